Source: an optimization exercise on an open RTL-to-GDS flow (aim: small area, a short achievable clock period and few clock cycles per item). Production flows keep margins and buffers that such runs may drop.
RTL that was checked went through simulation tests only; none was proved equivalent to the original.
Order is by start time. A run may have started before the one above it ended, and the first run may already hold edits.
Not every run is shown, and edits may drop behaviour that the tests do not exercise.
For runs 2 to 5, 8 to 12 and 16, only the layout was checked, not whether the RTL still works.
Power is estimated from default activity; no workload was simulated.

==> design/flow/design.v <==
module conv3x3 (
    input  wire         clk,
    input  wire         rst,           
    input  wire         cfg_we,
    input  wire [3:0]   cfg_addr,      
    input  wire [31:0]  cfg_wdata,
    input  wire         in_valid,
    output wire         in_ready,
    input  wire [143:0] in_pix,        
    input  wire [8:0]   in_mask,       
    output wire         out_valid,
    input  wire         out_ready,
    output wire [15:0]  out_pix
);
    localparam SW = 54;    
    localparam DW = 38;    
    localparam S_IDLE = 2'd0;
    localparam S_MAC  = 2'd1;
    localparam S_DIV  = 2'd2;
    localparam S_OUT  = 2'd3;
    reg signed [31:0] wt [0:8];
    reg signed [31:0] divisor;
    reg signed [31:0] threshold;
    reg               div_auto;
    reg               dyn_div;
    reg               lane16;
    integer n;
    always @(posedge clk) begin
        if (cfg_we) begin
            case (cfg_addr)
                4'd9:    divisor   <= cfg_wdata;
                4'd10:   threshold <= cfg_wdata;
                4'd11:   begin
                             div_auto <= cfg_wdata[0];
                             dyn_div  <= cfg_wdata[1];
                             lane16   <= cfg_wdata[2];
                         end
                default: begin
                             for (n = 0; n < 9; n = n + 1)
                                 if (cfg_addr == n) wt[n] <= cfg_wdata;
                         end
            endcase
        end
    end
    reg signed [DW-1:0] tot;
    always @(*) begin
        tot = 0;
        for (n = 0; n < 9; n = n + 1)
            tot = tot + {{(DW-32){wt[n][31]}}, wt[n]};
    end
    wire signed [DW-1:0] cdiv = div_auto ? ((tot != 0) ? tot : {{(DW-1){1'b0}}, 1'b1})
                                         : {{(DW-32){divisor[31]}}, divisor};
    reg [1:0]           state;
    reg [143:0]         pix_r;
    reg [8:0]           mask_r;
    reg [3:0]           k;
    reg signed [SW-1:0] sum;
    reg signed [DW-1:0] wsum;
    reg                 neg;           
    reg [SW-1:0]        num;           
    reg [DW-1:0]        den;           
    reg [DW:0]          rem;           
    reg [5:0]           cnt;
    reg signed [SW-1:0] quo;
    reg  [15:0] pix_raw;
    wire [15:0] pixv     = lane16 ? pix_raw : {8'd0, pix_raw[7:0]};
    reg  signed [31:0] wk;
    always @(*) begin
        wk      = wt[0];
        pix_raw = pix_r[15:0];
        for (n = 0; n < 9; n = n + 1)
            if (k == n) begin
                wk      = wt[n];
                pix_raw = pix_r[16*n +: 16];
            end
    end
    wire signed [48:0] prod = wk * $signed({1'b0, pixv});
    wire                 clipped = ~&mask_r;
    wire signed [DW-1:0] dv      = (clipped && dyn_div) ? wsum : cdiv;
    wire [DW:0] rem_sh  = {rem[DW-1:0], num[SW-1]};
    wire [DW:0] rem_sub = rem_sh - {1'b0, den};
    wire signed [SW:0] biased  = {quo[SW-1], quo} + {{(SW+1-32){threshold[31]}}, threshold};
    wire [15:0]        lanemax = lane16 ? 16'hffff : 16'h00ff;
    wire [15:0]        clamped = biased[SW] ? 16'd0 :
                                 (biased > $signed({{(SW+1-16){1'b0}}, lanemax})) ? lanemax :
                                 biased[15:0];
    always @(posedge clk) begin
        if (rst) begin
            state <= S_IDLE;
        end else begin
            case (state)
                S_IDLE: begin
                    if (in_valid) begin
                        pix_r  <= in_pix;
                        mask_r <= in_mask;
                        k      <= 4'd0;
                        sum    <= 0;
                        wsum   <= 0;
                        state  <= S_MAC;
                    end
                end
                S_MAC: begin
                    if (k == 4'd9) begin
                        if (dv == 0) begin
                            quo   <= sum;
                            state <= S_OUT;
                        end else begin
                            neg   <= sum[SW-1] ^ dv[DW-1];
                            num   <= sum[SW-1] ? -sum : sum;
                            den   <= dv[DW-1] ? -dv : dv;
                            rem   <= 0;
                            cnt   <= 6'd0;
                            state <= S_DIV;
                        end
                    end else begin
                        if (mask_r[k]) begin
                            sum  <= sum + {{(SW-49){prod[48]}}, prod};
                            wsum <= wsum + {{(DW-32){wk[31]}}, wk};
                        end
                        k <= k + 4'd1;
                    end
                end
                S_DIV: begin
                    if (cnt == SW) begin
                        quo   <= neg ? -$signed(num) : $signed(num);
                        state <= S_OUT;
                    end else begin
                        if (!rem_sub[DW]) begin
                            rem <= rem_sub;
                            num <= {num[SW-2:0], 1'b1};
                        end else begin
                            rem <= rem_sh;
                            num <= {num[SW-2:0], 1'b0};
                        end
                        cnt <= cnt + 6'd1;
                    end
                end
                S_OUT: begin
                    if (out_ready) state <= S_IDLE;
                end
            endcase
        end
    end
    assign in_ready  = (state == S_IDLE);
    assign out_valid = (state == S_OUT);
    assign out_pix   = clamped;
endmodule
==> design/flow/run.sh <==
#!/bin/bash
# synth_recipe.tcl (not shown) runs the flow's synth.tcl, then flattens the netlist and writes it again
# the make line also repeats each setting of config.mk as NAME=value (left out here)
make -C /OpenROAD-flow-scripts/flow DESIGN_CONFIG=/design/flow/config.mk WORK_HOME=/design/flow/orfs CLKGATE_MAP_FILE= SYNTH_SCRIPT=/design/flow/synth_recipe.tcl finish
==> design/flow/config.mk <==
export PLATFORM = sky130hd
export DESIGN_NAME = conv3x3
export DESIGN_NICKNAME = conv3x3
export VERILOG_FILES = /design/flow/design.v
export SDC_FILE = /design/flow/constraint.sdc
export NUM_CORES = 4
export LEC_CHECK = 0
export CAP_MARGIN = 20
export CORE_MARGIN = 2
export CORE_UTILIZATION = 40
export SLEW_MARGIN = 20
==> design/flow/constraint.sdc <==
create_clock -name core_clock -period 12.5 [get_ports {clk}]
set_input_delay 2.5000 -clock core_clock [delete_from_list [all_inputs] [get_ports {clk}]]
set_output_delay 2.5000 -clock core_clock [all_outputs]
set_load 0.01 [all_outputs]
==> results of run 1 <==
flip-flops by register name, summed over array words and instances (netlist names), 9 cells and up:
| name | count |
|---|---|
| mask_r | 9 |
| quo | 54 |
| wt | 288 |
| rem | 38 |
| den | 38 |
| divisor | 32 |
| pix_r | 144 |
| num | 54 |
| wsum | 38 |
| sum | 54 |
| threshold | 32 |
cell usage after synthesis (12+ instances only):
library cell	instances	area share (%)
a2111oi_0	14	0.18
a211o_1	46	0.58
a211oi_1	141	1.5
a21o_1	145	1.6
a21oi_1	410	3.0
a31oi_1	57	0.51
and2_1	156	1.4
and3_1	38	0.34
buf_1	18	0.098
clkbuf_1	237	1.3
edfxtp_1	795	34
fa_1	720	21
ha_1	358	6.5
inv_1	987	5.3
mux2i_1	117	1.7
nand2_1	607	3.3
nand2b_1	56	0.51
nand3_1	61	0.44
nand4_1	32	0.29
nor2_1	495	2.7
nor2b_1	136	1.2
nor3_1	71	0.51
nor4_1	16	0.14
o211ai_1	19	0.21
o21a_1	45	0.49
o21ai_0	267	1.9
o21bai_1	38	0.41
o311ai_0	12	0.15
o31ai_1	50	0.54
o41ai_1	23	0.29
or2_2	14	0.13
or3_1	33	0.30
or4_1	31	0.34
xnor2_1	154	1.9
xor2_1	188	2.4
layer usage:
layer	up-vias	share of wire [%]	track usage, %
met5	-	0.019	0
met4	6	2.8	6.42
met3	256	6.8	3.49
met2	1690	45	37.3
met1	25592	45	33.1
li1	23507	-	-
kinds of logic after synthesis:
logic type | Yosys count | share of synthesized area (%)
buffers and inverters | 1249 | 6.77
XOR/XNOR | 343 | 4.36
multiplexers | 126 | 1.85
adder cells (fa/ha/maj) | 1078 | 27.3
flip-flops | 797 | 34.5
AO/OA/AOI/OAI | 1384 | 12.8
AND/OR/NAND/NOR | 1807 | 12.4
worst reg2reg max path, delay by kind of cell (launching register included):
kind                       cells  cell delay, ns
AOI/OAI and AO/OA             18            4.14
adders and majority gates      8            3.57
and+or+nand+nor               11            1.99
buffers and inverters          6            0.86
DFF                            1            0.51
xor gates and xnor gates       2            0.34
muxes                          1            0.10
path summary, 6_finish.rpt:
| path | start | end | slack (ns) |
|---|---|---|---|
| min | num[48] | num[49] | 0.60 |
| max | k[3] | sum[52] | 0.76 |
| min reg2reg | num[48] | num[49] | 0.60 |
| max reg2reg | k[3] | sum[52] | 0.76 |
layout make-up:
| type | instances | area [µm²] | area share, % |
|---|---|---|---|
| timing repair buffer | 375 | 3480 | 4.45 |
| antenna | 8 | 20.0 | 0.0256 |
| inverter | 993 | 3730 | 4.76 |
| sequential | 797 | 23900 | 30.5 |
| clock inverter | 60 | 643 | 0.821 |
| clock buffer | 112 | 2480 | 3.17 |
| multi-input combinational | 4738 | 41200 | 52.6 |
| tap | 2310 | 2890 | 3.69 |
through the flow:
step	hold WS (ns)	worst slack, ns	util [%]
6_report	0.600	0.757	45.6
5_1_grt	0.628	0.00761	45.6
4_1_cts	0.604	0.387	45.5
3_5_place_dp	0.589	0.392	43.6
3_3_place_gp	0.583	0.497	43.6
2_1_floorplan	0.536	0.927	-
timing repair:
action,CTS,global route
resized for setup,0,20
endpoints found under the setup margin,0,9
setup buffers,0,6
==> impl_metrics.csv, run 1 <==
group,metric,value,unit
status,status,"complete, no violations",
timing,final-hold-violation-count,0,
cts,hold_buffers,0,
cts,clockBufferDepth,3,
route,vias_per_cell,5.44,
cts,clk_latency,0.77,ns
worst_hold_path,holdPathStages,2,
global_route,antenna_found_initial,10,
setup_path,critPathBufInv,6,
global_route,grt_pass1_wl,313,mm
logic_synthesis,syn_inst,6784,
logic_synthesis,synth-seq-cells,797,
timing,clock.fmax,85.2,MHz
die,ios,212,
final_layout,post-route-cell-area,0.0783,mm²
setup_path,path_depth,46,
final_layout,final_cell_mix,"inv_1 (987), edfxtp_1 (795), fa_1 (720)",
logic_synthesis,async_reset_ff_share,0,%
place,dpl.hpwl,159,mm
logic_synthesis,syn_nets,8056,
worst_hold_path,min_path_type,"reg -> reg",
die,num_rows,152,
die,die_h,420,µm
route,ant_nets,0,
timing,slew_headroom,24.0,%
timing,tns,0,ns
timing,slew_viol_final,0,
route,post_drt_wl_per_cell,21.8,µm
setup_path,worstRegToRegCells,46,
setup_path,cp_max_fo,10,
place,placed_area,0.0750,mm²
logic_synthesis,synth_area_per_cell,10.2,µm²
cts,path_clk_slew,0.06,ns
global_route,overflow,0,
die,start_util,40.3,%
flow_run,drv_cap,0,
setup_path,critPathSlowestCell,"fa_1",
final_layout,final_common_cell,"inv_1",
place,routabilityCongestion,0.939,
final_layout,nets,8270,
timing,fin_crit,11.74,ns
cts,cts_tree,"built",
cts,cts_buffers,93,
place,place_inst,9205,
route,drt_iter0_drc,4217,
logic_synthesis,yosysUniqueCellTypes,80,
setup_path,critPathKind,"reg -> reg",
global_route,grt_max_degree,222,
route,vias,51051,
die,die_w,420,µm
timing,fin_crit_sh,93.9,%
logic_synthesis,syn_area,0.0693,mm²
setup_path,critical_path_required,12.98,ns
setup_path,cpLargestDelayFamily,"compound AO/OA/AOI/OAI gates",
route,drc,0,
setup_path,cp.arrival,12.23,ns
die,coreArea,0.172,mm²
place,port_buffers,211,
final_layout,layout-drive-gt1-share,5.99,%
route,routed_wl,205,mm
logic_synthesis,synthFlopType,"edfxtp_1",
timing,max_slew.worst_pin.slew,1.14,ns
final_layout,fillers,16151,
die,die_area,0.177,mm²
final_layout,final_cells,9393,
cts,htreeDepth,3,
cts,clockRootBuffer,"clkbuf_16",
logic_synthesis,yosysSeqAreaShare,34.5,%
global_route,track_usage,23.3,%
final_layout,syn_to_final_growth,13.1,%
setup_path,crit_path_end_kind,"register",
timing,setup_viol,0,
timing,rsz0062_at_grt,"no",
cts,cts_sinks,797,
timing,fin_skew,0.0677,ns
global_route,grt_pass1_vias,51487,
setup_path,critPathLaunchType,"register",
logic_synthesis,ys_warn_count,2,
setup_path,path_common_cell,"fa_1",
route,dr.pass1.iters,6,
setup_path,critPathMaxStageDelay,0.58,ns
logic_synthesis,synth-edff-count,795,
Testbench counts, summed over its fixed seeds: cycles 271,733, items 4,096.
Power of run 1 is left out: the tool's default activity adds up to more than one toggle a clock period on the data nets, which glitch-free logic cannot reach.
==> run 2, diff against run 1 <==
==> design/flow/design.v (replaced) <==
module conv3x3 (
    input  wire         clk,
    input  wire         rst,
    input  wire         cfg_we,
    input  wire [3:0]   cfg_addr,
    input  wire [31:0]  cfg_wdata,
    input  wire         in_valid,
    output wire         in_ready,
    input  wire [143:0] in_pix,
    input  wire [8:0]   in_mask,
    output wire         out_valid,
    input  wire         out_ready,
    output wire [15:0]  out_pix
);
    localparam SW = 52;      
    localparam DM = 35;      
    localparam QW = 34;      
    localparam K_TOT = 2'd0;
    localparam K_WS  = 2'd1;
    localparam K_PIX = 2'd2;
    reg [31:0] wt [0:8];
    reg [31:0] divisor;
    reg [31:0] threshold;
    reg        div_auto;
    reg        dyn_div;
    reg        lane16;
    integer n;
    always @(posedge clk) begin
        if (cfg_we) begin
            case (cfg_addr)
                4'd9:    divisor   <= cfg_wdata;
                4'd10:   threshold <= cfg_wdata;
                4'd11:   begin
                             div_auto <= cfg_wdata[0];
                             dyn_div  <= cfg_wdata[1];
                             lane16   <= cfg_wdata[2];
                         end
                default: begin
                             for (n = 0; n < 9; n = n + 1)
                                 if (cfg_addr == n) wt[n] <= cfg_wdata;
                         end
            endcase
        end
    end
    reg        active;        
    reg [1:0]  ph;            
    reg [3:0]  jj;            
    reg        cd_ok;         
    reg        in_ready_r;
    reg        mac_busy;      
    reg        dig_v;
    reg [1:0]  dig_kind;
    reg        dig_first;
    reg        dig_last;
    reg        dig_usew;
    reg [26:0] dig;           
    reg        acc_done;
    reg [1:0]  acc_kind;
    reg        acc_usew;
    reg [SW-1:0] acc;
    wire [3:0] jtop      = lane16 ? 4'd8 : 4'd4;
    wire       need_wsum = dyn_div & ~&in_mask;
    wire       prep;
    wire       start    = ~active & in_valid & (~mac_busy | prep);
    wire       issue    = active | start;
    wire [1:0] cur_ph   = active ? ph : (~cd_ok ? K_TOT : need_wsum ? K_WS : K_PIX);
    wire [3:0] cur_j    = active ? jj : jtop;
    wire       cur_last = (cur_ph == K_PIX) && (cur_j == 4'd0);
    reg [26:0] pdig;
    reg [18:0] pad;
    integer k;
    always @(*) begin
        for (k = 0; k < 9; k = k + 1) begin
            pad = {2'b00, (lane16 ? in_pix[16*k+8 +: 8] : 8'd0), in_pix[16*k +: 8], 1'b0};
            pdig[3*k +: 3] = pad[2*cur_j +: 3];
            case (cur_ph)
                K_TOT:   pdig[3*k +: 3] = 3'b010;
                K_WS:    pdig[3*k +: 3] = {1'b0, in_mask[k], 1'b0};
                default: if (!in_mask[k]) pdig[3*k +: 3] = 3'b000;
            endcase
        end
    end
    always @(posedge clk) begin
        if (rst) begin
            active     <= 1'b0;
            in_ready_r <= 1'b0;
            cd_ok      <= 1'b0;
            dig_v      <= 1'b0;
            mac_busy   <= 1'b0;
        end else begin
            if (cfg_we) cd_ok <= 1'b0;
            in_ready_r <= issue && (cur_ph == K_PIX) && (cur_j == 4'd1);
            dig_v <= issue;
            if (issue) begin
                dig       <= pdig;
                dig_kind  <= cur_ph;
                dig_first <= (cur_ph != K_PIX) || (cur_j == jtop);
                dig_last  <= (cur_ph != K_PIX) || (cur_j == 4'd0);
                dig_usew  <= need_wsum;
                if (cur_ph == K_TOT) cd_ok <= 1'b1;
                case (cur_ph)
                    K_TOT: begin ph <= need_wsum ? K_WS : K_PIX; jj <= jtop; end
                    K_WS:  begin ph <= K_PIX; jj <= jtop; end
                    default: jj <= cur_j - 4'd1;
                endcase
                active <= ~cur_last;
            end
            if (start) mac_busy <= 1'b1;
            else if (prep) mac_busy <= 1'b0;
        end
    end
    assign in_ready = in_ready_r;
    wire [287:0] wflat = {wt[8], wt[7], wt[6], wt[5], wt[4], wt[3], wt[2], wt[1], wt[0]};
    wire [SW-1:0] acc4 = dig_first ? {SW{1'b0}} : {acc[SW-3:0], 2'b00};
    wire [SW-1:0] ra, rb;
    c3_mac u_mac (.dig(dig), .w(wflat), .acc4(acc4), .ra(ra), .rb(rb));
    wire [SW-1:0] psum = ra + rb;
    always @(posedge clk) begin
        if (rst) begin
            acc_done <= 1'b0;
        end else begin
            if (dig_v) begin
                acc      <= psum;
                acc_done <= dig_last;
                acc_kind <= dig_kind;
                acc_usew <= dig_usew;
            end else if (acc_done && (acc_kind != K_PIX || prep)) begin
                acc_done <= 1'b0;
            end
        end
    end
    wire [SW-1:0] abs_in  = (acc_kind == K_TOT && !div_auto) ? {{(SW-32){divisor[31]}}, divisor} : acc;
    wire          abs_neg = abs_in[SW-1];
    wire [SW-1:0] abs_out = abs_neg ? (~abs_in + 1'b1) : abs_in;
    wire          abs_zero = ~|abs_in;
    reg [DM-1:0] cd_r;  reg cd_neg;
    reg [DM-1:0] dw_r;  reg dw_neg;
    always @(posedge clk) begin
        if (acc_done && acc_kind == K_TOT) begin
            cd_r   <= abs_zero ? {{(DM-1){1'b0}}, 1'b1} : abs_out[DM-1:0];
            cd_neg <= abs_neg;
        end
        if (acc_done && acc_kind == K_WS) begin
            dw_r   <= abs_zero ? {{(DM-1){1'b0}}, 1'b1} : abs_out[DM-1:0];
            dw_neg <= abs_neg;
        end
    end
    localparam D_IDLE = 2'd0;
    localparam D_ITER = 2'd1;
    localparam D_FIN  = 2'd2;
    reg [1:0]     dst;
    reg [4:0]     dcnt;
    reg [DM-1:0]  rem;
    reg [QW-1:0]  nq;
    reg [DM-1:0]  dd;
    reg           qneg;
    reg           sat;
    reg [15:0]    out_r;
    reg           out_v;
    wire out_free = ~out_v | out_ready;
    wire div_free = (dst == D_IDLE) | ((dst == D_FIN) & out_free);
    assign prep   = acc_done & (acc_kind == K_PIX) & div_free;
    wire [31:0] T = threshold;
    wire t_small8  = (T[31:10] == 22'd0) | ((&T[31:10]) & (T[9:8] != 2'b00));
    wire t_small16 = (T[31:18] == 14'd0) | ((&T[31:18]) & (T[17:16] != 2'b00));
    wire [1:0] msel = lane16 ? (t_small16 ? 2'd1 : 2'd2) : (t_small8 ? 2'd0 : 2'd2);
    wire [50:0]   nmag = abs_out[50:0];
    wire [DM-1:0] dsel = acc_usew ? dw_r : cd_r;
    wire          dneg = acc_usew ? dw_neg : cd_neg;
    reg  [40:0]   nhi;     
    reg  [QW-1:0] nlo;     
    reg  [4:0]    kit;     
    always @(*) begin
        case (msel)
            2'd0:    begin nhi = nmag >> 10; nlo = {nmag[9:0],  24'd0}; kit = 5'd4;  end
            2'd1:    begin nhi = nmag >> 18;                               nlo = {nmag[17:0], 16'd0}; kit = 5'd8;  end
            default: begin nhi = nmag >> 34;                               nlo = nmag[33:0];          kit = 5'd16; end
        endcase
    end
    wire ovf = (nhi >= {6'd0, dsel});
    wire [DM:0]   t1   = {rem, nq[QW-1]} - {1'b0, dd};
    wire          q1   = ~t1[DM];
    wire [DM-1:0] r1   = q1 ? t1[DM-1:0] : {rem[DM-2:0], nq[QW-1]};
    wire [DM:0]   t2   = {r1, nq[QW-2]} - {1'b0, dd};
    wire          q2   = ~t2[DM];
    wire [DM-1:0] r2   = q2 ? t2[DM-1:0] : {r1[DM-2:0], nq[QW-2]};
    wire [15:0]   lanemax = lane16 ? 16'hffff : 16'h00ff;
    wire signed [35:0] qs = qneg ? -$signed({2'b00, nq}) : $signed({2'b00, nq});
    wire signed [35:0] v  = qs + $signed({{4{T[31]}}, T});
    wire [15:0]   clamped = sat ? (qneg ? 16'd0 : lanemax) :
                            v[35] ? 16'd0 :
                            (v > $signed({20'd0, lanemax})) ? lanemax : v[15:0];
    always @(posedge clk) begin
        if (rst) begin
            dst   <= D_IDLE;
            out_v <= 1'b0;
        end else begin
            if (out_v && out_ready) out_v <= 1'b0;
            case (dst)
                D_ITER: begin
                    rem  <= r2;
                    nq   <= {nq[QW-3:0], q1, q2};
                    dcnt <= dcnt - 5'd1;
                    if (dcnt == 5'd0) dst <= D_FIN;
                end
                D_FIN: begin
                    if (out_free) begin
                        out_r <= clamped;
                        out_v <= 1'b1;
                        dst   <= D_IDLE;
                    end
                end
                default: ;
            endcase
            if (prep) begin
                qneg <= acc[SW-1] ^ dneg;
                dd   <= dsel;
                rem  <= nhi[DM-1:0];
                nq   <= nlo;
                dcnt <= kit;
                sat  <= ovf;
                dst  <= ovf ? D_FIN : D_ITER;
            end
        end
    end
    assign out_valid = out_v;
    assign out_pix   = out_r;
endmodule
module c3_mac (
    input  wire [26:0]  dig,
    input  wire [287:0] w,
    input  wire [51:0]  acc4,
    output wire [51:0]  ra,
    output wire [51:0]  rb
);
    wire hi0 = dig[2], mi0 = dig[1], lo0 = dig[0];
    wire one0 = mi0 ^ lo0;
    wire two0 = (hi0 & ~mi0 & ~lo0) | (~hi0 & mi0 & lo0);
    wire ng0 = hi0 & ~(mi0 & lo0);
    wire [33:0] w0 = {{2{w[31]}}, w[31:0]};
    wire [33:0] pp0 = (({34{one0}} & w0) | ({34{two0}} & {w0[32:0], 1'b0})) ^ {34{ng0}};
    wire hi1 = dig[5], mi1 = dig[4], lo1 = dig[3];
    wire one1 = mi1 ^ lo1;
    wire two1 = (hi1 & ~mi1 & ~lo1) | (~hi1 & mi1 & lo1);
    wire ng1 = hi1 & ~(mi1 & lo1);
    wire [33:0] w1 = {{2{w[63]}}, w[63:32]};
    wire [33:0] pp1 = (({34{one1}} & w1) | ({34{two1}} & {w1[32:0], 1'b0})) ^ {34{ng1}};
    wire hi2 = dig[8], mi2 = dig[7], lo2 = dig[6];
    wire one2 = mi2 ^ lo2;
    wire two2 = (hi2 & ~mi2 & ~lo2) | (~hi2 & mi2 & lo2);
    wire ng2 = hi2 & ~(mi2 & lo2);
    wire [33:0] w2 = {{2{w[95]}}, w[95:64]};
    wire [33:0] pp2 = (({34{one2}} & w2) | ({34{two2}} & {w2[32:0], 1'b0})) ^ {34{ng2}};
    wire hi3 = dig[11], mi3 = dig[10], lo3 = dig[9];
    wire one3 = mi3 ^ lo3;
    wire two3 = (hi3 & ~mi3 & ~lo3) | (~hi3 & mi3 & lo3);
    wire ng3 = hi3 & ~(mi3 & lo3);
    wire [33:0] w3 = {{2{w[127]}}, w[127:96]};
    wire [33:0] pp3 = (({34{one3}} & w3) | ({34{two3}} & {w3[32:0], 1'b0})) ^ {34{ng3}};
    wire hi4 = dig[14], mi4 = dig[13], lo4 = dig[12];
    wire one4 = mi4 ^ lo4;
    wire two4 = (hi4 & ~mi4 & ~lo4) | (~hi4 & mi4 & lo4);
    wire ng4 = hi4 & ~(mi4 & lo4);
    wire [33:0] w4 = {{2{w[159]}}, w[159:128]};
    wire [33:0] pp4 = (({34{one4}} & w4) | ({34{two4}} & {w4[32:0], 1'b0})) ^ {34{ng4}};
    wire hi5 = dig[17], mi5 = dig[16], lo5 = dig[15];
    wire one5 = mi5 ^ lo5;
    wire two5 = (hi5 & ~mi5 & ~lo5) | (~hi5 & mi5 & lo5);
    wire ng5 = hi5 & ~(mi5 & lo5);
    wire [33:0] w5 = {{2{w[191]}}, w[191:160]};
    wire [33:0] pp5 = (({34{one5}} & w5) | ({34{two5}} & {w5[32:0], 1'b0})) ^ {34{ng5}};
    wire hi6 = dig[20], mi6 = dig[19], lo6 = dig[18];
    wire one6 = mi6 ^ lo6;
    wire two6 = (hi6 & ~mi6 & ~lo6) | (~hi6 & mi6 & lo6);
    wire ng6 = hi6 & ~(mi6 & lo6);
    wire [33:0] w6 = {{2{w[223]}}, w[223:192]};
    wire [33:0] pp6 = (({34{one6}} & w6) | ({34{two6}} & {w6[32:0], 1'b0})) ^ {34{ng6}};
    wire hi7 = dig[23], mi7 = dig[22], lo7 = dig[21];
    wire one7 = mi7 ^ lo7;
    wire two7 = (hi7 & ~mi7 & ~lo7) | (~hi7 & mi7 & lo7);
    wire ng7 = hi7 & ~(mi7 & lo7);
    wire [33:0] w7 = {{2{w[255]}}, w[255:224]};
    wire [33:0] pp7 = (({34{one7}} & w7) | ({34{two7}} & {w7[32:0], 1'b0})) ^ {34{ng7}};
    wire hi8 = dig[26], mi8 = dig[25], lo8 = dig[24];
    wire one8 = mi8 ^ lo8;
    wire two8 = (hi8 & ~mi8 & ~lo8) | (~hi8 & mi8 & lo8);
    wire ng8 = hi8 & ~(mi8 & lo8);
    wire [33:0] w8 = {{2{w[287]}}, w[287:256]};
    wire [33:0] pp8 = (({34{one8}} & w8) | ({34{two8}} & {w8[32:0], 1'b0})) ^ {34{ng8}};
    wire m_s1;
    wire m_c2;
    assign m_s1 = pp0[0] ^ ng0 ^ pp1[0];
    assign m_c2 = (pp0[0] & ng0) | (pp0[0] & pp1[0]) | (ng0 & pp1[0]);
    wire m_s3;
    wire m_c4;
    assign m_s3 = ng1 ^ pp2[0] ^ ng2;
    assign m_c4 = (ng1 & pp2[0]) | (ng1 & ng2) | (pp2[0] & ng2);
    wire m_s5;
    wire m_c6;
    assign m_s5 = pp3[0] ^ ng3;
    assign m_c6 = pp3[0] & ng3;
    wire m_s7;
    wire m_c8;
    assign m_s7 = m_s1 ^ m_s3 ^ m_s5;
    assign m_c8 = (m_s1 & m_s3) | (m_s1 & m_s5) | (m_s3 & m_s5);
    wire m_s9;
    wire m_c10;
    assign m_s9 = pp4[0] ^ ng4 ^ pp5[0];
    assign m_c10 = (pp4[0] & ng4) | (pp4[0] & pp5[0]) | (ng4 & pp5[0]);
    wire m_s11;
    wire m_c12;
    assign m_s11 = pp0[1] ^ pp1[1] ^ pp2[1];
    assign m_c12 = (pp0[1] & pp1[1]) | (pp0[1] & pp2[1]) | (pp1[1] & pp2[1]);
    wire m_s13;
    wire m_c14;
    assign m_s13 = pp3[1] ^ pp4[1] ^ pp5[1];
    assign m_c14 = (pp3[1] & pp4[1]) | (pp3[1] & pp5[1]) | (pp4[1] & pp5[1]);
    wire m_s15;
    wire m_c16;
    assign m_s15 = pp6[1] ^ pp7[1];
    assign m_c16 = pp6[1] & pp7[1];
    wire m_s17;
    wire m_c18;
    assign m_s17 = pp0[2] ^ pp1[2] ^ pp2[2];
    assign m_c18 = (pp0[2] & pp1[2]) | (pp0[2] & pp2[2]) | (pp1[2] & pp2[2]);
    wire m_s19;
    wire m_c20;
    assign m_s19 = pp3[2] ^ pp4[2] ^ pp5[2];
    assign m_c20 = (pp3[2] & pp4[2]) | (pp3[2] & pp5[2]) | (pp4[2] & pp5[2]);
    wire m_s21;
    wire m_c22;
    assign m_s21 = pp0[3] ^ pp1[3] ^ pp2[3];
    assign m_c22 = (pp0[3] & pp1[3]) | (pp0[3] & pp2[3]) | (pp1[3] & pp2[3]);
    wire m_s23;
    wire m_c24;
    assign m_s23 = pp3[3] ^ pp4[3];
    assign m_c24 = pp3[3] & pp4[3];
    wire m_s25;
    wire m_c26;
    assign m_s25 = pp0[4] ^ pp1[4] ^ pp2[4];
    assign m_c26 = (pp0[4] & pp1[4]) | (pp0[4] & pp2[4]) | (pp1[4] & pp2[4]);
    wire m_s27;
    wire m_c28;
    assign m_s27 = pp3[4] ^ pp4[4];
    assign m_c28 = pp3[4] & pp4[4];
    wire m_s29;
    wire m_c30;
    assign m_s29 = pp0[5] ^ pp1[5] ^ pp2[5];
    assign m_c30 = (pp0[5] & pp1[5]) | (pp0[5] & pp2[5]) | (pp1[5] & pp2[5]);
    wire m_s31;
    wire m_c32;
    assign m_s31 = pp3[5] ^ pp4[5];
    assign m_c32 = pp3[5] & pp4[5];
    wire m_s33;
    wire m_c34;
    assign m_s33 = pp0[6] ^ pp1[6] ^ pp2[6];
    assign m_c34 = (pp0[6] & pp1[6]) | (pp0[6] & pp2[6]) | (pp1[6] & pp2[6]);
    wire m_s35;
    wire m_c36;
    assign m_s35 = pp3[6] ^ pp4[6];
    assign m_c36 = pp3[6] & pp4[6];
    wire m_s37;
    wire m_c38;
    assign m_s37 = pp0[7] ^ pp1[7] ^ pp2[7];
    assign m_c38 = (pp0[7] & pp1[7]) | (pp0[7] & pp2[7]) | (pp1[7] & pp2[7]);
    wire m_s39;
    wire m_c40;
    assign m_s39 = pp3[7] ^ pp4[7];
    assign m_c40 = pp3[7] & pp4[7];
    wire m_s41;
    wire m_c42;
    assign m_s41 = pp0[8] ^ pp1[8] ^ pp2[8];
    assign m_c42 = (pp0[8] & pp1[8]) | (pp0[8] & pp2[8]) | (pp1[8] & pp2[8]);
    wire m_s43;
    wire m_c44;
    assign m_s43 = pp3[8] ^ pp4[8];
    assign m_c44 = pp3[8] & pp4[8];
    wire m_s45;
    wire m_c46;
    assign m_s45 = pp0[9] ^ pp1[9] ^ pp2[9];
    assign m_c46 = (pp0[9] & pp1[9]) | (pp0[9] & pp2[9]) | (pp1[9] & pp2[9]);
    wire m_s47;
    wire m_c48;
    assign m_s47 = pp3[9] ^ pp4[9];
    assign m_c48 = pp3[9] & pp4[9];
    wire m_s49;
    wire m_c50;
    assign m_s49 = pp0[10] ^ pp1[10] ^ pp2[10];
    assign m_c50 = (pp0[10] & pp1[10]) | (pp0[10] & pp2[10]) | (pp1[10] & pp2[10]);
    wire m_s51;
    wire m_c52;
    assign m_s51 = pp3[10] ^ pp4[10];
    assign m_c52 = pp3[10] & pp4[10];
    wire m_s53;
    wire m_c54;
    assign m_s53 = pp0[11] ^ pp1[11] ^ pp2[11];
    assign m_c54 = (pp0[11] & pp1[11]) | (pp0[11] & pp2[11]) | (pp1[11] & pp2[11]);
    wire m_s55;
    wire m_c56;
    assign m_s55 = pp3[11] ^ pp4[11];
    assign m_c56 = pp3[11] & pp4[11];
    wire m_s57;
    wire m_c58;
    assign m_s57 = pp0[12] ^ pp1[12] ^ pp2[12];
    assign m_c58 = (pp0[12] & pp1[12]) | (pp0[12] & pp2[12]) | (pp1[12] & pp2[12]);
    wire m_s59;
    wire m_c60;
    assign m_s59 = pp3[12] ^ pp4[12];
    assign m_c60 = pp3[12] & pp4[12];
    wire m_s61;
    wire m_c62;
    assign m_s61 = pp0[13] ^ pp1[13] ^ pp2[13];
    assign m_c62 = (pp0[13] & pp1[13]) | (pp0[13] & pp2[13]) | (pp1[13] & pp2[13]);
    wire m_s63;
    wire m_c64;
    assign m_s63 = pp3[13] ^ pp4[13];
    assign m_c64 = pp3[13] & pp4[13];
    wire m_s65;
    wire m_c66;
    assign m_s65 = pp0[14] ^ pp1[14] ^ pp2[14];
    assign m_c66 = (pp0[14] & pp1[14]) | (pp0[14] & pp2[14]) | (pp1[14] & pp2[14]);
    wire m_s67;
    wire m_c68;
    assign m_s67 = pp3[14] ^ pp4[14];
    assign m_c68 = pp3[14] & pp4[14];
    wire m_s69;
    wire m_c70;
    assign m_s69 = pp0[15] ^ pp1[15] ^ pp2[15];
    assign m_c70 = (pp0[15] & pp1[15]) | (pp0[15] & pp2[15]) | (pp1[15] & pp2[15]);
    wire m_s71;
    wire m_c72;
    assign m_s71 = pp3[15] ^ pp4[15];
    assign m_c72 = pp3[15] & pp4[15];
    wire m_s73;
    wire m_c74;
    assign m_s73 = pp0[16] ^ pp1[16] ^ pp2[16];
    assign m_c74 = (pp0[16] & pp1[16]) | (pp0[16] & pp2[16]) | (pp1[16] & pp2[16]);
    wire m_s75;
    wire m_c76;
    assign m_s75 = pp3[16] ^ pp4[16];
    assign m_c76 = pp3[16] & pp4[16];
    wire m_s77;
    wire m_c78;
    assign m_s77 = pp0[17] ^ pp1[17] ^ pp2[17];
    assign m_c78 = (pp0[17] & pp1[17]) | (pp0[17] & pp2[17]) | (pp1[17] & pp2[17]);
    wire m_s79;
    wire m_c80;
    assign m_s79 = pp3[17] ^ pp4[17];
    assign m_c80 = pp3[17] & pp4[17];
    wire m_s81;
    wire m_c82;
    assign m_s81 = pp0[18] ^ pp1[18] ^ pp2[18];
    assign m_c82 = (pp0[18] & pp1[18]) | (pp0[18] & pp2[18]) | (pp1[18] & pp2[18]);
    wire m_s83;
    wire m_c84;
    assign m_s83 = pp3[18] ^ pp4[18];
    assign m_c84 = pp3[18] & pp4[18];
    wire m_s85;
    wire m_c86;
    assign m_s85 = pp0[19] ^ pp1[19] ^ pp2[19];
    assign m_c86 = (pp0[19] & pp1[19]) | (pp0[19] & pp2[19]) | (pp1[19] & pp2[19]);
    wire m_s87;
    wire m_c88;
    assign m_s87 = pp3[19] ^ pp4[19];
    assign m_c88 = pp3[19] & pp4[19];
    wire m_s89;
    wire m_c90;
    assign m_s89 = pp0[20] ^ pp1[20] ^ pp2[20];
    assign m_c90 = (pp0[20] & pp1[20]) | (pp0[20] & pp2[20]) | (pp1[20] & pp2[20]);
    wire m_s91;
    wire m_c92;
    assign m_s91 = pp3[20] ^ pp4[20];
    assign m_c92 = pp3[20] & pp4[20];
    wire m_s93;
    wire m_c94;
    assign m_s93 = pp0[21] ^ pp1[21] ^ pp2[21];
    assign m_c94 = (pp0[21] & pp1[21]) | (pp0[21] & pp2[21]) | (pp1[21] & pp2[21]);
    wire m_s95;
    wire m_c96;
    assign m_s95 = pp3[21] ^ pp4[21];
    assign m_c96 = pp3[21] & pp4[21];
    wire m_s97;
    wire m_c98;
    assign m_s97 = pp0[22] ^ pp1[22] ^ pp2[22];
    assign m_c98 = (pp0[22] & pp1[22]) | (pp0[22] & pp2[22]) | (pp1[22] & pp2[22]);
    wire m_s99;
    wire m_c100;
    assign m_s99 = pp3[22] ^ pp4[22];
    assign m_c100 = pp3[22] & pp4[22];
    wire m_s101;
    wire m_c102;
    assign m_s101 = pp0[23] ^ pp1[23] ^ pp2[23];
    assign m_c102 = (pp0[23] & pp1[23]) | (pp0[23] & pp2[23]) | (pp1[23] & pp2[23]);
    wire m_s103;
    wire m_c104;
    assign m_s103 = pp3[23] ^ pp4[23];
    assign m_c104 = pp3[23] & pp4[23];
    wire m_s105;
    wire m_c106;
    assign m_s105 = pp0[24] ^ pp1[24] ^ pp2[24];
    assign m_c106 = (pp0[24] & pp1[24]) | (pp0[24] & pp2[24]) | (pp1[24] & pp2[24]);
    wire m_s107;
    wire m_c108;
    assign m_s107 = pp3[24] ^ pp4[24];
    assign m_c108 = pp3[24] & pp4[24];
    wire m_s109;
    wire m_c110;
    assign m_s109 = pp0[25] ^ pp1[25] ^ pp2[25];
    assign m_c110 = (pp0[25] & pp1[25]) | (pp0[25] & pp2[25]) | (pp1[25] & pp2[25]);
    wire m_s111;
    wire m_c112;
    assign m_s111 = pp3[25] ^ pp4[25];
    assign m_c112 = pp3[25] & pp4[25];
    wire m_s113;
    wire m_c114;
    assign m_s113 = pp0[26] ^ pp1[26] ^ pp2[26];
    assign m_c114 = (pp0[26] & pp1[26]) | (pp0[26] & pp2[26]) | (pp1[26] & pp2[26]);
    wire m_s115;
    wire m_c116;
    assign m_s115 = pp3[26] ^ pp4[26];
    assign m_c116 = pp3[26] & pp4[26];
    wire m_s117;
    wire m_c118;
    assign m_s117 = pp0[27] ^ pp1[27] ^ pp2[27];
    assign m_c118 = (pp0[27] & pp1[27]) | (pp0[27] & pp2[27]) | (pp1[27] & pp2[27]);
    wire m_s119;
    wire m_c120;
    assign m_s119 = pp3[27] ^ pp4[27];
    assign m_c120 = pp3[27] & pp4[27];
    wire m_s121;
    wire m_c122;
    assign m_s121 = pp0[28] ^ pp1[28] ^ pp2[28];
    assign m_c122 = (pp0[28] & pp1[28]) | (pp0[28] & pp2[28]) | (pp1[28] & pp2[28]);
    wire m_s123;
    wire m_c124;
    assign m_s123 = pp3[28] ^ pp4[28];
    assign m_c124 = pp3[28] & pp4[28];
    wire m_s125;
    wire m_c126;
    assign m_s125 = pp0[29] ^ pp1[29] ^ pp2[29];
    assign m_c126 = (pp0[29] & pp1[29]) | (pp0[29] & pp2[29]) | (pp1[29] & pp2[29]);
    wire m_s127;
    wire m_c128;
    assign m_s127 = pp3[29] ^ pp4[29];
    assign m_c128 = pp3[29] & pp4[29];
    wire m_s129;
    wire m_c130;
    assign m_s129 = pp0[30] ^ pp1[30] ^ pp2[30];
    assign m_c130 = (pp0[30] & pp1[30]) | (pp0[30] & pp2[30]) | (pp1[30] & pp2[30]);
    wire m_s131;
    wire m_c132;
    assign m_s131 = pp3[30] ^ pp4[30];
    assign m_c132 = pp3[30] & pp4[30];
    wire m_s133;
    wire m_c134;
    assign m_s133 = pp0[31] ^ pp1[31] ^ pp2[31];
    assign m_c134 = (pp0[31] & pp1[31]) | (pp0[31] & pp2[31]) | (pp1[31] & pp2[31]);
    wire m_s135;
    wire m_c136;
    assign m_s135 = pp3[31] ^ pp4[31];
    assign m_c136 = pp3[31] & pp4[31];
    wire m_s137;
    wire m_c138;
    assign m_s137 = pp0[32] ^ pp1[32] ^ pp2[32];
    assign m_c138 = (pp0[32] & pp1[32]) | (pp0[32] & pp2[32]) | (pp1[32] & pp2[32]);
    wire m_s139;
    wire m_c140;
    assign m_s139 = pp3[32] ^ pp4[32];
    assign m_c140 = pp3[32] & pp4[32];
    wire m_s141;
    wire m_c142;
    assign m_s141 = ~pp0[33] ^ ~pp1[33] ^ ~pp2[33];
    assign m_c142 = (~pp0[33] & ~pp1[33]) | (~pp0[33] & ~pp2[33]) | (~pp1[33] & ~pp2[33]);
    wire m_s143;
    wire m_c144;
    assign m_s143 = ~pp3[33] ^ ~pp4[33] ^ ~pp5[33];
    assign m_c144 = (~pp3[33] & ~pp4[33]) | (~pp3[33] & ~pp5[33]) | (~pp4[33] & ~pp5[33]);
    wire m_s145;
    wire m_c146;
    assign m_s145 = m_s7 ^ m_s9 ^ ng5;
    assign m_c146 = (m_s7 & m_s9) | (m_s7 & ng5) | (m_s9 & ng5);
    wire m_s147;
    wire m_c148;
    assign m_s147 = pp6[0] ^ ng6;
    assign m_c148 = pp6[0] & ng6;
    wire m_s149;
    wire m_c150;
    assign m_s149 = m_s11 ^ m_s13 ^ m_s15;
    assign m_c150 = (m_s11 & m_s13) | (m_s11 & m_s15) | (m_s13 & m_s15);
    wire m_s151;
    wire m_c152;
    assign m_s151 = pp8[1] ^ m_c2 ^ m_c4;
    assign m_c152 = (pp8[1] & m_c2) | (pp8[1] & m_c4) | (m_c2 & m_c4);
    wire m_s153;
    wire m_c154;
    assign m_s153 = m_c6 ^ m_c8;
    assign m_c154 = m_c6 & m_c8;
    wire m_s155;
    wire m_c156;
    assign m_s155 = m_s17 ^ m_s19 ^ pp6[2];
    assign m_c156 = (m_s17 & m_s19) | (m_s17 & pp6[2]) | (m_s19 & pp6[2]);
    wire m_s157;
    wire m_c158;
    assign m_s157 = pp7[2] ^ pp8[2] ^ acc4[2];
    assign m_c158 = (pp7[2] & pp8[2]) | (pp7[2] & acc4[2]) | (pp8[2] & acc4[2]);
    wire m_s159;
    wire m_c160;
    assign m_s159 = m_c12 ^ m_c14 ^ m_c16;
    assign m_c160 = (m_c12 & m_c14) | (m_c12 & m_c16) | (m_c14 & m_c16);
    wire m_s161;
    wire m_c162;
    assign m_s161 = m_s21 ^ m_s23 ^ pp5[3];
    assign m_c162 = (m_s21 & m_s23) | (m_s21 & pp5[3]) | (m_s23 & pp5[3]);
    wire m_s163;
    wire m_c164;
    assign m_s163 = pp6[3] ^ pp7[3] ^ pp8[3];
    assign m_c164 = (pp6[3] & pp7[3]) | (pp6[3] & pp8[3]) | (pp7[3] & pp8[3]);
    wire m_s165;
    wire m_c166;
    assign m_s165 = acc4[3] ^ m_c18 ^ m_c20;
    assign m_c166 = (acc4[3] & m_c18) | (acc4[3] & m_c20) | (m_c18 & m_c20);
    wire m_s167;
    wire m_c168;
    assign m_s167 = m_s25 ^ m_s27 ^ pp5[4];
    assign m_c168 = (m_s25 & m_s27) | (m_s25 & pp5[4]) | (m_s27 & pp5[4]);
    wire m_s169;
    wire m_c170;
    assign m_s169 = pp6[4] ^ pp7[4] ^ pp8[4];
    assign m_c170 = (pp6[4] & pp7[4]) | (pp6[4] & pp8[4]) | (pp7[4] & pp8[4]);
    wire m_s171;
    wire m_c172;
    assign m_s171 = acc4[4] ^ m_c22 ^ m_c24;
    assign m_c172 = (acc4[4] & m_c22) | (acc4[4] & m_c24) | (m_c22 & m_c24);
    wire m_s173;
    wire m_c174;
    assign m_s173 = m_s29 ^ m_s31 ^ pp5[5];
    assign m_c174 = (m_s29 & m_s31) | (m_s29 & pp5[5]) | (m_s31 & pp5[5]);
    wire m_s175;
    wire m_c176;
    assign m_s175 = pp6[5] ^ pp7[5] ^ pp8[5];
    assign m_c176 = (pp6[5] & pp7[5]) | (pp6[5] & pp8[5]) | (pp7[5] & pp8[5]);
    wire m_s177;
    wire m_c178;
    assign m_s177 = acc4[5] ^ m_c26 ^ m_c28;
    assign m_c178 = (acc4[5] & m_c26) | (acc4[5] & m_c28) | (m_c26 & m_c28);
    wire m_s179;
    wire m_c180;
    assign m_s179 = m_s33 ^ m_s35 ^ pp5[6];
    assign m_c180 = (m_s33 & m_s35) | (m_s33 & pp5[6]) | (m_s35 & pp5[6]);
    wire m_s181;
    wire m_c182;
    assign m_s181 = pp6[6] ^ pp7[6] ^ pp8[6];
    assign m_c182 = (pp6[6] & pp7[6]) | (pp6[6] & pp8[6]) | (pp7[6] & pp8[6]);
    wire m_s183;
    wire m_c184;
    assign m_s183 = acc4[6] ^ m_c30 ^ m_c32;
    assign m_c184 = (acc4[6] & m_c30) | (acc4[6] & m_c32) | (m_c30 & m_c32);
    wire m_s185;
    wire m_c186;
    assign m_s185 = m_s37 ^ m_s39 ^ pp5[7];
    assign m_c186 = (m_s37 & m_s39) | (m_s37 & pp5[7]) | (m_s39 & pp5[7]);
    wire m_s187;
    wire m_c188;
    assign m_s187 = pp6[7] ^ pp7[7] ^ pp8[7];
    assign m_c188 = (pp6[7] & pp7[7]) | (pp6[7] & pp8[7]) | (pp7[7] & pp8[7]);
    wire m_s189;
    wire m_c190;
    assign m_s189 = acc4[7] ^ m_c34 ^ m_c36;
    assign m_c190 = (acc4[7] & m_c34) | (acc4[7] & m_c36) | (m_c34 & m_c36);
    wire m_s191;
    wire m_c192;
    assign m_s191 = m_s41 ^ m_s43 ^ pp5[8];
    assign m_c192 = (m_s41 & m_s43) | (m_s41 & pp5[8]) | (m_s43 & pp5[8]);
    wire m_s193;
    wire m_c194;
    assign m_s193 = pp6[8] ^ pp7[8] ^ pp8[8];
    assign m_c194 = (pp6[8] & pp7[8]) | (pp6[8] & pp8[8]) | (pp7[8] & pp8[8]);
    wire m_s195;
    wire m_c196;
    assign m_s195 = acc4[8] ^ m_c38 ^ m_c40;
    assign m_c196 = (acc4[8] & m_c38) | (acc4[8] & m_c40) | (m_c38 & m_c40);
    wire m_s197;
    wire m_c198;
    assign m_s197 = m_s45 ^ m_s47 ^ pp5[9];
    assign m_c198 = (m_s45 & m_s47) | (m_s45 & pp5[9]) | (m_s47 & pp5[9]);
    wire m_s199;
    wire m_c200;
    assign m_s199 = pp6[9] ^ pp7[9] ^ pp8[9];
    assign m_c200 = (pp6[9] & pp7[9]) | (pp6[9] & pp8[9]) | (pp7[9] & pp8[9]);
    wire m_s201;
    wire m_c202;
    assign m_s201 = acc4[9] ^ m_c42 ^ m_c44;
    assign m_c202 = (acc4[9] & m_c42) | (acc4[9] & m_c44) | (m_c42 & m_c44);
    wire m_s203;
    wire m_c204;
    assign m_s203 = m_s49 ^ m_s51 ^ pp5[10];
    assign m_c204 = (m_s49 & m_s51) | (m_s49 & pp5[10]) | (m_s51 & pp5[10]);
    wire m_s205;
    wire m_c206;
    assign m_s205 = pp6[10] ^ pp7[10] ^ pp8[10];
    assign m_c206 = (pp6[10] & pp7[10]) | (pp6[10] & pp8[10]) | (pp7[10] & pp8[10]);
    wire m_s207;
    wire m_c208;
    assign m_s207 = acc4[10] ^ m_c46 ^ m_c48;
    assign m_c208 = (acc4[10] & m_c46) | (acc4[10] & m_c48) | (m_c46 & m_c48);
    wire m_s209;
    wire m_c210;
    assign m_s209 = m_s53 ^ m_s55 ^ pp5[11];
    assign m_c210 = (m_s53 & m_s55) | (m_s53 & pp5[11]) | (m_s55 & pp5[11]);
    wire m_s211;
    wire m_c212;
    assign m_s211 = pp6[11] ^ pp7[11] ^ pp8[11];
    assign m_c212 = (pp6[11] & pp7[11]) | (pp6[11] & pp8[11]) | (pp7[11] & pp8[11]);
    wire m_s213;
    wire m_c214;
    assign m_s213 = acc4[11] ^ m_c50 ^ m_c52;
    assign m_c214 = (acc4[11] & m_c50) | (acc4[11] & m_c52) | (m_c50 & m_c52);
    wire m_s215;
    wire m_c216;
    assign m_s215 = m_s57 ^ m_s59 ^ pp5[12];
    assign m_c216 = (m_s57 & m_s59) | (m_s57 & pp5[12]) | (m_s59 & pp5[12]);
    wire m_s217;
    wire m_c218;
    assign m_s217 = pp6[12] ^ pp7[12] ^ pp8[12];
    assign m_c218 = (pp6[12] & pp7[12]) | (pp6[12] & pp8[12]) | (pp7[12] & pp8[12]);
    wire m_s219;
    wire m_c220;
    assign m_s219 = acc4[12] ^ m_c54 ^ m_c56;
    assign m_c220 = (acc4[12] & m_c54) | (acc4[12] & m_c56) | (m_c54 & m_c56);
    wire m_s221;
    wire m_c222;
    assign m_s221 = m_s61 ^ m_s63 ^ pp5[13];
    assign m_c222 = (m_s61 & m_s63) | (m_s61 & pp5[13]) | (m_s63 & pp5[13]);
    wire m_s223;
    wire m_c224;
    assign m_s223 = pp6[13] ^ pp7[13] ^ pp8[13];
    assign m_c224 = (pp6[13] & pp7[13]) | (pp6[13] & pp8[13]) | (pp7[13] & pp8[13]);
    wire m_s225;
    wire m_c226;
    assign m_s225 = acc4[13] ^ m_c58 ^ m_c60;
    assign m_c226 = (acc4[13] & m_c58) | (acc4[13] & m_c60) | (m_c58 & m_c60);
    wire m_s227;
    wire m_c228;
    assign m_s227 = m_s65 ^ m_s67 ^ pp5[14];
    assign m_c228 = (m_s65 & m_s67) | (m_s65 & pp5[14]) | (m_s67 & pp5[14]);
    wire m_s229;
    wire m_c230;
    assign m_s229 = pp6[14] ^ pp7[14] ^ pp8[14];
    assign m_c230 = (pp6[14] & pp7[14]) | (pp6[14] & pp8[14]) | (pp7[14] & pp8[14]);
    wire m_s231;
    wire m_c232;
    assign m_s231 = acc4[14] ^ m_c62 ^ m_c64;
    assign m_c232 = (acc4[14] & m_c62) | (acc4[14] & m_c64) | (m_c62 & m_c64);
    wire m_s233;
    wire m_c234;
    assign m_s233 = m_s69 ^ m_s71 ^ pp5[15];
    assign m_c234 = (m_s69 & m_s71) | (m_s69 & pp5[15]) | (m_s71 & pp5[15]);
    wire m_s235;
    wire m_c236;
    assign m_s235 = pp6[15] ^ pp7[15] ^ pp8[15];
    assign m_c236 = (pp6[15] & pp7[15]) | (pp6[15] & pp8[15]) | (pp7[15] & pp8[15]);
    wire m_s237;
    wire m_c238;
    assign m_s237 = acc4[15] ^ m_c66 ^ m_c68;
    assign m_c238 = (acc4[15] & m_c66) | (acc4[15] & m_c68) | (m_c66 & m_c68);
    wire m_s239;
    wire m_c240;
    assign m_s239 = m_s73 ^ m_s75 ^ pp5[16];
    assign m_c240 = (m_s73 & m_s75) | (m_s73 & pp5[16]) | (m_s75 & pp5[16]);
    wire m_s241;
    wire m_c242;
    assign m_s241 = pp6[16] ^ pp7[16] ^ pp8[16];
    assign m_c242 = (pp6[16] & pp7[16]) | (pp6[16] & pp8[16]) | (pp7[16] & pp8[16]);
    wire m_s243;
    wire m_c244;
    assign m_s243 = acc4[16] ^ m_c70 ^ m_c72;
    assign m_c244 = (acc4[16] & m_c70) | (acc4[16] & m_c72) | (m_c70 & m_c72);
    wire m_s245;
    wire m_c246;
    assign m_s245 = m_s77 ^ m_s79 ^ pp5[17];
    assign m_c246 = (m_s77 & m_s79) | (m_s77 & pp5[17]) | (m_s79 & pp5[17]);
    wire m_s247;
    wire m_c248;
    assign m_s247 = pp6[17] ^ pp7[17] ^ pp8[17];
    assign m_c248 = (pp6[17] & pp7[17]) | (pp6[17] & pp8[17]) | (pp7[17] & pp8[17]);
    wire m_s249;
    wire m_c250;
    assign m_s249 = acc4[17] ^ m_c74 ^ m_c76;
    assign m_c250 = (acc4[17] & m_c74) | (acc4[17] & m_c76) | (m_c74 & m_c76);
    wire m_s251;
    wire m_c252;
    assign m_s251 = m_s81 ^ m_s83 ^ pp5[18];
    assign m_c252 = (m_s81 & m_s83) | (m_s81 & pp5[18]) | (m_s83 & pp5[18]);
    wire m_s253;
    wire m_c254;
    assign m_s253 = pp6[18] ^ pp7[18] ^ pp8[18];
    assign m_c254 = (pp6[18] & pp7[18]) | (pp6[18] & pp8[18]) | (pp7[18] & pp8[18]);
    wire m_s255;
    wire m_c256;
    assign m_s255 = acc4[18] ^ m_c78 ^ m_c80;
    assign m_c256 = (acc4[18] & m_c78) | (acc4[18] & m_c80) | (m_c78 & m_c80);
    wire m_s257;
    wire m_c258;
    assign m_s257 = m_s85 ^ m_s87 ^ pp5[19];
    assign m_c258 = (m_s85 & m_s87) | (m_s85 & pp5[19]) | (m_s87 & pp5[19]);
    wire m_s259;
    wire m_c260;
    assign m_s259 = pp6[19] ^ pp7[19] ^ pp8[19];
    assign m_c260 = (pp6[19] & pp7[19]) | (pp6[19] & pp8[19]) | (pp7[19] & pp8[19]);
    wire m_s261;
    wire m_c262;
    assign m_s261 = acc4[19] ^ m_c82 ^ m_c84;
    assign m_c262 = (acc4[19] & m_c82) | (acc4[19] & m_c84) | (m_c82 & m_c84);
    wire m_s263;
    wire m_c264;
    assign m_s263 = m_s89 ^ m_s91 ^ pp5[20];
    assign m_c264 = (m_s89 & m_s91) | (m_s89 & pp5[20]) | (m_s91 & pp5[20]);
    wire m_s265;
    wire m_c266;
    assign m_s265 = pp6[20] ^ pp7[20] ^ pp8[20];
    assign m_c266 = (pp6[20] & pp7[20]) | (pp6[20] & pp8[20]) | (pp7[20] & pp8[20]);
    wire m_s267;
    wire m_c268;
    assign m_s267 = acc4[20] ^ m_c86 ^ m_c88;
    assign m_c268 = (acc4[20] & m_c86) | (acc4[20] & m_c88) | (m_c86 & m_c88);
    wire m_s269;
    wire m_c270;
    assign m_s269 = m_s93 ^ m_s95 ^ pp5[21];
    assign m_c270 = (m_s93 & m_s95) | (m_s93 & pp5[21]) | (m_s95 & pp5[21]);
    wire m_s271;
    wire m_c272;
    assign m_s271 = pp6[21] ^ pp7[21] ^ pp8[21];
    assign m_c272 = (pp6[21] & pp7[21]) | (pp6[21] & pp8[21]) | (pp7[21] & pp8[21]);
    wire m_s273;
    wire m_c274;
    assign m_s273 = acc4[21] ^ m_c90 ^ m_c92;
    assign m_c274 = (acc4[21] & m_c90) | (acc4[21] & m_c92) | (m_c90 & m_c92);
    wire m_s275;
    wire m_c276;
    assign m_s275 = m_s97 ^ m_s99 ^ pp5[22];
    assign m_c276 = (m_s97 & m_s99) | (m_s97 & pp5[22]) | (m_s99 & pp5[22]);
    wire m_s277;
    wire m_c278;
    assign m_s277 = pp6[22] ^ pp7[22] ^ pp8[22];
    assign m_c278 = (pp6[22] & pp7[22]) | (pp6[22] & pp8[22]) | (pp7[22] & pp8[22]);
    wire m_s279;
    wire m_c280;
    assign m_s279 = acc4[22] ^ m_c94 ^ m_c96;
    assign m_c280 = (acc4[22] & m_c94) | (acc4[22] & m_c96) | (m_c94 & m_c96);
    wire m_s281;
    wire m_c282;
    assign m_s281 = m_s101 ^ m_s103 ^ pp5[23];
    assign m_c282 = (m_s101 & m_s103) | (m_s101 & pp5[23]) | (m_s103 & pp5[23]);
    wire m_s283;
    wire m_c284;
    assign m_s283 = pp6[23] ^ pp7[23] ^ pp8[23];
    assign m_c284 = (pp6[23] & pp7[23]) | (pp6[23] & pp8[23]) | (pp7[23] & pp8[23]);
    wire m_s285;
    wire m_c286;
    assign m_s285 = acc4[23] ^ m_c98 ^ m_c100;
    assign m_c286 = (acc4[23] & m_c98) | (acc4[23] & m_c100) | (m_c98 & m_c100);
    wire m_s287;
    wire m_c288;
    assign m_s287 = m_s105 ^ m_s107 ^ pp5[24];
    assign m_c288 = (m_s105 & m_s107) | (m_s105 & pp5[24]) | (m_s107 & pp5[24]);
    wire m_s289;
    wire m_c290;
    assign m_s289 = pp6[24] ^ pp7[24] ^ pp8[24];
    assign m_c290 = (pp6[24] & pp7[24]) | (pp6[24] & pp8[24]) | (pp7[24] & pp8[24]);
    wire m_s291;
    wire m_c292;
    assign m_s291 = acc4[24] ^ m_c102 ^ m_c104;
    assign m_c292 = (acc4[24] & m_c102) | (acc4[24] & m_c104) | (m_c102 & m_c104);
    wire m_s293;
    wire m_c294;
    assign m_s293 = m_s109 ^ m_s111 ^ pp5[25];
    assign m_c294 = (m_s109 & m_s111) | (m_s109 & pp5[25]) | (m_s111 & pp5[25]);
    wire m_s295;
    wire m_c296;
    assign m_s295 = pp6[25] ^ pp7[25] ^ pp8[25];
    assign m_c296 = (pp6[25] & pp7[25]) | (pp6[25] & pp8[25]) | (pp7[25] & pp8[25]);
    wire m_s297;
    wire m_c298;
    assign m_s297 = acc4[25] ^ m_c106 ^ m_c108;
    assign m_c298 = (acc4[25] & m_c106) | (acc4[25] & m_c108) | (m_c106 & m_c108);
    wire m_s299;
    wire m_c300;
    assign m_s299 = m_s113 ^ m_s115 ^ pp5[26];
    assign m_c300 = (m_s113 & m_s115) | (m_s113 & pp5[26]) | (m_s115 & pp5[26]);
    wire m_s301;
    wire m_c302;
    assign m_s301 = pp6[26] ^ pp7[26] ^ pp8[26];
    assign m_c302 = (pp6[26] & pp7[26]) | (pp6[26] & pp8[26]) | (pp7[26] & pp8[26]);
    wire m_s303;
    wire m_c304;
    assign m_s303 = acc4[26] ^ m_c110 ^ m_c112;
    assign m_c304 = (acc4[26] & m_c110) | (acc4[26] & m_c112) | (m_c110 & m_c112);
    wire m_s305;
    wire m_c306;
    assign m_s305 = m_s117 ^ m_s119 ^ pp5[27];
    assign m_c306 = (m_s117 & m_s119) | (m_s117 & pp5[27]) | (m_s119 & pp5[27]);
    wire m_s307;
    wire m_c308;
    assign m_s307 = pp6[27] ^ pp7[27] ^ pp8[27];
    assign m_c308 = (pp6[27] & pp7[27]) | (pp6[27] & pp8[27]) | (pp7[27] & pp8[27]);
    wire m_s309;
    wire m_c310;
    assign m_s309 = acc4[27] ^ m_c114 ^ m_c116;
    assign m_c310 = (acc4[27] & m_c114) | (acc4[27] & m_c116) | (m_c114 & m_c116);
    wire m_s311;
    wire m_c312;
    assign m_s311 = m_s121 ^ m_s123 ^ pp5[28];
    assign m_c312 = (m_s121 & m_s123) | (m_s121 & pp5[28]) | (m_s123 & pp5[28]);
    wire m_s313;
    wire m_c314;
    assign m_s313 = pp6[28] ^ pp7[28] ^ pp8[28];
    assign m_c314 = (pp6[28] & pp7[28]) | (pp6[28] & pp8[28]) | (pp7[28] & pp8[28]);
    wire m_s315;
    wire m_c316;
    assign m_s315 = acc4[28] ^ m_c118 ^ m_c120;
    assign m_c316 = (acc4[28] & m_c118) | (acc4[28] & m_c120) | (m_c118 & m_c120);
    wire m_s317;
    wire m_c318;
    assign m_s317 = m_s125 ^ m_s127 ^ pp5[29];
    assign m_c318 = (m_s125 & m_s127) | (m_s125 & pp5[29]) | (m_s127 & pp5[29]);
    wire m_s319;
    wire m_c320;
    assign m_s319 = pp6[29] ^ pp7[29] ^ pp8[29];
    assign m_c320 = (pp6[29] & pp7[29]) | (pp6[29] & pp8[29]) | (pp7[29] & pp8[29]);
    wire m_s321;
    wire m_c322;
    assign m_s321 = acc4[29] ^ m_c122 ^ m_c124;
    assign m_c322 = (acc4[29] & m_c122) | (acc4[29] & m_c124) | (m_c122 & m_c124);
    wire m_s323;
    wire m_c324;
    assign m_s323 = m_s129 ^ m_s131 ^ pp5[30];
    assign m_c324 = (m_s129 & m_s131) | (m_s129 & pp5[30]) | (m_s131 & pp5[30]);
    wire m_s325;
    wire m_c326;
    assign m_s325 = pp6[30] ^ pp7[30] ^ pp8[30];
    assign m_c326 = (pp6[30] & pp7[30]) | (pp6[30] & pp8[30]) | (pp7[30] & pp8[30]);
    wire m_s327;
    wire m_c328;
    assign m_s327 = acc4[30] ^ m_c126 ^ m_c128;
    assign m_c328 = (acc4[30] & m_c126) | (acc4[30] & m_c128) | (m_c126 & m_c128);
    wire m_s329;
    wire m_c330;
    assign m_s329 = m_s133 ^ m_s135 ^ pp5[31];
    assign m_c330 = (m_s133 & m_s135) | (m_s133 & pp5[31]) | (m_s135 & pp5[31]);
    wire m_s331;
    wire m_c332;
    assign m_s331 = pp6[31] ^ pp7[31] ^ pp8[31];
    assign m_c332 = (pp6[31] & pp7[31]) | (pp6[31] & pp8[31]) | (pp7[31] & pp8[31]);
    wire m_s333;
    wire m_c334;
    assign m_s333 = acc4[31] ^ m_c130 ^ m_c132;
    assign m_c334 = (acc4[31] & m_c130) | (acc4[31] & m_c132) | (m_c130 & m_c132);
    wire m_s335;
    wire m_c336;
    assign m_s335 = m_s137 ^ m_s139 ^ pp5[32];
    assign m_c336 = (m_s137 & m_s139) | (m_s137 & pp5[32]) | (m_s139 & pp5[32]);
    wire m_s337;
    wire m_c338;
    assign m_s337 = pp6[32] ^ pp7[32] ^ pp8[32];
    assign m_c338 = (pp6[32] & pp7[32]) | (pp6[32] & pp8[32]) | (pp7[32] & pp8[32]);
    wire m_s339;
    wire m_c340;
    assign m_s339 = acc4[32] ^ m_c134 ^ m_c136;
    assign m_c340 = (acc4[32] & m_c134) | (acc4[32] & m_c136) | (m_c134 & m_c136);
    wire m_s341;
    wire m_c342;
    assign m_s341 = m_s141 ^ m_s143 ^ ~pp6[33];
    assign m_c342 = (m_s141 & m_s143) | (m_s141 & ~pp6[33]) | (m_s143 & ~pp6[33]);
    wire m_s343;
    wire m_c344;
    assign m_s343 = ~pp7[33] ^ ~pp8[33] ^ 1'b1;
    assign m_c344 = (~pp7[33] & ~pp8[33]) | (~pp7[33] & 1'b1) | (~pp8[33] & 1'b1);
    wire m_s345;
    wire m_c346;
    assign m_s345 = acc4[33] ^ m_c138 ^ m_c140;
    assign m_c346 = (acc4[33] & m_c138) | (acc4[33] & m_c140) | (m_c138 & m_c140);
    wire m_s347;
    wire m_c348;
    assign m_s347 = 1'b1 ^ acc4[34];
    assign m_c348 = 1'b1 & acc4[34];
    wire m_s349;
    wire m_c350;
    assign m_s349 = m_s145 ^ m_s147 ^ pp7[0];
    assign m_c350 = (m_s145 & m_s147) | (m_s145 & pp7[0]) | (m_s147 & pp7[0]);
    wire m_s351;
    wire m_c352;
    assign m_s351 = m_s149 ^ m_s151 ^ m_s153;
    assign m_c352 = (m_s149 & m_s151) | (m_s149 & m_s153) | (m_s151 & m_s153);
    wire m_s353;
    wire m_c354;
    assign m_s353 = m_c10 ^ m_c146;
    assign m_c354 = m_c10 & m_c146;
    wire m_s355;
    wire m_c356;
    assign m_s355 = m_s155 ^ m_s157 ^ m_s159;
    assign m_c356 = (m_s155 & m_s157) | (m_s155 & m_s159) | (m_s157 & m_s159);
    wire m_s357;
    wire m_c358;
    assign m_s357 = m_c150 ^ m_c152 ^ m_c154;
    assign m_c358 = (m_c150 & m_c152) | (m_c150 & m_c154) | (m_c152 & m_c154);
    wire m_s359;
    wire m_c360;
    assign m_s359 = m_s161 ^ m_s163 ^ m_s165;
    assign m_c360 = (m_s161 & m_s163) | (m_s161 & m_s165) | (m_s163 & m_s165);
    wire m_s361;
    wire m_c362;
    assign m_s361 = m_c156 ^ m_c158 ^ m_c160;
    assign m_c362 = (m_c156 & m_c158) | (m_c156 & m_c160) | (m_c158 & m_c160);
    wire m_s363;
    wire m_c364;
    assign m_s363 = m_s167 ^ m_s169 ^ m_s171;
    assign m_c364 = (m_s167 & m_s169) | (m_s167 & m_s171) | (m_s169 & m_s171);
    wire m_s365;
    wire m_c366;
    assign m_s365 = m_c162 ^ m_c164 ^ m_c166;
    assign m_c366 = (m_c162 & m_c164) | (m_c162 & m_c166) | (m_c164 & m_c166);
    wire m_s367;
    wire m_c368;
    assign m_s367 = m_s173 ^ m_s175 ^ m_s177;
    assign m_c368 = (m_s173 & m_s175) | (m_s173 & m_s177) | (m_s175 & m_s177);
    wire m_s369;
    wire m_c370;
    assign m_s369 = m_c168 ^ m_c170 ^ m_c172;
    assign m_c370 = (m_c168 & m_c170) | (m_c168 & m_c172) | (m_c170 & m_c172);
    wire m_s371;
    wire m_c372;
    assign m_s371 = m_s179 ^ m_s181 ^ m_s183;
    assign m_c372 = (m_s179 & m_s181) | (m_s179 & m_s183) | (m_s181 & m_s183);
    wire m_s373;
    wire m_c374;
    assign m_s373 = m_c174 ^ m_c176 ^ m_c178;
    assign m_c374 = (m_c174 & m_c176) | (m_c174 & m_c178) | (m_c176 & m_c178);
    wire m_s375;
    wire m_c376;
    assign m_s375 = m_s185 ^ m_s187 ^ m_s189;
    assign m_c376 = (m_s185 & m_s187) | (m_s185 & m_s189) | (m_s187 & m_s189);
    wire m_s377;
    wire m_c378;
    assign m_s377 = m_c180 ^ m_c182 ^ m_c184;
    assign m_c378 = (m_c180 & m_c182) | (m_c180 & m_c184) | (m_c182 & m_c184);
    wire m_s379;
    wire m_c380;
    assign m_s379 = m_s191 ^ m_s193 ^ m_s195;
    assign m_c380 = (m_s191 & m_s193) | (m_s191 & m_s195) | (m_s193 & m_s195);
    wire m_s381;
    wire m_c382;
    assign m_s381 = m_c186 ^ m_c188 ^ m_c190;
    assign m_c382 = (m_c186 & m_c188) | (m_c186 & m_c190) | (m_c188 & m_c190);
    wire m_s383;
    wire m_c384;
    assign m_s383 = m_s197 ^ m_s199 ^ m_s201;
    assign m_c384 = (m_s197 & m_s199) | (m_s197 & m_s201) | (m_s199 & m_s201);
    wire m_s385;
    wire m_c386;
    assign m_s385 = m_c192 ^ m_c194 ^ m_c196;
    assign m_c386 = (m_c192 & m_c194) | (m_c192 & m_c196) | (m_c194 & m_c196);
    wire m_s387;
    wire m_c388;
    assign m_s387 = m_s203 ^ m_s205 ^ m_s207;
    assign m_c388 = (m_s203 & m_s205) | (m_s203 & m_s207) | (m_s205 & m_s207);
    wire m_s389;
    wire m_c390;
    assign m_s389 = m_c198 ^ m_c200 ^ m_c202;
    assign m_c390 = (m_c198 & m_c200) | (m_c198 & m_c202) | (m_c200 & m_c202);
    wire m_s391;
    wire m_c392;
    assign m_s391 = m_s209 ^ m_s211 ^ m_s213;
    assign m_c392 = (m_s209 & m_s211) | (m_s209 & m_s213) | (m_s211 & m_s213);
    wire m_s393;
    wire m_c394;
    assign m_s393 = m_c204 ^ m_c206 ^ m_c208;
    assign m_c394 = (m_c204 & m_c206) | (m_c204 & m_c208) | (m_c206 & m_c208);
    wire m_s395;
    wire m_c396;
    assign m_s395 = m_s215 ^ m_s217 ^ m_s219;
    assign m_c396 = (m_s215 & m_s217) | (m_s215 & m_s219) | (m_s217 & m_s219);
    wire m_s397;
    wire m_c398;
    assign m_s397 = m_c210 ^ m_c212 ^ m_c214;
    assign m_c398 = (m_c210 & m_c212) | (m_c210 & m_c214) | (m_c212 & m_c214);
    wire m_s399;
    wire m_c400;
    assign m_s399 = m_s221 ^ m_s223 ^ m_s225;
    assign m_c400 = (m_s221 & m_s223) | (m_s221 & m_s225) | (m_s223 & m_s225);
    wire m_s401;
    wire m_c402;
    assign m_s401 = m_c216 ^ m_c218 ^ m_c220;
    assign m_c402 = (m_c216 & m_c218) | (m_c216 & m_c220) | (m_c218 & m_c220);
    wire m_s403;
    wire m_c404;
    assign m_s403 = m_s227 ^ m_s229 ^ m_s231;
    assign m_c404 = (m_s227 & m_s229) | (m_s227 & m_s231) | (m_s229 & m_s231);
    wire m_s405;
    wire m_c406;
    assign m_s405 = m_c222 ^ m_c224 ^ m_c226;
    assign m_c406 = (m_c222 & m_c224) | (m_c222 & m_c226) | (m_c224 & m_c226);
    wire m_s407;
    wire m_c408;
    assign m_s407 = m_s233 ^ m_s235 ^ m_s237;
    assign m_c408 = (m_s233 & m_s235) | (m_s233 & m_s237) | (m_s235 & m_s237);
    wire m_s409;
    wire m_c410;
    assign m_s409 = m_c228 ^ m_c230 ^ m_c232;
    assign m_c410 = (m_c228 & m_c230) | (m_c228 & m_c232) | (m_c230 & m_c232);
    wire m_s411;
    wire m_c412;
    assign m_s411 = m_s239 ^ m_s241 ^ m_s243;
    assign m_c412 = (m_s239 & m_s241) | (m_s239 & m_s243) | (m_s241 & m_s243);
    wire m_s413;
    wire m_c414;
    assign m_s413 = m_c234 ^ m_c236 ^ m_c238;
    assign m_c414 = (m_c234 & m_c236) | (m_c234 & m_c238) | (m_c236 & m_c238);
    wire m_s415;
    wire m_c416;
    assign m_s415 = m_s245 ^ m_s247 ^ m_s249;
    assign m_c416 = (m_s245 & m_s247) | (m_s245 & m_s249) | (m_s247 & m_s249);
    wire m_s417;
    wire m_c418;
    assign m_s417 = m_c240 ^ m_c242 ^ m_c244;
    assign m_c418 = (m_c240 & m_c242) | (m_c240 & m_c244) | (m_c242 & m_c244);
    wire m_s419;
    wire m_c420;
    assign m_s419 = m_s251 ^ m_s253 ^ m_s255;
    assign m_c420 = (m_s251 & m_s253) | (m_s251 & m_s255) | (m_s253 & m_s255);
    wire m_s421;
    wire m_c422;
    assign m_s421 = m_c246 ^ m_c248 ^ m_c250;
    assign m_c422 = (m_c246 & m_c248) | (m_c246 & m_c250) | (m_c248 & m_c250);
    wire m_s423;
    wire m_c424;
    assign m_s423 = m_s257 ^ m_s259 ^ m_s261;
    assign m_c424 = (m_s257 & m_s259) | (m_s257 & m_s261) | (m_s259 & m_s261);
    wire m_s425;
    wire m_c426;
    assign m_s425 = m_c252 ^ m_c254 ^ m_c256;
    assign m_c426 = (m_c252 & m_c254) | (m_c252 & m_c256) | (m_c254 & m_c256);
    wire m_s427;
    wire m_c428;
    assign m_s427 = m_s263 ^ m_s265 ^ m_s267;
    assign m_c428 = (m_s263 & m_s265) | (m_s263 & m_s267) | (m_s265 & m_s267);
    wire m_s429;
    wire m_c430;
    assign m_s429 = m_c258 ^ m_c260 ^ m_c262;
    assign m_c430 = (m_c258 & m_c260) | (m_c258 & m_c262) | (m_c260 & m_c262);
    wire m_s431;
    wire m_c432;
    assign m_s431 = m_s269 ^ m_s271 ^ m_s273;
    assign m_c432 = (m_s269 & m_s271) | (m_s269 & m_s273) | (m_s271 & m_s273);
    wire m_s433;
    wire m_c434;
    assign m_s433 = m_c264 ^ m_c266 ^ m_c268;
    assign m_c434 = (m_c264 & m_c266) | (m_c264 & m_c268) | (m_c266 & m_c268);
    wire m_s435;
    wire m_c436;
    assign m_s435 = m_s275 ^ m_s277 ^ m_s279;
    assign m_c436 = (m_s275 & m_s277) | (m_s275 & m_s279) | (m_s277 & m_s279);
    wire m_s437;
    wire m_c438;
    assign m_s437 = m_c270 ^ m_c272 ^ m_c274;
    assign m_c438 = (m_c270 & m_c272) | (m_c270 & m_c274) | (m_c272 & m_c274);
    wire m_s439;
    wire m_c440;
    assign m_s439 = m_s281 ^ m_s283 ^ m_s285;
    assign m_c440 = (m_s281 & m_s283) | (m_s281 & m_s285) | (m_s283 & m_s285);
    wire m_s441;
    wire m_c442;
    assign m_s441 = m_c276 ^ m_c278 ^ m_c280;
    assign m_c442 = (m_c276 & m_c278) | (m_c276 & m_c280) | (m_c278 & m_c280);
    wire m_s443;
    wire m_c444;
    assign m_s443 = m_s287 ^ m_s289 ^ m_s291;
    assign m_c444 = (m_s287 & m_s289) | (m_s287 & m_s291) | (m_s289 & m_s291);
    wire m_s445;
    wire m_c446;
    assign m_s445 = m_c282 ^ m_c284 ^ m_c286;
    assign m_c446 = (m_c282 & m_c284) | (m_c282 & m_c286) | (m_c284 & m_c286);
    wire m_s447;
    wire m_c448;
    assign m_s447 = m_s293 ^ m_s295 ^ m_s297;
    assign m_c448 = (m_s293 & m_s295) | (m_s293 & m_s297) | (m_s295 & m_s297);
    wire m_s449;
    wire m_c450;
    assign m_s449 = m_c288 ^ m_c290 ^ m_c292;
    assign m_c450 = (m_c288 & m_c290) | (m_c288 & m_c292) | (m_c290 & m_c292);
    wire m_s451;
    wire m_c452;
    assign m_s451 = m_s299 ^ m_s301 ^ m_s303;
    assign m_c452 = (m_s299 & m_s301) | (m_s299 & m_s303) | (m_s301 & m_s303);
    wire m_s453;
    wire m_c454;
    assign m_s453 = m_c294 ^ m_c296 ^ m_c298;
    assign m_c454 = (m_c294 & m_c296) | (m_c294 & m_c298) | (m_c296 & m_c298);
    wire m_s455;
    wire m_c456;
    assign m_s455 = m_s305 ^ m_s307 ^ m_s309;
    assign m_c456 = (m_s305 & m_s307) | (m_s305 & m_s309) | (m_s307 & m_s309);
    wire m_s457;
    wire m_c458;
    assign m_s457 = m_c300 ^ m_c302 ^ m_c304;
    assign m_c458 = (m_c300 & m_c302) | (m_c300 & m_c304) | (m_c302 & m_c304);
    wire m_s459;
    wire m_c460;
    assign m_s459 = m_s311 ^ m_s313 ^ m_s315;
    assign m_c460 = (m_s311 & m_s313) | (m_s311 & m_s315) | (m_s313 & m_s315);
    wire m_s461;
    wire m_c462;
    assign m_s461 = m_c306 ^ m_c308 ^ m_c310;
    assign m_c462 = (m_c306 & m_c308) | (m_c306 & m_c310) | (m_c308 & m_c310);
    wire m_s463;
    wire m_c464;
    assign m_s463 = m_s317 ^ m_s319 ^ m_s321;
    assign m_c464 = (m_s317 & m_s319) | (m_s317 & m_s321) | (m_s319 & m_s321);
    wire m_s465;
    wire m_c466;
    assign m_s465 = m_c312 ^ m_c314 ^ m_c316;
    assign m_c466 = (m_c312 & m_c314) | (m_c312 & m_c316) | (m_c314 & m_c316);
    wire m_s467;
    wire m_c468;
    assign m_s467 = m_s323 ^ m_s325 ^ m_s327;
    assign m_c468 = (m_s323 & m_s325) | (m_s323 & m_s327) | (m_s325 & m_s327);
    wire m_s469;
    wire m_c470;
    assign m_s469 = m_c318 ^ m_c320 ^ m_c322;
    assign m_c470 = (m_c318 & m_c320) | (m_c318 & m_c322) | (m_c320 & m_c322);
    wire m_s471;
    wire m_c472;
    assign m_s471 = m_s329 ^ m_s331 ^ m_s333;
    assign m_c472 = (m_s329 & m_s331) | (m_s329 & m_s333) | (m_s331 & m_s333);
    wire m_s473;
    wire m_c474;
    assign m_s473 = m_c324 ^ m_c326 ^ m_c328;
    assign m_c474 = (m_c324 & m_c326) | (m_c324 & m_c328) | (m_c326 & m_c328);
    wire m_s475;
    wire m_c476;
    assign m_s475 = m_s335 ^ m_s337 ^ m_s339;
    assign m_c476 = (m_s335 & m_s337) | (m_s335 & m_s339) | (m_s337 & m_s339);
    wire m_s477;
    wire m_c478;
    assign m_s477 = m_c330 ^ m_c332 ^ m_c334;
    assign m_c478 = (m_c330 & m_c332) | (m_c330 & m_c334) | (m_c332 & m_c334);
    wire m_s479;
    wire m_c480;
    assign m_s479 = m_s341 ^ m_s343 ^ m_s345;
    assign m_c480 = (m_s341 & m_s343) | (m_s341 & m_s345) | (m_s343 & m_s345);
    wire m_s481;
    wire m_c482;
    assign m_s481 = m_c336 ^ m_c338 ^ m_c340;
    assign m_c482 = (m_c336 & m_c338) | (m_c336 & m_c340) | (m_c338 & m_c340);
    wire m_s483;
    wire m_c484;
    assign m_s483 = m_s347 ^ m_c142 ^ m_c144;
    assign m_c484 = (m_s347 & m_c142) | (m_s347 & m_c144) | (m_c142 & m_c144);
    wire m_s485;
    wire m_c486;
    assign m_s485 = m_c342 ^ m_c344 ^ m_c346;
    assign m_c486 = (m_c342 & m_c344) | (m_c342 & m_c346) | (m_c344 & m_c346);
    wire m_s487;
    wire m_c488;
    assign m_s487 = 1'b1 ^ acc4[35];
    assign m_c488 = 1'b1 & acc4[35];
    wire m_s489;
    wire m_c490;
    assign m_s489 = m_s349 ^ ng7;
    assign m_c490 = m_s349 & ng7;
    wire m_s491;
    wire m_c492;
    assign m_s491 = m_s351 ^ m_s353 ^ m_c148;
    assign m_c492 = (m_s351 & m_s353) | (m_s351 & m_c148) | (m_s353 & m_c148);
    wire m_s493;
    wire m_c494;
    assign m_s493 = m_s355 ^ m_s357 ^ m_c352;
    assign m_c494 = (m_s355 & m_s357) | (m_s355 & m_c352) | (m_s357 & m_c352);
    wire m_s495;
    wire m_c496;
    assign m_s495 = m_s359 ^ m_s361 ^ m_c356;
    assign m_c496 = (m_s359 & m_s361) | (m_s359 & m_c356) | (m_s361 & m_c356);
    wire m_s497;
    wire m_c498;
    assign m_s497 = m_s363 ^ m_s365 ^ m_c360;
    assign m_c498 = (m_s363 & m_s365) | (m_s363 & m_c360) | (m_s365 & m_c360);
    wire m_s499;
    wire m_c500;
    assign m_s499 = m_s367 ^ m_s369 ^ m_c364;
    assign m_c500 = (m_s367 & m_s369) | (m_s367 & m_c364) | (m_s369 & m_c364);
    wire m_s501;
    wire m_c502;
    assign m_s501 = m_s371 ^ m_s373 ^ m_c368;
    assign m_c502 = (m_s371 & m_s373) | (m_s371 & m_c368) | (m_s373 & m_c368);
    wire m_s503;
    wire m_c504;
    assign m_s503 = m_s375 ^ m_s377 ^ m_c372;
    assign m_c504 = (m_s375 & m_s377) | (m_s375 & m_c372) | (m_s377 & m_c372);
    wire m_s505;
    wire m_c506;
    assign m_s505 = m_s379 ^ m_s381 ^ m_c376;
    assign m_c506 = (m_s379 & m_s381) | (m_s379 & m_c376) | (m_s381 & m_c376);
    wire m_s507;
    wire m_c508;
    assign m_s507 = m_s383 ^ m_s385 ^ m_c380;
    assign m_c508 = (m_s383 & m_s385) | (m_s383 & m_c380) | (m_s385 & m_c380);
    wire m_s509;
    wire m_c510;
    assign m_s509 = m_s387 ^ m_s389 ^ m_c384;
    assign m_c510 = (m_s387 & m_s389) | (m_s387 & m_c384) | (m_s389 & m_c384);
    wire m_s511;
    wire m_c512;
    assign m_s511 = m_s391 ^ m_s393 ^ m_c388;
    assign m_c512 = (m_s391 & m_s393) | (m_s391 & m_c388) | (m_s393 & m_c388);
    wire m_s513;
    wire m_c514;
    assign m_s513 = m_s395 ^ m_s397 ^ m_c392;
    assign m_c514 = (m_s395 & m_s397) | (m_s395 & m_c392) | (m_s397 & m_c392);
    wire m_s515;
    wire m_c516;
    assign m_s515 = m_s399 ^ m_s401 ^ m_c396;
    assign m_c516 = (m_s399 & m_s401) | (m_s399 & m_c396) | (m_s401 & m_c396);
    wire m_s517;
    wire m_c518;
    assign m_s517 = m_s403 ^ m_s405 ^ m_c400;
    assign m_c518 = (m_s403 & m_s405) | (m_s403 & m_c400) | (m_s405 & m_c400);
    wire m_s519;
    wire m_c520;
    assign m_s519 = m_s407 ^ m_s409 ^ m_c404;
    assign m_c520 = (m_s407 & m_s409) | (m_s407 & m_c404) | (m_s409 & m_c404);
    wire m_s521;
    wire m_c522;
    assign m_s521 = m_s411 ^ m_s413 ^ m_c408;
    assign m_c522 = (m_s411 & m_s413) | (m_s411 & m_c408) | (m_s413 & m_c408);
    wire m_s523;
    wire m_c524;
    assign m_s523 = m_s415 ^ m_s417 ^ m_c412;
    assign m_c524 = (m_s415 & m_s417) | (m_s415 & m_c412) | (m_s417 & m_c412);
    wire m_s525;
    wire m_c526;
    assign m_s525 = m_s419 ^ m_s421 ^ m_c416;
    assign m_c526 = (m_s419 & m_s421) | (m_s419 & m_c416) | (m_s421 & m_c416);
    wire m_s527;
    wire m_c528;
    assign m_s527 = m_s423 ^ m_s425 ^ m_c420;
    assign m_c528 = (m_s423 & m_s425) | (m_s423 & m_c420) | (m_s425 & m_c420);
    wire m_s529;
    wire m_c530;
    assign m_s529 = m_s427 ^ m_s429 ^ m_c424;
    assign m_c530 = (m_s427 & m_s429) | (m_s427 & m_c424) | (m_s429 & m_c424);
    wire m_s531;
    wire m_c532;
    assign m_s531 = m_s431 ^ m_s433 ^ m_c428;
    assign m_c532 = (m_s431 & m_s433) | (m_s431 & m_c428) | (m_s433 & m_c428);
    wire m_s533;
    wire m_c534;
    assign m_s533 = m_s435 ^ m_s437 ^ m_c432;
    assign m_c534 = (m_s435 & m_s437) | (m_s435 & m_c432) | (m_s437 & m_c432);
    wire m_s535;
    wire m_c536;
    assign m_s535 = m_s439 ^ m_s441 ^ m_c436;
    assign m_c536 = (m_s439 & m_s441) | (m_s439 & m_c436) | (m_s441 & m_c436);
    wire m_s537;
    wire m_c538;
    assign m_s537 = m_s443 ^ m_s445 ^ m_c440;
    assign m_c538 = (m_s443 & m_s445) | (m_s443 & m_c440) | (m_s445 & m_c440);
    wire m_s539;
    wire m_c540;
    assign m_s539 = m_s447 ^ m_s449 ^ m_c444;
    assign m_c540 = (m_s447 & m_s449) | (m_s447 & m_c444) | (m_s449 & m_c444);
    wire m_s541;
    wire m_c542;
    assign m_s541 = m_s451 ^ m_s453 ^ m_c448;
    assign m_c542 = (m_s451 & m_s453) | (m_s451 & m_c448) | (m_s453 & m_c448);
    wire m_s543;
    wire m_c544;
    assign m_s543 = m_s455 ^ m_s457 ^ m_c452;
    assign m_c544 = (m_s455 & m_s457) | (m_s455 & m_c452) | (m_s457 & m_c452);
    wire m_s545;
    wire m_c546;
    assign m_s545 = m_s459 ^ m_s461 ^ m_c456;
    assign m_c546 = (m_s459 & m_s461) | (m_s459 & m_c456) | (m_s461 & m_c456);
    wire m_s547;
    wire m_c548;
    assign m_s547 = m_s463 ^ m_s465 ^ m_c460;
    assign m_c548 = (m_s463 & m_s465) | (m_s463 & m_c460) | (m_s465 & m_c460);
    wire m_s549;
    wire m_c550;
    assign m_s549 = m_s467 ^ m_s469 ^ m_c464;
    assign m_c550 = (m_s467 & m_s469) | (m_s467 & m_c464) | (m_s469 & m_c464);
    wire m_s551;
    wire m_c552;
    assign m_s551 = m_s471 ^ m_s473 ^ m_c468;
    assign m_c552 = (m_s471 & m_s473) | (m_s471 & m_c468) | (m_s473 & m_c468);
    wire m_s553;
    wire m_c554;
    assign m_s553 = m_s475 ^ m_s477 ^ m_c472;
    assign m_c554 = (m_s475 & m_s477) | (m_s475 & m_c472) | (m_s477 & m_c472);
    wire m_s555;
    wire m_c556;
    assign m_s555 = m_s479 ^ m_s481 ^ m_c476;
    assign m_c556 = (m_s479 & m_s481) | (m_s479 & m_c476) | (m_s481 & m_c476);
    wire m_s557;
    wire m_c558;
    assign m_s557 = m_s483 ^ m_s485 ^ m_c480;
    assign m_c558 = (m_s483 & m_s485) | (m_s483 & m_c480) | (m_s485 & m_c480);
    wire m_s559;
    wire m_c560;
    assign m_s559 = m_s487 ^ m_c348 ^ m_c484;
    assign m_c560 = (m_s487 & m_c348) | (m_s487 & m_c484) | (m_c348 & m_c484);
    wire m_s561;
    wire m_c562;
    assign m_s561 = m_s489 ^ pp8[0];
    assign m_c562 = m_s489 & pp8[0];
    wire m_s563;
    wire m_c564;
    assign m_s563 = m_s491 ^ m_c350 ^ m_c490;
    assign m_c564 = (m_s491 & m_c350) | (m_s491 & m_c490) | (m_c350 & m_c490);
    wire m_s565;
    wire m_c566;
    assign m_s565 = m_s493 ^ m_c354 ^ m_c492;
    assign m_c566 = (m_s493 & m_c354) | (m_s493 & m_c492) | (m_c354 & m_c492);
    wire m_s567;
    wire m_c568;
    assign m_s567 = m_s495 ^ m_c358 ^ m_c494;
    assign m_c568 = (m_s495 & m_c358) | (m_s495 & m_c494) | (m_c358 & m_c494);
    wire m_s569;
    wire m_c570;
    assign m_s569 = m_s497 ^ m_c362 ^ m_c496;
    assign m_c570 = (m_s497 & m_c362) | (m_s497 & m_c496) | (m_c362 & m_c496);
    wire m_s571;
    wire m_c572;
    assign m_s571 = m_s499 ^ m_c366 ^ m_c498;
    assign m_c572 = (m_s499 & m_c366) | (m_s499 & m_c498) | (m_c366 & m_c498);
    wire m_s573;
    wire m_c574;
    assign m_s573 = m_s501 ^ m_c370 ^ m_c500;
    assign m_c574 = (m_s501 & m_c370) | (m_s501 & m_c500) | (m_c370 & m_c500);
    wire m_s575;
    wire m_c576;
    assign m_s575 = m_s503 ^ m_c374 ^ m_c502;
    assign m_c576 = (m_s503 & m_c374) | (m_s503 & m_c502) | (m_c374 & m_c502);
    wire m_s577;
    wire m_c578;
    assign m_s577 = m_s505 ^ m_c378 ^ m_c504;
    assign m_c578 = (m_s505 & m_c378) | (m_s505 & m_c504) | (m_c378 & m_c504);
    wire m_s579;
    wire m_c580;
    assign m_s579 = m_s507 ^ m_c382 ^ m_c506;
    assign m_c580 = (m_s507 & m_c382) | (m_s507 & m_c506) | (m_c382 & m_c506);
    wire m_s581;
    wire m_c582;
    assign m_s581 = m_s509 ^ m_c386 ^ m_c508;
    assign m_c582 = (m_s509 & m_c386) | (m_s509 & m_c508) | (m_c386 & m_c508);
    wire m_s583;
    wire m_c584;
    assign m_s583 = m_s511 ^ m_c390 ^ m_c510;
    assign m_c584 = (m_s511 & m_c390) | (m_s511 & m_c510) | (m_c390 & m_c510);
    wire m_s585;
    wire m_c586;
    assign m_s585 = m_s513 ^ m_c394 ^ m_c512;
    assign m_c586 = (m_s513 & m_c394) | (m_s513 & m_c512) | (m_c394 & m_c512);
    wire m_s587;
    wire m_c588;
    assign m_s587 = m_s515 ^ m_c398 ^ m_c514;
    assign m_c588 = (m_s515 & m_c398) | (m_s515 & m_c514) | (m_c398 & m_c514);
    wire m_s589;
    wire m_c590;
    assign m_s589 = m_s517 ^ m_c402 ^ m_c516;
    assign m_c590 = (m_s517 & m_c402) | (m_s517 & m_c516) | (m_c402 & m_c516);
    wire m_s591;
    wire m_c592;
    assign m_s591 = m_s519 ^ m_c406 ^ m_c518;
    assign m_c592 = (m_s519 & m_c406) | (m_s519 & m_c518) | (m_c406 & m_c518);
    wire m_s593;
    wire m_c594;
    assign m_s593 = m_s521 ^ m_c410 ^ m_c520;
    assign m_c594 = (m_s521 & m_c410) | (m_s521 & m_c520) | (m_c410 & m_c520);
    wire m_s595;
    wire m_c596;
    assign m_s595 = m_s523 ^ m_c414 ^ m_c522;
    assign m_c596 = (m_s523 & m_c414) | (m_s523 & m_c522) | (m_c414 & m_c522);
    wire m_s597;
    wire m_c598;
    assign m_s597 = m_s525 ^ m_c418 ^ m_c524;
    assign m_c598 = (m_s525 & m_c418) | (m_s525 & m_c524) | (m_c418 & m_c524);
    wire m_s599;
    wire m_c600;
    assign m_s599 = m_s527 ^ m_c422 ^ m_c526;
    assign m_c600 = (m_s527 & m_c422) | (m_s527 & m_c526) | (m_c422 & m_c526);
    wire m_s601;
    wire m_c602;
    assign m_s601 = m_s529 ^ m_c426 ^ m_c528;
    assign m_c602 = (m_s529 & m_c426) | (m_s529 & m_c528) | (m_c426 & m_c528);
    wire m_s603;
    wire m_c604;
    assign m_s603 = m_s531 ^ m_c430 ^ m_c530;
    assign m_c604 = (m_s531 & m_c430) | (m_s531 & m_c530) | (m_c430 & m_c530);
    wire m_s605;
    wire m_c606;
    assign m_s605 = m_s533 ^ m_c434 ^ m_c532;
    assign m_c606 = (m_s533 & m_c434) | (m_s533 & m_c532) | (m_c434 & m_c532);
    wire m_s607;
    wire m_c608;
    assign m_s607 = m_s535 ^ m_c438 ^ m_c534;
    assign m_c608 = (m_s535 & m_c438) | (m_s535 & m_c534) | (m_c438 & m_c534);
    wire m_s609;
    wire m_c610;
    assign m_s609 = m_s537 ^ m_c442 ^ m_c536;
    assign m_c610 = (m_s537 & m_c442) | (m_s537 & m_c536) | (m_c442 & m_c536);
    wire m_s611;
    wire m_c612;
    assign m_s611 = m_s539 ^ m_c446 ^ m_c538;
    assign m_c612 = (m_s539 & m_c446) | (m_s539 & m_c538) | (m_c446 & m_c538);
    wire m_s613;
    wire m_c614;
    assign m_s613 = m_s541 ^ m_c450 ^ m_c540;
    assign m_c614 = (m_s541 & m_c450) | (m_s541 & m_c540) | (m_c450 & m_c540);
    wire m_s615;
    wire m_c616;
    assign m_s615 = m_s543 ^ m_c454 ^ m_c542;
    assign m_c616 = (m_s543 & m_c454) | (m_s543 & m_c542) | (m_c454 & m_c542);
    wire m_s617;
    wire m_c618;
    assign m_s617 = m_s545 ^ m_c458 ^ m_c544;
    assign m_c618 = (m_s545 & m_c458) | (m_s545 & m_c544) | (m_c458 & m_c544);
    wire m_s619;
    wire m_c620;
    assign m_s619 = m_s547 ^ m_c462 ^ m_c546;
    assign m_c620 = (m_s547 & m_c462) | (m_s547 & m_c546) | (m_c462 & m_c546);
    wire m_s621;
    wire m_c622;
    assign m_s621 = m_s549 ^ m_c466 ^ m_c548;
    assign m_c622 = (m_s549 & m_c466) | (m_s549 & m_c548) | (m_c466 & m_c548);
    wire m_s623;
    wire m_c624;
    assign m_s623 = m_s551 ^ m_c470 ^ m_c550;
    assign m_c624 = (m_s551 & m_c470) | (m_s551 & m_c550) | (m_c470 & m_c550);
    wire m_s625;
    wire m_c626;
    assign m_s625 = m_s553 ^ m_c474 ^ m_c552;
    assign m_c626 = (m_s553 & m_c474) | (m_s553 & m_c552) | (m_c474 & m_c552);
    wire m_s627;
    wire m_c628;
    assign m_s627 = m_s555 ^ m_c478 ^ m_c554;
    assign m_c628 = (m_s555 & m_c478) | (m_s555 & m_c554) | (m_c478 & m_c554);
    wire m_s629;
    wire m_c630;
    assign m_s629 = m_s557 ^ m_c482 ^ m_c556;
    assign m_c630 = (m_s557 & m_c482) | (m_s557 & m_c556) | (m_c482 & m_c556);
    wire m_s631;
    wire m_c632;
    assign m_s631 = m_s559 ^ m_c486 ^ m_c558;
    assign m_c632 = (m_s559 & m_c486) | (m_s559 & m_c558) | (m_c486 & m_c558);
    wire m_s633;
    wire m_c634;
    assign m_s633 = acc4[36] ^ m_c488 ^ m_c560;
    assign m_c634 = (acc4[36] & m_c488) | (acc4[36] & m_c560) | (m_c488 & m_c560);
    wire m_s635;
    wire m_c636;
    assign m_s635 = 1'b1 ^ acc4[37];
    assign m_c636 = 1'b1 & acc4[37];
    wire m_s637;
    wire m_c638;
    assign m_s637 = 1'b1 ^ acc4[38];
    assign m_c638 = 1'b1 & acc4[38];
    wire m_s639;
    wire m_c640;
    assign m_s639 = 1'b1 ^ acc4[39];
    assign m_c640 = 1'b1 & acc4[39];
    wire m_s641;
    wire m_c642;
    assign m_s641 = 1'b1 ^ acc4[40];
    assign m_c642 = 1'b1 & acc4[40];
    wire m_s643;
    wire m_c644;
    assign m_s643 = 1'b1 ^ acc4[41];
    assign m_c644 = 1'b1 & acc4[41];
    wire m_s645;
    wire m_c646;
    assign m_s645 = 1'b1 ^ acc4[42];
    assign m_c646 = 1'b1 & acc4[42];
    wire m_s647;
    wire m_c648;
    assign m_s647 = 1'b1 ^ acc4[43];
    assign m_c648 = 1'b1 & acc4[43];
    wire m_s649;
    wire m_c650;
    assign m_s649 = 1'b1 ^ acc4[44];
    assign m_c650 = 1'b1 & acc4[44];
    wire m_s651;
    wire m_c652;
    assign m_s651 = 1'b1 ^ acc4[45];
    assign m_c652 = 1'b1 & acc4[45];
    wire m_s653;
    wire m_c654;
    assign m_s653 = 1'b1 ^ acc4[46];
    assign m_c654 = 1'b1 & acc4[46];
    wire m_s655;
    wire m_c656;
    assign m_s655 = 1'b1 ^ acc4[47];
    assign m_c656 = 1'b1 & acc4[47];
    wire m_s657;
    wire m_c658;
    assign m_s657 = 1'b1 ^ acc4[48];
    assign m_c658 = 1'b1 & acc4[48];
    wire m_s659;
    wire m_c660;
    assign m_s659 = 1'b1 ^ acc4[49];
    assign m_c660 = 1'b1 & acc4[49];
    wire m_s661;
    wire m_c662;
    assign m_s661 = 1'b1 ^ acc4[50];
    assign m_c662 = 1'b1 & acc4[50];
    wire m_s663;
    wire m_c664;
    assign m_s663 = 1'b1 ^ acc4[51];
    assign m_c664 = 1'b1 & acc4[51];
    assign ra = {m_s663, m_s661, m_s659, m_s657, m_s655, m_s653, m_s651, m_s649, m_s647, m_s645, m_s643, m_s641, m_s639, m_s637, m_s635, m_s633, m_s631, m_s629, m_s627, m_s625, m_s623, m_s621, m_s619, m_s617, m_s615, m_s613, m_s611, m_s609, m_s607, m_s605, m_s603, m_s601, m_s599, m_s597, m_s595, m_s593, m_s591, m_s589, m_s587, m_s585, m_s583, m_s581, m_s579, m_s577, m_s575, m_s573, m_s571, m_s569, m_s567, m_s565, m_s563, m_s561};
    assign rb = {m_c662, m_c660, m_c658, m_c656, m_c654, m_c652, m_c650, m_c648, m_c646, m_c644, m_c642, m_c640, m_c638, m_c636, m_c634, m_c632, m_c630, m_c628, m_c626, m_c624, m_c622, m_c620, m_c618, m_c616, m_c614, m_c612, m_c610, m_c608, m_c606, m_c604, m_c602, m_c600, m_c598, m_c596, m_c594, m_c592, m_c590, m_c588, m_c586, m_c584, m_c582, m_c580, m_c578, m_c576, m_c574, m_c572, m_c570, m_c568, m_c566, m_c564, m_c562, ng8};
endmodule
==> run 2 against run 1 <==
  * Final area down 28%
  * Maximum frequency up 46%
  * Utilization about the same
  * Cell count down 31%
  * Non-clock buffer count down 98
  * Sequential share of layout area up 4.4 points
  * Via count down 28%
  * Synthesized area down 29%
  * Largest cell class unchanged
==> impl_metrics.csv, run 2 <==
group,metric,value,unit
cts,path_clk_slew,0.06,ns
final_layout,largest_register_ffs,288,
timing,clock.fmax,124,MHz
cts,clockBufferDepth,3,
timing,setup_viol,0,
place,place_ws,4.29,ns
route,post_drt_wl_per_cell,22.0,µm
logic_synthesis,synthFlopType,"edfxtp_1",
global_route,antenna_found_initial,6,
logic_synthesis,synth_compound_area_share,16.5,%
global_route,grt_max_degree,75,
timing,final-hold-violation-count,0,
logic_synthesis,syn_inst,4645,
logic_synthesis,synthTopCellsByArea,"edfxtp_1 (39%), fa_1 (11%), ha_1 (6.4%)",
logic_synthesis,syn_nets,5367,
setup_path,worstReg2RegEnd,"acc[50]",
final_layout,final_common_cell,"edfxtp_1",
logic_synthesis,ys_warn_count,2,
route,routed_wl,143,mm
timing,max_slew.worst_pin.slew,1.16,ns
die,die_w,356,µm
setup_path,r2r_slack,4.45,ns
cts,cts_sinks,656,
timing,rsz0062_at_grt,"no",
status,status,"complete, no violations",
final_layout,syn_to_final_growth,13.5,%
setup_path,critical_path_required,12.89,ns
setup_path,worstRegToRegCells,24,
timing,fin_crit_sh,64.4,%
final_layout,top_register,"wt",
global_route,track_usage,22.4,%
place,port_buffers,211,
logic_synthesis,synth-edff-count,647,
setup_path,critPathLaunchType,"register",
die,start_util,40.2,%
place,placed_area,0.0534,mm²
die,ios,212,
cts,post_cts_buffers,0,
global_route,grt_pass1_vias,36656,
logic_synthesis,synth_largest_area_cell,"edfxtp_1",
timing,slew_headroom,22.9,%
timing,fin_skew,0.0342,ns
place,routabilityCongestion,0.898,
final_layout,nets,5497,
setup_path,crit_path_end_kind,"register",
logic_synthesis,syn_area,0.0495,mm²
route,dr.pass1.iters,6,
logic_synthesis,synthAdderAreaFrac,17.6,%
final_layout,post-route-cell-area,0.0562,mm²
final_layout,top_regs,"wt (288), acc (52)",
cts,clockRootBuffer,"clkbuf_16",
final_layout,layout-drive-gt1-share,6.16,%
global_route,overflow,0,
logic_synthesis,synth-seq-cells,656,
flow_run,drv_cap,0,
route,ant_nets,0,
logic_synthesis,yosys.cell_count.top_type,"edfxtp_1",
route,drc,0,
setup_path,crit_end,"acc[50]",
setup_path,rr_startpoint,"dig[0]",
logic_synthesis,yosysUniqueCellTypes,93,
timing,setup_ws,4.45,ns
route,vias,36506,
die,die_area,0.126,mm²
setup_path,cp.arrival,8.44,ns
logic_synthesis,async_reset_ff_share,0,%
logic_synthesis,synth_comb_area_leader,"adder cells",
die,die_h,356,µm
worst_hold_path,min_path_type,"reg -> reg",
logic_synthesis,yosys.area.top_type_share,39.3,%
timing,fin_crit,8.05,ns
setup_path,cp_max_fo,33,
timing,tns,0,ns
die,coreArea,0.123,mm²
setup_path,critPathLaunch,"dig[0]",
logic_synthesis,synth_area_per_cell,10.6,µm²
logic_synthesis,synth_xor_area_share,9.03,%
cts,hold_buffers,0,
cts,clk_latency,0.68,ns
setup_path,critPathKind,"reg -> reg",
cts,cts_tree,"built",
timing,slew_viol_final,0,
cts,cts_buffers,78,
logic_synthesis,muxShareOfSynthArea,2.84,%
logic_synthesis,yosysSeqAreaShare,39.6,%
place,dpl.hpwl,111,mm
route,drt_iter0_drc,3462,
route,vias_per_cell,5.64,
die,num_rows,129,
cts,htreeDepth,3,
logic_synthesis,synthSimpleGateAreaFrac,9.80,%
cts,cts_resized,0,
final_layout,final_cell_mix,"edfxtp_1 (647), inv_1 (375), xnor2_1 (318)",
logic_synthesis,synthTopCellsByCount,"edfxtp_1 (647), inv_1 (376), xnor2_1 (319), nand2_1 (297), a22oi_1 (295)",
global_route,grt_pass1_wl,220,mm
-- run 2: cell count changes in the layout (fill, tap and decap cells not counted), sizes merged, moves of 106 or more --
cell    delta
inv      -613
fa       -444
nand2    -310
a22oi    +294
nor2     -261
xnor2    +165
a21oi    -153
edfxtp   -148
and2     -139
ha       -106
-- run 2: worst min-delay path by stage --
stage                start           to  cells past startpoint
2_1_floorplan  dig_kind[0]  acc_kind[0]                      0
3_3_place_gp   dig_kind[1]  acc_kind[1]                      0
3_5_place_dp   dig_kind[1]  acc_kind[1]                      0
4_1_cts        dig_kind[1]  acc_kind[1]                      0
5_1_grt        dig_kind[1]  acc_kind[1]                      0
6_report       dig_kind[1]  acc_kind[1]                      0
-- run 2: worst max-delay path, stage by stage, from the launching register on --
cell,delay [ns]
edfxtp_1,0.43
ha_1,0.21
nand2b_2,0.70
xor2_1,0.40
fa_1,0.55
fa_1,0.52
fa_1,0.55
inv_1,0.06
fa_1,0.53
inv_1,0.05
fa_1,0.48
ha_1,0.36
and3_1,0.22
nor2b_1,0.13
or3_1,0.37
a211oi_1,0.35
o31ai_1,0.28
and4_1,0.30
nor2_1,0.23
o311ai_0,0.16
buf_4,0.19
a21oi_1,0.18
nand2b_1,0.10
a221oi_1,0.30
xnor2_1,0.11
-- run 2: cells by family (layout without fill, tap and decap cells) --
group / Yosys count / in the layout
buffers and inverters: 608 / 801
XOR/XNOR: 510 / 510
AO/OA/AOI/OAI: 1220 / 1220
adder cells (fa/ha/maj): 529 / 529
multiplexers: 136 / 136
other: 0 / 2
AND/OR/NAND/NOR: 986 / 986
flip-flops: 656 / 656
-- run 2: area by class of cell --
class	count	area, µm²
clock inverters	48	632
multi-input cells	3381	27800
inverters	381	1430
repair buffers	277	2640
fillers	11526	67000
well taps	1637	2050
clock buffers	95	2030
diodes	2	5.00
flip-flops and latches	656	19600
-- run 2: layer usage --
metal / track usage (%) / vias to the layer above / share of wire (%)
li1: - / 17130 / -
met1: 31.7 / 17988 / 46
met2: 35.5 / 1174 / 45
met3: 3.42 / 210 / 6.3
met4: 6.10 / 4 / 2.8
met5: 0 / - / 0.019
-- run 2: through the flow --
| stage | hold slack, ns | util [%] | instances |
|---|---|---|---|
| after floorplan | 0.400 | - | 4645 |
| final | 0.424 | 45.6 | 6477 |
| after global placement | 0.403 | 43.4 | 6330 |
| after global routing | 0.436 | 45.6 | 6477 |
| after detailed placement | 0.413 | 43.4 | 6330 |
| after CTS | 0.428 | 45.5 | 6473 |
Power of run 2 is not shown: the default activity estimate is doubtful for this run.
==> run 3, diff against run 2 <==
==> design/flow/design.v (replaced) <==
module conv3x3 (
    input  wire         clk,
    input  wire         rst,
    input  wire         cfg_we,
    input  wire [3:0]   cfg_addr,
    input  wire [31:0]  cfg_wdata,
    input  wire         in_valid,
    output wire         in_ready,
    input  wire [143:0] in_pix,
    input  wire [8:0]   in_mask,
    output wire         out_valid,
    input  wire         out_ready,
    output wire [15:0]  out_pix
);
    localparam SW = 52;      
    localparam DM = 35;      
    localparam QW = 34;      
    localparam K_TOT = 2'd0;
    localparam K_WS  = 2'd1;
    localparam K_PIX = 2'd2;
    localparam D_IDLE = 2'd0;
    localparam D_ITER = 2'd1;
    localparam D_FIN  = 2'd2;
    reg [31:0] wt [0:8];
    reg [31:0] divisor;
    reg [31:0] threshold;
    reg        div_auto;
    reg        dyn_div;
    reg        lane16;
    integer n;
    always @(posedge clk) begin
        if (cfg_we) begin
            case (cfg_addr)
                4'd9:    divisor   <= cfg_wdata;
                4'd10:   threshold <= cfg_wdata;
                4'd11:   begin
                             div_auto <= cfg_wdata[0];
                             dyn_div  <= cfg_wdata[1];
                             lane16   <= cfg_wdata[2];
                         end
                default: begin
                             for (n = 0; n < 9; n = n + 1)
                                 if (cfg_addr == n) wt[n] <= cfg_wdata;
                         end
            endcase
        end
    end
    reg        active;        
    reg [1:0]  ph;            
    reg [3:0]  jj;            
    reg        cd_ok;         
    reg        in_ready_r;
    reg        dig_v;
    reg [1:0]  dig_kind;
    reg        dig_first;
    reg        dig_last;
    reg        dig_usew;
    reg [8:0]  d_one, d_two, d_neg;
    reg          acc_done;
    reg [1:0]    acc_kind;
    reg          acc_usew;
    reg [SW-1:0] acc_s, acc_c;
    reg          s2_v, s2_wait;
    reg [50:0]   s2_n;
    reg          s2_sneg;
    reg [DM-1:0] s2_d;
    reg          s2_dneg;
    reg [DM-1:0] cd_r;
    reg          cd_neg;
    reg [1:0]    dst;
    reg [4:0]    dcnt;
    reg [DM-1:0] rem;
    reg [QW-1:0] nq;
    reg [DM-1:0] dd;
    reg          qneg;
    reg          sat;
    reg [15:0]   out_r;
    reg          out_v;
    wire [3:0] jtop      = lane16 ? 4'd8 : 4'd4;
    wire       need_wsum = dyn_div & ~&in_mask;
    wire div_free = (dst == D_IDLE) | ((dst == D_FIN) & ~out_v);
    wire prep     = s2_v & div_free;
    wire acc_pix  = acc_done & (acc_kind == K_PIX);
    wire s2_free  = (~s2_v & ~s2_wait) | prep;
    wire blocked  = acc_pix & ~s2_free;
    wire cpa_go   = acc_done & ~blocked;
    wire csa_go   = dig_v & ~blocked;
    wire dig_free = ~dig_v | ~blocked;
    wire [1:0] cur_ph   = active ? ph : (cd_ok ? K_PIX : K_TOT);
    wire [3:0] cur_j    = active ? jj : jtop;
    wire       cur_last = (cur_ph == K_WS) | ((cur_ph == K_PIX) & (cur_j == 4'd0) & ~need_wsum);
    wire       issue    = cur_last ? (in_ready_r & in_valid) : ((active | in_valid) & dig_free);
    reg [8:0]  p_one, p_two, p_neg;
    reg [18:0] pad;
    reg [2:0]  bb;
    integer k;
    always @(*) begin
        for (k = 0; k < 9; k = k + 1) begin
            pad = {2'b00, (lane16 ? in_pix[16*k+8 +: 8] : 8'd0), in_pix[16*k +: 8], 1'b0};
            case (cur_ph)
                K_TOT:   bb = 3'b010;
                K_WS:    bb = {1'b0, in_mask[k], 1'b0};
                default: bb = in_mask[k] ? pad[2*cur_j +: 3] : 3'b000;
            endcase
            p_one[k] = bb[1] ^ bb[0];
            p_two[k] = (bb[2] & ~bb[1] & ~bb[0]) | (~bb[2] & bb[1] & bb[0]);
            p_neg[k] = bb[2] & ~(bb[1] & bb[0]);
        end
    end
    reg        active_n;
    reg [1:0]  ph_n;
    reg [3:0]  jj_n;
    always @(*) begin
        active_n = active;
        ph_n     = ph;
        jj_n     = jj;
        if (issue) begin
            active_n = 1'b1;
            case (cur_ph)
                K_TOT: begin ph_n = K_PIX; jj_n = jtop; end
                K_PIX: begin
                    if (cur_j != 4'd0) begin ph_n = K_PIX; jj_n = cur_j - 4'd1; end
                    else if (need_wsum) ph_n = K_WS;
                    else active_n = 1'b0;
                end
                default: active_n = 1'b0;
            endcase
        end
    end
    wire [287:0] wflat = {wt[8], wt[7], wt[6], wt[5], wt[4], wt[3], wt[2], wt[1], wt[0]};
    wire [SW-1:0] as4 = dig_first ? {SW{1'b0}} : {acc_s[SW-3:0], 2'b00};
    wire [SW-1:0] ac4 = dig_first ? {SW{1'b0}} : {acc_c[SW-3:0], 2'b00};
    wire [SW-1:0] ra, rb;
    c3_mac u_mac (.one(d_one), .two(d_two), .neg(d_neg), .w(wflat), .as(as4), .ac(ac4), .ra(ra), .rb(rb));
    wire [SW-1:0] racc    = acc_s + acc_c;
    wire [SW-1:0] abs_in  = ((acc_kind == K_TOT) && !div_auto) ? {{(SW-32){divisor[31]}}, divisor} : racc;
    wire          abs_neg = abs_in[SW-1];
    wire [SW-1:0] abs_out = abs_neg ? (~abs_in + 1'b1) : abs_in;
    wire          abs_zero = ~|abs_in;
    wire [DM-1:0] abs_d   = abs_zero ? {{(DM-1){1'b0}}, 1'b1} : abs_out[DM-1:0];
    wire [31:0] T = threshold;
    wire t_small8  = (T[31:10] == 22'd0) | ((&T[31:10]) & (T[9:8] != 2'b00));
    wire t_small16 = (T[31:18] == 14'd0) | ((&T[31:18]) & (T[17:16] != 2'b00));
    wire [1:0] msel = lane16 ? (t_small16 ? 2'd1 : 2'd2) : (t_small8 ? 2'd0 : 2'd2);
    reg  [40:0]   nhi;     
    reg  [QW-1:0] nlo;     
    reg  [4:0]    kit;     
    always @(*) begin
        case (msel)
            2'd0:    begin nhi = s2_n >> 10; nlo = {s2_n[9:0],  24'd0}; kit = 5'd3;  end
            2'd1:    begin nhi = s2_n >> 18; nlo = {s2_n[17:0], 16'd0}; kit = 5'd7;  end
            default: begin nhi = s2_n >> 34; nlo = s2_n[33:0];          kit = 5'd15; end
        endcase
    end
    wire ovf = (nhi >= {6'd0, s2_d});
    wire [DM-1:0] rin = prep ? nhi[DM-1:0] : rem;
    wire [QW-1:0] qin = prep ? nlo : nq;
    wire [DM-1:0] din = prep ? s2_d : dd;
    wire [DM:0]   t1 = {rin, qin[QW-1]} - {1'b0, din};
    wire          q1 = ~t1[DM];
    wire [DM-1:0] r1 = q1 ? t1[DM-1:0] : {rin[DM-2:0], qin[QW-1]};
    wire [DM:0]   t2 = {r1, qin[QW-2]} - {1'b0, din};
    wire          q2 = ~t2[DM];
    wire [DM-1:0] r2 = q2 ? t2[DM-1:0] : {r1[DM-2:0], qin[QW-2]};
    wire [15:0]   lanemax = lane16 ? 16'hffff : 16'h00ff;
    wire [35:0]   vsum    = {{4{T[31]}}, T} + ({2'b00, nq} ^ {36{qneg}}) + {35'd0, qneg};
    wire          v_hi    = lane16 ? (|vsum[34:16]) : (|vsum[34:8]);
    wire [15:0]   clamped = sat ? (qneg ? 16'd0 : lanemax) :
                            vsum[35] ? 16'd0 :
                            v_hi ? lanemax : (vsum[15:0] & lanemax);
    reg       dig_v_n, acc_done_n, s2_v_n, s2_wait_n, out_v_n;
    reg [1:0] acc_kind_n, dst_n;
    always @(*) begin
        dig_v_n = issue | (dig_v & blocked);
        acc_done_n = acc_done;
        acc_kind_n = acc_kind;
        if (csa_go) begin
            acc_done_n = dig_last;
            acc_kind_n = dig_kind;
        end else if (cpa_go) begin
            acc_done_n = 1'b0;
        end
        s2_v_n    = s2_v & ~prep;
        s2_wait_n = s2_wait;
        if (cpa_go && acc_kind == K_PIX) begin
            if (acc_usew) s2_wait_n = 1'b1;
            else          s2_v_n    = 1'b1;
        end
        if (cpa_go && acc_kind == K_WS) begin
            s2_wait_n = 1'b0;
            s2_v_n    = 1'b1;
        end
        out_v_n = out_v & ~out_ready;
        dst_n   = dst;
        case (dst)
            D_ITER: if (dcnt == 5'd0) dst_n = D_FIN;
            D_FIN:  if (!out_v) begin dst_n = D_IDLE; out_v_n = 1'b1; end
            default: ;
        endcase
        if (prep) dst_n = ovf ? D_FIN : D_ITER;
    end
    wire prep_n     = s2_v_n & ((dst_n == D_IDLE) | ((dst_n == D_FIN) & ~out_v_n));
    wire s2_free_n  = (~s2_v_n & ~s2_wait_n) | prep_n;
    wire blocked_n  = acc_done_n & (acc_kind_n == K_PIX) & ~s2_free_n;
    wire is_last_n  = active_n & ((ph_n == K_WS) | ((ph_n == K_PIX) & (jj_n == 4'd0) & ~need_wsum));
    wire in_ready_n = is_last_n & (~dig_v_n | ~blocked_n);
    always @(posedge clk) begin
        if (rst) begin
            active     <= 1'b0;
            in_ready_r <= 1'b0;
            cd_ok      <= 1'b0;
            dig_v      <= 1'b0;
            acc_done   <= 1'b0;
            s2_v       <= 1'b0;
            s2_wait    <= 1'b0;
            dst        <= D_IDLE;
            out_v      <= 1'b0;
        end else begin
            active     <= active_n;
            ph         <= ph_n;
            jj         <= jj_n;
            in_ready_r <= in_ready_n;
            if (cfg_we) cd_ok <= 1'b0;
            else if (issue && cur_ph == K_TOT) cd_ok <= 1'b1;
            dig_v      <= dig_v_n;
            acc_done   <= acc_done_n;
            acc_kind   <= acc_kind_n;
            s2_v       <= s2_v_n;
            s2_wait    <= s2_wait_n;
            dst        <= dst_n;
            out_v      <= out_v_n;
        end
    end
    always @(posedge clk) begin
        if (issue) begin
            d_one     <= p_one;
            d_two     <= p_two;
            d_neg     <= p_neg;
            dig_kind  <= cur_ph;
            dig_first <= (cur_ph != K_PIX) || (cur_j == jtop);
            dig_last  <= (cur_ph != K_PIX) || (cur_j == 4'd0);
            dig_usew  <= need_wsum;
        end
        if (csa_go) begin
            acc_s    <= ra;
            acc_c    <= rb;
            acc_usew <= dig_usew;
        end
        if (cpa_go) begin
            case (acc_kind)
                K_PIX: begin
                    s2_n    <= abs_out[50:0];
                    s2_sneg <= abs_neg;
                    if (!acc_usew) begin
                        s2_d    <= cd_r;
                        s2_dneg <= cd_neg;
                    end
                end
                K_WS: begin
                    s2_d    <= abs_d;
                    s2_dneg <= abs_neg;
                end
                default: begin
                    cd_r   <= abs_d;
                    cd_neg <= abs_neg;
                end
            endcase
        end
        if (prep || dst == D_ITER) begin
            rem  <= r2;
            nq   <= {qin[QW-3:0], q1, q2};
            dcnt <= prep ? kit : dcnt - 5'd1;
        end
        if (prep) begin
            dd   <= s2_d;
            qneg <= s2_sneg ^ s2_dneg;
            sat  <= ovf;
        end
        if (dst == D_FIN && !out_v) out_r <= clamped;
    end
    assign in_ready  = in_ready_r;
    assign out_valid = out_v;
    assign out_pix   = out_r;
endmodule
module c3_mac (
    input  wire [8:0]   one,
    input  wire [8:0]   two,
    input  wire [8:0]   neg,
    input  wire [287:0] w,
    input  wire [51:0]  as,
    input  wire [51:0]  ac,
    output wire [51:0]  ra,
    output wire [51:0]  rb
);
    wire [33:0] w0 = {{2{w[31]}}, w[31:0]};
    wire [33:0] pp0 = (({34{one[0]}} & w0) | ({34{two[0]}} & {w0[32:0], 1'b0})) ^ {34{neg[0]}};
    wire [33:0] w1 = {{2{w[63]}}, w[63:32]};
    wire [33:0] pp1 = (({34{one[1]}} & w1) | ({34{two[1]}} & {w1[32:0], 1'b0})) ^ {34{neg[1]}};
    wire [33:0] w2 = {{2{w[95]}}, w[95:64]};
    wire [33:0] pp2 = (({34{one[2]}} & w2) | ({34{two[2]}} & {w2[32:0], 1'b0})) ^ {34{neg[2]}};
    wire [33:0] w3 = {{2{w[127]}}, w[127:96]};
    wire [33:0] pp3 = (({34{one[3]}} & w3) | ({34{two[3]}} & {w3[32:0], 1'b0})) ^ {34{neg[3]}};
    wire [33:0] w4 = {{2{w[159]}}, w[159:128]};
    wire [33:0] pp4 = (({34{one[4]}} & w4) | ({34{two[4]}} & {w4[32:0], 1'b0})) ^ {34{neg[4]}};
    wire [33:0] w5 = {{2{w[191]}}, w[191:160]};
    wire [33:0] pp5 = (({34{one[5]}} & w5) | ({34{two[5]}} & {w5[32:0], 1'b0})) ^ {34{neg[5]}};
    wire [33:0] w6 = {{2{w[223]}}, w[223:192]};
    wire [33:0] pp6 = (({34{one[6]}} & w6) | ({34{two[6]}} & {w6[32:0], 1'b0})) ^ {34{neg[6]}};
    wire [33:0] w7 = {{2{w[255]}}, w[255:224]};
    wire [33:0] pp7 = (({34{one[7]}} & w7) | ({34{two[7]}} & {w7[32:0], 1'b0})) ^ {34{neg[7]}};
    wire [33:0] w8 = {{2{w[287]}}, w[287:256]};
    wire [33:0] pp8 = (({34{one[8]}} & w8) | ({34{two[8]}} & {w8[32:0], 1'b0})) ^ {34{neg[8]}};
    wire m_s1;
    wire m_c2;
    assign m_s1 = pp0[0] ^ neg[0] ^ pp1[0];
    assign m_c2 = (pp0[0] & neg[0]) | (pp0[0] & pp1[0]) | (neg[0] & pp1[0]);
    wire m_s3;
    wire m_c4;
    assign m_s3 = neg[1] ^ pp2[0] ^ neg[2];
    assign m_c4 = (neg[1] & pp2[0]) | (neg[1] & neg[2]) | (pp2[0] & neg[2]);
    wire m_s5;
    wire m_c6;
    assign m_s5 = pp3[0] ^ neg[3];
    assign m_c6 = pp3[0] & neg[3];
    wire m_s7;
    wire m_c8;
    assign m_s7 = m_s1 ^ m_s3 ^ m_s5;
    assign m_c8 = (m_s1 & m_s3) | (m_s1 & m_s5) | (m_s3 & m_s5);
    wire m_s9;
    wire m_c10;
    assign m_s9 = pp4[0] ^ neg[4] ^ pp5[0];
    assign m_c10 = (pp4[0] & neg[4]) | (pp4[0] & pp5[0]) | (neg[4] & pp5[0]);
    wire m_s11;
    wire m_c12;
    assign m_s11 = pp0[1] ^ pp1[1] ^ pp2[1];
    assign m_c12 = (pp0[1] & pp1[1]) | (pp0[1] & pp2[1]) | (pp1[1] & pp2[1]);
    wire m_s13;
    wire m_c14;
    assign m_s13 = pp3[1] ^ pp4[1] ^ pp5[1];
    assign m_c14 = (pp3[1] & pp4[1]) | (pp3[1] & pp5[1]) | (pp4[1] & pp5[1]);
    wire m_s15;
    wire m_c16;
    assign m_s15 = pp6[1] ^ pp7[1];
    assign m_c16 = pp6[1] & pp7[1];
    wire m_s17;
    wire m_c18;
    assign m_s17 = pp0[2] ^ pp1[2] ^ pp2[2];
    assign m_c18 = (pp0[2] & pp1[2]) | (pp0[2] & pp2[2]) | (pp1[2] & pp2[2]);
    wire m_s19;
    wire m_c20;
    assign m_s19 = pp3[2] ^ pp4[2] ^ pp5[2];
    assign m_c20 = (pp3[2] & pp4[2]) | (pp3[2] & pp5[2]) | (pp4[2] & pp5[2]);
    wire m_s21;
    wire m_c22;
    assign m_s21 = pp6[2] ^ pp7[2];
    assign m_c22 = pp6[2] & pp7[2];
    wire m_s23;
    wire m_c24;
    assign m_s23 = pp0[3] ^ pp1[3] ^ pp2[3];
    assign m_c24 = (pp0[3] & pp1[3]) | (pp0[3] & pp2[3]) | (pp1[3] & pp2[3]);
    wire m_s25;
    wire m_c26;
    assign m_s25 = pp3[3] ^ pp4[3] ^ pp5[3];
    assign m_c26 = (pp3[3] & pp4[3]) | (pp3[3] & pp5[3]) | (pp4[3] & pp5[3]);
    wire m_s27;
    wire m_c28;
    assign m_s27 = pp6[3] ^ pp7[3];
    assign m_c28 = pp6[3] & pp7[3];
    wire m_s29;
    wire m_c30;
    assign m_s29 = pp0[4] ^ pp1[4] ^ pp2[4];
    assign m_c30 = (pp0[4] & pp1[4]) | (pp0[4] & pp2[4]) | (pp1[4] & pp2[4]);
    wire m_s31;
    wire m_c32;
    assign m_s31 = pp3[4] ^ pp4[4] ^ pp5[4];
    assign m_c32 = (pp3[4] & pp4[4]) | (pp3[4] & pp5[4]) | (pp4[4] & pp5[4]);
    wire m_s33;
    wire m_c34;
    assign m_s33 = pp6[4] ^ pp7[4];
    assign m_c34 = pp6[4] & pp7[4];
    wire m_s35;
    wire m_c36;
    assign m_s35 = pp0[5] ^ pp1[5] ^ pp2[5];
    assign m_c36 = (pp0[5] & pp1[5]) | (pp0[5] & pp2[5]) | (pp1[5] & pp2[5]);
    wire m_s37;
    wire m_c38;
    assign m_s37 = pp3[5] ^ pp4[5] ^ pp5[5];
    assign m_c38 = (pp3[5] & pp4[5]) | (pp3[5] & pp5[5]) | (pp4[5] & pp5[5]);
    wire m_s39;
    wire m_c40;
    assign m_s39 = pp6[5] ^ pp7[5];
    assign m_c40 = pp6[5] & pp7[5];
    wire m_s41;
    wire m_c42;
    assign m_s41 = pp0[6] ^ pp1[6] ^ pp2[6];
    assign m_c42 = (pp0[6] & pp1[6]) | (pp0[6] & pp2[6]) | (pp1[6] & pp2[6]);
    wire m_s43;
    wire m_c44;
    assign m_s43 = pp3[6] ^ pp4[6] ^ pp5[6];
    assign m_c44 = (pp3[6] & pp4[6]) | (pp3[6] & pp5[6]) | (pp4[6] & pp5[6]);
    wire m_s45;
    wire m_c46;
    assign m_s45 = pp6[6] ^ pp7[6];
    assign m_c46 = pp6[6] & pp7[6];
    wire m_s47;
    wire m_c48;
    assign m_s47 = pp0[7] ^ pp1[7] ^ pp2[7];
    assign m_c48 = (pp0[7] & pp1[7]) | (pp0[7] & pp2[7]) | (pp1[7] & pp2[7]);
    wire m_s49;
    wire m_c50;
    assign m_s49 = pp3[7] ^ pp4[7] ^ pp5[7];
    assign m_c50 = (pp3[7] & pp4[7]) | (pp3[7] & pp5[7]) | (pp4[7] & pp5[7]);
    wire m_s51;
    wire m_c52;
    assign m_s51 = pp6[7] ^ pp7[7];
    assign m_c52 = pp6[7] & pp7[7];
    wire m_s53;
    wire m_c54;
    assign m_s53 = pp0[8] ^ pp1[8] ^ pp2[8];
    assign m_c54 = (pp0[8] & pp1[8]) | (pp0[8] & pp2[8]) | (pp1[8] & pp2[8]);
    wire m_s55;
    wire m_c56;
    assign m_s55 = pp3[8] ^ pp4[8] ^ pp5[8];
    assign m_c56 = (pp3[8] & pp4[8]) | (pp3[8] & pp5[8]) | (pp4[8] & pp5[8]);
    wire m_s57;
    wire m_c58;
    assign m_s57 = pp6[8] ^ pp7[8];
    assign m_c58 = pp6[8] & pp7[8];
    wire m_s59;
    wire m_c60;
    assign m_s59 = pp0[9] ^ pp1[9] ^ pp2[9];
    assign m_c60 = (pp0[9] & pp1[9]) | (pp0[9] & pp2[9]) | (pp1[9] & pp2[9]);
    wire m_s61;
    wire m_c62;
    assign m_s61 = pp3[9] ^ pp4[9] ^ pp5[9];
    assign m_c62 = (pp3[9] & pp4[9]) | (pp3[9] & pp5[9]) | (pp4[9] & pp5[9]);
    wire m_s63;
    wire m_c64;
    assign m_s63 = pp6[9] ^ pp7[9];
    assign m_c64 = pp6[9] & pp7[9];
    wire m_s65;
    wire m_c66;
    assign m_s65 = pp0[10] ^ pp1[10] ^ pp2[10];
    assign m_c66 = (pp0[10] & pp1[10]) | (pp0[10] & pp2[10]) | (pp1[10] & pp2[10]);
    wire m_s67;
    wire m_c68;
    assign m_s67 = pp3[10] ^ pp4[10] ^ pp5[10];
    assign m_c68 = (pp3[10] & pp4[10]) | (pp3[10] & pp5[10]) | (pp4[10] & pp5[10]);
    wire m_s69;
    wire m_c70;
    assign m_s69 = pp6[10] ^ pp7[10];
    assign m_c70 = pp6[10] & pp7[10];
    wire m_s71;
    wire m_c72;
    assign m_s71 = pp0[11] ^ pp1[11] ^ pp2[11];
    assign m_c72 = (pp0[11] & pp1[11]) | (pp0[11] & pp2[11]) | (pp1[11] & pp2[11]);
    wire m_s73;
    wire m_c74;
    assign m_s73 = pp3[11] ^ pp4[11] ^ pp5[11];
    assign m_c74 = (pp3[11] & pp4[11]) | (pp3[11] & pp5[11]) | (pp4[11] & pp5[11]);
    wire m_s75;
    wire m_c76;
    assign m_s75 = pp6[11] ^ pp7[11];
    assign m_c76 = pp6[11] & pp7[11];
    wire m_s77;
    wire m_c78;
    assign m_s77 = pp0[12] ^ pp1[12] ^ pp2[12];
    assign m_c78 = (pp0[12] & pp1[12]) | (pp0[12] & pp2[12]) | (pp1[12] & pp2[12]);
    wire m_s79;
    wire m_c80;
    assign m_s79 = pp3[12] ^ pp4[12] ^ pp5[12];
    assign m_c80 = (pp3[12] & pp4[12]) | (pp3[12] & pp5[12]) | (pp4[12] & pp5[12]);
    wire m_s81;
    wire m_c82;
    assign m_s81 = pp6[12] ^ pp7[12];
    assign m_c82 = pp6[12] & pp7[12];
    wire m_s83;
    wire m_c84;
    assign m_s83 = pp0[13] ^ pp1[13] ^ pp2[13];
    assign m_c84 = (pp0[13] & pp1[13]) | (pp0[13] & pp2[13]) | (pp1[13] & pp2[13]);
    wire m_s85;
    wire m_c86;
    assign m_s85 = pp3[13] ^ pp4[13] ^ pp5[13];
    assign m_c86 = (pp3[13] & pp4[13]) | (pp3[13] & pp5[13]) | (pp4[13] & pp5[13]);
    wire m_s87;
    wire m_c88;
    assign m_s87 = pp6[13] ^ pp7[13];
    assign m_c88 = pp6[13] & pp7[13];
    wire m_s89;
    wire m_c90;
    assign m_s89 = pp0[14] ^ pp1[14] ^ pp2[14];
    assign m_c90 = (pp0[14] & pp1[14]) | (pp0[14] & pp2[14]) | (pp1[14] & pp2[14]);
    wire m_s91;
    wire m_c92;
    assign m_s91 = pp3[14] ^ pp4[14] ^ pp5[14];
    assign m_c92 = (pp3[14] & pp4[14]) | (pp3[14] & pp5[14]) | (pp4[14] & pp5[14]);
    wire m_s93;
    wire m_c94;
    assign m_s93 = pp6[14] ^ pp7[14];
    assign m_c94 = pp6[14] & pp7[14];
    wire m_s95;
    wire m_c96;
    assign m_s95 = pp0[15] ^ pp1[15] ^ pp2[15];
    assign m_c96 = (pp0[15] & pp1[15]) | (pp0[15] & pp2[15]) | (pp1[15] & pp2[15]);
    wire m_s97;
    wire m_c98;
    assign m_s97 = pp3[15] ^ pp4[15] ^ pp5[15];
    assign m_c98 = (pp3[15] & pp4[15]) | (pp3[15] & pp5[15]) | (pp4[15] & pp5[15]);
    wire m_s99;
    wire m_c100;
    assign m_s99 = pp6[15] ^ pp7[15];
    assign m_c100 = pp6[15] & pp7[15];
    wire m_s101;
    wire m_c102;
    assign m_s101 = pp0[16] ^ pp1[16] ^ pp2[16];
    assign m_c102 = (pp0[16] & pp1[16]) | (pp0[16] & pp2[16]) | (pp1[16] & pp2[16]);
    wire m_s103;
    wire m_c104;
    assign m_s103 = pp3[16] ^ pp4[16] ^ pp5[16];
    assign m_c104 = (pp3[16] & pp4[16]) | (pp3[16] & pp5[16]) | (pp4[16] & pp5[16]);
    wire m_s105;
    wire m_c106;
    assign m_s105 = pp6[16] ^ pp7[16];
    assign m_c106 = pp6[16] & pp7[16];
    wire m_s107;
    wire m_c108;
    assign m_s107 = pp0[17] ^ pp1[17] ^ pp2[17];
    assign m_c108 = (pp0[17] & pp1[17]) | (pp0[17] & pp2[17]) | (pp1[17] & pp2[17]);
    wire m_s109;
    wire m_c110;
    assign m_s109 = pp3[17] ^ pp4[17] ^ pp5[17];
    assign m_c110 = (pp3[17] & pp4[17]) | (pp3[17] & pp5[17]) | (pp4[17] & pp5[17]);
    wire m_s111;
    wire m_c112;
    assign m_s111 = pp6[17] ^ pp7[17];
    assign m_c112 = pp6[17] & pp7[17];
    wire m_s113;
    wire m_c114;
    assign m_s113 = pp0[18] ^ pp1[18] ^ pp2[18];
    assign m_c114 = (pp0[18] & pp1[18]) | (pp0[18] & pp2[18]) | (pp1[18] & pp2[18]);
    wire m_s115;
    wire m_c116;
    assign m_s115 = pp3[18] ^ pp4[18] ^ pp5[18];
    assign m_c116 = (pp3[18] & pp4[18]) | (pp3[18] & pp5[18]) | (pp4[18] & pp5[18]);
    wire m_s117;
    wire m_c118;
    assign m_s117 = pp6[18] ^ pp7[18];
    assign m_c118 = pp6[18] & pp7[18];
    wire m_s119;
    wire m_c120;
    assign m_s119 = pp0[19] ^ pp1[19] ^ pp2[19];
    assign m_c120 = (pp0[19] & pp1[19]) | (pp0[19] & pp2[19]) | (pp1[19] & pp2[19]);
    wire m_s121;
    wire m_c122;
    assign m_s121 = pp3[19] ^ pp4[19] ^ pp5[19];
    assign m_c122 = (pp3[19] & pp4[19]) | (pp3[19] & pp5[19]) | (pp4[19] & pp5[19]);
    wire m_s123;
    wire m_c124;
    assign m_s123 = pp6[19] ^ pp7[19];
    assign m_c124 = pp6[19] & pp7[19];
    wire m_s125;
    wire m_c126;
    assign m_s125 = pp0[20] ^ pp1[20] ^ pp2[20];
    assign m_c126 = (pp0[20] & pp1[20]) | (pp0[20] & pp2[20]) | (pp1[20] & pp2[20]);
    wire m_s127;
    wire m_c128;
    assign m_s127 = pp3[20] ^ pp4[20] ^ pp5[20];
    assign m_c128 = (pp3[20] & pp4[20]) | (pp3[20] & pp5[20]) | (pp4[20] & pp5[20]);
    wire m_s129;
    wire m_c130;
    assign m_s129 = pp6[20] ^ pp7[20];
    assign m_c130 = pp6[20] & pp7[20];
    wire m_s131;
    wire m_c132;
    assign m_s131 = pp0[21] ^ pp1[21] ^ pp2[21];
    assign m_c132 = (pp0[21] & pp1[21]) | (pp0[21] & pp2[21]) | (pp1[21] & pp2[21]);
    wire m_s133;
    wire m_c134;
    assign m_s133 = pp3[21] ^ pp4[21] ^ pp5[21];
    assign m_c134 = (pp3[21] & pp4[21]) | (pp3[21] & pp5[21]) | (pp4[21] & pp5[21]);
    wire m_s135;
    wire m_c136;
    assign m_s135 = pp6[21] ^ pp7[21];
    assign m_c136 = pp6[21] & pp7[21];
    wire m_s137;
    wire m_c138;
    assign m_s137 = pp0[22] ^ pp1[22] ^ pp2[22];
    assign m_c138 = (pp0[22] & pp1[22]) | (pp0[22] & pp2[22]) | (pp1[22] & pp2[22]);
    wire m_s139;
    wire m_c140;
    assign m_s139 = pp3[22] ^ pp4[22] ^ pp5[22];
    assign m_c140 = (pp3[22] & pp4[22]) | (pp3[22] & pp5[22]) | (pp4[22] & pp5[22]);
    wire m_s141;
    wire m_c142;
    assign m_s141 = pp6[22] ^ pp7[22];
    assign m_c142 = pp6[22] & pp7[22];
    wire m_s143;
    wire m_c144;
    assign m_s143 = pp0[23] ^ pp1[23] ^ pp2[23];
    assign m_c144 = (pp0[23] & pp1[23]) | (pp0[23] & pp2[23]) | (pp1[23] & pp2[23]);
    wire m_s145;
    wire m_c146;
    assign m_s145 = pp3[23] ^ pp4[23] ^ pp5[23];
    assign m_c146 = (pp3[23] & pp4[23]) | (pp3[23] & pp5[23]) | (pp4[23] & pp5[23]);
    wire m_s147;
    wire m_c148;
    assign m_s147 = pp6[23] ^ pp7[23];
    assign m_c148 = pp6[23] & pp7[23];
    wire m_s149;
    wire m_c150;
    assign m_s149 = pp0[24] ^ pp1[24] ^ pp2[24];
    assign m_c150 = (pp0[24] & pp1[24]) | (pp0[24] & pp2[24]) | (pp1[24] & pp2[24]);
    wire m_s151;
    wire m_c152;
    assign m_s151 = pp3[24] ^ pp4[24] ^ pp5[24];
    assign m_c152 = (pp3[24] & pp4[24]) | (pp3[24] & pp5[24]) | (pp4[24] & pp5[24]);
    wire m_s153;
    wire m_c154;
    assign m_s153 = pp6[24] ^ pp7[24];
    assign m_c154 = pp6[24] & pp7[24];
    wire m_s155;
    wire m_c156;
    assign m_s155 = pp0[25] ^ pp1[25] ^ pp2[25];
    assign m_c156 = (pp0[25] & pp1[25]) | (pp0[25] & pp2[25]) | (pp1[25] & pp2[25]);
    wire m_s157;
    wire m_c158;
    assign m_s157 = pp3[25] ^ pp4[25] ^ pp5[25];
    assign m_c158 = (pp3[25] & pp4[25]) | (pp3[25] & pp5[25]) | (pp4[25] & pp5[25]);
    wire m_s159;
    wire m_c160;
    assign m_s159 = pp6[25] ^ pp7[25];
    assign m_c160 = pp6[25] & pp7[25];
    wire m_s161;
    wire m_c162;
    assign m_s161 = pp0[26] ^ pp1[26] ^ pp2[26];
    assign m_c162 = (pp0[26] & pp1[26]) | (pp0[26] & pp2[26]) | (pp1[26] & pp2[26]);
    wire m_s163;
    wire m_c164;
    assign m_s163 = pp3[26] ^ pp4[26] ^ pp5[26];
    assign m_c164 = (pp3[26] & pp4[26]) | (pp3[26] & pp5[26]) | (pp4[26] & pp5[26]);
    wire m_s165;
    wire m_c166;
    assign m_s165 = pp6[26] ^ pp7[26];
    assign m_c166 = pp6[26] & pp7[26];
    wire m_s167;
    wire m_c168;
    assign m_s167 = pp0[27] ^ pp1[27] ^ pp2[27];
    assign m_c168 = (pp0[27] & pp1[27]) | (pp0[27] & pp2[27]) | (pp1[27] & pp2[27]);
    wire m_s169;
    wire m_c170;
    assign m_s169 = pp3[27] ^ pp4[27] ^ pp5[27];
    assign m_c170 = (pp3[27] & pp4[27]) | (pp3[27] & pp5[27]) | (pp4[27] & pp5[27]);
    wire m_s171;
    wire m_c172;
    assign m_s171 = pp6[27] ^ pp7[27];
    assign m_c172 = pp6[27] & pp7[27];
    wire m_s173;
    wire m_c174;
    assign m_s173 = pp0[28] ^ pp1[28] ^ pp2[28];
    assign m_c174 = (pp0[28] & pp1[28]) | (pp0[28] & pp2[28]) | (pp1[28] & pp2[28]);
    wire m_s175;
    wire m_c176;
    assign m_s175 = pp3[28] ^ pp4[28] ^ pp5[28];
    assign m_c176 = (pp3[28] & pp4[28]) | (pp3[28] & pp5[28]) | (pp4[28] & pp5[28]);
    wire m_s177;
    wire m_c178;
    assign m_s177 = pp6[28] ^ pp7[28];
    assign m_c178 = pp6[28] & pp7[28];
    wire m_s179;
    wire m_c180;
    assign m_s179 = pp0[29] ^ pp1[29] ^ pp2[29];
    assign m_c180 = (pp0[29] & pp1[29]) | (pp0[29] & pp2[29]) | (pp1[29] & pp2[29]);
    wire m_s181;
    wire m_c182;
    assign m_s181 = pp3[29] ^ pp4[29] ^ pp5[29];
    assign m_c182 = (pp3[29] & pp4[29]) | (pp3[29] & pp5[29]) | (pp4[29] & pp5[29]);
    wire m_s183;
    wire m_c184;
    assign m_s183 = pp6[29] ^ pp7[29];
    assign m_c184 = pp6[29] & pp7[29];
    wire m_s185;
    wire m_c186;
    assign m_s185 = pp0[30] ^ pp1[30] ^ pp2[30];
    assign m_c186 = (pp0[30] & pp1[30]) | (pp0[30] & pp2[30]) | (pp1[30] & pp2[30]);
    wire m_s187;
    wire m_c188;
    assign m_s187 = pp3[30] ^ pp4[30] ^ pp5[30];
    assign m_c188 = (pp3[30] & pp4[30]) | (pp3[30] & pp5[30]) | (pp4[30] & pp5[30]);
    wire m_s189;
    wire m_c190;
    assign m_s189 = pp6[30] ^ pp7[30];
    assign m_c190 = pp6[30] & pp7[30];
    wire m_s191;
    wire m_c192;
    assign m_s191 = pp0[31] ^ pp1[31] ^ pp2[31];
    assign m_c192 = (pp0[31] & pp1[31]) | (pp0[31] & pp2[31]) | (pp1[31] & pp2[31]);
    wire m_s193;
    wire m_c194;
    assign m_s193 = pp3[31] ^ pp4[31] ^ pp5[31];
    assign m_c194 = (pp3[31] & pp4[31]) | (pp3[31] & pp5[31]) | (pp4[31] & pp5[31]);
    wire m_s195;
    wire m_c196;
    assign m_s195 = pp6[31] ^ pp7[31];
    assign m_c196 = pp6[31] & pp7[31];
    wire m_s197;
    wire m_c198;
    assign m_s197 = pp0[32] ^ pp1[32] ^ pp2[32];
    assign m_c198 = (pp0[32] & pp1[32]) | (pp0[32] & pp2[32]) | (pp1[32] & pp2[32]);
    wire m_s199;
    wire m_c200;
    assign m_s199 = pp3[32] ^ pp4[32] ^ pp5[32];
    assign m_c200 = (pp3[32] & pp4[32]) | (pp3[32] & pp5[32]) | (pp4[32] & pp5[32]);
    wire m_s201;
    wire m_c202;
    assign m_s201 = pp6[32] ^ pp7[32];
    assign m_c202 = pp6[32] & pp7[32];
    wire m_s203;
    wire m_c204;
    assign m_s203 = ~pp0[33] ^ ~pp1[33] ^ ~pp2[33];
    assign m_c204 = (~pp0[33] & ~pp1[33]) | (~pp0[33] & ~pp2[33]) | (~pp1[33] & ~pp2[33]);
    wire m_s205;
    wire m_c206;
    assign m_s205 = ~pp3[33] ^ ~pp4[33] ^ ~pp5[33];
    assign m_c206 = (~pp3[33] & ~pp4[33]) | (~pp3[33] & ~pp5[33]) | (~pp4[33] & ~pp5[33]);
    wire m_s207;
    wire m_c208;
    assign m_s207 = ~pp6[33] ^ ~pp7[33] ^ ~pp8[33];
    assign m_c208 = (~pp6[33] & ~pp7[33]) | (~pp6[33] & ~pp8[33]) | (~pp7[33] & ~pp8[33]);
    wire m_s209;
    wire m_c210;
    assign m_s209 = m_s7 ^ m_s9 ^ neg[5];
    assign m_c210 = (m_s7 & m_s9) | (m_s7 & neg[5]) | (m_s9 & neg[5]);
    wire m_s211;
    wire m_c212;
    assign m_s211 = pp6[0] ^ neg[6];
    assign m_c212 = pp6[0] & neg[6];
    wire m_s213;
    wire m_c214;
    assign m_s213 = m_s11 ^ m_s13 ^ m_s15;
    assign m_c214 = (m_s11 & m_s13) | (m_s11 & m_s15) | (m_s13 & m_s15);
    wire m_s215;
    wire m_c216;
    assign m_s215 = pp8[1] ^ m_c2 ^ m_c4;
    assign m_c216 = (pp8[1] & m_c2) | (pp8[1] & m_c4) | (m_c2 & m_c4);
    wire m_s217;
    wire m_c218;
    assign m_s217 = m_c6 ^ m_c8;
    assign m_c218 = m_c6 & m_c8;
    wire m_s219;
    wire m_c220;
    assign m_s219 = m_s17 ^ m_s19 ^ m_s21;
    assign m_c220 = (m_s17 & m_s19) | (m_s17 & m_s21) | (m_s19 & m_s21);
    wire m_s221;
    wire m_c222;
    assign m_s221 = pp8[2] ^ as[2] ^ ac[2];
    assign m_c222 = (pp8[2] & as[2]) | (pp8[2] & ac[2]) | (as[2] & ac[2]);
    wire m_s223;
    wire m_c224;
    assign m_s223 = m_c12 ^ m_c14 ^ m_c16;
    assign m_c224 = (m_c12 & m_c14) | (m_c12 & m_c16) | (m_c14 & m_c16);
    wire m_s225;
    wire m_c226;
    assign m_s225 = m_s23 ^ m_s25 ^ m_s27;
    assign m_c226 = (m_s23 & m_s25) | (m_s23 & m_s27) | (m_s25 & m_s27);
    wire m_s227;
    wire m_c228;
    assign m_s227 = pp8[3] ^ as[3] ^ ac[3];
    assign m_c228 = (pp8[3] & as[3]) | (pp8[3] & ac[3]) | (as[3] & ac[3]);
    wire m_s229;
    wire m_c230;
    assign m_s229 = m_c18 ^ m_c20 ^ m_c22;
    assign m_c230 = (m_c18 & m_c20) | (m_c18 & m_c22) | (m_c20 & m_c22);
    wire m_s231;
    wire m_c232;
    assign m_s231 = m_s29 ^ m_s31 ^ m_s33;
    assign m_c232 = (m_s29 & m_s31) | (m_s29 & m_s33) | (m_s31 & m_s33);
    wire m_s233;
    wire m_c234;
    assign m_s233 = pp8[4] ^ as[4] ^ ac[4];
    assign m_c234 = (pp8[4] & as[4]) | (pp8[4] & ac[4]) | (as[4] & ac[4]);
    wire m_s235;
    wire m_c236;
    assign m_s235 = m_c24 ^ m_c26 ^ m_c28;
    assign m_c236 = (m_c24 & m_c26) | (m_c24 & m_c28) | (m_c26 & m_c28);
    wire m_s237;
    wire m_c238;
    assign m_s237 = m_s35 ^ m_s37 ^ m_s39;
    assign m_c238 = (m_s35 & m_s37) | (m_s35 & m_s39) | (m_s37 & m_s39);
    wire m_s239;
    wire m_c240;
    assign m_s239 = pp8[5] ^ as[5] ^ ac[5];
    assign m_c240 = (pp8[5] & as[5]) | (pp8[5] & ac[5]) | (as[5] & ac[5]);
    wire m_s241;
    wire m_c242;
    assign m_s241 = m_c30 ^ m_c32 ^ m_c34;
    assign m_c242 = (m_c30 & m_c32) | (m_c30 & m_c34) | (m_c32 & m_c34);
    wire m_s243;
    wire m_c244;
    assign m_s243 = m_s41 ^ m_s43 ^ m_s45;
    assign m_c244 = (m_s41 & m_s43) | (m_s41 & m_s45) | (m_s43 & m_s45);
    wire m_s245;
    wire m_c246;
    assign m_s245 = pp8[6] ^ as[6] ^ ac[6];
    assign m_c246 = (pp8[6] & as[6]) | (pp8[6] & ac[6]) | (as[6] & ac[6]);
    wire m_s247;
    wire m_c248;
    assign m_s247 = m_c36 ^ m_c38 ^ m_c40;
    assign m_c248 = (m_c36 & m_c38) | (m_c36 & m_c40) | (m_c38 & m_c40);
    wire m_s249;
    wire m_c250;
    assign m_s249 = m_s47 ^ m_s49 ^ m_s51;
    assign m_c250 = (m_s47 & m_s49) | (m_s47 & m_s51) | (m_s49 & m_s51);
    wire m_s251;
    wire m_c252;
    assign m_s251 = pp8[7] ^ as[7] ^ ac[7];
    assign m_c252 = (pp8[7] & as[7]) | (pp8[7] & ac[7]) | (as[7] & ac[7]);
    wire m_s253;
    wire m_c254;
    assign m_s253 = m_c42 ^ m_c44 ^ m_c46;
    assign m_c254 = (m_c42 & m_c44) | (m_c42 & m_c46) | (m_c44 & m_c46);
    wire m_s255;
    wire m_c256;
    assign m_s255 = m_s53 ^ m_s55 ^ m_s57;
    assign m_c256 = (m_s53 & m_s55) | (m_s53 & m_s57) | (m_s55 & m_s57);
    wire m_s257;
    wire m_c258;
    assign m_s257 = pp8[8] ^ as[8] ^ ac[8];
    assign m_c258 = (pp8[8] & as[8]) | (pp8[8] & ac[8]) | (as[8] & ac[8]);
    wire m_s259;
    wire m_c260;
    assign m_s259 = m_c48 ^ m_c50 ^ m_c52;
    assign m_c260 = (m_c48 & m_c50) | (m_c48 & m_c52) | (m_c50 & m_c52);
    wire m_s261;
    wire m_c262;
    assign m_s261 = m_s59 ^ m_s61 ^ m_s63;
    assign m_c262 = (m_s59 & m_s61) | (m_s59 & m_s63) | (m_s61 & m_s63);
    wire m_s263;
    wire m_c264;
    assign m_s263 = pp8[9] ^ as[9] ^ ac[9];
    assign m_c264 = (pp8[9] & as[9]) | (pp8[9] & ac[9]) | (as[9] & ac[9]);
    wire m_s265;
    wire m_c266;
    assign m_s265 = m_c54 ^ m_c56 ^ m_c58;
    assign m_c266 = (m_c54 & m_c56) | (m_c54 & m_c58) | (m_c56 & m_c58);
    wire m_s267;
    wire m_c268;
    assign m_s267 = m_s65 ^ m_s67 ^ m_s69;
    assign m_c268 = (m_s65 & m_s67) | (m_s65 & m_s69) | (m_s67 & m_s69);
    wire m_s269;
    wire m_c270;
    assign m_s269 = pp8[10] ^ as[10] ^ ac[10];
    assign m_c270 = (pp8[10] & as[10]) | (pp8[10] & ac[10]) | (as[10] & ac[10]);
    wire m_s271;
    wire m_c272;
    assign m_s271 = m_c60 ^ m_c62 ^ m_c64;
    assign m_c272 = (m_c60 & m_c62) | (m_c60 & m_c64) | (m_c62 & m_c64);
    wire m_s273;
    wire m_c274;
    assign m_s273 = m_s71 ^ m_s73 ^ m_s75;
    assign m_c274 = (m_s71 & m_s73) | (m_s71 & m_s75) | (m_s73 & m_s75);
    wire m_s275;
    wire m_c276;
    assign m_s275 = pp8[11] ^ as[11] ^ ac[11];
    assign m_c276 = (pp8[11] & as[11]) | (pp8[11] & ac[11]) | (as[11] & ac[11]);
    wire m_s277;
    wire m_c278;
    assign m_s277 = m_c66 ^ m_c68 ^ m_c70;
    assign m_c278 = (m_c66 & m_c68) | (m_c66 & m_c70) | (m_c68 & m_c70);
    wire m_s279;
    wire m_c280;
    assign m_s279 = m_s77 ^ m_s79 ^ m_s81;
    assign m_c280 = (m_s77 & m_s79) | (m_s77 & m_s81) | (m_s79 & m_s81);
    wire m_s281;
    wire m_c282;
    assign m_s281 = pp8[12] ^ as[12] ^ ac[12];
    assign m_c282 = (pp8[12] & as[12]) | (pp8[12] & ac[12]) | (as[12] & ac[12]);
    wire m_s283;
    wire m_c284;
    assign m_s283 = m_c72 ^ m_c74 ^ m_c76;
    assign m_c284 = (m_c72 & m_c74) | (m_c72 & m_c76) | (m_c74 & m_c76);
    wire m_s285;
    wire m_c286;
    assign m_s285 = m_s83 ^ m_s85 ^ m_s87;
    assign m_c286 = (m_s83 & m_s85) | (m_s83 & m_s87) | (m_s85 & m_s87);
    wire m_s287;
    wire m_c288;
    assign m_s287 = pp8[13] ^ as[13] ^ ac[13];
    assign m_c288 = (pp8[13] & as[13]) | (pp8[13] & ac[13]) | (as[13] & ac[13]);
    wire m_s289;
    wire m_c290;
    assign m_s289 = m_c78 ^ m_c80 ^ m_c82;
    assign m_c290 = (m_c78 & m_c80) | (m_c78 & m_c82) | (m_c80 & m_c82);
    wire m_s291;
    wire m_c292;
    assign m_s291 = m_s89 ^ m_s91 ^ m_s93;
    assign m_c292 = (m_s89 & m_s91) | (m_s89 & m_s93) | (m_s91 & m_s93);
    wire m_s293;
    wire m_c294;
    assign m_s293 = pp8[14] ^ as[14] ^ ac[14];
    assign m_c294 = (pp8[14] & as[14]) | (pp8[14] & ac[14]) | (as[14] & ac[14]);
    wire m_s295;
    wire m_c296;
    assign m_s295 = m_c84 ^ m_c86 ^ m_c88;
    assign m_c296 = (m_c84 & m_c86) | (m_c84 & m_c88) | (m_c86 & m_c88);
    wire m_s297;
    wire m_c298;
    assign m_s297 = m_s95 ^ m_s97 ^ m_s99;
    assign m_c298 = (m_s95 & m_s97) | (m_s95 & m_s99) | (m_s97 & m_s99);
    wire m_s299;
    wire m_c300;
    assign m_s299 = pp8[15] ^ as[15] ^ ac[15];
    assign m_c300 = (pp8[15] & as[15]) | (pp8[15] & ac[15]) | (as[15] & ac[15]);
    wire m_s301;
    wire m_c302;
    assign m_s301 = m_c90 ^ m_c92 ^ m_c94;
    assign m_c302 = (m_c90 & m_c92) | (m_c90 & m_c94) | (m_c92 & m_c94);
    wire m_s303;
    wire m_c304;
    assign m_s303 = m_s101 ^ m_s103 ^ m_s105;
    assign m_c304 = (m_s101 & m_s103) | (m_s101 & m_s105) | (m_s103 & m_s105);
    wire m_s305;
    wire m_c306;
    assign m_s305 = pp8[16] ^ as[16] ^ ac[16];
    assign m_c306 = (pp8[16] & as[16]) | (pp8[16] & ac[16]) | (as[16] & ac[16]);
    wire m_s307;
    wire m_c308;
    assign m_s307 = m_c96 ^ m_c98 ^ m_c100;
    assign m_c308 = (m_c96 & m_c98) | (m_c96 & m_c100) | (m_c98 & m_c100);
    wire m_s309;
    wire m_c310;
    assign m_s309 = m_s107 ^ m_s109 ^ m_s111;
    assign m_c310 = (m_s107 & m_s109) | (m_s107 & m_s111) | (m_s109 & m_s111);
    wire m_s311;
    wire m_c312;
    assign m_s311 = pp8[17] ^ as[17] ^ ac[17];
    assign m_c312 = (pp8[17] & as[17]) | (pp8[17] & ac[17]) | (as[17] & ac[17]);
    wire m_s313;
    wire m_c314;
    assign m_s313 = m_c102 ^ m_c104 ^ m_c106;
    assign m_c314 = (m_c102 & m_c104) | (m_c102 & m_c106) | (m_c104 & m_c106);
    wire m_s315;
    wire m_c316;
    assign m_s315 = m_s113 ^ m_s115 ^ m_s117;
    assign m_c316 = (m_s113 & m_s115) | (m_s113 & m_s117) | (m_s115 & m_s117);
    wire m_s317;
    wire m_c318;
    assign m_s317 = pp8[18] ^ as[18] ^ ac[18];
    assign m_c318 = (pp8[18] & as[18]) | (pp8[18] & ac[18]) | (as[18] & ac[18]);
    wire m_s319;
    wire m_c320;
    assign m_s319 = m_c108 ^ m_c110 ^ m_c112;
    assign m_c320 = (m_c108 & m_c110) | (m_c108 & m_c112) | (m_c110 & m_c112);
    wire m_s321;
    wire m_c322;
    assign m_s321 = m_s119 ^ m_s121 ^ m_s123;
    assign m_c322 = (m_s119 & m_s121) | (m_s119 & m_s123) | (m_s121 & m_s123);
    wire m_s323;
    wire m_c324;
    assign m_s323 = pp8[19] ^ as[19] ^ ac[19];
    assign m_c324 = (pp8[19] & as[19]) | (pp8[19] & ac[19]) | (as[19] & ac[19]);
    wire m_s325;
    wire m_c326;
    assign m_s325 = m_c114 ^ m_c116 ^ m_c118;
    assign m_c326 = (m_c114 & m_c116) | (m_c114 & m_c118) | (m_c116 & m_c118);
    wire m_s327;
    wire m_c328;
    assign m_s327 = m_s125 ^ m_s127 ^ m_s129;
    assign m_c328 = (m_s125 & m_s127) | (m_s125 & m_s129) | (m_s127 & m_s129);
    wire m_s329;
    wire m_c330;
    assign m_s329 = pp8[20] ^ as[20] ^ ac[20];
    assign m_c330 = (pp8[20] & as[20]) | (pp8[20] & ac[20]) | (as[20] & ac[20]);
    wire m_s331;
    wire m_c332;
    assign m_s331 = m_c120 ^ m_c122 ^ m_c124;
    assign m_c332 = (m_c120 & m_c122) | (m_c120 & m_c124) | (m_c122 & m_c124);
    wire m_s333;
    wire m_c334;
    assign m_s333 = m_s131 ^ m_s133 ^ m_s135;
    assign m_c334 = (m_s131 & m_s133) | (m_s131 & m_s135) | (m_s133 & m_s135);
    wire m_s335;
    wire m_c336;
    assign m_s335 = pp8[21] ^ as[21] ^ ac[21];
    assign m_c336 = (pp8[21] & as[21]) | (pp8[21] & ac[21]) | (as[21] & ac[21]);
    wire m_s337;
    wire m_c338;
    assign m_s337 = m_c126 ^ m_c128 ^ m_c130;
    assign m_c338 = (m_c126 & m_c128) | (m_c126 & m_c130) | (m_c128 & m_c130);
    wire m_s339;
    wire m_c340;
    assign m_s339 = m_s137 ^ m_s139 ^ m_s141;
    assign m_c340 = (m_s137 & m_s139) | (m_s137 & m_s141) | (m_s139 & m_s141);
    wire m_s341;
    wire m_c342;
    assign m_s341 = pp8[22] ^ as[22] ^ ac[22];
    assign m_c342 = (pp8[22] & as[22]) | (pp8[22] & ac[22]) | (as[22] & ac[22]);
    wire m_s343;
    wire m_c344;
    assign m_s343 = m_c132 ^ m_c134 ^ m_c136;
    assign m_c344 = (m_c132 & m_c134) | (m_c132 & m_c136) | (m_c134 & m_c136);
    wire m_s345;
    wire m_c346;
    assign m_s345 = m_s143 ^ m_s145 ^ m_s147;
    assign m_c346 = (m_s143 & m_s145) | (m_s143 & m_s147) | (m_s145 & m_s147);
    wire m_s347;
    wire m_c348;
    assign m_s347 = pp8[23] ^ as[23] ^ ac[23];
    assign m_c348 = (pp8[23] & as[23]) | (pp8[23] & ac[23]) | (as[23] & ac[23]);
    wire m_s349;
    wire m_c350;
    assign m_s349 = m_c138 ^ m_c140 ^ m_c142;
    assign m_c350 = (m_c138 & m_c140) | (m_c138 & m_c142) | (m_c140 & m_c142);
    wire m_s351;
    wire m_c352;
    assign m_s351 = m_s149 ^ m_s151 ^ m_s153;
    assign m_c352 = (m_s149 & m_s151) | (m_s149 & m_s153) | (m_s151 & m_s153);
    wire m_s353;
    wire m_c354;
    assign m_s353 = pp8[24] ^ as[24] ^ ac[24];
    assign m_c354 = (pp8[24] & as[24]) | (pp8[24] & ac[24]) | (as[24] & ac[24]);
    wire m_s355;
    wire m_c356;
    assign m_s355 = m_c144 ^ m_c146 ^ m_c148;
    assign m_c356 = (m_c144 & m_c146) | (m_c144 & m_c148) | (m_c146 & m_c148);
    wire m_s357;
    wire m_c358;
    assign m_s357 = m_s155 ^ m_s157 ^ m_s159;
    assign m_c358 = (m_s155 & m_s157) | (m_s155 & m_s159) | (m_s157 & m_s159);
    wire m_s359;
    wire m_c360;
    assign m_s359 = pp8[25] ^ as[25] ^ ac[25];
    assign m_c360 = (pp8[25] & as[25]) | (pp8[25] & ac[25]) | (as[25] & ac[25]);
    wire m_s361;
    wire m_c362;
    assign m_s361 = m_c150 ^ m_c152 ^ m_c154;
    assign m_c362 = (m_c150 & m_c152) | (m_c150 & m_c154) | (m_c152 & m_c154);
    wire m_s363;
    wire m_c364;
    assign m_s363 = m_s161 ^ m_s163 ^ m_s165;
    assign m_c364 = (m_s161 & m_s163) | (m_s161 & m_s165) | (m_s163 & m_s165);
    wire m_s365;
    wire m_c366;
    assign m_s365 = pp8[26] ^ as[26] ^ ac[26];
    assign m_c366 = (pp8[26] & as[26]) | (pp8[26] & ac[26]) | (as[26] & ac[26]);
    wire m_s367;
    wire m_c368;
    assign m_s367 = m_c156 ^ m_c158 ^ m_c160;
    assign m_c368 = (m_c156 & m_c158) | (m_c156 & m_c160) | (m_c158 & m_c160);
    wire m_s369;
    wire m_c370;
    assign m_s369 = m_s167 ^ m_s169 ^ m_s171;
    assign m_c370 = (m_s167 & m_s169) | (m_s167 & m_s171) | (m_s169 & m_s171);
    wire m_s371;
    wire m_c372;
    assign m_s371 = pp8[27] ^ as[27] ^ ac[27];
    assign m_c372 = (pp8[27] & as[27]) | (pp8[27] & ac[27]) | (as[27] & ac[27]);
    wire m_s373;
    wire m_c374;
    assign m_s373 = m_c162 ^ m_c164 ^ m_c166;
    assign m_c374 = (m_c162 & m_c164) | (m_c162 & m_c166) | (m_c164 & m_c166);
    wire m_s375;
    wire m_c376;
    assign m_s375 = m_s173 ^ m_s175 ^ m_s177;
    assign m_c376 = (m_s173 & m_s175) | (m_s173 & m_s177) | (m_s175 & m_s177);
    wire m_s377;
    wire m_c378;
    assign m_s377 = pp8[28] ^ as[28] ^ ac[28];
    assign m_c378 = (pp8[28] & as[28]) | (pp8[28] & ac[28]) | (as[28] & ac[28]);
    wire m_s379;
    wire m_c380;
    assign m_s379 = m_c168 ^ m_c170 ^ m_c172;
    assign m_c380 = (m_c168 & m_c170) | (m_c168 & m_c172) | (m_c170 & m_c172);
    wire m_s381;
    wire m_c382;
    assign m_s381 = m_s179 ^ m_s181 ^ m_s183;
    assign m_c382 = (m_s179 & m_s181) | (m_s179 & m_s183) | (m_s181 & m_s183);
    wire m_s383;
    wire m_c384;
    assign m_s383 = pp8[29] ^ as[29] ^ ac[29];
    assign m_c384 = (pp8[29] & as[29]) | (pp8[29] & ac[29]) | (as[29] & ac[29]);
    wire m_s385;
    wire m_c386;
    assign m_s385 = m_c174 ^ m_c176 ^ m_c178;
    assign m_c386 = (m_c174 & m_c176) | (m_c174 & m_c178) | (m_c176 & m_c178);
    wire m_s387;
    wire m_c388;
    assign m_s387 = m_s185 ^ m_s187 ^ m_s189;
    assign m_c388 = (m_s185 & m_s187) | (m_s185 & m_s189) | (m_s187 & m_s189);
    wire m_s389;
    wire m_c390;
    assign m_s389 = pp8[30] ^ as[30] ^ ac[30];
    assign m_c390 = (pp8[30] & as[30]) | (pp8[30] & ac[30]) | (as[30] & ac[30]);
    wire m_s391;
    wire m_c392;
    assign m_s391 = m_c180 ^ m_c182 ^ m_c184;
    assign m_c392 = (m_c180 & m_c182) | (m_c180 & m_c184) | (m_c182 & m_c184);
    wire m_s393;
    wire m_c394;
    assign m_s393 = m_s191 ^ m_s193 ^ m_s195;
    assign m_c394 = (m_s191 & m_s193) | (m_s191 & m_s195) | (m_s193 & m_s195);
    wire m_s395;
    wire m_c396;
    assign m_s395 = pp8[31] ^ as[31] ^ ac[31];
    assign m_c396 = (pp8[31] & as[31]) | (pp8[31] & ac[31]) | (as[31] & ac[31]);
    wire m_s397;
    wire m_c398;
    assign m_s397 = m_c186 ^ m_c188 ^ m_c190;
    assign m_c398 = (m_c186 & m_c188) | (m_c186 & m_c190) | (m_c188 & m_c190);
    wire m_s399;
    wire m_c400;
    assign m_s399 = m_s197 ^ m_s199 ^ m_s201;
    assign m_c400 = (m_s197 & m_s199) | (m_s197 & m_s201) | (m_s199 & m_s201);
    wire m_s401;
    wire m_c402;
    assign m_s401 = pp8[32] ^ as[32] ^ ac[32];
    assign m_c402 = (pp8[32] & as[32]) | (pp8[32] & ac[32]) | (as[32] & ac[32]);
    wire m_s403;
    wire m_c404;
    assign m_s403 = m_c192 ^ m_c194 ^ m_c196;
    assign m_c404 = (m_c192 & m_c194) | (m_c192 & m_c196) | (m_c194 & m_c196);
    wire m_s405;
    wire m_c406;
    assign m_s405 = m_s203 ^ m_s205 ^ m_s207;
    assign m_c406 = (m_s203 & m_s205) | (m_s203 & m_s207) | (m_s205 & m_s207);
    wire m_s407;
    wire m_c408;
    assign m_s407 = 1'b1 ^ as[33] ^ ac[33];
    assign m_c408 = (1'b1 & as[33]) | (1'b1 & ac[33]) | (as[33] & ac[33]);
    wire m_s409;
    wire m_c410;
    assign m_s409 = m_c198 ^ m_c200 ^ m_c202;
    assign m_c410 = (m_c198 & m_c200) | (m_c198 & m_c202) | (m_c200 & m_c202);
    wire m_s411;
    wire m_c412;
    assign m_s411 = 1'b1 ^ as[34] ^ ac[34];
    assign m_c412 = (1'b1 & as[34]) | (1'b1 & ac[34]) | (as[34] & ac[34]);
    wire m_s413;
    wire m_c414;
    assign m_s413 = m_c204 ^ m_c206;
    assign m_c414 = m_c204 & m_c206;
    wire m_s415;
    wire m_c416;
    assign m_s415 = m_s209 ^ m_s211 ^ pp7[0];
    assign m_c416 = (m_s209 & m_s211) | (m_s209 & pp7[0]) | (m_s211 & pp7[0]);
    wire m_s417;
    wire m_c418;
    assign m_s417 = m_s213 ^ m_s215 ^ m_s217;
    assign m_c418 = (m_s213 & m_s215) | (m_s213 & m_s217) | (m_s215 & m_s217);
    wire m_s419;
    wire m_c420;
    assign m_s419 = m_c10 ^ m_c210;
    assign m_c420 = m_c10 & m_c210;
    wire m_s421;
    wire m_c422;
    assign m_s421 = m_s219 ^ m_s221 ^ m_s223;
    assign m_c422 = (m_s219 & m_s221) | (m_s219 & m_s223) | (m_s221 & m_s223);
    wire m_s423;
    wire m_c424;
    assign m_s423 = m_c214 ^ m_c216 ^ m_c218;
    assign m_c424 = (m_c214 & m_c216) | (m_c214 & m_c218) | (m_c216 & m_c218);
    wire m_s425;
    wire m_c426;
    assign m_s425 = m_s225 ^ m_s227 ^ m_s229;
    assign m_c426 = (m_s225 & m_s227) | (m_s225 & m_s229) | (m_s227 & m_s229);
    wire m_s427;
    wire m_c428;
    assign m_s427 = m_c220 ^ m_c222 ^ m_c224;
    assign m_c428 = (m_c220 & m_c222) | (m_c220 & m_c224) | (m_c222 & m_c224);
    wire m_s429;
    wire m_c430;
    assign m_s429 = m_s231 ^ m_s233 ^ m_s235;
    assign m_c430 = (m_s231 & m_s233) | (m_s231 & m_s235) | (m_s233 & m_s235);
    wire m_s431;
    wire m_c432;
    assign m_s431 = m_c226 ^ m_c228 ^ m_c230;
    assign m_c432 = (m_c226 & m_c228) | (m_c226 & m_c230) | (m_c228 & m_c230);
    wire m_s433;
    wire m_c434;
    assign m_s433 = m_s237 ^ m_s239 ^ m_s241;
    assign m_c434 = (m_s237 & m_s239) | (m_s237 & m_s241) | (m_s239 & m_s241);
    wire m_s435;
    wire m_c436;
    assign m_s435 = m_c232 ^ m_c234 ^ m_c236;
    assign m_c436 = (m_c232 & m_c234) | (m_c232 & m_c236) | (m_c234 & m_c236);
    wire m_s437;
    wire m_c438;
    assign m_s437 = m_s243 ^ m_s245 ^ m_s247;
    assign m_c438 = (m_s243 & m_s245) | (m_s243 & m_s247) | (m_s245 & m_s247);
    wire m_s439;
    wire m_c440;
    assign m_s439 = m_c238 ^ m_c240 ^ m_c242;
    assign m_c440 = (m_c238 & m_c240) | (m_c238 & m_c242) | (m_c240 & m_c242);
    wire m_s441;
    wire m_c442;
    assign m_s441 = m_s249 ^ m_s251 ^ m_s253;
    assign m_c442 = (m_s249 & m_s251) | (m_s249 & m_s253) | (m_s251 & m_s253);
    wire m_s443;
    wire m_c444;
    assign m_s443 = m_c244 ^ m_c246 ^ m_c248;
    assign m_c444 = (m_c244 & m_c246) | (m_c244 & m_c248) | (m_c246 & m_c248);
    wire m_s445;
    wire m_c446;
    assign m_s445 = m_s255 ^ m_s257 ^ m_s259;
    assign m_c446 = (m_s255 & m_s257) | (m_s255 & m_s259) | (m_s257 & m_s259);
    wire m_s447;
    wire m_c448;
    assign m_s447 = m_c250 ^ m_c252 ^ m_c254;
    assign m_c448 = (m_c250 & m_c252) | (m_c250 & m_c254) | (m_c252 & m_c254);
    wire m_s449;
    wire m_c450;
    assign m_s449 = m_s261 ^ m_s263 ^ m_s265;
    assign m_c450 = (m_s261 & m_s263) | (m_s261 & m_s265) | (m_s263 & m_s265);
    wire m_s451;
    wire m_c452;
    assign m_s451 = m_c256 ^ m_c258 ^ m_c260;
    assign m_c452 = (m_c256 & m_c258) | (m_c256 & m_c260) | (m_c258 & m_c260);
    wire m_s453;
    wire m_c454;
    assign m_s453 = m_s267 ^ m_s269 ^ m_s271;
    assign m_c454 = (m_s267 & m_s269) | (m_s267 & m_s271) | (m_s269 & m_s271);
    wire m_s455;
    wire m_c456;
    assign m_s455 = m_c262 ^ m_c264 ^ m_c266;
    assign m_c456 = (m_c262 & m_c264) | (m_c262 & m_c266) | (m_c264 & m_c266);
    wire m_s457;
    wire m_c458;
    assign m_s457 = m_s273 ^ m_s275 ^ m_s277;
    assign m_c458 = (m_s273 & m_s275) | (m_s273 & m_s277) | (m_s275 & m_s277);
    wire m_s459;
    wire m_c460;
    assign m_s459 = m_c268 ^ m_c270 ^ m_c272;
    assign m_c460 = (m_c268 & m_c270) | (m_c268 & m_c272) | (m_c270 & m_c272);
    wire m_s461;
    wire m_c462;
    assign m_s461 = m_s279 ^ m_s281 ^ m_s283;
    assign m_c462 = (m_s279 & m_s281) | (m_s279 & m_s283) | (m_s281 & m_s283);
    wire m_s463;
    wire m_c464;
    assign m_s463 = m_c274 ^ m_c276 ^ m_c278;
    assign m_c464 = (m_c274 & m_c276) | (m_c274 & m_c278) | (m_c276 & m_c278);
    wire m_s465;
    wire m_c466;
    assign m_s465 = m_s285 ^ m_s287 ^ m_s289;
    assign m_c466 = (m_s285 & m_s287) | (m_s285 & m_s289) | (m_s287 & m_s289);
    wire m_s467;
    wire m_c468;
    assign m_s467 = m_c280 ^ m_c282 ^ m_c284;
    assign m_c468 = (m_c280 & m_c282) | (m_c280 & m_c284) | (m_c282 & m_c284);
    wire m_s469;
    wire m_c470;
    assign m_s469 = m_s291 ^ m_s293 ^ m_s295;
    assign m_c470 = (m_s291 & m_s293) | (m_s291 & m_s295) | (m_s293 & m_s295);
    wire m_s471;
    wire m_c472;
    assign m_s471 = m_c286 ^ m_c288 ^ m_c290;
    assign m_c472 = (m_c286 & m_c288) | (m_c286 & m_c290) | (m_c288 & m_c290);
    wire m_s473;
    wire m_c474;
    assign m_s473 = m_s297 ^ m_s299 ^ m_s301;
    assign m_c474 = (m_s297 & m_s299) | (m_s297 & m_s301) | (m_s299 & m_s301);
    wire m_s475;
    wire m_c476;
    assign m_s475 = m_c292 ^ m_c294 ^ m_c296;
    assign m_c476 = (m_c292 & m_c294) | (m_c292 & m_c296) | (m_c294 & m_c296);
    wire m_s477;
    wire m_c478;
    assign m_s477 = m_s303 ^ m_s305 ^ m_s307;
    assign m_c478 = (m_s303 & m_s305) | (m_s303 & m_s307) | (m_s305 & m_s307);
    wire m_s479;
    wire m_c480;
    assign m_s479 = m_c298 ^ m_c300 ^ m_c302;
    assign m_c480 = (m_c298 & m_c300) | (m_c298 & m_c302) | (m_c300 & m_c302);
    wire m_s481;
    wire m_c482;
    assign m_s481 = m_s309 ^ m_s311 ^ m_s313;
    assign m_c482 = (m_s309 & m_s311) | (m_s309 & m_s313) | (m_s311 & m_s313);
    wire m_s483;
    wire m_c484;
    assign m_s483 = m_c304 ^ m_c306 ^ m_c308;
    assign m_c484 = (m_c304 & m_c306) | (m_c304 & m_c308) | (m_c306 & m_c308);
    wire m_s485;
    wire m_c486;
    assign m_s485 = m_s315 ^ m_s317 ^ m_s319;
    assign m_c486 = (m_s315 & m_s317) | (m_s315 & m_s319) | (m_s317 & m_s319);
    wire m_s487;
    wire m_c488;
    assign m_s487 = m_c310 ^ m_c312 ^ m_c314;
    assign m_c488 = (m_c310 & m_c312) | (m_c310 & m_c314) | (m_c312 & m_c314);
    wire m_s489;
    wire m_c490;
    assign m_s489 = m_s321 ^ m_s323 ^ m_s325;
    assign m_c490 = (m_s321 & m_s323) | (m_s321 & m_s325) | (m_s323 & m_s325);
    wire m_s491;
    wire m_c492;
    assign m_s491 = m_c316 ^ m_c318 ^ m_c320;
    assign m_c492 = (m_c316 & m_c318) | (m_c316 & m_c320) | (m_c318 & m_c320);
    wire m_s493;
    wire m_c494;
    assign m_s493 = m_s327 ^ m_s329 ^ m_s331;
    assign m_c494 = (m_s327 & m_s329) | (m_s327 & m_s331) | (m_s329 & m_s331);
    wire m_s495;
    wire m_c496;
    assign m_s495 = m_c322 ^ m_c324 ^ m_c326;
    assign m_c496 = (m_c322 & m_c324) | (m_c322 & m_c326) | (m_c324 & m_c326);
    wire m_s497;
    wire m_c498;
    assign m_s497 = m_s333 ^ m_s335 ^ m_s337;
    assign m_c498 = (m_s333 & m_s335) | (m_s333 & m_s337) | (m_s335 & m_s337);
    wire m_s499;
    wire m_c500;
    assign m_s499 = m_c328 ^ m_c330 ^ m_c332;
    assign m_c500 = (m_c328 & m_c330) | (m_c328 & m_c332) | (m_c330 & m_c332);
    wire m_s501;
    wire m_c502;
    assign m_s501 = m_s339 ^ m_s341 ^ m_s343;
    assign m_c502 = (m_s339 & m_s341) | (m_s339 & m_s343) | (m_s341 & m_s343);
    wire m_s503;
    wire m_c504;
    assign m_s503 = m_c334 ^ m_c336 ^ m_c338;
    assign m_c504 = (m_c334 & m_c336) | (m_c334 & m_c338) | (m_c336 & m_c338);
    wire m_s505;
    wire m_c506;
    assign m_s505 = m_s345 ^ m_s347 ^ m_s349;
    assign m_c506 = (m_s345 & m_s347) | (m_s345 & m_s349) | (m_s347 & m_s349);
    wire m_s507;
    wire m_c508;
    assign m_s507 = m_c340 ^ m_c342 ^ m_c344;
    assign m_c508 = (m_c340 & m_c342) | (m_c340 & m_c344) | (m_c342 & m_c344);
    wire m_s509;
    wire m_c510;
    assign m_s509 = m_s351 ^ m_s353 ^ m_s355;
    assign m_c510 = (m_s351 & m_s353) | (m_s351 & m_s355) | (m_s353 & m_s355);
    wire m_s511;
    wire m_c512;
    assign m_s511 = m_c346 ^ m_c348 ^ m_c350;
    assign m_c512 = (m_c346 & m_c348) | (m_c346 & m_c350) | (m_c348 & m_c350);
    wire m_s513;
    wire m_c514;
    assign m_s513 = m_s357 ^ m_s359 ^ m_s361;
    assign m_c514 = (m_s357 & m_s359) | (m_s357 & m_s361) | (m_s359 & m_s361);
    wire m_s515;
    wire m_c516;
    assign m_s515 = m_c352 ^ m_c354 ^ m_c356;
    assign m_c516 = (m_c352 & m_c354) | (m_c352 & m_c356) | (m_c354 & m_c356);
    wire m_s517;
    wire m_c518;
    assign m_s517 = m_s363 ^ m_s365 ^ m_s367;
    assign m_c518 = (m_s363 & m_s365) | (m_s363 & m_s367) | (m_s365 & m_s367);
    wire m_s519;
    wire m_c520;
    assign m_s519 = m_c358 ^ m_c360 ^ m_c362;
    assign m_c520 = (m_c358 & m_c360) | (m_c358 & m_c362) | (m_c360 & m_c362);
    wire m_s521;
    wire m_c522;
    assign m_s521 = m_s369 ^ m_s371 ^ m_s373;
    assign m_c522 = (m_s369 & m_s371) | (m_s369 & m_s373) | (m_s371 & m_s373);
    wire m_s523;
    wire m_c524;
    assign m_s523 = m_c364 ^ m_c366 ^ m_c368;
    assign m_c524 = (m_c364 & m_c366) | (m_c364 & m_c368) | (m_c366 & m_c368);
    wire m_s525;
    wire m_c526;
    assign m_s525 = m_s375 ^ m_s377 ^ m_s379;
    assign m_c526 = (m_s375 & m_s377) | (m_s375 & m_s379) | (m_s377 & m_s379);
    wire m_s527;
    wire m_c528;
    assign m_s527 = m_c370 ^ m_c372 ^ m_c374;
    assign m_c528 = (m_c370 & m_c372) | (m_c370 & m_c374) | (m_c372 & m_c374);
    wire m_s529;
    wire m_c530;
    assign m_s529 = m_s381 ^ m_s383 ^ m_s385;
    assign m_c530 = (m_s381 & m_s383) | (m_s381 & m_s385) | (m_s383 & m_s385);
    wire m_s531;
    wire m_c532;
    assign m_s531 = m_c376 ^ m_c378 ^ m_c380;
    assign m_c532 = (m_c376 & m_c378) | (m_c376 & m_c380) | (m_c378 & m_c380);
    wire m_s533;
    wire m_c534;
    assign m_s533 = m_s387 ^ m_s389 ^ m_s391;
    assign m_c534 = (m_s387 & m_s389) | (m_s387 & m_s391) | (m_s389 & m_s391);
    wire m_s535;
    wire m_c536;
    assign m_s535 = m_c382 ^ m_c384 ^ m_c386;
    assign m_c536 = (m_c382 & m_c384) | (m_c382 & m_c386) | (m_c384 & m_c386);
    wire m_s537;
    wire m_c538;
    assign m_s537 = m_s393 ^ m_s395 ^ m_s397;
    assign m_c538 = (m_s393 & m_s395) | (m_s393 & m_s397) | (m_s395 & m_s397);
    wire m_s539;
    wire m_c540;
    assign m_s539 = m_c388 ^ m_c390 ^ m_c392;
    assign m_c540 = (m_c388 & m_c390) | (m_c388 & m_c392) | (m_c390 & m_c392);
    wire m_s541;
    wire m_c542;
    assign m_s541 = m_s399 ^ m_s401 ^ m_s403;
    assign m_c542 = (m_s399 & m_s401) | (m_s399 & m_s403) | (m_s401 & m_s403);
    wire m_s543;
    wire m_c544;
    assign m_s543 = m_c394 ^ m_c396 ^ m_c398;
    assign m_c544 = (m_c394 & m_c396) | (m_c394 & m_c398) | (m_c396 & m_c398);
    wire m_s545;
    wire m_c546;
    assign m_s545 = m_s405 ^ m_s407 ^ m_s409;
    assign m_c546 = (m_s405 & m_s407) | (m_s405 & m_s409) | (m_s407 & m_s409);
    wire m_s547;
    wire m_c548;
    assign m_s547 = m_c400 ^ m_c402 ^ m_c404;
    assign m_c548 = (m_c400 & m_c402) | (m_c400 & m_c404) | (m_c402 & m_c404);
    wire m_s549;
    wire m_c550;
    assign m_s549 = m_s411 ^ m_s413 ^ m_c208;
    assign m_c550 = (m_s411 & m_s413) | (m_s411 & m_c208) | (m_s413 & m_c208);
    wire m_s551;
    wire m_c552;
    assign m_s551 = m_c406 ^ m_c408 ^ m_c410;
    assign m_c552 = (m_c406 & m_c408) | (m_c406 & m_c410) | (m_c408 & m_c410);
    wire m_s553;
    wire m_c554;
    assign m_s553 = 1'b1 ^ as[35] ^ ac[35];
    assign m_c554 = (1'b1 & as[35]) | (1'b1 & ac[35]) | (as[35] & ac[35]);
    wire m_s555;
    wire m_c556;
    assign m_s555 = m_c412 ^ m_c414;
    assign m_c556 = m_c412 & m_c414;
    wire m_s557;
    wire m_c558;
    assign m_s557 = m_s415 ^ neg[7];
    assign m_c558 = m_s415 & neg[7];
    wire m_s559;
    wire m_c560;
    assign m_s559 = m_s417 ^ m_s419 ^ m_c212;
    assign m_c560 = (m_s417 & m_s419) | (m_s417 & m_c212) | (m_s419 & m_c212);
    wire m_s561;
    wire m_c562;
    assign m_s561 = m_s421 ^ m_s423 ^ m_c418;
    assign m_c562 = (m_s421 & m_s423) | (m_s421 & m_c418) | (m_s423 & m_c418);
    wire m_s563;
    wire m_c564;
    assign m_s563 = m_s425 ^ m_s427 ^ m_c422;
    assign m_c564 = (m_s425 & m_s427) | (m_s425 & m_c422) | (m_s427 & m_c422);
    wire m_s565;
    wire m_c566;
    assign m_s565 = m_s429 ^ m_s431 ^ m_c426;
    assign m_c566 = (m_s429 & m_s431) | (m_s429 & m_c426) | (m_s431 & m_c426);
    wire m_s567;
    wire m_c568;
    assign m_s567 = m_s433 ^ m_s435 ^ m_c430;
    assign m_c568 = (m_s433 & m_s435) | (m_s433 & m_c430) | (m_s435 & m_c430);
    wire m_s569;
    wire m_c570;
    assign m_s569 = m_s437 ^ m_s439 ^ m_c434;
    assign m_c570 = (m_s437 & m_s439) | (m_s437 & m_c434) | (m_s439 & m_c434);
    wire m_s571;
    wire m_c572;
    assign m_s571 = m_s441 ^ m_s443 ^ m_c438;
    assign m_c572 = (m_s441 & m_s443) | (m_s441 & m_c438) | (m_s443 & m_c438);
    wire m_s573;
    wire m_c574;
    assign m_s573 = m_s445 ^ m_s447 ^ m_c442;
    assign m_c574 = (m_s445 & m_s447) | (m_s445 & m_c442) | (m_s447 & m_c442);
    wire m_s575;
    wire m_c576;
    assign m_s575 = m_s449 ^ m_s451 ^ m_c446;
    assign m_c576 = (m_s449 & m_s451) | (m_s449 & m_c446) | (m_s451 & m_c446);
    wire m_s577;
    wire m_c578;
    assign m_s577 = m_s453 ^ m_s455 ^ m_c450;
    assign m_c578 = (m_s453 & m_s455) | (m_s453 & m_c450) | (m_s455 & m_c450);
    wire m_s579;
    wire m_c580;
    assign m_s579 = m_s457 ^ m_s459 ^ m_c454;
    assign m_c580 = (m_s457 & m_s459) | (m_s457 & m_c454) | (m_s459 & m_c454);
    wire m_s581;
    wire m_c582;
    assign m_s581 = m_s461 ^ m_s463 ^ m_c458;
    assign m_c582 = (m_s461 & m_s463) | (m_s461 & m_c458) | (m_s463 & m_c458);
    wire m_s583;
    wire m_c584;
    assign m_s583 = m_s465 ^ m_s467 ^ m_c462;
    assign m_c584 = (m_s465 & m_s467) | (m_s465 & m_c462) | (m_s467 & m_c462);
    wire m_s585;
    wire m_c586;
    assign m_s585 = m_s469 ^ m_s471 ^ m_c466;
    assign m_c586 = (m_s469 & m_s471) | (m_s469 & m_c466) | (m_s471 & m_c466);
    wire m_s587;
    wire m_c588;
    assign m_s587 = m_s473 ^ m_s475 ^ m_c470;
    assign m_c588 = (m_s473 & m_s475) | (m_s473 & m_c470) | (m_s475 & m_c470);
    wire m_s589;
    wire m_c590;
    assign m_s589 = m_s477 ^ m_s479 ^ m_c474;
    assign m_c590 = (m_s477 & m_s479) | (m_s477 & m_c474) | (m_s479 & m_c474);
    wire m_s591;
    wire m_c592;
    assign m_s591 = m_s481 ^ m_s483 ^ m_c478;
    assign m_c592 = (m_s481 & m_s483) | (m_s481 & m_c478) | (m_s483 & m_c478);
    wire m_s593;
    wire m_c594;
    assign m_s593 = m_s485 ^ m_s487 ^ m_c482;
    assign m_c594 = (m_s485 & m_s487) | (m_s485 & m_c482) | (m_s487 & m_c482);
    wire m_s595;
    wire m_c596;
    assign m_s595 = m_s489 ^ m_s491 ^ m_c486;
    assign m_c596 = (m_s489 & m_s491) | (m_s489 & m_c486) | (m_s491 & m_c486);
    wire m_s597;
    wire m_c598;
    assign m_s597 = m_s493 ^ m_s495 ^ m_c490;
    assign m_c598 = (m_s493 & m_s495) | (m_s493 & m_c490) | (m_s495 & m_c490);
    wire m_s599;
    wire m_c600;
    assign m_s599 = m_s497 ^ m_s499 ^ m_c494;
    assign m_c600 = (m_s497 & m_s499) | (m_s497 & m_c494) | (m_s499 & m_c494);
    wire m_s601;
    wire m_c602;
    assign m_s601 = m_s501 ^ m_s503 ^ m_c498;
    assign m_c602 = (m_s501 & m_s503) | (m_s501 & m_c498) | (m_s503 & m_c498);
    wire m_s603;
    wire m_c604;
    assign m_s603 = m_s505 ^ m_s507 ^ m_c502;
    assign m_c604 = (m_s505 & m_s507) | (m_s505 & m_c502) | (m_s507 & m_c502);
    wire m_s605;
    wire m_c606;
    assign m_s605 = m_s509 ^ m_s511 ^ m_c506;
    assign m_c606 = (m_s509 & m_s511) | (m_s509 & m_c506) | (m_s511 & m_c506);
    wire m_s607;
    wire m_c608;
    assign m_s607 = m_s513 ^ m_s515 ^ m_c510;
    assign m_c608 = (m_s513 & m_s515) | (m_s513 & m_c510) | (m_s515 & m_c510);
    wire m_s609;
    wire m_c610;
    assign m_s609 = m_s517 ^ m_s519 ^ m_c514;
    assign m_c610 = (m_s517 & m_s519) | (m_s517 & m_c514) | (m_s519 & m_c514);
    wire m_s611;
    wire m_c612;
    assign m_s611 = m_s521 ^ m_s523 ^ m_c518;
    assign m_c612 = (m_s521 & m_s523) | (m_s521 & m_c518) | (m_s523 & m_c518);
    wire m_s613;
    wire m_c614;
    assign m_s613 = m_s525 ^ m_s527 ^ m_c522;
    assign m_c614 = (m_s525 & m_s527) | (m_s525 & m_c522) | (m_s527 & m_c522);
    wire m_s615;
    wire m_c616;
    assign m_s615 = m_s529 ^ m_s531 ^ m_c526;
    assign m_c616 = (m_s529 & m_s531) | (m_s529 & m_c526) | (m_s531 & m_c526);
    wire m_s617;
    wire m_c618;
    assign m_s617 = m_s533 ^ m_s535 ^ m_c530;
    assign m_c618 = (m_s533 & m_s535) | (m_s533 & m_c530) | (m_s535 & m_c530);
    wire m_s619;
    wire m_c620;
    assign m_s619 = m_s537 ^ m_s539 ^ m_c534;
    assign m_c620 = (m_s537 & m_s539) | (m_s537 & m_c534) | (m_s539 & m_c534);
    wire m_s621;
    wire m_c622;
    assign m_s621 = m_s541 ^ m_s543 ^ m_c538;
    assign m_c622 = (m_s541 & m_s543) | (m_s541 & m_c538) | (m_s543 & m_c538);
    wire m_s623;
    wire m_c624;
    assign m_s623 = m_s545 ^ m_s547 ^ m_c542;
    assign m_c624 = (m_s545 & m_s547) | (m_s545 & m_c542) | (m_s547 & m_c542);
    wire m_s625;
    wire m_c626;
    assign m_s625 = m_s549 ^ m_s551 ^ m_c546;
    assign m_c626 = (m_s549 & m_s551) | (m_s549 & m_c546) | (m_s551 & m_c546);
    wire m_s627;
    wire m_c628;
    assign m_s627 = m_s553 ^ m_s555 ^ m_c550;
    assign m_c628 = (m_s553 & m_s555) | (m_s553 & m_c550) | (m_s555 & m_c550);
    wire m_s629;
    wire m_c630;
    assign m_s629 = as[36] ^ ac[36] ^ m_c554;
    assign m_c630 = (as[36] & ac[36]) | (as[36] & m_c554) | (ac[36] & m_c554);
    wire m_s631;
    wire m_c632;
    assign m_s631 = 1'b1 ^ as[37];
    assign m_c632 = 1'b1 & as[37];
    wire m_s633;
    wire m_c634;
    assign m_s633 = 1'b1 ^ as[38];
    assign m_c634 = 1'b1 & as[38];
    wire m_s635;
    wire m_c636;
    assign m_s635 = 1'b1 ^ as[39];
    assign m_c636 = 1'b1 & as[39];
    wire m_s637;
    wire m_c638;
    assign m_s637 = 1'b1 ^ as[40];
    assign m_c638 = 1'b1 & as[40];
    wire m_s639;
    wire m_c640;
    assign m_s639 = 1'b1 ^ as[41];
    assign m_c640 = 1'b1 & as[41];
    wire m_s641;
    wire m_c642;
    assign m_s641 = 1'b1 ^ as[42];
    assign m_c642 = 1'b1 & as[42];
    wire m_s643;
    wire m_c644;
    assign m_s643 = 1'b1 ^ as[43];
    assign m_c644 = 1'b1 & as[43];
    wire m_s645;
    wire m_c646;
    assign m_s645 = 1'b1 ^ as[44];
    assign m_c646 = 1'b1 & as[44];
    wire m_s647;
    wire m_c648;
    assign m_s647 = 1'b1 ^ as[45];
    assign m_c648 = 1'b1 & as[45];
    wire m_s649;
    wire m_c650;
    assign m_s649 = 1'b1 ^ as[46];
    assign m_c650 = 1'b1 & as[46];
    wire m_s651;
    wire m_c652;
    assign m_s651 = 1'b1 ^ as[47];
    assign m_c652 = 1'b1 & as[47];
    wire m_s653;
    wire m_c654;
    assign m_s653 = 1'b1 ^ as[48];
    assign m_c654 = 1'b1 & as[48];
    wire m_s655;
    wire m_c656;
    assign m_s655 = 1'b1 ^ as[49];
    assign m_c656 = 1'b1 & as[49];
    wire m_s657;
    wire m_c658;
    assign m_s657 = 1'b1 ^ as[50];
    assign m_c658 = 1'b1 & as[50];
    wire m_s659;
    wire m_c660;
    assign m_s659 = 1'b1 ^ as[51];
    assign m_c660 = 1'b1 & as[51];
    wire m_s661;
    wire m_c662;
    assign m_s661 = m_s557 ^ pp8[0];
    assign m_c662 = m_s557 & pp8[0];
    wire m_s663;
    wire m_c664;
    assign m_s663 = m_s559 ^ m_c416 ^ m_c558;
    assign m_c664 = (m_s559 & m_c416) | (m_s559 & m_c558) | (m_c416 & m_c558);
    wire m_s665;
    wire m_c666;
    assign m_s665 = m_s561 ^ m_c420 ^ m_c560;
    assign m_c666 = (m_s561 & m_c420) | (m_s561 & m_c560) | (m_c420 & m_c560);
    wire m_s667;
    wire m_c668;
    assign m_s667 = m_s563 ^ m_c424 ^ m_c562;
    assign m_c668 = (m_s563 & m_c424) | (m_s563 & m_c562) | (m_c424 & m_c562);
    wire m_s669;
    wire m_c670;
    assign m_s669 = m_s565 ^ m_c428 ^ m_c564;
    assign m_c670 = (m_s565 & m_c428) | (m_s565 & m_c564) | (m_c428 & m_c564);
    wire m_s671;
    wire m_c672;
    assign m_s671 = m_s567 ^ m_c432 ^ m_c566;
    assign m_c672 = (m_s567 & m_c432) | (m_s567 & m_c566) | (m_c432 & m_c566);
    wire m_s673;
    wire m_c674;
    assign m_s673 = m_s569 ^ m_c436 ^ m_c568;
    assign m_c674 = (m_s569 & m_c436) | (m_s569 & m_c568) | (m_c436 & m_c568);
    wire m_s675;
    wire m_c676;
    assign m_s675 = m_s571 ^ m_c440 ^ m_c570;
    assign m_c676 = (m_s571 & m_c440) | (m_s571 & m_c570) | (m_c440 & m_c570);
    wire m_s677;
    wire m_c678;
    assign m_s677 = m_s573 ^ m_c444 ^ m_c572;
    assign m_c678 = (m_s573 & m_c444) | (m_s573 & m_c572) | (m_c444 & m_c572);
    wire m_s679;
    wire m_c680;
    assign m_s679 = m_s575 ^ m_c448 ^ m_c574;
    assign m_c680 = (m_s575 & m_c448) | (m_s575 & m_c574) | (m_c448 & m_c574);
    wire m_s681;
    wire m_c682;
    assign m_s681 = m_s577 ^ m_c452 ^ m_c576;
    assign m_c682 = (m_s577 & m_c452) | (m_s577 & m_c576) | (m_c452 & m_c576);
    wire m_s683;
    wire m_c684;
    assign m_s683 = m_s579 ^ m_c456 ^ m_c578;
    assign m_c684 = (m_s579 & m_c456) | (m_s579 & m_c578) | (m_c456 & m_c578);
    wire m_s685;
    wire m_c686;
    assign m_s685 = m_s581 ^ m_c460 ^ m_c580;
    assign m_c686 = (m_s581 & m_c460) | (m_s581 & m_c580) | (m_c460 & m_c580);
    wire m_s687;
    wire m_c688;
    assign m_s687 = m_s583 ^ m_c464 ^ m_c582;
    assign m_c688 = (m_s583 & m_c464) | (m_s583 & m_c582) | (m_c464 & m_c582);
    wire m_s689;
    wire m_c690;
    assign m_s689 = m_s585 ^ m_c468 ^ m_c584;
    assign m_c690 = (m_s585 & m_c468) | (m_s585 & m_c584) | (m_c468 & m_c584);
    wire m_s691;
    wire m_c692;
    assign m_s691 = m_s587 ^ m_c472 ^ m_c586;
    assign m_c692 = (m_s587 & m_c472) | (m_s587 & m_c586) | (m_c472 & m_c586);
    wire m_s693;
    wire m_c694;
    assign m_s693 = m_s589 ^ m_c476 ^ m_c588;
    assign m_c694 = (m_s589 & m_c476) | (m_s589 & m_c588) | (m_c476 & m_c588);
    wire m_s695;
    wire m_c696;
    assign m_s695 = m_s591 ^ m_c480 ^ m_c590;
    assign m_c696 = (m_s591 & m_c480) | (m_s591 & m_c590) | (m_c480 & m_c590);
    wire m_s697;
    wire m_c698;
    assign m_s697 = m_s593 ^ m_c484 ^ m_c592;
    assign m_c698 = (m_s593 & m_c484) | (m_s593 & m_c592) | (m_c484 & m_c592);
    wire m_s699;
    wire m_c700;
    assign m_s699 = m_s595 ^ m_c488 ^ m_c594;
    assign m_c700 = (m_s595 & m_c488) | (m_s595 & m_c594) | (m_c488 & m_c594);
    wire m_s701;
    wire m_c702;
    assign m_s701 = m_s597 ^ m_c492 ^ m_c596;
    assign m_c702 = (m_s597 & m_c492) | (m_s597 & m_c596) | (m_c492 & m_c596);
    wire m_s703;
    wire m_c704;
    assign m_s703 = m_s599 ^ m_c496 ^ m_c598;
    assign m_c704 = (m_s599 & m_c496) | (m_s599 & m_c598) | (m_c496 & m_c598);
    wire m_s705;
    wire m_c706;
    assign m_s705 = m_s601 ^ m_c500 ^ m_c600;
    assign m_c706 = (m_s601 & m_c500) | (m_s601 & m_c600) | (m_c500 & m_c600);
    wire m_s707;
    wire m_c708;
    assign m_s707 = m_s603 ^ m_c504 ^ m_c602;
    assign m_c708 = (m_s603 & m_c504) | (m_s603 & m_c602) | (m_c504 & m_c602);
    wire m_s709;
    wire m_c710;
    assign m_s709 = m_s605 ^ m_c508 ^ m_c604;
    assign m_c710 = (m_s605 & m_c508) | (m_s605 & m_c604) | (m_c508 & m_c604);
    wire m_s711;
    wire m_c712;
    assign m_s711 = m_s607 ^ m_c512 ^ m_c606;
    assign m_c712 = (m_s607 & m_c512) | (m_s607 & m_c606) | (m_c512 & m_c606);
    wire m_s713;
    wire m_c714;
    assign m_s713 = m_s609 ^ m_c516 ^ m_c608;
    assign m_c714 = (m_s609 & m_c516) | (m_s609 & m_c608) | (m_c516 & m_c608);
    wire m_s715;
    wire m_c716;
    assign m_s715 = m_s611 ^ m_c520 ^ m_c610;
    assign m_c716 = (m_s611 & m_c520) | (m_s611 & m_c610) | (m_c520 & m_c610);
    wire m_s717;
    wire m_c718;
    assign m_s717 = m_s613 ^ m_c524 ^ m_c612;
    assign m_c718 = (m_s613 & m_c524) | (m_s613 & m_c612) | (m_c524 & m_c612);
    wire m_s719;
    wire m_c720;
    assign m_s719 = m_s615 ^ m_c528 ^ m_c614;
    assign m_c720 = (m_s615 & m_c528) | (m_s615 & m_c614) | (m_c528 & m_c614);
    wire m_s721;
    wire m_c722;
    assign m_s721 = m_s617 ^ m_c532 ^ m_c616;
    assign m_c722 = (m_s617 & m_c532) | (m_s617 & m_c616) | (m_c532 & m_c616);
    wire m_s723;
    wire m_c724;
    assign m_s723 = m_s619 ^ m_c536 ^ m_c618;
    assign m_c724 = (m_s619 & m_c536) | (m_s619 & m_c618) | (m_c536 & m_c618);
    wire m_s725;
    wire m_c726;
    assign m_s725 = m_s621 ^ m_c540 ^ m_c620;
    assign m_c726 = (m_s621 & m_c540) | (m_s621 & m_c620) | (m_c540 & m_c620);
    wire m_s727;
    wire m_c728;
    assign m_s727 = m_s623 ^ m_c544 ^ m_c622;
    assign m_c728 = (m_s623 & m_c544) | (m_s623 & m_c622) | (m_c544 & m_c622);
    wire m_s729;
    wire m_c730;
    assign m_s729 = m_s625 ^ m_c548 ^ m_c624;
    assign m_c730 = (m_s625 & m_c548) | (m_s625 & m_c624) | (m_c548 & m_c624);
    wire m_s731;
    wire m_c732;
    assign m_s731 = m_s627 ^ m_c552 ^ m_c626;
    assign m_c732 = (m_s627 & m_c552) | (m_s627 & m_c626) | (m_c552 & m_c626);
    wire m_s733;
    wire m_c734;
    assign m_s733 = m_s629 ^ m_c556 ^ m_c628;
    assign m_c734 = (m_s629 & m_c556) | (m_s629 & m_c628) | (m_c556 & m_c628);
    wire m_s735;
    wire m_c736;
    assign m_s735 = m_s631 ^ ac[37] ^ m_c630;
    assign m_c736 = (m_s631 & ac[37]) | (m_s631 & m_c630) | (ac[37] & m_c630);
    wire m_s737;
    wire m_c738;
    assign m_s737 = m_s633 ^ ac[38] ^ m_c632;
    assign m_c738 = (m_s633 & ac[38]) | (m_s633 & m_c632) | (ac[38] & m_c632);
    wire m_s739;
    wire m_c740;
    assign m_s739 = m_s635 ^ ac[39] ^ m_c634;
    assign m_c740 = (m_s635 & ac[39]) | (m_s635 & m_c634) | (ac[39] & m_c634);
    wire m_s741;
    wire m_c742;
    assign m_s741 = m_s637 ^ ac[40] ^ m_c636;
    assign m_c742 = (m_s637 & ac[40]) | (m_s637 & m_c636) | (ac[40] & m_c636);
    wire m_s743;
    wire m_c744;
    assign m_s743 = m_s639 ^ ac[41] ^ m_c638;
    assign m_c744 = (m_s639 & ac[41]) | (m_s639 & m_c638) | (ac[41] & m_c638);
    wire m_s745;
    wire m_c746;
    assign m_s745 = m_s641 ^ ac[42] ^ m_c640;
    assign m_c746 = (m_s641 & ac[42]) | (m_s641 & m_c640) | (ac[42] & m_c640);
    wire m_s747;
    wire m_c748;
    assign m_s747 = m_s643 ^ ac[43] ^ m_c642;
    assign m_c748 = (m_s643 & ac[43]) | (m_s643 & m_c642) | (ac[43] & m_c642);
    wire m_s749;
    wire m_c750;
    assign m_s749 = m_s645 ^ ac[44] ^ m_c644;
    assign m_c750 = (m_s645 & ac[44]) | (m_s645 & m_c644) | (ac[44] & m_c644);
    wire m_s751;
    wire m_c752;
    assign m_s751 = m_s647 ^ ac[45] ^ m_c646;
    assign m_c752 = (m_s647 & ac[45]) | (m_s647 & m_c646) | (ac[45] & m_c646);
    wire m_s753;
    wire m_c754;
    assign m_s753 = m_s649 ^ ac[46] ^ m_c648;
    assign m_c754 = (m_s649 & ac[46]) | (m_s649 & m_c648) | (ac[46] & m_c648);
    wire m_s755;
    wire m_c756;
    assign m_s755 = m_s651 ^ ac[47] ^ m_c650;
    assign m_c756 = (m_s651 & ac[47]) | (m_s651 & m_c650) | (ac[47] & m_c650);
    wire m_s757;
    wire m_c758;
    assign m_s757 = m_s653 ^ ac[48] ^ m_c652;
    assign m_c758 = (m_s653 & ac[48]) | (m_s653 & m_c652) | (ac[48] & m_c652);
    wire m_s759;
    wire m_c760;
    assign m_s759 = m_s655 ^ ac[49] ^ m_c654;
    assign m_c760 = (m_s655 & ac[49]) | (m_s655 & m_c654) | (ac[49] & m_c654);
    wire m_s761;
    wire m_c762;
    assign m_s761 = m_s657 ^ ac[50] ^ m_c656;
    assign m_c762 = (m_s657 & ac[50]) | (m_s657 & m_c656) | (ac[50] & m_c656);
    wire m_s763;
    wire m_c764;
    assign m_s763 = m_s659 ^ ac[51] ^ m_c658;
    assign m_c764 = (m_s659 & ac[51]) | (m_s659 & m_c658) | (ac[51] & m_c658);
    assign ra = {m_s763, m_s761, m_s759, m_s757, m_s755, m_s753, m_s751, m_s749, m_s747, m_s745, m_s743, m_s741, m_s739, m_s737, m_s735, m_s733, m_s731, m_s729, m_s727, m_s725, m_s723, m_s721, m_s719, m_s717, m_s715, m_s713, m_s711, m_s709, m_s707, m_s705, m_s703, m_s701, m_s699, m_s697, m_s695, m_s693, m_s691, m_s689, m_s687, m_s685, m_s683, m_s681, m_s679, m_s677, m_s675, m_s673, m_s671, m_s669, m_s667, m_s665, m_s663, m_s661};
    assign rb = {m_c762, m_c760, m_c758, m_c756, m_c754, m_c752, m_c750, m_c748, m_c746, m_c744, m_c742, m_c740, m_c738, m_c736, m_c734, m_c732, m_c730, m_c728, m_c726, m_c724, m_c722, m_c720, m_c718, m_c716, m_c714, m_c712, m_c710, m_c708, m_c706, m_c704, m_c702, m_c700, m_c698, m_c696, m_c694, m_c692, m_c690, m_c688, m_c686, m_c684, m_c682, m_c680, m_c678, m_c676, m_c674, m_c672, m_c670, m_c668, m_c666, m_c664, m_c662, neg[8]};
endmodule
==> run 3 against run 2 <==
  * Hold slack better by 0.019 ns
  * Via count rose by 12%
  * Flip-flop and latch count rose by 105
  * Critical path depth up 12
  * Still clean
  * Routed wire length up 15%
  * First-iteration DRC count down 6.7%
  * Cell count up 14%
  * Synthesized area is 13% higher
  * Largest cell class unchanged
==> impl_metrics.csv, run 3 <==
group,metric,value,unit
logic_synthesis,synth_largest_area_cell,"edfxtp_1",
final_layout,nets,6181,
logic_synthesis,synth_comb_area_leader,"adder cells",
global_route,track_usage,22.9,%
flow_run,drv_cap,0,
timing,fin_skew,0.0352,ns
die,ios,212,
logic_synthesis,synth_area_per_cell,10.5,µm²
timing,clock.fmax,92.6,MHz
route,vias_per_cell,5.53,
global_route,grt_max_degree,121,
route,dr.pass1.iters,5,
logic_synthesis,synthAdderAreaFrac,17.1,%
setup_path,critPathLaunchType,"register",
logic_synthesis,yosys.cell_count.top_type,"edfxtp_1",
setup_path,rr_startpoint,"threshold[31]",
worst_hold_path,hold_path_end,"acc_usew",
final_layout,top_register,"wt",
cts,hold_buffers,0,
die,die_w,378,µm
final_layout,final_cell_mix,"edfxtp_1 (716), inv_1 (507), nand2_1 (417)",
setup_path,critPathMaxStageDelay,0.72,ns
timing,setup_viol,0,
die,coreArea,0.139,mm²
logic_synthesis,syn_area,0.0558,mm²
final_layout,final_common_cell,"edfxtp_1",
die,die_area,0.143,mm²
worst_hold_path,holdPathStages,0,
timing,final-hold-violation-count,0,
route,vias,40711,
status,status,"complete, no violations",
logic_synthesis,syn_inst,5317,
logic_synthesis,yosysUniqueCellTypes,96,
setup_path,crit_path_end_kind,"register",
setup_path,critPathBufInv,4,
logic_synthesis,synth_compound_area_share,15.7,%
place,port_buffers,211,
setup_path,critPathKind,"reg -> reg",
timing,max_slew.worst_pin.slew,1.13,ns
timing,setup_ws,1.71,ns
cts,cts_tree,"built",
global_route,grt_pass1_wl,251,mm
worst_hold_path,min_path_type,"reg -> reg",
logic_synthesis,synth_xor_area_share,8.19,%
logic_synthesis,yosysSeqAreaShare,40.1,%
die,start_util,40.2,%
final_layout,largest_register_ffs,288,
route,post_drt_wl_per_cell,22.3,µm
setup_path,cp.arrival,11.21,ns
logic_synthesis,ys_warn_count,2,
cts,cts_buffers,88,
logic_synthesis,async_reset_ff_share,0,%
timing,fin_crit_sh,86.4,%
logic_synthesis,synth-seq-cells,761,
final_layout,top_regs,"wt (288), acc_c (52), acc_s (52)",
cts,cts_resized,0,
setup_path,critical_path_required,12.92,ns
cts,path_clk_slew,0.05,ns
timing,tns,0,ns
worst_hold_path,worstHoldStart,"dig_usew",
timing,rsz0062_at_grt,"no",
route,ant_nets,0,
cts,clockRootBuffer,"clkbuf_16",
logic_synthesis,synth-edff-count,716,
final_layout,syn_to_final_growth,12.9,%
logic_synthesis,synthFlopType,"edfxtp_1",
route,drc,0,
route,drt_iter0_drc,3231,
setup_path,worstReg2RegEnd,"rem[12]",
place,place_ws,1.78,ns
place,dpl.hpwl,126,mm
logic_synthesis,synthTopCellsByArea,"edfxtp_1 (39%), fa_1 (12%), ha_1 (5.6%)",
global_route,antenna_found_initial,6,
place,routabilityCongestion,0.977,
final_layout,layout-drive-gt1-share,7.03,%
timing,slew_headroom,24.2,%
route,routed_wl,164,mm
cts,htreeDepth,3,
setup_path,worstRegToRegCells,36,
logic_synthesis,syn_nets,6082,
timing,fin_crit,10.79,ns
logic_synthesis,muxShareOfSynthArea,2.98,%
cts,clk_latency,0.71,ns
setup_path,cp_max_fo,38,
global_route,grt_pass1_vias,41012,
cts,clockBufferDepth,3,
setup_path,critPathSlowestCell,"a311oi_1",
logic_synthesis,yosys.area.top_type_share,38.5,%
setup_path,cpLargestDelayFamily,"compound AO/OA/AOI/OAI gates",
timing,slew_viol_final,0,
die,num_rows,137,
logic_synthesis,synthSimpleGateAreaFrac,10.6,%
setup_path,r2r_slack,1.71,ns
logic_synthesis,synthTopCellsByCount,"edfxtp_1 (716), inv_1 (508), nand2_1 (418), fa_1 (322), xor2_1 (320)",
die,die_h,378,µm
cts,cts_sinks,761,
cts,post_cts_buffers,0,
global_route,overflow,0,
## run 3: changes by cell type in the layout (fill, tap and decap cells not counted), sizes merged, moves of 69 or more
cell / change
mux2: +92
mux2i: -79
nand2: +121
nand3: +83
inv: +133
edfxtp: +69
xor2: +130
xnor2: -120
## run 3: per-layer routing
| layer | global-route usage (%) | share of wire (%) | vias to the layer above |
|---|---|---|---|
| met5 | 0 | 0 | - |
| met4 | 5.84 | 2.7 | 0 |
| met3 | 3.71 | 6.3 | 226 |
| met2 | 37.9 | 47 | 1293 |
| met1 | 31.2 | 44 | 20070 |
| li1 | - | - | 19122 |
## run 3: final cells by class
| type | count | area, µm² |
|---|---|---|
| Sequential cell | 761 | 22400 |
| Clock buffer | 108 | 2400 |
| Timing Repair Buffer | 283 | 2750 |
| Tap cell | 1876 | 2350 |
| Antenna cell | 1 | 2.50 |
| Multi-Input combinational cell | 3773 | 30600 |
| Fill cell | 12973 | 76000 |
| Clock inverter | 57 | 553 |
| Inverter | 509 | 1910 |
## run 3: worst reg2reg max path, delay by kind of cell, from the launching register on
family          cells  cell delay (ns)
compound gates     20             5.51
xor+xnor            2             0.46
fa+ha+maj           2             0.57
buf+inv             4             1.33
flops               1             0.49
mux                 1             0.43
simple gates        7             1.71
## run 3: cells by family (layout without fill, tap and decap cells)
family	after synthesis	in the layout
muxes	149	149
AOI/OAI and AO/OA	1299	1299
buffers and inverters	783	957
xor gates and xnor gates	520	520
DFF	761	761
and+or+nand+nor	1234	1234
adders and majority gates	571	571
other	0	1
## run 3: how the worst max path moves through the flow
stage,start,endpoint,depth (start not counted)
floorplan,dst[0],rem[10],36
global placement,threshold[31],rem[2],36
detailed placement,threshold[31],rem[4],36
CTS,threshold[31],rem[21],36
global route,threshold[31],rem[2],36
finish,threshold[31],rem[12],36
## run 3: per-stage QoR
stage	hold slack [ns]	util (%)	cell area (µm²)	instances
final	0.443	45.3	63000	7368
after global routing	0.471	45.3	63000	7367
after CTS	0.456	45.2	62900	7362
after detailed placement	0.443	43.1	59900	7197
after global placement	0.422	43.1	59900	7196
after floorplan	0.400	-	55800	5317
Power of run 3 is not shown: the default activity estimate is doubtful for this run.
==> run 4, diff against run 3 <==
--- a/design/flow/design.v
+++ b/design/flow/design.v
@@ -61,25 +61,17 @@
     reg          acc_usew;
     reg [SW-1:0] acc_s, acc_c;
     reg          s2_v, s2_wait;
-    reg [50:0]   s2_n;
+    reg [50:0]   s2_n;      
     reg          s2_sneg;
     reg [DM-1:0] s2_d;
     reg          s2_dneg;
     reg [DM-1:0] cd_r;
     reg          cd_neg;
-    reg [1:0]    dst;
-    reg [4:0]    dcnt;
-    reg [DM-1:0] rem;
-    reg [QW-1:0] nq;
-    reg [DM-1:0] dd;
-    reg          qneg;
-    reg          sat;
     reg [15:0]   out_r;
     reg          out_v;
     wire [3:0] jtop      = lane16 ? 4'd8 : 4'd4;
     wire       need_wsum = dyn_div & ~&in_mask;
-    wire div_free = (dst == D_IDLE) | ((dst == D_FIN) & ~out_v);
-    wire prep     = s2_v & div_free;
+    wire prep;
     wire acc_pix  = acc_done & (acc_kind == K_PIX);
     wire s2_free  = (~s2_v & ~s2_wait) | prep;
     wire blocked  = acc_pix & ~s2_free;
@@ -133,43 +125,78 @@
     wire [SW-1:0] ra, rb;
     c3_mac u_mac (.one(d_one), .two(d_two), .neg(d_neg), .w(wflat), .as(as4), .ac(ac4), .ra(ra), .rb(rb));
     wire [SW-1:0] racc    = acc_s + acc_c;
-    wire [SW-1:0] abs_in  = ((acc_kind == K_TOT) && !div_auto) ? {{(SW-32){divisor[31]}}, divisor} : racc;
-    wire          abs_neg = abs_in[SW-1];
-    wire [SW-1:0] abs_out = abs_neg ? (~abs_in + 1'b1) : abs_in;
-    wire          abs_zero = ~|abs_in;
+    wire [SW-1:0] rm1     = acc_s + acc_c + {SW{1'b1}};
+    wire          tot_div = (acc_kind == K_TOT) && !div_auto;
+    wire [SW-1:0] dsx     = {{(SW-32){divisor[31]}}, divisor};
+    wire          abs_neg = tot_div ? divisor[31] : racc[SW-1];
+    wire [SW-1:0] abs_out = tot_div ? (divisor[31] ? (~dsx + 1'b1) : dsx) :
+                            (racc[SW-1] ? ~rm1 : racc);
+    wire          abs_zero = tot_div ? ~|divisor : ~|racc;
     wire [DM-1:0] abs_d   = abs_zero ? {{(DM-1){1'b0}}, 1'b1} : abs_out[DM-1:0];
     wire [31:0] T = threshold;
     wire t_small8  = (T[31:10] == 22'd0) | ((&T[31:10]) & (T[9:8] != 2'b00));
     wire t_small16 = (T[31:18] == 14'd0) | ((&T[31:18]) & (T[17:16] != 2'b00));
-    wire [1:0] msel = lane16 ? (t_small16 ? 2'd1 : 2'd2) : (t_small8 ? 2'd0 : 2'd2);
-    reg  [40:0]   nhi;     
-    reg  [QW-1:0] nlo;     
-    reg  [4:0]    kit;     
+    reg  [1:0] msel;       
+    always @(posedge clk) msel <= lane16 ? (t_small16 ? 2'd1 : 2'd2) : (t_small8 ? 2'd0 : 2'd2);
+    reg [50:0] nrot;
     always @(*) begin
         case (msel)
-            2'd0:    begin nhi = s2_n >> 10; nlo = {s2_n[9:0],  24'd0}; kit = 5'd3;  end
-            2'd1:    begin nhi = s2_n >> 18; nlo = {s2_n[17:0], 16'd0}; kit = 5'd7;  end
-            default: begin nhi = s2_n >> 34; nlo = s2_n[33:0];          kit = 5'd15; end
+            2'd0:    nrot = {abs_out[9:0],  abs_out[50:10]};
+            2'd1:    nrot = {abs_out[17:0], abs_out[50:18]};
+            default: nrot = {abs_out[33:0], abs_out[50:34]};
+        endcase
+    end
+    reg [40:0]   nhi;     
+    reg [QW-1:0] nlo;     
+    reg [5:0]    kit;     
+    always @(*) begin
+        case (msel)
+            2'd0:    begin nhi = {6'd0, s2_n[40:0]};   nlo = {s2_n[50:17] & {{10{1'b1}}, 24'd0}}; kit = 6'd8;  end
+            2'd1:    begin nhi = {8'd0, s2_n[32:0]};   nlo = {s2_n[50:17] & {{18{1'b1}}, 16'd0}}; kit = 6'd16; end
+            default: begin nhi = {24'd0, s2_n[16:0]};  nlo = s2_n[50:17];                          kit = 6'd32; end
         endcase
     end
     wire ovf = (nhi >= {6'd0, s2_d});
-    wire [DM-1:0] rin = prep ? nhi[DM-1:0] : rem;
-    wire [QW-1:0] qin = prep ? nlo : nq;
-    wire [DM-1:0] din = prep ? s2_d : dd;
-    wire [DM:0]   t1 = {rin, qin[QW-1]} - {1'b0, din};
-    wire          q1 = ~t1[DM];
-    wire [DM-1:0] r1 = q1 ? t1[DM-1:0] : {rin[DM-2:0], qin[QW-1]};
-    wire [DM:0]   t2 = {r1, qin[QW-2]} - {1'b0, din};
-    wire          q2 = ~t2[DM];
-    wire [DM-1:0] r2 = q2 ? t2[DM-1:0] : {r1[DM-2:0], qin[QW-2]};
+    reg          pin, pout;           
+    reg [1:0]    dst  [0:1];
+    reg [5:0]    dcnt [0:1];
+    reg [DM-1:0] rem  [0:1];
+    reg [QW-1:0] nq   [0:1];
+    reg [DM-1:0] dd   [0:1];
+    reg          qneg [0:1];
+    reg          sat  [0:1];
+    wire fin0 = (dst[0] == D_FIN) & ~pout & ~out_v;
+    wire fin1 = (dst[1] == D_FIN) &  pout & ~out_v;
+    wire free0 = (dst[0] == D_IDLE) | fin0;
+    wire free1 = (dst[1] == D_IDLE) | fin1;
+    assign prep = s2_v & (pin ? free1 : free0);
+    wire prep0 = prep & ~pin;
+    wire prep1 = prep &  pin;
+    wire [DM-1:0] rin0 = prep0 ? nhi[DM-1:0] : rem[0];
+    wire [QW-1:0] qin0 = prep0 ? nlo : nq[0];
+    wire [DM-1:0] din0 = prep0 ? s2_d : dd[0];
+    wire [DM:0]   t0   = {rin0, qin0[QW-1]} - {1'b0, din0};
+    wire          q0   = ~t0[DM];
+    wire [DM-1:0] r0   = q0 ? t0[DM-1:0] : {rin0[DM-2:0], qin0[QW-1]};
+    wire [DM-1:0] rin1 = prep1 ? nhi[DM-1:0] : rem[1];
+    wire [QW-1:0] qin1 = prep1 ? nlo : nq[1];
+    wire [DM-1:0] din1 = prep1 ? s2_d : dd[1];
+    wire [DM:0]   t1   = {rin1, qin1[QW-1]} - {1'b0, din1};
+    wire          q1   = ~t1[DM];
+    wire [DM-1:0] r1   = q1 ? t1[DM-1:0] : {rin1[DM-2:0], qin1[QW-1]};
+    wire [QW-1:0] fq   = pout ? nq[1] : nq[0];
+    wire          fneg = pout ? qneg[1] : qneg[0];
+    wire          fsat = pout ? sat[1] : sat[0];
     wire [15:0]   lanemax = lane16 ? 16'hffff : 16'h00ff;
-    wire [35:0]   vsum    = {{4{T[31]}}, T} + ({2'b00, nq} ^ {36{qneg}}) + {35'd0, qneg};
-    wire          v_hi    = lane16 ? (|vsum[34:16]) : (|vsum[34:8]);
-    wire [15:0]   clamped = sat ? (qneg ? 16'd0 : lanemax) :
+    wire [35:0]   tx   = {{4{T[31]}}, T} ^ {36{fneg}};
+    wire [35:0]   vx   = tx + {2'b00, fq};
+    wire [35:0]   vsum = vx ^ {36{fneg}};
+    wire          v_hi = lane16 ? (|vsum[34:16]) : (|vsum[34:8]);
+    wire [15:0]   clamped = fsat ? (fneg ? 16'd0 : lanemax) :
                             vsum[35] ? 16'd0 :
                             v_hi ? lanemax : (vsum[15:0] & lanemax);
-    reg       dig_v_n, acc_done_n, s2_v_n, s2_wait_n, out_v_n;
-    reg [1:0] acc_kind_n, dst_n;
+    reg       dig_v_n, acc_done_n, s2_v_n, s2_wait_n, out_v_n, pin_n, pout_n;
+    reg [1:0] acc_kind_n, dst0_n, dst1_n;
     always @(*) begin
         dig_v_n = issue | (dig_v & blocked);
         acc_done_n = acc_done;
@@ -190,20 +217,24 @@
             s2_wait_n = 1'b0;
             s2_v_n    = 1'b1;
         end
-        out_v_n = out_v & ~out_ready;
-        dst_n   = dst;
-        case (dst)
-            D_ITER: if (dcnt == 5'd0) dst_n = D_FIN;
-            D_FIN:  if (!out_v) begin dst_n = D_IDLE; out_v_n = 1'b1; end
-            default: ;
-        endcase
-        if (prep) dst_n = ovf ? D_FIN : D_ITER;
+        out_v_n = (out_v & ~out_ready) | fin0 | fin1;
+        pout_n  = pout ^ (fin0 | fin1);
+        pin_n   = pin ^ prep;
+        dst0_n = dst[0];
+        if (dst[0] == D_ITER && dcnt[0] == 6'd0) dst0_n = D_FIN;
+        if (fin0) dst0_n = D_IDLE;
+        if (prep0) dst0_n = ovf ? D_FIN : D_ITER;
+        dst1_n = dst[1];
+        if (dst[1] == D_ITER && dcnt[1] == 6'd0) dst1_n = D_FIN;
+        if (fin1) dst1_n = D_IDLE;
+        if (prep1) dst1_n = ovf ? D_FIN : D_ITER;
     end
-    wire prep_n     = s2_v_n & ((dst_n == D_IDLE) | ((dst_n == D_FIN) & ~out_v_n));
-    wire s2_free_n  = (~s2_v_n & ~s2_wait_n) | prep_n;
-    wire blocked_n  = acc_done_n & (acc_kind_n == K_PIX) & ~s2_free_n;
-    wire is_last_n  = active_n & ((ph_n == K_WS) | ((ph_n == K_PIX) & (jj_n == 4'd0) & ~need_wsum));
-    wire in_ready_n = is_last_n & (~dig_v_n | ~blocked_n);
+    wire [1:0] dstp_n    = pin_n ? dst1_n : dst0_n;
+    wire       freep_n   = (dstp_n == D_IDLE) | ((dstp_n == D_FIN) & (pout_n == pin_n) & ~out_v_n);
+    wire       s2_free_n = (~s2_v_n & ~s2_wait_n) | (s2_v_n & freep_n);
+    wire       blocked_n = acc_done_n & (acc_kind_n == K_PIX) & ~s2_free_n;
+    wire       is_last_n = active_n & ((ph_n == K_WS) | ((ph_n == K_PIX) & (jj_n == 4'd0) & ~need_wsum));
+    wire       in_ready_n = is_last_n & (~dig_v_n | ~blocked_n);
     always @(posedge clk) begin
         if (rst) begin
             active     <= 1'b0;
@@ -213,8 +244,11 @@
             acc_done   <= 1'b0;
             s2_v       <= 1'b0;
             s2_wait    <= 1'b0;
-            dst        <= D_IDLE;
+            dst[0]     <= D_IDLE;
+            dst[1]     <= D_IDLE;
             out_v      <= 1'b0;
+            pin        <= 1'b0;
+            pout       <= 1'b0;
         end else begin
             active     <= active_n;
             ph         <= ph_n;
@@ -227,8 +261,11 @@
             acc_kind   <= acc_kind_n;
             s2_v       <= s2_v_n;
             s2_wait    <= s2_wait_n;
-            dst        <= dst_n;
+            dst[0]     <= dst0_n;
+            dst[1]     <= dst1_n;
             out_v      <= out_v_n;
+            pin        <= pin_n;
+            pout       <= pout_n;
         end
     end
     always @(posedge clk) begin
@@ -249,7 +286,7 @@
         if (cpa_go) begin
             case (acc_kind)
                 K_PIX: begin
-                    s2_n    <= abs_out[50:0];
+                    s2_n    <= nrot;
                     s2_sneg <= abs_neg;
                     if (!acc_usew) begin
                         s2_d    <= cd_r;
@@ -266,17 +303,27 @@
                 end
             endcase
         end
-        if (prep || dst == D_ITER) begin
-            rem  <= r2;
-            nq   <= {qin[QW-3:0], q1, q2};
-            dcnt <= prep ? kit : dcnt - 5'd1;
-        end
-        if (prep) begin
-            dd   <= s2_d;
-            qneg <= s2_sneg ^ s2_dneg;
-            sat  <= ovf;
+        if (prep0 || dst[0] == D_ITER) begin
+            rem[0]  <= r0;
+            nq[0]   <= {qin0[QW-2:0], q0};
+            dcnt[0] <= prep0 ? kit : dcnt[0] - 6'd1;
+        end
+        if (prep0) begin
+            dd[0]   <= s2_d;
+            qneg[0] <= s2_sneg ^ s2_dneg;
+            sat[0]  <= ovf;
+        end
+        if (prep1 || dst[1] == D_ITER) begin
+            rem[1]  <= r1;
+            nq[1]   <= {qin1[QW-2:0], q1};
+            dcnt[1] <= prep1 ? kit : dcnt[1] - 6'd1;
+        end
+        if (prep1) begin
+            dd[1]   <= s2_d;
+            qneg[1] <= s2_sneg ^ s2_dneg;
+            sat[1]  <= ovf;
         end
-        if (dst == D_FIN && !out_v) out_r <= clamped;
+        if (fin0 || fin1) out_r <= clamped;
     end
     assign in_ready  = in_ready_r;
     assign out_valid = out_v;
==> run 4 against run 3 <==
  * Non-clock buffer count up 10
  * Critical path depth decreased by 16
  * Register-to-register slack improved by 3.3 ns
  * Clock-buffer cell count up 19
  * Critical endpoint is now rem[1][34]
  * Flip-flop and latch count grew 119
  * Synthesized area rose by 12%
  * Hold slack worse by 0.0092 ns
  * Maximum frequency is 44% higher
  * Synthesized cell count increased by 11%
  * First-iteration DRC count is 26% higher
==> impl_metrics.csv, run 4 <==
group,metric,value,unit
route,vias_per_cell,5.56,
logic_synthesis,synthTopCellsByCount,"edfxtp_1 (794), inv_1 (595), nand2_1 (406), fa_1 (322), a22oi_1 (314)",
cts,htreeDepth,3,
worst_hold_path,holdPathStages,0,
timing,tns,0,ns
final_layout,final_cells,8156,
worst_hold_path,worstHoldStart,"dig_usew",
setup_path,cpLargestDelayFamily,"compound AO/OA/AOI/OAI gates",
final_layout,nets,6783,
logic_synthesis,yosys.area.top_type_share,38.1,%
logic_synthesis,syn_area,0.0625,mm²
final_layout,top_register,"wt",
die,start_util,40.2,%
logic_synthesis,synthFlopType,"edfxtp_1",
global_route,grt_pass1_wl,271,mm
global_route,overflow,0,
route,drc,0,
logic_synthesis,yosys.cell_count.top_type,"edfxtp_1",
setup_path,crit_path_end_kind,"register",
setup_path,critical_path_required,12.96,ns
worst_hold_path,hold_path_end,"acc_usew",
cts,clockRootBuffer,"clkbuf_16",
setup_path,worstPathCellList,"nand2b_1 > a211o_1 > a21boi_0 > ha_4 > buf_4 > mux2_2 > ha_1 > fa_1 > nor2b_1 > o21ai_0 > a2111oi_0 > o21ai_0 > a211oi_1 > o21ai_0 > o21ai_0 > a41oi_1 > o21ai_0 > o22ai_1 > a22oi_1 > nand3_1",
global_route,grt_max_degree,100,
setup_path,critPathKind,"reg -> reg",
place,routabilityCongestion,0.949,
final_layout,largest_register_ffs,288,
logic_synthesis,synthTopCellsByArea,"edfxtp_1 (38%), fa_1 (10%), ha_1 (5.1%)",
timing,slew_headroom,21.0,%
setup_path,cp_max_fo,72,
power_and_ir_drop,irDropWorstVdd,0.000178,V
final_layout,final_cell_mix,"edfxtp_1 (794), inv_1 (594), nand2_1 (405)",
logic_synthesis,syn_nets,6692,
die,die_w,399,µm
final_layout,layout-drive-gt1-share,8.25,%
place,dpl.hpwl,137,mm
place,port_buffers,211,
final_layout,syn_to_final_growth,12.4,%
setup_path,critPathSlowestCell,"buf_4",
cts,hold_buffers,0,
logic_synthesis,ys_warn_count,9,
timing,setup_viol,0,
logic_synthesis,synth-seq-cells,880,
cts,clockBufferDepth,3,
timing,fin_crit,7.51,ns
logic_synthesis,synth_largest_area_cell,"edfxtp_1",
route,ant_nets,0,
logic_synthesis,synth_area_per_cell,10.6,µm²
cts,path_clk_slew,0.06,ns
route,dr.pass1.iters,6,
final_layout,post-route-cell-area,0.0702,mm²
flow_run,drv_cap,0,
timing,rsz0062_at_grt,"no",
timing,clock.fmax,133,MHz
logic_synthesis,syn_inst,5923,
route,vias,45337,
die,coreArea,0.156,mm²
final_layout,final_common_cell,"edfxtp_1",
die,die_h,399,µm
worst_hold_path,min_path_type,"reg -> reg",
power_and_ir_drop,leakage,27.4,nW
global_route,antenna_found_initial,6,
timing,fin_skew,0.0498,ns
global_route,grt_pass1_vias,44461,
setup_path,critPathLaunchType,"register",
cts,cts_tree,"built",
final_layout,utilization,45.1,%
place,place_inst,7962,
setup_path,r2r_slack,4.99,ns
route,drt_iter0_drc,4087,
timing,fin_crit_sh,60.1,%
cts,cts_buffers,103,
status,status,"complete, no violations",
setup_path,worstReg2RegEnd,"rem[1][34]",
power_and_ir_drop,powerDensity,250,mW/mm²
place,placed_area,0.0668,mm²
timing,timing.hold.ws,0.434,ns
setup_path,worstRegToRegCells,20,
timing,final-hold-violation-count,0,
setup_path,path_common_cell,"o21ai_0",
global_route,track_usage,21.9,%
cts,clk_latency,0.73,ns
route,post_drt_wl_per_cell,21.6,µm
setup_path,critPathBufInv,1,
cts,post_cts_buffers,0,
logic_synthesis,synth-edff-count,794,
setup_path,rr_startpoint,"pout",
die,ios,212,
die,die_area,0.159,mm²
setup_path,critPathLaunch,"pout",
timing,max_slew.worst_pin.slew,1.15,ns
setup_path,critPathMaxStageDelay,0.72,ns
cts,cts_resized,0,
logic_synthesis,async_reset_ff_share,0,%
setup_path,cp.arrival,7.98,ns
die,num_rows,145,
final_layout,top_regs,"wt (288), dd (70), rem (70)",
route,routed_wl,177,mm
timing,slew_viol_final,0,
logic_synthesis,yosysSeqAreaShare,40.9,%
cts,cts_sinks,880,
logic_synthesis,yosysUniqueCellTypes,97,
[run 4: cell types whose count changed after synthesis, moves of 26 or more]
| cell | before | now |
|---|---|---|
| inv_1 | 508 | 595 |
| dfxtp_1 | 45 | 86 |
| a211oi_1 | 16 | 50 |
| clkbuf_1 | 213 | 243 |
| mux2i_1 | 22 | 136 |
| xor2_1 | 320 | 283 |
| o21ai_0 | 200 | 309 |
| mux2_1 | 26 | 0 |
| a22o_1 | 41 | 4 |
| nor2_1 | 253 | 221 |
| and3_1 | 20 | 47 |
| a21boi_0 | 46 | 12 |
| mux2_2 | 100 | 190 |
| edfxtp_1 | 716 | 794 |
[run 4: power breakdown]
part | total (mW) | switching, mW | internal (mW)
clock network | 3.06 | 1.26 | 1.80
registers | 4.44 | 0.182 | 4.26
logic | 10.0 | 6.19 | 3.86
[run 4: per-stage QoR]
stage	total power, mW	setup WS [ns]
after global placement	14.2	5.07
after CTS	17.6	4.98
final	17.5	4.99
after global routing	19.1	4.47
after detailed placement	14.5	5.02
after floorplan	11.5	5.70
[run 4: cells by family after synthesis]
| kind of cell | after synthesis | share of synthesized area (%) |
|---|---|---|
| mux | 326 | 5.60 |
| xor+xnor | 503 | 7.05 |
| simple gates | 1338 | 10.7 |
| flops | 880 | 40.9 |
| buf+inv | 903 | 5.48 |
| compound gates | 1398 | 14.9 |
| fa+ha+maj | 575 | 15.4 |
[run 4: how the worst max path moves through the flow]
stage / endpoint / slack [ns] / depth (start not counted)
after detailed placement: rem[1][34] / 5.02 / 20
final: rem[1][34] / 4.99 / 20
after global routing: rem[1][34] / 4.47 / 20
after CTS: rem[1][34] / 4.98 / 20
after floorplan: rem[0][5] / 5.70 / 24
after global placement: rem[1][34] / 5.07 / 20
[run 4: metal layers]
layer / part of all wire (%) / up-vias / GRT usage, % / routed length, µm
met5: 0.014 / - / 0 / 25
met4: 2.8 / 4 / 6.37 / 4860
met2: 45 / 1391 / 34.7 / 80200
met3: 6.1 / 248 / 3.01 / 10700
li1: - / 21413 / - / -
met1: 46 / 22281 / 31.1 / 80800
[run 4: layout make-up]
| type | instances | area [µm²] |
|---|---|---|
| diodes | 2 | 5.00 |
| clock buffers | 127 | 2730 |
| clock inverters | 60 | 676 |
| fillers | 14605 | 85400 |
| inverters | 596 | 2240 |
| multi-input cells | 4140 | 33700 |
| flip-flops and latches | 880 | 25600 |
| well taps | 2058 | 2570 |
| repair buffers | 293 | 2760 |
==> run 5, diff against run 4 <==
--- a/design/flow/design.v
+++ b/design/flow/design.v
@@ -167,11 +167,8 @@
     reg          sat  [0:1];
     wire fin0 = (dst[0] == D_FIN) & ~pout & ~out_v;
     wire fin1 = (dst[1] == D_FIN) &  pout & ~out_v;
-    wire free0 = (dst[0] == D_IDLE) | fin0;
-    wire free1 = (dst[1] == D_IDLE) | fin1;
-    assign prep = s2_v & (pin ? free1 : free0);
-    wire prep0 = prep & ~pin;
-    wire prep1 = prep &  pin;
+    reg  prep0, prep1;
+    assign prep = prep0 | prep1;
     wire [DM-1:0] rin0 = prep0 ? nhi[DM-1:0] : rem[0];
     wire [QW-1:0] qin0 = prep0 ? nlo : nq[0];
     wire [DM-1:0] din0 = prep0 ? s2_d : dd[0];
@@ -196,7 +193,7 @@
                             vsum[35] ? 16'd0 :
                             v_hi ? lanemax : (vsum[15:0] & lanemax);
     reg       dig_v_n, acc_done_n, s2_v_n, s2_wait_n, out_v_n, pin_n, pout_n;
-    reg [1:0] acc_kind_n, dst0_n, dst1_n;
+    reg [1:0] acc_kind_n, dst0_n, dst1_n, dst0_np, dst1_np;
     always @(*) begin
         dig_v_n = issue | (dig_v & blocked);
         acc_done_n = acc_done;
@@ -220,18 +217,20 @@
         out_v_n = (out_v & ~out_ready) | fin0 | fin1;
         pout_n  = pout ^ (fin0 | fin1);
         pin_n   = pin ^ prep;
-        dst0_n = dst[0];
-        if (dst[0] == D_ITER && dcnt[0] == 6'd0) dst0_n = D_FIN;
-        if (fin0) dst0_n = D_IDLE;
-        if (prep0) dst0_n = ovf ? D_FIN : D_ITER;
-        dst1_n = dst[1];
-        if (dst[1] == D_ITER && dcnt[1] == 6'd0) dst1_n = D_FIN;
-        if (fin1) dst1_n = D_IDLE;
-        if (prep1) dst1_n = ovf ? D_FIN : D_ITER;
+        dst0_np = dst[0];
+        if (dst[0] == D_ITER && dcnt[0] == 6'd0) dst0_np = D_FIN;
+        if (fin0) dst0_np = D_IDLE;
+        dst1_np = dst[1];
+        if (dst[1] == D_ITER && dcnt[1] == 6'd0) dst1_np = D_FIN;
+        if (fin1) dst1_np = D_IDLE;
+        dst0_n = prep0 ? (ovf ? D_FIN : D_ITER) : dst0_np;
+        dst1_n = prep1 ? (ovf ? D_FIN : D_ITER) : dst1_np;
     end
-    wire [1:0] dstp_n    = pin_n ? dst1_n : dst0_n;
-    wire       freep_n   = (dstp_n == D_IDLE) | ((dstp_n == D_FIN) & (pout_n == pin_n) & ~out_v_n);
-    wire       s2_free_n = (~s2_v_n & ~s2_wait_n) | (s2_v_n & freep_n);
+    wire free0_n  = (dst0_np == D_IDLE) | ((dst0_np == D_FIN) & ~pout_n & ~out_v_n);
+    wire free1_n  = (dst1_np == D_IDLE) | ((dst1_np == D_FIN) &  pout_n & ~out_v_n);
+    wire prep0_n  = s2_v_n & ~pin_n & free0_n;
+    wire prep1_n  = s2_v_n &  pin_n & free1_n;
+    wire       s2_free_n = (~s2_v_n & ~s2_wait_n) | prep0_n | prep1_n;
     wire       blocked_n = acc_done_n & (acc_kind_n == K_PIX) & ~s2_free_n;
     wire       is_last_n = active_n & ((ph_n == K_WS) | ((ph_n == K_PIX) & (jj_n == 4'd0) & ~need_wsum));
     wire       in_ready_n = is_last_n & (~dig_v_n | ~blocked_n);
@@ -249,6 +248,8 @@
             out_v      <= 1'b0;
             pin        <= 1'b0;
             pout       <= 1'b0;
+            prep0      <= 1'b0;
+            prep1      <= 1'b0;
         end else begin
             active     <= active_n;
             ph         <= ph_n;
@@ -266,6 +267,8 @@
             out_v      <= out_v_n;
             pin        <= pin_n;
             pout       <= pout_n;
+            prep0      <= prep0_n;
+            prep1      <= prep1_n;
         end
     end
     always @(posedge clk) begin
==> design/flow/flow/run.sh (new file) <==
#!/bin/bash
# The standard layout, with the timing repair aiming for extra setup slack.
bash standard.sh SETUP_SLACK_MARGIN=8 finish > standard.log 2>&1
==> design/flow/standard.sh (new file) <==
#!/bin/bash
# synth_recipe.tcl (not shown) runs the flow's synth.tcl, then flattens the netlist and writes it again
# the make line also repeats each setting of config.mk as NAME=value (left out here)
make -C /OpenROAD-flow-scripts/flow DESIGN_CONFIG=/design/flow/config.mk WORK_HOME=/design/flow/orfs CLKGATE_MAP_FILE= SYNTH_SCRIPT=/design/flow/synth_recipe.tcl "${@:-finish}"
removed: design/flow/run.sh
==> run 5 against run 4 <==
  * Clock skew decreased by 0.00093 ns
  * Highest routed layer unchanged
  * Maximum frequency increased by 59%
  * Register-to-register slack improved by 2.8 ns
  * Critical path depth decreased by 4
  * Cell count decreased by 0.31%
  * Utilization increased by 2.9 points
  * Non-clock buffer count increased by 170
==> impl_metrics.csv, run 5 <==
group,metric,value,unit
logic_synthesis,synth-edff-count,794,
logic_synthesis,syn_nets,6495,
timing,rsz0062_at_grt,"yes",
route,vias_per_cell,5.56,
setup_path,cp.arrival,5.29,ns
route,ant_nets,0,
worst_hold_path,min_path_type,"reg -> reg",
cts,path_clk_slew,0.06,ns
route,wirelength_met1,79.9,mm
global_route,overflow,0,
place,dpl.hpwl,130,mm
timing,fin_crit,4.73,ns
setup_path,cpLargestDelayFamily,"simple AND/OR/NAND/NOR gates",
timing,clock.fmax,211,MHz
flow_run,drv_cap,0,
final_layout,regArea,0.0256,mm²
die,num_rows,144,
logic_synthesis,synth_largest_area_cell,"edfxtp_1",
global_route,grt_pass1_vias,45385,
global_route,antenna_found_initial,9,
global_route,grt_pass1_wl,272,mm
logic_synthesis,async_reset_ff_share,0,%
logic_synthesis,syn_area,0.0617,mm²
final_layout,largest_register_ffs,288,
timing,fin_crit_sh,37.9,%
timing,final-hold-violation-count,0,
logic_synthesis,ys_warn_count,9,
route,top_layer_used,"met5",
cts,clockRootBuffer,"clkbuf_16",
route,routed_wl,182,mm
logic_synthesis,synth-seq-cells,882,
setup_path,worstPathCellList,"ha_2 > inv_2 > fa_2 > nor2b_4 > buf_6 > o31a_1 > o21a_1 > o211ai_1 > o221ai_2 > or4b_4 > or4b_4 > nor3_4 > and3_4 > a21oi_4 > or4_1 > a32oi_1",
setup_path,critPathMaxStageDelay,0.63,ns
global_route,track_usage,22.4,%
die,coreArea,0.154,mm²
cts,cts_buffers,97,
setup_path,critPathLaunchType,"register",
logic_synthesis,yosysUniqueCellTypes,100,
final_layout,nets,6768,
final_layout,multi_input_area,0.0351,mm²
die,ios,212,
timing,max_slew.worst_pin.slew,1.23,ns
timing,tns,0,ns
cts,htreeDepth,3,
timing,slew_viol_final,0,
final_layout,syn_to_final_growth,19.4,%
global_route,grt_max_degree,100,
die,start_util,40.2,%
setup_path,critPathSlowestCell,"or4b_4",
logic_synthesis,yosys.area.top_type_share,38.7,%
setup_path,cp_max_fo,6,
logic_synthesis,synthTopCellsByCount,"edfxtp_1 (794), inv_1 (585), fa_1 (322), nand2_1 (308), xor2_1 (296)",
die,die_h,397,µm
final_layout,top_register,"wt",
route,drt_iter0_drc,3538,
setup_path,critPathKind,"reg -> reg",
final_layout,final_common_cell,"edfxtp_1",
status,status,"complete, no violations",
logic_synthesis,synthTopCellsByArea,"edfxtp_1 (39%), fa_1 (10%), ha_1 (5.1%)",
final_layout,final_cell_mix,"edfxtp_1 (794), inv_1 (581), fa_1 (319)",
timing,slew_headroom,17.9,%
setup_path,critPathBufInv,2,
logic_synthesis,synth_area_per_cell,10.8,µm²
final_layout,top_regs,"wt (288), dd (70), rem (70)",
logic_synthesis,yosysSeqAreaShare,41.5,%
logic_synthesis,syn_inst,5728,
route,wl_met3,9.24,mm
cts,hold_buffers,0,
timing,fin_skew,0.0488,ns
cts,clk_latency,0.73,ns
timing,setup_viol,0,
route,dr.pass1.iters,8,
die,die_w,397,µm
logic_synthesis,yosys.cell_count.top_type,"edfxtp_1",
place,routabilityCongestion,0.890,
setup_path,critical_path_required,13.05,ns
setup_path,crit_path_end_kind,"register",
route,vias,45200,
setup_path,path_common_cell,"or4b_4",
final_layout,layout-drive-gt1-share,15.9,%
route,wl_met2,86.4,mm
cts,clockBufferDepth,3,
logic_synthesis,synthFlopType,"edfxtp_1",
final_layout,fillers,13920,
cts,cts_tree,"built",
place,port_buffers,211,
final_layout,utilization,48.0,%
die,die_area,0.157,mm²
route,drc,0,
cts,cts_sinks,882,
route,post_drt_wl_per_cell,22.4,µm
run 5: cell count changes in the layout (fill, tap and decap cells not counted), sizes merged, moves of 14 or more:
cell   delta
a21oi    +27
a22oi    -20
a31oi    -15
and3     -15
buf     +157
mux2     +25
nand2    -97
nor2b    +21
o21ai    -42
xor2     +14
run 5: layout make-up:
cell class	count	area share (%)
Antenna cell	4	0.0136
Clock buffer	118	3.50
Clock inverter	63	0.897
Inverter	585	2.98
Multi-Input combinational cell	3972	47.7
Sequential cell	882	34.8
Tap cell	2044	3.47
Timing Repair Buffer	463	6.68
run 5: repair_timing:
action | in CTS | in global routing
setup buffers | 86 | 76
endpoints found under the setup margin | 292 | 202
hold endpoints to repair | 0 | 0
cloned | 20 | 3
resized for setup | 224 | 260
pin swaps | 75 | 97
run 5: final timing paths:
kind / from / end / slack, ns / cells after the start
setup / recovery: acc_c[0] / s2_n[40] / 7.77 / 16
hold / removal: dd[1][20] / dd[1][20] / 0.46 / 2
setup reg to reg: acc_c[0] / s2_n[40] / 7.77 / 16
hold reg to reg: dd[1][20] / dd[1][20] / 0.46 / 2
run 5: per-stage QoR:
stage	instance area, µm²	hold WS, ns	worst slack, ns	cells
floorplan	61900	0.400	7.67	5728
global placement	66000	0.444	6.14	7760
detailed placement	66000	0.449	6.16	7760
CTS	71600	0.463	7.82	8047
global route	73700	0.469	7.65	8127
finish	73700	0.460	7.77	8131
run 5: kinds of logic (layout without fill, tap and decap cells):
group,after synthesis,count (layout),share of synthesized area [%]
AO/OA/AOI/OAI,1308,1312,14.0
AND/OR/NAND/NOR,1205,1205,9.87
flip-flops,882,882,41.5
buffers and inverters,878,1229,5.40
adder cells (fa/ha/maj),573,573,15.5
XOR/XNOR,524,524,7.47
multiplexers,358,358,6.25
other,0,4,0
run 5: worst register-to-register path: stages, from the launching register on:
cell	delay, ns
edfxtp_1	0.40
ha_2	0.22
inv_2	0.06
fa_2	0.24
nor2b_4	0.06
buf_6	0.11
o31a_1	0.35
o21a_1	0.23
o211ai_1	0.20
o221ai_2	0.15
or4b_4	0.52
or4b_4	0.63
nor3_4	0.34
and3_4	0.29
a21oi_4	0.09
or4_1	0.48
a32oi_1	0.20
run 5: routing by layer:
| layer | vias up | GRT usage [%] |
|---|---|---|
| met3 | 306 | 2.76 |
| met4 | 8 | 7.16 |
| met5 | - | 0 |
| li1 | 21032 | - |
| met1 | 22497 | 30.5 |
| met2 | 1357 | 37.0 |
Power of run 5 is not shown: the default activity estimate is doubtful for this run.
==> run 6, diff against run 5 <==
--- a/design/flow/design.v
+++ b/design/flow/design.v
@@ -306,21 +306,19 @@
                 end
             endcase
         end
-        if (prep0 || dst[0] == D_ITER) begin
-            rem[0]  <= r0;
+        rem[0]  <= r0;
+        dcnt[0] <= prep0 ? kit : dcnt[0] - 6'd1;
+        if (prep0 || dst[0] == D_ITER)
             nq[0]   <= {qin0[QW-2:0], q0};
-            dcnt[0] <= prep0 ? kit : dcnt[0] - 6'd1;
-        end
         if (prep0) begin
             dd[0]   <= s2_d;
             qneg[0] <= s2_sneg ^ s2_dneg;
             sat[0]  <= ovf;
         end
-        if (prep1 || dst[1] == D_ITER) begin
-            rem[1]  <= r1;
+        rem[1]  <= r1;
+        dcnt[1] <= prep1 ? kit : dcnt[1] - 6'd1;
+        if (prep1 || dst[1] == D_ITER)
             nq[1]   <= {qin1[QW-2:0], q1};
-            dcnt[1] <= prep1 ? kit : dcnt[1] - 6'd1;
-        end
         if (prep1) begin
             dd[1]   <= s2_d;
             qneg[1] <= s2_sneg ^ s2_dneg;
==> design/flow/run.sh (new file) <==
#!/bin/bash
# synth_recipe.tcl (not shown) runs the flow's synth.tcl, then flattens the netlist and writes it again
# the make line also repeats each setting of config.mk as NAME=value (left out here)
make -C /OpenROAD-flow-scripts/flow DESIGN_CONFIG=/design/flow/config.mk WORK_HOME=/design/flow/orfs CLKGATE_MAP_FILE= SYNTH_SCRIPT=/design/flow/synth_recipe.tcl finish
--- a/design/flow/config.mk
+++ b/design/flow/config.mk
@@ -7,5 +7,8 @@
 export LEC_CHECK = 0
 export CAP_MARGIN = 20
 export CORE_MARGIN = 2
-export CORE_UTILIZATION = 40
+export CORE_UTILIZATION = 60
+export CTS_CLUSTER_DIAMETER = 90
+export CTS_CLUSTER_SIZE = 25
+export SETUP_SLACK_MARGIN = 5
 export SLEW_MARGIN = 20
removed: design/flow/flow/run.sh
removed: design/flow/standard.sh
==> run 6 against run 5 <==
  * Sequential share of layout area increased by 2.7 points
  * Flip-flop and latch count unchanged
  * Clock-buffer cell count decreased by 58
  * Synthesized area decreased by 0.75%
  * Critical path depth increased by 1
  * First-iteration DRC count increased by 23%
==> impl_metrics.csv, run 6 <==
group,metric,value,unit
status,status,"complete, no violations",
route,ant_nets,0,
timing,timing.hold.ws,0.408,ns
worst_hold_path,holdPathStages,0,
global_route,grtUsageMet3,4.61,%
cts,cts_resized,0,
logic_synthesis,synth_largest_area_cell,"edfxtp_1",
timing,tns,0,ns
die,die_area,0.105,mm²
cts,post_cts_buffers,0,
route,routed_wl,177,mm
logic_synthesis,syn_nets,6497,
timing,final-hold-violation-count,0,
logic_synthesis,synthFlopType,"edfxtp_1",
die,ios,212,
cts,clockRootBuffer,"clkbuf_16",
die,die_w,323,µm
global_route,busiest_layer,"met2",
final_layout,final_cell_mix,"edfxtp_1 (712), inv_1 (587), fa_1 (322)",
final_layout,fillers,8171,
final_layout,largest_register_ffs,288,
setup_path,worstRegToRegCells,17,
logic_synthesis,syn_inst,5730,
global_route,overflow,0,
timing,rsz0062_at_grt,"no",
logic_synthesis,syn_area,0.0612,mm²
global_route,grt_pass1_wl,265,mm
global_route,use_met1,43.6,%
place,port_buffers,211,
route,vias,44748,
route,post_drt_wl_per_cell,24.7,µm
timing,fin_crit_sh,49.2,%
setup_path,critPathLaunchType,"register",
timing,slew_viol_final,0,
final_layout,multi_input_area,0.0332,mm²
logic_synthesis,async_reset_ff_share,0,%
die,num_rows,117,
timing,fin_skew,0.0397,ns
logic_synthesis,synthTopCellsByCount,"edfxtp_1 (712), inv_1 (587), fa_1 (322), a22oi_1 (293), nand2_1 (289)",
cts,cts_tree,"built",
final_layout,syn_to_final_growth,8.09,%
logic_synthesis,synth_area_per_cell,10.7,µm²
logic_synthesis,synth-seq-cells,882,
cts,htreeDepth,2,
final_layout,nets,6541,
timing,clock.fmax,163,MHz
setup_path,cp.arrival,6.72,ns
global_route,antenna_found_initial,7,
logic_synthesis,yosys.area.top_type_share,34.9,%
die,coreArea,0.101,mm²
cts,cts_sinks,882,
final_layout,top_register,"wt",
logic_synthesis,ys_warn_count,9,
timing,fin_crit,6.15,ns
place,routabilityCongestion,1.01,
logic_synthesis,yosysUniqueCellTypes,127,
final_layout,layout-drive-gt1-share,8.25,%
flow_run,drv_cap,0,
die,die_h,323,µm
final_layout,regArea,0.0248,mm²
setup_path,critPathKind,"reg -> reg",
final_layout,top_regs,"wt (288), dd (70), rem (70)",
final_layout,utilization,65.2,%
timing,max_slew.worst_pin.slew,1.11,ns
logic_synthesis,synthTopCellsByArea,"edfxtp_1 (35%), fa_1 (11%), dfxtp_1 (5.6%)",
route,drt_iter0_drc,4363,
global_route,grt_max_degree,100,
global_route,track_usage,33.6,%
route,dr.pass1.iters,7,
die,start_util,60.3,%
global_route,grtUsageMet2,57.5,%
logic_synthesis,synth-edff-count,712,
place,dpl.hpwl,131,mm
timing,setup_viol,0,
cts,hold_buffers,0,
place,place_ws,6.23,ns
cts,path_clk_slew,0.09,ns
route,vias_per_cell,6.24,
logic_synthesis,yosys.cell_count.top_type,"edfxtp_1",
timing,slew_headroom,25.5,%
logic_synthesis,yosysSeqAreaShare,40.5,%
worst_hold_path,min_path_type,"reg -> reg",
global_route,grt_pass1_vias,44237,
setup_path,cp_max_fo,79,
setup_path,crit_path_end_kind,"register",
route,drc,0,
cts,cts_buffers,48,
cts,clockBufferDepth,3,
setup_path,critical_path_required,13.07,ns
cts,clk_latency,0.69,ns
timing,setup_ws,6.35,ns
final_layout,final_common_cell,"edfxtp_1",
run 6: area by class of cell:
type / instances / share of cell area [%]
diodes: 1 / 0.00378
clock buffers: 60 / 1.96
clock inverters: 23 / 0.424
inverters: 587 / 3.33
multi-input cells: 3967 / 50.2
flip-flops and latches: 882 / 37.5
well taps: 1368 / 2.59
repair buffers: 288 / 4.06
run 6: kinds of logic after synthesis:
group                    share of synthesized area [%]
buffers and inverters                             5.63
flip-flops                                        40.5
adder cells (fa/ha/maj)                           15.7
AND/OR/NAND/NOR                                   10.4
multiplexers                                      5.83
XOR/XNOR                                          7.38
AO/OA/AOI/OAI                                     14.6
run 6: final timing paths:
kind	start	endpoint	slack (ns)
worst max-delay path	prep0	rem[0][6]	6.35
worst min-delay path	dig_usew	acc_usew	0.41
worst max register to register	prep0	rem[0][6]	6.35
worst min register to register	dig_usew	acc_usew	0.41
run 6: critical path, stage by stage, from the launching register on:
cell and delay [ns]:
dfxtp_4 0.90, buf_4 0.59, mux2i_1 0.36, inv_1 0.09
ha_1 0.27, nor2b_1 0.13, o21ai_1 0.15, a21boi_0 0.18
o41ai_2 0.34, a21oi_1 0.20, o311ai_1 0.47, a21boi_1 0.19
o21ai_1 0.37, o311ai_1 0.21, a41oi_1 0.45, xor2_4 0.24
buf_4 0.44, mux2_2 0.40
run 6: metal layers:
metal | up-vias | part of all wire [%]
met1 | 22099 | 40
met4 | 2 | 3.9
met3 | 374 | 6.8
li1 | 20480 | -
met5 | - | 0.010
met2 | 1793 | 49
run 6: metrics by stage:
step           std cells  instance area, µm²
6_report            7176               66200
5_1_grt             7175               66200
4_1_cts             7175               66100
3_5_place_dp        7092               64600
3_3_place_gp        7091               64500
2_1_floorplan       5730               61200
Testbench counts for the RTL of run 6, summed over its fixed seeds: cycles 32,911, items 4,096.
Power of run 6 is not shown: the default activity estimate is doubtful for this run.
==> run 7, diff against run 6 <==
==> design/flow/flow/run.sh (new file) <==
#!/bin/bash
# The standard layout (standard.sh, unchanged synthesis), with two changes in how it
# is made: timing repair aims for 8 ns of extra setup slack, so the resizer keeps
# improving paths past the 12.5 ns constraint, and clock tree synthesis clusters more
# sinks per leaf buffer and inserts no dummy loads. Each tool's output is in standard.log.
set -o pipefail
bash standard.sh SETUP_SLACK_MARGIN=8 \
  "CTS_ARGS=-sink_clustering_enable -repair_clock_nets -sink_clustering_size 25 -sink_clustering_max_diameter 90 -dont_use_dummy_load" \
  finish > standard.log 2>&1
==> design/flow/standard.sh (new file) <==
#!/bin/bash
# synth_recipe.tcl (not shown) runs the flow's synth.tcl, then flattens the netlist and writes it again
# the make line also repeats each setting of config.mk as NAME=value (left out here)
make -C /OpenROAD-flow-scripts/flow DESIGN_CONFIG=/design/flow/config.mk WORK_HOME=/design/flow/orfs CLKGATE_MAP_FILE= SYNTH_SCRIPT=/design/flow/synth_recipe.tcl "${@:-finish}"
--- a/design/flow/config.mk
+++ b/design/flow/config.mk
@@ -8,7 +8,4 @@
 export CAP_MARGIN = 20
 export CORE_MARGIN = 2
 export CORE_UTILIZATION = 60
-export CTS_CLUSTER_DIAMETER = 90
-export CTS_CLUSTER_SIZE = 25
-export SETUP_SLACK_MARGIN = 5
 export SLEW_MARGIN = 20
removed: design/flow/run.sh
==> run 7 against run 6 <==
  * Critical path depth rose by 1
  * Synthesized area unchanged
  * Cell count is 1.3% higher
  * Die area stayed put
  * Maximum frequency grew 34%
  * Global-route usage fell by 0.062 points
  * Largest cell class unchanged
  * Highest routed layer is now met4
==> impl_metrics.csv, run 7 <==
group,metric,value,unit
cts,clockRootBuffer,"clkbuf_16",
setup_path,r2r_slack,7.93,ns
logic_synthesis,synth-seq-cells,882,
route,routed_wl,179,mm
timing,final-hold-violation-count,0,
setup_path,worstReg2RegEnd,"out_r[11]",
final_layout,largest_register_ffs,288,
cts,path_clk_slew,0.10,ns
logic_synthesis,synth-edff-count,712,
setup_path,worstRegToRegCells,18,
worst_hold_path,hold_path_end,"acc_usew",
final_layout,top_regs,"wt (288), dd (70), rem (70)",
global_route,grt_max_degree,100,
logic_synthesis,synthFlopType,"edfxtp_1",
logic_synthesis,yosys.cell_count.top_type,"edfxtp_1",
die,ios,212,
setup_path,cp_max_fo,16,
die,die_area,0.105,mm²
global_route,overflow,0,
cts,clk_latency,0.67,ns
setup_path,critPathKind,"reg -> reg",
global_route,grt_pass1_wl,266,mm
worst_hold_path,worstHoldStart,"dig_usew",
die,num_rows,117,
final_layout,multi_input_area,0.0346,mm²
logic_synthesis,synthTopCellsByCount,"edfxtp_1 (712), inv_1 (587), fa_1 (322), a22oi_1 (293), nand2_1 (289)",
die,die_w,323,µm
final_layout,layout-drive-gt1-share,13.2,%
place,placed_area,0.0646,mm²
global_route,grt_pass1_vias,44620,
timing,fin_crit,4.57,ns
route,vias,45303,
timing,slew_headroom,30.9,%
final_layout,post-route-cell-area,0.0687,mm²
timing,rsz0062_at_grt,"yes",
final_layout,final_common_cell,"edfxtp_1",
global_route,track_usage,33.6,%
timing,slew_viol_final,0,
die,die_h,323,µm
route,dr.pass1.iters,6,
setup_path,crit_path_end_kind,"register",
final_layout,top_register,"wt",
setup_path,critical_path_required,12.87,ns
worst_hold_path,min_path_type,"reg -> reg",
final_layout,syn_to_final_growth,12.3,%
cts,hold_buffers,0,
place,routabilityCongestion,0.987,
cts,cts_buffers,47,
setup_path,rr_startpoint,"pout",
cts,htreeDepth,2,
timing,clock.fmax,219,MHz
timing,fin_crit_sh,36.6,%
status,status,"complete, no violations",
timing,fin_skew,0.0777,ns
cts,cts_sinks,882,
logic_synthesis,yosysSeqAreaShare,40.5,%
final_layout,fillers,7868,
route,post_drt_wl_per_cell,24.6,µm
die,start_util,60.3,%
timing,timing.hold.ws,0.436,ns
logic_synthesis,synth_largest_area_cell,"edfxtp_1",
global_route,antenna_found_initial,2,
route,drt_iter0_drc,4099,
final_layout,final_cell_mix,"edfxtp_1 (712), inv_1 (584), fa_1 (321)",
timing,tns,0,ns
final_layout,nets,6672,
setup_path,critPathLaunch,"pout",
timing,setup_viol,0,
flow_run,drv_cap,0,
route,drc,0,
worst_hold_path,holdPathStages,0,
timing,max_slew.worst_pin.slew,1.03,ns
logic_synthesis,syn_inst,5730,
place,port_buffers,211,
logic_synthesis,synthTopCellsByArea,"edfxtp_1 (35%), fa_1 (11%), dfxtp_1 (5.6%)",
route,vias_per_cell,6.23,
setup_path,critPathLaunchType,"register",
logic_synthesis,yosys.area.top_type_share,34.9,%
setup_path,cp.arrival,4.94,ns
logic_synthesis,syn_nets,6497,
logic_synthesis,yosysUniqueCellTypes,127,
cts,cts_tree,"built",
final_layout,regArea,0.0248,mm²
logic_synthesis,ys_warn_count,9,
logic_synthesis,syn_area,0.0612,mm²
logic_synthesis,async_reset_ff_share,0,%
die,coreArea,0.101,mm²
route,ant_nets,0,
logic_synthesis,synth_area_per_cell,10.7,µm²
cts,clockBufferDepth,3,
place,dpl.hpwl,131,mm
run 7: cell count changes in the layout (fill, tap and decap cells not counted), moves of 10 or more:
cell / before / now
a21oi_1: 259 / 237
a211oi_1: 59 / 47
ha_1: 250 / 210
a21oi_2: 5 / 22
ha_2: 1 / 32
mux2i_1: 118 / 107
o21ai_0: 247 / 228
buf_4: 76 / 159
o21ai_2: 3 / 13
buf_12: 0 / 14
buf_6: 0 / 11
run 7: cell type report:
type	instances	area share, %
repair buffers	416	6.19
clock buffers	47	1.71
well taps	1368	2.49
multi-input cells	3971	50.3
inverters	587	3.21
diodes	1	0.00364
flip-flops and latches	882	36.1
run 7: metal layers:
layer	routed length, µm	GRT usage (%)
met5	0	0
met4	7240	12.9
met3	11900	4.56
met2	86400	55.4
met1	73200	45.2
run 7: kinds of logic (layout without fill, tap and decap cells):
group	count (synthesis)	after routing	synth area share, %
compound gates	1325	1327	14.6
xor+xnor	515	515	7.38
fa+ha+maj	573	573	15.7
buf+inv	881	1050	5.63
flops	882	882	40.5
mux	330	330	5.83
other cells	0	1	0
simple gates	1224	1226	10.4
run 7: how the worst max path moves through the flow:
stage,slack [ns],depth (start not counted),to
floorplan,7.67,2,wt[1][0]
global placement,6.06,18,rem[0][2]
detailed placement,6.02,18,rem[0][15]
CTS,7.95,16,s2_n[32]
global route,7.72,19,out_r[12]
finish,7.93,18,out_r[11]
run 7: through the flow:
step | std cells | setup WS (ns) | utilization, %
6_report | 7272 | 7.93 | 67.7
5_1_grt | 7271 | 7.72 | 67.7
4_1_cts | 7211 | 7.95 | 66.4
3_5_place_dp | 7088 | 6.02 | 63.6
3_3_place_gp | 7088 | 6.06 | 63.6
2_1_floorplan | 5730 | 7.67 | -
run 7: repair_timing:
item / CTS / global route
gates resized for setup: 167 / 155
pin swaps: 48 / 48
cloned: 10 / 8
setup buffers: 66 / 48
endpoints found under the setup margin: 227 / 261
run 7: critical path, stage by stage, from the launching register on:
cell	delay, ns
dfxtp_4	0.38
buf_4	0.17
buf_4	0.17
o21ai_0	0.30
ha_1	0.33
nor2b_1	0.15
o21a_1	0.18
o21a_1	0.21
buf_4	0.14
o21a_4	0.21
a211oi_1	0.40
nor3_1	0.12
nor3_1	0.45
nand3_1	0.13
nor3_1	0.22
nand4_1	0.17
a211oi_4	0.27
buf_12	0.17
a31oi_1	0.09
Power of run 7 is not shown: the default activity estimate is doubtful for this run.
==> run 8, diff against run 7 <==
--- a/design/flow/design.v
+++ b/design/flow/design.v
@@ -61,7 +61,7 @@
     reg          acc_usew;
     reg [SW-1:0] acc_s, acc_c;
     reg          s2_v, s2_wait;
-    reg [50:0]   s2_n;      
+    reg [50:0]   s2_n;
     reg          s2_sneg;
     reg [DM-1:0] s2_d;
     reg          s2_dneg;
@@ -131,29 +131,22 @@
     wire          abs_neg = tot_div ? divisor[31] : racc[SW-1];
     wire [SW-1:0] abs_out = tot_div ? (divisor[31] ? (~dsx + 1'b1) : dsx) :
                             (racc[SW-1] ? ~rm1 : racc);
-    wire          abs_zero = tot_div ? ~|divisor : ~|racc;
-    wire [DM-1:0] abs_d   = abs_zero ? {{(DM-1){1'b0}}, 1'b1} : abs_out[DM-1:0];
+    wire          acc_zero = &(~((acc_s ^ acc_c) ^ {(acc_s[SW-2:0] | acc_c[SW-2:0]), 1'b0}));
+    wire          abs_zero = tot_div ? ~|divisor : acc_zero;
+    wire [DM-1:0] abs_d   = {abs_out[DM-1:1], abs_out[0] | abs_zero};
     wire [31:0] T = threshold;
     wire t_small8  = (T[31:10] == 22'd0) | ((&T[31:10]) & (T[9:8] != 2'b00));
     wire t_small16 = (T[31:18] == 14'd0) | ((&T[31:18]) & (T[17:16] != 2'b00));
     reg  [1:0] msel;       
     always @(posedge clk) msel <= lane16 ? (t_small16 ? 2'd1 : 2'd2) : (t_small8 ? 2'd0 : 2'd2);
-    reg [50:0] nrot;
-    always @(*) begin
-        case (msel)
-            2'd0:    nrot = {abs_out[9:0],  abs_out[50:10]};
-            2'd1:    nrot = {abs_out[17:0], abs_out[50:18]};
-            default: nrot = {abs_out[33:0], abs_out[50:34]};
-        endcase
-    end
     reg [40:0]   nhi;     
     reg [QW-1:0] nlo;     
     reg [5:0]    kit;     
     always @(*) begin
         case (msel)
-            2'd0:    begin nhi = {6'd0, s2_n[40:0]};   nlo = {s2_n[50:17] & {{10{1'b1}}, 24'd0}}; kit = 6'd8;  end
-            2'd1:    begin nhi = {8'd0, s2_n[32:0]};   nlo = {s2_n[50:17] & {{18{1'b1}}, 16'd0}}; kit = 6'd16; end
-            default: begin nhi = {24'd0, s2_n[16:0]};  nlo = s2_n[50:17];                          kit = 6'd32; end
+            2'd0:    begin nhi = s2_n >> 10; nlo = {s2_n[9:0],  24'd0}; kit = 6'd8;  end
+            2'd1:    begin nhi = s2_n >> 18; nlo = {s2_n[17:0], 16'd0}; kit = 6'd16; end
+            default: begin nhi = s2_n >> 34; nlo = s2_n[33:0];          kit = 6'd32; end
         endcase
     end
     wire ovf = (nhi >= {6'd0, s2_d});
@@ -289,7 +282,7 @@
         if (cpa_go) begin
             case (acc_kind)
                 K_PIX: begin
-                    s2_n    <= nrot;
+                    s2_n    <= abs_out[50:0];
                     s2_sneg <= abs_neg;
                     if (!acc_usew) begin
                         s2_d    <= cd_r;
==> run 8 against run 7 <==
  * Routed wire length shrank 6.6%
  * Via count shrank 1.2%
  * Cell count grew 2.7%
  * Clock-buffer cell count is the same
  * Still clean
  * Sequential share of layout area shrank 0.50 points
  * Largest cell class unchanged
  * Critical path depth shrank 4
  * Synthesized area grew 1.9%
  * Register-to-register slack lost 0.10 ns
==> impl_metrics.csv, run 8 <==
group,metric,value,unit
status,status,"complete, no violations",
cts,clockRootBuffer,"clkbuf_16",
setup_path,critPathMaxStageDelay,0.56,ns
cts,cts_buffers,47,
worst_hold_path,worstHoldStart,"dig_usew",
die,coreArea,0.103,mm²
global_route,grt_max_degree,100,
route,vias_per_cell,5.99,
die,die_area,0.107,mm²
route,drc,0,
die,die_h,326,µm
final_layout,final_common_cell,"edfxtp_1",
setup_path,critPathLaunch,"acc_s[1]",
timing,fin_skew,0.0849,ns
place,routabilityCongestion,0.926,
cts,clockBufferDepth,3,
logic_synthesis,yosys.area.top_type_share,34.3,%
logic_synthesis,synth-seq-cells,882,
route,drt_iter0_drc,3668,
setup_path,critical_path_required,12.91,ns
global_route,use_met1,42.5,%
final_layout,layout-drive-gt1-share,11.7,%
setup_path,crit_path_end_kind,"register",
global_route,antenna_found_initial,2,
setup_path,critPathKind,"reg -> reg",
setup_path,rr_startpoint,"acc_s[1]",
logic_synthesis,synth-edff-count,712,
die,die_w,326,µm
logic_synthesis,syn_area,0.0624,mm²
final_layout,top_regs,"wt (288), dd (70), rem (70)",
timing,max_slew.worst_pin.slew,1.16,ns
final_layout,top_register,"wt",
setup_path,cp.arrival,5.08,ns
global_route,busiest_layer,"met2",
final_layout,nets,6908,
route,routed_wl,167,mm
logic_synthesis,yosysSeqAreaShare,39.7,%
cts,cts_sinks,882,
setup_path,cp_max_fo,6,
setup_path,critPathLaunchType,"register",
global_route,grt_pass1_wl,255,mm
logic_synthesis,synth_largest_area_cell,"edfxtp_1",
die,num_rows,118,
logic_synthesis,yosysUniqueCellTypes,86,
logic_synthesis,synthTopCellsByArea,"edfxtp_1 (34%), fa_1 (10%), ha_1 (6.1%)",
timing,tns,0,ns
setup_path,worstPathCellList,"buf_4 > fa_2 > a21o_4 > a21oi_4 > xnor2_2 > or4_4 > or3_4 > or4b_4 > or4_4 > buf_4 > o41ai_4 > xor2_1 > a21oi_2 > mux2_2",
timing,slew_viol_final,0,
global_route,grt_pass1_vias,43919,
logic_synthesis,synth_area_per_cell,10.5,µm²
global_route,grtUsageMet2,50.9,%
final_layout,syn_to_final_growth,11.7,%
timing,clock.fmax,214,MHz
logic_synthesis,syn_nets,6771,
logic_synthesis,syn_inst,5953,
cts,clk_latency,0.69,ns
timing,fin_crit_sh,37.4,%
setup_path,critPathBufInv,2,
route,vias,44750,
cts,htreeDepth,2,
cts,path_clk_slew,0.10,ns
logic_synthesis,synthTopCellsByCount,"edfxtp_1 (712), inv_1 (662), fa_1 (322), nand2_1 (317), xor2_1 (305)",
final_layout,largest_register_ffs,288,
timing,slew_headroom,21.7,%
timing,fin_crit,4.68,ns
logic_synthesis,async_reset_ff_share,0,%
final_layout,fillers,8091,
final_layout,final_cell_mix,"edfxtp_1 (712), inv_1 (660), fa_1 (320)",
route,dr.pass1.iters,7,
place,dpl.hpwl,126,mm
timing,rsz0062_at_grt,"yes",
worst_hold_path,min_path_type,"reg -> reg",
timing,setup_viol,0,
die,ios,212,
route,ant_nets,0,
die,start_util,60.4,%
logic_synthesis,yosys.cell_count.top_type,"edfxtp_1",
global_route,grtUsageMet3,2.98,%
setup_path,critPathSlowestCell,"or4_4",
timing,final-hold-violation-count,0,
logic_synthesis,synthFlopType,"edfxtp_1",
global_route,track_usage,30.5,%
flow_run,drv_cap,0,
route,post_drt_wl_per_cell,22.4,µm
global_route,overflow,0,
setup_path,cpLargestDelayFamily,"simple AND/OR/NAND/NOR gates",
place,port_buffers,211,
logic_synthesis,ys_warn_count,9,
cts,cts_tree,"built",
-- run 8: cell types whose count changed in the layout (fill, tap and decap cells not counted), sizes merged, moves of 16 or more --
cell	change
mux2	+27
nor2b	-51
buf	-24
nand2	+27
xnor2	+47
a21o	+27
ha	+51
xor2	+16
inv	+75
nor2	+24
a211oi	-29
mux2i	+25
-- run 8: cells by family (layout without fill, tap and decap cells) --
logic type,Yosys count,after routing,share of synthesized area (%)
mux,380,382,6.57
other cells,0,1,0
xor+xnor,578,578,8.11
fa+ha+maj,624,624,16.4
buf+inv,972,1105,5.86
simple gates,1217,1217,9.72
compound gates,1300,1300,13.6
flops,882,882,39.7
-- run 8: through the flow --
step | std cells | hold slack [ns] | utilization [%] | area [µm²] | worst slack [ns]
3_3_place_gp | 7301 | 0.404 | 63.7 | 65800 | 6.47
2_1_floorplan | 5953 | 0.398 | - | 62700 | 7.55
3_5_place_dp | 7301 | 0.405 | 63.7 | 65800 | 6.39
6_report | 7469 | 0.430 | 67.4 | 69700 | 7.82
4_1_cts | 7399 | 0.432 | 66.0 | 68200 | 7.80
5_1_grt | 7468 | 0.442 | 67.4 | 69700 | 7.74
-- run 8: final cells by class --
cell class	count	area [µm²]	area share, %
antenna	1	2.50	0.00359
clock buffer	47	1180	1.69
inverter	664	2490	3.58
multi-input combinational	4101	35400	50.8
sequential	882	24800	35.6
tap	1380	1730	2.48
timing repair buffer	394	4110	5.89
-- run 8: worst paths after layout --
check	to	slack, ns	cells past startpoint
worst max-delay path	s2_d[20]	7.82	14
worst min-delay path	acc_usew	0.43	0
worst max register to register	s2_d[20]	7.82	14
worst min register to register	acc_usew	0.43	0
-- run 8: repair_timing --
action                                  4_1_cts  5_1_grt
hold endpoints to repair                      0        0
gates cloned                                  9       10
gates resized for setup                     126      211
pin swaps                                    27       61
setup buffers                                42       59
endpoints found under the setup margin      244      231
hold buffers                                  0        0
-- run 8: per-layer routing --
metal  vias up  part of all wire (%)
li1      21176                     -
met1     21989                    44
met2      1319                    48
met3       264                   5.1
met4         2                   3.4
met5         -                0.0078
Power of run 8 is not shown: the default activity estimate is doubtful for this run.
--- run 9: outline of the changes from run 8 ---
design/flow/design.v: 1884 -> 1909 lines; modules unchanged: 0
  conv3x3: edited, 325 -> 346 lines
  c3_mac: edited, 1559 -> 1563 lines, shown in part
==> module conv3x3 as of run 9 <==
module conv3x3 (
    input  wire         clk,
    input  wire         rst,
    input  wire         cfg_we,
    input  wire [3:0]   cfg_addr,
    input  wire [31:0]  cfg_wdata,
    input  wire         in_valid,
    output wire         in_ready,
    input  wire [143:0] in_pix,
    input  wire [8:0]   in_mask,
    output wire         out_valid,
    input  wire         out_ready,
    output wire [15:0]  out_pix
);
    localparam SW = 52;      
    localparam DM = 35;      
    localparam QW = 34;      
    localparam K_TOT = 2'd0;
    localparam K_WS  = 2'd1;
    localparam K_PIX = 2'd2;
    localparam D_IDLE = 2'd0;
    localparam D_ITER = 2'd1;
    localparam D_FIN  = 2'd2;
    reg [31:0] wt [0:8];
    reg [31:0] divisor;
    reg [31:0] threshold;
    reg        div_auto;
    reg        dyn_div;
    reg        lane16;
    integer n;
    always @(posedge clk) begin
        if (cfg_we) begin
            case (cfg_addr)
                4'd9:    divisor   <= cfg_wdata;
                4'd10:   threshold <= cfg_wdata;
                4'd11:   begin
                             div_auto <= cfg_wdata[0];
                             dyn_div  <= cfg_wdata[1];
                             lane16   <= cfg_wdata[2];
                         end
                default: begin
                             for (n = 0; n < 9; n = n + 1)
                                 if (cfg_addr == n) wt[n] <= cfg_wdata;
                         end
            endcase
        end
    end
    reg        active;        
    reg [1:0]  ph;            
    reg [3:0]  jj;            
    reg        cd_ok;         
    reg        in_ready_r;
    reg        dig_v;
    reg [1:0]  dig_kind;
    reg [1:0]  dig_am;        
    reg        dig_last;
    reg        dig_usew;
    reg [8:0]  d_one, d_two, d_neg;
    reg          acc_done;
    reg [1:0]    acc_kind;
    reg          acc_usew;
    reg [SW-1:0] acc_s, acc_c;
    reg          s2_v, s2_half;    
    reg [50:0]   s2_n;       
    reg          s2_sneg;
    reg [DM-1:0] s2_d;
    reg          s2_dneg;
    reg [DM-1:0] cd_r;
    reg          cd_neg;
    reg [35:0]   tot_r;             
    reg [15:0]   out_r;
    reg          out_v;
    wire [3:0] jtop      = lane16 ? 4'd7 : 4'd3;
    wire       clipped   = ~&in_mask;
    wire       need_wsum = dyn_div & clipped;
    wire prep;
    wire acc_s2   = acc_done & (((acc_kind == K_PIX) & ~acc_usew) | ((acc_kind == K_WS) & acc_usew));
    wire s2_free  = (~s2_v & ~s2_half) | prep;
    wire blocked  = acc_s2 & ~s2_free;
    wire cpa_go   = acc_done & ~blocked;
    wire csa_go   = dig_v & ~blocked;
    wire dig_free = ~dig_v | ~blocked;
    wire [1:0] cur_ph   = active ? ph : (~cd_ok ? K_TOT : clipped ? K_WS : K_PIX);
    wire [3:0] cur_j    = active ? jj : jtop;
    wire       cur_last = (cur_ph == K_PIX) & (cur_j == 4'd0);
    wire       issue    = cur_last ? (in_ready_r & in_valid) : ((active | in_valid) & dig_free);
    reg [8:0]  p_one, p_two, p_neg;
    reg [16:0] pad;
    reg [2:0]  bb;
    integer k;
    always @(*) begin
        for (k = 0; k < 9; k = k + 1) begin
            pad = lane16 ? {~in_pix[16*k+15], in_pix[16*k+8 +: 7], in_pix[16*k +: 8], 1'b0}
                         : {8'd0, ~in_pix[16*k+7], in_pix[16*k +: 7], 1'b0};
            case (cur_ph)
                K_TOT:   bb = 3'b010;
                K_WS:    bb = {1'b0, in_mask[k], 1'b0};
                default: bb = in_mask[k] ? pad[2*cur_j +: 3] : 3'b000;
            endcase
            p_one[k] = bb[1] ^ bb[0];
            p_two[k] = (bb[2] & ~bb[1] & ~bb[0]) | (~bb[2] & bb[1] & bb[0]);
            p_neg[k] = bb[2] & ~(bb[1] & bb[0]);
        end
    end
    reg        active_n;
    reg [1:0]  ph_n;
    reg [3:0]  jj_n;
    always @(*) begin
        active_n = active;
        ph_n     = ph;
        jj_n     = jj;
        if (issue) begin
            active_n = 1'b1;
            case (cur_ph)
                K_TOT: begin ph_n = clipped ? K_WS : K_PIX; jj_n = jtop; end
                K_WS:  begin ph_n = K_PIX; jj_n = jtop; end
                default: begin
                    ph_n = K_PIX;
                    jj_n = cur_j - 4'd1;
                    if (cur_j == 4'd0) active_n = 1'b0;
                end
            endcase
        end
    end
    wire [287:0] wflat = {wt[8], wt[7], wt[6], wt[5], wt[4], wt[3], wt[2], wt[1], wt[0]};
    reg  [SW-1:0] as4, ac4;
    always @(*) begin
        case (dig_am)
            2'd0:    begin as4 = {SW{1'b0}};                  ac4 = {SW{1'b0}}; end
            2'd1:    begin as4 = {acc_s[SW-3:0], 2'b00};       ac4 = {acc_c[SW-3:0], 2'b00}; end
            2'd2:    begin as4 = {acc_s[SW-2:0], 1'b0};        ac4 = {acc_c[SW-2:0], 1'b0}; end
            default: begin as4 = {{(SW-37){tot_r[35]}}, tot_r, 1'b0}; ac4 = {SW{1'b0}}; end
        endcase
    end
    wire [SW-1:0] ra, rb;
    c3_mac u_mac (.one(d_one), .two(d_two), .neg(d_neg), .w(wflat), .as(as4), .ac(ac4), .ra(ra), .rb(rb));
    wire [SW-1:0] racc    = acc_s + acc_c;
    wire [SW-1:0] rm1     = acc_s + acc_c + {SW{1'b1}};
    wire          tot_div = (acc_kind == K_TOT) && !div_auto;
    wire [SW-1:0] dsx     = {{(SW-32){divisor[31]}}, divisor};
    wire          abs_neg = tot_div ? divisor[31] : racc[SW-1];
    wire [SW-1:0] abs_out = tot_div ? (divisor[31] ? (~dsx + 1'b1) : dsx) :
                            (racc[SW-1] ? ~rm1 : racc);
    wire          acc_zero = &(~((acc_s ^ acc_c) ^ {(acc_s[SW-2:0] | acc_c[SW-2:0]), 1'b0}));
    wire          abs_zero = tot_div ? ~|divisor : acc_zero;
    wire [DM-1:0] abs_d   = {abs_out[DM-1:1], abs_out[0] | abs_zero};
    wire [31:0] T = threshold;
    wire t_small8  = (T[31:9] == 23'd0)  | (&T[31:8]);
    wire t_small16 = (T[31:17] == 15'd0) | (&T[31:16]);
    reg  [1:0] msel;       
    always @(posedge clk) msel <= lane16 ? (t_small16 ? 2'd1 : 2'd2) : (t_small8 ? 2'd0 : 2'd2);
    reg [50:0] nrot;
    always @(*) begin
        case (msel)
            2'd0:    nrot = {abs_out[8:0],  abs_out[50:9]};
            2'd1:    nrot = {abs_out[16:0], abs_out[50:17]};
            default: nrot = {abs_out[33:0], abs_out[50:34]};
        endcase
    end
    reg [41:0]   nhi;     
    reg [QW-1:0] nlo;     
    reg [5:0]    kit;     
    always @(*) begin
        case (msel)
            2'd0:    begin nhi = s2_n[41:0];           nlo = s2_n[50:17] & {{9{1'b1}}, 25'd0};  kit = 6'd7;  end
            2'd1:    begin nhi = {8'd0, s2_n[33:0]};   nlo = s2_n[50:17] & {{17{1'b1}}, 17'd0}; kit = 6'd15; end
            default: begin nhi = {25'd0, s2_n[16:0]};  nlo = s2_n[50:17];                         kit = 6'd32; end
        endcase
    end
    wire ovf = (nhi >= {7'd0, s2_d});
    reg          pin, pout;           
    reg [1:0]    dst  [0:1];
    reg [5:0]    dcnt [0:1];
    reg [DM-1:0] rem  [0:1];
    reg [QW-1:0] nq   [0:1];
    reg [DM-1:0] dd   [0:1];
    reg          qneg [0:1];
    reg          sat  [0:1];
    wire fin0 = (dst[0] == D_FIN) & ~pout & ~out_v;
    wire fin1 = (dst[1] == D_FIN) &  pout & ~out_v;
    reg  prep0, prep1;
    assign prep = prep0 | prep1;
    wire [DM-1:0] rin0 = prep0 ? nhi[DM-1:0] : rem[0];
    wire [QW-1:0] qin0 = prep0 ? nlo : nq[0];
    wire [DM-1:0] din0 = prep0 ? s2_d : dd[0];
    wire [DM:0]   t0   = {rin0, qin0[QW-1]} - {1'b0, din0};
    wire          q0   = ~t0[DM];
    wire [DM-1:0] r0   = q0 ? t0[DM-1:0] : {rin0[DM-2:0], qin0[QW-1]};
    wire [DM-1:0] rin1 = prep1 ? nhi[DM-1:0] : rem[1];
    wire [QW-1:0] qin1 = prep1 ? nlo : nq[1];
    wire [DM-1:0] din1 = prep1 ? s2_d : dd[1];
    wire [DM:0]   t1   = {rin1, qin1[QW-1]} - {1'b0, din1};
    wire          q1   = ~t1[DM];
    wire [DM-1:0] r1   = q1 ? t1[DM-1:0] : {rin1[DM-2:0], qin1[QW-1]};
    wire [QW-1:0] fq   = pout ? nq[1] : nq[0];
    wire          fneg = pout ? qneg[1] : qneg[0];
    wire          fsat = pout ? sat[1] : sat[0];
    wire [15:0]   lanemax = lane16 ? 16'hffff : 16'h00ff;
    wire [35:0]   tx   = {{4{T[31]}}, T} ^ {36{fneg}};
    wire [35:0]   vx   = tx + {2'b00, fq};
    wire [35:0]   vsum = vx ^ {36{fneg}};
    wire          v_hi = lane16 ? (|vsum[34:16]) : (|vsum[34:8]);
    wire [15:0]   clamped = fsat ? (fneg ? 16'd0 : lanemax) :
                            vsum[35] ? 16'd0 :
                            v_hi ? lanemax : (vsum[15:0] & lanemax);
    reg       dig_v_n, acc_done_n, acc_usew_n, s2_v_n, s2_half_n, out_v_n, pin_n, pout_n;
    reg [1:0] acc_kind_n, dst0_n, dst1_n, dst0_np, dst1_np;
    always @(*) begin
        dig_v_n = issue | (dig_v & blocked);
        acc_done_n = acc_done;
        acc_kind_n = acc_kind;
        acc_usew_n = acc_usew;
        if (csa_go) begin
            acc_done_n = dig_last;
            acc_kind_n = dig_kind;
            acc_usew_n = dig_usew;
        end else if (cpa_go) begin
            acc_done_n = 1'b0;
        end
        s2_v_n    = s2_v & ~prep;
        s2_half_n = s2_half;
        if (cpa_go && acc_kind == K_PIX) begin
            s2_half_n = 1'b0;
            s2_v_n    = 1'b1;
        end
        if (cpa_go && acc_kind == K_WS && acc_usew)
            s2_half_n = 1'b1;
        out_v_n = (out_v & ~out_ready) | fin0 | fin1;
        pout_n  = pout ^ (fin0 | fin1);
        pin_n   = pin ^ prep;
        dst0_np = dst[0];
        if (dst[0] == D_ITER && dcnt[0] == 6'd0) dst0_np = D_FIN;
        if (fin0) dst0_np = D_IDLE;
        dst1_np = dst[1];
        if (dst[1] == D_ITER && dcnt[1] == 6'd0) dst1_np = D_FIN;
        if (fin1) dst1_np = D_IDLE;
        dst0_n = prep0 ? (ovf ? D_FIN : D_ITER) : dst0_np;
        dst1_n = prep1 ? (ovf ? D_FIN : D_ITER) : dst1_np;
    end
    wire free0_n  = (dst0_np == D_IDLE) | ((dst0_np == D_FIN) & ~pout_n & ~out_v_n);
    wire free1_n  = (dst1_np == D_IDLE) | ((dst1_np == D_FIN) &  pout_n & ~out_v_n);
    wire prep0_n  = s2_v_n & ~pin_n & free0_n;
    wire prep1_n  = s2_v_n &  pin_n & free1_n;
    wire       s2_free_n = (~s2_v_n & ~s2_half_n) | prep0_n | prep1_n;
    wire       blocked_n = acc_done_n & (((acc_kind_n == K_PIX) & ~acc_usew_n) | ((acc_kind_n == K_WS) & acc_usew_n)) & ~s2_free_n;
    wire       is_last_n = active_n & (ph_n == K_PIX) & (jj_n == 4'd0);
    wire       in_ready_n = is_last_n & (~dig_v_n | ~blocked_n);
    always @(posedge clk) begin
        if (rst) begin
            active     <= 1'b0;
            in_ready_r <= 1'b0;
            cd_ok      <= 1'b0;
            dig_v      <= 1'b0;
            acc_done   <= 1'b0;
            s2_v       <= 1'b0;
            s2_half    <= 1'b0;
            dst[0]     <= D_IDLE;
            dst[1]     <= D_IDLE;
            out_v      <= 1'b0;
            pin        <= 1'b0;
            pout       <= 1'b0;
            prep0      <= 1'b0;
            prep1      <= 1'b0;
        end else begin
            active     <= active_n;
            ph         <= ph_n;
            jj         <= jj_n;
            in_ready_r <= in_ready_n;
            if (cfg_we) cd_ok <= 1'b0;
            else if (issue && cur_ph == K_TOT) cd_ok <= 1'b1;
            dig_v      <= dig_v_n;
            acc_done   <= acc_done_n;
            acc_kind   <= acc_kind_n;
            acc_usew   <= acc_usew_n;
            s2_v       <= s2_v_n;
            s2_half    <= s2_half_n;
            dst[0]     <= dst0_n;
            dst[1]     <= dst1_n;
            out_v      <= out_v_n;
            pin        <= pin_n;
            pout       <= pout_n;
            prep0      <= prep0_n;
            prep1      <= prep1_n;
        end
    end
    always @(posedge clk) begin
        if (issue) begin
            d_one     <= p_one;
            d_two     <= p_two;
            d_neg     <= p_neg;
            dig_kind  <= cur_ph;
            dig_am    <= (cur_ph != K_PIX) ? 2'd0 : (cur_j != jtop) ? 2'd1 : active ? 2'd2 : 2'd3;
            dig_last  <= (cur_ph != K_PIX) || (cur_j == 4'd0);
            dig_usew  <= need_wsum;
        end
        if (csa_go) begin
            acc_s    <= ra;
            acc_c    <= rb;
        end
        if (cpa_go) begin
            case (acc_kind)
                K_PIX: begin
                    s2_n    <= nrot;
                    s2_sneg <= abs_neg;
                    if (!acc_usew) begin
                        s2_d    <= cd_r;
                        s2_dneg <= cd_neg;
                    end
                end
                K_WS: begin
                    if (acc_usew) begin
                        s2_d    <= abs_d;
                        s2_dneg <= abs_neg;
                    end
                end
                default: begin
                    cd_r   <= abs_d;
                    cd_neg <= abs_neg;
                    tot_r  <= racc[35:0];
                end
            endcase
        end
        rem[0]  <= r0;
        dcnt[0] <= prep0 ? kit : dcnt[0] - 6'd1;
        if (prep0 || dst[0] == D_ITER)
            nq[0]   <= {qin0[QW-2:0], q0};
        if (prep0) begin
            dd[0]   <= s2_d;
            qneg[0] <= s2_sneg ^ s2_dneg;
            sat[0]  <= ovf;
        end
        rem[1]  <= r1;
        dcnt[1] <= prep1 ? kit : dcnt[1] - 6'd1;
        if (prep1 || dst[1] == D_ITER)
            nq[1]   <= {qin1[QW-2:0], q1};
        if (prep1) begin
            dd[1]   <= s2_d;
            qneg[1] <= s2_sneg ^ s2_dneg;
            sat[1]  <= ovf;
        end
        if (fin0 || fin1) out_r <= clamped;
    end
    assign in_ready  = in_ready_r;
    assign out_valid = out_v;
    assign out_pix   = out_r;
endmodule
==> module c3_mac, changes in run 9, first 42 of 2285 lines <==
@@ -40,1520 +40,1524 @@
     assign m_c6 = pp3[0] & neg[3];
     wire m_s7;
     wire m_c8;
-    assign m_s7 = m_s1 ^ m_s3 ^ m_s5;
-    assign m_c8 = (m_s1 & m_s3) | (m_s1 & m_s5) | (m_s3 & m_s5);
+    assign m_s7 = pp0[1] ^ pp1[1];
+    assign m_c8 = pp0[1] & pp1[1];
     wire m_s9;
     wire m_c10;
-    assign m_s9 = pp4[0] ^ neg[4] ^ pp5[0];
-    assign m_c10 = (pp4[0] & neg[4]) | (pp4[0] & pp5[0]) | (neg[4] & pp5[0]);
+    assign m_s9 = m_s1 ^ m_s3 ^ m_s5;
+    assign m_c10 = (m_s1 & m_s3) | (m_s1 & m_s5) | (m_s3 & m_s5);
     wire m_s11;
     wire m_c12;
-    assign m_s11 = pp0[1] ^ pp1[1] ^ pp2[1];
-    assign m_c12 = (pp0[1] & pp1[1]) | (pp0[1] & pp2[1]) | (pp1[1] & pp2[1]);
+    assign m_s11 = pp4[0] ^ neg[4] ^ pp5[0];
+    assign m_c12 = (pp4[0] & neg[4]) | (pp4[0] & pp5[0]) | (neg[4] & pp5[0]);
     wire m_s13;
     wire m_c14;
-    assign m_s13 = pp3[1] ^ pp4[1] ^ pp5[1];
-    assign m_c14 = (pp3[1] & pp4[1]) | (pp3[1] & pp5[1]) | (pp4[1] & pp5[1]);
+    assign m_s13 = m_s7 ^ pp2[1] ^ pp3[1];
+    assign m_c14 = (m_s7 & pp2[1]) | (m_s7 & pp3[1]) | (pp2[1] & pp3[1]);
     wire m_s15;
     wire m_c16;
-    assign m_s15 = pp6[1] ^ pp7[1];
-    assign m_c16 = pp6[1] & pp7[1];
+    assign m_s15 = pp4[1] ^ pp5[1] ^ pp6[1];
+    assign m_c16 = (pp4[1] & pp5[1]) | (pp4[1] & pp6[1]) | (pp5[1] & pp6[1]);
     wire m_s17;
     wire m_c18;
-    assign m_s17 = pp0[2] ^ pp1[2] ^ pp2[2];
-    assign m_c18 = (pp0[2] & pp1[2]) | (pp0[2] & pp2[2]) | (pp1[2] & pp2[2]);
+    assign m_s17 = pp7[1] ^ pp8[1] ^ as[1];
+    assign m_c18 = (pp7[1] & pp8[1]) | (pp7[1] & as[1]) | (pp8[1] & as[1]);
     wire m_s19;
     wire m_c20;
-    assign m_s19 = pp3[2] ^ pp4[2] ^ pp5[2];
-    assign m_c20 = (pp3[2] & pp4[2]) | (pp3[2] & pp5[2]) | (pp4[2] & pp5[2]);
==> run 9 against run 8 <==
  * Synthesized cell count up 3.1%
  * Via count up 7.9%
  * Clock skew down 0.022 ns
  * Maximum frequency down 6.6%
  * Critical path type unchanged
==> impl_metrics.csv, run 9 <==
group,metric,value,unit
worst_hold_path,min_path_type,"reg -> reg",
cts,cts_tree,"built",
die,die_w,333,µm
logic_synthesis,synthTopCellsByArea,"edfxtp_1 (35%), fa_1 (10%), ha_1 (5.9%)",
timing,rsz0062_at_grt,"yes",
final_layout,final_common_cell,"edfxtp_1",
global_route,antenna_found_initial,6,
logic_synthesis,synth-edff-count,749,
status,status,"complete, no violations",
logic_synthesis,syn_inst,6139,
final_layout,final_cells,7696,
cts,hold_buffers,0,
timing,fin_crit_sh,40.0,%
logic_synthesis,yosysSeqAreaShare,40.0,%
timing,setup_viol,0,
setup_path,cp.arrival,5.46,ns
logic_synthesis,synth_largest_area_cell,"edfxtp_1",
timing,slew_viol_final,0,
route,drc,0,
worst_hold_path,holdPathStages,2,
timing,max_slew.worst_pin.slew,1.17,ns
timing,final-hold-violation-count,0,
timing,timing.hold.ws,0.471,ns
logic_synthesis,syn_area,0.0648,mm²
route,vias,48290,
route,routed_wl,193,mm
logic_synthesis,synthTopCellsByCount,"edfxtp_1 (749), inv_1 (706), a22oi_1 (393), fa_1 (324), ha_1 (304)",
die,num_rows,120,
place,port_buffers,211,
cts,clockBufferDepth,3,
cts,cts_sinks,919,
logic_synthesis,yosysUniqueCellTypes,97,
route,post_drt_wl_per_cell,25.1,µm
die,start_util,60.5,%
final_layout,top_register,"wt",
place,dpl.hpwl,144,mm
final_layout,n_antenna_cell,0,
setup_path,worstRegToRegCells,21,
logic_synthesis,yosys.cell_count.top_type,"edfxtp_1",
cts,clk_latency,0.68,ns
route,ant_nets,0,
route,dr.pass1.iters,6,
global_route,grt_pass1_vias,47908,
global_route,grt_max_degree,80,
timing,clock.fmax,200,MHz
cts,clockRootBuffer,"clkbuf_16",
setup_path,critPathKind,"reg -> reg",
setup_path,critPathLaunchType,"register",
global_route,track_usage,33.8,%
setup_path,critical_path_required,12.96,ns
setup_path,r2r_slack,7.50,ns
route,drt_iter0_drc,4856,
cts,cts_buffers,49,
cts,path_clk_slew,0.10,ns
setup_path,crit_path_end_kind,"register",
place,routabilityCongestion,0.993,
setup_path,rr_startpoint,"acc_c[0]",
place,placed_area,0.0682,mm²
final_layout,layout-drive-gt1-share,13.9,%
route,vias_per_cell,6.27,
final_layout,post-route-cell-area,0.0729,mm²
logic_synthesis,ys_warn_count,9,
worst_hold_path,worstHoldStart,"dd[0][22]",
final_layout,syn_to_final_growth,12.6,%
final_layout,nets,7117,
flow_run,drv_cap,0,
final_layout,largest_register_ffs,288,
die,die_h,333,µm
die,die_area,0.111,mm²
die,ios,212,
logic_synthesis,async_reset_ff_share,0,%
timing,slew_headroom,22.1,%
logic_synthesis,synth-seq-cells,919,
cts,htreeDepth,2,
logic_synthesis,synthFlopType,"edfxtp_1",
setup_path,worstReg2RegEnd,"s2_n[22]",
timing,fin_skew,0.0624,ns
logic_synthesis,synth_area_per_cell,10.6,µm²
global_route,grt_pass1_wl,287,mm
final_layout,top_regs,"wt (288), dd (70), rem (70)",
worst_hold_path,hold_path_end,"dd[0][22]",
timing,fin_crit,5.00,ns
final_layout,final_cell_mix,"edfxtp_1 (749), inv_1 (694), a22oi_1 (388)",
setup_path,cp_max_fo,4,
global_route,overflow,0,
timing,tns,0,ns
logic_synthesis,yosys.area.top_type_share,34.7,%
place,place_inst,7489,
logic_synthesis,syn_nets,6961,
die,coreArea,0.107,mm²
-- run 9: worst max-delay path by stage --
| stage | cells after the start | endpoint | from | slack (ns) |
|---|---|---|---|---|
| final | 21 | s2_n[22] | acc_c[0] | 7.50 |
| after global placement | 14 | in_ready_r | in_mask[6] | 6.45 |
| after floorplan | 2 | wt[1][0] | cfg_addr[2] | 7.67 |
| after global routing | 21 | s2_n[22] | acc_c[0] | 7.32 |
| after detailed placement | 14 | in_ready_r | in_mask[6] | 6.36 |
| after CTS | 18 | s2_n[24] | acc_c[0] | 7.60 |
-- run 9: what timing repair did --
item / CTS / global route
setup buffers: 86 / 60
gates resized for setup: 243 / 192
pin swaps: 79 / 80
cloned: 5 / 6
endpoints found under the setup margin: 402 / 270
-- run 9: stage by stage --
step | utilization [%] | setup slack [ns]
finish | 68.1 | 7.50
global route | 68.1 | 7.32
CTS | 66.6 | 7.60
detailed placement | 63.7 | 6.36
global placement | 63.7 | 6.45
floorplan | - | 7.67
-- run 9: routing by layer --
layer  vias to the layer above  global-route usage, %  wire, µm
met5                         -                      0         8
met4                         2                   13.3      8400
met3                       394                   5.67     15100
met2                      1943                   56.5     92700
met1                     23998                   44.0     76700
li1                      21953                      -         -
-- run 9: area by class of cell --
| class | instances | area (µm²) |
|---|---|---|
| clock buffer | 49 | 1230 |
| multi-input combinational | 4169 | 36900 |
| tap | 1403 | 1760 |
| timing repair buffer | 449 | 4520 |
| inverter | 707 | 2660 |
| fill | 8265 | 34100 |
| sequential | 919 | 25900 |
-- run 9: worst max-delay path, stage by stage (launching register included) --
cell and delay, ns:
edfxtp_1 0.43, ha_4 0.17, inv_2 0.04, fa_2 0.41
nor2b_4 0.19, o31a_1 0.25, o22a_2 0.26, a21o_4 0.17
buf_6 0.11, a311oi_1 0.08, buf_4 0.18, or2_4 0.24
or3_4 0.45, nor4_4 0.29, buf_4 0.17, buf_6 0.11
nand4_4 0.10, buf_6 0.16, o31ai_4 0.18, xnor2_1 0.13
or2_4 0.31, a222oi_1 0.35
-- run 9: cells by family after synthesis --
kind of cell | share of synthesized area [%]
AOI/OAI and AO/OA | 14.9
and+or+nand+nor | 8.84
buffers and inverters | 6.11
DFF | 40.0
adders and majority gates | 15.9
xor gates and xnor gates | 8.12
muxes | 6.20
Power of run 9 is not shown: the default activity estimate is doubtful for this run.
==> run 10, diff against run 9 <==
==> design/flow/flow/run.sh (replaced) <==
#!/bin/bash
# The standard layout (standard.sh, unchanged synthesis), with two changes in how it
# is made: timing repair aims for 8.3 ns of extra setup slack, so the resizer keeps
# improving paths past the 12.5 ns constraint, and clock tree synthesis clusters more
# sinks per leaf buffer and inserts no dummy loads. Each tool's output is in standard.log.
set -o pipefail
bash standard.sh SETUP_SLACK_MARGIN=8.3 \
  "CTS_ARGS=-sink_clustering_enable -repair_clock_nets -sink_clustering_size 25 -sink_clustering_max_diameter 90 -dont_use_dummy_load" \
  finish > standard.log 2>&1
--- a/design/flow/config.mk
+++ b/design/flow/config.mk
@@ -7,5 +7,5 @@
 export LEC_CHECK = 0
 export CAP_MARGIN = 20
 export CORE_MARGIN = 2
-export CORE_UTILIZATION = 60
+export CORE_UTILIZATION = 70
 export SLEW_MARGIN = 20
==> run 10 against run 9 <==
  * Still clean
  * Cell count shrank 0.29%
  * Die area shrank 14%
  * Synthesized cell count unchanged
  * Final area grew 6.6%
  * Routed wire length rose by 12%
  * Critical path depth is 5 lower
  * Hold slack about the same
  * Flip-flop and latch count unchanged
  * Clock skew grew 0.011 ns
  * Critical endpoint is now s2_n[33]
  * Largest cell class unchanged
==> impl_metrics.csv, run 10 <==
group,metric,value,unit
timing,fin_crit_sh,41.8,%
setup_path,worstPathCellList,"inv_1 > ha_4 > a211oi_4 > o21ai_2 > o2111ai_2 > nand3b_1 > xnor2_4 > or3_4 > or4_4 > buf_6 > nor4_4 > nand4_1 > nor4_2 > and4_1 > a311oi_1 > a32o_1",
global_route,track_usage,40.7,%
cts,clk_latency,0.70,ns
setup_path,critPathBufInv,2,
die,start_util,70.7,%
logic_synthesis,yosysUniqueCellTypes,97,
logic_synthesis,syn_inst,6139,
status,status,"complete, no violations",
cts,path_clk_slew,0.11,ns
final_layout,syn_to_final_growth,19.9,%
worst_hold_path,min_path_type,"reg -> reg",
logic_synthesis,synthFlopType,"edfxtp_1",
die,ios,212,
die,die_area,0.0950,mm²
logic_synthesis,syn_area,0.0648,mm²
timing,rsz0062_at_grt,"yes",
logic_synthesis,synthAdderAreaFrac,15.9,%
route,ant_nets,0,
route,routed_wl,216,mm
logic_synthesis,synth_area_per_cell,10.6,µm²
setup_path,critPathKind,"reg -> reg",
place,routabilityCongestion,1.02,
logic_synthesis,async_reset_ff_share,0,%
route,post_drt_wl_per_cell,28.2,µm
cts,htreeDepth,2,
timing,final-hold-violation-count,0,
die,die_h,308,µm
timing,slew_viol_final,0,
timing,max_slew.worst_pin.slew,1.38,ns
setup_path,cpLargestDelayFamily,"simple AND/OR/NAND/NOR gates",
final_layout,final_common_cell,"edfxtp_1",
cts,clockBufferDepth,3,
logic_synthesis,ys_warn_count,9,
final_layout,largest_register_ffs,288,
timing,fin_skew,0.0732,ns
final_layout,nets,7301,
logic_synthesis,yosysSeqAreaShare,40.0,%
place,port_buffers,211,
setup_path,cp_max_fo,6,
die,die_w,308,µm
setup_path,critPathLaunchType,"register",
logic_synthesis,yosys.cell_count.top_type,"edfxtp_1",
logic_synthesis,syn_nets,6961,
final_layout,top_regs,"wt (288), dd (70), rem (70)",
cts,cts_sinks,919,
setup_path,critPathMaxStageDelay,0.58,ns
setup_path,crit_path_end_kind,"register",
timing,clock.fmax,192,MHz
route,vias,53006,
logic_synthesis,synth_xor_area_share,8.12,%
logic_synthesis,synth_comb_area_leader,"adder cells",
cts,clockRootBuffer,"clkbuf_16",
logic_synthesis,synth-seq-cells,919,
route,drc,0,
logic_synthesis,yosys.area.top_type_share,34.7,%
route,vias_per_cell,6.91,
logic_synthesis,synthTopCellsByArea,"edfxtp_1 (35%), fa_1 (10%), ha_1 (5.9%)",
die,num_rows,111,
timing,slew_headroom,7.38,%
setup_path,critical_path_required,12.95,ns
setup_path,critPathSlowestCell,"or4_4",
final_layout,top_register,"wt",
die,coreArea,0.0917,mm²
route,dr.pass1.iters,10,
logic_synthesis,synth_largest_area_cell,"edfxtp_1",
logic_synthesis,synth-edff-count,749,
logic_synthesis,muxShareOfSynthArea,6.20,%
timing,tns,0,ns
route,drt_iter0_drc,7120,
logic_synthesis,synthTopCellsByCount,"edfxtp_1 (749), inv_1 (706), a22oi_1 (393), fa_1 (324), ha_1 (304)",
logic_synthesis,synth_compound_area_share,14.9,%
final_layout,final_cell_mix,"edfxtp_1 (749), inv_1 (674), a22oi_1 (321)",
place,dpl.hpwl,140,mm
global_route,antenna_found_initial,17,
timing,fin_crit,5.22,ns
cts,cts_buffers,48,
logic_synthesis,synthSimpleGateAreaFrac,8.84,%
cts,cts_tree,"built",
final_layout,layout-drive-gt1-share,21.8,%
timing,setup_viol,0,
global_route,grt_max_degree,75,
flow_run,drv_cap,0,
final_layout,fillers,4694,
setup_path,cp.arrival,5.67,ns
global_route,grt_pass1_vias,50334,
global_route,overflow,0,
global_route,grt_pass1_wl,294,mm
[run 10: cell counts after synthesis]
Identical to the previous run, type by type.
[run 10: stage by stage]
step                hold slack, ns  util [%]  instances  setup slack (ns)  area (µm²)
finish                       0.471      84.8       7674              7.28       77700
global route                 0.479      84.8       7664              7.21       77700
CTS                          0.468      79.8       7473              7.70       73200
detailed placement           0.447      74.3       7274              6.49       68100
global placement             0.442      74.3       7274              6.48       68100
floorplan                    0.424         -       6139              7.95       65300
[run 10: what timing repair did]
action	in CTS	in global routing
hold buffers	0	0
setup buffers	131	169
pin swaps	112	309
gates resized for setup	448	593
cloned	20	19
setup endpoints to repair	309	335
[run 10: worst register-to-register path: stages (launching register included)]
cell,delay [ns]
edfxtp_1,0.43
inv_1,0.16
ha_4,0.24
a211oi_4,0.31
o21ai_2,0.13
o2111ai_2,0.27
nand3b_1,0.24
xnor2_4,0.28
or3_4,0.37
or4_4,0.58
buf_6,0.15
nor4_4,0.26
nand4_1,0.47
nor4_2,0.43
and4_1,0.25
a311oi_1,0.10
a32o_1,0.34
[run 10: final timing paths]
| path | endpoint | depth (start not counted) | from | slack (ns) |
|---|---|---|---|---|
| hold reg to reg | dd[0][2] | 2 | dd[0][2] | 0.47 |
| hold / removal | dd[0][2] | 2 | dd[0][2] | 0.47 |
| setup / recovery | s2_n[33] | 16 | acc_c[1] | 7.28 |
| setup reg to reg | s2_n[33] | 16 | acc_c[1] | 7.28 |
[run 10: logic make-up after synthesis]
group / count (synthesis)
xor gates and xnor gates: 600
AOI/OAI and AO/OA: 1438
muxes: 345
DFF: 919
and+or+nand+nor: 1158
adders and majority gates: 628
buffers and inverters: 1051
[run 10: metal layers]
metal	wire (µm)	vias to the layer above	global-route usage [%]
met5	67	-	0
met4	17000	10	22.7
met3	24600	1097	8.99
met2	101000	3892	66.6
met1	73900	25674	50.3
li1	-	22333	-
[run 10: final cells by class]
cell class	count	area, µm²	area share [%]
Tap cell	1186	1480	1.91
Inverter	707	2660	3.42
Sequential cell	919	25900	33.3
Antenna cell	11	27.5	0.0354
Multi-Input combinational cell	4169	39500	50.9
Timing Repair Buffer	634	6910	8.88
Clock buffer	48	1200	1.55
Power of run 10 is not shown: the default activity estimate is doubtful for this run.
==> run 11: too many edits to list; what changed since run 10 <==
design/flow/design.v: 1909 -> 1924 lines; modules unchanged: 0
  conv3x3: edited, 346 -> 332 lines
  c3_cadd: new, 33 lines
  c3_mac: edited, 1563 -> 1559 lines, shown in part
==> module conv3x3 as of run 11 <==
module conv3x3 (
    input  wire         clk,
    input  wire         rst,
    input  wire         cfg_we,
    input  wire [3:0]   cfg_addr,
    input  wire [31:0]  cfg_wdata,
    input  wire         in_valid,
    output wire         in_ready,
    input  wire [143:0] in_pix,
    input  wire [8:0]   in_mask,
    output wire         out_valid,
    input  wire         out_ready,
    output wire [15:0]  out_pix
);
    localparam SW = 52;      
    localparam DM = 35;      
    localparam QW = 34;      
    localparam K_TOT = 2'd0;
    localparam K_WS  = 2'd1;
    localparam K_PIX = 2'd2;
    localparam D_IDLE = 2'd0;
    localparam D_ITER = 2'd1;
    localparam D_FIN  = 2'd2;
    reg [31:0] wt [0:8];
    reg [31:0] divisor;
    reg [31:0] threshold;
    reg        div_auto;
    reg        dyn_div;
    reg        lane16;
    integer n;
    always @(posedge clk) begin
        if (cfg_we) begin
            case (cfg_addr)
                4'd9:    divisor   <= cfg_wdata;
                4'd10:   threshold <= cfg_wdata;
                4'd11:   begin
                             div_auto <= cfg_wdata[0];
                             dyn_div  <= cfg_wdata[1];
                             lane16   <= cfg_wdata[2];
                         end
                default: begin
                             for (n = 0; n < 9; n = n + 1)
                                 if (cfg_addr == n) wt[n] <= cfg_wdata;
                         end
            endcase
        end
    end
    reg        active;        
    reg [1:0]  ph;            
    reg [3:0]  jj;            
    reg        cd_ok;         
    reg        in_ready_r;
    reg        dig_v;
    reg [1:0]  dig_kind;
    reg        dig_first;
    reg        dig_last;
    reg        dig_usew;
    reg [8:0]  d_one, d_two, d_neg;
    reg          acc_done;
    reg [1:0]    acc_kind;
    reg          acc_usew;
    reg [SW-1:0] acc_s, acc_c;
    reg          s2_v, s2_wait;
    reg [50:0]   s2_n;      
    reg          s2_sneg;
    reg [DM-1:0] s2_d;
    reg          s2_dneg;
    reg [DM-1:0] cd_r;
    reg          cd_neg;
    reg [15:0]   out_r;
    reg          out_v;
    wire [3:0] jtop      = lane16 ? 4'd8 : 4'd4;
    wire       need_wsum = dyn_div & ~&in_mask;
    wire prep;
    wire acc_pix  = acc_done & (acc_kind == K_PIX);
    wire s2_free  = (~s2_v & ~s2_wait) | prep;
    wire blocked  = acc_pix & ~s2_free;
    wire cpa_go   = acc_done & ~blocked;
    wire csa_go   = dig_v & ~blocked;
    wire dig_free = ~dig_v | ~blocked;
    wire [1:0] cur_ph   = active ? ph : (cd_ok ? K_PIX : K_TOT);
    wire [3:0] cur_j    = active ? jj : jtop;
    wire       cur_last = (cur_ph == K_WS) | ((cur_ph == K_PIX) & (cur_j == 4'd0) & ~need_wsum);
    wire       issue    = cur_last ? (in_ready_r & in_valid) : ((active | in_valid) & dig_free);
    reg [8:0]  p_one, p_two, p_neg;
    reg [18:0] pad;
    reg [2:0]  bb;
    integer k;
    always @(*) begin
        for (k = 0; k < 9; k = k + 1) begin
            pad = {2'b00, (lane16 ? in_pix[16*k+8 +: 8] : 8'd0), in_pix[16*k +: 8], 1'b0};
            case (cur_ph)
                K_TOT:   bb = 3'b010;
                K_WS:    bb = {1'b0, in_mask[k], 1'b0};
                default: bb = in_mask[k] ? pad[2*cur_j +: 3] : 3'b000;
            endcase
            p_one[k] = bb[1] ^ bb[0];
            p_two[k] = (bb[2] & ~bb[1] & ~bb[0]) | (~bb[2] & bb[1] & bb[0]);
            p_neg[k] = bb[2] & ~(bb[1] & bb[0]);
        end
    end
    reg        active_n;
    reg [1:0]  ph_n;
    reg [3:0]  jj_n;
    always @(*) begin
        active_n = active;
        ph_n     = ph;
        jj_n     = jj;
        if (issue) begin
            active_n = 1'b1;
            case (cur_ph)
                K_TOT: begin ph_n = K_PIX; jj_n = jtop; end
                K_PIX: begin
                    if (cur_j != 4'd0) begin ph_n = K_PIX; jj_n = cur_j - 4'd1; end
                    else if (need_wsum) ph_n = K_WS;
                    else active_n = 1'b0;
                end
                default: active_n = 1'b0;
            endcase
        end
    end
    wire [287:0] wflat = {wt[8], wt[7], wt[6], wt[5], wt[4], wt[3], wt[2], wt[1], wt[0]};
    wire [SW-1:0] as4 = dig_first ? {SW{1'b0}} : {acc_s[SW-3:0], 2'b00};
    wire [SW-1:0] ac4 = dig_first ? {SW{1'b0}} : {acc_c[SW-3:0], 2'b00};
    wire [SW-1:0] ra, rb;
    c3_mac u_mac (.one(d_one), .two(d_two), .neg(d_neg), .w(wflat), .as(as4), .ac(ac4), .ra(ra), .rb(rb));
    wire [SW-1:0] racc, rm1;
    c3_cadd u_cadd (.a(acc_s), .b(acc_c), .r(racc), .rm1(rm1));
    wire          tot_div = (acc_kind == K_TOT) && !div_auto;
    wire [SW-1:0] dsx     = {{(SW-32){divisor[31]}}, divisor};
    wire          abs_neg = tot_div ? divisor[31] : racc[SW-1];
    wire [SW-1:0] abs_out = tot_div ? (divisor[31] ? (~dsx + 1'b1) : dsx) :
                            (racc[SW-1] ? ~rm1 : racc);
    wire          abs_zero = tot_div ? ~|divisor : ~|racc;
    wire [DM-1:0] abs_d   = abs_zero ? {{(DM-1){1'b0}}, 1'b1} : abs_out[DM-1:0];
    wire [31:0] T = threshold;
    wire t_small8  = (T[31:10] == 22'd0) | ((&T[31:10]) & (T[9:8] != 2'b00));
    wire t_small16 = (T[31:18] == 14'd0) | ((&T[31:18]) & (T[17:16] != 2'b00));
    reg  [1:0] msel;       
    always @(posedge clk) msel <= lane16 ? (t_small16 ? 2'd1 : 2'd2) : (t_small8 ? 2'd0 : 2'd2);
    reg [50:0] nrot;
    always @(*) begin
        case (msel)
            2'd0:    nrot = {abs_out[9:0],  abs_out[50:10]};
            2'd1:    nrot = {abs_out[17:0], abs_out[50:18]};
            default: nrot = {abs_out[33:0], abs_out[50:34]};
        endcase
    end
    reg [40:0]   nhi;     
    reg [QW-1:0] nlo;     
    reg [5:0]    kit;     
    always @(*) begin
        case (msel)
            2'd0:    begin nhi = {6'd0, s2_n[40:0]};   nlo = {s2_n[50:17] & {{10{1'b1}}, 24'd0}}; kit = 6'd8;  end
            2'd1:    begin nhi = {8'd0, s2_n[32:0]};   nlo = {s2_n[50:17] & {{18{1'b1}}, 16'd0}}; kit = 6'd16; end
            default: begin nhi = {24'd0, s2_n[16:0]};  nlo = s2_n[50:17];                          kit = 6'd32; end
        endcase
    end
    wire ovf = (nhi >= {6'd0, s2_d});
    reg          pin, pout;           
    reg [1:0]    dst  [0:1];
    reg [5:0]    dcnt [0:1];
    reg [DM-1:0] rem  [0:1];
    reg [QW-1:0] nq   [0:1];
    reg [DM-1:0] dd   [0:1];
    reg          qneg [0:1];
    reg          sat  [0:1];
    wire fin0 = (dst[0] == D_FIN) & ~pout & ~out_v;
    wire fin1 = (dst[1] == D_FIN) &  pout & ~out_v;
    reg  prep0, prep1;
    assign prep = prep0 | prep1;
    wire [DM-1:0] rin0 = prep0 ? nhi[DM-1:0] : rem[0];
    wire [QW-1:0] qin0 = prep0 ? nlo : nq[0];
    wire [DM-1:0] din0 = prep0 ? s2_d : dd[0];
    wire [DM:0]   t0   = {rin0, qin0[QW-1]} - {1'b0, din0};
    wire          q0   = ~t0[DM];
    wire [DM-1:0] r0   = q0 ? t0[DM-1:0] : {rin0[DM-2:0], qin0[QW-1]};
    wire [DM-1:0] rin1 = prep1 ? nhi[DM-1:0] : rem[1];
    wire [QW-1:0] qin1 = prep1 ? nlo : nq[1];
    wire [DM-1:0] din1 = prep1 ? s2_d : dd[1];
    wire [DM:0]   t1   = {rin1, qin1[QW-1]} - {1'b0, din1};
    wire          q1   = ~t1[DM];
    wire [DM-1:0] r1   = q1 ? t1[DM-1:0] : {rin1[DM-2:0], qin1[QW-1]};
    wire [QW-1:0] fq   = pout ? nq[1] : nq[0];
    wire          fneg = pout ? qneg[1] : qneg[0];
    wire          fsat = pout ? sat[1] : sat[0];
    wire [15:0]   lanemax = lane16 ? 16'hffff : 16'h00ff;
    wire [35:0]   tx   = {{4{T[31]}}, T} ^ {36{fneg}};
    wire [35:0]   vx   = tx + {2'b00, fq};
    wire [35:0]   vsum = vx ^ {36{fneg}};
    wire          v_hi = lane16 ? (|vsum[34:16]) : (|vsum[34:8]);
    wire [15:0]   clamped = fsat ? (fneg ? 16'd0 : lanemax) :
                            vsum[35] ? 16'd0 :
                            v_hi ? lanemax : (vsum[15:0] & lanemax);
    reg       dig_v_n, acc_done_n, s2_v_n, s2_wait_n, out_v_n, pin_n, pout_n;
    reg [1:0] acc_kind_n, dst0_n, dst1_n, dst0_np, dst1_np;
    always @(*) begin
        dig_v_n = issue | (dig_v & blocked);
        acc_done_n = acc_done;
        acc_kind_n = acc_kind;
        if (csa_go) begin
            acc_done_n = dig_last;
            acc_kind_n = dig_kind;
        end else if (cpa_go) begin
            acc_done_n = 1'b0;
        end
        s2_v_n    = s2_v & ~prep;
        s2_wait_n = s2_wait;
        if (cpa_go && acc_kind == K_PIX) begin
            if (acc_usew) s2_wait_n = 1'b1;
            else          s2_v_n    = 1'b1;
        end
        if (cpa_go && acc_kind == K_WS) begin
            s2_wait_n = 1'b0;
            s2_v_n    = 1'b1;
        end
        out_v_n = (out_v & ~out_ready) | fin0 | fin1;
        pout_n  = pout ^ (fin0 | fin1);
        pin_n   = pin ^ prep;
        dst0_np = dst[0];
        if (dst[0] == D_ITER && dcnt[0] == 6'd0) dst0_np = D_FIN;
        if (fin0) dst0_np = D_IDLE;
        dst1_np = dst[1];
        if (dst[1] == D_ITER && dcnt[1] == 6'd0) dst1_np = D_FIN;
        if (fin1) dst1_np = D_IDLE;
        dst0_n = prep0 ? (ovf ? D_FIN : D_ITER) : dst0_np;
        dst1_n = prep1 ? (ovf ? D_FIN : D_ITER) : dst1_np;
    end
    wire free0_n  = (dst0_np == D_IDLE) | ((dst0_np == D_FIN) & ~pout_n & ~out_v_n);
    wire free1_n  = (dst1_np == D_IDLE) | ((dst1_np == D_FIN) &  pout_n & ~out_v_n);
    wire prep0_n  = s2_v_n & ~pin_n & free0_n;
    wire prep1_n  = s2_v_n &  pin_n & free1_n;
    wire       s2_free_n = (~s2_v_n & ~s2_wait_n) | prep0_n | prep1_n;
    wire       blocked_n = acc_done_n & (acc_kind_n == K_PIX) & ~s2_free_n;
    wire       is_last_n = active_n & ((ph_n == K_WS) | ((ph_n == K_PIX) & (jj_n == 4'd0) & ~need_wsum));
    wire       in_ready_n = is_last_n & (~dig_v_n | ~blocked_n);
    always @(posedge clk) begin
        if (rst) begin
            active     <= 1'b0;
            in_ready_r <= 1'b0;
            cd_ok      <= 1'b0;
            dig_v      <= 1'b0;
            acc_done   <= 1'b0;
            s2_v       <= 1'b0;
            s2_wait    <= 1'b0;
            dst[0]     <= D_IDLE;
            dst[1]     <= D_IDLE;
            out_v      <= 1'b0;
            pin        <= 1'b0;
            pout       <= 1'b0;
            prep0      <= 1'b0;
            prep1      <= 1'b0;
        end else begin
            active     <= active_n;
            ph         <= ph_n;
            jj         <= jj_n;
            in_ready_r <= in_ready_n;
            if (cfg_we) cd_ok <= 1'b0;
            else if (issue && cur_ph == K_TOT) cd_ok <= 1'b1;
            dig_v      <= dig_v_n;
            acc_done   <= acc_done_n;
            acc_kind   <= acc_kind_n;
            s2_v       <= s2_v_n;
            s2_wait    <= s2_wait_n;
            dst[0]     <= dst0_n;
            dst[1]     <= dst1_n;
            out_v      <= out_v_n;
            pin        <= pin_n;
            pout       <= pout_n;
            prep0      <= prep0_n;
            prep1      <= prep1_n;
        end
    end
    always @(posedge clk) begin
        if (issue) begin
            d_one     <= p_one;
            d_two     <= p_two;
            d_neg     <= p_neg;
            dig_kind  <= cur_ph;
            dig_first <= (cur_ph != K_PIX) || (cur_j == jtop);
            dig_last  <= (cur_ph != K_PIX) || (cur_j == 4'd0);
            dig_usew  <= need_wsum;
        end
        if (csa_go) begin
            acc_s    <= ra;
            acc_c    <= rb;
            acc_usew <= dig_usew;
        end
        if (cpa_go) begin
            case (acc_kind)
                K_PIX: begin
                    s2_n    <= nrot;
                    s2_sneg <= abs_neg;
                    if (!acc_usew) begin
                        s2_d    <= cd_r;
                        s2_dneg <= cd_neg;
                    end
                end
                K_WS: begin
                    s2_d    <= abs_d;
                    s2_dneg <= abs_neg;
                end
                default: begin
                    cd_r   <= abs_d;
                    cd_neg <= abs_neg;
                end
            endcase
        end
        rem[0]  <= r0;
        dcnt[0] <= prep0 ? kit : dcnt[0] - 6'd1;
        if (prep0 || dst[0] == D_ITER)
            nq[0]   <= {qin0[QW-2:0], q0};
        if (prep0) begin
            dd[0]   <= s2_d;
            qneg[0] <= s2_sneg ^ s2_dneg;
            sat[0]  <= ovf;
        end
        rem[1]  <= r1;
        dcnt[1] <= prep1 ? kit : dcnt[1] - 6'd1;
        if (prep1 || dst[1] == D_ITER)
            nq[1]   <= {qin1[QW-2:0], q1};
        if (prep1) begin
            dd[1]   <= s2_d;
            qneg[1] <= s2_sneg ^ s2_dneg;
            sat[1]  <= ovf;
        end
        if (fin0 || fin1) out_r <= clamped;
    end
    assign in_ready  = in_ready_r;
    assign out_valid = out_v;
    assign out_pix   = out_r;
endmodule
==> module c3_cadd as of run 11 <==
module c3_cadd (
    input  wire [51:0] a,
    input  wire [51:0] b,
    output wire [51:0] r,
    output wire [51:0] rm1
);
    wire [51:0] x = ~(a ^ b);
    wire [51:0] y = {a[50:0] | b[50:0], 1'b0};
    wire [51:0] p = x ^ y;
    wire [51:0] g = x & y;
    wire [51:0] gl [0:6];
    wire [51:0] pl [0:6];
    assign gl[0] = g;
    assign pl[0] = p;
    genvar l, i;
    generate
        for (l = 0; l < 6; l = l + 1) begin : lv
            for (i = 0; i < 52; i = i + 1) begin : bt
                if (i >= (1 << l)) begin : cb
                    assign gl[l+1][i] = gl[l][i] | (pl[l][i] & gl[l][i - (1 << l)]);
                    assign pl[l+1][i] = pl[l][i] & pl[l][i - (1 << l)];
                end else begin : pb
                    assign gl[l+1][i] = gl[l][i];
                    assign pl[l+1][i] = pl[l][i];
                end
            end
        end
    endgenerate
    wire [51:0] c0 = {gl[6][50:0], 1'b0};
    wire [51:0] c1 = {gl[6][50:0] | pl[6][50:0], 1'b1};
    assign rm1 = p ^ c0;
    assign r   = p ^ c1;
endmodule
==> module c3_mac, changes in run 11, first 42 of 2285 lines <==
@@ -40,1524 +40,1520 @@
     assign m_c6 = pp3[0] & neg[3];
     wire m_s7;
     wire m_c8;
-    assign m_s7 = pp0[1] ^ pp1[1];
-    assign m_c8 = pp0[1] & pp1[1];
+    assign m_s7 = m_s1 ^ m_s3 ^ m_s5;
+    assign m_c8 = (m_s1 & m_s3) | (m_s1 & m_s5) | (m_s3 & m_s5);
     wire m_s9;
     wire m_c10;
-    assign m_s9 = m_s1 ^ m_s3 ^ m_s5;
-    assign m_c10 = (m_s1 & m_s3) | (m_s1 & m_s5) | (m_s3 & m_s5);
+    assign m_s9 = pp4[0] ^ neg[4] ^ pp5[0];
+    assign m_c10 = (pp4[0] & neg[4]) | (pp4[0] & pp5[0]) | (neg[4] & pp5[0]);
     wire m_s11;
     wire m_c12;
-    assign m_s11 = pp4[0] ^ neg[4] ^ pp5[0];
-    assign m_c12 = (pp4[0] & neg[4]) | (pp4[0] & pp5[0]) | (neg[4] & pp5[0]);
+    assign m_s11 = pp0[1] ^ pp1[1] ^ pp2[1];
+    assign m_c12 = (pp0[1] & pp1[1]) | (pp0[1] & pp2[1]) | (pp1[1] & pp2[1]);
     wire m_s13;
     wire m_c14;
-    assign m_s13 = m_s7 ^ pp2[1] ^ pp3[1];
-    assign m_c14 = (m_s7 & pp2[1]) | (m_s7 & pp3[1]) | (pp2[1] & pp3[1]);
+    assign m_s13 = pp3[1] ^ pp4[1] ^ pp5[1];
+    assign m_c14 = (pp3[1] & pp4[1]) | (pp3[1] & pp5[1]) | (pp4[1] & pp5[1]);
     wire m_s15;
     wire m_c16;
-    assign m_s15 = pp4[1] ^ pp5[1] ^ pp6[1];
-    assign m_c16 = (pp4[1] & pp5[1]) | (pp4[1] & pp6[1]) | (pp5[1] & pp6[1]);
+    assign m_s15 = pp6[1] ^ pp7[1];
+    assign m_c16 = pp6[1] & pp7[1];
     wire m_s17;
     wire m_c18;
-    assign m_s17 = pp7[1] ^ pp8[1] ^ as[1];
-    assign m_c18 = (pp7[1] & pp8[1]) | (pp7[1] & as[1]) | (pp8[1] & as[1]);
+    assign m_s17 = pp0[2] ^ pp1[2] ^ pp2[2];
+    assign m_c18 = (pp0[2] & pp1[2]) | (pp0[2] & pp2[2]) | (pp1[2] & pp2[2]);
     wire m_s19;
     wire m_c20;
-    assign m_s19 = pp0[2] ^ pp1[2] ^ pp2[2];
-    assign m_c20 = (pp0[2] & pp1[2]) | (pp0[2] & pp2[2]) | (pp1[2] & pp2[2]);
==> design/flow/flow/run.sh (replaced) <==
#!/bin/bash
# The standard layout (standard.sh, unchanged synthesis), with two changes in how it
# is made: timing repair aims for 8 ns of extra setup slack, so the resizer keeps
# improving paths past the 12.5 ns constraint, and clock tree synthesis clusters more
# sinks per leaf buffer and inserts no dummy loads. Each tool's output is in standard.log.
set -o pipefail
bash standard.sh SETUP_SLACK_MARGIN=8 \
  "CTS_ARGS=-sink_clustering_enable -repair_clock_nets -sink_clustering_size 25 -sink_clustering_max_diameter 90 -dont_use_dummy_load" \
  finish > standard.log 2>&1
--- a/design/flow/config.mk
+++ b/design/flow/config.mk
@@ -7,5 +7,5 @@
 export LEC_CHECK = 0
 export CAP_MARGIN = 20
 export CORE_MARGIN = 2
-export CORE_UTILIZATION = 70
+export CORE_UTILIZATION = 60
 export SLEW_MARGIN = 20
==> run 11 against run 10 <==
  * Critical path depth rose by 4
  * Non-clock buffer count decreased by 178
  * Sequential share of layout area rose by 1.5 points
  * Final area decreased by 8.5%
==> impl_metrics.csv, run 11 <==
group,metric,value,unit
final_layout,top_register,"wt",
setup_path,crit_path_end_kind,"register",
logic_synthesis,synth_area_per_cell,10.3,µm²
timing,slew_headroom,20.3,%
logic_synthesis,synthAdderAreaFrac,16.4,%
logic_synthesis,synthTopCellsByArea,"edfxtp_1 (34%), fa_1 (10%), ha_1 (6.1%)",
route,top_layer_used,"met5",
logic_synthesis,synth-seq-cells,882,
logic_synthesis,ys_warn_count,10,
status,status,"complete, no violations",
route,dr.pass1.iters,8,
logic_synthesis,yosys.area.top_type_share,34.3,%
final_layout,final_cells,7643,
logic_synthesis,yosysSeqAreaShare,39.8,%
timing,max_slew.worst_pin.slew,1.19,ns
route,drc,0,
logic_synthesis,syn_area,0.0623,mm²
cts,cts_tree,"built",
timing,fin_crit_sh,38.0,%
die,num_rows,118,
logic_synthesis,synthTopCellsByCount,"inv_1 (781), edfxtp_1 (712), nand2_1 (383), fa_1 (323), xor2_1 (319)",
final_layout,final_common_cell,"inv_1",
global_route,grt_pass1_vias,46261,
logic_synthesis,yosysUniqueCellTypes,96,
setup_path,critical_path_required,12.84,ns
logic_synthesis,synth-edff-count,712,
route,routed_wl,183,mm
global_route,grt_pass1_wl,276,mm
global_route,grt_max_degree,100,
route,wl_met2,88.9,mm
logic_synthesis,muxShareOfSynthArea,4.84,%
route,ant_nets,0,
cts,clk_latency,0.70,ns
final_layout,top_regs,"wt (288), dd (70), rem (70)",
setup_path,critPathSlowestCell,"a222oi_1",
cts,htreeDepth,2,
die,ios,212,
setup_path,cp.arrival,5.08,ns
flow_run,drv_cap,0,
route,post_drt_wl_per_cell,24.0,µm
global_route,track_usage,33.8,%
logic_synthesis,syn_nets,6886,
setup_path,critPathLaunchType,"register",
timing,fin_skew,0.105,ns
cts,path_clk_slew,0.10,ns
place,dpl.hpwl,135,mm
timing,slew_viol_final,0,
global_route,antenna_found_initial,5,
route,drt_iter0_drc,4668,
place,place_inst,7413,
die,coreArea,0.103,mm²
timing,tns,0,ns
timing,timing.hold.ws,0.428,ns
final_layout,utilization,68.9,%
timing,final-hold-violation-count,0,
setup_path,critPathMaxStageDelay,0.54,ns
final_layout,largest_register_ffs,288,
place,port_buffers,211,
logic_synthesis,async_reset_ff_share,0,%
cts,clockRootBuffer,"clkbuf_16",
logic_synthesis,synth_xor_area_share,7.80,%
logic_synthesis,syn_inst,6067,
final_layout,fillers,7958,
final_layout,layout-drive-gt1-share,13.7,%
route,wl_met3,11.8,mm
place,routabilityCongestion,1.01,
setup_path,worstPathCellList,"inv_1 > ha_1 > inv_2 > ha_4 > fa_2 > a21o_1 > a21oi_4 > o221a_4 > o211ai_4 > a311oi_4 > buf_6 > a211oi_4 > a211oi_4 > buf_6 > buf_12 > mux2i_2 > xor2_2 > a21oi_4 > a222oi_1 > inv_1",
setup_path,critPathKind,"reg -> reg",
die,die_h,326,µm
final_layout,syn_to_final_growth,14.1,%
die,die_w,326,µm
timing,fin_crit,4.75,ns
setup_path,cpLargestDelayFamily,"compound AO/OA/AOI/OAI gates",
worst_hold_path,min_path_type,"reg -> reg",
die,die_area,0.106,mm²
cts,clockBufferDepth,3,
logic_synthesis,synth_largest_area_cell,"edfxtp_1",
route,vias,46638,
logic_synthesis,synthSimpleGateAreaFrac,9.79,%
timing,setup_viol,0,
timing,rsz0062_at_grt,"yes",
logic_synthesis,yosys.cell_count.top_type,"inv_1",
final_layout,final_cell_mix,"inv_1 (770), edfxtp_1 (712), nand2_1 (369)",
route,wirelength_met1,73.2,mm
setup_path,cp_max_fo,5,
logic_synthesis,synth_comb_area_leader,"adder cells",
timing,clock.fmax,211,MHz
setup_path,critPathBufInv,6,
logic_synthesis,synth_compound_area_share,14.5,%
die,start_util,60.3,%
cts,cts_sinks,882,
global_route,overflow,0,
cts,cts_buffers,46,
final_layout,nets,7081,
route,vias_per_cell,6.10,
logic_synthesis,synthFlopType,"edfxtp_1",
## run 11: cell types whose count changed after synthesis, moves of 32 or more
cell and delta:
or2_2 -46, a21o_1 -37, clkbuf_1 -42, o21ai_0 +55
nor2_1 -50, nand2_1 +102, a211oi_1 +32, nand2b_1 +107
a22oi_1 -102, inv_1 +75, xnor2_1 -69, mux2_2 -36
edfxtp_1 -37
## run 11: logic make-up (layout without fill, tap and decap cells)
| kind of cell | count (synthesis) | in the layout |
|---|---|---|
| compound gates | 1382 | 1382 |
| xor+xnor | 554 | 555 |
| fa+ha+maj | 625 | 625 |
| buf+inv | 1096 | 1288 |
| flops | 882 | 882 |
| mux | 282 | 282 |
| other cells | 0 | 3 |
| simple gates | 1246 | 1246 |
## run 11: worst paths after layout
kind	start	to	slack, ns	cells after the start
setup / recovery	acc_c[1]	s2_n[3]	7.75	20
hold / removal	dig_usew	acc_usew	0.43	0
setup reg to reg	acc_c[1]	s2_n[3]	7.75	20
hold reg to reg	dig_usew	acc_usew	0.43	0
## run 11: layout make-up
cell class | count | area (µm²) | share of cell area, %
repair inverters | 1 | 7.51 | 0.0106
inverters | 785 | 2970 | 4.18
flip-flops and latches | 882 | 24800 | 34.9
well taps | 1380 | 1730 | 2.43
repair buffers | 456 | 4740 | 6.66
diodes | 3 | 7.51 | 0.0106
multi-input cells | 4090 | 35700 | 50.2
clock buffers | 46 | 1150 | 1.62
## run 11: per-layer routing
metal  vias up  global-route usage, %
li1      21409                      -
met1     22877                   44.1
met2      1904                   57.0
met3       446                   4.15
met4         2                   14.1
met5         -                      0
## run 11: what timing repair did
| item | 4_1_cts | 5_1_grt |
|---|---|---|
| hold buffers | 0 | 0 |
| resized for setup | 299 | 282 |
| endpoints found under the setup margin | 250 | 165 |
| cloned | 17 | 7 |
| setup buffers | 101 | 56 |
| pin swaps | 86 | 103 |
## run 11: through the flow
stage,area [µm²],setup slack (ns)
after CTS,69300,7.74
after global placement,65600,6.02
final,71100,7.75
after global routing,71100,7.64
after detailed placement,65600,5.90
after floorplan,62400,7.18
Power of run 11 is not shown: the default activity estimate is doubtful for this run.
## Run 12: large edit since run 11, in outline
design/flow/design.v: 1924 -> 1968 lines; modules unchanged: 1
  conv3x3: edited, 332 -> 347 lines
  c3_add36: new, 25 lines
  c3_mac: edited, 1559 -> 1563 lines, shown in part
==> module conv3x3 as of run 12 <==
module conv3x3 (
    input  wire         clk,
    input  wire         rst,
    input  wire         cfg_we,
    input  wire [3:0]   cfg_addr,
    input  wire [31:0]  cfg_wdata,
    input  wire         in_valid,
    output wire         in_ready,
    input  wire [143:0] in_pix,
    input  wire [8:0]   in_mask,
    output wire         out_valid,
    input  wire         out_ready,
    output wire [15:0]  out_pix
);
    localparam SW = 52;      
    localparam DM = 35;      
    localparam QW = 34;      
    localparam K_TOT = 2'd0;
    localparam K_WS  = 2'd1;
    localparam K_PIX = 2'd2;
    localparam D_IDLE = 2'd0;
    localparam D_ITER = 2'd1;
    localparam D_FIN  = 2'd2;
    reg [31:0] wt [0:8];
    reg [31:0] divisor;
    reg [31:0] threshold;
    reg        div_auto;
    reg        dyn_div;
    reg        lane16;
    integer n;
    always @(posedge clk) begin
        if (cfg_we) begin
            case (cfg_addr)
                4'd9:    divisor   <= cfg_wdata;
                4'd10:   threshold <= cfg_wdata;
                4'd11:   begin
                             div_auto <= cfg_wdata[0];
                             dyn_div  <= cfg_wdata[1];
                             lane16   <= cfg_wdata[2];
                         end
                default: begin
                             for (n = 0; n < 9; n = n + 1)
                                 if (cfg_addr == n) wt[n] <= cfg_wdata;
                         end
            endcase
        end
    end
    reg        active;        
    reg [1:0]  ph;            
    reg [3:0]  jj;            
    reg        cd_ok;         
    reg        in_ready_r;
    reg        dig_v;
    reg [1:0]  dig_kind;
    reg [1:0]  dig_am;        
    reg        dig_last;
    reg        dig_usew;
    reg [8:0]  d_one, d_two, d_neg;
    reg          acc_done;
    reg [1:0]    acc_kind;
    reg          acc_usew;
    reg [SW-1:0] acc_s, acc_c;
    reg          s2_v, s2_half;    
    reg [50:0]   s2_n;       
    reg          s2_sneg;
    reg [DM-1:0] s2_d;
    reg          s2_dneg;
    reg [DM-1:0] cd_r;
    reg          cd_neg;
    reg [35:0]   tot_r;             
    reg [15:0]   out_r;
    reg          out_v;
    wire [3:0] jtop      = lane16 ? 4'd7 : 4'd3;
    wire       clipped   = ~&in_mask;
    wire       need_wsum = dyn_div & clipped;
    wire prep;
    wire acc_s2   = acc_done & (((acc_kind == K_PIX) & ~acc_usew) | ((acc_kind == K_WS) & acc_usew));
    wire s2_free  = (~s2_v & ~s2_half) | prep;
    wire blocked  = acc_s2 & ~s2_free;
    wire cpa_go   = acc_done & ~blocked;
    wire csa_go   = dig_v & ~blocked;
    wire dig_free = ~dig_v | ~blocked;
    wire [1:0] cur_ph   = active ? ph : (~cd_ok ? K_TOT : clipped ? K_WS : K_PIX);
    wire [3:0] cur_j    = active ? jj : jtop;
    wire       cur_last = (cur_ph == K_PIX) & (cur_j == 4'd0);
    wire       issue    = cur_last ? (in_ready_r & in_valid) : ((active | in_valid) & dig_free);
    reg [8:0]  p_one, p_two, p_neg;
    reg [16:0] pad;
    reg [2:0]  bb;
    integer k;
    always @(*) begin
        for (k = 0; k < 9; k = k + 1) begin
            pad = lane16 ? {~in_pix[16*k+15], in_pix[16*k+8 +: 7], in_pix[16*k +: 8], 1'b0}
                         : {8'd0, ~in_pix[16*k+7], in_pix[16*k +: 7], 1'b0};
            case (cur_ph)
                K_TOT:   bb = 3'b010;
                K_WS:    bb = {1'b0, in_mask[k], 1'b0};
                default: bb = in_mask[k] ? pad[2*cur_j +: 3] : 3'b000;
            endcase
            p_one[k] = bb[1] ^ bb[0];
            p_two[k] = (bb[2] & ~bb[1] & ~bb[0]) | (~bb[2] & bb[1] & bb[0]);
            p_neg[k] = bb[2] & ~(bb[1] & bb[0]);
        end
    end
    reg        active_n;
    reg [1:0]  ph_n;
    reg [3:0]  jj_n;
    always @(*) begin
        active_n = active;
        ph_n     = ph;
        jj_n     = jj;
        if (issue) begin
            active_n = 1'b1;
            case (cur_ph)
                K_TOT: begin ph_n = clipped ? K_WS : K_PIX; jj_n = jtop; end
                K_WS:  begin ph_n = K_PIX; jj_n = jtop; end
                default: begin
                    ph_n = K_PIX;
                    jj_n = cur_j - 4'd1;
                    if (cur_j == 4'd0) active_n = 1'b0;
                end
            endcase
        end
    end
    wire [287:0] wflat = {wt[8], wt[7], wt[6], wt[5], wt[4], wt[3], wt[2], wt[1], wt[0]};
    reg  [SW-1:0] as4, ac4;
    always @(*) begin
        case (dig_am)
            2'd0:    begin as4 = {SW{1'b0}};                  ac4 = {SW{1'b0}}; end
            2'd1:    begin as4 = {acc_s[SW-3:0], 2'b00};       ac4 = {acc_c[SW-3:0], 2'b00}; end
            2'd2:    begin as4 = {acc_s[SW-2:0], 1'b0};        ac4 = {acc_c[SW-2:0], 1'b0}; end
            default: begin as4 = {{(SW-37){tot_r[35]}}, tot_r, 1'b0}; ac4 = {SW{1'b0}}; end
        endcase
    end
    wire [SW-1:0] ra, rb;
    c3_mac u_mac (.one(d_one), .two(d_two), .neg(d_neg), .w(wflat), .as(as4), .ac(ac4), .ra(ra), .rb(rb));
    wire [SW-1:0] racc, rm1;
    c3_cadd u_cadd (.a(acc_s), .b(acc_c), .r(racc), .rm1(rm1));
    wire          tot_div = (acc_kind == K_TOT) && !div_auto;
    wire [SW-1:0] dsx     = {{(SW-32){divisor[31]}}, divisor};
    wire          abs_neg = tot_div ? divisor[31] : racc[SW-1];
    wire [SW-1:0] abs_out = tot_div ? (divisor[31] ? (~dsx + 1'b1) : dsx) :
                            (racc[SW-1] ? ~rm1 : racc);
    wire          acc_zero = &(~((acc_s ^ acc_c) ^ {(acc_s[SW-2:0] | acc_c[SW-2:0]), 1'b0}));
    wire          abs_zero = tot_div ? ~|divisor : acc_zero;
    wire [DM-1:0] abs_d   = {abs_out[DM-1:1], abs_out[0] | abs_zero};
    wire [31:0] T = threshold;
    wire t_small8  = (T[31:9] == 23'd0)  | (&T[31:8]);
    wire t_small16 = (T[31:17] == 15'd0) | (&T[31:16]);
    reg  [1:0] msel;       
    always @(posedge clk) msel <= lane16 ? (t_small16 ? 2'd1 : 2'd2) : (t_small8 ? 2'd0 : 2'd2);
    reg [50:0] nrot;
    always @(*) begin
        case (msel)
            2'd0:    nrot = {abs_out[8:0],  abs_out[50:9]};
            2'd1:    nrot = {abs_out[16:0], abs_out[50:17]};
            default: nrot = {abs_out[33:0], abs_out[50:34]};
        endcase
    end
    reg [41:0]   nhi;     
    reg [QW-1:0] nlo;     
    reg [5:0]    kit;     
    always @(*) begin
        case (msel)
            2'd0:    begin nhi = s2_n[41:0];           nlo = s2_n[50:17] & {{9{1'b1}}, 25'd0};  kit = 6'd7;  end
            2'd1:    begin nhi = {8'd0, s2_n[33:0]};   nlo = s2_n[50:17] & {{17{1'b1}}, 17'd0}; kit = 6'd15; end
            default: begin nhi = {25'd0, s2_n[16:0]};  nlo = s2_n[50:17];                         kit = 6'd32; end
        endcase
    end
    wire ovf = (nhi >= {7'd0, s2_d});
    reg          pin, pout;           
    reg [1:0]    dst  [0:1];
    reg [5:0]    dcnt [0:1];
    reg [DM-1:0] rem  [0:1];
    reg [QW-1:0] nq   [0:1];
    reg [DM-1:0] dd   [0:1];
    reg          qneg [0:1];
    reg          sat  [0:1];
    wire fin0 = (dst[0] == D_FIN) & ~pout & ~out_v;
    wire fin1 = (dst[1] == D_FIN) &  pout & ~out_v;
    reg  prep0, prep1;
    assign prep = prep0 | prep1;
    wire [DM-1:0] rin0 = prep0 ? nhi[DM-1:0] : rem[0];
    wire [QW-1:0] qin0 = prep0 ? nlo : nq[0];
    wire [DM-1:0] din0 = prep0 ? s2_d : dd[0];
    wire [DM:0]   t0   = {rin0, qin0[QW-1]} - {1'b0, din0};
    wire          q0   = ~t0[DM];
    wire [DM-1:0] r0   = q0 ? t0[DM-1:0] : {rin0[DM-2:0], qin0[QW-1]};
    wire [DM-1:0] rin1 = prep1 ? nhi[DM-1:0] : rem[1];
    wire [QW-1:0] qin1 = prep1 ? nlo : nq[1];
    wire [DM-1:0] din1 = prep1 ? s2_d : dd[1];
    wire [DM:0]   t1   = {rin1, qin1[QW-1]} - {1'b0, din1};
    wire          q1   = ~t1[DM];
    wire [DM-1:0] r1   = q1 ? t1[DM-1:0] : {rin1[DM-2:0], qin1[QW-1]};
    wire [QW-1:0] fq   = pout ? nq[1] : nq[0];
    wire          fneg = pout ? qneg[1] : qneg[0];
    wire          fsat = pout ? sat[1] : sat[0];
    wire [15:0]   lanemax = lane16 ? 16'hffff : 16'h00ff;
    wire [35:0]   tx   = {{4{T[31]}}, T} ^ {36{fneg}};
    wire [35:0]   vx;
    c3_add36 u_fadd (.a(tx), .b({2'b00, fq}), .s(vx));
    wire [35:0]   vsum = vx ^ {36{fneg}};
    wire          v_hi = lane16 ? (|vsum[34:16]) : (|vsum[34:8]);
    wire [15:0]   clamped = fsat ? (fneg ? 16'd0 : lanemax) :
                            vsum[35] ? 16'd0 :
                            v_hi ? lanemax : (vsum[15:0] & lanemax);
    reg       dig_v_n, acc_done_n, acc_usew_n, s2_v_n, s2_half_n, out_v_n, pin_n, pout_n;
    reg [1:0] acc_kind_n, dst0_n, dst1_n, dst0_np, dst1_np;
    always @(*) begin
        dig_v_n = issue | (dig_v & blocked);
        acc_done_n = acc_done;
        acc_kind_n = acc_kind;
        acc_usew_n = acc_usew;
        if (csa_go) begin
            acc_done_n = dig_last;
            acc_kind_n = dig_kind;
            acc_usew_n = dig_usew;
        end else if (cpa_go) begin
            acc_done_n = 1'b0;
        end
        s2_v_n    = s2_v & ~prep;
        s2_half_n = s2_half;
        if (cpa_go && acc_kind == K_PIX) begin
            s2_half_n = 1'b0;
            s2_v_n    = 1'b1;
        end
        if (cpa_go && acc_kind == K_WS && acc_usew)
            s2_half_n = 1'b1;
        out_v_n = (out_v & ~out_ready) | fin0 | fin1;
        pout_n  = pout ^ (fin0 | fin1);
        pin_n   = pin ^ prep;
        dst0_np = dst[0];
        if (dst[0] == D_ITER && dcnt[0] == 6'd0) dst0_np = D_FIN;
        if (fin0) dst0_np = D_IDLE;
        dst1_np = dst[1];
        if (dst[1] == D_ITER && dcnt[1] == 6'd0) dst1_np = D_FIN;
        if (fin1) dst1_np = D_IDLE;
        dst0_n = prep0 ? (ovf ? D_FIN : D_ITER) : dst0_np;
        dst1_n = prep1 ? (ovf ? D_FIN : D_ITER) : dst1_np;
    end
    wire free0_n  = (dst0_np == D_IDLE) | ((dst0_np == D_FIN) & ~pout_n & ~out_v_n);
    wire free1_n  = (dst1_np == D_IDLE) | ((dst1_np == D_FIN) &  pout_n & ~out_v_n);
    wire prep0_n  = s2_v_n & ~pin_n & free0_n;
    wire prep1_n  = s2_v_n &  pin_n & free1_n;
    wire       s2_free_n = (~s2_v_n & ~s2_half_n) | prep0_n | prep1_n;
    wire       blocked_n = acc_done_n & (((acc_kind_n == K_PIX) & ~acc_usew_n) | ((acc_kind_n == K_WS) & acc_usew_n)) & ~s2_free_n;
    wire       is_last_n = active_n & (ph_n == K_PIX) & (jj_n == 4'd0);
    wire       in_ready_n = is_last_n & (~dig_v_n | ~blocked_n);
    always @(posedge clk) begin
        if (rst) begin
            active     <= 1'b0;
            in_ready_r <= 1'b0;
            cd_ok      <= 1'b0;
            dig_v      <= 1'b0;
            acc_done   <= 1'b0;
            s2_v       <= 1'b0;
            s2_half    <= 1'b0;
            dst[0]     <= D_IDLE;
            dst[1]     <= D_IDLE;
            out_v      <= 1'b0;
            pin        <= 1'b0;
            pout       <= 1'b0;
            prep0      <= 1'b0;
            prep1      <= 1'b0;
        end else begin
            active     <= active_n;
            ph         <= ph_n;
            jj         <= jj_n;
            in_ready_r <= in_ready_n;
            if (cfg_we) cd_ok <= 1'b0;
            else if (issue && cur_ph == K_TOT) cd_ok <= 1'b1;
            dig_v      <= dig_v_n;
            acc_done   <= acc_done_n;
            acc_kind   <= acc_kind_n;
            acc_usew   <= acc_usew_n;
            s2_v       <= s2_v_n;
            s2_half    <= s2_half_n;
            dst[0]     <= dst0_n;
            dst[1]     <= dst1_n;
            out_v      <= out_v_n;
            pin        <= pin_n;
            pout       <= pout_n;
            prep0      <= prep0_n;
            prep1      <= prep1_n;
        end
    end
    always @(posedge clk) begin
        if (issue) begin
            d_one     <= p_one;
            d_two     <= p_two;
            d_neg     <= p_neg;
            dig_kind  <= cur_ph;
            dig_am    <= (cur_ph != K_PIX) ? 2'd0 : (cur_j != jtop) ? 2'd1 : active ? 2'd2 : 2'd3;
            dig_last  <= (cur_ph != K_PIX) || (cur_j == 4'd0);
            dig_usew  <= need_wsum;
        end
        if (csa_go) begin
            acc_s    <= ra;
            acc_c    <= rb;
        end
        if (cpa_go) begin
            case (acc_kind)
                K_PIX: begin
                    s2_n    <= nrot;
                    s2_sneg <= abs_neg;
                    if (!acc_usew) begin
                        s2_d    <= cd_r;
                        s2_dneg <= cd_neg;
                    end
                end
                K_WS: begin
                    if (acc_usew) begin
                        s2_d    <= abs_d;
                        s2_dneg <= abs_neg;
                    end
                end
                default: begin
                    cd_r   <= abs_d;
                    cd_neg <= abs_neg;
                    tot_r  <= racc[35:0];
                end
            endcase
        end
        rem[0]  <= r0;
        dcnt[0] <= prep0 ? kit : dcnt[0] - 6'd1;
        if (prep0 || dst[0] == D_ITER)
            nq[0]   <= {qin0[QW-2:0], q0};
        if (prep0) begin
            dd[0]   <= s2_d;
            qneg[0] <= s2_sneg ^ s2_dneg;
            sat[0]  <= ovf;
        end
        rem[1]  <= r1;
        dcnt[1] <= prep1 ? kit : dcnt[1] - 6'd1;
        if (prep1 || dst[1] == D_ITER)
            nq[1]   <= {qin1[QW-2:0], q1};
        if (prep1) begin
            dd[1]   <= s2_d;
            qneg[1] <= s2_sneg ^ s2_dneg;
            sat[1]  <= ovf;
        end
        if (fin0 || fin1) out_r <= clamped;
    end
    assign in_ready  = in_ready_r;
    assign out_valid = out_v;
    assign out_pix   = out_r;
endmodule
==> module c3_add36 as of run 12 <==
module c3_add36 (
    input  wire [35:0] a,
    input  wire [35:0] b,
    output wire [35:0] s
);
    wire [35:0] gl [0:6];
    wire [35:0] pl [0:6];
    assign gl[0] = a & b;
    assign pl[0] = a ^ b;
    genvar l, i;
    generate
        for (l = 0; l < 6; l = l + 1) begin : lv
            for (i = 0; i < 36; i = i + 1) begin : bt
                if (i >= (1 << l)) begin : cb
                    assign gl[l+1][i] = gl[l][i] | (pl[l][i] & gl[l][i - (1 << l)]);
                    assign pl[l+1][i] = pl[l][i] & pl[l][i - (1 << l)];
                end else begin : pb
                    assign gl[l+1][i] = gl[l][i];
                    assign pl[l+1][i] = pl[l][i];
                end
            end
        end
    endgenerate
    assign s = pl[0] ^ {gl[6][34:0], 1'b0};
endmodule
==> module c3_mac, changes in run 12, first 42 of 2285 lines <==
@@ -40,1520 +40,1524 @@
     assign m_c6 = pp3[0] & neg[3];
     wire m_s7;
     wire m_c8;
-    assign m_s7 = m_s1 ^ m_s3 ^ m_s5;
-    assign m_c8 = (m_s1 & m_s3) | (m_s1 & m_s5) | (m_s3 & m_s5);
+    assign m_s7 = pp0[1] ^ pp1[1];
+    assign m_c8 = pp0[1] & pp1[1];
     wire m_s9;
     wire m_c10;
-    assign m_s9 = pp4[0] ^ neg[4] ^ pp5[0];
-    assign m_c10 = (pp4[0] & neg[4]) | (pp4[0] & pp5[0]) | (neg[4] & pp5[0]);
+    assign m_s9 = m_s1 ^ m_s3 ^ m_s5;
+    assign m_c10 = (m_s1 & m_s3) | (m_s1 & m_s5) | (m_s3 & m_s5);
     wire m_s11;
     wire m_c12;
-    assign m_s11 = pp0[1] ^ pp1[1] ^ pp2[1];
-    assign m_c12 = (pp0[1] & pp1[1]) | (pp0[1] & pp2[1]) | (pp1[1] & pp2[1]);
+    assign m_s11 = pp4[0] ^ neg[4] ^ pp5[0];
+    assign m_c12 = (pp4[0] & neg[4]) | (pp4[0] & pp5[0]) | (neg[4] & pp5[0]);
     wire m_s13;
     wire m_c14;
-    assign m_s13 = pp3[1] ^ pp4[1] ^ pp5[1];
-    assign m_c14 = (pp3[1] & pp4[1]) | (pp3[1] & pp5[1]) | (pp4[1] & pp5[1]);
+    assign m_s13 = m_s7 ^ pp2[1] ^ pp3[1];
+    assign m_c14 = (m_s7 & pp2[1]) | (m_s7 & pp3[1]) | (pp2[1] & pp3[1]);
     wire m_s15;
     wire m_c16;
-    assign m_s15 = pp6[1] ^ pp7[1];
-    assign m_c16 = pp6[1] & pp7[1];
+    assign m_s15 = pp4[1] ^ pp5[1] ^ pp6[1];
+    assign m_c16 = (pp4[1] & pp5[1]) | (pp4[1] & pp6[1]) | (pp5[1] & pp6[1]);
     wire m_s17;
     wire m_c18;
-    assign m_s17 = pp0[2] ^ pp1[2] ^ pp2[2];
-    assign m_c18 = (pp0[2] & pp1[2]) | (pp0[2] & pp2[2]) | (pp1[2] & pp2[2]);
+    assign m_s17 = pp7[1] ^ pp8[1] ^ as[1];
+    assign m_c18 = (pp7[1] & pp8[1]) | (pp7[1] & as[1]) | (pp8[1] & as[1]);
     wire m_s19;
     wire m_c20;
-    assign m_s19 = pp3[2] ^ pp4[2] ^ pp5[2];
-    assign m_c20 = (pp3[2] & pp4[2]) | (pp3[2] & pp5[2]) | (pp4[2] & pp5[2]);
==> run 12 against run 11 <==
  * Register-to-register slack is essentially flat
  * Utilization is 0.94 points lower
  * Highest routed layer is now met4
  * Sequential share of layout area fell by 0.38 points
  * Die area increased by 7.1%
  * Worst setup slack got worse by 0.013 ns
==> impl_metrics.csv, run 12 <==
group,metric,value,unit
status,status,"complete, no violations",
cts,htreeDepth,2,
logic_synthesis,yosysSeqAreaShare,38.8,%
route,vias_per_cell,6.33,
setup_path,cp.arrival,5.18,ns
logic_synthesis,yosys.area.top_type_share,33.7,%
final_layout,final_cells,8127,
final_layout,final_common_cell,"inv_1",
route,wl_met2,96.1,mm
logic_synthesis,ys_warn_count,11,
logic_synthesis,yosys.cell_count.top_type,"inv_1",
global_route,antenna_found_initial,10,
route,top_layer_used,"met4",
logic_synthesis,synth_largest_area_cell,"edfxtp_1",
flow_run,drv_cap,0,
timing,clock.fmax,210,MHz
cts,cts_buffers,49,
die,die_area,0.114,mm²
final_layout,largest_register_ffs,288,
logic_synthesis,syn_nets,7323,
place,place_ws,6.45,ns
route,drt_iter0_drc,6098,
global_route,grt_max_degree,93,
route,ant_nets,0,
place,routabilityCongestion,0.973,
place,place_inst,7912,
final_layout,top_register,"wt",
timing,fin_crit_sh,38.1,%
die,die_h,337,µm
final_layout,final_cell_mix,"inv_1 (828), edfxtp_1 (749), a22oi_1 (383)",
timing,fin_skew,0.0656,ns
timing,final-hold-violation-count,0,
final_layout,syn_to_final_growth,12.5,%
route,vias,51480,
timing,tns,0,ns
logic_synthesis,syn_area,0.0667,mm²
global_route,overflow,0,
route,dr.pass1.iters,9,
timing,slew_headroom,24.9,%
logic_synthesis,syn_inst,6501,
route,wl_met3,15.5,mm
setup_path,critPathKind,"reg -> reg",
timing,max_slew.worst_pin.slew,1.12,ns
die,die_w,337,µm
setup_path,cp_max_fo,8,
setup_path,critPathLaunchType,"register",
place,port_buffers,211,
cts,cts_tree,"built",
timing,setup_viol,0,
setup_path,critical_path_required,12.92,ns
die,ios,212,
cts,clk_latency,0.68,ns
timing,slew_viol_final,0,
setup_path,path_common_cell,"buf_12",
setup_path,worstPathCellList,"buf_12 > mux2i_4 > buf_12 > xnor2_1 > ha_1 > a2111oi_4 > o21a_1 > o31ai_4 > buf_4 > a211oi_2 > o311ai_0 > a21o_1 > or4b_1 > a22oi_2 > a41oi_2 > o31ai_4 > buf_12 > o311ai_2",
global_route,grt_pass1_vias,49668,
final_layout,nets,7456,
route,routed_wl,204,mm
cts,clockBufferDepth,3,
setup_path,critPathMaxStageDelay,0.55,ns
route,post_drt_wl_per_cell,25.1,µm
cts,path_clk_slew,0.10,ns
logic_synthesis,yosysUniqueCellTypes,112,
global_route,grt_pass1_wl,302,mm
logic_synthesis,synthFlopType,"edfxtp_1",
cts,clockRootBuffer,"clkbuf_16",
timing,fin_crit,4.76,ns
timing,rsz0062_at_grt,"yes",
logic_synthesis,synth_area_per_cell,10.3,µm²
setup_path,critPathSlowestCell,"or4b_1",
die,num_rows,122,
timing,setup_ws,7.74,ns
place,dpl.hpwl,150,mm
route,drc,0,
logic_synthesis,synthTopCellsByCount,"inv_1 (837), edfxtp_1 (749), a22oi_1 (387), nand2_1 (335)",
cts,cts_sinks,919,
global_route,track_usage,34.8,%
logic_synthesis,synth-edff-count,749,
final_layout,utilization,67.9,%
logic_synthesis,synthTopCellsByArea,"edfxtp_1 (34%), fa_1 (9.8%), ha_1 (5.7%)",
logic_synthesis,async_reset_ff_share,0,%
final_layout,top_regs,"wt (288), dd (70), rem (70)",
worst_hold_path,min_path_type,"reg -> reg",
final_layout,layout-drive-gt1-share,13.8,%
die,start_util,60.4,%
setup_path,crit_path_end_kind,"register",
route,wirelength_met1,82.6,mm
logic_synthesis,synth-seq-cells,919,
die,coreArea,0.111,mm²
## run 12: cell types whose count changed after synthesis, sizes merged, moves of 47 or more
| cell | change |
|---|---|
| nand2b | -106 |
| a22oi | +95 |
| nor3 | +59 |
| inv | +55 |
| or2 | +49 |
| nand2 | -47 |
## run 12: cell type report
class,count,area [µm²]
Timing Repair Buffer,452,4610
Sequential cell,919,25900
Fill cell,8665,35400
Inverter,840,3160
Antenna cell,7,17.5
Tap cell,1488,1860
Clock buffer,49,1230
Multi-Input combinational cell,4372,38300
## run 12: through the flow
stage	hold WS [ns]	cell area, µm²
global route	0.498	75100
detailed placement	0.448	70100
finish	0.469	75100
CTS	0.470	73200
floorplan	0.424	67000
global placement	0.441	70100
## run 12: kinds of logic after synthesis
kind of cell               after synthesis  share of synthesized area [%]
and+or+nand+nor                       1336                           9.94
adders and majority gates              628                           15.4
DFF                                    919                           38.8
muxes                                  378                           6.71
AOI/OAI and AO/OA                     1514                           15.3
buffers and inverters                 1212                           7.05
xor gates and xnor gates               514                           6.77
## run 12: worst max-delay path: cells and delay by family (launching register included)
family                     cells  cell delay [ns]
AOI/OAI and AO/OA             10             2.03
buffers and inverters          4             0.68
muxes                          1             0.33
and+or+nand+nor                1             0.55
xor gates and xnor gates       1             0.16
DFF                            1             0.41
adders and majority gates      1             0.32
## run 12: layer usage
layer / track usage [%] / up-vias
met2: 57.2 / 2302
met5: 0 / -
li1: - / 23281
met4: 12.6 / 0
met3: 4.86 / 476
met1: 47.2 / 25421
## run 12: final timing paths
path / from / endpoint / slack, ns / cells after the start
max: pout / out_r[4] / 7.74 / 18
min: dd[0][6] / dd[0][6] / 0.47 / 2
max reg2reg: pout / out_r[4] / 7.74 / 18
min reg2reg: dd[0][6] / dd[0][6] / 0.47 / 2
## run 12: what timing repair did
action	CTS	global route
setup endpoints to repair	285	192
setup buffers	65	69
pin swaps	36	65
resized for setup	241	227
hold buffers	0	0
gates cloned	12	11
Power of run 12 is not shown: the default activity estimate is doubtful for this run.
==> run 13, diff against run 12 <==
==> design/flow/design.v: back to that of run 6 <==
==> design/flow/flow/run.sh (replaced) <==
#!/bin/bash
# The standard layout (standard.sh, unchanged synthesis), with two changes in how it
# is made: timing repair aims for 7.8 ns of extra setup slack, so the resizer keeps
# improving paths past the 12.5 ns constraint, and clock tree synthesis clusters more
# sinks per leaf buffer and inserts no dummy loads. Each tool's output is in standard.log.
set -o pipefail
bash standard.sh SETUP_SLACK_MARGIN=7.8 \
  "CTS_ARGS=-sink_clustering_enable -repair_clock_nets -sink_clustering_size 25 -sink_clustering_max_diameter 90 -dont_use_dummy_load" \
  finish > standard.log 2>&1
==> run 13 against run 12 <==
  * Utilization shrank 1.2 points
  * Sequential share of layout area grew 2.1 points
  * Synthesized area shrank 8.3%
  * Worst setup slack is essentially flat
  * Clock skew grew 0.0062 ns
  * Clock-buffer cell count shrank 1
  * Die area shrank 8.2%
  * Flip-flop and latch count shrank 37
  * Routed wire length shrank 14%
  * Highest routed layer is now met5
  * Global-route usage shrank 2.2 points
==> impl_metrics.csv, run 13 <==
group,metric,value,unit
die,num_rows,117,
setup_path,critPathKind,"reg -> reg",
timing,setup_ws,7.74,ns
cts,clockBufferDepth,3,
final_layout,nets,6621,
global_route,grt_max_degree,100,
cts,cts_tree,"built",
route,drc,0,
timing,slew_headroom,26.1,%
die,die_area,0.105,mm²
flow_run,drv_cap,0,
die,ios,212,
cts,clockRootBuffer,"clkbuf_16",
logic_synthesis,synth-edff-count,712,
final_layout,utilization,66.7,%
logic_synthesis,synth_largest_area_cell,"edfxtp_1",
timing,fin_crit_sh,38.1,%
cts,htreeDepth,2,
final_layout,syn_to_final_growth,10.6,%
logic_synthesis,syn_nets,6497,
setup_path,cp.arrival,5.12,ns
logic_synthesis,yosysUniqueCellTypes,127,
setup_path,crit_path_end_kind,"register",
global_route,overflow,0,
setup_path,worstPathCellList,"buf_12 > mux2i_4 > buf_12 > buf_4 > xnor2_2 > inv_1 > fa_2 > nor2b_4 > o21a_1 > o21a_1 > buf_4 > o21a_4 > a21o_1 > a21oi_1 > xnor2_1 > or4_1 > a211oi_2 > o221ai_2 > a211oi_4 > clkbuf_16 > a31oi_1",
final_layout,final_common_cell,"edfxtp_1",
logic_synthesis,synthAdderAreaFrac,15.7,%
cts,clk_latency,0.67,ns
setup_path,rr_startpoint,"pout",
die,die_w,323,µm
global_route,grt_pass1_vias,43455,
logic_synthesis,syn_inst,5730,
logic_synthesis,synth_area_per_cell,10.7,µm²
logic_synthesis,yosysSeqAreaShare,40.5,%
global_route,grt_pass1_wl,259,mm
final_layout,post-route-cell-area,0.0677,mm²
place,placed_area,0.0646,mm²
place,place_ws,6.08,ns
logic_synthesis,muxShareOfSynthArea,5.83,%
status,status,"complete, no violations",
route,routed_wl,174,mm
setup_path,r2r_slack,7.74,ns
global_route,antenna_found_initial,4,
setup_path,cpLargestDelayFamily,"compound AO/OA/AOI/OAI gates",
setup_path,critPathLaunchType,"register",
cts,cts_sinks,882,
logic_synthesis,async_reset_ff_share,0,%
setup_path,critPathLaunch,"pout",
die,coreArea,0.101,mm²
route,vias,44677,
setup_path,cp_max_fo,8,
logic_synthesis,synthTopCellsByCount,"edfxtp_1 (712), inv_1 (587), fa_1 (322), a22oi_1 (293), nand2_1 (289)",
place,port_buffers,211,
timing,rsz0062_at_grt,"yes",
place,dpl.hpwl,131,mm
place,routabilityCongestion,0.985,
timing,slew_viol_final,0,
global_route,track_usage,32.6,%
route,drt_iter0_drc,4293,
setup_path,critPathSlowestCell,"or4_1",
timing,fin_crit,4.76,ns
setup_path,critical_path_required,12.86,ns
final_layout,top_register,"wt",
logic_synthesis,ys_warn_count,9,
timing,final-hold-violation-count,0,
logic_synthesis,synthFlopType,"edfxtp_1",
route,vias_per_cell,6.19,
logic_synthesis,syn_area,0.0612,mm²
final_layout,layout-drive-gt1-share,11.6,%
logic_synthesis,synth-seq-cells,882,
timing,clock.fmax,210,MHz
logic_synthesis,yosys.area.top_type_share,34.9,%
setup_path,critPathMaxStageDelay,0.46,ns
timing,fin_skew,0.0718,ns
logic_synthesis,synth_compound_area_share,14.6,%
cts,path_clk_slew,0.10,ns
worst_hold_path,worstHoldStart,"dcnt[1][0]",
route,ant_nets,0,
die,die_h,323,µm
cts,cts_buffers,48,
die,start_util,60.3,%
final_layout,final_cell_mix,"edfxtp_1 (712), inv_1 (585), fa_1 (320)",
final_layout,top_regs,"wt (288), dd (70), rem (70)",
logic_synthesis,synthSimpleGateAreaFrac,10.4,%
final_layout,fillers,7949,
worst_hold_path,min_path_type,"reg -> reg",
logic_synthesis,synthTopCellsByArea,"edfxtp_1 (35%), fa_1 (11%), dfxtp_1 (5.6%)",
route,post_drt_wl_per_cell,24.1,µm
logic_synthesis,synth_comb_area_leader,"adder cells",
setup_path,critPathBufInv,6,
route,dr.pass1.iters,6,
timing,tns,0,ns
timing,max_slew.worst_pin.slew,1.11,ns
logic_synthesis,synth_xor_area_share,7.38,%
timing,setup_viol,0,
logic_synthesis,yosys.cell_count.top_type,"edfxtp_1",
final_layout,largest_register_ffs,288,
run 13: cell types whose count changed after synthesis, sizes merged, moves of 43 or more:
cell,delta
inv,-251
a22oi,-94
nand2b,+87
nand2,-47
clkbuf,-50
nor2b,+44
or2,-43
ha,-52
nor2,-58
o21ai,-66
run 13: cell families (layout without fill, tap and decap cells):
kind of cell | Yosys count | count (layout)
compound gates | 1325 | 1325
simple gates | 1224 | 1224
flops | 882 | 882
buf+inv | 881 | 1003
fa+ha+maj | 573 | 573
xor+xnor | 515 | 515
mux | 330 | 330
other cells | 0 | 2
run 13: metrics by stage:
stage | instances | hold WS (ns)
after floorplan | 5730 | 0.398
after global placement | 7097 | 0.413
after detailed placement | 7098 | 0.416
after CTS | 7191 | 0.437
after global routing | 7220 | 0.462
final | 7222 | 0.438
run 13: cell type report:
class                      instances  area, µm²  area share (%)
tap                             1368       1710            2.53
sequential                       882      24800            36.6
antenna                            2       5.00         0.00739
clock buffer                      48       1200            1.77
timing repair buffer             368       3760            5.56
multi-input combinational       3967      34000            50.2
inverter                         587       2210            3.26
run 13: final timing paths:
path,end,depth (start not counted)
setup / recovery,out_r[14],21
hold / removal,dcnt[1][0],1
setup reg to reg,out_r[14],21
hold reg to reg,dcnt[1][0],1
run 13: worst reg2reg max path, delay by kind of cell (launching register included):
| family | cells | cell delay (ns) |
|---|---|---|
| simple gates | 2 | 0.57 |
| xor+xnor | 2 | 0.29 |
| compound gates | 9 | 1.62 |
| fa+ha+maj | 1 | 0.44 |
| mux | 1 | 0.31 |
| buf+inv | 6 | 0.86 |
| flops | 1 | 0.37 |
run 13: routing by layer:
| metal | GRT usage [%] | up-vias | part of all wire, % |
|---|---|---|---|
| met3 | 4.21 | 291 | 6.8 |
| met2 | 53.9 | 1627 | 48 |
| li1 | - | 20632 | - |
| met5 | 0 | - | 0.013 |
| met1 | 44.4 | 22123 | 42 |
| met4 | 11.1 | 4 | 3.6 |
run 13: repair_timing:
item,in CTS,in global routing
pin swaps,22,51
resized for setup,104,140
cloned,8,3
setup buffers,37,26
endpoints found under the hold margin,0,0
setup endpoints to repair,158,145
hold buffers,0,0
Testbench counts for the RTL of run 13, summed over its fixed seeds: cycles 32,911, items 4,096.
Power of run 13 is not shown: the default activity estimate is doubtful for this run.
==> run 14, diff against run 13 <==
==> design/flow/flow/run.sh (replaced) <==
#!/bin/bash
# The standard layout (standard.sh, unchanged synthesis), with two changes in how it
# is made: timing repair aims for 8 ns of extra setup slack, so the resizer keeps
# improving paths past the 12.5 ns constraint, and clock tree synthesis clusters more
# sinks per leaf buffer and inserts no dummy loads. Each tool's output is in standard.log.
set -o pipefail
bash standard.sh SETUP_SLACK_MARGIN=8 \
  "CTS_ARGS=-sink_clustering_enable -repair_clock_nets -sink_clustering_size 25 -sink_clustering_max_diameter 90 -dont_use_dummy_load" \
  finish > standard.log 2>&1
--- a/design/flow/config.mk
+++ b/design/flow/config.mk
@@ -9,3 +9,4 @@
 export CORE_MARGIN = 2
 export CORE_UTILIZATION = 60
 export SLEW_MARGIN = 20
+export TNS_END_PERCENT = 0
==> run 14 against run 13 <==
  * Clock-buffer cell count stayed put
  * Non-clock buffer count grew 7
  * Final area grew 0.24%
  * Worst setup slack worse by 0.028 ns
  * Die area unchanged
  * Clock skew is 0.0019 ns lower
  * Maximum frequency shrank 0.59%
  * Critical path depth down 1
  * Synthesized cell count unchanged
  * Utilization grew 0.16 points
  * Largest cell class unchanged
==> impl_metrics.csv, run 14 <==
group,metric,value,unit
global_route,grt_pass1_vias,44523,
logic_synthesis,synth-edff-count,712,
cts,clockRootBuffer,"clkbuf_16",
setup_path,worstRegToRegCells,20,
setup_path,critPathMaxStageDelay,0.55,ns
die,coreArea,0.101,mm²
cts,clk_latency,0.69,ns
status,status,"complete, no violations",
cts,htreeDepth,2,
die,die_w,323,µm
setup_path,crit_end,"out_r[6]",
logic_synthesis,syn_nets,6497,
route,ant_nets,0,
logic_synthesis,synthTopCellsByArea,"edfxtp_1 (35%), fa_1 (11%), dfxtp_1 (5.6%)",
timing,max_slew.worst_pin.slew,1.13,ns
final_layout,layout-drive-gt1-share,11.7,%
route,routed_wl,181,mm
final_layout,nets,6628,
logic_synthesis,yosysSeqAreaShare,40.5,%
route,dr.pass1.iters,6,
setup_path,rr_startpoint,"pout",
setup_path,cpLargestDelayFamily,"simple AND/OR/NAND/NOR gates",
final_layout,largest_register_ffs,288,
place,port_buffers,211,
timing,fin_crit,4.79,ns
route,drt_iter0_drc,4608,
route,post_drt_wl_per_cell,25.0,µm
timing,slew_viol_final,0,
setup_path,critPathSlowestCell,"or4bb_1",
final_layout,top_regs,"wt (288), dd (70), rem (70)",
setup_path,critPathKind,"reg -> reg",
setup_path,cp_max_fo,8,
place,dpl.hpwl,133,mm
global_route,grt_max_degree,100,
logic_synthesis,synthTopCellsByCount,"edfxtp_1 (712), inv_1 (587), fa_1 (322), a22oi_1 (293), nand2_1 (289)",
logic_synthesis,yosysUniqueCellTypes,127,
global_route,overflow,0,
worst_hold_path,min_path_type,"reg -> reg",
logic_synthesis,yosys.area.top_type_share,34.9,%
timing,clock.fmax,209,MHz
logic_synthesis,async_reset_ff_share,0,%
logic_synthesis,synth_area_per_cell,10.7,µm²
die,die_area,0.105,mm²
setup_path,crit_path_end_kind,"register",
final_layout,final_cell_mix,"edfxtp_1 (712), inv_1 (585), fa_1 (320)",
die,start_util,60.3,%
die,die_h,323,µm
timing,setup_viol,0,
die,num_rows,117,
route,drc,0,
timing,final-hold-violation-count,0,
global_route,grt_pass1_wl,268,mm
route,vias,45325,
setup_path,critPathLaunch,"pout",
cts,path_clk_slew,0.10,ns
setup_path,critPathLaunchType,"register",
global_route,antenna_found_initial,6,
flow_run,drv_cap,0,
logic_synthesis,synthFlopType,"edfxtp_1",
timing,tns,0,ns
timing,rsz0062_at_grt,"yes",
timing,fin_skew,0.0699,ns
setup_path,worstPathCellList,"buf_12 > mux2i_4 > buf_6 > buf_12 > xnor2_1 > ha_2 > a21o_1 > a21o_1 > a21oi_2 > o21ai_2 > or2_2 > a31oi_2 > xor2_1 > or4bb_1 > nor4_2 > nand4_1 > a211oi_4 > buf_4 > buf_12 > a31oi_1",
timing,slew_headroom,24.6,%
cts,cts_buffers,48,
cts,clockBufferDepth,3,
place,routabilityCongestion,0.944,
final_layout,final_common_cell,"edfxtp_1",
setup_path,critical_path_required,12.91,ns
cts,cts_sinks,882,
final_layout,syn_to_final_growth,10.8,%
cts,cts_tree,"built",
logic_synthesis,synth-seq-cells,882,
logic_synthesis,ys_warn_count,9,
logic_synthesis,syn_inst,5730,
setup_path,path_common_cell,"buf_12",
setup_path,r2r_slack,7.71,ns
route,vias_per_cell,6.27,
timing,fin_crit_sh,38.3,%
logic_synthesis,syn_area,0.0612,mm²
die,ios,212,
setup_path,path_depth,20,
setup_path,critPathBufInv,5,
final_layout,top_register,"wt",
setup_path,worstReg2RegEnd,"out_r[6]",
global_route,track_usage,34.1,%
logic_synthesis,yosys.cell_count.top_type,"edfxtp_1",
logic_synthesis,synth_largest_area_cell,"edfxtp_1",
setup_path,cp.arrival,5.19,ns
==> run 14: cell count changes in the layout (fill, tap and decap cells not counted), moves of 5 or more <==
cell,before,now
a31oi_1,50,44
buf_6,3,12
clkdlybuf4s50_1,202,208
nor2_4,4,9
clkbuf_2,7,0
a31oi_4,5,10
==> run 14: layer usage <==
layer,share of wire [%],track usage [%]
met3,6.4,4.14
met5,0.0072,0
met2,49,57.5
met1,41,45.1
met4,4.2,13.3
==> run 14: cell type report <==
type                            count  area (µm²)
Tap cell                         1368        1710
Antenna cell                        1        2.50
Timing Repair Buffer              375        3820
Multi-Input combinational cell   3967       34100
Clock buffer                       48        1200
Sequential cell                   882       24800
Inverter                          587        2210
Fill cell                        7799       33600
==> run 14: repair_timing <==
item | in CTS | in global routing
endpoints found under the setup margin | 284 | 207
hold buffers | 0 | 0
gates resized for setup | 169 | 70
cloned | 9 | 0
pin swaps | 42 | 48
setup buffers | 49 | 28
==> run 14: metrics by stage <==
step | hold slack [ns] | util [%] | worst slack [ns] | cells | instance area, µm²
floorplan | 0.398 | - | 7.12 | 5730 | 61200
global placement | 0.402 | 63.6 | 6.29 | 7093 | 64500
detailed placement | 0.406 | 63.6 | 6.09 | 7093 | 64500
CTS | 0.429 | 66.3 | 7.84 | 7199 | 67300
global route | 0.439 | 66.9 | 7.59 | 7228 | 67800
finish | 0.426 | 66.9 | 7.71 | 7228 | 67800
==> run 14: worst min path at each step <==
stage | startpoint | to | slack (ns) | cells after the start
after floorplan | dcnt[0][0] | dcnt[0][0] | 0.40 | 1
after global placement | dig_usew | acc_usew | 0.40 | 0
after detailed placement | dig_usew | acc_usew | 0.41 | 0
after CTS | dig_usew | acc_usew | 0.43 | 0
after global routing | dig_usew | acc_usew | 0.44 | 0
final | dig_usew | acc_usew | 0.43 | 0
==> run 14: cell families (layout without fill, tap and decap cells) <==
family                     Yosys count  count (layout)  share of synthesized area, %
AOI/OAI and AO/OA                 1325            1325                          14.6
xor gates and xnor gates           515             515                          7.38
adders and majority gates          573             573                          15.7
buffers and inverters              881            1010                          5.63
DFF                                882             882                          40.5
muxes                              330             330                          5.83
other                                0               1                             0
and+or+nand+nor                   1224            1224                          10.4
==> run 14: worst register-to-register path, stage by stage, from the launching register on <==
cell and delay (ns):
dfxtp_4 0.37, buf_12 0.10, mux2i_4 0.30, buf_6 0.15, buf_12 0.14, xnor2_1 0.15
ha_2 0.35, a21o_1 0.18, a21o_1 0.19, a21oi_2 0.19, o21ai_2 0.11, or2_2 0.31
a31oi_2 0.17, xor2_1 0.11, or4bb_1 0.55, nor4_2 0.29, nand4_1 0.19, a211oi_4 0.26
buf_4 0.16, buf_12 0.14, a31oi_1 0.10
Power of run 14 is not shown: the default activity estimate is doubtful for this run.
==> run 15, diff against run 14 <==
==> design/flow/flow/run.sh (replaced) <==
#!/bin/bash
# The standard layout (standard.sh, unchanged synthesis), with two changes in how it
# is made: timing repair aims for 8.15 ns of extra setup slack, so the resizer keeps
# improving paths past the 12.5 ns constraint, and clock tree synthesis clusters more
# sinks per leaf buffer and inserts no dummy loads. Each tool's output is in standard.log.
set -o pipefail
bash standard.sh SETUP_SLACK_MARGIN=8.15 \
  "CTS_ARGS=-sink_clustering_enable -repair_clock_nets -sink_clustering_size 25 -sink_clustering_max_diameter 90 -dont_use_dummy_load" \
  finish > standard.log 2>&1
--- a/design/flow/config.mk
+++ b/design/flow/config.mk
@@ -9,4 +9,3 @@
 export CORE_MARGIN = 2
 export CORE_UTILIZATION = 60
 export SLEW_MARGIN = 20
-export TNS_END_PERCENT = 0
==> run 15 against run 14 <==
  * Cell count grew 1.8%
  * Routed wire length grew 1.3%
  * Global-route usage shrank 0.26 points
  * Die area is the same
  * Flip-flop and latch count is the same
  * Register-to-register slack gained 0.16 ns
  * Non-clock buffer count grew 125
  * Via count grew 1.1%
  * Sequential share of layout area shrank 1.5 points
  * Clock skew shrank 0.019 ns
  * Synthesized area is the same
==> impl_metrics.csv, run 15 <==
group,metric,value,unit
status,status,"complete, no violations",
timing,fin_crit,4.63,ns
setup_path,crit_path_end_kind,"register",
route,post_drt_wl_per_cell,24.9,µm
final_layout,post-route-cell-area,0.0708,mm²
logic_synthesis,syn_inst,5730,
die,num_rows,117,
logic_synthesis,synthAdderAreaFrac,15.7,%
cts,clockRootBuffer,"clkbuf_16",
final_layout,final_cell_mix,"edfxtp_1 (712), inv_1 (581), fa_1 (318)",
cts,cts_buffers,48,
final_layout,fillers,7489,
global_route,track_usage,33.8,%
timing,slew_headroom,26.9,%
logic_synthesis,async_reset_ff_share,0,%
global_route,busiest_layer,"met2",
route,dr.pass1.iters,9,
global_route,overflow,0,
place,place_inst,7095,
logic_synthesis,synth_compound_area_share,14.6,%
route,vias_per_cell,6.23,
setup_path,r2r_slack,7.87,ns
timing,fin_crit_sh,37.0,%
setup_path,critPathMaxStageDelay,0.56,ns
timing,final-hold-violation-count,0,
logic_synthesis,yosysSeqAreaShare,40.5,%
route,routed_wl,183,mm
final_layout,top_regs,"wt (288), dd (70), rem (70)",
route,drt_iter0_drc,4071,
global_route,grt_pass1_vias,44321,
flow_run,drv_cap,0,
logic_synthesis,synth-edff-count,712,
global_route,grt_max_degree,100,
timing,slew_viol_final,0,
logic_synthesis,synthSimpleGateAreaFrac,10.4,%
logic_synthesis,yosys.area.top_type_share,34.9,%
setup_path,cp.arrival,4.98,ns
setup_path,critPathBufInv,5,
timing,setup_viol,0,
route,ant_nets,0,
die,start_util,60.3,%
global_route,antenna_found_initial,1,
route,vias,45807,
setup_path,cp_max_fo,8,
final_layout,final_cells,7356,
timing,clock.fmax,216,MHz
cts,clk_latency,0.68,ns
timing,tns,0,ns
logic_synthesis,synth_largest_area_cell,"edfxtp_1",
logic_synthesis,synth_comb_area_leader,"adder cells",
setup_path,critPathLaunchType,"register",
global_route,use_met1,44.8,%
worst_hold_path,min_path_type,"reg -> reg",
logic_synthesis,synthFlopType,"edfxtp_1",
logic_synthesis,yosysUniqueCellTypes,127,
die,coreArea,0.101,mm²
setup_path,rr_startpoint,"pout",
setup_path,critPathKind,"reg -> reg",
die,die_h,323,µm
logic_synthesis,muxShareOfSynthArea,5.83,%
final_layout,syn_to_final_growth,15.7,%
logic_synthesis,synthTopCellsByCount,"edfxtp_1 (712), inv_1 (587), fa_1 (322), a22oi_1 (293), nand2_1 (289)",
logic_synthesis,yosys.cell_count.top_type,"edfxtp_1",
place,routabilityCongestion,0.967,
logic_synthesis,synth_xor_area_share,7.38,%
place,port_buffers,211,
cts,htreeDepth,2,
logic_synthesis,syn_area,0.0612,mm²
final_layout,layout-drive-gt1-share,16.6,%
setup_path,worstPathCellList,"mux2i_4 > buf_12 > buf_6 > buf_16 > xnor2_1 > ha_2 > a21o_1 > a21o_1 > a21oi_2 > o21ai_4 > or2_4 > a31oi_4 > xor2_1 > or4bb_1 > nor4_4 > nand4_1 > a211oi_4 > buf_6 > buf_12 > a31oi_1",
logic_synthesis,ys_warn_count,9,
place,placed_area,0.0646,mm²
route,drc,0,
final_layout,top_register,"wt",
logic_synthesis,synth-seq-cells,882,
setup_path,critical_path_required,12.86,ns
die,ios,212,
logic_synthesis,synthTopCellsByArea,"edfxtp_1 (35%), fa_1 (11%), dfxtp_1 (5.6%)",
global_route,grtUsageMet2,56.1,%
final_layout,largest_register_ffs,288,
global_route,grtUsageMet3,5.58,%
final_layout,nets,6756,
place,dpl.hpwl,131,mm
global_route,grt_pass1_wl,267,mm
cts,hold_buffers,0,
die,die_w,323,µm
timing,fin_skew,0.0506,ns
die,die_area,0.105,mm²
logic_synthesis,synth_area_per_cell,10.7,µm²
cts,cts_sinks,882,
worst_hold_path,worstHoldStart,"dig_usew",
setup_path,critPathSlowestCell,"or4bb_1",
final_layout,final_common_cell,"edfxtp_1",
cts,path_clk_slew,0.10,ns
setup_path,cpLargestDelayFamily,"simple AND/OR/NAND/NOR gates",
setup_path,critPathLaunch,"pout",
logic_synthesis,syn_nets,6497,
cts,cts_tree,"built",
timing,rsz0062_at_grt,"yes",
cts,clockBufferDepth,3,
timing,max_slew.worst_pin.slew,1.10,ns
==> run 15: timing repair <==
action | CTS | global route
cloned | 16 | 4
pin swaps | 90 | 120
setup endpoints to repair | 358 | 200
setup buffers | 111 | 80
resized for setup | 309 | 302
==> run 15: path summary, 6_finish.rpt <==
path / endpoint / cells after the start
setup / recovery: out_r[15] / 20
setup reg to reg: out_r[15] / 20
hold reg to reg: acc_usew / 0
hold / removal: acc_usew / 0
==> run 15: cells by family after synthesis <==
kind of cell / Yosys count
fa+ha+maj: 573
mux: 330
simple gates: 1224
compound gates: 1325
xor+xnor: 515
buf+inv: 881
flops: 882
==> run 15: through the flow <==
stage	util (%)	setup slack, ns	hold slack (ns)
final	69.8	7.87	0.436
after global routing	69.8	7.66	0.439
after CTS	67.7	7.99	0.435
after detailed placement	63.7	6.25	0.414
after global placement	63.7	6.37	0.410
after floorplan	-	7.69	0.398
==> run 15: layout make-up <==
class / count / area (µm²) / area share [%]
Tap cell: 1368 / 1710 / 2.42
Timing Repair Buffer: 500 / 5070 / 7.16
Antenna cell: 1 / 2.50 / 0.00353
Sequential cell: 882 / 24800 / 35.0
Clock buffer: 48 / 1200 / 1.70
Multi-Input combinational cell: 3970 / 35800 / 50.6
Inverter: 587 / 2210 / 3.11
==> run 15: per-layer routing <==
layer / part of all wire (%) / wire [µm]
met2: 48 / 87800
met1: 40 / 74000
met4: 4.3 / 7870
met5: 0 / 0
met3: 7.3 / 13400
Power of run 15 is not shown: the default activity estimate is doubtful for this run.
==> run 16, diff against run 15 <==
--- a/design/flow/design.v
+++ b/design/flow/design.v
@@ -126,13 +126,14 @@
     c3_mac u_mac (.one(d_one), .two(d_two), .neg(d_neg), .w(wflat), .as(as4), .ac(ac4), .ra(ra), .rb(rb));
     wire [SW-1:0] racc    = acc_s + acc_c;
     wire [SW-1:0] rm1     = acc_s + acc_c + {SW{1'b1}};
+    wire          acc_neg = racc[SW-1];
+    wire [SW-1:0] acc_abs = acc_neg ? ~rm1 : racc;
     wire          tot_div = (acc_kind == K_TOT) && !div_auto;
-    wire [SW-1:0] dsx     = {{(SW-32){divisor[31]}}, divisor};
-    wire          abs_neg = tot_div ? divisor[31] : racc[SW-1];
-    wire [SW-1:0] abs_out = tot_div ? (divisor[31] ? (~dsx + 1'b1) : dsx) :
-                            (racc[SW-1] ? ~rm1 : racc);
+    wire [31:0]   dabs    = divisor[31] ? (~divisor + 1'b1) : divisor;
+    wire          abs_neg = tot_div ? divisor[31] : acc_neg;
+    wire [DM-1:0] abs_mag = tot_div ? {3'd0, dabs} : acc_abs[DM-1:0];
     wire          abs_zero = tot_div ? ~|divisor : ~|racc;
-    wire [DM-1:0] abs_d   = abs_zero ? {{(DM-1){1'b0}}, 1'b1} : abs_out[DM-1:0];
+    wire [DM-1:0] abs_d   = {abs_mag[DM-1:1], abs_mag[0] | abs_zero};
     wire [31:0] T = threshold;
     wire t_small8  = (T[31:10] == 22'd0) | ((&T[31:10]) & (T[9:8] != 2'b00));
     wire t_small16 = (T[31:18] == 14'd0) | ((&T[31:18]) & (T[17:16] != 2'b00));
@@ -141,9 +142,9 @@
     reg [50:0] nrot;
     always @(*) begin
         case (msel)
-            2'd0:    nrot = {abs_out[9:0],  abs_out[50:10]};
-            2'd1:    nrot = {abs_out[17:0], abs_out[50:18]};
-            default: nrot = {abs_out[33:0], abs_out[50:34]};
+            2'd0:    nrot = {acc_abs[9:0],  acc_abs[50:10]};
+            2'd1:    nrot = {acc_abs[17:0], acc_abs[50:18]};
+            default: nrot = {acc_abs[33:0], acc_abs[50:34]};
         endcase
     end
     reg [40:0]   nhi;     
@@ -290,7 +291,7 @@
             case (acc_kind)
                 K_PIX: begin
                     s2_n    <= nrot;
-                    s2_sneg <= abs_neg;
+                    s2_sneg <= acc_neg;
                     if (!acc_usew) begin
                         s2_d    <= cd_r;
                         s2_dneg <= cd_neg;
==> design/flow/flow/run.sh (replaced) <==
#!/bin/bash
# The standard layout (standard.sh, unchanged synthesis), with two changes in how it
# is made: timing repair aims for 8 ns of extra setup slack, so the resizer keeps
# improving paths past the 12.5 ns constraint, and clock tree synthesis clusters more
# sinks per leaf buffer and inserts no dummy loads. Each tool's output is in standard.log.
set -o pipefail
bash standard.sh SETUP_SLACK_MARGIN=8 \
  "CTS_ARGS=-sink_clustering_enable -repair_clock_nets -sink_clustering_size 25 -sink_clustering_max_diameter 90 -dont_use_dummy_load" \
  finish > standard.log 2>&1
==> run 16 against run 15 <==
  * Flip-flop and latch count is the same
  * Maximum frequency shrank 5.1%
  * Sequential share of layout area shrank 1.2 points
  * Synthesized cell count grew 5.9%
  * Utilization grew 1.1 points
  * Critical endpoint is now s2_n[28]
==> impl_metrics.csv, run 16 <==
group,metric,value,unit
setup_path,critPathBufInv,2,
cts,clockRootBuffer,"clkbuf_16",
die,ios,212,
cts,clk_latency,0.69,ns
logic_synthesis,synthTopCellsByCount,"edfxtp_1 (712), inv_1 (602), nand2_1 (341), fa_1 (322), o21ai_0 (294)",
logic_synthesis,ys_warn_count,9,
status,status,"complete, no violations",
timing,tns,0,ns
logic_synthesis,synth-seq-cells,882,
setup_path,r2r_slack,7.63,ns
final_layout,final_cell_mix,"edfxtp_1 (712), inv_1 (598), nand2_1 (325)",
timing,final-hold-violation-count,0,
setup_path,rr_startpoint,"acc_c[12]",
flow_run,drv_cap,0,
cts,cts_tree,"built",
logic_synthesis,yosys.cell_count.top_type,"edfxtp_1",
die,start_util,60.5,%
global_route,track_usage,37.9,%
logic_synthesis,syn_area,0.0627,mm²
route,ant_nets,0,
logic_synthesis,synth_largest_area_cell,"edfxtp_1",
setup_path,crit_end,"s2_n[28]",
setup_path,cpLargestDelayFamily,"simple AND/OR/NAND/NOR gates",
route,vias,50336,
global_route,grt_max_degree,100,
timing,rsz0062_at_grt,"yes",
cts,cts_sinks,882,
setup_path,critical_path_required,12.90,ns
setup_path,critPathLaunchType,"register",
global_route,overflow,0,
logic_synthesis,synth_area_per_cell,10.3,µm²
global_route,grt_pass1_vias,48776,
timing,fin_crit_sh,39.0,%
final_layout,fillers,7670,
logic_synthesis,synthTopCellsByArea,"edfxtp_1 (34%), fa_1 (10%), dfxtp_1 (5.4%)",
setup_path,path_depth,15,
setup_path,path_common_cell,"or4_4",
cts,path_clk_slew,0.10,ns
logic_synthesis,synthFlopType,"edfxtp_1",
route,drc,0,
timing,clock.fmax,205,MHz
logic_synthesis,syn_nets,6835,
final_layout,layout-drive-gt1-share,17.1,%
die,die_area,0.107,mm²
logic_synthesis,yosys.area.top_type_share,34.1,%
logic_synthesis,yosysSeqAreaShare,39.6,%
route,vias_per_cell,6.48,
timing,fin_crit,4.87,ns
timing,max_slew.worst_pin.slew,1.20,ns
setup_path,critPathMaxStageDelay,0.58,ns
place,routabilityCongestion,1.02,
global_route,grt_pass1_wl,304,mm
logic_synthesis,synth-edff-count,712,
die,die_h,327,µm
logic_synthesis,syn_inst,6068,
logic_synthesis,yosysUniqueCellTypes,93,
global_route,antenna_found_initial,9,
final_layout,final_common_cell,"edfxtp_1",
place,dpl.hpwl,153,mm
worst_hold_path,min_path_type,"reg -> reg",
cts,cts_buffers,46,
route,routed_wl,210,mm
final_layout,nets,7151,
final_layout,top_register,"wt",
timing,fin_skew,0.0782,ns
die,die_w,327,µm
cts,htreeDepth,2,
timing,slew_viol_final,0,
timing,slew_headroom,19.7,%
setup_path,cp_max_fo,3,
logic_synthesis,async_reset_ff_share,0,%
setup_path,crit_path_end_kind,"register",
die,num_rows,118,
setup_path,worstReg2RegEnd,"s2_n[28]",
timing,setup_viol,0,
setup_path,worstPathCellList,"ha_4 > nand2_4 > or4_4 > or4b_4 > a2111oi_4 > buf_6 > nor2_4 > xnor2_4 > or4_4 > or4_4 > nor4_4 > buf_4 > a21oi_4 > xor2_2 > a221o_1",
die,coreArea,0.103,mm²
setup_path,critPathSlowestCell,"or4_4",
place,port_buffers,211,
final_layout,syn_to_final_growth,17.1,%
route,dr.pass1.iters,6,
final_layout,largest_register_ffs,288,
route,post_drt_wl_per_cell,27.0,µm
setup_path,worstRegToRegCells,15,
final_layout,top_regs,"wt (288), dd (70), rem (70)",
cts,clockBufferDepth,3,
setup_path,critPathKind,"reg -> reg",
setup_path,cp.arrival,5.28,ns
route,drt_iter0_drc,5665,
setup_path,critPathLaunch,"acc_c[12]",
run 16: repair_timing:
action,4_1_cts,5_1_grt
endpoints found under the setup margin,220,200
gates cloned,12,8
hold buffers,0,0
setup buffers,133,130
pin swaps,113,123
resized for setup,362,354
run 16: how the worst min path moves through the flow:
stage / start / to / slack, ns / depth (start not counted)
after detailed placement: dig_usew / acc_usew / 0.42 / 0
after CTS: dig_usew / acc_usew / 0.44 / 0
after floorplan: dcnt[0][0] / dcnt[0][0] / 0.40 / 1
after global routing: dig_usew / acc_usew / 0.46 / 0
final: dcnt[0][0] / dcnt[0][0] / 0.44 / 1
after global placement: dig_usew / acc_usew / 0.41 / 0
run 16: kinds of logic after synthesis:
logic type | count (synthesis) | share of synthesized area, %
AOI/OAI and AO/OA | 1459 | 15.7
xor gates and xnor gates | 504 | 7.04
adders and majority gates | 573 | 15.3
buffers and inverters | 918 | 5.54
DFF | 882 | 39.6
muxes | 322 | 5.54
and+or+nand+nor | 1410 | 11.4
run 16: layout make-up:
class | instances | area [µm²] | share of cell area, %
Timing Repair Buffer | 579 | 5710 | 7.79
Sequential cell | 882 | 24800 | 33.8
Clock buffer | 46 | 1150 | 1.57
Antenna cell | 4 | 10.0 | 0.0136
Tap cell | 1380 | 1730 | 2.35
Multi-Input combinational cell | 4270 | 37700 | 51.4
Inverter | 605 | 2280 | 3.11
run 16: per-layer routing:
layer,track usage [%],share of wire [%],vias to the layer above
met4,19.5,6.4,0
met5,0,0,-
li1,-,-,22404
met3,6.15,8.3,600
met2,62.3,47,2458
met1,48.5,38,24874
run 16: through the flow:
step	setup slack (ns)	instances	util, %	instance area, µm²	hold WS (ns)
floorplan	7.67	6068	-	62900	0.398
global placement	6.38	7430	64.0	66200	0.407
detailed placement	6.38	7430	64.0	66200	0.418
CTS	7.61	7621	68.0	70400	0.441
global route	7.50	7765	70.9	73400	0.463
finish	7.63	7766	70.9	73400	0.440
Power of run 16 is not shown: the default activity estimate is doubtful for this run.
==> run 17, diff against run 16 <==
--- a/design/flow/design.v
+++ b/design/flow/design.v
@@ -126,14 +126,13 @@
     c3_mac u_mac (.one(d_one), .two(d_two), .neg(d_neg), .w(wflat), .as(as4), .ac(ac4), .ra(ra), .rb(rb));
     wire [SW-1:0] racc    = acc_s + acc_c;
     wire [SW-1:0] rm1     = acc_s + acc_c + {SW{1'b1}};
-    wire          acc_neg = racc[SW-1];
-    wire [SW-1:0] acc_abs = acc_neg ? ~rm1 : racc;
     wire          tot_div = (acc_kind == K_TOT) && !div_auto;
-    wire [31:0]   dabs    = divisor[31] ? (~divisor + 1'b1) : divisor;
-    wire          abs_neg = tot_div ? divisor[31] : acc_neg;
-    wire [DM-1:0] abs_mag = tot_div ? {3'd0, dabs} : acc_abs[DM-1:0];
+    wire [SW-1:0] dsx     = {{(SW-32){divisor[31]}}, divisor};
+    wire          abs_neg = tot_div ? divisor[31] : racc[SW-1];
+    wire [SW-1:0] abs_out = tot_div ? (divisor[31] ? (~dsx + 1'b1) : dsx) :
+                            (racc[SW-1] ? ~rm1 : racc);
     wire          abs_zero = tot_div ? ~|divisor : ~|racc;
-    wire [DM-1:0] abs_d   = {abs_mag[DM-1:1], abs_mag[0] | abs_zero};
+    wire [DM-1:0] abs_d   = abs_zero ? {{(DM-1){1'b0}}, 1'b1} : abs_out[DM-1:0];
     wire [31:0] T = threshold;
     wire t_small8  = (T[31:10] == 22'd0) | ((&T[31:10]) & (T[9:8] != 2'b00));
     wire t_small16 = (T[31:18] == 14'd0) | ((&T[31:18]) & (T[17:16] != 2'b00));
@@ -142,9 +141,9 @@
     reg [50:0] nrot;
     always @(*) begin
         case (msel)
-            2'd0:    nrot = {acc_abs[9:0],  acc_abs[50:10]};
-            2'd1:    nrot = {acc_abs[17:0], acc_abs[50:18]};
-            default: nrot = {acc_abs[33:0], acc_abs[50:34]};
+            2'd0:    nrot = {abs_out[9:0],  abs_out[50:10]};
+            2'd1:    nrot = {abs_out[17:0], abs_out[50:18]};
+            default: nrot = {abs_out[33:0], abs_out[50:34]};
         endcase
     end
     reg [40:0]   nhi;     
@@ -291,7 +290,7 @@
             case (acc_kind)
                 K_PIX: begin
                     s2_n    <= nrot;
-                    s2_sneg <= acc_neg;
+                    s2_sneg <= abs_neg;
                     if (!acc_usew) begin
                         s2_d    <= cd_r;
                         s2_dneg <= cd_neg;
--- a/design/flow/config.mk
+++ b/design/flow/config.mk
@@ -8,4 +8,5 @@
 export CAP_MARGIN = 20
 export CORE_MARGIN = 2
 export CORE_UTILIZATION = 60
+export PLACE_DENSITY = 0.75
 export SLEW_MARGIN = 20
==> run 17 against run 16 <==
  * Still clean on timing, DRC and antenna
  * Maximum frequency grew 6.0%
  * Via count shrank 8.5%
  * Final area decreased by 5.7%
  * Cell count down 6.2%
  * Non-clock buffer count shrank 152
  * Utilization shrank 2.7 points
==> impl_metrics.csv, run 17 <==
group,metric,value,unit
status,status,"complete, no violations",
setup_path,critPathBufInv,4,
setup_path,cpLargestDelayFamily,"compound AO/OA/AOI/OAI gates",
place,dpl.hpwl,130,mm
logic_synthesis,syn_area,0.0612,mm²
timing,timing.hold.ws,0.438,ns
die,die_h,323,µm
route,dr.pass1.iters,7,
die,num_rows,117,
final_layout,post-route-cell-area,0.0692,mm²
place,placed_area,0.0645,mm²
logic_synthesis,synth_area_per_cell,10.7,µm²
place,place_ws,6.14,ns
timing,fin_skew,0.0494,ns
logic_synthesis,async_reset_ff_share,0,%
route,wl_met2,85.9,mm
final_layout,largest_register_ffs,288,
timing,setup_viol,0,
logic_synthesis,synthFlopType,"edfxtp_1",
timing,fin_crit_sh,36.8,%
cts,path_clk_slew,0.10,ns
timing,slew_viol_final,0,
timing,tns,0,ns
logic_synthesis,synthTopCellsByArea,"edfxtp_1 (35%), fa_1 (11%), dfxtp_1 (5.6%)",
final_layout,top_register,"wt",
logic_synthesis,yosys.area.top_type_share,34.9,%
timing,final-hold-violation-count,0,
route,wirelength_met1,72.3,mm
global_route,grt_pass1_vias,44832,
route,ant_nets,0,
timing,clock.fmax,218,MHz
setup_path,critPathMaxStageDelay,0.56,ns
timing,setup_ws,7.90,ns
logic_synthesis,synth-seq-cells,882,
die,ios,212,
cts,clockRootBuffer,"clkbuf_16",
cts,hold_buffers,0,
logic_synthesis,yosysUniqueCellTypes,127,
die,coreArea,0.101,mm²
cts,htreeDepth,2,
cts,cts_buffers,47,
route,top_layer_used,"met5",
logic_synthesis,syn_inst,5730,
setup_path,critPathLaunchType,"register",
cts,clk_latency,0.65,ns
global_route,antenna_found_initial,5,
route,routed_wl,179,mm
cts,cts_tree,"built",
setup_path,crit_path_end_kind,"register",
timing,max_slew.worst_pin.slew,1.12,ns
logic_synthesis,synthTopCellsByCount,"edfxtp_1 (712), inv_1 (587), fa_1 (322), a22oi_1 (293), nand2_1 (289)",
route,vias,46045,
die,die_area,0.105,mm²
setup_path,cp_max_fo,8,
route,wl_met3,14.0,mm
global_route,grt_max_degree,100,
logic_synthesis,synth_largest_area_cell,"edfxtp_1",
logic_synthesis,syn_nets,6497,
final_layout,nets,6681,
timing,rsz0062_at_grt,"yes",
place,port_buffers,211,
setup_path,critical_path_required,12.83,ns
global_route,overflow,0,
cts,cts_sinks,882,
flow_run,drv_cap,0,
route,drt_iter0_drc,5053,
final_layout,layout-drive-gt1-share,14.6,%
setup_path,critPathKind,"reg -> reg",
route,vias_per_cell,6.32,
place,routabilityCongestion,0.959,
logic_synthesis,yosysSeqAreaShare,40.5,%
worst_hold_path,min_path_type,"reg -> reg",
global_route,track_usage,33.3,%
final_layout,top_regs,"wt (288), dd (70), rem (70)",
final_layout,syn_to_final_growth,13.1,%
route,post_drt_wl_per_cell,24.6,µm
final_layout,final_common_cell,"edfxtp_1",
setup_path,cp.arrival,4.93,ns
setup_path,critPathSlowestCell,"or4_4",
global_route,grt_pass1_wl,265,mm
cts,clockBufferDepth,3,
setup_path,worstPathCellList,"mux2i_4 > buf_12 > buf_8 > xnor2_1 > ha_2 > o21a_1 > o21a_1 > o21ai_2 > o21a_2 > o21ai_4 > a21oi_2 > xnor2_2 > or4_4 > a211oi_4 > o221ai_2 > a211oi_4 > buf_6 > clkbuf_16 > a31oi_1",
final_layout,final_cell_mix,"edfxtp_1 (712), inv_1 (582), fa_1 (320)",
timing,slew_headroom,25.3,%
logic_synthesis,yosys.cell_count.top_type,"edfxtp_1",
logic_synthesis,synth-edff-count,712,
logic_synthesis,ys_warn_count,9,
timing,fin_crit,4.60,ns
die,start_util,60.3,%
final_layout,fillers,7635,
die,die_w,323,µm
route,drc,0,
## run 17: cell count changes in the layout (fill, tap and decap cells not counted), sizes merged, moves of 18 or more
| cell | change |
|---|---|
| o21a | -18 |
| o21ai | -35 |
| buf | -151 |
| nand2 | -53 |
| nor2 | -59 |
| o221ai | -18 |
| nor4 | -19 |
## run 17: timing repair
item | in CTS | in global routing
endpoints found under the setup margin | 229 | 192
gates cloned | 11 | 6
setup buffers | 59 | 66
gates resized for setup | 181 | 260
pin swaps | 47 | 110
## run 17: final timing paths
kind                endpoint       start  slack [ns]  depth (start not counted)
setup / recovery    out_r[6]        pout        7.90                         19
hold / removal    dcnt[0][0]  dcnt[0][0]        0.44                          1
setup reg to reg    out_r[6]        pout        7.90                         19
hold reg to reg   dcnt[0][0]  dcnt[0][0]        0.44                          1
## run 17: metrics by stage
stage	std cells	util, %
CTS	7208	66.3
global route	7281	68.2
finish	7286	68.2
global placement	7091	63.6
floorplan	5730	-
detailed placement	7091	63.6
## run 17: final cells by class
class | instances | area, µm² | area share (%)
tap | 1368 | 1710 | 2.47
clock buffer | 47 | 1180 | 1.70
multi-input combinational | 3969 | 35000 | 50.6
inverter | 587 | 2210 | 3.19
timing repair buffer | 427 | 4290 | 6.20
sequential | 882 | 24800 | 35.8
antenna | 6 | 15.0 | 0.0217
## run 17: logic make-up after synthesis
family	after synthesis	synth area share (%)
buffers and inverters	881	5.63
DFF	882	40.5
and+or+nand+nor	1224	10.4
adders and majority gates	573	15.7
xor gates and xnor gates	515	7.38
AOI/OAI and AO/OA	1325	14.6
muxes	330	5.83
## run 17: worst reg2reg max path: cells and delay by family (launching register included)
family,cells,cell delay [ns]
AOI/OAI and AO/OA,10,1.82
xor gates and xnor gates,2,0.27
adders and majority gates,1,0.32
buffers and inverters,4,0.60
DFF,1,0.41
muxes,1,0.31
and+or+nand+nor,1,0.57
## run 17: metal layers
metal | track usage, % | vias up
li1 | - | 20785
met1 | 45.2 | 22780
met2 | 54.7 | 2092
met3 | 4.83 | 386
met4 | 12.0 | 2
met5 | 0 | -
Testbench counts for the RTL of run 17, summed over its fixed seeds: cycles 32,911, items 4,096.
Power of run 17 is not shown: the default activity estimate is doubtful for this run.
--- run 18: outline of the changes from run 17 ---
design/flow/design.v: 1891 -> 1909 lines; modules unchanged: 0
  conv3x3: edited, 332 -> 346 lines
  c3_mac: edited, 1559 -> 1563 lines, shown in part
==> module conv3x3 as of run 18 <==
module conv3x3 (
    input  wire         clk,
    input  wire         rst,
    input  wire         cfg_we,
    input  wire [3:0]   cfg_addr,
    input  wire [31:0]  cfg_wdata,
    input  wire         in_valid,
    output wire         in_ready,
    input  wire [143:0] in_pix,
    input  wire [8:0]   in_mask,
    output wire         out_valid,
    input  wire         out_ready,
    output wire [15:0]  out_pix
);
    localparam SW = 52;      
    localparam DM = 35;      
    localparam QW = 34;      
    localparam K_TOT = 2'd0;
    localparam K_WS  = 2'd1;
    localparam K_PIX = 2'd2;
    localparam D_IDLE = 2'd0;
    localparam D_ITER = 2'd1;
    localparam D_FIN  = 2'd2;
    reg [31:0] wt [0:8];
    reg [31:0] divisor;
    reg [31:0] threshold;
    reg        div_auto;
    reg        dyn_div;
    reg        lane16;
    integer n;
    always @(posedge clk) begin
        if (cfg_we) begin
            case (cfg_addr)
                4'd9:    divisor   <= cfg_wdata;
                4'd10:   threshold <= cfg_wdata;
                4'd11:   begin
                             div_auto <= cfg_wdata[0];
                             dyn_div  <= cfg_wdata[1];
                             lane16   <= cfg_wdata[2];
                         end
                default: begin
                             for (n = 0; n < 9; n = n + 1)
                                 if (cfg_addr == n) wt[n] <= cfg_wdata;
                         end
            endcase
        end
    end
    reg        active;        
    reg [1:0]  ph;            
    reg [3:0]  jj;            
    reg        cd_ok;         
    reg        in_ready_r;
    reg        dig_v;
    reg [1:0]  dig_kind;
    reg [1:0]  dig_am;        
    reg        dig_last;
    reg        dig_usew;
    reg [8:0]  d_one, d_two, d_neg;
    reg          acc_done;
    reg [1:0]    acc_kind;
    reg          acc_usew;
    reg [SW-1:0] acc_s, acc_c;
    reg          s2_v, s2_half;    
    reg [50:0]   s2_n;       
    reg          s2_sneg;
    reg [DM-1:0] s2_d;
    reg          s2_dneg;
    reg [DM-1:0] cd_r;
    reg          cd_neg;
    reg [35:0]   tot_r;             
    reg [15:0]   out_r;
    reg          out_v;
    wire [3:0] jtop      = lane16 ? 4'd7 : 4'd3;
    wire       clipped   = ~&in_mask;
    wire       need_wsum = dyn_div & clipped;
    wire prep;
    wire acc_s2   = acc_done & (((acc_kind == K_PIX) & ~acc_usew) | ((acc_kind == K_WS) & acc_usew));
    wire s2_free  = (~s2_v & ~s2_half) | prep;
    wire blocked  = acc_s2 & ~s2_free;
    wire cpa_go   = acc_done & ~blocked;
    wire csa_go   = dig_v & ~blocked;
    wire dig_free = ~dig_v | ~blocked;
    wire [1:0] cur_ph   = active ? ph : (~cd_ok ? K_TOT : clipped ? K_WS : K_PIX);
    wire [3:0] cur_j    = active ? jj : jtop;
    wire       cur_last = (cur_ph == K_PIX) & (cur_j == 4'd0);
    wire       issue    = cur_last ? (in_ready_r & in_valid) : ((active | in_valid) & dig_free);
    reg [8:0]  p_one, p_two, p_neg;
    reg [16:0] pad;
    reg [2:0]  bb;
    integer k;
    always @(*) begin
        for (k = 0; k < 9; k = k + 1) begin
            pad = lane16 ? {~in_pix[16*k+15], in_pix[16*k+8 +: 7], in_pix[16*k +: 8], 1'b0}
                         : {8'd0, ~in_pix[16*k+7], in_pix[16*k +: 7], 1'b0};
            case (cur_ph)
                K_TOT:   bb = 3'b010;
                K_WS:    bb = {1'b0, in_mask[k], 1'b0};
                default: bb = in_mask[k] ? pad[2*cur_j +: 3] : 3'b000;
            endcase
            p_one[k] = bb[1] ^ bb[0];
            p_two[k] = (bb[2] & ~bb[1] & ~bb[0]) | (~bb[2] & bb[1] & bb[0]);
            p_neg[k] = bb[2] & ~(bb[1] & bb[0]);
        end
    end
    reg        active_n;
    reg [1:0]  ph_n;
    reg [3:0]  jj_n;
    always @(*) begin
        active_n = active;
        ph_n     = ph;
        jj_n     = jj;
        if (issue) begin
            active_n = 1'b1;
            case (cur_ph)
                K_TOT: begin ph_n = clipped ? K_WS : K_PIX; jj_n = jtop; end
                K_WS:  begin ph_n = K_PIX; jj_n = jtop; end
                default: begin
                    ph_n = K_PIX;
                    jj_n = cur_j - 4'd1;
                    if (cur_j == 4'd0) active_n = 1'b0;
                end
            endcase
        end
    end
    wire [287:0] wflat = {wt[8], wt[7], wt[6], wt[5], wt[4], wt[3], wt[2], wt[1], wt[0]};
    reg  [SW-1:0] as4, ac4;
    always @(*) begin
        case (dig_am)
            2'd0:    begin as4 = {SW{1'b0}};                  ac4 = {SW{1'b0}}; end
            2'd1:    begin as4 = {acc_s[SW-3:0], 2'b00};       ac4 = {acc_c[SW-3:0], 2'b00}; end
            2'd2:    begin as4 = {acc_s[SW-2:0], 1'b0};        ac4 = {acc_c[SW-2:0], 1'b0}; end
            default: begin as4 = {{(SW-37){tot_r[35]}}, tot_r, 1'b0}; ac4 = {SW{1'b0}}; end
        endcase
    end
    wire [SW-1:0] ra, rb;
    c3_mac u_mac (.one(d_one), .two(d_two), .neg(d_neg), .w(wflat), .as(as4), .ac(ac4), .ra(ra), .rb(rb));
    wire [SW-1:0] racc    = acc_s + acc_c;
    wire [SW-1:0] rm1     = acc_s + acc_c + {SW{1'b1}};
    wire          acc_neg = racc[SW-1];
    wire [SW-1:0] acc_abs = acc_neg ? ~rm1 : racc;
    wire          tot_div = (acc_kind == K_TOT) && !div_auto;
    wire [31:0]   dabs    = divisor[31] ? (~divisor + 1'b1) : divisor;
    wire          abs_neg = tot_div ? divisor[31] : acc_neg;
    wire [DM-1:0] abs_mag = tot_div ? {3'd0, dabs} : acc_abs[DM-1:0];
    wire          abs_zero = tot_div ? ~|divisor : ~|racc;
    wire [DM-1:0] abs_d   = {abs_mag[DM-1:1], abs_mag[0] | abs_zero};
    wire [31:0] T = threshold;
    wire t_small8  = (T[31:9] == 23'd0)  | (&T[31:8]);
    wire t_small16 = (T[31:17] == 15'd0) | (&T[31:16]);
    reg  [1:0] msel;       
    always @(posedge clk) msel <= lane16 ? (t_small16 ? 2'd1 : 2'd2) : (t_small8 ? 2'd0 : 2'd2);
    reg [50:0] nrot;
    always @(*) begin
        case (msel)
            2'd0:    nrot = {acc_abs[8:0],  acc_abs[50:9]};
            2'd1:    nrot = {acc_abs[16:0], acc_abs[50:17]};
            default: nrot = {acc_abs[33:0], acc_abs[50:34]};
        endcase
    end
    reg [41:0]   nhi;     
    reg [QW-1:0] nlo;     
    reg [5:0]    kit;     
    always @(*) begin
        case (msel)
            2'd0:    begin nhi = s2_n[41:0];           nlo = s2_n[50:17] & {{9{1'b1}}, 25'd0};  kit = 6'd7;  end
            2'd1:    begin nhi = {8'd0, s2_n[33:0]};   nlo = s2_n[50:17] & {{17{1'b1}}, 17'd0}; kit = 6'd15; end
            default: begin nhi = {25'd0, s2_n[16:0]};  nlo = s2_n[50:17];                         kit = 6'd32; end
        endcase
    end
    wire ovf = (nhi >= {7'd0, s2_d});
    reg          pin, pout;           
    reg [1:0]    dst  [0:1];
    reg [5:0]    dcnt [0:1];
    reg [DM-1:0] rem  [0:1];
    reg [QW-1:0] nq   [0:1];
    reg [DM-1:0] dd   [0:1];
    reg          qneg [0:1];
    reg          sat  [0:1];
    wire fin0 = (dst[0] == D_FIN) & ~pout & ~out_v;
    wire fin1 = (dst[1] == D_FIN) &  pout & ~out_v;
    reg  prep0, prep1;
    assign prep = prep0 | prep1;
    wire [DM-1:0] rin0 = prep0 ? nhi[DM-1:0] : rem[0];
    wire [QW-1:0] qin0 = prep0 ? nlo : nq[0];
    wire [DM-1:0] din0 = prep0 ? s2_d : dd[0];
    wire [DM:0]   t0   = {rin0, qin0[QW-1]} - {1'b0, din0};
    wire          q0   = ~t0[DM];
    wire [DM-1:0] r0   = q0 ? t0[DM-1:0] : {rin0[DM-2:0], qin0[QW-1]};
    wire [DM-1:0] rin1 = prep1 ? nhi[DM-1:0] : rem[1];
    wire [QW-1:0] qin1 = prep1 ? nlo : nq[1];
    wire [DM-1:0] din1 = prep1 ? s2_d : dd[1];
    wire [DM:0]   t1   = {rin1, qin1[QW-1]} - {1'b0, din1};
    wire          q1   = ~t1[DM];
    wire [DM-1:0] r1   = q1 ? t1[DM-1:0] : {rin1[DM-2:0], qin1[QW-1]};
    wire [QW-1:0] fq   = pout ? nq[1] : nq[0];
    wire          fneg = pout ? qneg[1] : qneg[0];
    wire          fsat = pout ? sat[1] : sat[0];
    wire [15:0]   lanemax = lane16 ? 16'hffff : 16'h00ff;
    wire [35:0]   tx   = {{4{T[31]}}, T} ^ {36{fneg}};
    wire [35:0]   vx   = tx + {2'b00, fq};
    wire [35:0]   vsum = vx ^ {36{fneg}};
    wire          v_hi = lane16 ? (|vsum[34:16]) : (|vsum[34:8]);
    wire [15:0]   clamped = fsat ? (fneg ? 16'd0 : lanemax) :
                            vsum[35] ? 16'd0 :
                            v_hi ? lanemax : (vsum[15:0] & lanemax);
    reg       dig_v_n, acc_done_n, acc_usew_n, s2_v_n, s2_half_n, out_v_n, pin_n, pout_n;
    reg [1:0] acc_kind_n, dst0_n, dst1_n, dst0_np, dst1_np;
    always @(*) begin
        dig_v_n = issue | (dig_v & blocked);
        acc_done_n = acc_done;
        acc_kind_n = acc_kind;
        acc_usew_n = acc_usew;
        if (csa_go) begin
            acc_done_n = dig_last;
            acc_kind_n = dig_kind;
            acc_usew_n = dig_usew;
        end else if (cpa_go) begin
            acc_done_n = 1'b0;
        end
        s2_v_n    = s2_v & ~prep;
        s2_half_n = s2_half;
        if (cpa_go && acc_kind == K_PIX) begin
            s2_half_n = 1'b0;
            s2_v_n    = 1'b1;
        end
        if (cpa_go && acc_kind == K_WS && acc_usew)
            s2_half_n = 1'b1;
        out_v_n = (out_v & ~out_ready) | fin0 | fin1;
        pout_n  = pout ^ (fin0 | fin1);
        pin_n   = pin ^ prep;
        dst0_np = dst[0];
        if (dst[0] == D_ITER && dcnt[0] == 6'd0) dst0_np = D_FIN;
        if (fin0) dst0_np = D_IDLE;
        dst1_np = dst[1];
        if (dst[1] == D_ITER && dcnt[1] == 6'd0) dst1_np = D_FIN;
        if (fin1) dst1_np = D_IDLE;
        dst0_n = prep0 ? (ovf ? D_FIN : D_ITER) : dst0_np;
        dst1_n = prep1 ? (ovf ? D_FIN : D_ITER) : dst1_np;
    end
    wire free0_n  = (dst0_np == D_IDLE) | ((dst0_np == D_FIN) & ~pout_n & ~out_v_n);
    wire free1_n  = (dst1_np == D_IDLE) | ((dst1_np == D_FIN) &  pout_n & ~out_v_n);
    wire prep0_n  = s2_v_n & ~pin_n & free0_n;
    wire prep1_n  = s2_v_n &  pin_n & free1_n;
    wire       s2_free_n = (~s2_v_n & ~s2_half_n) | prep0_n | prep1_n;
    wire       blocked_n = acc_done_n & (((acc_kind_n == K_PIX) & ~acc_usew_n) | ((acc_kind_n == K_WS) & acc_usew_n)) & ~s2_free_n;
    wire       is_last_n = active_n & (ph_n == K_PIX) & (jj_n == 4'd0);
    wire       in_ready_n = is_last_n & (~dig_v_n | ~blocked_n);
    always @(posedge clk) begin
        if (rst) begin
            active     <= 1'b0;
            in_ready_r <= 1'b0;
            cd_ok      <= 1'b0;
            dig_v      <= 1'b0;
            acc_done   <= 1'b0;
            s2_v       <= 1'b0;
            s2_half    <= 1'b0;
            dst[0]     <= D_IDLE;
            dst[1]     <= D_IDLE;
            out_v      <= 1'b0;
            pin        <= 1'b0;
            pout       <= 1'b0;
            prep0      <= 1'b0;
            prep1      <= 1'b0;
        end else begin
            active     <= active_n;
            ph         <= ph_n;
            jj         <= jj_n;
            in_ready_r <= in_ready_n;
            if (cfg_we) cd_ok <= 1'b0;
            else if (issue && cur_ph == K_TOT) cd_ok <= 1'b1;
            dig_v      <= dig_v_n;
            acc_done   <= acc_done_n;
            acc_kind   <= acc_kind_n;
            acc_usew   <= acc_usew_n;
            s2_v       <= s2_v_n;
            s2_half    <= s2_half_n;
            dst[0]     <= dst0_n;
            dst[1]     <= dst1_n;
            out_v      <= out_v_n;
            pin        <= pin_n;
            pout       <= pout_n;
            prep0      <= prep0_n;
            prep1      <= prep1_n;
        end
    end
    always @(posedge clk) begin
        if (issue) begin
            d_one     <= p_one;
            d_two     <= p_two;
            d_neg     <= p_neg;
            dig_kind  <= cur_ph;
            dig_am    <= (cur_ph != K_PIX) ? 2'd0 : (cur_j != jtop) ? 2'd1 : active ? 2'd2 : 2'd3;
            dig_last  <= (cur_ph != K_PIX) || (cur_j == 4'd0);
            dig_usew  <= need_wsum;
        end
        if (csa_go) begin
            acc_s    <= ra;
            acc_c    <= rb;
        end
        if (cpa_go) begin
            case (acc_kind)
                K_PIX: begin
                    s2_n    <= nrot;
                    s2_sneg <= acc_neg;
                    if (!acc_usew) begin
                        s2_d    <= cd_r;
                        s2_dneg <= cd_neg;
                    end
                end
                K_WS: begin
                    if (acc_usew) begin
                        s2_d    <= abs_d;
                        s2_dneg <= abs_neg;
                    end
                end
                default: begin
                    cd_r   <= abs_d;
                    cd_neg <= abs_neg;
                    tot_r  <= racc[35:0];
                end
            endcase
        end
        rem[0]  <= r0;
        dcnt[0] <= prep0 ? kit : dcnt[0] - 6'd1;
        if (prep0 || dst[0] == D_ITER)
            nq[0]   <= {qin0[QW-2:0], q0};
        if (prep0) begin
            dd[0]   <= s2_d;
            qneg[0] <= s2_sneg ^ s2_dneg;
            sat[0]  <= ovf;
        end
        rem[1]  <= r1;
        dcnt[1] <= prep1 ? kit : dcnt[1] - 6'd1;
        if (prep1 || dst[1] == D_ITER)
            nq[1]   <= {qin1[QW-2:0], q1};
        if (prep1) begin
            dd[1]   <= s2_d;
            qneg[1] <= s2_sneg ^ s2_dneg;
            sat[1]  <= ovf;
        end
        if (fin0 || fin1) out_r <= clamped;
    end
    assign in_ready  = in_ready_r;
    assign out_valid = out_v;
    assign out_pix   = out_r;
endmodule
==> module c3_mac, changes in run 18, first 42 of 2285 lines <==
@@ -40,1520 +40,1524 @@
     assign m_c6 = pp3[0] & neg[3];
     wire m_s7;
     wire m_c8;
-    assign m_s7 = m_s1 ^ m_s3 ^ m_s5;
-    assign m_c8 = (m_s1 & m_s3) | (m_s1 & m_s5) | (m_s3 & m_s5);
+    assign m_s7 = pp0[1] ^ pp1[1];
+    assign m_c8 = pp0[1] & pp1[1];
     wire m_s9;
     wire m_c10;
-    assign m_s9 = pp4[0] ^ neg[4] ^ pp5[0];
-    assign m_c10 = (pp4[0] & neg[4]) | (pp4[0] & pp5[0]) | (neg[4] & pp5[0]);
+    assign m_s9 = m_s1 ^ m_s3 ^ m_s5;
+    assign m_c10 = (m_s1 & m_s3) | (m_s1 & m_s5) | (m_s3 & m_s5);
     wire m_s11;
     wire m_c12;
-    assign m_s11 = pp0[1] ^ pp1[1] ^ pp2[1];
-    assign m_c12 = (pp0[1] & pp1[1]) | (pp0[1] & pp2[1]) | (pp1[1] & pp2[1]);
+    assign m_s11 = pp4[0] ^ neg[4] ^ pp5[0];
+    assign m_c12 = (pp4[0] & neg[4]) | (pp4[0] & pp5[0]) | (neg[4] & pp5[0]);
     wire m_s13;
     wire m_c14;
-    assign m_s13 = pp3[1] ^ pp4[1] ^ pp5[1];
-    assign m_c14 = (pp3[1] & pp4[1]) | (pp3[1] & pp5[1]) | (pp4[1] & pp5[1]);
+    assign m_s13 = m_s7 ^ pp2[1] ^ pp3[1];
+    assign m_c14 = (m_s7 & pp2[1]) | (m_s7 & pp3[1]) | (pp2[1] & pp3[1]);
     wire m_s15;
     wire m_c16;
-    assign m_s15 = pp6[1] ^ pp7[1];
-    assign m_c16 = pp6[1] & pp7[1];
+    assign m_s15 = pp4[1] ^ pp5[1] ^ pp6[1];
+    assign m_c16 = (pp4[1] & pp5[1]) | (pp4[1] & pp6[1]) | (pp5[1] & pp6[1]);
     wire m_s17;
     wire m_c18;
-    assign m_s17 = pp0[2] ^ pp1[2] ^ pp2[2];
-    assign m_c18 = (pp0[2] & pp1[2]) | (pp0[2] & pp2[2]) | (pp1[2] & pp2[2]);
+    assign m_s17 = pp7[1] ^ pp8[1] ^ as[1];
+    assign m_c18 = (pp7[1] & pp8[1]) | (pp7[1] & as[1]) | (pp8[1] & as[1]);
     wire m_s19;
     wire m_c20;
-    assign m_s19 = pp3[2] ^ pp4[2] ^ pp5[2];
-    assign m_c20 = (pp3[2] & pp4[2]) | (pp3[2] & pp5[2]) | (pp4[2] & pp5[2]);
--- a/design/flow/config.mk
+++ b/design/flow/config.mk
@@ -8,5 +8,4 @@
 export CAP_MARGIN = 20
 export CORE_MARGIN = 2
 export CORE_UTILIZATION = 60
-export PLACE_DENSITY = 0.75
 export SLEW_MARGIN = 20
==> run 18 against run 17 <==
  * Critical path depth shrank 1
  * Largest cell class unchanged
  * Via count grew 0.12%
  * Maximum frequency shrank 3.2%
  * Worst setup slack lost 0.15 ns
  * Flip-flop and latch count grew 37
  * Non-clock buffer count grew 39
  * Synthesized area grew 3.2%
  * Hold slack gained 0.029 ns
  * Critical path type unchanged
  * Synthesized cell count grew 2.2%
  * First-iteration DRC count shrank 15%
==> impl_metrics.csv, run 18 <==
group,metric,value,unit
route,drc,0,
logic_synthesis,ys_warn_count,9,
timing,fin_crit,4.75,ns
logic_synthesis,synthSimpleGateAreaFrac,8.81,%
cts,path_clk_slew,0.08,ns
final_layout,post-route-cell-area,0.0716,mm²
route,routed_wl,186,mm
die,die_w,328,µm
place,port_buffers,211,
global_route,grt_pass1_vias,45639,
worst_hold_path,min_path_type,"reg -> reg",
setup_path,worstPathCellList,"buf_12 > o21ai_1 > ha_2 > inv_2 > fa_2 > nor2b_2 > o2111ai_2 > and3_4 > o31ai_4 > a2111o_1 > buf_4 > nand2_1 > xnor2_1 > nor4_1 > and4_1 > nand4b_1 > a211o_4 > o311a_1",
setup_path,crit_path_end_kind,"register",
setup_path,worstRegToRegCells,18,
logic_synthesis,synth-edff-count,749,
route,vias,46099,
cts,hold_buffers,0,
logic_synthesis,synthTopCellsByCount,"edfxtp_1 (749), inv_1 (614), a22oi_1 (383), fa_1 (324), a21oi_1 (303)",
route,wl_met2,87.7,mm
timing,setup_ws,7.75,ns
setup_path,critPathKind,"reg -> reg",
logic_synthesis,synthTopCellsByArea,"edfxtp_1 (36%), fa_1 (10%), dfxtp_1 (5.4%)",
global_route,antenna_found_initial,5,
timing,fin_skew,0.0550,ns
logic_synthesis,synth_largest_area_cell,"edfxtp_1",
final_layout,final_common_cell,"edfxtp_1",
global_route,grt_pass1_wl,276,mm
final_layout,final_cell_mix,"edfxtp_1 (749), inv_1 (607), a22oi_1 (380)",
logic_synthesis,syn_inst,5856,
logic_synthesis,synth-seq-cells,919,
die,die_area,0.108,mm²
logic_synthesis,muxShareOfSynthArea,6.69,%
route,post_drt_wl_per_cell,25.0,µm
final_layout,top_regs,"wt (288), dd (70), rem (70)",
die,start_util,60.2,%
logic_synthesis,syn_nets,6627,
cts,htreeDepth,2,
flow_run,drv_cap,0,
logic_synthesis,synthAdderAreaFrac,15.3,%
place,routabilityCongestion,1.11,
cts,clk_latency,0.70,ns
global_route,overflow,0,
global_route,track_usage,33.7,%
timing,setup_viol,0,
cts,cts_sinks,919,
timing,slew_headroom,24.4,%
route,dr.pass1.iters,6,
route,wl_met3,11.9,mm
final_layout,syn_to_final_growth,13.4,%
setup_path,cp.arrival,5.17,ns
logic_synthesis,syn_area,0.0632,mm²
die,die_h,328,µm
logic_synthesis,async_reset_ff_share,0,%
place,place_ws,6.31,ns
die,num_rows,119,
cts,cts_tree,"built",
cts,cts_buffers,48,
logic_synthesis,synth_area_per_cell,10.8,µm²
place,place_inst,7214,
timing,clock.fmax,211,MHz
setup_path,critPathMaxStageDelay,0.46,ns
logic_synthesis,yosysUniqueCellTypes,101,
status,status,"complete, no violations",
route,vias_per_cell,6.19,
final_layout,nets,6831,
route,ant_nets,0,
setup_path,cp_max_fo,34,
route,top_layer_used,"met5",
final_layout,layout-drive-gt1-share,14.7,%
setup_path,critical_path_required,12.92,ns
logic_synthesis,synth_compound_area_share,14.8,%
place,dpl.hpwl,140,mm
logic_synthesis,yosysSeqAreaShare,41.0,%
place,placed_area,0.0666,mm²
logic_synthesis,yosys.cell_count.top_type,"edfxtp_1",
logic_synthesis,synth_xor_area_share,7.86,%
logic_synthesis,synthFlopType,"edfxtp_1",
timing,slew_viol_final,0,
timing,tns,0,ns
logic_synthesis,yosys.area.top_type_share,35.6,%
route,drt_iter0_drc,4302,
cts,clockBufferDepth,3,
setup_path,critPathSlowestCell,"a211o_4",
setup_path,critPathLaunchType,"register",
die,ios,212,
worst_hold_path,holdPathStages,2,
final_layout,final_cells,7452,
die,coreArea,0.105,mm²
timing,final-hold-violation-count,0,
final_layout,top_register,"wt",
timing,rsz0062_at_grt,"yes",
cts,clockRootBuffer,"clkbuf_16",
route,wirelength_met1,77.1,mm
global_route,grt_max_degree,102,
logic_synthesis,synth_comb_area_leader,"adder cells",
timing,max_slew.worst_pin.slew,1.13,ns
timing,fin_crit_sh,38.0,%
final_layout,largest_register_ffs,288,
-- run 18: changes by cell type after synthesis, sizes merged, moves of 32 or more --
cell,change
nor2,+62
edfxtp,+37
xnor2,+43
nand2b,-87
mux2i,+32
or2,+49
nand3,-47
nand2,-40
a22oi,+90
a21oi,+33
a211oi,-32
-- run 18: final cells by class --
cell class,instances,area [µm²]
Inverter,615,2330
Sequential cell,919,25900
Antenna cell,3,7.51
Tap cell,1391,1740
Multi-Input combinational cell,4010,35600
Fill cell,8053,33200
Timing Repair Buffer,466,4800
Clock buffer,48,1200
-- run 18: kinds of logic after synthesis --
family	after synthesis
compound gates	1389
xor+xnor	563
fa+ha+maj	577
buf+inv	928
flops	919
mux	366
simple gates	1114
-- run 18: path summary, 6_finish.rpt --
| check | start | endpoint | slack, ns |
|---|---|---|---|
| worst max-delay path | pout | out_r[13] | 7.75 |
| worst max register to register | pout | out_r[13] | 7.75 |
| worst min register to register | dd[0][28] | dd[0][28] | 0.47 |
| worst min-delay path | dd[0][28] | dd[0][28] | 0.47 |
-- run 18: what timing repair did --
item,in CTS,in global routing
setup buffers,88,79
endpoints found under the setup margin,343,213
pin swaps,34,59
gates resized for setup,216,177
cloned,10,9
-- run 18: layer usage --
| layer | track usage (%) | vias up |
|---|---|---|
| li1 | - | 21281 |
| met1 | 45.8 | 22806 |
| met2 | 54.6 | 1671 |
| met3 | 4.18 | 339 |
| met4 | 14.7 | 2 |
| met5 | 0 | - |
-- run 18: critical path, delay by kind of cell (launching register included) --
family / cells / cell delay (ns)
compound gates: 6 / 1.89
xor+xnor: 1 / 0.15
fa+ha+maj: 2 / 0.63
buf+inv: 3 / 0.38
flops: 1 / 0.36
simple gates: 6 / 1.10
-- run 18: through the flow --
stage               hold WS, ns  utilization, %
floorplan                 0.424               -
global placement          0.444            63.5
detailed placement        0.450            63.5
CTS                       0.470            66.8
global route              0.483            68.3
finish                    0.467            68.3
Testbench counts for the RTL of run 18, summed over its fixed seeds: cycles 30,821, items 4,096.
Power of run 18 is not shown: the default activity estimate is doubtful for this run.
==> run 19, diff against run 18 <==
--- a/design/flow/config.mk
+++ b/design/flow/config.mk
@@ -8,4 +8,5 @@
 export CAP_MARGIN = 20
 export CORE_MARGIN = 2
 export CORE_UTILIZATION = 60
+export PLACE_DENSITY = 0.75
 export SLEW_MARGIN = 20
==> run 19 against run 18 <==
  * Synthesized cell count unchanged
  * Still clean
  * Die area did not move
  * Utilization up 0.42 points
  * Routed wire length decreased by 0.91%
==> impl_metrics.csv, run 19 <==
group,metric,value,unit
logic_synthesis,synthTopCellsByArea,"edfxtp_1 (36%), fa_1 (10%), dfxtp_1 (5.4%)",
logic_synthesis,synth_largest_area_cell,"edfxtp_1",
final_layout,largest_register_ffs,288,
cts,htreeDepth,2,
logic_synthesis,yosysUniqueCellTypes,101,
route,vias_per_cell,6.26,
final_layout,regArea,0.0259,mm²
flow_run,drv_cap,0,
logic_synthesis,synth-seq-cells,919,
setup_path,critPathLaunch,"qneg[1]",
place,placed_area,0.0666,mm²
final_layout,top_regs,"wt (288), dd (70), rem (70)",
cts,path_clk_slew,0.10,ns
final_layout,layout-drive-gt1-share,15.4,%
logic_synthesis,synthTopCellsByCount,"edfxtp_1 (749), inv_1 (614), a22oi_1 (383), fa_1 (324), a21oi_1 (303)",
logic_synthesis,syn_inst,5856,
setup_path,cp_max_fo,5,
die,die_h,328,µm
logic_synthesis,synth-edff-count,749,
timing,slew_viol_final,0,
logic_synthesis,synth_comb_area_leader,"adder cells",
cts,clockRootBuffer,"clkbuf_16",
logic_synthesis,syn_nets,6627,
die,start_util,60.2,%
die,die_w,328,µm
final_layout,top_register,"wt",
global_route,grt_pass1_vias,46718,
final_layout,syn_to_final_growth,14.1,%
timing,slew_headroom,20.2,%
setup_path,critPathLaunchType,"register",
final_layout,multi_input_area,0.0358,mm²
timing,fin_crit,4.81,ns
final_layout,utilization,68.7,%
route,routed_wl,185,mm
route,dr.pass1.iters,6,
setup_path,cp.arrival,5.18,ns
global_route,grt_pass1_wl,277,mm
place,place_inst,7216,
logic_synthesis,synth_compound_area_share,14.8,%
global_route,grt_max_degree,89,
setup_path,crit_end,"out_r[8]",
timing,max_slew.worst_pin.slew,1.19,ns
logic_synthesis,synthAdderAreaFrac,15.3,%
cts,cts_buffers,47,
status,status,"complete, no violations",
die,ios,212,
timing,final-hold-violation-count,0,
die,die_area,0.108,mm²
timing,fin_skew,0.0726,ns
setup_path,worstRegToRegCells,18,
timing,fin_crit_sh,38.5,%
route,post_drt_wl_per_cell,24.7,µm
logic_synthesis,synth_xor_area_share,7.86,%
logic_synthesis,yosys.cell_count.top_type,"edfxtp_1",
logic_synthesis,async_reset_ff_share,0,%
die,num_rows,119,
route,vias,46819,
logic_synthesis,muxShareOfSynthArea,6.69,%
worst_hold_path,min_path_type,"reg -> reg",
final_layout,post-route-cell-area,0.0721,mm²
cts,cts_sinks,919,
logic_synthesis,synthSimpleGateAreaFrac,8.81,%
cts,clk_latency,0.68,ns
place,dpl.hpwl,137,mm
final_layout,fillers,7815,
place,routabilityCongestion,1.04,
route,ant_nets,0,
logic_synthesis,ys_warn_count,9,
logic_synthesis,yosysSeqAreaShare,41.0,%
final_layout,final_cell_mix,"edfxtp_1 (749), inv_1 (607), a22oi_1 (380)",
setup_path,r2r_slack,7.69,ns
setup_path,critPathKind,"reg -> reg",
setup_path,rr_startpoint,"qneg[1]",
place,port_buffers,211,
global_route,overflow,0,
setup_path,critical_path_required,12.87,ns
timing,setup_viol,0,
setup_path,worstReg2RegEnd,"out_r[8]",
logic_synthesis,synth_area_per_cell,10.8,µm²
final_layout,nets,6855,
logic_synthesis,synthFlopType,"edfxtp_1",
die,coreArea,0.105,mm²
timing,rsz0062_at_grt,"yes",
timing,tns,0,ns
logic_synthesis,syn_area,0.0632,mm²
cts,clockBufferDepth,3,
cts,cts_tree,"built",
global_route,track_usage,33.5,%
final_layout,final_common_cell,"edfxtp_1",
timing,clock.fmax,208,MHz
final_layout,final_cells,7477,
route,drt_iter0_drc,4845,
route,drc,0,
global_route,antenna_found_initial,7,
setup_path,crit_path_end_kind,"register",
logic_synthesis,yosys.area.top_type_share,35.6,%
==> run 19: cell counts after synthesis <==
Identical to the previous run, type by type.
==> run 19: per-stage QoR <==
step	worst slack (ns)	hold WS [ns]
after floorplan	7.67	0.424
after global placement	6.82	0.442
after detailed placement	6.72	0.449
after CTS	7.72	0.473
after global routing	7.58	0.492
final	7.69	0.469
==> run 19: routing by layer <==
layer | global-route usage (%) | wire length [µm] | share of wire [%] | vias to the layer above
met1 | 44.1 | 73200 | 40 | 23211
met2 | 57.0 | 90900 | 49 | 1884
met3 | 3.82 | 12000 | 6.5 | 398
li1 | - | - | - | 21322
met5 | 0 | 27 | 0.015 | -
met4 | 13.0 | 8400 | 4.5 | 4
==> run 19: timing repair <==
item                       4_1_cts  5_1_grt
setup endpoints to repair      344      259
pin swaps                       51       73
hold buffers                     0        0
gates resized for setup        214      207
setup buffers                   94      101
gates cloned                     9        6
==> run 19: worst min-delay path by stage <==
stage	start	end	slack, ns	cells after the start
5_1_grt	dd[0][25]	dd[0][25]	0.49	2
4_1_cts	dd[0][2]	dd[0][2]	0.47	2
3_5_place_dp	dd[0][29]	dd[0][29]	0.45	2
6_report	dd[0][9]	dd[0][9]	0.47	2
2_1_floorplan	d_neg[8]	acc_c[0]	0.42	0
3_3_place_gp	dd[0][28]	dd[0][28]	0.44	2
==> run 19: kinds of logic after synthesis <==
family / after synthesis
xor gates and xnor gates: 563
and+or+nand+nor: 1114
adders and majority gates: 577
DFF: 919
buffers and inverters: 928
AOI/OAI and AO/OA: 1389
muxes: 366
==> run 19: final cells by class <==
cell class | instances | area share (%)
Antenna cell | 4 | 0.0139
Clock buffer | 47 | 1.63
Inverter | 615 | 3.22
Multi-Input combinational cell | 4009 | 49.7
Sequential cell | 919 | 36.0
Tap cell | 1391 | 2.42
Timing Repair Buffer | 491 | 7.07
Timing Repair inverter | 1 | 0.00695
==> run 19: critical path: stages, from the launching register on <==
cell	delay [ns]
edfxtp_1	0.47
mux2i_4	0.23
buf_12	0.16
xnor2_4	0.11
ha_2	0.20
inv_2	0.04
fa_2	0.37
nor2b_4	0.13
o2111ai_2	0.14
and3_4	0.20
o31ai_4	0.25
a31oi_4	0.14
xnor2_2	0.15
or4_1	0.52
mux2_4	0.28
o41a_1	0.36
a211o_4	0.35
buf_12	0.14
o311a_1	0.30
Power of run 19 is not shown: the default activity estimate is doubtful for this run.

separate check: timing with driven ports:
The flow's constraints put no driver on any port. The routed layouts listed below were extracted and timed again, unchanged, in two steps. Step 1, drivers: a clkbuf_16 drives clk and a buf_2 each remaining input, both assumed. Step 2 also shifts input and output timing later by t, the mid clock arrival at the registers, as if the neighbouring blocks saw the same clock. Three values: ideal, step 1, step 2; two values: the first two.
run	t, ns	setup slack, ns	latest minus earliest clock arrival (ns)	pins driven straight from the clock port
run 1	0.812	0.757 / 0.757 / 0.757	0.071 / 0.071	1
run 2	0.729	4.451 / 4.451 / 4.451	0.040 / 0.040	1
run 3	0.760	1.706 / 1.706 / 1.706	0.043 / 0.044	1
run 4	0.795	4.987 / 4.987 / 4.987	0.050 / 0.050	1
run 5	0.789	7.766 / 7.766 / 7.337	0.048 / 0.049	1
run 6	0.742	6.354 / 6.354 / 6.354	0.044 / 0.043	1
run 7	0.706	7.928 / 7.928 / 7.439	0.078 / 0.079	1
run 8	0.724	7.824 / 7.824 / 7.494	0.086 / 0.087	1
run 9	0.722	7.496 / 7.496 / 7.383	0.066 / 0.066	1
run 10	0.744	7.281 / 7.281 / 7.281	0.073 / 0.074	1
run 11	0.729	7.755 / 7.755 / 7.334	0.106 / 0.106	1
run 12	0.736	7.742 / 7.742 / 7.397	0.075 / 0.075	1
run 13	0.710	7.742 / 7.742 / 7.291	0.077 / 0.077	1
run 14	0.722	7.713 / 7.713 / 7.097	0.077 / 0.077	1
run 15	0.724	7.872 / 7.872 / 7.527	0.075 / 0.074	1
run 16	0.724	7.626 / 7.626 / 7.359	0.080 / 0.080	1
run 17	0.700	7.903 / 7.903 / 7.448	0.055 / 0.055	1
run 18	0.742	7.754 / 7.754 / 7.338	0.060 / 0.060	1
run 19	0.720	7.690 / 7.690 / 7.279	0.075 / 0.074	1
After both steps setup and hold are still met in every run listed. For run 14, which loses most, drivers alone change the setup slack by 0.000 ns; drivers and shift together by -0.616 ns.
